This design comes from an exercise in tuning for small area, a short achievable clock period and few clock cycles on the open sky130 flow, not from production work.
At most, simulation tests tie the RTL to the original design; equivalence was not proved.
The runs stand in the order in which they began. Some may have run side by side, so a run need not build on the results above it, and the first need not be the original design.
The series may have gaps, and a smaller design here may also do less where the tests do not look.
For runs 2, 3, 5, 6 and 8 to 11, only the layout was checked, not whether the RTL still works.

==> flow/design.v <==
module icf_synth (
    input  wire        clk,
    input  wire        rst,
    input  wire        cmd_valid,
    output wire        cmd_ready,
    input  wire [1:0]  cmd_op,      
    input  wire [1:0]  cmd_ch,
    input  wire [2:0]  cmd_reg,
    input  wire [31:0] cmd_data,
    output reg         out_valid,
    output reg  [1:0]  out_ch,
    output reg  [15:0] out_val
);
    localparam OP_TICK  = 2'd0;
    localparam OP_WRITE = 2'd1;
    localparam OP_START = 2'd2;
    localparam MODE_DIRECT  = 2'd1;
    localparam MODE_ELAPSED = 2'd2;
    localparam REG_MODE   = 3'd0;
    localparam REG_INC    = 3'd1;
    localparam REG_AMP    = 3'd2;
    localparam REG_OFFSET = 3'd3;
    localparam REG_OUTMAX = 3'd4;
    localparam REG_PHASE  = 3'd5;
    reg [1:0]  mode   [0:3];
    reg [31:0] inc    [0:3];
    reg [15:0] amp    [0:3];
    reg [15:0] offset [0:3];
    reg [15:0] outmax [0:3];
    reg [32:0] phase  [0:3];    
    reg [31:0] elapsed;         
    reg        busy;            
    reg [1:0]  svc_ch;          
    assign cmd_ready = !busy;
    function [14:0] sine_q;
        input [8:0] k;
        begin
            case (k)
      9'd0: sine_q = 15'd0;
      9'd1: sine_q = 15'd201;
      9'd2: sine_q = 15'd402;
      9'd3: sine_q = 15'd603;
      9'd4: sine_q = 15'd804;
      9'd5: sine_q = 15'd1005;
      9'd6: sine_q = 15'd1206;
      9'd7: sine_q = 15'd1407;
      9'd8: sine_q = 15'd1608;
      9'd9: sine_q = 15'd1809;
      9'd10: sine_q = 15'd2009;
      9'd11: sine_q = 15'd2210;
      9'd12: sine_q = 15'd2410;
      9'd13: sine_q = 15'd2611;
      9'd14: sine_q = 15'd2811;
      9'd15: sine_q = 15'd3012;
      9'd16: sine_q = 15'd3212;
      9'd17: sine_q = 15'd3412;
      9'd18: sine_q = 15'd3612;
      9'd19: sine_q = 15'd3811;
      9'd20: sine_q = 15'd4011;
      9'd21: sine_q = 15'd4210;
      9'd22: sine_q = 15'd4410;
      9'd23: sine_q = 15'd4609;
      9'd24: sine_q = 15'd4808;
      9'd25: sine_q = 15'd5007;
      9'd26: sine_q = 15'd5205;
      9'd27: sine_q = 15'd5404;
      9'd28: sine_q = 15'd5602;
      9'd29: sine_q = 15'd5800;
      9'd30: sine_q = 15'd5998;
      9'd31: sine_q = 15'd6195;
      9'd32: sine_q = 15'd6393;
      9'd33: sine_q = 15'd6590;
      9'd34: sine_q = 15'd6786;
      9'd35: sine_q = 15'd6983;
      9'd36: sine_q = 15'd7179;
      9'd37: sine_q = 15'd7375;
      9'd38: sine_q = 15'd7571;
      9'd39: sine_q = 15'd7767;
      9'd40: sine_q = 15'd7962;
      9'd41: sine_q = 15'd8157;
      9'd42: sine_q = 15'd8351;
      9'd43: sine_q = 15'd8545;
      9'd44: sine_q = 15'd8739;
      9'd45: sine_q = 15'd8933;
      9'd46: sine_q = 15'd9126;
      9'd47: sine_q = 15'd9319;
      9'd48: sine_q = 15'd9512;
      9'd49: sine_q = 15'd9704;
      9'd50: sine_q = 15'd9896;
      9'd51: sine_q = 15'd10087;
      9'd52: sine_q = 15'd10278;
      9'd53: sine_q = 15'd10469;
      9'd54: sine_q = 15'd10659;
      9'd55: sine_q = 15'd10849;
      9'd56: sine_q = 15'd11039;
      9'd57: sine_q = 15'd11228;
      9'd58: sine_q = 15'd11417;
      9'd59: sine_q = 15'd11605;
      9'd60: sine_q = 15'd11793;
      9'd61: sine_q = 15'd11980;
      9'd62: sine_q = 15'd12167;
      9'd63: sine_q = 15'd12353;
      9'd64: sine_q = 15'd12539;
      9'd65: sine_q = 15'd12725;
      9'd66: sine_q = 15'd12910;
      9'd67: sine_q = 15'd13094;
      9'd68: sine_q = 15'd13279;
      9'd69: sine_q = 15'd13462;
      9'd70: sine_q = 15'd13645;
      9'd71: sine_q = 15'd13828;
      9'd72: sine_q = 15'd14010;
      9'd73: sine_q = 15'd14191;
      9'd74: sine_q = 15'd14372;
      9'd75: sine_q = 15'd14553;
      9'd76: sine_q = 15'd14732;
      9'd77: sine_q = 15'd14912;
      9'd78: sine_q = 15'd15090;
      9'd79: sine_q = 15'd15269;
      9'd80: sine_q = 15'd15446;
      9'd81: sine_q = 15'd15623;
      9'd82: sine_q = 15'd15800;
      9'd83: sine_q = 15'd15976;
      9'd84: sine_q = 15'd16151;
      9'd85: sine_q = 15'd16325;
      9'd86: sine_q = 15'd16499;
      9'd87: sine_q = 15'd16673;
      9'd88: sine_q = 15'd16846;
      9'd89: sine_q = 15'd17018;
      9'd90: sine_q = 15'd17189;
      9'd91: sine_q = 15'd17360;
      9'd92: sine_q = 15'd17530;
      9'd93: sine_q = 15'd17700;
      9'd94: sine_q = 15'd17869;
      9'd95: sine_q = 15'd18037;
      9'd96: sine_q = 15'd18204;
      9'd97: sine_q = 15'd18371;
      9'd98: sine_q = 15'd18537;
      9'd99: sine_q = 15'd18703;
      9'd100: sine_q = 15'd18868;
      9'd101: sine_q = 15'd19032;
      9'd102: sine_q = 15'd19195;
      9'd103: sine_q = 15'd19357;
      9'd104: sine_q = 15'd19519;
      9'd105: sine_q = 15'd19680;
      9'd106: sine_q = 15'd19841;
      9'd107: sine_q = 15'd20000;
      9'd108: sine_q = 15'd20159;
      9'd109: sine_q = 15'd20317;
      9'd110: sine_q = 15'd20475;
      9'd111: sine_q = 15'd20631;
      9'd112: sine_q = 15'd20787;
      9'd113: sine_q = 15'd20942;
      9'd114: sine_q = 15'd21096;
      9'd115: sine_q = 15'd21250;
      9'd116: sine_q = 15'd21403;
      9'd117: sine_q = 15'd21554;
      9'd118: sine_q = 15'd21705;
      9'd119: sine_q = 15'd21856;
      9'd120: sine_q = 15'd22005;
      9'd121: sine_q = 15'd22154;
      9'd122: sine_q = 15'd22301;
      9'd123: sine_q = 15'd22448;
      9'd124: sine_q = 15'd22594;
      9'd125: sine_q = 15'd22739;
      9'd126: sine_q = 15'd22884;
      9'd127: sine_q = 15'd23027;
      9'd128: sine_q = 15'd23170;
      9'd129: sine_q = 15'd23311;
      9'd130: sine_q = 15'd23452;
      9'd131: sine_q = 15'd23592;
      9'd132: sine_q = 15'd23731;
      9'd133: sine_q = 15'd23870;
      9'd134: sine_q = 15'd24007;
      9'd135: sine_q = 15'd24143;
      9'd136: sine_q = 15'd24279;
      9'd137: sine_q = 15'd24413;
      9'd138: sine_q = 15'd24547;
      9'd139: sine_q = 15'd24680;
      9'd140: sine_q = 15'd24811;
      9'd141: sine_q = 15'd24942;
      9'd142: sine_q = 15'd25072;
      9'd143: sine_q = 15'd25201;
      9'd144: sine_q = 15'd25329;
      9'd145: sine_q = 15'd25456;
      9'd146: sine_q = 15'd25582;
      9'd147: sine_q = 15'd25708;
      9'd148: sine_q = 15'd25832;
      9'd149: sine_q = 15'd25955;
      9'd150: sine_q = 15'd26077;
      9'd151: sine_q = 15'd26198;
      9'd152: sine_q = 15'd26319;
      9'd153: sine_q = 15'd26438;
      9'd154: sine_q = 15'd26556;
      9'd155: sine_q = 15'd26674;
      9'd156: sine_q = 15'd26790;
      9'd157: sine_q = 15'd26905;
      9'd158: sine_q = 15'd27019;
      9'd159: sine_q = 15'd27133;
      9'd160: sine_q = 15'd27245;
      9'd161: sine_q = 15'd27356;
      9'd162: sine_q = 15'd27466;
      9'd163: sine_q = 15'd27575;
      9'd164: sine_q = 15'd27683;
      9'd165: sine_q = 15'd27790;
      9'd166: sine_q = 15'd27896;
      9'd167: sine_q = 15'd28001;
      9'd168: sine_q = 15'd28105;
      9'd169: sine_q = 15'd28208;
      9'd170: sine_q = 15'd28310;
      9'd171: sine_q = 15'd28411;
      9'd172: sine_q = 15'd28510;
      9'd173: sine_q = 15'd28609;
      9'd174: sine_q = 15'd28706;
      9'd175: sine_q = 15'd28803;
      9'd176: sine_q = 15'd28898;
      9'd177: sine_q = 15'd28992;
      9'd178: sine_q = 15'd29085;
      9'd179: sine_q = 15'd29177;
      9'd180: sine_q = 15'd29268;
      9'd181: sine_q = 15'd29358;
      9'd182: sine_q = 15'd29447;
      9'd183: sine_q = 15'd29534;
      9'd184: sine_q = 15'd29621;
      9'd185: sine_q = 15'd29706;
      9'd186: sine_q = 15'd29791;
      9'd187: sine_q = 15'd29874;
      9'd188: sine_q = 15'd29956;
      9'd189: sine_q = 15'd30037;
      9'd190: sine_q = 15'd30117;
      9'd191: sine_q = 15'd30195;
      9'd192: sine_q = 15'd30273;
      9'd193: sine_q = 15'd30349;
      9'd194: sine_q = 15'd30424;
      9'd195: sine_q = 15'd30498;
      9'd196: sine_q = 15'd30571;
      9'd197: sine_q = 15'd30643;
      9'd198: sine_q = 15'd30714;
      9'd199: sine_q = 15'd30783;
      9'd200: sine_q = 15'd30852;
      9'd201: sine_q = 15'd30919;
      9'd202: sine_q = 15'd30985;
      9'd203: sine_q = 15'd31050;
      9'd204: sine_q = 15'd31113;
      9'd205: sine_q = 15'd31176;
      9'd206: sine_q = 15'd31237;
      9'd207: sine_q = 15'd31297;
      9'd208: sine_q = 15'd31356;
      9'd209: sine_q = 15'd31414;
      9'd210: sine_q = 15'd31470;
      9'd211: sine_q = 15'd31526;
      9'd212: sine_q = 15'd31580;
      9'd213: sine_q = 15'd31633;
      9'd214: sine_q = 15'd31685;
      9'd215: sine_q = 15'd31736;
      9'd216: sine_q = 15'd31785;
      9'd217: sine_q = 15'd31833;
      9'd218: sine_q = 15'd31880;
      9'd219: sine_q = 15'd31926;
      9'd220: sine_q = 15'd31971;
      9'd221: sine_q = 15'd32014;
      9'd222: sine_q = 15'd32057;
      9'd223: sine_q = 15'd32098;
      9'd224: sine_q = 15'd32137;
      9'd225: sine_q = 15'd32176;
      9'd226: sine_q = 15'd32213;
      9'd227: sine_q = 15'd32250;
      9'd228: sine_q = 15'd32285;
      9'd229: sine_q = 15'd32318;
      9'd230: sine_q = 15'd32351;
      9'd231: sine_q = 15'd32382;
      9'd232: sine_q = 15'd32412;
      9'd233: sine_q = 15'd32441;
      9'd234: sine_q = 15'd32469;
      9'd235: sine_q = 15'd32495;
      9'd236: sine_q = 15'd32521;
      9'd237: sine_q = 15'd32545;
      9'd238: sine_q = 15'd32567;
      9'd239: sine_q = 15'd32589;
      9'd240: sine_q = 15'd32609;
      9'd241: sine_q = 15'd32628;
      9'd242: sine_q = 15'd32646;
      9'd243: sine_q = 15'd32663;
      9'd244: sine_q = 15'd32678;
      9'd245: sine_q = 15'd32692;
      9'd246: sine_q = 15'd32705;
      9'd247: sine_q = 15'd32717;
      9'd248: sine_q = 15'd32728;
      9'd249: sine_q = 15'd32737;
      9'd250: sine_q = 15'd32745;
      9'd251: sine_q = 15'd32752;
      9'd252: sine_q = 15'd32757;
      9'd253: sine_q = 15'd32761;
      9'd254: sine_q = 15'd32765;
      9'd255: sine_q = 15'd32766;
      9'd256: sine_q = 15'd32767;
      default: sine_q = 15'd32767;
            endcase
        end
    endfunction
    wire [1:0]  c_mode   = mode[svc_ch];
    wire [31:0] c_inc    = inc[svc_ch];
    wire [15:0] c_amp    = amp[svc_ch];
    wire [15:0] c_offset = offset[svc_ch];
    wire [15:0] c_outmax = outmax[svc_ch];
    wire [32:0] c_phase  = phase[svc_ch];
    wire [33:0] phase_sum  = {1'b0, c_phase} + {2'b00, c_inc};
    wire [32:0] phase_next = (phase_sum > 34'h1_0000_0000) ? 33'd0 : phase_sum[32:0];
    wire [31:0] theta_elapsed = c_inc * elapsed;
    wire [31:0] theta = (c_mode == MODE_DIRECT) ? phase_next[31:0] : theta_elapsed;
    wire [1:0]  quadrant = theta[31:30];
    wire [15:0] qpos     = theta[29:14];
    wire [16:0] mpos     = quadrant[0] ? (17'h10000 - {1'b0, qpos}) : {1'b0, qpos};
    wire [8:0]  tidx     = mpos[16:8];
    wire [7:0]  tfrac    = mpos[7:0];
    wire [14:0] tlo      = sine_q(tidx);
    wire [14:0] thi      = sine_q(tidx + 9'd1);
    wire [7:0]  tdiff    = thi - tlo;
    wire [15:0] tprod    = tdiff * tfrac;
    wire [14:0] mag      = tlo + {7'd0, tprod[15:8]};
    wire signed [16:0] sine = quadrant[1] ? -$signed({2'b00, mag}) : $signed({2'b00, mag});
    wire [15:0] ubias  = sine + 17'sd32768;
    wire [31:0] scaled = ubias * c_amp;
    wire [32:0] sround = {1'b0, scaled} + 33'd32768;
    wire [15:0] level  = sround[31:16];
    wire signed [17:0] biased = $signed({2'b00, level}) + {{2{c_offset[15]}}, c_offset};
    wire [15:0] sample = biased[17] ? 16'd0 :
                         (biased[16:0] > {1'b0, c_outmax}) ? c_outmax : biased[15:0];
    wire c_active = (c_mode == MODE_DIRECT) || (c_mode == MODE_ELAPSED);
    integer i;
    always @(posedge clk) begin
        if (rst) begin
            for (i = 0; i < 4; i = i + 1) begin
                mode[i]   <= 2'd0;
                inc[i]    <= 32'd0;
                amp[i]    <= 16'd0;
                offset[i] <= 16'd0;
                outmax[i] <= 16'd4095;
                phase[i]  <= 33'd0;
            end
            elapsed   <= 32'd0;
            busy      <= 1'b0;
            svc_ch    <= 2'd0;
            out_valid <= 1'b0;
            out_ch    <= 2'd0;
            out_val   <= 16'd0;
        end else begin
            out_valid <= 1'b0;
            if (!busy) begin
                if (cmd_valid) begin
                    case (cmd_op)
                        OP_TICK: begin
                            busy   <= 1'b1;
                            svc_ch <= 2'd0;
                        end
                        OP_WRITE: begin
                            case (cmd_reg)
                                REG_MODE:   mode[cmd_ch]   <= cmd_data[1:0];
                                REG_INC:    inc[cmd_ch]    <= cmd_data;
                                REG_AMP:    amp[cmd_ch]    <= cmd_data[15:0];
                                REG_OFFSET: offset[cmd_ch] <= cmd_data[15:0];
                                REG_OUTMAX: outmax[cmd_ch] <= cmd_data[15:0];
                                REG_PHASE:  phase[cmd_ch]  <= {1'b0, cmd_data};
                                default: ;
                            endcase
                        end
                        OP_START: begin
                            for (i = 0; i < 4; i = i + 1)
                                phase[i] <= 33'd0;
                            elapsed <= 32'd0;
                        end
                        default: ;
                    endcase
                end
            end else begin
                if (c_active) begin
                    out_valid <= 1'b1;
                    out_ch    <= svc_ch;
                    out_val   <= sample;
                end
                if (c_mode == MODE_DIRECT)
                    phase[svc_ch] <= phase_next;
                svc_ch <= svc_ch + 2'd1;
                if (svc_ch == 2'd3) begin
                    busy    <= 1'b0;
                    elapsed <= elapsed + 32'd1;
                end
            end
        end
    end
endmodule
==> flow/run.sh <==
#!/bin/bash
# synth_recipe.tcl (not shown) runs the flow's synth.tcl, then flattens the netlist and writes it again
# the make line also repeats each setting of config.mk as NAME=value (left out here)
make -C /OpenROAD-flow-scripts/flow DESIGN_CONFIG=/design/flow/config.mk WORK_HOME=/design/flow/orfs CLKGATE_MAP_FILE= SYNTH_SCRIPT=/design/flow/synth_recipe.tcl finish
==> flow/config.mk <==
export PLATFORM = sky130hd
export DESIGN_NAME = icf_synth
export DESIGN_NICKNAME = icf_synth
export VERILOG_FILES = /design/flow/design.v
export SDC_FILE = /design/flow/constraint.sdc
export NUM_CORES = 4
export LEC_CHECK = 0
export CAP_MARGIN = 20
export CORE_MARGIN = 2
export CORE_UTILIZATION = 40
export SLEW_MARGIN = 20
export SYNTH_MEMORY_MAX_BITS = 16384
==> flow/constraint.sdc <==
create_clock -name core_clock -period 30.0 [get_ports {clk}]
set_input_delay 6.0000 -clock core_clock [delete_from_list [all_inputs] [get_ports {clk}]]
set_output_delay 6.0000 -clock core_clock [all_outputs]
set_load 0.01 [all_outputs]
==> flow_summary.json, run 1 <==
{
  "portBuffers": 61,
  "postRouteAntennaNets": 0,
  "hold_viol": 0,
  "ios": 62,
  "finalInstanceArea_mm2": 0.0673,
  "syn_area_per_cell_um2": 9.24,
  "hold_buffers": 0,
  "yosys_register_bits": 516,
  "fmax_ghz": 0.0350,
  "grt_pass1_vias": 50800,
  "place_area_mm2": 0.0645,
  "drc": 0,
  "max_stage_delay_ns": 0.64,
  "dp_hpwl_um": 161000,
  "crit_top_cell": "fa_1",
  "dp.cells": 8495,
  "largest_reg_flops": 132,
  "finalNonFillerCells": 8670,
  "worstPathMaxFanout": 17,
  "post-route-min-period_ns": 28.61,
  "setup_slack_ns": 1.39,
  "yosysSeqAreaShare": 0.245,
  "gp_congestion": 0.986,
  "drive_gt1_frac": 0.0972,
  "async_reset_ff_frac": 0,
  "status": "timing/DRC/antenna clean",
  "pre_cts_slack_ns": -0.193,
  "worst_pin_slew_ns": 1.13,
  "root_buffer": "clkbuf_16",
  "coreArea_mm2": 0.152,
  "grt_max_degree": 70,
  "wl_um": 223000,
  "die_height_um": 394,
  "synth_ff_type": "edfxtp_1",
  "setup_viol": 0,
  "synth_cells": 6600,
  "cp.required_ns": 30.59,
  "slew_violations": 0,
  "critPathKind": "flop to flop",
  "crit_path_start_kind": "flop",
  "rows": 143,
  "fin_worst_skew_ns": 0.0441,
  "grt.total_usage": 0.275,
  "cts_sinks": 516,
  "antenna_found_initial": 12,
  "crit_end": "out_val[1]",
  "grt_pass1_wl_um": 328000,
  "vias": 50700,
  "yosysUniqueCellTypes": 108,
  "critical_path_arrival_ns": 29.19,
  "tns_ns": 0,
  "drtIter0Drc": 5773,
  "critPathBufInv": 21,
  "dieWidth_um": 394,
  "synth_nets": 7665,
  "cts_made_buffers": 59,
  "worstHoldPathType": "flop to flop",
  "yosys_warnings": 1,
  "netlist_area_mm2": 0.0610,
  "area_growth_syn_to_layout_pct": 10.5,
  "clkTransAtPathRegs_ns": 0.06,
  "fin_crit_sh": 0.954,
  "reg.largest.list": "phase x132, inc x128",
  "synth_edf_count": 460,
  "routed_via_density": 5.85,
  "gr-total-overflow": 0,
  "firstDrtPassIters": 6,
  "fin_nets": 7648,
  "wire_per_inst_um": 25.7,
  "reg2reg_to": "out_val[1]",
  "slew_headroom": 0.243,
  "htreeDepth": 2,
  "path_delay_family": "adder cells",
  "clockBufferDepth": 3,
  "start_util": 0.402,
  "cts_tree": "built",
  "cp.depth": 115,
  "r2r_cells": 115,
  "critPathSlowestCell": "mux4_2",
  "regMostFlops": "phase",
  "ff2ff_setup_slack_ns": 1.39,
  "end_kind": "flop",
  "die_area_mm2": 0.156,
  "maxCapViolCount": 0,
  "clk_latency_ns": 0.69
}
-- what timing repair did --
item | in CTS | in global routing
gates cloned | 0 | 11
pin swaps | 0 | 10
resized for setup | 1 | 67
setup buffers | 1 | 42
setup endpoints to repair | 16 | 16
-- logic make-up (layout without fill, tap and decap cells) --
group / count (synthesis) / after routing / synth area share
AOI/OAI and AO/OA: 1136 / 1136 / 0.123
xor gates and xnor gates: 221 / 222 / 0.0323
adders and majority gates: 1023 / 1023 / 0.289
buffers and inverters: 1244 / 1268 / 0.0782
DFF: 516 / 516 / 0.245
muxes: 156 / 164 / 0.0479
other: 0 / 7 / 0
and+or+nand+nor: 2304 / 2304 / 0.185
-- cell usage after synthesis, types with 12 or more instances --
| cell type | instances | share of area |
|---|---|---|
| o221ai_1 | 21 | 0.0030 |
| and3_1 | 95 | 0.0097 |
| xor2_1 | 80 | 0.011 |
| nand2_1 | 689 | 0.042 |
| and4_1 | 15 | 0.0022 |
| edfxtp_1 | 460 | 0.23 |
| nor2_1 | 540 | 0.033 |
| nand2b_1 | 41 | 0.0042 |
| mux2i_1 | 32 | 0.0053 |
| a211oi_1 | 66 | 0.0081 |
| mux4_2 | 107 | 0.040 |
| inv_1 | 807 | 0.050 |
| o21ai_1 | 25 | 0.0021 |
| a22oi_1 | 29 | 0.0036 |
| buf_1 | 51 | 0.0031 |
| o211ai_1 | 57 | 0.0070 |
| o22ai_1 | 40 | 0.0041 |
| and2_1 | 522 | 0.054 |
| o21a_1 | 28 | 0.0034 |
| a21o_1 | 46 | 0.0057 |
| fa_1 | 639 | 0.21 |
| o21ai_0 | 228 | 0.019 |
| nand4_1 | 31 | 0.0032 |
| ha_1 | 384 | 0.079 |
| clkbuf_1 | 344 | 0.021 |
| nor2b_1 | 44 | 0.0045 |
| nor3_1 | 85 | 0.0070 |
| xnor2_1 | 137 | 0.020 |
| nand3_1 | 73 | 0.0060 |
| a221oi_1 | 21 | 0.0030 |
| mux2_2 | 17 | 0.0031 |
| o21bai_1 | 33 | 0.0041 |
| a211o_1 | 12 | 0.0017 |
| nor4_1 | 21 | 0.0022 |
| buf_2 | 25 | 0.0021 |
| a21oi_1 | 290 | 0.024 |
| o311ai_0 | 29 | 0.0042 |
| o31ai_1 | 23 | 0.0028 |
| a311oi_1 | 19 | 0.0027 |
| or3_1 | 74 | 0.0076 |
| a31oi_1 | 40 | 0.0041 |
| dfxtp_1 | 56 | 0.018 |
| o2111ai_1 | 13 | 0.0019 |
| or2_2 | 31 | 0.0032 |
-- placed cells by master (no fill, tap or decap), drive strengths merged, types with 21 or more instances in the layout --
master / n
nand2: 690
o21bai: 34
a221oi: 22
buf: 284
xor2: 81
nand4: 31
o311ai: 31
a21oi: 292
nor3: 88
clkdlybuf4s50: 59
a22oi: 30
inv: 813
o21ai: 253
o21a: 28
edfxtp: 460
a211oi: 68
clkbuf: 80
o22ai: 40
o211ai: 58
xnor2: 140
or2: 32
nand3: 73
nor2: 545
nand2b: 41
fa: 639
a31oi: 41
and3: 95
o31ai: 26
ha: 384
nor4: 21
mux2i: 32
o221ai: 21
clkinv: 23
a21o: 46
mux4: 115
dfxtp: 56
or3: 74
and2: 523
nor2b: 44
-- routing by layer --
| layer | wire length (µm) | GRT usage | share of wire | vias to the layer above |
|---|---|---|---|---|
| li1 | - | - | - | 22300 |
| met1 | 94800 | 0.388 | 0.43 | 25600 |
| met2 | 101000 | 0.434 | 0.45 | 2387 |
| met3 | 17300 | 0.0351 | 0.078 | 462 |
| met4 | 9380 | 0.0991 | 0.042 | 8 |
| met5 | 55 | 0 | 0.00025 | - |
-- tightest hold or removal path: stages (launching register included) --
cell	delay [ns]
dfxtp_1	0.35
xor2_1	0.07
nor2_1	0.07
-- cell type report --
cell class	instances	area [µm²]
multi-input combinational	4849	41900
tap	2030	2540
antenna	7	17.5
clock inverter	33	308
sequential	516	14900
inverter	812	3060
clock buffer	78	1580
fill	14800	84400
timing repair buffer	345	2950
-- worst min-delay path by stage --
| stage | start | endpoint | slack (ns) | cells after the start |
|---|---|---|---|---|
| 2_1_floorplan | elapsed[21] | elapsed[21] | 0.48 | 2 |
| 6_report | elapsed[31] | elapsed[31] | 0.52 | 2 |
| 3_3_place_gp | elapsed[31] | elapsed[31] | 0.50 | 2 |
| 5_1_grt | out_val[13] | out_val[13] | 0.56 | 2 |
| 3_5_place_dp | elapsed[31] | elapsed[31] | 0.51 | 2 |
| 4_1_cts | elapsed[31] | elapsed[31] | 0.53 | 2 |
-- stage by stage --
step                      utilization  hold WS (ns)
after detailed placement        0.425         0.512
final                           0.444         0.519
after floorplan                     -         0.479
after global placement          0.425         0.496
after CTS                       0.437         0.530
after global routing            0.444         0.565
Testbench counts, summed over its fixed seeds: cycles 16,227.
Power of run 1 is not shown: the default activity estimate is doubtful for this run.
==> run 2, diff against run 1 <==
==> flow/design.v (replaced) <==
module icf_synth (
    input  wire        clk,
    input  wire        rst,
    input  wire        cmd_valid,
    output wire        cmd_ready,
    input  wire [1:0]  cmd_op,      
    input  wire [1:0]  cmd_ch,
    input  wire [2:0]  cmd_reg,
    input  wire [31:0] cmd_data,
    output reg         out_valid,
    output reg  [1:0]  out_ch,
    output reg  [15:0] out_val
);
    localparam OP_TICK  = 2'd0;
    localparam OP_WRITE = 2'd1;
    localparam OP_START = 2'd2;
    function [14:0] sine_q;
        input [8:0] k;
        begin
            case (k)
                9'd0: sine_q = 15'd0;
                9'd1: sine_q = 15'd201;
                9'd2: sine_q = 15'd402;
                9'd3: sine_q = 15'd603;
                9'd4: sine_q = 15'd804;
                9'd5: sine_q = 15'd1005;
                9'd6: sine_q = 15'd1206;
                9'd7: sine_q = 15'd1407;
                9'd8: sine_q = 15'd1608;
                9'd9: sine_q = 15'd1809;
                9'd10: sine_q = 15'd2009;
                9'd11: sine_q = 15'd2210;
                9'd12: sine_q = 15'd2410;
                9'd13: sine_q = 15'd2611;
                9'd14: sine_q = 15'd2811;
                9'd15: sine_q = 15'd3012;
                9'd16: sine_q = 15'd3212;
                9'd17: sine_q = 15'd3412;
                9'd18: sine_q = 15'd3612;
                9'd19: sine_q = 15'd3811;
                9'd20: sine_q = 15'd4011;
                9'd21: sine_q = 15'd4210;
                9'd22: sine_q = 15'd4410;
                9'd23: sine_q = 15'd4609;
                9'd24: sine_q = 15'd4808;
                9'd25: sine_q = 15'd5007;
                9'd26: sine_q = 15'd5205;
                9'd27: sine_q = 15'd5404;
                9'd28: sine_q = 15'd5602;
                9'd29: sine_q = 15'd5800;
                9'd30: sine_q = 15'd5998;
                9'd31: sine_q = 15'd6195;
                9'd32: sine_q = 15'd6393;
                9'd33: sine_q = 15'd6590;
                9'd34: sine_q = 15'd6786;
                9'd35: sine_q = 15'd6983;
                9'd36: sine_q = 15'd7179;
                9'd37: sine_q = 15'd7375;
                9'd38: sine_q = 15'd7571;
                9'd39: sine_q = 15'd7767;
                9'd40: sine_q = 15'd7962;
                9'd41: sine_q = 15'd8157;
                9'd42: sine_q = 15'd8351;
                9'd43: sine_q = 15'd8545;
                9'd44: sine_q = 15'd8739;
                9'd45: sine_q = 15'd8933;
                9'd46: sine_q = 15'd9126;
                9'd47: sine_q = 15'd9319;
                9'd48: sine_q = 15'd9512;
                9'd49: sine_q = 15'd9704;
                9'd50: sine_q = 15'd9896;
                9'd51: sine_q = 15'd10087;
                9'd52: sine_q = 15'd10278;
                9'd53: sine_q = 15'd10469;
                9'd54: sine_q = 15'd10659;
                9'd55: sine_q = 15'd10849;
                9'd56: sine_q = 15'd11039;
                9'd57: sine_q = 15'd11228;
                9'd58: sine_q = 15'd11417;
                9'd59: sine_q = 15'd11605;
                9'd60: sine_q = 15'd11793;
                9'd61: sine_q = 15'd11980;
                9'd62: sine_q = 15'd12167;
                9'd63: sine_q = 15'd12353;
                9'd64: sine_q = 15'd12539;
                9'd65: sine_q = 15'd12725;
                9'd66: sine_q = 15'd12910;
                9'd67: sine_q = 15'd13094;
                9'd68: sine_q = 15'd13279;
                9'd69: sine_q = 15'd13462;
                9'd70: sine_q = 15'd13645;
                9'd71: sine_q = 15'd13828;
                9'd72: sine_q = 15'd14010;
                9'd73: sine_q = 15'd14191;
                9'd74: sine_q = 15'd14372;
                9'd75: sine_q = 15'd14553;
                9'd76: sine_q = 15'd14732;
                9'd77: sine_q = 15'd14912;
                9'd78: sine_q = 15'd15090;
                9'd79: sine_q = 15'd15269;
                9'd80: sine_q = 15'd15446;
                9'd81: sine_q = 15'd15623;
                9'd82: sine_q = 15'd15800;
                9'd83: sine_q = 15'd15976;
                9'd84: sine_q = 15'd16151;
                9'd85: sine_q = 15'd16325;
                9'd86: sine_q = 15'd16499;
                9'd87: sine_q = 15'd16673;
                9'd88: sine_q = 15'd16846;
                9'd89: sine_q = 15'd17018;
                9'd90: sine_q = 15'd17189;
                9'd91: sine_q = 15'd17360;
                9'd92: sine_q = 15'd17530;
                9'd93: sine_q = 15'd17700;
                9'd94: sine_q = 15'd17869;
                9'd95: sine_q = 15'd18037;
                9'd96: sine_q = 15'd18204;
                9'd97: sine_q = 15'd18371;
                9'd98: sine_q = 15'd18537;
                9'd99: sine_q = 15'd18703;
                9'd100: sine_q = 15'd18868;
                9'd101: sine_q = 15'd19032;
                9'd102: sine_q = 15'd19195;
                9'd103: sine_q = 15'd19357;
                9'd104: sine_q = 15'd19519;
                9'd105: sine_q = 15'd19680;
                9'd106: sine_q = 15'd19841;
                9'd107: sine_q = 15'd20000;
                9'd108: sine_q = 15'd20159;
                9'd109: sine_q = 15'd20317;
                9'd110: sine_q = 15'd20475;
                9'd111: sine_q = 15'd20631;
                9'd112: sine_q = 15'd20787;
                9'd113: sine_q = 15'd20942;
                9'd114: sine_q = 15'd21096;
                9'd115: sine_q = 15'd21250;
                9'd116: sine_q = 15'd21403;
                9'd117: sine_q = 15'd21554;
                9'd118: sine_q = 15'd21705;
                9'd119: sine_q = 15'd21856;
                9'd120: sine_q = 15'd22005;
                9'd121: sine_q = 15'd22154;
                9'd122: sine_q = 15'd22301;
                9'd123: sine_q = 15'd22448;
                9'd124: sine_q = 15'd22594;
                9'd125: sine_q = 15'd22739;
                9'd126: sine_q = 15'd22884;
                9'd127: sine_q = 15'd23027;
                9'd128: sine_q = 15'd23170;
                9'd129: sine_q = 15'd23311;
                9'd130: sine_q = 15'd23452;
                9'd131: sine_q = 15'd23592;
                9'd132: sine_q = 15'd23731;
                9'd133: sine_q = 15'd23870;
                9'd134: sine_q = 15'd24007;
                9'd135: sine_q = 15'd24143;
                9'd136: sine_q = 15'd24279;
                9'd137: sine_q = 15'd24413;
                9'd138: sine_q = 15'd24547;
                9'd139: sine_q = 15'd24680;
                9'd140: sine_q = 15'd24811;
                9'd141: sine_q = 15'd24942;
                9'd142: sine_q = 15'd25072;
                9'd143: sine_q = 15'd25201;
                9'd144: sine_q = 15'd25329;
                9'd145: sine_q = 15'd25456;
                9'd146: sine_q = 15'd25582;
                9'd147: sine_q = 15'd25708;
                9'd148: sine_q = 15'd25832;
                9'd149: sine_q = 15'd25955;
                9'd150: sine_q = 15'd26077;
                9'd151: sine_q = 15'd26198;
                9'd152: sine_q = 15'd26319;
                9'd153: sine_q = 15'd26438;
                9'd154: sine_q = 15'd26556;
                9'd155: sine_q = 15'd26674;
                9'd156: sine_q = 15'd26790;
                9'd157: sine_q = 15'd26905;
                9'd158: sine_q = 15'd27019;
                9'd159: sine_q = 15'd27133;
                9'd160: sine_q = 15'd27245;
                9'd161: sine_q = 15'd27356;
                9'd162: sine_q = 15'd27466;
                9'd163: sine_q = 15'd27575;
                9'd164: sine_q = 15'd27683;
                9'd165: sine_q = 15'd27790;
                9'd166: sine_q = 15'd27896;
                9'd167: sine_q = 15'd28001;
                9'd168: sine_q = 15'd28105;
                9'd169: sine_q = 15'd28208;
                9'd170: sine_q = 15'd28310;
                9'd171: sine_q = 15'd28411;
                9'd172: sine_q = 15'd28510;
                9'd173: sine_q = 15'd28609;
                9'd174: sine_q = 15'd28706;
                9'd175: sine_q = 15'd28803;
                9'd176: sine_q = 15'd28898;
                9'd177: sine_q = 15'd28992;
                9'd178: sine_q = 15'd29085;
                9'd179: sine_q = 15'd29177;
                9'd180: sine_q = 15'd29268;
                9'd181: sine_q = 15'd29358;
                9'd182: sine_q = 15'd29447;
                9'd183: sine_q = 15'd29534;
                9'd184: sine_q = 15'd29621;
                9'd185: sine_q = 15'd29706;
                9'd186: sine_q = 15'd29791;
                9'd187: sine_q = 15'd29874;
                9'd188: sine_q = 15'd29956;
                9'd189: sine_q = 15'd30037;
                9'd190: sine_q = 15'd30117;
                9'd191: sine_q = 15'd30195;
                9'd192: sine_q = 15'd30273;
                9'd193: sine_q = 15'd30349;
                9'd194: sine_q = 15'd30424;
                9'd195: sine_q = 15'd30498;
                9'd196: sine_q = 15'd30571;
                9'd197: sine_q = 15'd30643;
                9'd198: sine_q = 15'd30714;
                9'd199: sine_q = 15'd30783;
                9'd200: sine_q = 15'd30852;
                9'd201: sine_q = 15'd30919;
                9'd202: sine_q = 15'd30985;
                9'd203: sine_q = 15'd31050;
                9'd204: sine_q = 15'd31113;
                9'd205: sine_q = 15'd31176;
                9'd206: sine_q = 15'd31237;
                9'd207: sine_q = 15'd31297;
                9'd208: sine_q = 15'd31356;
                9'd209: sine_q = 15'd31414;
                9'd210: sine_q = 15'd31470;
                9'd211: sine_q = 15'd31526;
                9'd212: sine_q = 15'd31580;
                9'd213: sine_q = 15'd31633;
                9'd214: sine_q = 15'd31685;
                9'd215: sine_q = 15'd31736;
                9'd216: sine_q = 15'd31785;
                9'd217: sine_q = 15'd31833;
                9'd218: sine_q = 15'd31880;
                9'd219: sine_q = 15'd31926;
                9'd220: sine_q = 15'd31971;
                9'd221: sine_q = 15'd32014;
                9'd222: sine_q = 15'd32057;
                9'd223: sine_q = 15'd32098;
                9'd224: sine_q = 15'd32137;
                9'd225: sine_q = 15'd32176;
                9'd226: sine_q = 15'd32213;
                9'd227: sine_q = 15'd32250;
                9'd228: sine_q = 15'd32285;
                9'd229: sine_q = 15'd32318;
                9'd230: sine_q = 15'd32351;
                9'd231: sine_q = 15'd32382;
                9'd232: sine_q = 15'd32412;
                9'd233: sine_q = 15'd32441;
                9'd234: sine_q = 15'd32469;
                9'd235: sine_q = 15'd32495;
                9'd236: sine_q = 15'd32521;
                9'd237: sine_q = 15'd32545;
                9'd238: sine_q = 15'd32567;
                9'd239: sine_q = 15'd32589;
                9'd240: sine_q = 15'd32609;
                9'd241: sine_q = 15'd32628;
                9'd242: sine_q = 15'd32646;
                9'd243: sine_q = 15'd32663;
                9'd244: sine_q = 15'd32678;
                9'd245: sine_q = 15'd32692;
                9'd246: sine_q = 15'd32705;
                9'd247: sine_q = 15'd32717;
                9'd248: sine_q = 15'd32728;
                9'd249: sine_q = 15'd32737;
                9'd250: sine_q = 15'd32745;
                9'd251: sine_q = 15'd32752;
                9'd252: sine_q = 15'd32757;
                9'd253: sine_q = 15'd32761;
                9'd254: sine_q = 15'd32765;
                9'd255: sine_q = 15'd32766;
                9'd256: sine_q = 15'd32767;
                default: sine_q = 15'd0;
            endcase
        end
    endfunction
    function [7:0] sine_d;
        input [8:0] k;
        begin
            case (k)
                9'd0: sine_d = 8'd201;
                9'd1: sine_d = 8'd201;
                9'd2: sine_d = 8'd201;
                9'd3: sine_d = 8'd201;
                9'd4: sine_d = 8'd201;
                9'd5: sine_d = 8'd201;
                9'd6: sine_d = 8'd201;
                9'd7: sine_d = 8'd201;
                9'd8: sine_d = 8'd201;
                9'd9: sine_d = 8'd200;
                9'd10: sine_d = 8'd201;
                9'd11: sine_d = 8'd200;
                9'd12: sine_d = 8'd201;
                9'd13: sine_d = 8'd200;
                9'd14: sine_d = 8'd201;
                9'd15: sine_d = 8'd200;
                9'd16: sine_d = 8'd200;
                9'd17: sine_d = 8'd200;
                9'd18: sine_d = 8'd199;
                9'd19: sine_d = 8'd200;
                9'd20: sine_d = 8'd199;
                9'd21: sine_d = 8'd200;
                9'd22: sine_d = 8'd199;
                9'd23: sine_d = 8'd199;
                9'd24: sine_d = 8'd199;
                9'd25: sine_d = 8'd198;
                9'd26: sine_d = 8'd199;
                9'd27: sine_d = 8'd198;
                9'd28: sine_d = 8'd198;
                9'd29: sine_d = 8'd198;
                9'd30: sine_d = 8'd197;
                9'd31: sine_d = 8'd198;
                9'd32: sine_d = 8'd197;
                9'd33: sine_d = 8'd196;
                9'd34: sine_d = 8'd197;
                9'd35: sine_d = 8'd196;
                9'd36: sine_d = 8'd196;
                9'd37: sine_d = 8'd196;
                9'd38: sine_d = 8'd196;
                9'd39: sine_d = 8'd195;
                9'd40: sine_d = 8'd195;
                9'd41: sine_d = 8'd194;
                9'd42: sine_d = 8'd194;
                9'd43: sine_d = 8'd194;
                9'd44: sine_d = 8'd194;
                9'd45: sine_d = 8'd193;
                9'd46: sine_d = 8'd193;
                9'd47: sine_d = 8'd193;
                9'd48: sine_d = 8'd192;
                9'd49: sine_d = 8'd192;
                9'd50: sine_d = 8'd191;
                9'd51: sine_d = 8'd191;
                9'd52: sine_d = 8'd191;
                9'd53: sine_d = 8'd190;
                9'd54: sine_d = 8'd190;
                9'd55: sine_d = 8'd190;
                9'd56: sine_d = 8'd189;
                9'd57: sine_d = 8'd189;
                9'd58: sine_d = 8'd188;
                9'd59: sine_d = 8'd188;
                9'd60: sine_d = 8'd187;
                9'd61: sine_d = 8'd187;
                9'd62: sine_d = 8'd186;
                9'd63: sine_d = 8'd186;
                9'd64: sine_d = 8'd186;
                9'd65: sine_d = 8'd185;
                9'd66: sine_d = 8'd184;
                9'd67: sine_d = 8'd185;
                9'd68: sine_d = 8'd183;
                9'd69: sine_d = 8'd183;
                9'd70: sine_d = 8'd183;
                9'd71: sine_d = 8'd182;
                9'd72: sine_d = 8'd181;
                9'd73: sine_d = 8'd181;
                9'd74: sine_d = 8'd181;
                9'd75: sine_d = 8'd179;
                9'd76: sine_d = 8'd180;
                9'd77: sine_d = 8'd178;
                9'd78: sine_d = 8'd179;
                9'd79: sine_d = 8'd177;
                9'd80: sine_d = 8'd177;
                9'd81: sine_d = 8'd177;
                9'd82: sine_d = 8'd176;
                9'd83: sine_d = 8'd175;
                9'd84: sine_d = 8'd174;
                9'd85: sine_d = 8'd174;
                9'd86: sine_d = 8'd174;
                9'd87: sine_d = 8'd173;
                9'd88: sine_d = 8'd172;
                9'd89: sine_d = 8'd171;
                9'd90: sine_d = 8'd171;
                9'd91: sine_d = 8'd170;
                9'd92: sine_d = 8'd170;
                9'd93: sine_d = 8'd169;
                9'd94: sine_d = 8'd168;
                9'd95: sine_d = 8'd167;
                9'd96: sine_d = 8'd167;
                9'd97: sine_d = 8'd166;
                9'd98: sine_d = 8'd166;
                9'd99: sine_d = 8'd165;
                9'd100: sine_d = 8'd164;
                9'd101: sine_d = 8'd163;
                9'd102: sine_d = 8'd162;
                9'd103: sine_d = 8'd162;
                9'd104: sine_d = 8'd161;
                9'd105: sine_d = 8'd161;
                9'd106: sine_d = 8'd159;
                9'd107: sine_d = 8'd159;
                9'd108: sine_d = 8'd158;
                9'd109: sine_d = 8'd158;
                9'd110: sine_d = 8'd156;
                9'd111: sine_d = 8'd156;
                9'd112: sine_d = 8'd155;
                9'd113: sine_d = 8'd154;
                9'd114: sine_d = 8'd154;
                9'd115: sine_d = 8'd153;
                9'd116: sine_d = 8'd151;
                9'd117: sine_d = 8'd151;
                9'd118: sine_d = 8'd151;
                9'd119: sine_d = 8'd149;
                9'd120: sine_d = 8'd149;
                9'd121: sine_d = 8'd147;
                9'd122: sine_d = 8'd147;
                9'd123: sine_d = 8'd146;
                9'd124: sine_d = 8'd145;
                9'd125: sine_d = 8'd145;
                9'd126: sine_d = 8'd143;
                9'd127: sine_d = 8'd143;
                9'd128: sine_d = 8'd141;
                9'd129: sine_d = 8'd141;
                9'd130: sine_d = 8'd140;
                9'd131: sine_d = 8'd139;
                9'd132: sine_d = 8'd139;
                9'd133: sine_d = 8'd137;
                9'd134: sine_d = 8'd136;
                9'd135: sine_d = 8'd136;
                9'd136: sine_d = 8'd134;
                9'd137: sine_d = 8'd134;
                9'd138: sine_d = 8'd133;
                9'd139: sine_d = 8'd131;
                9'd140: sine_d = 8'd131;
                9'd141: sine_d = 8'd130;
                9'd142: sine_d = 8'd129;
                9'd143: sine_d = 8'd128;
                9'd144: sine_d = 8'd127;
                9'd145: sine_d = 8'd126;
                9'd146: sine_d = 8'd126;
                9'd147: sine_d = 8'd124;
                9'd148: sine_d = 8'd123;
                9'd149: sine_d = 8'd122;
                9'd150: sine_d = 8'd121;
                9'd151: sine_d = 8'd121;
                9'd152: sine_d = 8'd119;
                9'd153: sine_d = 8'd118;
                9'd154: sine_d = 8'd118;
                9'd155: sine_d = 8'd116;
                9'd156: sine_d = 8'd115;
                9'd157: sine_d = 8'd114;
                9'd158: sine_d = 8'd114;
                9'd159: sine_d = 8'd112;
                9'd160: sine_d = 8'd111;
                9'd161: sine_d = 8'd110;
                9'd162: sine_d = 8'd109;
                9'd163: sine_d = 8'd108;
                9'd164: sine_d = 8'd107;
                9'd165: sine_d = 8'd106;
                9'd166: sine_d = 8'd105;
                9'd167: sine_d = 8'd104;
                9'd168: sine_d = 8'd103;
                9'd169: sine_d = 8'd102;
                9'd170: sine_d = 8'd101;
                9'd171: sine_d = 8'd99;
                9'd172: sine_d = 8'd99;
                9'd173: sine_d = 8'd97;
                9'd174: sine_d = 8'd97;
                9'd175: sine_d = 8'd95;
                9'd176: sine_d = 8'd94;
                9'd177: sine_d = 8'd93;
                9'd178: sine_d = 8'd92;
                9'd179: sine_d = 8'd91;
                9'd180: sine_d = 8'd90;
                9'd181: sine_d = 8'd89;
                9'd182: sine_d = 8'd87;
                9'd183: sine_d = 8'd87;
                9'd184: sine_d = 8'd85;
                9'd185: sine_d = 8'd85;
                9'd186: sine_d = 8'd83;
                9'd187: sine_d = 8'd82;
                9'd188: sine_d = 8'd81;
                9'd189: sine_d = 8'd80;
                9'd190: sine_d = 8'd78;
                9'd191: sine_d = 8'd78;
                9'd192: sine_d = 8'd76;
                9'd193: sine_d = 8'd75;
                9'd194: sine_d = 8'd74;
                9'd195: sine_d = 8'd73;
                9'd196: sine_d = 8'd72;
                9'd197: sine_d = 8'd71;
                9'd198: sine_d = 8'd69;
                9'd199: sine_d = 8'd69;
                9'd200: sine_d = 8'd67;
                9'd201: sine_d = 8'd66;
                9'd202: sine_d = 8'd65;
                9'd203: sine_d = 8'd63;
                9'd204: sine_d = 8'd63;
                9'd205: sine_d = 8'd61;
                9'd206: sine_d = 8'd60;
                9'd207: sine_d = 8'd59;
                9'd208: sine_d = 8'd58;
                9'd209: sine_d = 8'd56;
                9'd210: sine_d = 8'd56;
                9'd211: sine_d = 8'd54;
                9'd212: sine_d = 8'd53;
                9'd213: sine_d = 8'd52;
                9'd214: sine_d = 8'd51;
                9'd215: sine_d = 8'd49;
                9'd216: sine_d = 8'd48;
                9'd217: sine_d = 8'd47;
                9'd218: sine_d = 8'd46;
                9'd219: sine_d = 8'd45;
                9'd220: sine_d = 8'd43;
                9'd221: sine_d = 8'd43;
                9'd222: sine_d = 8'd41;
                9'd223: sine_d = 8'd39;
                9'd224: sine_d = 8'd39;
                9'd225: sine_d = 8'd37;
                9'd226: sine_d = 8'd37;
                9'd227: sine_d = 8'd35;
                9'd228: sine_d = 8'd33;
                9'd229: sine_d = 8'd33;
                9'd230: sine_d = 8'd31;
                9'd231: sine_d = 8'd30;
                9'd232: sine_d = 8'd29;
                9'd233: sine_d = 8'd28;
                9'd234: sine_d = 8'd26;
                9'd235: sine_d = 8'd26;
                9'd236: sine_d = 8'd24;
                9'd237: sine_d = 8'd22;
                9'd238: sine_d = 8'd22;
                9'd239: sine_d = 8'd20;
                9'd240: sine_d = 8'd19;
                9'd241: sine_d = 8'd18;
                9'd242: sine_d = 8'd17;
                9'd243: sine_d = 8'd15;
                9'd244: sine_d = 8'd14;
                9'd245: sine_d = 8'd13;
                9'd246: sine_d = 8'd12;
                9'd247: sine_d = 8'd11;
                9'd248: sine_d = 8'd9;
                9'd249: sine_d = 8'd8;
                9'd250: sine_d = 8'd7;
                9'd251: sine_d = 8'd5;
                9'd252: sine_d = 8'd4;
                9'd253: sine_d = 8'd4;
                9'd254: sine_d = 8'd1;
                9'd255: sine_d = 8'd1;
                9'd256: sine_d = 8'd0;
                default: sine_d = 8'd0;
            endcase
        end
    endfunction
    function [4:0] msb32;
        input [31:0] v;
        integer j;
        begin
            msb32 = 5'd0;
            for (j = 0; j < 32; j = j + 1)
                if (v[j]) msb32 = j;
        end
    endfunction
    reg [1:0]  h;
    reg [1:0]  md0, md1, md2, md3;        
    reg [31:0] in0, in1, in2, in3;        
    reg [15:0] am0, am1, am2, am3;        
    reg [15:0] of0, of1, of2, of3;        
    reg [15:0] ox0, ox1, ox2, ox3;        
    reg [32:0] p0, p1, p2, p3;            
    reg [31:0] a0, a1, a2, a3;            
    reg        cq_v;
    reg [1:0]  cq_op;
    reg [1:0]  cq_ch;
    reg [2:0]  cq_reg;
    reg [31:0] cq_d;
    reg        rdy;           
    reg        iss;           
    reg [2:0]  stc;           
    reg [2:0]  swc;           
    reg [1:0]  stb;           
    reg [31:0] e;             
    reg        clean;         
    reg        mb;            
    reg [1:0]  mch;
    reg [4:0]  mk;
    reg        mfirst;
    assign cmd_ready = rdy;
    wire sweep   = swc != 3'd0;
    wire is_tick = iss && cq_op == OP_TICK;
    wire is_strt = iss && cq_op == OP_START;
    wire is_wr   = iss && cq_op == OP_WRITE;
    wire [31:0] wd = sweep ? 32'd0 : cq_d;
    wire we_mode = sweep || (is_wr && cq_reg == 3'd0);
    wire we_inc  = sweep || (is_wr && cq_reg == 3'd1);
    wire we_amp  = sweep || (is_wr && cq_reg == 3'd2);
    wire we_off  = sweep || (is_wr && cq_reg == 3'd3);
    wire we_omx  = sweep || (is_wr && cq_reg == 3'd4);
    wire we_ph   = is_wr && cq_reg == 3'd5;
    wire clr     = sweep || is_strt || stb != 2'd0;
    wire svc  = is_tick || stc == 3'd1 || stc == 3'd2 || stc == 3'd3;
    wire dir  = md0 == 2'd1;
    wire ela  = md0 == 2'd2;
    wire mstep = mb && h == mch;
    wire ebit  = e[mk];
    wire [32:0] opa = mstep ? (mfirst ? 33'd0 : {1'b0, a0[30:0], 1'b0})
                            : (dir ? p0 : {1'b0, a0});
    wire [31:0] opb = (mstep && !ebit) ? 32'd0 : in0;
    wire [32:0] sum = opa + {1'b0, opb};
    wire        over = sum[32] && (sum[31:0] != 32'd0);
    wire [32:0] pnext = over ? 33'd0 : sum;
    wire [31:0] theta = dir ? (sum[32] ? 32'd0 : sum[31:0]) : a0;
    wire [32:0] p_port = clr ? 33'd0 : we_ph ? {1'b0, cq_d} : (svc && dir) ? pnext : p0;
    wire [31:0] a_port = clr ? 32'd0 : (mstep || (svc && ela)) ? sum[31:0] : a0;
    wire trig = is_wr && !clean &&
                ((cq_reg == 3'd1 && md3 == 2'd2) ||
                 (cq_reg == 3'd0 && cq_d[1:0] == 2'd2 && md0 != 2'd2));
    wire [1:0] h_n   = h + 2'd1;
    wire [2:0] stc_n = rst ? 3'd7 : is_tick ? 3'd1 : (stc == 3'd7 ? 3'd7 : stc + 3'd1);
    wire       swp_n = rst || swc[2] || swc[1];
    wire       mb_n  = !rst && (trig || (mb && !(mstep && mk == 5'd0)));
    wire [1:0] stb_n = rst ? 2'd0 : is_strt ? 2'd3 : (stb != 2'd0 ? stb - 2'd1 : 2'd0);
    wire       hold_n = swp_n || mb_n || stb_n != 2'd0;
    wire        c_v   = rdy ? cmd_valid : (cq_v && !iss);
    wire [1:0]  c_op  = rdy ? cmd_op  : cq_op;
    wire [1:0]  c_ch  = rdy ? cmd_ch  : cq_ch;
    wire [2:0]  c_reg = rdy ? cmd_reg : cq_reg;
    wire [1:0] t_mode = h_n;
    wire [1:0] t_inc  = h_n - 2'd1;
    wire [1:0] t_amp  = h_n - 2'd2;
    wire [1:0] t_off  = h_n - 2'd3;
    wire       k_mode = stc_n >= {1'b0, t_mode};
    wire       k_inc  = stc_n >= {1'b0, t_inc};
    wire       k_amp  = stc_n >= {1'b0, t_amp} + 3'd3;
    wire       k_off  = stc_n >= {1'b0, t_off} + 3'd4;
    wire       k_omx  = stc_n >= {1'b0, t_mode} + 3'd4;
    reg c_ok;
    always @(*) begin
        case (c_op)
            OP_TICK, OP_START: c_ok = h_n == 2'd0 && !hold_n;
            OP_WRITE: begin
                case (c_reg)
                    3'd0: c_ok = !hold_n && c_ch == t_mode && k_mode;
                    3'd1: c_ok = !hold_n && c_ch == t_inc  && k_inc;
                    3'd2: c_ok = !hold_n && c_ch == t_amp  && k_amp;
                    3'd3: c_ok = !hold_n && c_ch == t_off  && k_off;
                    3'd4: c_ok = !hold_n && c_ch == t_mode && k_omx;
                    3'd5: c_ok = !hold_n && c_ch == t_mode && k_mode;
                    default: c_ok = 1'b1;
                endcase
            end
            default: c_ok = 1'b1;
        endcase
    end
    wire iss_n = !rst && c_v && c_ok;
    always @(posedge clk) begin
        h <= rst ? 2'd0 : h + 2'd1;
        md0 <= md1; md1 <= md2; md2 <= md3;
        md3 <= we_mode ? wd[1:0] : md0;
        in0 <= in1; in1 <= in2; in3 <= in0;
        in2 <= we_inc ? wd : in3;
        am0 <= am1; am2 <= am3; am3 <= am0;
        am1 <= we_amp ? wd[15:0] : am2;
        of1 <= of2; of2 <= of3; of3 <= of0;
        of0 <= we_off ? wd[15:0] : of1;
        ox0 <= ox1; ox1 <= ox2; ox2 <= ox3;
        ox3 <= we_omx ? (wd[15:0] ^ {4'd0, {12{!sweep}}}) : ox0;
        p0 <= p1; p1 <= p2; p2 <= p3;
        p3 <= p_port;
        a0 <= a1; a1 <= a2; a2 <= a3;
        a3 <= a_port;
        if (rdy) begin
            cq_op  <= cmd_op;
            cq_ch  <= cmd_ch;
            cq_reg <= cmd_reg;
            cq_d   <= cmd_data;
        end
        cq_v <= !rst && c_v;
        iss  <= iss_n;
        rdy  <= rst || !c_v || iss_n;
        stc <= stc_n;
        swc <= rst ? 3'd4 : (sweep ? swc - 3'd1 : 3'd0);
        stb <= stb_n;
        if (rst || is_strt) begin
            e     <= 32'd0;
            clean <= 1'b1;
        end else if (is_tick) begin
            e     <= e + 32'd1;
            clean <= 1'b0;
        end
        mb <= mb_n;
        if (trig) begin
            mch    <= cq_ch;
            mk     <= msb32(e);
            mfirst <= 1'b1;
        end else if (mstep) begin
            mk     <= mk - 5'd1;
            mfirst <= 1'b0;
        end
    end
    reg        v1, v2, v3, v4;
    reg [17:0] t1;
    reg [14:0] q2;
    reg [7:0]  d2, f2;
    reg        s2;
    reg [15:0] u3;
    reg [15:0] l4;
    wire [1:0]  quad = t1[17:16];
    wire [15:0] qpos = t1[15:0];
    wire [16:0] mpos = quad[0] ? (17'h10000 - {1'b0, qpos}) : {1'b0, qpos};
    wire [15:0] prod = d2 * f2;
    wire [14:0] mag  = q2 + {7'd0, prod[15:8]};
    wire [15:0] ub   = s2 ? (16'h8000 - {1'b0, mag}) : (16'h8000 + {1'b0, mag});
    wire [31:0] scaled = u3 * am1;
    wire [31:0] sround = scaled + 32'd32768;
    wire [15:0] omx    = ox0 ^ 16'h0FFF;
    wire signed [17:0] biased = $signed({2'b00, l4}) + {{2{of0[15]}}, of0};
    wire [15:0] sample = biased[17] ? 16'd0 :
                         (biased[16:0] > {1'b0, omx}) ? omx : biased[15:0];
    always @(posedge clk) begin
        v1 <= !rst && svc && (dir || ela);
        v2 <= !rst && v1;
        v3 <= !rst && v2;
        v4 <= !rst && v3;
        out_valid <= !rst && v4;
        t1 <= theta[31:14];
        q2 <= sine_q(mpos[16:8]);
        d2 <= sine_d(mpos[16:8]);
        f2 <= mpos[7:0];
        s2 <= quad[1];
        u3 <= ub;
        l4 <= sround[31:16];
        out_val <= sample;
        out_ch  <= h;
    end
endmodule
==> run 2 against run 1 <==
Against the previous run:
- count of clock-buffer cells in the layout rose by 29
- worst hold slack got worse by 0.21 ns
- core utilization rose by 0.32 points
- final area fell by 31%
- still clean
- global-route usage fell by 5.1 points
==> flow_summary.json, run 2 <==
{
  "status": "timing/DRC/antenna clean",
  "fin_crit_sh": 0.288,
  "dp.cells": 5786,
  "synth_cells": 4548,
  "yosysUniqueCellTypes": 102,
  "final_common_cell": "dfxtp_1",
  "path_cells": "clkdlybuf4s50_1 -> nor4b_1 -> ha_1 -> nand2_1 -> a21o_1 -> and3_1 -> o22ai_1 -> o31ai_1 -> a21oi_1 -> a211o_1 -> nand3_1 -> o21ai_0 -> nor3_1",
  "yosys-top-cells-area": "dfxtp_1 36%, fa_1 11%, ha_1 7.9%, nand2_1 4.7%, a21oi_1 3.7%",
  "critPathKind": "input port to flop",
  "cts_made_buffers": 78,
  "hold_buffers": 0,
  "fin_nets": 5023,
  "cp.required_ns": 30.55,
  "yosys.area.top_type_share": 0.357,
  "slew_headroom": 0.249,
  "yosys_warnings": 1,
  "yosysSeqAreaShare": 0.385,
  "worstPathMaxFanout": 21,
  "gr-total-overflow": 0,
  "cts_tree": "built",
  "setup_viol": 0,
  "die_area_mm2": 0.107,
  "slew_violations": 0,
  "critical_path_arrival_ns": 9.20,
  "area_growth_syn_to_layout_pct": 10.6,
  "maxCapViolCount": 0,
  "synth_area_leader_cell": "dfxtp_1",
  "cts_sinks": 787,
  "crit_path_start": "rst",
  "worstHoldPathType": "flop to flop",
  "synth_most_common_cell": "dfxtp_1",
  "drive_gt1_frac": 0.0648,
  "grt.total_usage": 0.224,
  "root_buffer": "clkbuf_16",
  "crit_end": "iss",
  "vias": 32900,
  "end_kind": "flop",
  "place_area_mm2": 0.0437,
  "cts_resized": 0,
  "die_height_um": 328,
  "portBuffers": 61,
  "rsz0062_at_grt": "false",
  "grt_pass1_wl_um": 189000,
  "post_cts_buffers": 0,
  "fmax_ghz": 0.116,
  "fin_worst_skew_ns": 0.0337,
  "postRouteAntennaNets": 0,
  "yosys_register_bits": 787,
  "rows": 118,
  "async_reset_ff_frac": 0,
  "critPathSlowestCell": "clkdlybuf4s50_1",
  "dieWidth_um": 328,
  "clockBufferDepth": 3,
  "netlist_area_mm2": 0.0419,
  "max_stage_delay_ns": 0.80,
  "finalNonFillerCells": 5930,
  "ios": 62,
  "synth_commonest_cells": "748 x dfxtp_1, 522 x nand2_1, 361 x inv_1",
  "finalInstanceArea_mm2": 0.0463,
  "htreeDepth": 3,
  "synth_ff_type": "dfxtp_1",
  "synth_edf_count": 39,
  "post-route-min-period_ns": 8.65,
  "wl_um": 121000,
  "worst_pin_slew_ns": 1.12,
  "clk_latency_ns": 0.64,
  "wire_per_inst_um": 20.5,
  "dp_hpwl_um": 82200,
  "r2r_cells": 22,
  "synth_nets": 5085,
  "start_util": 0.404,
  "drc": 0,
  "grt_pass1_vias": 32500,
  "clkTransAtPathRegs_ns": 0.07,
  "reg2reg_to": "l4[15]",
  "r2r-start": "u3[8]",
  "antenna_found_initial": 2,
  "syn_area_per_cell_um2": 9.21,
  "hold_viol": 0,
  "coreArea_mm2": 0.104,
  "hold_depth": 0,
  "gp_congestion": 0.999,
  "drtIter0Drc": 3198,
  "ff2ff_setup_slack_ns": 22.84,
  "grt_max_degree": 117,
  "routed_via_density": 5.54,
  "tns_ns": 0,
  "final_cell_mix": "747 x dfxtp_1, 519 x nand2_1, 360 x inv_1",
  "firstDrtPassIters": 8,
  "crit_path_start_kind": "input port",
  "hold_slack_ns": 0.304
}
-- run 2: cell types whose count changed after synthesis, sizes merged, moves of 120 or more --
| cell | previous run | this run |
|---|---|---|
| and2 | 523 | 192 |
| nand2 | 690 | 522 |
| inv | 810 | 363 |
| fa | 639 | 231 |
| ha | 384 | 264 |
| edfxtp | 460 | 39 |
| dfxtp | 56 | 748 |
| clkbuf | 344 | 197 |
| nor2 | 545 | 302 |
-- run 2: stage by stage --
stage | setup slack [ns] | utilization
2_1_floorplan | 21.82 | -
3_3_place_gp | 20.73 | 0.421
3_5_place_dp | 20.67 | 0.421
4_1_cts | 21.36 | 0.447
5_1_grt | 20.99 | 0.447
6_report | 21.35 | 0.447
-- run 2: metal layers --
metal / wire length (µm) / track usage / vias up / share of wire
met4: 4750 / 0.0885 / 2 / 0.039
met1: 55500 / 0.312 / 15800 / 0.46
met3: 8210 / 0.0348 / 337 / 0.068
met5: 11 / 0 / - / 0.000091
met2: 52900 / 0.347 / 1327 / 0.44
li1: - / - / 15400 / -
-- run 2: worst min-delay path by stage --
stage	start	endpoint	slack (ns)
3_5_place_dp	ox1[0]	ox0[0]	0.31
2_1_floorplan	a1[0]	a0[0]	0.31
5_1_grt	in2[19]	in1[19]	0.31
6_report	a3[4]	a2[4]	0.30
4_1_cts	in2[19]	in1[19]	0.31
3_3_place_gp	p3[8]	p2[8]	0.31
-- run 2: logic make-up after synthesis --
kind of cell | count (synthesis) | share of synthesized area
mux | 76 | 0.0219
simple gates | 1410 | 0.159
flops | 787 | 0.385
buf+inv | 623 | 0.0594
fa+ha+maj | 495 | 0.189
xor+xnor | 143 | 0.0299
compound gates | 1014 | 0.155
-- run 2: area by class of cell --
| class | instances | area, µm² |
|---|---|---|
| clock buffer | 107 | 2280 |
| multi-input combinational | 3138 | 23400 |
| timing repair buffer | 118 | 1050 |
| clock inverter | 36 | 372 |
| fill | 10000 | 57300 |
| inverter | 363 | 1360 |
| sequential | 787 | 16100 |
| antenna | 1 | 2.50 |
| tap | 1380 | 1730 |
-- run 2: worst max-delay path: cells and delay by family --
kind	cells	cell delay, ns
AO/OA/AOI/OAI	6	0.79
AND/OR/NAND/NOR	5	1.23
buffers and inverters	1	0.80
adder cells (fa/ha/maj)	1	0.36
Power of run 2 is not shown: the default activity estimate is doubtful for this run.
--- run 3: outline of the changes from run 2 ---
flow/design.v: 728 -> 1589 lines; modules unchanged: 0
  icf_synth: edited, 728 -> 1589 lines, shown in part
==> module icf_synth as of run 3, first 49 of 1589 lines <==
module icf_synth (
    input  wire        clk,
    input  wire        rst,
    input  wire        cmd_valid,
    output wire        cmd_ready,
    input  wire [1:0]  cmd_op,      
    input  wire [1:0]  cmd_ch,
    input  wire [2:0]  cmd_reg,
    input  wire [31:0] cmd_data,
    output reg         out_valid,
    output reg  [1:0]  out_ch,
    output reg  [15:0] out_val
);
    localparam OP_TICK  = 2'd0;
    localparam OP_WRITE = 2'd1;
    localparam OP_START = 2'd2;
    function [14:0] sine_q;
        input [7:0] k;
        begin
            case (k)
                8'd0: sine_q = 15'd0;
                8'd1: sine_q = 15'd201;
                8'd2: sine_q = 15'd402;
                8'd3: sine_q = 15'd603;
                8'd4: sine_q = 15'd804;
                8'd5: sine_q = 15'd1005;
                8'd6: sine_q = 15'd1206;
                8'd7: sine_q = 15'd1407;
                8'd8: sine_q = 15'd1608;
                8'd9: sine_q = 15'd1809;
                8'd10: sine_q = 15'd2009;
                8'd11: sine_q = 15'd2210;
                8'd12: sine_q = 15'd2410;
                8'd13: sine_q = 15'd2611;
                8'd14: sine_q = 15'd2811;
                8'd15: sine_q = 15'd3012;
                8'd16: sine_q = 15'd3212;
                8'd17: sine_q = 15'd3412;
                8'd18: sine_q = 15'd3612;
                8'd19: sine_q = 15'd3811;
                8'd20: sine_q = 15'd4011;
                8'd21: sine_q = 15'd4210;
                8'd22: sine_q = 15'd4410;
                8'd23: sine_q = 15'd4609;
                8'd24: sine_q = 15'd4808;
                8'd25: sine_q = 15'd5007;
                8'd26: sine_q = 15'd5205;
                8'd27: sine_q = 15'd5404;
                8'd28: sine_q = 15'd5602;
==> run 3 against run 2 <==
Against the previous run:
- critical path depth is 12 lower
- final area shrank 2.6%
- via count down 3.7%
- synthesized area decreased by 3.0%
- worst setup slack gained 1.1 ns
- sequential cell count increased by 1
- count of clock-buffer cells in the layout up 2
- still clean
- clock skew shrank 0.010 ns
- global-route usage decreased by 0.42 points
- critical path type is now flop to output port
- die area decreased by 2.9%
==> flow_summary.json, run 3 <==
{
  "status": "timing/DRC/antenna clean",
  "vias": 31600,
  "worst_pin_slew_ns": 1.15,
  "tns_ns": 0,
  "fin_nets": 4805,
  "min_from": "a2[20]",
  "critPathBufInv": 1,
  "yosysSeqAreaShare": 0.398,
  "fin_crit_sh": 0.253,
  "netlist_area_mm2": 0.0407,
  "rows": 116,
  "synth_most_common_cell": "dfxtp_1",
  "hold_viol": 0,
  "rsz0062_at_grt": "false",
  "die_area_mm2": 0.104,
  "post-route-min-period_ns": 7.59,
  "wire_per_inst_um": 19.7,
  "htreeDepth": 3,
  "async_reset_ff_frac": 0,
  "ff2ff_setup_slack_ns": 22.52,
  "setup_slack_ns": 22.41,
  "portBuffers": 61,
  "grt_pass1_wl_um": 181000,
  "die_height_um": 323,
  "final_cell_mix": "747 x dfxtp_1, 405 x nand2_1, 331 x inv_1",
  "synth_nets": 4870,
  "gr-total-overflow": 0,
  "grt.total_usage": 0.220,
  "min_to": "a1[20]",
  "clockBufferDepth": 3,
  "grt_max_degree": 138,
  "antenna_found_initial": 1,
  "crit_path_start_kind": "flop",
  "synth_ff_type": "dfxtp_1",
  "path_cells": "clkdlybuf4s50_1",
  "setup_viol": 0,
  "dieWidth_um": 323,
  "root_buffer": "clkbuf_16",
  "pre_cts_slack_ns": 21.86,
  "critical_path_arrival_ns": 1.59,
  "cts_resized": 0,
  "path_delay_family": "buffers and inverters",
  "max_stage_delay_ns": 0.56,
  "cts_sinks": 788,
  "hold_depth": 0,
  "yosysUniqueCellTypes": 94,
  "gp_congestion": 1.01,
  "yosys.area.top_type_share": 0.369,
  "worstHoldPathType": "flop to flop",
  "ios": 62,
  "clkTransAtPathRegs_ns": 0.06,
  "critPathKind": "flop to output port",
  "final_common_cell": "dfxtp_1",
  "diodes": 0,
  "synth_area_leader_cell": "dfxtp_1",
  "coreArea_mm2": 0.100,
  "start_util": 0.405,
  "wl_um": 113000,
  "cts_tree": "built",
  "reg2reg_to": "l4[14]",
  "postRouteAntennaNets": 0,
  "clk_latency_ns": 0.63,
  "drc": 0,
  "drive_gt1_frac": 0.0555,
  "r2r-start": "am1[4]",
  "slew_violations": 0,
  "area_growth_syn_to_layout_pct": 11.0,
  "yosys-top-cells-area": "dfxtp_1 37%, fa_1 12%, ha_1 5.4%, and2_1 4.0%, nand2_1 3.7%",
  "cts_made_buffers": 78,
  "maxCapViolCount": 0,
  "routed_via_density": 5.49,
  "r2r_cells": 20,
  "end_kind": "output port",
  "dp_hpwl_um": 76100,
  "synth_cells": 4408,
  "slew_headroom": 0.216,
  "yosys_register_bits": 788,
  "cp.required_ns": 24.00,
  "synth_edf_count": 39,
  "syn_area_per_cell_um2": 9.22,
  "post_cts_buffers": 0,
  "critPathSlowestCell": "clkdlybuf4s50_1",
  "fmax_ghz": 0.132,
  "fin_worst_skew_ns": 0.0234,
  "grt_pass1_vias": 32000,
  "firstDrtPassIters": 6,
  "hold_buffers": 0,
  "worstPathMaxFanout": 2,
  "yosys_warnings": 1,
  "drtIter0Drc": 3262,
  "synth_commonest_cells": "749 x dfxtp_1, 406 x nand2_1, 331 x inv_1"
}
run 3: worst max-delay path by stage:
stage,from,to,cells after the start
floorplan,cmd_reg[2],iss,10
global route,am1[4],l4[14],20
global placement,cmd_reg[2],iss,11
detailed placement,cmd_reg[2],iss,11
CTS,rdy,cmd_ready,1
finish,rdy,cmd_ready,1
run 3: cell type report:
cell class                 count  area [µm²]
clock inverter                28         327
fill                        9842       55300
timing repair buffer         121        1070
multi-input combinational   3021       22400
clock buffer                 109        2190
tap                         1357        1700
sequential                   788       16200
inverter                     333        1250
run 3: cells by family after synthesis:
kind of cell    synth area share
mux                       0.0269
fa+ha+maj                  0.174
buf+inv                   0.0556
simple gates               0.162
flops                      0.398
xor+xnor                  0.0308
compound gates             0.153
run 3: per-layer routing:
| layer | GRT usage | vias to the layer above | share of wire |
|---|---|---|---|
| met3 | 0.0358 | 283 | 0.071 |
| met1 | 0.299 | 15300 | 0.45 |
| met5 | 0 | - | 0.00011 |
| met2 | 0.345 | 1200 | 0.44 |
| li1 | - | 14900 | - |
| met4 | 0.0939 | 2 | 0.040 |
run 3: stage by stage:
step | hold WS, ns | cell area (µm²) | instances | util
2_1_floorplan | 0.310 | 40700 | 4408 | -
3_3_place_gp | 0.310 | 42600 | 5620 | 0.424
3_5_place_dp | 0.312 | 42600 | 5620 | 0.424
4_1_cts | 0.309 | 45100 | 5757 | 0.449
5_1_grt | 0.318 | 45100 | 5757 | 0.449
6_report | 0.308 | 45100 | 5757 | 0.449
Power of run 3 is not shown: the default activity estimate is doubtful for this run.
==> run 4, diff against run 3 <==
--- a/flow/design.v
+++ b/flow/design.v
@@ -575,7 +575,8 @@
     reg [1:0]  mch;
     reg [4:0]  mk;
     reg        mfirst;
-    assign cmd_ready = rdy;
+    reg        nrdy_o;
+    assign cmd_ready = !nrdy_o;
     wire sweep   = swc != 3'd0;
     wire is_tick = iss && cq_op == OP_TICK;
     wire is_strt = iss && cq_op == OP_START;
@@ -668,6 +669,7 @@
         cq_v <= !rst && c_v;
         iss  <= !rst && iss_n;
         rdy  <= rst || !c_v || iss_n;
+        nrdy_o <= !(rst || !c_v || iss_n);
         stc <= rst ? 3'd7 : stc_n;
         swc <= rst ? 3'd4 : (sweep ? swc - 3'd1 : 3'd0);
         stb <= rst ? 2'd0 : stb_n;
==> run 4 against run 3 <==
Against the previous run:
- critical endpoint is now out_val[4]
- final area about the same
- core utilization increased by 0.14 points
- register-to-register slack better by 0.26 ns
- global-route usage is 0.095 points lower
==> flow_summary.json, run 4 <==
{
  "grt.total_usage": 0.219,
  "async_reset_ff_frac": 0,
  "syn_area_per_cell_um2": 9.31,
  "area_growth_syn_to_layout_pct": 11.6,
  "die_area_mm2": 0.104,
  "path_delay_family": "buffers and inverters",
  "die_height_um": 322,
  "grt_pass1_vias": 31000,
  "dieWidth_um": 322,
  "finalNonFillerCells": 5647,
  "antenna_found_initial": 0,
  "yosys.area_share.simple": 0.166,
  "synth_area_leader_cell": "dfxtp_1",
  "postRouteAntennaNets": 0,
  "yosys.area.top_type_share": 0.371,
  "setup_viol": 0,
  "hold_depth": 0,
  "worst_pin_slew_ns": 1.18,
  "critPathBufInv": 1,
  "r2r_cells": 24,
  "netlist_area_mm2": 0.0404,
  "final_cell_mix": "748 x dfxtp_1, 443 x nand2_1, 339 x inv_1",
  "synthMuxAreaShare": 0.0231,
  "ios": 62,
  "fin_worst_skew_ns": 0.0373,
  "cts_sinks": 789,
  "drtIter0Drc": 2573,
  "synth_cells": 4344,
  "synth_comb_area_leader": "adder cells",
  "htreeDepth": 3,
  "tns_ns": 0,
  "end_kind": "output port",
  "rsz0062_at_grt": "false",
  "reg2reg_to": "l4[14]",
  "post-route-min-period_ns": 7.50,
  "gp_congestion": 0.986,
  "synth_most_common_cell": "dfxtp_1",
  "status": "timing/DRC/antenna clean",
  "coreArea_mm2": 0.100,
  "drive_gt1_frac": 0.0648,
  "r2r-start": "u3[14]",
  "post_cts_buffers": 0,
  "yosys-top-cells-area": "dfxtp_1 37%, fa_1 12%, ha_1 5.4%, nand2_1 4.1%, and2_1 3.9%",
  "yosysUniqueCellTypes": 84,
  "crit_end": "out_val[4]",
  "maxCapViolCount": 0,
  "cp.required_ns": 24.00,
  "synth_edf_count": 39,
  "drc": 0,
  "dp_hpwl_um": 77300,
  "critPathSlowestCell": "clkdlybuf4s50_1",
  "slew_violations": 0,
  "synth_commonest_cells": "750 x dfxtp_1, 443 x nand2_1, 341 x inv_1",
  "root_buffer": "clkbuf_16",
  "pre_cts_slack_ns": 21.95,
  "vias": 31200,
  "fmax_ghz": 0.133,
  "start_util": 0.404,
  "slew_headroom": 0.213,
  "cts_made_buffers": 78,
  "final_common_cell": "dfxtp_1",
  "rows": 116,
  "clkTransAtPathRegs_ns": 0.07,
  "critPathKind": "flop to output port",
  "cts_resized": 0,
  "dp.cells": 5507,
  "synth_ff_type": "dfxtp_1",
  "yosysSeqAreaShare": 0.400,
  "path_cells": "clkdlybuf4s50_1",
  "hold_viol": 0,
  "grt_pass1_wl_um": 179000,
  "firstDrtPassIters": 6,
  "diodes": 0,
  "gr-total-overflow": 0,
  "fin_util": 0.451,
  "hold_buffers": 0,
  "fin_crit_sh": 0.250,
  "clockBufferDepth": 3,
  "portBuffers": 61,
  "crit_path_start": "out_val[4]",
  "routed_via_density": 5.52,
  "cts_tree": "built",
  "setup_slack_ns": 22.50,
  "yosys_warnings": 1,
  "critical_path_arrival_ns": 1.50,
  "num-fill-cells": 9695,
  "synth_fa_ha_area_frac": 0.176,
  "worstPathMaxFanout": 1,
  "max_stage_delay_ns": 0.53,
  "fin_nets": 4751,
  "clk_latency_ns": 0.65,
  "yosys_register_bits": 789,
  "synth-compound-area-share": 0.147,
  "cp.depth": 1,
  "wl_um": 113000,
  "worstHoldPathType": "flop to flop",
  "ff2ff_setup_slack_ns": 22.78,
  "wire_per_inst_um": 19.9,
  "crit_path_start_kind": "flop",
  "synth_nets": 4806,
  "synth_xor_area_frac": 0.0316,
  "grt_max_degree": 84
}
[run 4: cell count changes after synthesis, moves of 10 or more]
cell	change
o21ai_0	-77
inv_1	+10
xor2_1	-13
nand2_1	+37
or3_1	-18
nor3_2	+20
mux2i_1	-16
o211ai_1	-10
a221oi_1	+24
a21oi_1	-12
xnor2_1	+16
a221oi_2	+11
[run 4: final cells by class]
type | instances | area [µm²] | area share
clock buffer | 107 | 2330 | 0.0516
clock inverter | 33 | 531 | 0.0118
inverter | 342 | 1280 | 0.0284
multi-input combinational | 2958 | 22100 | 0.490
sequential | 789 | 16200 | 0.359
tap | 1298 | 1620 | 0.0360
timing repair buffer | 120 | 1050 | 0.0233
[run 4: logic make-up after synthesis]
kind of cell,Yosys count
multiplexers,79
XOR/XNOR,146
flip-flops,789
buffers and inverters,597
AO/OA/AOI/OAI,920
AND/OR/NAND/NOR,1392
adder cells (fa/ha/maj),421
[run 4: worst min path at each step]
stage | startpoint | endpoint | slack (ns)
2_1_floorplan | a1[0] | a0[0] | 0.31
3_3_place_gp | a3[22] | a2[22] | 0.31
3_5_place_dp | a2[6] | a1[6] | 0.31
4_1_cts | a3[19] | a2[19] | 0.31
5_1_grt | of2[6] | of1[6] | 0.33
6_report | a3[19] | a2[19] | 0.31
[run 4: stage by stage]
stage / hold WS (ns) / area [µm²]
6_report: 0.314 / 45100
5_1_grt: 0.327 / 45100
4_1_cts: 0.313 / 45100
3_5_place_dp: 0.312 / 42300
3_3_place_gp: 0.309 / 42300
2_1_floorplan: 0.310 / 40400
[run 4: metal layers]
metal | vias to the layer above | track usage | share of wire
met1 | 15100 | 0.305 | 0.45
li1 | 14600 | - | -
met3 | 253 | 0.0342 | 0.064
met5 | - | 0 | 0
met4 | 0 | 0.0781 | 0.033
met2 | 1129 | 0.343 | 0.45
Testbench counts for the RTL of run 4, summed over its fixed seeds: cycles 13,508.
Power of run 4 is not shown: the default activity estimate is doubtful for this run.
==> run 5, diff against run 4 <==
--- a/flow/design.v
+++ b/flow/design.v
@@ -612,38 +612,44 @@
     wire       mb_n  = trig || (mb && !(mstep && mk == 5'd0));
     wire [1:0] stb_n = is_strt ? 2'd3 : (stb != 2'd0 ? stb - 2'd1 : 2'd0);
     wire       hold_n = swp_n || mb_n || stb_n != 2'd0;
-    wire        c_v   = rdy ? cmd_valid : (cq_v && !iss);
-    wire [1:0]  c_op  = rdy ? cmd_op  : cq_op;
-    wire [1:0]  c_ch  = rdy ? cmd_ch  : cq_ch;
-    wire [2:0]  c_reg = rdy ? cmd_reg : cq_reg;
-    wire [1:0] t_mode = h_n;
     wire [1:0] t_inc  = h_n - 2'd1;
     wire [1:0] t_amp  = h_n - 2'd2;
     wire [1:0] t_off  = h_n - 2'd3;
-    wire       k_mode = stc_n >= {1'b0, t_mode};
+    wire       k_mode = stc_n >= {1'b0, h_n};
     wire       k_inc  = stc_n >= {1'b0, t_inc};
     wire       k_amp  = stc_n >= {1'b0, t_amp} + 3'd3;
-    wire       k_off  = stc_n >= {1'b0, t_off} + 3'd4;
-    wire       k_omx  = stc_n >= {1'b0, t_mode} + 3'd4;
-    reg c_ok;
-    always @(*) begin
-        case (c_op)
-            OP_TICK, OP_START: c_ok = h_n == 2'd0 && !hold_n;
-            OP_WRITE: begin
-                case (c_reg)
-                    3'd0: c_ok = !hold_n && c_ch == t_mode && k_mode;
-                    3'd1: c_ok = !hold_n && c_ch == t_inc  && k_inc;
-                    3'd2: c_ok = !hold_n && c_ch == t_amp  && k_amp;
-                    3'd3: c_ok = !hold_n && c_ch == t_off  && k_off;
-                    3'd4: c_ok = !hold_n && c_ch == t_mode && k_omx;
-                    3'd5: c_ok = !hold_n && c_ch == t_mode && k_mode;
-                    default: c_ok = 1'b1;
-                endcase
-            end
-            default: c_ok = 1'b1;
-        endcase
-    end
-    wire iss_n = c_v && c_ok;
+    wire       k_off  = stc_n >= {1'b0, t_off} + 3'd3;
+    wire       k_omx  = stc_n >= {1'b0, h_n} + 3'd4;
+    wire       ok_t   = h_n == 2'd0 && !hold_n;
+    wire       ok_w0  = !hold_n && k_mode;
+    wire       ok_w1  = !hold_n && k_inc;
+    wire       ok_w2  = !hold_n && k_amp;
+    wire       ok_w3  = !hold_n && k_off;
+    wire       ok_w4  = !hold_n && k_omx;
+    function cmd_ok;
+        input [1:0] op;
+        input [2:0] rg;
+        input [1:0] d;
+        begin
+            case (op)
+                OP_TICK, OP_START: cmd_ok = ok_t;
+                OP_WRITE:
+                    case (rg)
+                        3'd0: cmd_ok = ok_w0 && d == 2'd0;
+                        3'd1: cmd_ok = ok_w1 && d == 2'd3;
+                        3'd2: cmd_ok = ok_w2 && d == 2'd2;
+                        3'd3: cmd_ok = ok_w3 && d == 2'd1;
+                        3'd4: cmd_ok = ok_w4 && d == 2'd0;
+                        3'd5: cmd_ok = ok_w0 && d == 2'd0;
+                        default: cmd_ok = 1'b1;
+                    endcase
+                default: cmd_ok = 1'b1;
+            endcase
+        end
+    endfunction
+    wire c_v   = rdy ? cmd_valid : (cq_v && !iss);
+    wire iss_n = rdy ? (cmd_valid && cmd_ok(cmd_op, cmd_reg, cmd_ch - h_n))
+                     : (cq_v && !iss && cmd_ok(cq_op, cq_reg, cq_ch - h_n));
     always @(posedge clk) begin
         h <= rst ? 2'd0 : h + 2'd1;
         md0 <= md1; md1 <= md2; md2 <= md3;
@@ -696,7 +702,8 @@
     reg [7:0]  d2, f2;
     reg        o2, s2;
     reg [15:0] u3;
-    reg [15:0] l4;
+    reg [17:0] h4a, h4b;
+    reg        c4;
     wire        odd  = t1[16];
     wire [7:0]  tk   = t1[15:8] ^ {8{odd}};
     wire ip_0 = d2[0] & f2[0];
@@ -1160,415 +1167,444 @@
     wire am_269 = (am_31 & am_46) | (am_31 & am_61) | (am_46 & am_61);
     wire am_270 = am_76 ^ am_91 ^ am_106;
     wire am_271 = (am_76 & am_91) | (am_76 & am_106) | (am_91 & am_106);
-    wire am_272 = am_121 ^ am_136;
-    wire am_273 = am_121 & am_136;
+    wire am_272 = am_121 ^ am_136 ^ am_151;
+    wire am_273 = (am_121 & am_136) | (am_121 & am_151) | (am_136 & am_151);
     wire am_274 = am_47 ^ am_62 ^ am_77;
     wire am_275 = (am_47 & am_62) | (am_47 & am_77) | (am_62 & am_77);
     wire am_276 = am_92 ^ am_107 ^ am_122;
     wire am_277 = (am_92 & am_107) | (am_92 & am_122) | (am_107 & am_122);
-    wire am_278 = am_63 ^ am_78 ^ am_93;
-    wire am_279 = (am_63 & am_78) | (am_63 & am_93) | (am_78 & am_93);
-    wire am_280 = am_9 ^ am_24;
-    wire am_281 = am_9 & am_24;
-    wire am_282 = am_10 ^ am_25 ^ am_40;
-    wire am_283 = (am_10 & am_25) | (am_10 & am_40) | (am_25 & am_40);
-    wire am_284 = am_55 ^ am_70;
-    wire am_285 = am_55 & am_70;
-    wire am_286 = am_11 ^ am_26 ^ am_41;
-    wire am_287 = (am_11 & am_26) | (am_11 & am_41) | (am_26 & am_41);
-    wire am_288 = am_56 ^ am_71 ^ am_86;
-    wire am_289 = (am_56 & am_71) | (am_56 & am_86) | (am_71 & am_86);
-    wire am_290 = am_101 ^ am_116;
-    wire am_291 = am_101 & am_116;
-    wire am_292 = am_12 ^ am_27 ^ am_42;
-    wire am_293 = (am_12 & am_27) | (am_12 & am_42) | (am_27 & am_42);
-    wire am_294 = am_57 ^ am_72 ^ am_87;
-    wire am_295 = (am_57 & am_72) | (am_57 & am_87) | (am_72 & am_87);
-    wire am_296 = am_102 ^ am_117 ^ am_132;
-    wire am_297 = (am_102 & am_117) | (am_102 & am_132) | (am_117 & am_132);
-    wire am_298 = am_147 ^ am_162;
-    wire am_299 = am_147 & am_162;
-    wire am_300 = am_43 ^ am_58 ^ am_73;
-    wire am_301 = (am_43 & am_58) | (am_43 & am_73) | (am_58 & am_73);
-    wire am_302 = am_88 ^ am_103 ^ am_118;
-    wire am_303 = (am_88 & am_103) | (am_88 & am_118) | (am_103 & am_118);
-    wire am_304 = am_133 ^ am_148 ^ am_163;
-    wire am_305 = (am_133 & am_148) | (am_133 & am_163) | (am_148 & am_163);
-    wire am_306 = am_178 ^ am_193 ^ am_208;
-    wire am_307 = (am_178 & am_193) | (am_178 & am_208) | (am_193 & am_208);
-    wire am_308 = am_89 ^ am_104 ^ am_119;
-    wire am_309 = (am_89 & am_104) | (am_89 & am_119) | (am_104 & am_119);
-    wire am_310 = am_134 ^ am_149 ^ am_164;
-    wire am_311 = (am_134 & am_149) | (am_134 & am_164) | (am_149 & am_164);
-    wire am_312 = am_179 ^ am_194 ^ am_209;
-    wire am_313 = (am_179 & am_194) | (am_179 & am_209) | (am_194 & am_209);
-    wire am_314 = am_224 ^ am_258 ^ am_260;
-    wire am_315 = (am_224 & am_258) | (am_224 & am_260) | (am_258 & am_260);
-    wire am_316 = am_150 ^ am_165 ^ am_180;
-    wire am_317 = (am_150 & am_165) | (am_150 & am_180) | (am_165 & am_180);
-    wire am_318 = am_195 ^ am_210 ^ am_225;
-    wire am_319 = (am_195 & am_210) | (am_195 & am_225) | (am_210 & am_225);
-    wire am_320 = am_240 ^ 1'b1 ^ am_262;
-    wire am_321 = (am_240 & 1'b1) | (am_240 & am_262) | (1'b1 & am_262);
-    wire am_322 = am_264 ^ am_266 ^ am_259;
-    wire am_323 = (am_264 & am_266) | (am_264 & am_259) | (am_266 & am_259);
-    wire am_324 = am_151 ^ am_166 ^ am_181;
-    wire am_325 = (am_151 & am_166) | (am_151 & am_181) | (am_166 & am_181);
-    wire am_326 = am_196 ^ am_211 ^ am_226;
-    wire am_327 = (am_196 & am_211) | (am_196 & am_226) | (am_211 & am_226);
-    wire am_328 = am_241 ^ am_268 ^ am_270;
-    wire am_329 = (am_241 & am_268) | (am_241 & am_270) | (am_268 & am_270);
-    wire am_330 = am_272 ^ am_263 ^ am_265;
-    wire am_331 = (am_272 & am_263) | (am_272 & am_265) | (am_263 & am_265);
-    wire am_332 = am_137 ^ am_152 ^ am_167;
-    wire am_333 = (am_137 & am_152) | (am_137 & am_167) | (am_152 & am_167);
-    wire am_334 = am_182 ^ am_197 ^ am_212;
-    wire am_335 = (am_182 & am_197) | (am_182 & am_212) | (am_197 & am_212);
-    wire am_336 = am_227 ^ am_242 ^ am_274;
-    wire am_337 = (am_227 & am_242) | (am_227 & am_274) | (am_242 & am_274);
-    wire am_338 = am_276 ^ am_269 ^ am_271;
-    wire am_339 = (am_276 & am_269) | (am_276 & am_271) | (am_269 & am_271);
-    wire am_340 = am_108 ^ am_123 ^ am_138;
-    wire am_341 = (am_108 & am_123) | (am_108 & am_138) | (am_123 & am_138);
-    wire am_342 = am_153 ^ am_168 ^ am_183;
-    wire am_343 = (am_153 & am_168) | (am_153 & am_183) | (am_168 & am_183);
-    wire am_344 = am_198 ^ am_213 ^ am_228;
-    wire am_345 = (am_198 & am_213) | (am_198 & am_228) | (am_213 & am_228);
-    wire am_346 = am_243 ^ am_278 ^ am_275;
-    wire am_347 = (am_243 & am_278) | (am_243 & am_275) | (am_278 & am_275);
-    wire am_348 = am_79 ^ am_94 ^ am_109;
-    wire am_349 = (am_79 & am_94) | (am_79 & am_109) | (am_94 & am_109);
-    wire am_350 = am_124 ^ am_139 ^ am_154;
-    wire am_351 = (am_124 & am_139) | (am_124 & am_154) | (am_139 & am_154);
-    wire am_352 = am_169 ^ am_184 ^ am_199;
-    wire am_353 = (am_169 & am_184) | (am_169 & am_199) | (am_184 & am_199);
-    wire am_354 = am_214 ^ am_229 ^ am_244;
-    wire am_355 = (am_214 & am_229) | (am_214 & am_244) | (am_229 & am_244);
-    wire am_356 = am_95 ^ am_110 ^ am_125;
-    wire am_357 = (am_95 & am_110) | (am_95 & am_125) | (am_110 & am_125);
-    wire am_358 = am_140 ^ am_155 ^ am_170;
-    wire am_359 = (am_140 & am_155) | (am_140 & am_170) | (am_155 & am_170);
-    wire am_360 = am_185 ^ am_200 ^ am_215;
-    wire am_361 = (am_185 & am_200) | (am_185 & am_215) | (am_200 & am_215);
-    wire am_362 = am_111 ^ am_126 ^ am_141;
-    wire am_363 = (am_111 & am_126) | (am_111 & am_141) | (am_126 & am_141);
-    wire am_364 = am_156 ^ am_171 ^ am_186;
-    wire am_365 = (am_156 & am_171) | (am_156 & am_186) | (am_171 & am_186);
-    wire am_366 = am_127 ^ am_142 ^ am_157;
-    wire am_367 = (am_127 & am_142) | (am_127 & am_157) | (am_142 & am_157);
-    wire am_368 = am_6 ^ am_21;
-    wire am_369 = am_6 & am_21;
-    wire am_370 = am_7 ^ am_22 ^ am_37;
-    wire am_371 = (am_7 & am_22) | (am_7 & am_37) | (am_22 & am_37);
-    wire am_372 = am_52 ^ am_67;
-    wire am_373 = am_52 & am_67;
-    wire am_374 = am_8 ^ am_23 ^ am_38;
-    wire am_375 = (am_8 & am_23) | (am_8 & am_38) | (am_23 & am_38);
-    wire am_376 = am_53 ^ am_68 ^ am_83;
-    wire am_377 = (am_53 & am_68) | (am_53 & am_83) | (am_68 & am_83);
-    wire am_378 = am_98 ^ am_113;
-    wire am_379 = am_98 & am_113;
-    wire am_380 = am_39 ^ am_54 ^ am_69;
-    wire am_381 = (am_39 & am_54) | (am_39 & am_69) | (am_54 & am_69);
-    wire am_382 = am_84 ^ am_99 ^ am_114;
-    wire am_383 = (am_84 & am_99) | (am_84 & am_114) | (am_99 & am_114);
-    wire am_384 = am_129 ^ am_144 ^ am_280;
-    wire am_385 = (am_129 & am_144) | (am_129 & am_280) | (am_144 & am_280);
-    wire am_386 = am_85 ^ am_100 ^ am_115;
-    wire am_387 = (am_85 & am_100) | (am_85 & am_115) | (am_100 & am_115);
-    wire am_388 = am_130 ^ am_145 ^ am_160;
-    wire am_389 = (am_130 & am_145) | (am_130 & am_160) | (am_145 & am_160);
-    wire am_390 = am_282 ^ am_284 ^ am_281;
-    wire am_391 = (am_282 & am_284) | (am_282 & am_281) | (am_284 & am_281);
-    wire am_392 = am_131 ^ am_146 ^ am_161;
-    wire am_393 = (am_131 & am_146) | (am_131 & am_161) | (am_146 & am_161);
-    wire am_394 = am_176 ^ am_286 ^ am_288;
-    wire am_395 = (am_176 & am_286) | (am_176 & am_288) | (am_286 & am_288);
-    wire am_396 = am_290 ^ am_283 ^ am_285;
-    wire am_397 = (am_290 & am_283) | (am_290 & am_285) | (am_283 & am_285);
-    wire am_398 = am_177 ^ am_192 ^ am_292;
-    wire am_399 = (am_177 & am_192) | (am_177 & am_292) | (am_192 & am_292);
-    wire am_400 = am_294 ^ am_296 ^ am_298;
-    wire am_401 = (am_294 & am_296) | (am_294 & am_298) | (am_296 & am_298);
-    wire am_402 = am_287 ^ am_289 ^ am_291;
-    wire am_403 = (am_287 & am_289) | (am_287 & am_291) | (am_289 & am_291);
-    wire am_404 = am_256 ^ am_300 ^ am_302;
-    wire am_405 = (am_256 & am_300) | (am_256 & am_302) | (am_300 & am_302);
-    wire am_406 = am_304 ^ am_306 ^ am_293;
-    wire am_407 = (am_304 & am_306) | (am_304 & am_293) | (am_306 & am_293);
-    wire am_408 = am_295 ^ am_297 ^ am_299;
-    wire am_409 = (am_295 & am_297) | (am_295 & am_299) | (am_297 & am_299);
-    wire am_410 = am_257 ^ am_308 ^ am_310;
-    wire am_411 = (am_257 & am_308) | (am_257 & am_310) | (am_308 & am_310);
-    wire am_412 = am_312 ^ am_314 ^ am_301;
-    wire am_413 = (am_312 & am_314) | (am_312 & am_301) | (am_314 & am_301);
-    wire am_414 = am_303 ^ am_305 ^ am_307;
-    wire am_415 = (am_303 & am_305) | (am_303 & am_307) | (am_305 & am_307);
-    wire am_416 = am_261 ^ am_316 ^ am_318;
-    wire am_417 = (am_261 & am_316) | (am_261 & am_318) | (am_316 & am_318);
-    wire am_418 = am_320 ^ am_322 ^ am_309;
-    wire am_419 = (am_320 & am_322) | (am_320 & am_309) | (am_322 & am_309);
-    wire am_420 = am_311 ^ am_313 ^ am_315;
-    wire am_421 = (am_311 & am_313) | (am_311 & am_315) | (am_313 & am_315);
-    wire am_422 = am_267 ^ am_324 ^ am_326;
-    wire am_423 = (am_267 & am_324) | (am_267 & am_326) | (am_324 & am_326);
-    wire am_424 = am_328 ^ am_330 ^ am_317;
-    wire am_425 = (am_328 & am_330) | (am_328 & am_317) | (am_330 & am_317);
-    wire am_426 = am_319 ^ am_321 ^ am_323;
-    wire am_427 = (am_319 & am_321) | (am_319 & am_323) | (am_321 & am_323);
-    wire am_428 = am_273 ^ am_332 ^ am_334;
-    wire am_429 = (am_273 & am_332) | (am_273 & am_334) | (am_332 & am_334);
-    wire am_430 = am_336 ^ am_338 ^ am_325;
-    wire am_431 = (am_336 & am_338) | (am_336 & am_325) | (am_338 & am_325);
-    wire am_432 = am_327 ^ am_329 ^ am_331;
-    wire am_433 = (am_327 & am_329) | (am_327 & am_331) | (am_329 & am_331);
-    wire am_434 = am_277 ^ am_340 ^ am_342;
-    wire am_435 = (am_277 & am_340) | (am_277 & am_342) | (am_340 & am_342);
-    wire am_436 = am_344 ^ am_346 ^ am_333;
-    wire am_437 = (am_344 & am_346) | (am_344 & am_333) | (am_346 & am_333);
-    wire am_438 = am_335 ^ am_337 ^ am_339;
-    wire am_439 = (am_335 & am_337) | (am_335 & am_339) | (am_337 & am_339);
-    wire am_440 = am_279 ^ am_348 ^ am_350;
-    wire am_441 = (am_279 & am_348) | (am_279 & am_350) | (am_348 & am_350);
-    wire am_442 = am_352 ^ am_354 ^ am_341;
-    wire am_443 = (am_352 & am_354) | (am_352 & am_341) | (am_354 & am_341);
-    wire am_444 = am_343 ^ am_345 ^ am_347;
-    wire am_445 = (am_343 & am_345) | (am_343 & am_347) | (am_345 & am_347);
-    wire am_446 = am_230 ^ am_245 ^ am_356;
-    wire am_447 = (am_230 & am_245) | (am_230 & am_356) | (am_245 & am_356);
-    wire am_448 = am_358 ^ am_360 ^ am_349;
-    wire am_449 = (am_358 & am_360) | (am_358 & am_349) | (am_360 & am_349);
-    wire am_450 = am_351 ^ am_353 ^ am_355;
-    wire am_451 = (am_351 & am_353) | (am_351 & am_355) | (am_353 & am_355);
-    wire am_452 = am_201 ^ am_216 ^ am_231;
-    wire am_453 = (am_201 & am_216) | (am_201 & am_231) | (am_216 & am_231);
-    wire am_454 = am_246 ^ am_362 ^ am_364;
-    wire am_455 = (am_246 & am_362) | (am_246 & am_364) | (am_362 & am_364);
-    wire am_456 = am_357 ^ am_359 ^ am_361;
-    wire am_457 = (am_357 & am_359) | (am_357 & am_361) | (am_359 & am_361);
-    wire am_458 = am_172 ^ am_187 ^ am_202;
-    wire am_459 = (am_172 & am_187) | (am_172 & am_202) | (am_187 & am_202);
-    wire am_460 = am_217 ^ am_232 ^ am_247;
-    wire am_461 = (am_217 & am_232) | (am_217 & am_247) | (am_232 & am_247);
-    wire am_462 = am_366 ^ am_363 ^ am_365;
-    wire am_463 = (am_366 & am_363) | (am_366 & am_365) | (am_363 & am_365);
-    wire am_464 = am_143 ^ am_158 ^ am_173;
-    wire am_465 = (am_143 & am_158) | (am_143 & am_173) | (am_158 & am_173);
-    wire am_466 = am_188 ^ am_203 ^ am_218;
-    wire am_467 = (am_188 & am_203) | (am_188 & am_218) | (am_203 & am_218);
-    wire am_468 = am_233 ^ am_248 ^ am_367;
-    wire am_469 = (am_233 & am_248) | (am_233 & am_367) | (am_248 & am_367);
-    wire am_470 = am_159 ^ am_174 ^ am_189;
-    wire am_471 = (am_159 & am_174) | (am_159 & am_189) | (am_174 & am_189);
-    wire am_472 = am_204 ^ am_219 ^ am_234;
-    wire am_473 = (am_204 & am_219) | (am_204 & am_234) | (am_219 & am_234);
-    wire am_474 = am_175 ^ am_190 ^ am_205;
-    wire am_475 = (am_175 & am_190) | (am_175 & am_205) | (am_190 & am_205);
-    wire am_476 = am_4 ^ am_19;
-    wire am_477 = am_4 & am_19;
-    wire am_478 = am_5 ^ am_20 ^ am_35;
-    wire am_479 = (am_5 & am_20) | (am_5 & am_35) | (am_20 & am_35);
-    wire am_480 = am_50 ^ am_65;
-    wire am_481 = am_50 & am_65;
-    wire am_482 = am_36 ^ am_51 ^ am_66;
-    wire am_483 = (am_36 & am_51) | (am_36 & am_66) | (am_51 & am_66);
-    wire am_484 = am_81 ^ am_96 ^ am_368;
-    wire am_485 = (am_81 & am_96) | (am_81 & am_368) | (am_96 & am_368);
-    wire am_486 = am_82 ^ am_97 ^ am_112;
-    wire am_487 = (am_82 & am_97) | (am_82 & am_112) | (am_97 & am_112);
-    wire am_488 = am_370 ^ am_372 ^ am_369;
-    wire am_489 = (am_370 & am_372) | (am_370 & am_369) | (am_372 & am_369);
-    wire am_490 = am_128 ^ am_374 ^ am_376;
-    wire am_491 = (am_128 & am_374) | (am_128 & am_376) | (am_374 & am_376);
-    wire am_492 = am_378 ^ am_371 ^ am_373;
-    wire am_493 = (am_378 & am_371) | (am_378 & am_373) | (am_371 & am_373);
-    wire am_494 = am_380 ^ am_382 ^ am_384;
-    wire am_495 = (am_380 & am_382) | (am_380 & am_384) | (am_382 & am_384);
-    wire am_496 = am_375 ^ am_377 ^ am_379;
-    wire am_497 = (am_375 & am_377) | (am_375 & am_379) | (am_377 & am_379);
-    wire am_498 = am_386 ^ am_388 ^ am_390;
-    wire am_499 = (am_386 & am_388) | (am_386 & am_390) | (am_388 & am_390);
-    wire am_500 = am_381 ^ am_383 ^ am_385;
-    wire am_501 = (am_381 & am_383) | (am_381 & am_385) | (am_383 & am_385);
-    wire am_502 = am_392 ^ am_394 ^ am_396;
-    wire am_503 = (am_392 & am_394) | (am_392 & am_396) | (am_394 & am_396);
-    wire am_504 = am_387 ^ am_389 ^ am_391;
-    wire am_505 = (am_387 & am_389) | (am_387 & am_391) | (am_389 & am_391);
-    wire am_506 = am_398 ^ am_400 ^ am_402;
-    wire am_507 = (am_398 & am_400) | (am_398 & am_402) | (am_400 & am_402);
-    wire am_508 = am_393 ^ am_395 ^ am_397;
-    wire am_509 = (am_393 & am_395) | (am_393 & am_397) | (am_395 & am_397);
-    wire am_510 = am_404 ^ am_406 ^ am_408;
-    wire am_511 = (am_404 & am_406) | (am_404 & am_408) | (am_406 & am_408);
-    wire am_512 = am_399 ^ am_401 ^ am_403;
-    wire am_513 = (am_399 & am_401) | (am_399 & am_403) | (am_401 & am_403);
-    wire am_514 = am_410 ^ am_412 ^ am_414;
-    wire am_515 = (am_410 & am_412) | (am_410 & am_414) | (am_412 & am_414);
-    wire am_516 = am_405 ^ am_407 ^ am_409;
-    wire am_517 = (am_405 & am_407) | (am_405 & am_409) | (am_407 & am_409);
-    wire am_518 = am_416 ^ am_418 ^ am_420;
-    wire am_519 = (am_416 & am_418) | (am_416 & am_420) | (am_418 & am_420);
-    wire am_520 = am_411 ^ am_413 ^ am_415;
-    wire am_521 = (am_411 & am_413) | (am_411 & am_415) | (am_413 & am_415);
-    wire am_522 = am_422 ^ am_424 ^ am_426;
-    wire am_523 = (am_422 & am_424) | (am_422 & am_426) | (am_424 & am_426);
-    wire am_524 = am_417 ^ am_419 ^ am_421;
-    wire am_525 = (am_417 & am_419) | (am_417 & am_421) | (am_419 & am_421);
-    wire am_526 = am_428 ^ am_430 ^ am_432;
-    wire am_527 = (am_428 & am_430) | (am_428 & am_432) | (am_430 & am_432);
-    wire am_528 = am_423 ^ am_425 ^ am_427;
-    wire am_529 = (am_423 & am_425) | (am_423 & am_427) | (am_425 & am_427);
-    wire am_530 = am_434 ^ am_436 ^ am_438;
-    wire am_531 = (am_434 & am_436) | (am_434 & am_438) | (am_436 & am_438);
-    wire am_532 = am_429 ^ am_431 ^ am_433;
-    wire am_533 = (am_429 & am_431) | (am_429 & am_433) | (am_431 & am_433);
-    wire am_534 = am_440 ^ am_442 ^ am_444;
-    wire am_535 = (am_440 & am_442) | (am_440 & am_444) | (am_442 & am_444);
-    wire am_536 = am_435 ^ am_437 ^ am_439;
-    wire am_537 = (am_435 & am_437) | (am_435 & am_439) | (am_437 & am_439);
-    wire am_538 = am_446 ^ am_448 ^ am_450;
-    wire am_539 = (am_446 & am_448) | (am_446 & am_450) | (am_448 & am_450);
-    wire am_540 = am_441 ^ am_443 ^ am_445;
-    wire am_541 = (am_441 & am_443) | (am_441 & am_445) | (am_443 & am_445);
-    wire am_542 = am_452 ^ am_454 ^ am_456;
-    wire am_543 = (am_452 & am_454) | (am_452 & am_456) | (am_454 & am_456);
-    wire am_544 = am_447 ^ am_449 ^ am_451;
-    wire am_545 = (am_447 & am_449) | (am_447 & am_451) | (am_449 & am_451);
-    wire am_546 = am_458 ^ am_460 ^ am_462;
-    wire am_547 = (am_458 & am_460) | (am_458 & am_462) | (am_460 & am_462);
-    wire am_548 = am_453 ^ am_455 ^ am_457;
-    wire am_549 = (am_453 & am_455) | (am_453 & am_457) | (am_455 & am_457);
-    wire am_550 = am_464 ^ am_466 ^ am_468;
-    wire am_551 = (am_464 & am_466) | (am_464 & am_468) | (am_466 & am_468);
-    wire am_552 = am_459 ^ am_461 ^ am_463;
-    wire am_553 = (am_459 & am_461) | (am_459 & am_463) | (am_461 & am_463);
-    wire am_554 = am_249 ^ am_470 ^ am_472;
-    wire am_555 = (am_249 & am_470) | (am_249 & am_472) | (am_470 & am_472);
-    wire am_556 = am_465 ^ am_467 ^ am_469;
-    wire am_557 = (am_465 & am_467) | (am_465 & am_469) | (am_467 & am_469);
-    wire am_558 = am_220 ^ am_235 ^ am_250;
-    wire am_559 = (am_220 & am_235) | (am_220 & am_250) | (am_235 & am_250);
-    wire am_560 = am_474 ^ am_471 ^ am_473;
-    wire am_561 = (am_474 & am_471) | (am_474 & am_473) | (am_471 & am_473);
-    wire am_562 = am_191 ^ am_206 ^ am_221;
-    wire am_563 = (am_191 & am_206) | (am_191 & am_221) | (am_206 & am_221);
-    wire am_564 = am_236 ^ am_251 ^ am_475;
-    wire am_565 = (am_236 & am_251) | (am_236 & am_475) | (am_251 & am_475);
-    wire am_566 = am_207 ^ am_222 ^ am_237;
-    wire am_567 = (am_207 & am_222) | (am_207 & am_237) | (am_222 & am_237);
-    wire am_568 = am_3 ^ am_18;
-    wire am_569 = am_3 & am_18;
-    wire am_570 = am_34 ^ am_49 ^ am_64;
-    wire am_571 = (am_34 & am_49) | (am_34 & am_64) | (am_49 & am_64);
-    wire am_572 = am_80 ^ am_478 ^ am_480;
-    wire am_573 = (am_80 & am_478) | (am_80 & am_480) | (am_478 & am_480);
-    wire am_574 = am_482 ^ am_484 ^ am_479;
-    wire am_575 = (am_482 & am_484) | (am_482 & am_479) | (am_484 & am_479);
-    wire am_576 = am_486 ^ am_488 ^ am_483;
-    wire am_577 = (am_486 & am_488) | (am_486 & am_483) | (am_488 & am_483);
-    wire am_578 = am_490 ^ am_492 ^ am_487;
-    wire am_579 = (am_490 & am_492) | (am_490 & am_487) | (am_492 & am_487);
-    wire am_580 = am_494 ^ am_496 ^ am_491;
-    wire am_581 = (am_494 & am_496) | (am_494 & am_491) | (am_496 & am_491);
-    wire am_582 = am_498 ^ am_500 ^ am_495;
-    wire am_583 = (am_498 & am_500) | (am_498 & am_495) | (am_500 & am_495);
-    wire am_584 = am_502 ^ am_504 ^ am_499;
-    wire am_585 = (am_502 & am_504) | (am_502 & am_499) | (am_504 & am_499);
-    wire am_586 = am_506 ^ am_508 ^ am_503;
-    wire am_587 = (am_506 & am_508) | (am_506 & am_503) | (am_508 & am_503);
-    wire am_588 = am_510 ^ am_512 ^ am_507;
-    wire am_589 = (am_510 & am_512) | (am_510 & am_507) | (am_512 & am_507);
-    wire am_590 = am_514 ^ am_516 ^ am_511;
-    wire am_591 = (am_514 & am_516) | (am_514 & am_511) | (am_516 & am_511);
-    wire am_592 = am_518 ^ am_520 ^ am_515;
-    wire am_593 = (am_518 & am_520) | (am_518 & am_515) | (am_520 & am_515);
-    wire am_594 = am_522 ^ am_524 ^ am_519;
-    wire am_595 = (am_522 & am_524) | (am_522 & am_519) | (am_524 & am_519);
-    wire am_596 = am_526 ^ am_528 ^ am_523;
-    wire am_597 = (am_526 & am_528) | (am_526 & am_523) | (am_528 & am_523);
-    wire am_598 = am_530 ^ am_532 ^ am_527;
-    wire am_599 = (am_530 & am_532) | (am_530 & am_527) | (am_532 & am_527);
-    wire am_600 = am_534 ^ am_536 ^ am_531;
-    wire am_601 = (am_534 & am_536) | (am_534 & am_531) | (am_536 & am_531);
-    wire am_602 = am_538 ^ am_540 ^ am_535;
-    wire am_603 = (am_538 & am_540) | (am_538 & am_535) | (am_540 & am_535);
-    wire am_604 = am_542 ^ am_544 ^ am_539;
-    wire am_605 = (am_542 & am_544) | (am_542 & am_539) | (am_544 & am_539);
-    wire am_606 = am_546 ^ am_548 ^ am_543;
-    wire am_607 = (am_546 & am_548) | (am_546 & am_543) | (am_548 & am_543);
-    wire am_608 = am_550 ^ am_552 ^ am_547;
-    wire am_609 = (am_550 & am_552) | (am_550 & am_547) | (am_552 & am_547);
-    wire am_610 = am_554 ^ am_556 ^ am_551;
-    wire am_611 = (am_554 & am_556) | (am_554 & am_551) | (am_556 & am_551);
-    wire am_612 = am_558 ^ am_560 ^ am_555;
-    wire am_613 = (am_558 & am_560) | (am_558 & am_555) | (am_560 & am_555);
-    wire am_614 = am_562 ^ am_564 ^ am_559;
-    wire am_615 = (am_562 & am_564) | (am_562 & am_559) | (am_564 & am_559);
-    wire am_616 = am_252 ^ am_566 ^ am_563;
-    wire am_617 = (am_252 & am_566) | (am_252 & am_563) | (am_566 & am_563);
-    wire am_618 = am_223 ^ am_238 ^ am_253;
-    wire am_619 = (am_223 & am_238) | (am_223 & am_253) | (am_238 & am_253);
-    wire am_620 = am_2 ^ am_17;
-    wire am_621 = am_2 & am_17;
-    wire am_622 = am_33 ^ am_48 ^ am_568;
-    wire am_623 = (am_33 & am_48) | (am_33 & am_568) | (am_48 & am_568);
-    wire am_624 = am_476 ^ am_570 ^ am_569;
-    wire am_625 = (am_476 & am_570) | (am_476 & am_569) | (am_570 & am_569);
-    wire am_626 = am_477 ^ am_572 ^ am_571;
-    wire am_627 = (am_477 & am_572) | (am_477 & am_571) | (am_572 & am_571);
-    wire am_628 = am_481 ^ am_574 ^ am_573;
-    wire am_629 = (am_481 & am_574) | (am_481 & am_573) | (am_574 & am_573);
-    wire am_630 = am_485 ^ am_576 ^ am_575;
-    wire am_631 = (am_485 & am_576) | (am_485 & am_575) | (am_576 & am_575);
-    wire am_632 = am_489 ^ am_578 ^ am_577;
-    wire am_633 = (am_489 & am_578) | (am_489 & am_577) | (am_578 & am_577);
-    wire am_634 = am_493 ^ am_580 ^ am_579;
-    wire am_635 = (am_493 & am_580) | (am_493 & am_579) | (am_580 & am_579);
-    wire am_636 = am_497 ^ am_582 ^ am_581;
-    wire am_637 = (am_497 & am_582) | (am_497 & am_581) | (am_582 & am_581);
-    wire am_638 = am_501 ^ am_584 ^ am_583;
-    wire am_639 = (am_501 & am_584) | (am_501 & am_583) | (am_584 & am_583);
-    wire am_640 = am_505 ^ am_586 ^ am_585;
-    wire am_641 = (am_505 & am_586) | (am_505 & am_585) | (am_586 & am_585);
-    wire am_642 = am_509 ^ am_588 ^ am_587;
-    wire am_643 = (am_509 & am_588) | (am_509 & am_587) | (am_588 & am_587);
-    wire am_644 = am_513 ^ am_590 ^ am_589;
-    wire am_645 = (am_513 & am_590) | (am_513 & am_589) | (am_590 & am_589);
-    wire am_646 = am_517 ^ am_592 ^ am_591;
-    wire am_647 = (am_517 & am_592) | (am_517 & am_591) | (am_592 & am_591);
-    wire am_648 = am_521 ^ am_594 ^ am_593;
-    wire am_649 = (am_521 & am_594) | (am_521 & am_593) | (am_594 & am_593);
-    wire am_650 = am_525 ^ am_596 ^ am_595;
-    wire am_651 = (am_525 & am_596) | (am_525 & am_595) | (am_596 & am_595);
-    wire am_652 = am_529 ^ am_598 ^ am_597;
-    wire am_653 = (am_529 & am_598) | (am_529 & am_597) | (am_598 & am_597);
-    wire am_654 = am_533 ^ am_600 ^ am_599;
-    wire am_655 = (am_533 & am_600) | (am_533 & am_599) | (am_600 & am_599);
-    wire am_656 = am_537 ^ am_602 ^ am_601;
-    wire am_657 = (am_537 & am_602) | (am_537 & am_601) | (am_602 & am_601);
-    wire am_658 = am_541 ^ am_604 ^ am_603;
-    wire am_659 = (am_541 & am_604) | (am_541 & am_603) | (am_604 & am_603);
-    wire am_660 = am_545 ^ am_606 ^ am_605;
-    wire am_661 = (am_545 & am_606) | (am_545 & am_605) | (am_606 & am_605);
-    wire am_662 = am_549 ^ am_608 ^ am_607;
-    wire am_663 = (am_549 & am_608) | (am_549 & am_607) | (am_608 & am_607);
-    wire am_664 = am_553 ^ am_610 ^ am_609;
-    wire am_665 = (am_553 & am_610) | (am_553 & am_609) | (am_610 & am_609);
-    wire am_666 = am_557 ^ am_612 ^ am_611;
-    wire am_667 = (am_557 & am_612) | (am_557 & am_611) | (am_612 & am_611);
-    wire am_668 = am_561 ^ am_614 ^ am_613;
-    wire am_669 = (am_561 & am_614) | (am_561 & am_613) | (am_614 & am_613);
-    wire am_670 = am_565 ^ am_616 ^ am_615;
-    wire am_671 = (am_565 & am_616) | (am_565 & am_615) | (am_616 & am_615);
-    wire am_672 = am_567 ^ am_618 ^ am_617;
-    wire am_673 = (am_567 & am_618) | (am_567 & am_617) | (am_618 & am_617);
-    wire am_674 = am_239 ^ am_254 ^ am_619;
-    wire am_675 = (am_239 & am_254) | (am_239 & am_619) | (am_254 & am_619);
-    wire [31:0] asum_r0 = {1'b0,am_255,am_674,am_672,am_670,am_668,am_666,am_664,am_662,am_660,am_658,am_656,am_654,am_652,am_650,am_648,am_646,am_644,am_642,am_640,am_638,am_636,am_634,am_632,am_630,am_628,am_626,am_624,am_622,am_32,am_1,am_0};
-    wire [31:0] asum_r1 = {1'b0,am_675,am_673,am_671,am_669,am_667,am_665,am_663,am_661,am_659,am_657,am_655,am_653,am_651,am_649,am_647,am_645,am_643,am_641,am_639,am_637,am_635,am_633,am_631,am_629,am_627,am_625,am_623,am_621,am_620,am_16,1'b0};
-    wire [31:0] asum = asum_r0 + asum_r1;
+    wire am_278 = am_137 ^ am_152;
+    wire am_279 = am_137 & am_152;
+    wire am_280 = am_63 ^ am_78 ^ am_93;
+    wire am_281 = (am_63 & am_78) | (am_63 & am_93) | (am_78 & am_93);
+    wire am_282 = am_108 ^ am_123 ^ am_138;
+    wire am_283 = (am_108 & am_123) | (am_108 & am_138) | (am_123 & am_138);
+    wire am_284 = am_79 ^ am_94 ^ am_109;
+    wire am_285 = (am_79 & am_94) | (am_79 & am_109) | (am_94 & am_109);
+    wire am_286 = am_9 ^ am_24;
+    wire am_287 = am_9 & am_24;
+    wire am_288 = am_10 ^ am_25 ^ am_40;
+    wire am_289 = (am_10 & am_25) | (am_10 & am_40) | (am_25 & am_40);
+    wire am_290 = am_55 ^ am_70;
+    wire am_291 = am_55 & am_70;
+    wire am_292 = am_11 ^ am_26 ^ am_41;
+    wire am_293 = (am_11 & am_26) | (am_11 & am_41) | (am_26 & am_41);
+    wire am_294 = am_56 ^ am_71 ^ am_86;
+    wire am_295 = (am_56 & am_71) | (am_56 & am_86) | (am_71 & am_86);
+    wire am_296 = am_101 ^ am_116;
+    wire am_297 = am_101 & am_116;
+    wire am_298 = am_12 ^ am_27 ^ am_42;
+    wire am_299 = (am_12 & am_27) | (am_12 & am_42) | (am_27 & am_42);
+    wire am_300 = am_57 ^ am_72 ^ am_87;
+    wire am_301 = (am_57 & am_72) | (am_57 & am_87) | (am_72 & am_87);
+    wire am_302 = am_102 ^ am_117 ^ am_132;
+    wire am_303 = (am_102 & am_117) | (am_102 & am_132) | (am_117 & am_132);
+    wire am_304 = am_147 ^ am_162;
+    wire am_305 = am_147 & am_162;
+    wire am_306 = am_43 ^ am_58 ^ am_73;
+    wire am_307 = (am_43 & am_58) | (am_43 & am_73) | (am_58 & am_73);
+    wire am_308 = am_88 ^ am_103 ^ am_118;
+    wire am_309 = (am_88 & am_103) | (am_88 & am_118) | (am_103 & am_118);
+    wire am_310 = am_133 ^ am_148 ^ am_163;
+    wire am_311 = (am_133 & am_148) | (am_133 & am_163) | (am_148 & am_163);
+    wire am_312 = am_178 ^ am_193 ^ am_208;
+    wire am_313 = (am_178 & am_193) | (am_178 & am_208) | (am_193 & am_208);
+    wire am_314 = am_89 ^ am_104 ^ am_119;
+    wire am_315 = (am_89 & am_104) | (am_89 & am_119) | (am_104 & am_119);
+    wire am_316 = am_134 ^ am_149 ^ am_164;
+    wire am_317 = (am_134 & am_149) | (am_134 & am_164) | (am_149 & am_164);
+    wire am_318 = am_179 ^ am_194 ^ am_209;
+    wire am_319 = (am_179 & am_194) | (am_179 & am_209) | (am_194 & am_209);
+    wire am_320 = am_224 ^ am_258 ^ am_260;
+    wire am_321 = (am_224 & am_258) | (am_224 & am_260) | (am_258 & am_260);
+    wire am_322 = am_150 ^ am_165 ^ am_180;
+    wire am_323 = (am_150 & am_165) | (am_150 & am_180) | (am_165 & am_180);
+    wire am_324 = am_195 ^ am_210 ^ am_225;
+    wire am_325 = (am_195 & am_210) | (am_195 & am_225) | (am_210 & am_225);
+    wire am_326 = am_240 ^ 1'b1 ^ am_262;
+    wire am_327 = (am_240 & 1'b1) | (am_240 & am_262) | (1'b1 & am_262);
+    wire am_328 = am_264 ^ am_266 ^ am_259;
+    wire am_329 = (am_264 & am_266) | (am_264 & am_259) | (am_266 & am_259);
+    wire am_330 = am_166 ^ am_181 ^ am_196;
+    wire am_331 = (am_166 & am_181) | (am_166 & am_196) | (am_181 & am_196);
+    wire am_332 = am_211 ^ am_226 ^ am_241;
+    wire am_333 = (am_211 & am_226) | (am_211 & am_241) | (am_226 & am_241);
+    wire am_334 = of1[0] ^ am_268 ^ am_270;
+    wire am_335 = (of1[0] & am_268) | (of1[0] & am_270) | (am_268 & am_270);
+    wire am_336 = am_272 ^ am_263 ^ am_265;
+    wire am_337 = (am_272 & am_263) | (am_272 & am_265) | (am_263 & am_265);
+    wire am_338 = am_167 ^ am_182 ^ am_197;
+    wire am_339 = (am_167 & am_182) | (am_167 & am_197) | (am_182 & am_197);
+    wire am_340 = am_212 ^ am_227 ^ am_242;
+    wire am_341 = (am_212 & am_227) | (am_212 & am_242) | (am_227 & am_242);
+    wire am_342 = of1[1] ^ am_274 ^ am_276;
+    wire am_343 = (of1[1] & am_274) | (of1[1] & am_276) | (am_274 & am_276);
+    wire am_344 = am_278 ^ am_269 ^ am_271;
+    wire am_345 = (am_278 & am_269) | (am_278 & am_271) | (am_269 & am_271);
+    wire am_346 = am_153 ^ am_168 ^ am_183;
+    wire am_347 = (am_153 & am_168) | (am_153 & am_183) | (am_168 & am_183);
+    wire am_348 = am_198 ^ am_213 ^ am_228;
+    wire am_349 = (am_198 & am_213) | (am_198 & am_228) | (am_213 & am_228);
+    wire am_350 = am_243 ^ of1[2] ^ am_280;
+    wire am_351 = (am_243 & of1[2]) | (am_243 & am_280) | (of1[2] & am_280);
+    wire am_352 = am_282 ^ am_275 ^ am_277;
+    wire am_353 = (am_282 & am_275) | (am_282 & am_277) | (am_275 & am_277);
+    wire am_354 = am_124 ^ am_139 ^ am_154;
+    wire am_355 = (am_124 & am_139) | (am_124 & am_154) | (am_139 & am_154);
+    wire am_356 = am_169 ^ am_184 ^ am_199;
+    wire am_357 = (am_169 & am_184) | (am_169 & am_199) | (am_184 & am_199);
+    wire am_358 = am_214 ^ am_229 ^ am_244;
+    wire am_359 = (am_214 & am_229) | (am_214 & am_244) | (am_229 & am_244);
+    wire am_360 = of1[3] ^ am_284 ^ am_281;
+    wire am_361 = (of1[3] & am_284) | (of1[3] & am_281) | (am_284 & am_281);
+    wire am_362 = am_95 ^ am_110 ^ am_125;
+    wire am_363 = (am_95 & am_110) | (am_95 & am_125) | (am_110 & am_125);
+    wire am_364 = am_140 ^ am_155 ^ am_170;
+    wire am_365 = (am_140 & am_155) | (am_140 & am_170) | (am_155 & am_170);
+    wire am_366 = am_185 ^ am_200 ^ am_215;
+    wire am_367 = (am_185 & am_200) | (am_185 & am_215) | (am_200 & am_215);
+    wire am_368 = am_230 ^ am_245 ^ of1[4];
+    wire am_369 = (am_230 & am_245) | (am_230 & of1[4]) | (am_245 & of1[4]);
+    wire am_370 = am_111 ^ am_126 ^ am_141;
+    wire am_371 = (am_111 & am_126) | (am_111 & am_141) | (am_126 & am_141);
+    wire am_372 = am_156 ^ am_171 ^ am_186;
+    wire am_373 = (am_156 & am_171) | (am_156 & am_186) | (am_171 & am_186);
+    wire am_374 = am_201 ^ am_216 ^ am_231;
+    wire am_375 = (am_201 & am_216) | (am_201 & am_231) | (am_216 & am_231);
+    wire am_376 = am_127 ^ am_142 ^ am_157;
+    wire am_377 = (am_127 & am_142) | (am_127 & am_157) | (am_142 & am_157);
+    wire am_378 = am_172 ^ am_187 ^ am_202;
+    wire am_379 = (am_172 & am_187) | (am_172 & am_202) | (am_187 & am_202);
+    wire am_380 = am_143 ^ am_158 ^ am_173;
+    wire am_381 = (am_143 & am_158) | (am_143 & am_173) | (am_158 & am_173);
+    wire am_382 = am_6 ^ am_21;
+    wire am_383 = am_6 & am_21;
+    wire am_384 = am_7 ^ am_22 ^ am_37;
+    wire am_385 = (am_7 & am_22) | (am_7 & am_37) | (am_22 & am_37);
+    wire am_386 = am_52 ^ am_67;
+    wire am_387 = am_52 & am_67;
+    wire am_388 = am_8 ^ am_23 ^ am_38;
+    wire am_389 = (am_8 & am_23) | (am_8 & am_38) | (am_23 & am_38);
+    wire am_390 = am_53 ^ am_68 ^ am_83;
+    wire am_391 = (am_53 & am_68) | (am_53 & am_83) | (am_68 & am_83);
+    wire am_392 = am_98 ^ am_113;
+    wire am_393 = am_98 & am_113;
+    wire am_394 = am_39 ^ am_54 ^ am_69;
+    wire am_395 = (am_39 & am_54) | (am_39 & am_69) | (am_54 & am_69);
+    wire am_396 = am_84 ^ am_99 ^ am_114;
+    wire am_397 = (am_84 & am_99) | (am_84 & am_114) | (am_99 & am_114);
+    wire am_398 = am_129 ^ am_144 ^ am_286;
+    wire am_399 = (am_129 & am_144) | (am_129 & am_286) | (am_144 & am_286);
+    wire am_400 = am_85 ^ am_100 ^ am_115;
+    wire am_401 = (am_85 & am_100) | (am_85 & am_115) | (am_100 & am_115);
+    wire am_402 = am_130 ^ am_145 ^ am_160;
+    wire am_403 = (am_130 & am_145) | (am_130 & am_160) | (am_145 & am_160);
+    wire am_404 = am_288 ^ am_290 ^ am_287;
+    wire am_405 = (am_288 & am_290) | (am_288 & am_287) | (am_290 & am_287);
+    wire am_406 = am_131 ^ am_146 ^ am_161;
+    wire am_407 = (am_131 & am_146) | (am_131 & am_161) | (am_146 & am_161);
+    wire am_408 = am_176 ^ am_292 ^ am_294;
+    wire am_409 = (am_176 & am_292) | (am_176 & am_294) | (am_292 & am_294);
+    wire am_410 = am_296 ^ am_289 ^ am_291;
+    wire am_411 = (am_296 & am_289) | (am_296 & am_291) | (am_289 & am_291);
+    wire am_412 = am_177 ^ am_192 ^ am_298;
+    wire am_413 = (am_177 & am_192) | (am_177 & am_298) | (am_192 & am_298);
+    wire am_414 = am_300 ^ am_302 ^ am_304;
+    wire am_415 = (am_300 & am_302) | (am_300 & am_304) | (am_302 & am_304);
+    wire am_416 = am_293 ^ am_295 ^ am_297;
+    wire am_417 = (am_293 & am_295) | (am_293 & am_297) | (am_295 & am_297);
+    wire am_418 = am_256 ^ am_306 ^ am_308;
+    wire am_419 = (am_256 & am_306) | (am_256 & am_308) | (am_306 & am_308);
+    wire am_420 = am_310 ^ am_312 ^ am_299;
+    wire am_421 = (am_310 & am_312) | (am_310 & am_299) | (am_312 & am_299);
+    wire am_422 = am_301 ^ am_303 ^ am_305;
+    wire am_423 = (am_301 & am_303) | (am_301 & am_305) | (am_303 & am_305);
+    wire am_424 = am_257 ^ am_314 ^ am_316;
+    wire am_425 = (am_257 & am_314) | (am_257 & am_316) | (am_314 & am_316);
+    wire am_426 = am_318 ^ am_320 ^ am_307;
+    wire am_427 = (am_318 & am_320) | (am_318 & am_307) | (am_320 & am_307);
+    wire am_428 = am_309 ^ am_311 ^ am_313;
+    wire am_429 = (am_309 & am_311) | (am_309 & am_313) | (am_311 & am_313);
+    wire am_430 = am_261 ^ am_322 ^ am_324;
+    wire am_431 = (am_261 & am_322) | (am_261 & am_324) | (am_322 & am_324);
+    wire am_432 = am_326 ^ am_328 ^ am_315;
+    wire am_433 = (am_326 & am_328) | (am_326 & am_315) | (am_328 & am_315);
+    wire am_434 = am_317 ^ am_319 ^ am_321;
+    wire am_435 = (am_317 & am_319) | (am_317 & am_321) | (am_319 & am_321);
+    wire am_436 = am_267 ^ am_330 ^ am_332;
+    wire am_437 = (am_267 & am_330) | (am_267 & am_332) | (am_330 & am_332);
+    wire am_438 = am_334 ^ am_336 ^ am_323;
+    wire am_439 = (am_334 & am_336) | (am_334 & am_323) | (am_336 & am_323);
+    wire am_440 = am_325 ^ am_327 ^ am_329;
+    wire am_441 = (am_325 & am_327) | (am_325 & am_329) | (am_327 & am_329);
+    wire am_442 = am_273 ^ am_338 ^ am_340;
+    wire am_443 = (am_273 & am_338) | (am_273 & am_340) | (am_338 & am_340);
+    wire am_444 = am_342 ^ am_344 ^ am_331;
+    wire am_445 = (am_342 & am_344) | (am_342 & am_331) | (am_344 & am_331);
+    wire am_446 = am_333 ^ am_335 ^ am_337;
+    wire am_447 = (am_333 & am_335) | (am_333 & am_337) | (am_335 & am_337);
+    wire am_448 = am_279 ^ am_346 ^ am_348;
+    wire am_449 = (am_279 & am_346) | (am_279 & am_348) | (am_346 & am_348);
+    wire am_450 = am_350 ^ am_352 ^ am_339;
+    wire am_451 = (am_350 & am_352) | (am_350 & am_339) | (am_352 & am_339);
+    wire am_452 = am_341 ^ am_343 ^ am_345;
+    wire am_453 = (am_341 & am_343) | (am_341 & am_345) | (am_343 & am_345);
+    wire am_454 = am_283 ^ am_354 ^ am_356;
+    wire am_455 = (am_283 & am_354) | (am_283 & am_356) | (am_354 & am_356);
+    wire am_456 = am_358 ^ am_360 ^ am_347;
+    wire am_457 = (am_358 & am_360) | (am_358 & am_347) | (am_360 & am_347);
+    wire am_458 = am_349 ^ am_351 ^ am_353;
+    wire am_459 = (am_349 & am_351) | (am_349 & am_353) | (am_351 & am_353);
+    wire am_460 = am_285 ^ am_362 ^ am_364;
+    wire am_461 = (am_285 & am_362) | (am_285 & am_364) | (am_362 & am_364);
+    wire am_462 = am_366 ^ am_368 ^ am_355;
+    wire am_463 = (am_366 & am_368) | (am_366 & am_355) | (am_368 & am_355);
+    wire am_464 = am_357 ^ am_359 ^ am_361;
+    wire am_465 = (am_357 & am_359) | (am_357 & am_361) | (am_359 & am_361);
+    wire am_466 = am_246 ^ of1[5] ^ am_370;
+    wire am_467 = (am_246 & of1[5]) | (am_246 & am_370) | (of1[5] & am_370);
+    wire am_468 = am_372 ^ am_374 ^ am_363;
+    wire am_469 = (am_372 & am_374) | (am_372 & am_363) | (am_374 & am_363);
+    wire am_470 = am_365 ^ am_367 ^ am_369;
+    wire am_471 = (am_365 & am_367) | (am_365 & am_369) | (am_367 & am_369);
+    wire am_472 = am_217 ^ am_232 ^ am_247;
+    wire am_473 = (am_217 & am_232) | (am_217 & am_247) | (am_232 & am_247);
+    wire am_474 = of1[6] ^ am_376 ^ am_378;
+    wire am_475 = (of1[6] & am_376) | (of1[6] & am_378) | (am_376 & am_378);
+    wire am_476 = am_371 ^ am_373 ^ am_375;
+    wire am_477 = (am_371 & am_373) | (am_371 & am_375) | (am_373 & am_375);
+    wire am_478 = am_188 ^ am_203 ^ am_218;
+    wire am_479 = (am_188 & am_203) | (am_188 & am_218) | (am_203 & am_218);
+    wire am_480 = am_233 ^ am_248 ^ of1[7];
+    wire am_481 = (am_233 & am_248) | (am_233 & of1[7]) | (am_248 & of1[7]);
+    wire am_482 = am_380 ^ am_377 ^ am_379;
+    wire am_483 = (am_380 & am_377) | (am_380 & am_379) | (am_377 & am_379);
+    wire am_484 = am_159 ^ am_174 ^ am_189;
+    wire am_485 = (am_159 & am_174) | (am_159 & am_189) | (am_174 & am_189);
+    wire am_486 = am_204 ^ am_219 ^ am_234;
+    wire am_487 = (am_204 & am_219) | (am_204 & am_234) | (am_219 & am_234);
+    wire am_488 = am_249 ^ of1[8] ^ am_381;
+    wire am_489 = (am_249 & of1[8]) | (am_249 & am_381) | (of1[8] & am_381);
+    wire am_490 = am_175 ^ am_190 ^ am_205;
+    wire am_491 = (am_175 & am_190) | (am_175 & am_205) | (am_190 & am_205);
+    wire am_492 = am_220 ^ am_235 ^ am_250;
+    wire am_493 = (am_220 & am_235) | (am_220 & am_250) | (am_235 & am_250);
+    wire am_494 = am_191 ^ am_206 ^ am_221;
+    wire am_495 = (am_191 & am_206) | (am_191 & am_221) | (am_206 & am_221);
+    wire am_496 = am_4 ^ am_19;
+    wire am_497 = am_4 & am_19;
+    wire am_498 = am_5 ^ am_20 ^ am_35;
+    wire am_499 = (am_5 & am_20) | (am_5 & am_35) | (am_20 & am_35);
+    wire am_500 = am_50 ^ am_65;
+    wire am_501 = am_50 & am_65;
+    wire am_502 = am_36 ^ am_51 ^ am_66;
+    wire am_503 = (am_36 & am_51) | (am_36 & am_66) | (am_51 & am_66);
+    wire am_504 = am_81 ^ am_96 ^ am_382;
+    wire am_505 = (am_81 & am_96) | (am_81 & am_382) | (am_96 & am_382);
+    wire am_506 = am_82 ^ am_97 ^ am_112;
+    wire am_507 = (am_82 & am_97) | (am_82 & am_112) | (am_97 & am_112);
+    wire am_508 = am_384 ^ am_386 ^ am_383;
+    wire am_509 = (am_384 & am_386) | (am_384 & am_383) | (am_386 & am_383);
+    wire am_510 = am_128 ^ am_388 ^ am_390;
+    wire am_511 = (am_128 & am_388) | (am_128 & am_390) | (am_388 & am_390);
+    wire am_512 = am_392 ^ am_385 ^ am_387;
+    wire am_513 = (am_392 & am_385) | (am_392 & am_387) | (am_385 & am_387);
+    wire am_514 = am_394 ^ am_396 ^ am_398;
+    wire am_515 = (am_394 & am_396) | (am_394 & am_398) | (am_396 & am_398);
+    wire am_516 = am_389 ^ am_391 ^ am_393;
+    wire am_517 = (am_389 & am_391) | (am_389 & am_393) | (am_391 & am_393);
+    wire am_518 = am_400 ^ am_402 ^ am_404;
+    wire am_519 = (am_400 & am_402) | (am_400 & am_404) | (am_402 & am_404);
+    wire am_520 = am_395 ^ am_397 ^ am_399;
+    wire am_521 = (am_395 & am_397) | (am_395 & am_399) | (am_397 & am_399);
+    wire am_522 = am_406 ^ am_408 ^ am_410;
+    wire am_523 = (am_406 & am_408) | (am_406 & am_410) | (am_408 & am_410);
+    wire am_524 = am_401 ^ am_403 ^ am_405;
+    wire am_525 = (am_401 & am_403) | (am_401 & am_405) | (am_403 & am_405);
+    wire am_526 = am_412 ^ am_414 ^ am_416;
+    wire am_527 = (am_412 & am_414) | (am_412 & am_416) | (am_414 & am_416);
+    wire am_528 = am_407 ^ am_409 ^ am_411;
+    wire am_529 = (am_407 & am_409) | (am_407 & am_411) | (am_409 & am_411);
+    wire am_530 = am_418 ^ am_420 ^ am_422;
+    wire am_531 = (am_418 & am_420) | (am_418 & am_422) | (am_420 & am_422);
+    wire am_532 = am_413 ^ am_415 ^ am_417;
+    wire am_533 = (am_413 & am_415) | (am_413 & am_417) | (am_415 & am_417);
+    wire am_534 = am_424 ^ am_426 ^ am_428;
+    wire am_535 = (am_424 & am_426) | (am_424 & am_428) | (am_426 & am_428);
+    wire am_536 = am_419 ^ am_421 ^ am_423;
+    wire am_537 = (am_419 & am_421) | (am_419 & am_423) | (am_421 & am_423);
+    wire am_538 = am_430 ^ am_432 ^ am_434;
+    wire am_539 = (am_430 & am_432) | (am_430 & am_434) | (am_432 & am_434);
+    wire am_540 = am_425 ^ am_427 ^ am_429;
+    wire am_541 = (am_425 & am_427) | (am_425 & am_429) | (am_427 & am_429);
+    wire am_542 = am_436 ^ am_438 ^ am_440;
+    wire am_543 = (am_436 & am_438) | (am_436 & am_440) | (am_438 & am_440);
+    wire am_544 = am_431 ^ am_433 ^ am_435;
+    wire am_545 = (am_431 & am_433) | (am_431 & am_435) | (am_433 & am_435);
+    wire am_546 = am_442 ^ am_444 ^ am_446;
+    wire am_547 = (am_442 & am_444) | (am_442 & am_446) | (am_444 & am_446);
+    wire am_548 = am_437 ^ am_439 ^ am_441;
+    wire am_549 = (am_437 & am_439) | (am_437 & am_441) | (am_439 & am_441);
+    wire am_550 = am_448 ^ am_450 ^ am_452;
+    wire am_551 = (am_448 & am_450) | (am_448 & am_452) | (am_450 & am_452);
+    wire am_552 = am_443 ^ am_445 ^ am_447;
+    wire am_553 = (am_443 & am_445) | (am_443 & am_447) | (am_445 & am_447);
+    wire am_554 = am_454 ^ am_456 ^ am_458;
+    wire am_555 = (am_454 & am_456) | (am_454 & am_458) | (am_456 & am_458);
+    wire am_556 = am_449 ^ am_451 ^ am_453;
+    wire am_557 = (am_449 & am_451) | (am_449 & am_453) | (am_451 & am_453);
+    wire am_558 = am_460 ^ am_462 ^ am_464;
+    wire am_559 = (am_460 & am_462) | (am_460 & am_464) | (am_462 & am_464);
+    wire am_560 = am_455 ^ am_457 ^ am_459;
+    wire am_561 = (am_455 & am_457) | (am_455 & am_459) | (am_457 & am_459);
+    wire am_562 = am_466 ^ am_468 ^ am_470;
+    wire am_563 = (am_466 & am_468) | (am_466 & am_470) | (am_468 & am_470);
+    wire am_564 = am_461 ^ am_463 ^ am_465;
+    wire am_565 = (am_461 & am_463) | (am_461 & am_465) | (am_463 & am_465);
+    wire am_566 = am_472 ^ am_474 ^ am_476;
+    wire am_567 = (am_472 & am_474) | (am_472 & am_476) | (am_474 & am_476);
+    wire am_568 = am_467 ^ am_469 ^ am_471;
+    wire am_569 = (am_467 & am_469) | (am_467 & am_471) | (am_469 & am_471);
+    wire am_570 = am_478 ^ am_480 ^ am_482;
+    wire am_571 = (am_478 & am_480) | (am_478 & am_482) | (am_480 & am_482);
+    wire am_572 = am_473 ^ am_475 ^ am_477;
+    wire am_573 = (am_473 & am_475) | (am_473 & am_477) | (am_475 & am_477);
+    wire am_574 = am_484 ^ am_486 ^ am_488;
+    wire am_575 = (am_484 & am_486) | (am_484 & am_488) | (am_486 & am_488);
+    wire am_576 = am_479 ^ am_481 ^ am_483;
+    wire am_577 = (am_479 & am_481) | (am_479 & am_483) | (am_481 & am_483);
+    wire am_578 = of1[9] ^ am_490 ^ am_492;
+    wire am_579 = (of1[9] & am_490) | (of1[9] & am_492) | (am_490 & am_492);
+    wire am_580 = am_485 ^ am_487 ^ am_489;
+    wire am_581 = (am_485 & am_487) | (am_485 & am_489) | (am_487 & am_489);
+    wire am_582 = am_236 ^ am_251 ^ of1[10];
+    wire am_583 = (am_236 & am_251) | (am_236 & of1[10]) | (am_251 & of1[10]);
+    wire am_584 = am_494 ^ am_491 ^ am_493;
+    wire am_585 = (am_494 & am_491) | (am_494 & am_493) | (am_491 & am_493);
+    wire am_586 = am_207 ^ am_222 ^ am_237;
+    wire am_587 = (am_207 & am_222) | (am_207 & am_237) | (am_222 & am_237);
+    wire am_588 = am_252 ^ of1[11] ^ am_495;
+    wire am_589 = (am_252 & of1[11]) | (am_252 & am_495) | (of1[11] & am_495);
+    wire am_590 = am_223 ^ am_238 ^ am_253;
+    wire am_591 = (am_223 & am_238) | (am_223 & am_253) | (am_238 & am_253);
+    wire am_592 = am_3 ^ am_18;
+    wire am_593 = am_3 & am_18;
+    wire am_594 = am_34 ^ am_49 ^ am_64;
+    wire am_595 = (am_34 & am_49) | (am_34 & am_64) | (am_49 & am_64);
+    wire am_596 = am_80 ^ am_498 ^ am_500;
+    wire am_597 = (am_80 & am_498) | (am_80 & am_500) | (am_498 & am_500);
+    wire am_598 = am_502 ^ am_504 ^ am_499;
+    wire am_599 = (am_502 & am_504) | (am_502 & am_499) | (am_504 & am_499);
+    wire am_600 = am_506 ^ am_508 ^ am_503;
+    wire am_601 = (am_506 & am_508) | (am_506 & am_503) | (am_508 & am_503);
+    wire am_602 = am_510 ^ am_512 ^ am_507;
+    wire am_603 = (am_510 & am_512) | (am_510 & am_507) | (am_512 & am_507);
+    wire am_604 = am_514 ^ am_516 ^ am_511;
+    wire am_605 = (am_514 & am_516) | (am_514 & am_511) | (am_516 & am_511);
+    wire am_606 = am_518 ^ am_520 ^ am_515;
+    wire am_607 = (am_518 & am_520) | (am_518 & am_515) | (am_520 & am_515);
+    wire am_608 = am_522 ^ am_524 ^ am_519;
+    wire am_609 = (am_522 & am_524) | (am_522 & am_519) | (am_524 & am_519);
+    wire am_610 = am_526 ^ am_528 ^ am_523;
+    wire am_611 = (am_526 & am_528) | (am_526 & am_523) | (am_528 & am_523);
+    wire am_612 = am_530 ^ am_532 ^ am_527;
+    wire am_613 = (am_530 & am_532) | (am_530 & am_527) | (am_532 & am_527);
+    wire am_614 = am_534 ^ am_536 ^ am_531;
+    wire am_615 = (am_534 & am_536) | (am_534 & am_531) | (am_536 & am_531);
+    wire am_616 = am_538 ^ am_540 ^ am_535;
+    wire am_617 = (am_538 & am_540) | (am_538 & am_535) | (am_540 & am_535);
+    wire am_618 = am_542 ^ am_544 ^ am_539;
+    wire am_619 = (am_542 & am_544) | (am_542 & am_539) | (am_544 & am_539);
+    wire am_620 = am_546 ^ am_548 ^ am_543;
+    wire am_621 = (am_546 & am_548) | (am_546 & am_543) | (am_548 & am_543);
+    wire am_622 = am_550 ^ am_552 ^ am_547;
+    wire am_623 = (am_550 & am_552) | (am_550 & am_547) | (am_552 & am_547);
+    wire am_624 = am_554 ^ am_556 ^ am_551;
+    wire am_625 = (am_554 & am_556) | (am_554 & am_551) | (am_556 & am_551);
+    wire am_626 = am_558 ^ am_560 ^ am_555;
+    wire am_627 = (am_558 & am_560) | (am_558 & am_555) | (am_560 & am_555);
+    wire am_628 = am_562 ^ am_564 ^ am_559;
+    wire am_629 = (am_562 & am_564) | (am_562 & am_559) | (am_564 & am_559);
+    wire am_630 = am_566 ^ am_568 ^ am_563;
+    wire am_631 = (am_566 & am_568) | (am_566 & am_563) | (am_568 & am_563);
+    wire am_632 = am_570 ^ am_572 ^ am_567;
+    wire am_633 = (am_570 & am_572) | (am_570 & am_567) | (am_572 & am_567);
+    wire am_634 = am_574 ^ am_576 ^ am_571;
+    wire am_635 = (am_574 & am_576) | (am_574 & am_571) | (am_576 & am_571);
+    wire am_636 = am_578 ^ am_580 ^ am_575;
+    wire am_637 = (am_578 & am_580) | (am_578 & am_575) | (am_580 & am_575);
+    wire am_638 = am_582 ^ am_584 ^ am_579;
+    wire am_639 = (am_582 & am_584) | (am_582 & am_579) | (am_584 & am_579);
+    wire am_640 = am_586 ^ am_588 ^ am_583;
+    wire am_641 = (am_586 & am_588) | (am_586 & am_583) | (am_588 & am_583);
+    wire am_642 = of1[12] ^ am_590 ^ am_587;
+    wire am_643 = (of1[12] & am_590) | (of1[12] & am_587) | (am_590 & am_587);
+    wire am_644 = am_239 ^ am_254 ^ of1[13];
+    wire am_645 = (am_239 & am_254) | (am_239 & of1[13]) | (am_254 & of1[13]);
+    wire am_646 = am_2 ^ am_17;
+    wire am_647 = am_2 & am_17;
+    wire am_648 = am_33 ^ am_48 ^ am_592;
+    wire am_649 = (am_33 & am_48) | (am_33 & am_592) | (am_48 & am_592);
+    wire am_650 = am_496 ^ am_594 ^ am_593;
+    wire am_651 = (am_496 & am_594) | (am_496 & am_593) | (am_594 & am_593);
+    wire am_652 = am_497 ^ am_596 ^ am_595;
+    wire am_653 = (am_497 & am_596) | (am_497 & am_595) | (am_596 & am_595);
+    wire am_654 = am_501 ^ am_598 ^ am_597;
+    wire am_655 = (am_501 & am_598) | (am_501 & am_597) | (am_598 & am_597);
+    wire am_656 = am_505 ^ am_600 ^ am_599;
+    wire am_657 = (am_505 & am_600) | (am_505 & am_599) | (am_600 & am_599);
+    wire am_658 = am_509 ^ am_602 ^ am_601;
+    wire am_659 = (am_509 & am_602) | (am_509 & am_601) | (am_602 & am_601);
+    wire am_660 = am_513 ^ am_604 ^ am_603;
+    wire am_661 = (am_513 & am_604) | (am_513 & am_603) | (am_604 & am_603);
+    wire am_662 = am_517 ^ am_606 ^ am_605;
+    wire am_663 = (am_517 & am_606) | (am_517 & am_605) | (am_606 & am_605);
+    wire am_664 = am_521 ^ am_608 ^ am_607;
+    wire am_665 = (am_521 & am_608) | (am_521 & am_607) | (am_608 & am_607);
+    wire am_666 = am_525 ^ am_610 ^ am_609;
+    wire am_667 = (am_525 & am_610) | (am_525 & am_609) | (am_610 & am_609);
+    wire am_668 = am_529 ^ am_612 ^ am_611;
+    wire am_669 = (am_529 & am_612) | (am_529 & am_611) | (am_612 & am_611);
+    wire am_670 = am_533 ^ am_614 ^ am_613;
+    wire am_671 = (am_533 & am_614) | (am_533 & am_613) | (am_614 & am_613);
+    wire am_672 = am_537 ^ am_616 ^ am_615;
+    wire am_673 = (am_537 & am_616) | (am_537 & am_615) | (am_616 & am_615);
+    wire am_674 = am_541 ^ am_618 ^ am_617;
+    wire am_675 = (am_541 & am_618) | (am_541 & am_617) | (am_618 & am_617);
+    wire am_676 = am_545 ^ am_620 ^ am_619;
+    wire am_677 = (am_545 & am_620) | (am_545 & am_619) | (am_620 & am_619);
+    wire am_678 = am_549 ^ am_622 ^ am_621;
+    wire am_679 = (am_549 & am_622) | (am_549 & am_621) | (am_622 & am_621);
+    wire am_680 = am_553 ^ am_624 ^ am_623;
+    wire am_681 = (am_553 & am_624) | (am_553 & am_623) | (am_624 & am_623);
+    wire am_682 = am_557 ^ am_626 ^ am_625;
+    wire am_683 = (am_557 & am_626) | (am_557 & am_625) | (am_626 & am_625);
+    wire am_684 = am_561 ^ am_628 ^ am_627;
+    wire am_685 = (am_561 & am_628) | (am_561 & am_627) | (am_628 & am_627);
+    wire am_686 = am_565 ^ am_630 ^ am_629;
+    wire am_687 = (am_565 & am_630) | (am_565 & am_629) | (am_630 & am_629);
+    wire am_688 = am_569 ^ am_632 ^ am_631;
+    wire am_689 = (am_569 & am_632) | (am_569 & am_631) | (am_632 & am_631);
+    wire am_690 = am_573 ^ am_634 ^ am_633;
+    wire am_691 = (am_573 & am_634) | (am_573 & am_633) | (am_634 & am_633);
+    wire am_692 = am_577 ^ am_636 ^ am_635;
+    wire am_693 = (am_577 & am_636) | (am_577 & am_635) | (am_636 & am_635);
+    wire am_694 = am_581 ^ am_638 ^ am_637;
+    wire am_695 = (am_581 & am_638) | (am_581 & am_637) | (am_638 & am_637);
+    wire am_696 = am_585 ^ am_640 ^ am_639;
+    wire am_697 = (am_585 & am_640) | (am_585 & am_639) | (am_640 & am_639);
+    wire am_698 = am_589 ^ am_642 ^ am_641;
+    wire am_699 = (am_589 & am_642) | (am_589 & am_641) | (am_642 & am_641);
+    wire am_700 = am_591 ^ am_644 ^ am_643;
+    wire am_701 = (am_591 & am_644) | (am_591 & am_643) | (am_644 & am_643);
+    wire am_702 = am_255 ^ of1[14] ^ am_645;
+    wire am_703 = (am_255 & of1[14]) | (am_255 & am_645) | (of1[14] & am_645);
+    wire [33:0] asum_r0 = {of1[15],of1[15],of1[15],am_702,am_700,am_698,am_696,am_694,am_692,am_690,am_688,am_686,am_684,am_682,am_680,am_678,am_676,am_674,am_672,am_670,am_668,am_666,am_664,am_662,am_660,am_658,am_656,am_654,am_652,am_650,am_648,am_32,am_1,am_0};
+    wire [33:0] asum_r1 = {1'b0,1'b0,am_703,am_701,am_699,am_697,am_695,am_693,am_691,am_689,am_687,am_685,am_683,am_681,am_679,am_677,am_675,am_673,am_671,am_669,am_667,am_665,am_663,am_661,am_659,am_657,am_655,am_653,am_651,am_649,am_647,am_646,am_16,1'b0};
+    wire [16:0] alo = {1'b0, asum_r0[15:0]} + {1'b0, asum_r1[15:0]};
+    wire [18:0] bsum   = {h4a, 1'b1} + {h4b, c4};
+    wire [17:0] biased = bsum[18:1];
     wire [15:0] omx    = ox0 ^ 16'h0FFF;
-    wire signed [17:0] biased = $signed({2'b00, l4}) + {{2{of0[15]}}, of0};
     wire [15:0] sample = biased[17] ? 16'd0 :
                          (biased[16:0] > {1'b0, omx}) ? omx : biased[15:0];
     always @(posedge clk) begin
@@ -1584,7 +1620,9 @@
         o2 <= odd;
         s2 <= t1[17];
         u3 <= ub;
-        l4 <= asum[31:16];
+        h4a <= asum_r0[33:16];
+        h4b <= asum_r1[33:16];
+        c4  <= alo[16];
         out_val <= sample;
         out_ch  <= h;
     end
==> run 5 against run 4 <==
Against the previous run:
- wire length is 0.20% lower
- worst hold slack better by 0.0038 ns
- register-to-register slack improved by 0.28 ns
- non-clock buffer count grew 1
- core utilization fell by 0.11 points
- sequential share of layout area grew 0.58 points
- first-iteration DRC count shrank 1.4%
- synthesized area is 0.72% higher
- count of clock-buffer cells in the layout decreased by 2
- clock skew down 0.011 ns
- global-route usage down 0.26 points
- die area rose by 0.71%
==> flow_summary.json, run 5 <==
{
  "status": "timing/DRC/antenna clean",
  "die_area_mm2": 0.104,
  "cp.required_ns": 30.53,
  "yosys_register_bits": 806,
  "final_common_cell": "dfxtp_1",
  "synth_edf_count": 46,
  "clkTransAtPathRegs_ns": 0.07,
  "clk_latency_ns": 0.63,
  "min_to": "a0[21]",
  "ff2ff_setup_slack_ns": 23.06,
  "synth_nets": 4761,
  "dieWidth_um": 323,
  "setup_viol": 0,
  "r2r-start": "mk[0]",
  "end_kind": "flop",
  "slew_violations": 0,
  "synth_most_common_cell": "dfxtp_1",
  "synth_commonest_cells": "760 x dfxtp_1, 406 x nand2_1, 323 x inv_1",
  "area_growth_syn_to_layout_pct": 11.8,
  "dp_hpwl_um": 77600,
  "die_height_um": 323,
  "dp.cells": 5534,
  "post-route-min-period_ns": 7.75,
  "critPathKind": "input port to flop",
  "gr-total-overflow": 0,
  "fin_worst_skew_ns": 0.0263,
  "yosys-top-cells-area": "dfxtp_1 37%, fa_1 13%, ha_1 5.0%, and2_1 4.3%, nand2_1 3.7%",
  "routed_via_density": 5.39,
  "ios": 62,
  "grt_pass1_vias": 30600,
  "clockBufferDepth": 3,
  "cts_made_buffers": 78,
  "firstDrtPassIters": 6,
  "grt.total_usage": 0.216,
  "drc": 0,
  "rsz0062_at_grt": "false",
  "vias": 30600,
  "coreArea_mm2": 0.101,
  "worstPathMaxFanout": 4,
  "syn_area_per_cell_um2": 9.48,
  "wl_um": 112000,
  "num-fill-cells": 9813,
  "yosys.area.top_type_share": 0.374,
  "htreeDepth": 3,
  "rows": 117,
  "maxCapViolCount": 0,
  "synth_area_leader_cell": "dfxtp_1",
  "drtIter0Drc": 2537,
  "hold_slack_ns": 0.318,
  "synth_ff_type": "dfxtp_1",
  "crit_path_start_kind": "input port",
  "grt_max_degree": 83,
  "grt_pass1_wl_um": 177000,
  "synth_cells": 4296,
  "slew_headroom": 0.217,
  "worst_pin_slew_ns": 1.17,
  "yosysSeqAreaShare": 0.408,
  "wire_per_inst_um": 19.8,
  "fmax_ghz": 0.129,
  "yosysUniqueCellTypes": 81,
  "critical_path_arrival_ns": 8.28,
  "cts_tree": "built",
  "root_buffer": "clkbuf_16",
  "fin_util": 0.450,
  "gp_congestion": 0.973,
  "start_util": 0.402,
  "fin_nets": 4711,
  "hold_viol": 0,
  "hold_buffers": 0,
  "cts_resized": 0,
  "final_cell_mix": "758 x dfxtp_1, 403 x nand2_1, 321 x inv_1",
  "fin_crit_sh": 0.258,
  "netlist_area_mm2": 0.0407,
  "async_reset_ff_frac": 0,
  "reg2reg_to": "p3[22]",
  "r2r_cells": 20,
  "worstHoldPathType": "flop to flop",
  "cts_sinks": 806,
  "post_cts_buffers": 0,
  "hold_depth": 0,
  "tns_ns": 0,
  "finalNonFillerCells": 5678,
  "min_from": "a1[21]",
  "portBuffers": 61,
  "postRouteAntennaNets": 0,
  "drive_gt1_frac": 0.0596,
  "antenna_found_initial": 1,
  "yosys_warnings": 1
}
==> run 5: changes by cell type in the layout (fill, tap and decap cells not counted), moves of 14 or more <==
cell	change
a221oi_1	-26
and2_1	+26
fa_1	+14
inv_1	-18
mux2i_1	+20
nand2_1	-40
nand3_1	-25
nor3_2	-19
o211ai_1	+21
==> run 5: critical path, stage by stage <==
cell	delay, ns
clkdlybuf4s50_1	0.48
inv_1	0.05
ha_1	0.20
xnor2_1	0.18
xnor2_1	0.14
nor3_1	0.19
a31oi_1	0.06
nor4b_1	0.25
a21oi_1	0.08
o21ai_0	0.15
nand2_1	0.07
o21ai_0	0.08
a31oi_1	0.14
and2_1	0.20
==> run 5: cell type report <==
type                       count  area, µm²  share of cell area
tap                         1368       1710              0.0376
timing repair buffer         121       1070              0.0235
multi-input combinational   2914      22100               0.485
clock inverter                38        578              0.0127
inverter                     325       1220              0.0268
sequential                   806      16600               0.364
antenna                        1       2.50           0.0000549
clock buffer                 105       2260              0.0496
==> run 5: how the worst max path moves through the flow <==
| stage | start | to | slack, ns | depth (start not counted) |
|---|---|---|---|---|
| after global routing | cmd_ch[0] | nrdy_o | 21.97 | 14 |
| after floorplan | cmd_ch[0] | nrdy_o | 22.28 | 13 |
| after global placement | cmd_ch[0] | nrdy_o | 21.54 | 13 |
| final | cmd_ch[0] | nrdy_o | 22.25 | 14 |
| after detailed placement | cmd_ch[0] | nrdy_o | 21.59 | 14 |
| after CTS | cmd_ch[0] | nrdy_o | 22.27 | 14 |
==> run 5: logic make-up (layout without fill, tap and decap cells) <==
kind of cell	count (synthesis)	in the layout	share of synthesized area
adder cells (fa/ha/maj)	424	424	0.178
AND/OR/NAND/NOR	1331	1331	0.157
AO/OA/AOI/OAI	918	918	0.146
flip-flops	806	806	0.408
multiplexers	96	96	0.0267
other	0	1	0
XOR/XNOR	145	145	0.0312
buffers and inverters	576	589	0.0533
==> run 5: stage by stage <==
step	worst slack [ns]	cell area [µm²]
finish	22.25	45500
global route	21.97	45500
CTS	22.27	45500
detailed placement	21.59	42700
global placement	21.54	42700
floorplan	22.28	40700
==> run 5: routing by layer <==
layer | track usage | part of all wire | vias to the layer above | wire length, µm
met3 | 0.0340 | 0.066 | 238 | 7450
met4 | 0.0727 | 0.032 | 2 | 3600
met5 | 0 | 0.000089 | - | 10
met2 | 0.346 | 0.45 | 1084 | 50300
met1 | 0.297 | 0.45 | 14900 | 51000
li1 | - | - | 14400 | -
Power of run 5 is not shown: the default activity estimate is doubtful for this run.
==> run 6, diff against run 5 <==
--- a/flow/config.mk
+++ b/flow/config.mk
@@ -7,6 +7,6 @@
 export LEC_CHECK = 0
 export CAP_MARGIN = 20
 export CORE_MARGIN = 2
-export CORE_UTILIZATION = 40
+export CORE_UTILIZATION = 65
 export SLEW_MARGIN = 20
 export SYNTH_MEMORY_MAX_BITS = 16384
==> run 6 against run 5 <==
Against the previous run:
- critical path type unchanged
- sequential cell count is the same
- cell count shrank 9.6%
- count of clock-buffer cells in the layout grew 4
- worst hold slack lost 0.0016 ns
- highest routed layer unchanged
==> flow_summary.json, run 6 <==
{
  "antenna_found_initial": 3,
  "yosysSeqAreaShare": 0.408,
  "ff2ff_setup_slack_ns": 23.34,
  "final_common_cell": "dfxtp_1",
  "clkTransAtPathRegs_ns": 0.06,
  "critPathKind": "input port to flop",
  "dp_hpwl_um": 72500,
  "async_reset_ff_frac": 0,
  "critical_path_arrival_ns": 8.30,
  "post-route-min-period_ns": 7.78,
  "portBuffers": 61,
  "hold_depth": 0,
  "die_height_um": 254,
  "clockBufferDepth": 3,
  "wl_um": 109000,
  "synth_nets": 4761,
  "firstDrtPassIters": 6,
  "cts_tree": "built",
  "setup_viol": 0,
  "synth_ff_type": "dfxtp_1",
  "area_growth_syn_to_layout_pct": 9.39,
  "status": "timing/DRC/antenna clean",
  "grt_pass1_wl_um": 171000,
  "syn_area_per_cell_um2": 9.48,
  "reg2reg_to": "p3[0]",
  "crit_path_start": "cmd_ch[0]",
  "synth_commonest_cells": "760 x dfxtp_1, 406 x nand2_1, 323 x inv_1",
  "rsz0062_at_grt": "false",
  "postRouteAntennaNets": 0,
  "clk_latency_ns": 0.63,
  "yosys_register_bits": 806,
  "synth_most_common_cell": "dfxtp_1",
  "htreeDepth": 3,
  "netlist_area_mm2": 0.0407,
  "synth_area_leader_cell": "dfxtp_1",
  "tns_ns": 0,
  "dieWidth_um": 254,
  "end_kind": "flop",
  "root_buffer": "clkbuf_16",
  "slew_headroom": 0.190,
  "grt.total_usage": 0.341,
  "vias": 31300,
  "cp.required_ns": 30.52,
  "cts_sinks": 806,
  "fin_worst_skew_ns": 0.0186,
  "final_cell_mix": "758 x dfxtp_1, 403 x nand2_1, 321 x inv_1",
  "crit_end": "nrdy_o",
  "wire_per_inst_um": 21.2,
  "gp_congestion": 1.05,
  "drtIter0Drc": 3025,
  "hold_buffers": 0,
  "die_area_mm2": 0.0647,
  "diodes": 0,
  "routed_via_density": 6.09,
  "r2r-start": "mk[0]",
  "yosys.area.top_type_share": 0.374,
  "cts_resized": 0,
  "ios": 62,
  "fin_crit_sh": 0.259,
  "post_cts_buffers": 0,
  "rows": 91,
  "fmax_ghz": 0.129,
  "synth_cells": 4296,
  "coreArea_mm2": 0.0618,
  "yosys_warnings": 1,
  "cts_made_buffers": 77,
  "crit_path_start_kind": "input port",
  "drc": 0,
  "yosys-top-cells-area": "dfxtp_1 37%, fa_1 13%, ha_1 5.0%, and2_1 4.3%, nand2_1 3.7%",
  "grt_max_degree": 83,
  "r2r_cells": 20,
  "synth_edf_count": 46,
  "worst_pin_slew_ns": 1.18,
  "slew_violations": 0,
  "fin_nets": 4703,
  "grt_pass1_vias": 30900,
  "maxCapViolCount": 0,
  "yosysUniqueCellTypes": 81,
  "gr-total-overflow": 0,
  "hold_viol": 0,
  "worstHoldPathType": "flop to flop",
  "start_util": 0.659,
  "drive_gt1_frac": 0.0547,
  "worstPathMaxFanout": 4
}
run 6: cell counts after synthesis:
No cell type changed its count.
run 6: area by class of cell:
cell class              instances  area [µm²]
repair buffers                114        1010
fillers                      4693       17300
multi-input cells            2914       22100
flip-flops and latches        806       16600
well taps                     837        1050
inverters                     325        1220
clock inverters                27         335
clock buffers                 109        2220
run 6: logic make-up (layout without fill, tap and decap cells):
kind of cell	after synthesis	count (layout)	share of synthesized area
buf+inv	576	575	0.0533
mux	96	96	0.0267
flops	806	806	0.408
fa+ha+maj	424	424	0.178
simple gates	1331	1331	0.157
xor+xnor	145	145	0.0312
compound gates	918	918	0.146
run 6: routing by layer:
metal / vias to the layer above / global-route usage / share of wire
met2: 1440 / 0.524 / 0.44
met1: 15000 / 0.465 / 0.42
met5: - / 0 / 0.00021
met3: 327 / 0.0753 / 0.091
li1: 14400 / - / -
met4: 4 / 0.150 / 0.041
run 6: through the flow:
stage	setup WS [ns]	std cells	area (µm²)	hold WS, ns	utilization
final	22.22	5132	44500	0.316	0.720
after global routing	21.99	5132	44500	0.325	0.720
after CTS	22.23	5131	44500	0.319	0.720
after detailed placement	21.57	4995	42000	0.312	0.679
after global placement	21.53	4995	42000	0.309	0.679
after floorplan	22.28	4296	40700	0.310	-
run 6: how the worst min path moves through the flow:
stage                 start      end  slack [ns]
global placement    in2[16]  in1[16]        0.31
global route         p1[20]   p0[20]        0.32
finish               a1[13]   a0[13]        0.32
floorplan             a1[0]    a0[0]        0.31
CTS                  of2[5]   of1[5]        0.32
detailed placement   am3[0]   am2[0]        0.31
run 6: worst max-delay path: stages:
cell and delay (ns):
clkdlybuf4s50_1 0.48, inv_1 0.05, ha_1 0.20, xnor2_1 0.18, xnor2_1 0.14, nor3_1 0.19
a31oi_1 0.06, nor4b_1 0.26, a21oi_1 0.07, o21ai_0 0.18, nand2_1 0.07, o21ai_0 0.07
a31oi_1 0.13, and2_1 0.22
Power of run 6 is not shown: the default activity estimate is doubtful for this run.
==> run 7, diff against run 6 <==
==> flow/design.v: back to that of run 4 <==
==> flow/flow/run.sh (new file) <==
#!/bin/bash
# The standard layout (standard synthesis unchanged), with ORFS's timing repair
# aimed at a slack of 23 ns, that is at paths of at most 7 ns within the 30 ns clock.
# The clock, the constraints and every other step are the standard ones.
set -euo pipefail
bash standard.sh synth > synth.log 2>&1
bash standard.sh finish SETUP_SLACK_MARGIN=23 > layout.log 2>&1
==> flow/standard.sh (new file) <==
#!/bin/bash
# synth_recipe.tcl (not shown) runs the flow's synth.tcl, then flattens the netlist and writes it again
# the make line also repeats each setting of config.mk as NAME=value (left out here)
make -C /OpenROAD-flow-scripts/flow DESIGN_CONFIG=/design/flow/config.mk WORK_HOME=/design/flow/orfs CLKGATE_MAP_FILE= SYNTH_SCRIPT=/design/flow/synth_recipe.tcl "${@:-finish}"
--- a/flow/config.mk
+++ b/flow/config.mk
@@ -7,6 +7,6 @@
 export LEC_CHECK = 0
 export CAP_MARGIN = 20
 export CORE_MARGIN = 2
-export CORE_UTILIZATION = 65
+export CORE_UTILIZATION = 40
 export SLEW_MARGIN = 20
 export SYNTH_MEMORY_MAX_BITS = 16384
removed: flow/run.sh
==> run 7 against run 6 <==
Against the previous run:
- synthesized area decreased by 0.71%
- non-clock buffer count increased by 12
- clock skew increased by 0.013 ns
- worst setup slack improved by 0.68 ns
- synthesized cell count increased by 1.1%
- count of clock-buffer cells in the layout increased by 1
- sequential share of layout area decreased by 1.3 points
- final area increased by 1.3%
- critical endpoint is now cmd_ready
==> flow_summary.json, run 7 <==
{
  "status": "timing/DRC/antenna clean",
  "slew_headroom": 0.194,
  "area_growth_syn_to_layout_pct": 11.6,
  "clkTransAtPathRegs_ns": 0.06,
  "htreeDepth": 3,
  "synth_nets": 4806,
  "cts_made_buffers": 79,
  "slew_violations": 0,
  "gp_congestion": 0.971,
  "portBuffers": 61,
  "diodes": 0,
  "post-route-min-period_ns": 7.10,
  "postRouteAntennaNets": 0,
  "grt_max_degree": 72,
  "min_from": "p1[15]",
  "gr-total-overflow": 0,
  "clockBufferDepth": 3,
  "synth_ff_type": "dfxtp_1",
  "yosys_warnings": 1,
  "ff2ff_setup_slack_ns": 23.36,
  "yosysUniqueCellTypes": 84,
  "yosys.area.top_type_share": 0.371,
  "final_cell_mix": "724 x dfxtp_1, 442 x nand2_1, 338 x inv_1",
  "netlist_area_mm2": 0.0404,
  "worst_pin_slew_ns": 1.20,
  "worstPathMaxFanout": 1,
  "syn_area_per_cell_um2": 9.31,
  "dp_hpwl_um": 77300,
  "synth_most_common_cell": "dfxtp_1",
  "firstDrtPassIters": 6,
  "die_height_um": 322,
  "final_common_cell": "dfxtp_1",
  "yosys-top-cells-area": "dfxtp_1 37%, fa_1 12%, ha_1 5.4%, nand2_1 4.1%, and2_1 3.9%",
  "pre_cts_slack_ns": 21.93,
  "clk_latency_ns": 0.63,
  "drive_gt1_frac": 0.0799,
  "synth_cells": 4344,
  "dp.cells": 5506,
  "cts_sinks": 789,
  "cp.required_ns": 24.00,
  "synth_commonest_cells": "750 x dfxtp_1, 443 x nand2_1, 341 x inv_1",
  "maxCapViolCount": 0,
  "grt_pass1_vias": 30800,
  "tns_ns": 0,
  "finalNonFillerCells": 5655,
  "critPathKind": "flop to output port",
  "synth_edf_count": 39,
  "worstHoldPathType": "flop to flop",
  "wl_um": 113000,
  "drc": 0,
  "end_kind": "output port",
  "grt_pass1_wl_um": 179000,
  "crit_path_start_kind": "flop",
  "yosysSeqAreaShare": 0.400,
  "start_util": 0.404,
  "setup_viol": 0,
  "vias": 31100,
  "synth_area_leader_cell": "dfxtp_1",
  "yosys_register_bits": 789,
  "fin_nets": 4759,
  "coreArea_mm2": 0.100,
  "rsz0062_at_grt": "true",
  "setup_slack_ns": 22.90,
  "critical_path_arrival_ns": 1.10,
  "fmax_ghz": 0.141,
  "rows": 116,
  "hold_buffers": 0,
  "hold_depth": 0,
  "dieWidth_um": 322,
  "fin_worst_skew_ns": 0.0319,
  "async_reset_ff_frac": 0,
  "min_to": "p0[15]",
  "reg2reg_to": "l4[14]",
  "drtIter0Drc": 2789,
  "ios": 62,
  "routed_via_density": 5.51,
  "hold_viol": 0,
  "root_buffer": "clkbuf_16",
  "cts_tree": "built",
  "wire_per_inst_um": 20.0,
  "r2r_cells": 21,
  "grt.total_usage": 0.219,
  "antenna_found_initial": 1,
  "fin_crit_sh": 0.237,
  "r2r-start": "u3[10]",
  "hold_slack_ns": 0.311,
  "die_area_mm2": 0.104
}
==> run 7: cell type report <==
class,instances,area (µm²)
fill,9613,55000
multi-input combinational,2959,22300
sequential,789,16200
clock buffer,110,2280
tap,1298,1620
inverter,342,1280
timing repair buffer,126,1070
clock inverter,31,365
==> run 7: layer usage <==
layer,part of all wire,vias up,GRT usage
met4,0.034,2,0.0798
met5,0.00013,-,0
li1,-,14700,-
met3,0.067,238,0.0333
met2,0.45,1078,0.341
met1,0.45,15100,0.307
==> run 7: stage by stage <==
stage,cell area [µm²],utilization
final,45100,0.451
after global routing,45100,0.451
after CTS,44900,0.449
after global placement,42300,0.422
after floorplan,40400,-
after detailed placement,42300,0.422
==> run 7: worst max path at each step <==
stage               cells past startpoint   endpoint       start  slack (ns)
floorplan                              11     nrdy_o  cmd_reg[2]       22.61
global placement                       12     nrdy_o   cmd_ch[1]       21.88
detailed placement                     12     nrdy_o   cmd_ch[1]       21.93
CTS                                     2  cmd_ready      nrdy_o       22.85
global route                            2  cmd_ready      nrdy_o       22.86
finish                                  2  cmd_ready      nrdy_o       22.90
==> run 7: repair_timing <==
action	CTS	global route
pin swaps	10	12
gates cloned	0	1
hold endpoints to repair	0	0
setup endpoints to repair	59	52
setup buffers	2	5
resized for setup	122	39
==> run 7: cell families after synthesis <==
group / synth area share
compound gates: 0.147
mux: 0.0231
simple gates: 0.166
fa+ha+maj: 0.176
flops: 0.400
xor+xnor: 0.0316
buf+inv: 0.0559
==> run 7: critical path, stage by stage (launching register included) <==
cell and delay (ns):
dfxtp_2 0.33, inv_2 0.03, buf_6 0.11
Testbench counts for the RTL of run 7, summed over its fixed seeds: cycles 13,508.
Power of run 7 is not shown: the default activity estimate is doubtful for this run.
==> run 8, diff against run 7 <==
--- a/flow/design.v
+++ b/flow/design.v
@@ -612,38 +612,44 @@
     wire       mb_n  = trig || (mb && !(mstep && mk == 5'd0));
     wire [1:0] stb_n = is_strt ? 2'd3 : (stb != 2'd0 ? stb - 2'd1 : 2'd0);
     wire       hold_n = swp_n || mb_n || stb_n != 2'd0;
-    wire        c_v   = rdy ? cmd_valid : (cq_v && !iss);
-    wire [1:0]  c_op  = rdy ? cmd_op  : cq_op;
-    wire [1:0]  c_ch  = rdy ? cmd_ch  : cq_ch;
-    wire [2:0]  c_reg = rdy ? cmd_reg : cq_reg;
-    wire [1:0] t_mode = h_n;
     wire [1:0] t_inc  = h_n - 2'd1;
     wire [1:0] t_amp  = h_n - 2'd2;
     wire [1:0] t_off  = h_n - 2'd3;
-    wire       k_mode = stc_n >= {1'b0, t_mode};
+    wire       k_mode = stc_n >= {1'b0, h_n};
     wire       k_inc  = stc_n >= {1'b0, t_inc};
     wire       k_amp  = stc_n >= {1'b0, t_amp} + 3'd3;
-    wire       k_off  = stc_n >= {1'b0, t_off} + 3'd4;
-    wire       k_omx  = stc_n >= {1'b0, t_mode} + 3'd4;
-    reg c_ok;
-    always @(*) begin
-        case (c_op)
-            OP_TICK, OP_START: c_ok = h_n == 2'd0 && !hold_n;
-            OP_WRITE: begin
-                case (c_reg)
-                    3'd0: c_ok = !hold_n && c_ch == t_mode && k_mode;
-                    3'd1: c_ok = !hold_n && c_ch == t_inc  && k_inc;
-                    3'd2: c_ok = !hold_n && c_ch == t_amp  && k_amp;
-                    3'd3: c_ok = !hold_n && c_ch == t_off  && k_off;
-                    3'd4: c_ok = !hold_n && c_ch == t_mode && k_omx;
-                    3'd5: c_ok = !hold_n && c_ch == t_mode && k_mode;
-                    default: c_ok = 1'b1;
-                endcase
-            end
-            default: c_ok = 1'b1;
-        endcase
-    end
-    wire iss_n = c_v && c_ok;
+    wire       k_off  = stc_n >= {1'b0, t_off} + 3'd3;
+    wire       k_omx  = stc_n >= {1'b0, h_n} + 3'd4;
+    wire       ok_t   = h_n == 2'd0 && !hold_n;
+    wire       ok_w0  = !hold_n && k_mode;
+    wire       ok_w1  = !hold_n && k_inc;
+    wire       ok_w2  = !hold_n && k_amp;
+    wire       ok_w3  = !hold_n && k_off;
+    wire       ok_w4  = !hold_n && k_omx;
+    function cmd_ok;
+        input [1:0] op;
+        input [2:0] rg;
+        input [1:0] ch;
+        begin
+            case (op)
+                OP_TICK, OP_START: cmd_ok = ok_t;
+                OP_WRITE:
+                    case (rg)
+                        3'd0: cmd_ok = ok_w0 && ch == h_n;
+                        3'd1: cmd_ok = ok_w1 && ch == t_inc;
+                        3'd2: cmd_ok = ok_w2 && ch == t_amp;
+                        3'd3: cmd_ok = ok_w3 && ch == t_off;
+                        3'd4: cmd_ok = ok_w4 && ch == h_n;
+                        3'd5: cmd_ok = ok_w0 && ch == h_n;
+                        default: cmd_ok = 1'b1;
+                    endcase
+                default: cmd_ok = 1'b1;
+            endcase
+        end
+    endfunction
+    wire c_v   = rdy ? cmd_valid : (cq_v && !iss);
+    wire iss_n = rdy ? (cmd_valid && cmd_ok(cmd_op, cmd_reg, cmd_ch))
+                     : (cq_v && !iss && cmd_ok(cq_op, cq_reg, cq_ch));
     always @(posedge clk) begin
         h <= rst ? 2'd0 : h + 2'd1;
         md0 <= md1; md1 <= md2; md2 <= md3;
@@ -696,7 +702,8 @@
     reg [7:0]  d2, f2;
     reg        o2, s2;
     reg [15:0] u3;
-    reg [15:0] l4;
+    reg [17:0] h4a, h4b;
+    reg        c4;
     wire        odd  = t1[16];
     wire [7:0]  tk   = t1[15:8] ^ {8{odd}};
     wire ip_0 = d2[0] & f2[0];
@@ -1160,415 +1167,444 @@
     wire am_269 = (am_31 & am_46) | (am_31 & am_61) | (am_46 & am_61);
     wire am_270 = am_76 ^ am_91 ^ am_106;
     wire am_271 = (am_76 & am_91) | (am_76 & am_106) | (am_91 & am_106);
-    wire am_272 = am_121 ^ am_136;
-    wire am_273 = am_121 & am_136;
+    wire am_272 = am_121 ^ am_136 ^ am_151;
+    wire am_273 = (am_121 & am_136) | (am_121 & am_151) | (am_136 & am_151);
     wire am_274 = am_47 ^ am_62 ^ am_77;
     wire am_275 = (am_47 & am_62) | (am_47 & am_77) | (am_62 & am_77);
     wire am_276 = am_92 ^ am_107 ^ am_122;
     wire am_277 = (am_92 & am_107) | (am_92 & am_122) | (am_107 & am_122);
-    wire am_278 = am_63 ^ am_78 ^ am_93;
-    wire am_279 = (am_63 & am_78) | (am_63 & am_93) | (am_78 & am_93);
-    wire am_280 = am_9 ^ am_24;
-    wire am_281 = am_9 & am_24;
-    wire am_282 = am_10 ^ am_25 ^ am_40;
-    wire am_283 = (am_10 & am_25) | (am_10 & am_40) | (am_25 & am_40);
-    wire am_284 = am_55 ^ am_70;
-    wire am_285 = am_55 & am_70;
-    wire am_286 = am_11 ^ am_26 ^ am_41;
-    wire am_287 = (am_11 & am_26) | (am_11 & am_41) | (am_26 & am_41);
-    wire am_288 = am_56 ^ am_71 ^ am_86;
-    wire am_289 = (am_56 & am_71) | (am_56 & am_86) | (am_71 & am_86);
-    wire am_290 = am_101 ^ am_116;
-    wire am_291 = am_101 & am_116;
-    wire am_292 = am_12 ^ am_27 ^ am_42;
-    wire am_293 = (am_12 & am_27) | (am_12 & am_42) | (am_27 & am_42);
-    wire am_294 = am_57 ^ am_72 ^ am_87;
-    wire am_295 = (am_57 & am_72) | (am_57 & am_87) | (am_72 & am_87);
-    wire am_296 = am_102 ^ am_117 ^ am_132;
-    wire am_297 = (am_102 & am_117) | (am_102 & am_132) | (am_117 & am_132);
-    wire am_298 = am_147 ^ am_162;
-    wire am_299 = am_147 & am_162;
-    wire am_300 = am_43 ^ am_58 ^ am_73;
-    wire am_301 = (am_43 & am_58) | (am_43 & am_73) | (am_58 & am_73);
-    wire am_302 = am_88 ^ am_103 ^ am_118;
-    wire am_303 = (am_88 & am_103) | (am_88 & am_118) | (am_103 & am_118);
-    wire am_304 = am_133 ^ am_148 ^ am_163;
-    wire am_305 = (am_133 & am_148) | (am_133 & am_163) | (am_148 & am_163);
-    wire am_306 = am_178 ^ am_193 ^ am_208;
-    wire am_307 = (am_178 & am_193) | (am_178 & am_208) | (am_193 & am_208);
-    wire am_308 = am_89 ^ am_104 ^ am_119;
-    wire am_309 = (am_89 & am_104) | (am_89 & am_119) | (am_104 & am_119);
-    wire am_310 = am_134 ^ am_149 ^ am_164;
-    wire am_311 = (am_134 & am_149) | (am_134 & am_164) | (am_149 & am_164);
-    wire am_312 = am_179 ^ am_194 ^ am_209;
-    wire am_313 = (am_179 & am_194) | (am_179 & am_209) | (am_194 & am_209);
-    wire am_314 = am_224 ^ am_258 ^ am_260;
-    wire am_315 = (am_224 & am_258) | (am_224 & am_260) | (am_258 & am_260);
-    wire am_316 = am_150 ^ am_165 ^ am_180;
-    wire am_317 = (am_150 & am_165) | (am_150 & am_180) | (am_165 & am_180);
-    wire am_318 = am_195 ^ am_210 ^ am_225;
-    wire am_319 = (am_195 & am_210) | (am_195 & am_225) | (am_210 & am_225);
-    wire am_320 = am_240 ^ 1'b1 ^ am_262;
-    wire am_321 = (am_240 & 1'b1) | (am_240 & am_262) | (1'b1 & am_262);
-    wire am_322 = am_264 ^ am_266 ^ am_259;
-    wire am_323 = (am_264 & am_266) | (am_264 & am_259) | (am_266 & am_259);
-    wire am_324 = am_151 ^ am_166 ^ am_181;
-    wire am_325 = (am_151 & am_166) | (am_151 & am_181) | (am_166 & am_181);
-    wire am_326 = am_196 ^ am_211 ^ am_226;
-    wire am_327 = (am_196 & am_211) | (am_196 & am_226) | (am_211 & am_226);
-    wire am_328 = am_241 ^ am_268 ^ am_270;
-    wire am_329 = (am_241 & am_268) | (am_241 & am_270) | (am_268 & am_270);
-    wire am_330 = am_272 ^ am_263 ^ am_265;
-    wire am_331 = (am_272 & am_263) | (am_272 & am_265) | (am_263 & am_265);
-    wire am_332 = am_137 ^ am_152 ^ am_167;
-    wire am_333 = (am_137 & am_152) | (am_137 & am_167) | (am_152 & am_167);
-    wire am_334 = am_182 ^ am_197 ^ am_212;
-    wire am_335 = (am_182 & am_197) | (am_182 & am_212) | (am_197 & am_212);
-    wire am_336 = am_227 ^ am_242 ^ am_274;
-    wire am_337 = (am_227 & am_242) | (am_227 & am_274) | (am_242 & am_274);
-    wire am_338 = am_276 ^ am_269 ^ am_271;
-    wire am_339 = (am_276 & am_269) | (am_276 & am_271) | (am_269 & am_271);
-    wire am_340 = am_108 ^ am_123 ^ am_138;
-    wire am_341 = (am_108 & am_123) | (am_108 & am_138) | (am_123 & am_138);
-    wire am_342 = am_153 ^ am_168 ^ am_183;
-    wire am_343 = (am_153 & am_168) | (am_153 & am_183) | (am_168 & am_183);
-    wire am_344 = am_198 ^ am_213 ^ am_228;
-    wire am_345 = (am_198 & am_213) | (am_198 & am_228) | (am_213 & am_228);
-    wire am_346 = am_243 ^ am_278 ^ am_275;
-    wire am_347 = (am_243 & am_278) | (am_243 & am_275) | (am_278 & am_275);
-    wire am_348 = am_79 ^ am_94 ^ am_109;
-    wire am_349 = (am_79 & am_94) | (am_79 & am_109) | (am_94 & am_109);
-    wire am_350 = am_124 ^ am_139 ^ am_154;
-    wire am_351 = (am_124 & am_139) | (am_124 & am_154) | (am_139 & am_154);
-    wire am_352 = am_169 ^ am_184 ^ am_199;
-    wire am_353 = (am_169 & am_184) | (am_169 & am_199) | (am_184 & am_199);
-    wire am_354 = am_214 ^ am_229 ^ am_244;
-    wire am_355 = (am_214 & am_229) | (am_214 & am_244) | (am_229 & am_244);
-    wire am_356 = am_95 ^ am_110 ^ am_125;
-    wire am_357 = (am_95 & am_110) | (am_95 & am_125) | (am_110 & am_125);
-    wire am_358 = am_140 ^ am_155 ^ am_170;
-    wire am_359 = (am_140 & am_155) | (am_140 & am_170) | (am_155 & am_170);
-    wire am_360 = am_185 ^ am_200 ^ am_215;
-    wire am_361 = (am_185 & am_200) | (am_185 & am_215) | (am_200 & am_215);
-    wire am_362 = am_111 ^ am_126 ^ am_141;
-    wire am_363 = (am_111 & am_126) | (am_111 & am_141) | (am_126 & am_141);
-    wire am_364 = am_156 ^ am_171 ^ am_186;
-    wire am_365 = (am_156 & am_171) | (am_156 & am_186) | (am_171 & am_186);
-    wire am_366 = am_127 ^ am_142 ^ am_157;
-    wire am_367 = (am_127 & am_142) | (am_127 & am_157) | (am_142 & am_157);
-    wire am_368 = am_6 ^ am_21;
-    wire am_369 = am_6 & am_21;
-    wire am_370 = am_7 ^ am_22 ^ am_37;
-    wire am_371 = (am_7 & am_22) | (am_7 & am_37) | (am_22 & am_37);
-    wire am_372 = am_52 ^ am_67;
-    wire am_373 = am_52 & am_67;
-    wire am_374 = am_8 ^ am_23 ^ am_38;
-    wire am_375 = (am_8 & am_23) | (am_8 & am_38) | (am_23 & am_38);
-    wire am_376 = am_53 ^ am_68 ^ am_83;
-    wire am_377 = (am_53 & am_68) | (am_53 & am_83) | (am_68 & am_83);
-    wire am_378 = am_98 ^ am_113;
-    wire am_379 = am_98 & am_113;
-    wire am_380 = am_39 ^ am_54 ^ am_69;
-    wire am_381 = (am_39 & am_54) | (am_39 & am_69) | (am_54 & am_69);
-    wire am_382 = am_84 ^ am_99 ^ am_114;
-    wire am_383 = (am_84 & am_99) | (am_84 & am_114) | (am_99 & am_114);
-    wire am_384 = am_129 ^ am_144 ^ am_280;
-    wire am_385 = (am_129 & am_144) | (am_129 & am_280) | (am_144 & am_280);
-    wire am_386 = am_85 ^ am_100 ^ am_115;
-    wire am_387 = (am_85 & am_100) | (am_85 & am_115) | (am_100 & am_115);
-    wire am_388 = am_130 ^ am_145 ^ am_160;
-    wire am_389 = (am_130 & am_145) | (am_130 & am_160) | (am_145 & am_160);
-    wire am_390 = am_282 ^ am_284 ^ am_281;
-    wire am_391 = (am_282 & am_284) | (am_282 & am_281) | (am_284 & am_281);
-    wire am_392 = am_131 ^ am_146 ^ am_161;
-    wire am_393 = (am_131 & am_146) | (am_131 & am_161) | (am_146 & am_161);
-    wire am_394 = am_176 ^ am_286 ^ am_288;
-    wire am_395 = (am_176 & am_286) | (am_176 & am_288) | (am_286 & am_288);
-    wire am_396 = am_290 ^ am_283 ^ am_285;
-    wire am_397 = (am_290 & am_283) | (am_290 & am_285) | (am_283 & am_285);
-    wire am_398 = am_177 ^ am_192 ^ am_292;
-    wire am_399 = (am_177 & am_192) | (am_177 & am_292) | (am_192 & am_292);
-    wire am_400 = am_294 ^ am_296 ^ am_298;
-    wire am_401 = (am_294 & am_296) | (am_294 & am_298) | (am_296 & am_298);
-    wire am_402 = am_287 ^ am_289 ^ am_291;
-    wire am_403 = (am_287 & am_289) | (am_287 & am_291) | (am_289 & am_291);
-    wire am_404 = am_256 ^ am_300 ^ am_302;
-    wire am_405 = (am_256 & am_300) | (am_256 & am_302) | (am_300 & am_302);
-    wire am_406 = am_304 ^ am_306 ^ am_293;
-    wire am_407 = (am_304 & am_306) | (am_304 & am_293) | (am_306 & am_293);
-    wire am_408 = am_295 ^ am_297 ^ am_299;
-    wire am_409 = (am_295 & am_297) | (am_295 & am_299) | (am_297 & am_299);
-    wire am_410 = am_257 ^ am_308 ^ am_310;
-    wire am_411 = (am_257 & am_308) | (am_257 & am_310) | (am_308 & am_310);
-    wire am_412 = am_312 ^ am_314 ^ am_301;
-    wire am_413 = (am_312 & am_314) | (am_312 & am_301) | (am_314 & am_301);
-    wire am_414 = am_303 ^ am_305 ^ am_307;
-    wire am_415 = (am_303 & am_305) | (am_303 & am_307) | (am_305 & am_307);
-    wire am_416 = am_261 ^ am_316 ^ am_318;
-    wire am_417 = (am_261 & am_316) | (am_261 & am_318) | (am_316 & am_318);
-    wire am_418 = am_320 ^ am_322 ^ am_309;
-    wire am_419 = (am_320 & am_322) | (am_320 & am_309) | (am_322 & am_309);
-    wire am_420 = am_311 ^ am_313 ^ am_315;
-    wire am_421 = (am_311 & am_313) | (am_311 & am_315) | (am_313 & am_315);
-    wire am_422 = am_267 ^ am_324 ^ am_326;
-    wire am_423 = (am_267 & am_324) | (am_267 & am_326) | (am_324 & am_326);
-    wire am_424 = am_328 ^ am_330 ^ am_317;
-    wire am_425 = (am_328 & am_330) | (am_328 & am_317) | (am_330 & am_317);
-    wire am_426 = am_319 ^ am_321 ^ am_323;
-    wire am_427 = (am_319 & am_321) | (am_319 & am_323) | (am_321 & am_323);
-    wire am_428 = am_273 ^ am_332 ^ am_334;
-    wire am_429 = (am_273 & am_332) | (am_273 & am_334) | (am_332 & am_334);
-    wire am_430 = am_336 ^ am_338 ^ am_325;
-    wire am_431 = (am_336 & am_338) | (am_336 & am_325) | (am_338 & am_325);
-    wire am_432 = am_327 ^ am_329 ^ am_331;
-    wire am_433 = (am_327 & am_329) | (am_327 & am_331) | (am_329 & am_331);
-    wire am_434 = am_277 ^ am_340 ^ am_342;
-    wire am_435 = (am_277 & am_340) | (am_277 & am_342) | (am_340 & am_342);
-    wire am_436 = am_344 ^ am_346 ^ am_333;
-    wire am_437 = (am_344 & am_346) | (am_344 & am_333) | (am_346 & am_333);
-    wire am_438 = am_335 ^ am_337 ^ am_339;
-    wire am_439 = (am_335 & am_337) | (am_335 & am_339) | (am_337 & am_339);
-    wire am_440 = am_279 ^ am_348 ^ am_350;
-    wire am_441 = (am_279 & am_348) | (am_279 & am_350) | (am_348 & am_350);
-    wire am_442 = am_352 ^ am_354 ^ am_341;
-    wire am_443 = (am_352 & am_354) | (am_352 & am_341) | (am_354 & am_341);
-    wire am_444 = am_343 ^ am_345 ^ am_347;
-    wire am_445 = (am_343 & am_345) | (am_343 & am_347) | (am_345 & am_347);
-    wire am_446 = am_230 ^ am_245 ^ am_356;
-    wire am_447 = (am_230 & am_245) | (am_230 & am_356) | (am_245 & am_356);
-    wire am_448 = am_358 ^ am_360 ^ am_349;
-    wire am_449 = (am_358 & am_360) | (am_358 & am_349) | (am_360 & am_349);
-    wire am_450 = am_351 ^ am_353 ^ am_355;
-    wire am_451 = (am_351 & am_353) | (am_351 & am_355) | (am_353 & am_355);
-    wire am_452 = am_201 ^ am_216 ^ am_231;
-    wire am_453 = (am_201 & am_216) | (am_201 & am_231) | (am_216 & am_231);
-    wire am_454 = am_246 ^ am_362 ^ am_364;
-    wire am_455 = (am_246 & am_362) | (am_246 & am_364) | (am_362 & am_364);
-    wire am_456 = am_357 ^ am_359 ^ am_361;
-    wire am_457 = (am_357 & am_359) | (am_357 & am_361) | (am_359 & am_361);
-    wire am_458 = am_172 ^ am_187 ^ am_202;
-    wire am_459 = (am_172 & am_187) | (am_172 & am_202) | (am_187 & am_202);
-    wire am_460 = am_217 ^ am_232 ^ am_247;
-    wire am_461 = (am_217 & am_232) | (am_217 & am_247) | (am_232 & am_247);
-    wire am_462 = am_366 ^ am_363 ^ am_365;
-    wire am_463 = (am_366 & am_363) | (am_366 & am_365) | (am_363 & am_365);
-    wire am_464 = am_143 ^ am_158 ^ am_173;
-    wire am_465 = (am_143 & am_158) | (am_143 & am_173) | (am_158 & am_173);
-    wire am_466 = am_188 ^ am_203 ^ am_218;
-    wire am_467 = (am_188 & am_203) | (am_188 & am_218) | (am_203 & am_218);
-    wire am_468 = am_233 ^ am_248 ^ am_367;
-    wire am_469 = (am_233 & am_248) | (am_233 & am_367) | (am_248 & am_367);
-    wire am_470 = am_159 ^ am_174 ^ am_189;
-    wire am_471 = (am_159 & am_174) | (am_159 & am_189) | (am_174 & am_189);
-    wire am_472 = am_204 ^ am_219 ^ am_234;
-    wire am_473 = (am_204 & am_219) | (am_204 & am_234) | (am_219 & am_234);
-    wire am_474 = am_175 ^ am_190 ^ am_205;
-    wire am_475 = (am_175 & am_190) | (am_175 & am_205) | (am_190 & am_205);
-    wire am_476 = am_4 ^ am_19;
-    wire am_477 = am_4 & am_19;
-    wire am_478 = am_5 ^ am_20 ^ am_35;
-    wire am_479 = (am_5 & am_20) | (am_5 & am_35) | (am_20 & am_35);
-    wire am_480 = am_50 ^ am_65;
-    wire am_481 = am_50 & am_65;
-    wire am_482 = am_36 ^ am_51 ^ am_66;
-    wire am_483 = (am_36 & am_51) | (am_36 & am_66) | (am_51 & am_66);
-    wire am_484 = am_81 ^ am_96 ^ am_368;
-    wire am_485 = (am_81 & am_96) | (am_81 & am_368) | (am_96 & am_368);
-    wire am_486 = am_82 ^ am_97 ^ am_112;
-    wire am_487 = (am_82 & am_97) | (am_82 & am_112) | (am_97 & am_112);
-    wire am_488 = am_370 ^ am_372 ^ am_369;
-    wire am_489 = (am_370 & am_372) | (am_370 & am_369) | (am_372 & am_369);
-    wire am_490 = am_128 ^ am_374 ^ am_376;
-    wire am_491 = (am_128 & am_374) | (am_128 & am_376) | (am_374 & am_376);
-    wire am_492 = am_378 ^ am_371 ^ am_373;
-    wire am_493 = (am_378 & am_371) | (am_378 & am_373) | (am_371 & am_373);
-    wire am_494 = am_380 ^ am_382 ^ am_384;
-    wire am_495 = (am_380 & am_382) | (am_380 & am_384) | (am_382 & am_384);
-    wire am_496 = am_375 ^ am_377 ^ am_379;
-    wire am_497 = (am_375 & am_377) | (am_375 & am_379) | (am_377 & am_379);
-    wire am_498 = am_386 ^ am_388 ^ am_390;
-    wire am_499 = (am_386 & am_388) | (am_386 & am_390) | (am_388 & am_390);
-    wire am_500 = am_381 ^ am_383 ^ am_385;
-    wire am_501 = (am_381 & am_383) | (am_381 & am_385) | (am_383 & am_385);
-    wire am_502 = am_392 ^ am_394 ^ am_396;
-    wire am_503 = (am_392 & am_394) | (am_392 & am_396) | (am_394 & am_396);
-    wire am_504 = am_387 ^ am_389 ^ am_391;
-    wire am_505 = (am_387 & am_389) | (am_387 & am_391) | (am_389 & am_391);
-    wire am_506 = am_398 ^ am_400 ^ am_402;
-    wire am_507 = (am_398 & am_400) | (am_398 & am_402) | (am_400 & am_402);
-    wire am_508 = am_393 ^ am_395 ^ am_397;
-    wire am_509 = (am_393 & am_395) | (am_393 & am_397) | (am_395 & am_397);
-    wire am_510 = am_404 ^ am_406 ^ am_408;
-    wire am_511 = (am_404 & am_406) | (am_404 & am_408) | (am_406 & am_408);
-    wire am_512 = am_399 ^ am_401 ^ am_403;
-    wire am_513 = (am_399 & am_401) | (am_399 & am_403) | (am_401 & am_403);
-    wire am_514 = am_410 ^ am_412 ^ am_414;
-    wire am_515 = (am_410 & am_412) | (am_410 & am_414) | (am_412 & am_414);
-    wire am_516 = am_405 ^ am_407 ^ am_409;
-    wire am_517 = (am_405 & am_407) | (am_405 & am_409) | (am_407 & am_409);
-    wire am_518 = am_416 ^ am_418 ^ am_420;
-    wire am_519 = (am_416 & am_418) | (am_416 & am_420) | (am_418 & am_420);
-    wire am_520 = am_411 ^ am_413 ^ am_415;
-    wire am_521 = (am_411 & am_413) | (am_411 & am_415) | (am_413 & am_415);
-    wire am_522 = am_422 ^ am_424 ^ am_426;
-    wire am_523 = (am_422 & am_424) | (am_422 & am_426) | (am_424 & am_426);
-    wire am_524 = am_417 ^ am_419 ^ am_421;
-    wire am_525 = (am_417 & am_419) | (am_417 & am_421) | (am_419 & am_421);
-    wire am_526 = am_428 ^ am_430 ^ am_432;
-    wire am_527 = (am_428 & am_430) | (am_428 & am_432) | (am_430 & am_432);
-    wire am_528 = am_423 ^ am_425 ^ am_427;
-    wire am_529 = (am_423 & am_425) | (am_423 & am_427) | (am_425 & am_427);
-    wire am_530 = am_434 ^ am_436 ^ am_438;
-    wire am_531 = (am_434 & am_436) | (am_434 & am_438) | (am_436 & am_438);
-    wire am_532 = am_429 ^ am_431 ^ am_433;
-    wire am_533 = (am_429 & am_431) | (am_429 & am_433) | (am_431 & am_433);
-    wire am_534 = am_440 ^ am_442 ^ am_444;
-    wire am_535 = (am_440 & am_442) | (am_440 & am_444) | (am_442 & am_444);
-    wire am_536 = am_435 ^ am_437 ^ am_439;
-    wire am_537 = (am_435 & am_437) | (am_435 & am_439) | (am_437 & am_439);
-    wire am_538 = am_446 ^ am_448 ^ am_450;
-    wire am_539 = (am_446 & am_448) | (am_446 & am_450) | (am_448 & am_450);
-    wire am_540 = am_441 ^ am_443 ^ am_445;
-    wire am_541 = (am_441 & am_443) | (am_441 & am_445) | (am_443 & am_445);
-    wire am_542 = am_452 ^ am_454 ^ am_456;
-    wire am_543 = (am_452 & am_454) | (am_452 & am_456) | (am_454 & am_456);
-    wire am_544 = am_447 ^ am_449 ^ am_451;
-    wire am_545 = (am_447 & am_449) | (am_447 & am_451) | (am_449 & am_451);
-    wire am_546 = am_458 ^ am_460 ^ am_462;
-    wire am_547 = (am_458 & am_460) | (am_458 & am_462) | (am_460 & am_462);
-    wire am_548 = am_453 ^ am_455 ^ am_457;
-    wire am_549 = (am_453 & am_455) | (am_453 & am_457) | (am_455 & am_457);
-    wire am_550 = am_464 ^ am_466 ^ am_468;
-    wire am_551 = (am_464 & am_466) | (am_464 & am_468) | (am_466 & am_468);
-    wire am_552 = am_459 ^ am_461 ^ am_463;
-    wire am_553 = (am_459 & am_461) | (am_459 & am_463) | (am_461 & am_463);
-    wire am_554 = am_249 ^ am_470 ^ am_472;
-    wire am_555 = (am_249 & am_470) | (am_249 & am_472) | (am_470 & am_472);
-    wire am_556 = am_465 ^ am_467 ^ am_469;
-    wire am_557 = (am_465 & am_467) | (am_465 & am_469) | (am_467 & am_469);
-    wire am_558 = am_220 ^ am_235 ^ am_250;
-    wire am_559 = (am_220 & am_235) | (am_220 & am_250) | (am_235 & am_250);
-    wire am_560 = am_474 ^ am_471 ^ am_473;
-    wire am_561 = (am_474 & am_471) | (am_474 & am_473) | (am_471 & am_473);
-    wire am_562 = am_191 ^ am_206 ^ am_221;
-    wire am_563 = (am_191 & am_206) | (am_191 & am_221) | (am_206 & am_221);
-    wire am_564 = am_236 ^ am_251 ^ am_475;
-    wire am_565 = (am_236 & am_251) | (am_236 & am_475) | (am_251 & am_475);
-    wire am_566 = am_207 ^ am_222 ^ am_237;
-    wire am_567 = (am_207 & am_222) | (am_207 & am_237) | (am_222 & am_237);
-    wire am_568 = am_3 ^ am_18;
-    wire am_569 = am_3 & am_18;
-    wire am_570 = am_34 ^ am_49 ^ am_64;
-    wire am_571 = (am_34 & am_49) | (am_34 & am_64) | (am_49 & am_64);
-    wire am_572 = am_80 ^ am_478 ^ am_480;
-    wire am_573 = (am_80 & am_478) | (am_80 & am_480) | (am_478 & am_480);
-    wire am_574 = am_482 ^ am_484 ^ am_479;
-    wire am_575 = (am_482 & am_484) | (am_482 & am_479) | (am_484 & am_479);
-    wire am_576 = am_486 ^ am_488 ^ am_483;
-    wire am_577 = (am_486 & am_488) | (am_486 & am_483) | (am_488 & am_483);
-    wire am_578 = am_490 ^ am_492 ^ am_487;
-    wire am_579 = (am_490 & am_492) | (am_490 & am_487) | (am_492 & am_487);
-    wire am_580 = am_494 ^ am_496 ^ am_491;
-    wire am_581 = (am_494 & am_496) | (am_494 & am_491) | (am_496 & am_491);
-    wire am_582 = am_498 ^ am_500 ^ am_495;
-    wire am_583 = (am_498 & am_500) | (am_498 & am_495) | (am_500 & am_495);
-    wire am_584 = am_502 ^ am_504 ^ am_499;
-    wire am_585 = (am_502 & am_504) | (am_502 & am_499) | (am_504 & am_499);
-    wire am_586 = am_506 ^ am_508 ^ am_503;
-    wire am_587 = (am_506 & am_508) | (am_506 & am_503) | (am_508 & am_503);
-    wire am_588 = am_510 ^ am_512 ^ am_507;
-    wire am_589 = (am_510 & am_512) | (am_510 & am_507) | (am_512 & am_507);
-    wire am_590 = am_514 ^ am_516 ^ am_511;
-    wire am_591 = (am_514 & am_516) | (am_514 & am_511) | (am_516 & am_511);
-    wire am_592 = am_518 ^ am_520 ^ am_515;
-    wire am_593 = (am_518 & am_520) | (am_518 & am_515) | (am_520 & am_515);
-    wire am_594 = am_522 ^ am_524 ^ am_519;
-    wire am_595 = (am_522 & am_524) | (am_522 & am_519) | (am_524 & am_519);
-    wire am_596 = am_526 ^ am_528 ^ am_523;
-    wire am_597 = (am_526 & am_528) | (am_526 & am_523) | (am_528 & am_523);
-    wire am_598 = am_530 ^ am_532 ^ am_527;
-    wire am_599 = (am_530 & am_532) | (am_530 & am_527) | (am_532 & am_527);
-    wire am_600 = am_534 ^ am_536 ^ am_531;
-    wire am_601 = (am_534 & am_536) | (am_534 & am_531) | (am_536 & am_531);
-    wire am_602 = am_538 ^ am_540 ^ am_535;
-    wire am_603 = (am_538 & am_540) | (am_538 & am_535) | (am_540 & am_535);
-    wire am_604 = am_542 ^ am_544 ^ am_539;
-    wire am_605 = (am_542 & am_544) | (am_542 & am_539) | (am_544 & am_539);
-    wire am_606 = am_546 ^ am_548 ^ am_543;
-    wire am_607 = (am_546 & am_548) | (am_546 & am_543) | (am_548 & am_543);
-    wire am_608 = am_550 ^ am_552 ^ am_547;
-    wire am_609 = (am_550 & am_552) | (am_550 & am_547) | (am_552 & am_547);
-    wire am_610 = am_554 ^ am_556 ^ am_551;
-    wire am_611 = (am_554 & am_556) | (am_554 & am_551) | (am_556 & am_551);
-    wire am_612 = am_558 ^ am_560 ^ am_555;
-    wire am_613 = (am_558 & am_560) | (am_558 & am_555) | (am_560 & am_555);
-    wire am_614 = am_562 ^ am_564 ^ am_559;
-    wire am_615 = (am_562 & am_564) | (am_562 & am_559) | (am_564 & am_559);
-    wire am_616 = am_252 ^ am_566 ^ am_563;
-    wire am_617 = (am_252 & am_566) | (am_252 & am_563) | (am_566 & am_563);
-    wire am_618 = am_223 ^ am_238 ^ am_253;
-    wire am_619 = (am_223 & am_238) | (am_223 & am_253) | (am_238 & am_253);
-    wire am_620 = am_2 ^ am_17;
-    wire am_621 = am_2 & am_17;
-    wire am_622 = am_33 ^ am_48 ^ am_568;
-    wire am_623 = (am_33 & am_48) | (am_33 & am_568) | (am_48 & am_568);
-    wire am_624 = am_476 ^ am_570 ^ am_569;
-    wire am_625 = (am_476 & am_570) | (am_476 & am_569) | (am_570 & am_569);
-    wire am_626 = am_477 ^ am_572 ^ am_571;
-    wire am_627 = (am_477 & am_572) | (am_477 & am_571) | (am_572 & am_571);
-    wire am_628 = am_481 ^ am_574 ^ am_573;
-    wire am_629 = (am_481 & am_574) | (am_481 & am_573) | (am_574 & am_573);
-    wire am_630 = am_485 ^ am_576 ^ am_575;
-    wire am_631 = (am_485 & am_576) | (am_485 & am_575) | (am_576 & am_575);
-    wire am_632 = am_489 ^ am_578 ^ am_577;
-    wire am_633 = (am_489 & am_578) | (am_489 & am_577) | (am_578 & am_577);
-    wire am_634 = am_493 ^ am_580 ^ am_579;
-    wire am_635 = (am_493 & am_580) | (am_493 & am_579) | (am_580 & am_579);
-    wire am_636 = am_497 ^ am_582 ^ am_581;
-    wire am_637 = (am_497 & am_582) | (am_497 & am_581) | (am_582 & am_581);
-    wire am_638 = am_501 ^ am_584 ^ am_583;
-    wire am_639 = (am_501 & am_584) | (am_501 & am_583) | (am_584 & am_583);
-    wire am_640 = am_505 ^ am_586 ^ am_585;
-    wire am_641 = (am_505 & am_586) | (am_505 & am_585) | (am_586 & am_585);
-    wire am_642 = am_509 ^ am_588 ^ am_587;
-    wire am_643 = (am_509 & am_588) | (am_509 & am_587) | (am_588 & am_587);
-    wire am_644 = am_513 ^ am_590 ^ am_589;
-    wire am_645 = (am_513 & am_590) | (am_513 & am_589) | (am_590 & am_589);
-    wire am_646 = am_517 ^ am_592 ^ am_591;
-    wire am_647 = (am_517 & am_592) | (am_517 & am_591) | (am_592 & am_591);
-    wire am_648 = am_521 ^ am_594 ^ am_593;
-    wire am_649 = (am_521 & am_594) | (am_521 & am_593) | (am_594 & am_593);
-    wire am_650 = am_525 ^ am_596 ^ am_595;
-    wire am_651 = (am_525 & am_596) | (am_525 & am_595) | (am_596 & am_595);
-    wire am_652 = am_529 ^ am_598 ^ am_597;
-    wire am_653 = (am_529 & am_598) | (am_529 & am_597) | (am_598 & am_597);
-    wire am_654 = am_533 ^ am_600 ^ am_599;
-    wire am_655 = (am_533 & am_600) | (am_533 & am_599) | (am_600 & am_599);
-    wire am_656 = am_537 ^ am_602 ^ am_601;
-    wire am_657 = (am_537 & am_602) | (am_537 & am_601) | (am_602 & am_601);
-    wire am_658 = am_541 ^ am_604 ^ am_603;
-    wire am_659 = (am_541 & am_604) | (am_541 & am_603) | (am_604 & am_603);
-    wire am_660 = am_545 ^ am_606 ^ am_605;
-    wire am_661 = (am_545 & am_606) | (am_545 & am_605) | (am_606 & am_605);
-    wire am_662 = am_549 ^ am_608 ^ am_607;
-    wire am_663 = (am_549 & am_608) | (am_549 & am_607) | (am_608 & am_607);
-    wire am_664 = am_553 ^ am_610 ^ am_609;
-    wire am_665 = (am_553 & am_610) | (am_553 & am_609) | (am_610 & am_609);
-    wire am_666 = am_557 ^ am_612 ^ am_611;
-    wire am_667 = (am_557 & am_612) | (am_557 & am_611) | (am_612 & am_611);
-    wire am_668 = am_561 ^ am_614 ^ am_613;
-    wire am_669 = (am_561 & am_614) | (am_561 & am_613) | (am_614 & am_613);
-    wire am_670 = am_565 ^ am_616 ^ am_615;
-    wire am_671 = (am_565 & am_616) | (am_565 & am_615) | (am_616 & am_615);
-    wire am_672 = am_567 ^ am_618 ^ am_617;
-    wire am_673 = (am_567 & am_618) | (am_567 & am_617) | (am_618 & am_617);
-    wire am_674 = am_239 ^ am_254 ^ am_619;
-    wire am_675 = (am_239 & am_254) | (am_239 & am_619) | (am_254 & am_619);
-    wire [31:0] asum_r0 = {1'b0,am_255,am_674,am_672,am_670,am_668,am_666,am_664,am_662,am_660,am_658,am_656,am_654,am_652,am_650,am_648,am_646,am_644,am_642,am_640,am_638,am_636,am_634,am_632,am_630,am_628,am_626,am_624,am_622,am_32,am_1,am_0};
-    wire [31:0] asum_r1 = {1'b0,am_675,am_673,am_671,am_669,am_667,am_665,am_663,am_661,am_659,am_657,am_655,am_653,am_651,am_649,am_647,am_645,am_643,am_641,am_639,am_637,am_635,am_633,am_631,am_629,am_627,am_625,am_623,am_621,am_620,am_16,1'b0};
-    wire [31:0] asum = asum_r0 + asum_r1;
+    wire am_278 = am_137 ^ am_152;
+    wire am_279 = am_137 & am_152;
+    wire am_280 = am_63 ^ am_78 ^ am_93;
+    wire am_281 = (am_63 & am_78) | (am_63 & am_93) | (am_78 & am_93);
+    wire am_282 = am_108 ^ am_123 ^ am_138;
+    wire am_283 = (am_108 & am_123) | (am_108 & am_138) | (am_123 & am_138);
+    wire am_284 = am_79 ^ am_94 ^ am_109;
+    wire am_285 = (am_79 & am_94) | (am_79 & am_109) | (am_94 & am_109);
+    wire am_286 = am_9 ^ am_24;
+    wire am_287 = am_9 & am_24;
+    wire am_288 = am_10 ^ am_25 ^ am_40;
+    wire am_289 = (am_10 & am_25) | (am_10 & am_40) | (am_25 & am_40);
+    wire am_290 = am_55 ^ am_70;
+    wire am_291 = am_55 & am_70;
+    wire am_292 = am_11 ^ am_26 ^ am_41;
+    wire am_293 = (am_11 & am_26) | (am_11 & am_41) | (am_26 & am_41);
+    wire am_294 = am_56 ^ am_71 ^ am_86;
+    wire am_295 = (am_56 & am_71) | (am_56 & am_86) | (am_71 & am_86);
+    wire am_296 = am_101 ^ am_116;
+    wire am_297 = am_101 & am_116;
+    wire am_298 = am_12 ^ am_27 ^ am_42;
+    wire am_299 = (am_12 & am_27) | (am_12 & am_42) | (am_27 & am_42);
+    wire am_300 = am_57 ^ am_72 ^ am_87;
+    wire am_301 = (am_57 & am_72) | (am_57 & am_87) | (am_72 & am_87);
+    wire am_302 = am_102 ^ am_117 ^ am_132;
+    wire am_303 = (am_102 & am_117) | (am_102 & am_132) | (am_117 & am_132);
+    wire am_304 = am_147 ^ am_162;
+    wire am_305 = am_147 & am_162;
+    wire am_306 = am_43 ^ am_58 ^ am_73;
+    wire am_307 = (am_43 & am_58) | (am_43 & am_73) | (am_58 & am_73);
+    wire am_308 = am_88 ^ am_103 ^ am_118;
+    wire am_309 = (am_88 & am_103) | (am_88 & am_118) | (am_103 & am_118);
+    wire am_310 = am_133 ^ am_148 ^ am_163;
+    wire am_311 = (am_133 & am_148) | (am_133 & am_163) | (am_148 & am_163);
+    wire am_312 = am_178 ^ am_193 ^ am_208;
+    wire am_313 = (am_178 & am_193) | (am_178 & am_208) | (am_193 & am_208);
+    wire am_314 = am_89 ^ am_104 ^ am_119;
+    wire am_315 = (am_89 & am_104) | (am_89 & am_119) | (am_104 & am_119);
+    wire am_316 = am_134 ^ am_149 ^ am_164;
+    wire am_317 = (am_134 & am_149) | (am_134 & am_164) | (am_149 & am_164);
+    wire am_318 = am_179 ^ am_194 ^ am_209;
+    wire am_319 = (am_179 & am_194) | (am_179 & am_209) | (am_194 & am_209);
+    wire am_320 = am_224 ^ am_258 ^ am_260;
+    wire am_321 = (am_224 & am_258) | (am_224 & am_260) | (am_258 & am_260);
+    wire am_322 = am_150 ^ am_165 ^ am_180;
+    wire am_323 = (am_150 & am_165) | (am_150 & am_180) | (am_165 & am_180);
+    wire am_324 = am_195 ^ am_210 ^ am_225;
+    wire am_325 = (am_195 & am_210) | (am_195 & am_225) | (am_210 & am_225);
+    wire am_326 = am_240 ^ 1'b1 ^ am_262;
+    wire am_327 = (am_240 & 1'b1) | (am_240 & am_262) | (1'b1 & am_262);
+    wire am_328 = am_264 ^ am_266 ^ am_259;
+    wire am_329 = (am_264 & am_266) | (am_264 & am_259) | (am_266 & am_259);
+    wire am_330 = am_166 ^ am_181 ^ am_196;
+    wire am_331 = (am_166 & am_181) | (am_166 & am_196) | (am_181 & am_196);
+    wire am_332 = am_211 ^ am_226 ^ am_241;
+    wire am_333 = (am_211 & am_226) | (am_211 & am_241) | (am_226 & am_241);
+    wire am_334 = of1[0] ^ am_268 ^ am_270;
+    wire am_335 = (of1[0] & am_268) | (of1[0] & am_270) | (am_268 & am_270);
+    wire am_336 = am_272 ^ am_263 ^ am_265;
+    wire am_337 = (am_272 & am_263) | (am_272 & am_265) | (am_263 & am_265);
+    wire am_338 = am_167 ^ am_182 ^ am_197;
+    wire am_339 = (am_167 & am_182) | (am_167 & am_197) | (am_182 & am_197);
+    wire am_340 = am_212 ^ am_227 ^ am_242;
+    wire am_341 = (am_212 & am_227) | (am_212 & am_242) | (am_227 & am_242);
+    wire am_342 = of1[1] ^ am_274 ^ am_276;
+    wire am_343 = (of1[1] & am_274) | (of1[1] & am_276) | (am_274 & am_276);
+    wire am_344 = am_278 ^ am_269 ^ am_271;
+    wire am_345 = (am_278 & am_269) | (am_278 & am_271) | (am_269 & am_271);
+    wire am_346 = am_153 ^ am_168 ^ am_183;
+    wire am_347 = (am_153 & am_168) | (am_153 & am_183) | (am_168 & am_183);
+    wire am_348 = am_198 ^ am_213 ^ am_228;
+    wire am_349 = (am_198 & am_213) | (am_198 & am_228) | (am_213 & am_228);
+    wire am_350 = am_243 ^ of1[2] ^ am_280;
+    wire am_351 = (am_243 & of1[2]) | (am_243 & am_280) | (of1[2] & am_280);
+    wire am_352 = am_282 ^ am_275 ^ am_277;
+    wire am_353 = (am_282 & am_275) | (am_282 & am_277) | (am_275 & am_277);
+    wire am_354 = am_124 ^ am_139 ^ am_154;
+    wire am_355 = (am_124 & am_139) | (am_124 & am_154) | (am_139 & am_154);
+    wire am_356 = am_169 ^ am_184 ^ am_199;
+    wire am_357 = (am_169 & am_184) | (am_169 & am_199) | (am_184 & am_199);
+    wire am_358 = am_214 ^ am_229 ^ am_244;
+    wire am_359 = (am_214 & am_229) | (am_214 & am_244) | (am_229 & am_244);
+    wire am_360 = of1[3] ^ am_284 ^ am_281;
+    wire am_361 = (of1[3] & am_284) | (of1[3] & am_281) | (am_284 & am_281);
+    wire am_362 = am_95 ^ am_110 ^ am_125;
+    wire am_363 = (am_95 & am_110) | (am_95 & am_125) | (am_110 & am_125);
+    wire am_364 = am_140 ^ am_155 ^ am_170;
+    wire am_365 = (am_140 & am_155) | (am_140 & am_170) | (am_155 & am_170);
+    wire am_366 = am_185 ^ am_200 ^ am_215;
+    wire am_367 = (am_185 & am_200) | (am_185 & am_215) | (am_200 & am_215);
+    wire am_368 = am_230 ^ am_245 ^ of1[4];
+    wire am_369 = (am_230 & am_245) | (am_230 & of1[4]) | (am_245 & of1[4]);
+    wire am_370 = am_111 ^ am_126 ^ am_141;
+    wire am_371 = (am_111 & am_126) | (am_111 & am_141) | (am_126 & am_141);
+    wire am_372 = am_156 ^ am_171 ^ am_186;
+    wire am_373 = (am_156 & am_171) | (am_156 & am_186) | (am_171 & am_186);
+    wire am_374 = am_201 ^ am_216 ^ am_231;
+    wire am_375 = (am_201 & am_216) | (am_201 & am_231) | (am_216 & am_231);
+    wire am_376 = am_127 ^ am_142 ^ am_157;
+    wire am_377 = (am_127 & am_142) | (am_127 & am_157) | (am_142 & am_157);
+    wire am_378 = am_172 ^ am_187 ^ am_202;
+    wire am_379 = (am_172 & am_187) | (am_172 & am_202) | (am_187 & am_202);
+    wire am_380 = am_143 ^ am_158 ^ am_173;
+    wire am_381 = (am_143 & am_158) | (am_143 & am_173) | (am_158 & am_173);
+    wire am_382 = am_6 ^ am_21;
+    wire am_383 = am_6 & am_21;
+    wire am_384 = am_7 ^ am_22 ^ am_37;
+    wire am_385 = (am_7 & am_22) | (am_7 & am_37) | (am_22 & am_37);
+    wire am_386 = am_52 ^ am_67;
+    wire am_387 = am_52 & am_67;
+    wire am_388 = am_8 ^ am_23 ^ am_38;
+    wire am_389 = (am_8 & am_23) | (am_8 & am_38) | (am_23 & am_38);
+    wire am_390 = am_53 ^ am_68 ^ am_83;
+    wire am_391 = (am_53 & am_68) | (am_53 & am_83) | (am_68 & am_83);
+    wire am_392 = am_98 ^ am_113;
+    wire am_393 = am_98 & am_113;
+    wire am_394 = am_39 ^ am_54 ^ am_69;
+    wire am_395 = (am_39 & am_54) | (am_39 & am_69) | (am_54 & am_69);
+    wire am_396 = am_84 ^ am_99 ^ am_114;
+    wire am_397 = (am_84 & am_99) | (am_84 & am_114) | (am_99 & am_114);
+    wire am_398 = am_129 ^ am_144 ^ am_286;
+    wire am_399 = (am_129 & am_144) | (am_129 & am_286) | (am_144 & am_286);
+    wire am_400 = am_85 ^ am_100 ^ am_115;
+    wire am_401 = (am_85 & am_100) | (am_85 & am_115) | (am_100 & am_115);
+    wire am_402 = am_130 ^ am_145 ^ am_160;
+    wire am_403 = (am_130 & am_145) | (am_130 & am_160) | (am_145 & am_160);
+    wire am_404 = am_288 ^ am_290 ^ am_287;
+    wire am_405 = (am_288 & am_290) | (am_288 & am_287) | (am_290 & am_287);
+    wire am_406 = am_131 ^ am_146 ^ am_161;
+    wire am_407 = (am_131 & am_146) | (am_131 & am_161) | (am_146 & am_161);
+    wire am_408 = am_176 ^ am_292 ^ am_294;
+    wire am_409 = (am_176 & am_292) | (am_176 & am_294) | (am_292 & am_294);
+    wire am_410 = am_296 ^ am_289 ^ am_291;
+    wire am_411 = (am_296 & am_289) | (am_296 & am_291) | (am_289 & am_291);
+    wire am_412 = am_177 ^ am_192 ^ am_298;
+    wire am_413 = (am_177 & am_192) | (am_177 & am_298) | (am_192 & am_298);
+    wire am_414 = am_300 ^ am_302 ^ am_304;
+    wire am_415 = (am_300 & am_302) | (am_300 & am_304) | (am_302 & am_304);
+    wire am_416 = am_293 ^ am_295 ^ am_297;
+    wire am_417 = (am_293 & am_295) | (am_293 & am_297) | (am_295 & am_297);
+    wire am_418 = am_256 ^ am_306 ^ am_308;
+    wire am_419 = (am_256 & am_306) | (am_256 & am_308) | (am_306 & am_308);
+    wire am_420 = am_310 ^ am_312 ^ am_299;
+    wire am_421 = (am_310 & am_312) | (am_310 & am_299) | (am_312 & am_299);
+    wire am_422 = am_301 ^ am_303 ^ am_305;
+    wire am_423 = (am_301 & am_303) | (am_301 & am_305) | (am_303 & am_305);
+    wire am_424 = am_257 ^ am_314 ^ am_316;
+    wire am_425 = (am_257 & am_314) | (am_257 & am_316) | (am_314 & am_316);
+    wire am_426 = am_318 ^ am_320 ^ am_307;
+    wire am_427 = (am_318 & am_320) | (am_318 & am_307) | (am_320 & am_307);
+    wire am_428 = am_309 ^ am_311 ^ am_313;
+    wire am_429 = (am_309 & am_311) | (am_309 & am_313) | (am_311 & am_313);
+    wire am_430 = am_261 ^ am_322 ^ am_324;
+    wire am_431 = (am_261 & am_322) | (am_261 & am_324) | (am_322 & am_324);
+    wire am_432 = am_326 ^ am_328 ^ am_315;
+    wire am_433 = (am_326 & am_328) | (am_326 & am_315) | (am_328 & am_315);
+    wire am_434 = am_317 ^ am_319 ^ am_321;
+    wire am_435 = (am_317 & am_319) | (am_317 & am_321) | (am_319 & am_321);
+    wire am_436 = am_267 ^ am_330 ^ am_332;
+    wire am_437 = (am_267 & am_330) | (am_267 & am_332) | (am_330 & am_332);
+    wire am_438 = am_334 ^ am_336 ^ am_323;
+    wire am_439 = (am_334 & am_336) | (am_334 & am_323) | (am_336 & am_323);
+    wire am_440 = am_325 ^ am_327 ^ am_329;
+    wire am_441 = (am_325 & am_327) | (am_325 & am_329) | (am_327 & am_329);
+    wire am_442 = am_273 ^ am_338 ^ am_340;
+    wire am_443 = (am_273 & am_338) | (am_273 & am_340) | (am_338 & am_340);
+    wire am_444 = am_342 ^ am_344 ^ am_331;
+    wire am_445 = (am_342 & am_344) | (am_342 & am_331) | (am_344 & am_331);
+    wire am_446 = am_333 ^ am_335 ^ am_337;
+    wire am_447 = (am_333 & am_335) | (am_333 & am_337) | (am_335 & am_337);
+    wire am_448 = am_279 ^ am_346 ^ am_348;
+    wire am_449 = (am_279 & am_346) | (am_279 & am_348) | (am_346 & am_348);
+    wire am_450 = am_350 ^ am_352 ^ am_339;
+    wire am_451 = (am_350 & am_352) | (am_350 & am_339) | (am_352 & am_339);
+    wire am_452 = am_341 ^ am_343 ^ am_345;
+    wire am_453 = (am_341 & am_343) | (am_341 & am_345) | (am_343 & am_345);
+    wire am_454 = am_283 ^ am_354 ^ am_356;
+    wire am_455 = (am_283 & am_354) | (am_283 & am_356) | (am_354 & am_356);
+    wire am_456 = am_358 ^ am_360 ^ am_347;
+    wire am_457 = (am_358 & am_360) | (am_358 & am_347) | (am_360 & am_347);
+    wire am_458 = am_349 ^ am_351 ^ am_353;
+    wire am_459 = (am_349 & am_351) | (am_349 & am_353) | (am_351 & am_353);
+    wire am_460 = am_285 ^ am_362 ^ am_364;
+    wire am_461 = (am_285 & am_362) | (am_285 & am_364) | (am_362 & am_364);
+    wire am_462 = am_366 ^ am_368 ^ am_355;
+    wire am_463 = (am_366 & am_368) | (am_366 & am_355) | (am_368 & am_355);
+    wire am_464 = am_357 ^ am_359 ^ am_361;
+    wire am_465 = (am_357 & am_359) | (am_357 & am_361) | (am_359 & am_361);
+    wire am_466 = am_246 ^ of1[5] ^ am_370;
+    wire am_467 = (am_246 & of1[5]) | (am_246 & am_370) | (of1[5] & am_370);
+    wire am_468 = am_372 ^ am_374 ^ am_363;
+    wire am_469 = (am_372 & am_374) | (am_372 & am_363) | (am_374 & am_363);
+    wire am_470 = am_365 ^ am_367 ^ am_369;
+    wire am_471 = (am_365 & am_367) | (am_365 & am_369) | (am_367 & am_369);
+    wire am_472 = am_217 ^ am_232 ^ am_247;
+    wire am_473 = (am_217 & am_232) | (am_217 & am_247) | (am_232 & am_247);
+    wire am_474 = of1[6] ^ am_376 ^ am_378;
+    wire am_475 = (of1[6] & am_376) | (of1[6] & am_378) | (am_376 & am_378);
+    wire am_476 = am_371 ^ am_373 ^ am_375;
+    wire am_477 = (am_371 & am_373) | (am_371 & am_375) | (am_373 & am_375);
+    wire am_478 = am_188 ^ am_203 ^ am_218;
+    wire am_479 = (am_188 & am_203) | (am_188 & am_218) | (am_203 & am_218);
+    wire am_480 = am_233 ^ am_248 ^ of1[7];
+    wire am_481 = (am_233 & am_248) | (am_233 & of1[7]) | (am_248 & of1[7]);
+    wire am_482 = am_380 ^ am_377 ^ am_379;
+    wire am_483 = (am_380 & am_377) | (am_380 & am_379) | (am_377 & am_379);
+    wire am_484 = am_159 ^ am_174 ^ am_189;
+    wire am_485 = (am_159 & am_174) | (am_159 & am_189) | (am_174 & am_189);
+    wire am_486 = am_204 ^ am_219 ^ am_234;
+    wire am_487 = (am_204 & am_219) | (am_204 & am_234) | (am_219 & am_234);
+    wire am_488 = am_249 ^ of1[8] ^ am_381;
+    wire am_489 = (am_249 & of1[8]) | (am_249 & am_381) | (of1[8] & am_381);
+    wire am_490 = am_175 ^ am_190 ^ am_205;
+    wire am_491 = (am_175 & am_190) | (am_175 & am_205) | (am_190 & am_205);
+    wire am_492 = am_220 ^ am_235 ^ am_250;
+    wire am_493 = (am_220 & am_235) | (am_220 & am_250) | (am_235 & am_250);
+    wire am_494 = am_191 ^ am_206 ^ am_221;
+    wire am_495 = (am_191 & am_206) | (am_191 & am_221) | (am_206 & am_221);
+    wire am_496 = am_4 ^ am_19;
+    wire am_497 = am_4 & am_19;
+    wire am_498 = am_5 ^ am_20 ^ am_35;
+    wire am_499 = (am_5 & am_20) | (am_5 & am_35) | (am_20 & am_35);
+    wire am_500 = am_50 ^ am_65;
+    wire am_501 = am_50 & am_65;
+    wire am_502 = am_36 ^ am_51 ^ am_66;
+    wire am_503 = (am_36 & am_51) | (am_36 & am_66) | (am_51 & am_66);
+    wire am_504 = am_81 ^ am_96 ^ am_382;
+    wire am_505 = (am_81 & am_96) | (am_81 & am_382) | (am_96 & am_382);
+    wire am_506 = am_82 ^ am_97 ^ am_112;
+    wire am_507 = (am_82 & am_97) | (am_82 & am_112) | (am_97 & am_112);
+    wire am_508 = am_384 ^ am_386 ^ am_383;
+    wire am_509 = (am_384 & am_386) | (am_384 & am_383) | (am_386 & am_383);
+    wire am_510 = am_128 ^ am_388 ^ am_390;
+    wire am_511 = (am_128 & am_388) | (am_128 & am_390) | (am_388 & am_390);
+    wire am_512 = am_392 ^ am_385 ^ am_387;
+    wire am_513 = (am_392 & am_385) | (am_392 & am_387) | (am_385 & am_387);
+    wire am_514 = am_394 ^ am_396 ^ am_398;
+    wire am_515 = (am_394 & am_396) | (am_394 & am_398) | (am_396 & am_398);
+    wire am_516 = am_389 ^ am_391 ^ am_393;
+    wire am_517 = (am_389 & am_391) | (am_389 & am_393) | (am_391 & am_393);
+    wire am_518 = am_400 ^ am_402 ^ am_404;
+    wire am_519 = (am_400 & am_402) | (am_400 & am_404) | (am_402 & am_404);
+    wire am_520 = am_395 ^ am_397 ^ am_399;
+    wire am_521 = (am_395 & am_397) | (am_395 & am_399) | (am_397 & am_399);
+    wire am_522 = am_406 ^ am_408 ^ am_410;
+    wire am_523 = (am_406 & am_408) | (am_406 & am_410) | (am_408 & am_410);
+    wire am_524 = am_401 ^ am_403 ^ am_405;
+    wire am_525 = (am_401 & am_403) | (am_401 & am_405) | (am_403 & am_405);
+    wire am_526 = am_412 ^ am_414 ^ am_416;
+    wire am_527 = (am_412 & am_414) | (am_412 & am_416) | (am_414 & am_416);
+    wire am_528 = am_407 ^ am_409 ^ am_411;
+    wire am_529 = (am_407 & am_409) | (am_407 & am_411) | (am_409 & am_411);
+    wire am_530 = am_418 ^ am_420 ^ am_422;
+    wire am_531 = (am_418 & am_420) | (am_418 & am_422) | (am_420 & am_422);
+    wire am_532 = am_413 ^ am_415 ^ am_417;
+    wire am_533 = (am_413 & am_415) | (am_413 & am_417) | (am_415 & am_417);
+    wire am_534 = am_424 ^ am_426 ^ am_428;
+    wire am_535 = (am_424 & am_426) | (am_424 & am_428) | (am_426 & am_428);
+    wire am_536 = am_419 ^ am_421 ^ am_423;
+    wire am_537 = (am_419 & am_421) | (am_419 & am_423) | (am_421 & am_423);
+    wire am_538 = am_430 ^ am_432 ^ am_434;
+    wire am_539 = (am_430 & am_432) | (am_430 & am_434) | (am_432 & am_434);
+    wire am_540 = am_425 ^ am_427 ^ am_429;
+    wire am_541 = (am_425 & am_427) | (am_425 & am_429) | (am_427 & am_429);
+    wire am_542 = am_436 ^ am_438 ^ am_440;
+    wire am_543 = (am_436 & am_438) | (am_436 & am_440) | (am_438 & am_440);
+    wire am_544 = am_431 ^ am_433 ^ am_435;
+    wire am_545 = (am_431 & am_433) | (am_431 & am_435) | (am_433 & am_435);
+    wire am_546 = am_442 ^ am_444 ^ am_446;
+    wire am_547 = (am_442 & am_444) | (am_442 & am_446) | (am_444 & am_446);
+    wire am_548 = am_437 ^ am_439 ^ am_441;
+    wire am_549 = (am_437 & am_439) | (am_437 & am_441) | (am_439 & am_441);
+    wire am_550 = am_448 ^ am_450 ^ am_452;
+    wire am_551 = (am_448 & am_450) | (am_448 & am_452) | (am_450 & am_452);
+    wire am_552 = am_443 ^ am_445 ^ am_447;
+    wire am_553 = (am_443 & am_445) | (am_443 & am_447) | (am_445 & am_447);
+    wire am_554 = am_454 ^ am_456 ^ am_458;
+    wire am_555 = (am_454 & am_456) | (am_454 & am_458) | (am_456 & am_458);
+    wire am_556 = am_449 ^ am_451 ^ am_453;
+    wire am_557 = (am_449 & am_451) | (am_449 & am_453) | (am_451 & am_453);
+    wire am_558 = am_460 ^ am_462 ^ am_464;
+    wire am_559 = (am_460 & am_462) | (am_460 & am_464) | (am_462 & am_464);
+    wire am_560 = am_455 ^ am_457 ^ am_459;
+    wire am_561 = (am_455 & am_457) | (am_455 & am_459) | (am_457 & am_459);
+    wire am_562 = am_466 ^ am_468 ^ am_470;
+    wire am_563 = (am_466 & am_468) | (am_466 & am_470) | (am_468 & am_470);
+    wire am_564 = am_461 ^ am_463 ^ am_465;
+    wire am_565 = (am_461 & am_463) | (am_461 & am_465) | (am_463 & am_465);
+    wire am_566 = am_472 ^ am_474 ^ am_476;
+    wire am_567 = (am_472 & am_474) | (am_472 & am_476) | (am_474 & am_476);
+    wire am_568 = am_467 ^ am_469 ^ am_471;
+    wire am_569 = (am_467 & am_469) | (am_467 & am_471) | (am_469 & am_471);
+    wire am_570 = am_478 ^ am_480 ^ am_482;
+    wire am_571 = (am_478 & am_480) | (am_478 & am_482) | (am_480 & am_482);
+    wire am_572 = am_473 ^ am_475 ^ am_477;
+    wire am_573 = (am_473 & am_475) | (am_473 & am_477) | (am_475 & am_477);
+    wire am_574 = am_484 ^ am_486 ^ am_488;
+    wire am_575 = (am_484 & am_486) | (am_484 & am_488) | (am_486 & am_488);
+    wire am_576 = am_479 ^ am_481 ^ am_483;
+    wire am_577 = (am_479 & am_481) | (am_479 & am_483) | (am_481 & am_483);
+    wire am_578 = of1[9] ^ am_490 ^ am_492;
+    wire am_579 = (of1[9] & am_490) | (of1[9] & am_492) | (am_490 & am_492);
+    wire am_580 = am_485 ^ am_487 ^ am_489;
+    wire am_581 = (am_485 & am_487) | (am_485 & am_489) | (am_487 & am_489);
+    wire am_582 = am_236 ^ am_251 ^ of1[10];
+    wire am_583 = (am_236 & am_251) | (am_236 & of1[10]) | (am_251 & of1[10]);
+    wire am_584 = am_494 ^ am_491 ^ am_493;
+    wire am_585 = (am_494 & am_491) | (am_494 & am_493) | (am_491 & am_493);
+    wire am_586 = am_207 ^ am_222 ^ am_237;
+    wire am_587 = (am_207 & am_222) | (am_207 & am_237) | (am_222 & am_237);
+    wire am_588 = am_252 ^ of1[11] ^ am_495;
+    wire am_589 = (am_252 & of1[11]) | (am_252 & am_495) | (of1[11] & am_495);
+    wire am_590 = am_223 ^ am_238 ^ am_253;
+    wire am_591 = (am_223 & am_238) | (am_223 & am_253) | (am_238 & am_253);
+    wire am_592 = am_3 ^ am_18;
+    wire am_593 = am_3 & am_18;
+    wire am_594 = am_34 ^ am_49 ^ am_64;
+    wire am_595 = (am_34 & am_49) | (am_34 & am_64) | (am_49 & am_64);
+    wire am_596 = am_80 ^ am_498 ^ am_500;
+    wire am_597 = (am_80 & am_498) | (am_80 & am_500) | (am_498 & am_500);
+    wire am_598 = am_502 ^ am_504 ^ am_499;
+    wire am_599 = (am_502 & am_504) | (am_502 & am_499) | (am_504 & am_499);
+    wire am_600 = am_506 ^ am_508 ^ am_503;
+    wire am_601 = (am_506 & am_508) | (am_506 & am_503) | (am_508 & am_503);
+    wire am_602 = am_510 ^ am_512 ^ am_507;
+    wire am_603 = (am_510 & am_512) | (am_510 & am_507) | (am_512 & am_507);
+    wire am_604 = am_514 ^ am_516 ^ am_511;
+    wire am_605 = (am_514 & am_516) | (am_514 & am_511) | (am_516 & am_511);
+    wire am_606 = am_518 ^ am_520 ^ am_515;
+    wire am_607 = (am_518 & am_520) | (am_518 & am_515) | (am_520 & am_515);
+    wire am_608 = am_522 ^ am_524 ^ am_519;
+    wire am_609 = (am_522 & am_524) | (am_522 & am_519) | (am_524 & am_519);
+    wire am_610 = am_526 ^ am_528 ^ am_523;
+    wire am_611 = (am_526 & am_528) | (am_526 & am_523) | (am_528 & am_523);
+    wire am_612 = am_530 ^ am_532 ^ am_527;
+    wire am_613 = (am_530 & am_532) | (am_530 & am_527) | (am_532 & am_527);
+    wire am_614 = am_534 ^ am_536 ^ am_531;
+    wire am_615 = (am_534 & am_536) | (am_534 & am_531) | (am_536 & am_531);
+    wire am_616 = am_538 ^ am_540 ^ am_535;
+    wire am_617 = (am_538 & am_540) | (am_538 & am_535) | (am_540 & am_535);
+    wire am_618 = am_542 ^ am_544 ^ am_539;
+    wire am_619 = (am_542 & am_544) | (am_542 & am_539) | (am_544 & am_539);
+    wire am_620 = am_546 ^ am_548 ^ am_543;
+    wire am_621 = (am_546 & am_548) | (am_546 & am_543) | (am_548 & am_543);
+    wire am_622 = am_550 ^ am_552 ^ am_547;
+    wire am_623 = (am_550 & am_552) | (am_550 & am_547) | (am_552 & am_547);
+    wire am_624 = am_554 ^ am_556 ^ am_551;
+    wire am_625 = (am_554 & am_556) | (am_554 & am_551) | (am_556 & am_551);
+    wire am_626 = am_558 ^ am_560 ^ am_555;
+    wire am_627 = (am_558 & am_560) | (am_558 & am_555) | (am_560 & am_555);
+    wire am_628 = am_562 ^ am_564 ^ am_559;
+    wire am_629 = (am_562 & am_564) | (am_562 & am_559) | (am_564 & am_559);
+    wire am_630 = am_566 ^ am_568 ^ am_563;
+    wire am_631 = (am_566 & am_568) | (am_566 & am_563) | (am_568 & am_563);
+    wire am_632 = am_570 ^ am_572 ^ am_567;
+    wire am_633 = (am_570 & am_572) | (am_570 & am_567) | (am_572 & am_567);
+    wire am_634 = am_574 ^ am_576 ^ am_571;
+    wire am_635 = (am_574 & am_576) | (am_574 & am_571) | (am_576 & am_571);
+    wire am_636 = am_578 ^ am_580 ^ am_575;
+    wire am_637 = (am_578 & am_580) | (am_578 & am_575) | (am_580 & am_575);
+    wire am_638 = am_582 ^ am_584 ^ am_579;
+    wire am_639 = (am_582 & am_584) | (am_582 & am_579) | (am_584 & am_579);
+    wire am_640 = am_586 ^ am_588 ^ am_583;
+    wire am_641 = (am_586 & am_588) | (am_586 & am_583) | (am_588 & am_583);
+    wire am_642 = of1[12] ^ am_590 ^ am_587;
+    wire am_643 = (of1[12] & am_590) | (of1[12] & am_587) | (am_590 & am_587);
+    wire am_644 = am_239 ^ am_254 ^ of1[13];
+    wire am_645 = (am_239 & am_254) | (am_239 & of1[13]) | (am_254 & of1[13]);
+    wire am_646 = am_2 ^ am_17;
+    wire am_647 = am_2 & am_17;
+    wire am_648 = am_33 ^ am_48 ^ am_592;
+    wire am_649 = (am_33 & am_48) | (am_33 & am_592) | (am_48 & am_592);
+    wire am_650 = am_496 ^ am_594 ^ am_593;
+    wire am_651 = (am_496 & am_594) | (am_496 & am_593) | (am_594 & am_593);
+    wire am_652 = am_497 ^ am_596 ^ am_595;
+    wire am_653 = (am_497 & am_596) | (am_497 & am_595) | (am_596 & am_595);
+    wire am_654 = am_501 ^ am_598 ^ am_597;
+    wire am_655 = (am_501 & am_598) | (am_501 & am_597) | (am_598 & am_597);
+    wire am_656 = am_505 ^ am_600 ^ am_599;
+    wire am_657 = (am_505 & am_600) | (am_505 & am_599) | (am_600 & am_599);
+    wire am_658 = am_509 ^ am_602 ^ am_601;
+    wire am_659 = (am_509 & am_602) | (am_509 & am_601) | (am_602 & am_601);
+    wire am_660 = am_513 ^ am_604 ^ am_603;
+    wire am_661 = (am_513 & am_604) | (am_513 & am_603) | (am_604 & am_603);
+    wire am_662 = am_517 ^ am_606 ^ am_605;
+    wire am_663 = (am_517 & am_606) | (am_517 & am_605) | (am_606 & am_605);
+    wire am_664 = am_521 ^ am_608 ^ am_607;
+    wire am_665 = (am_521 & am_608) | (am_521 & am_607) | (am_608 & am_607);
+    wire am_666 = am_525 ^ am_610 ^ am_609;
+    wire am_667 = (am_525 & am_610) | (am_525 & am_609) | (am_610 & am_609);
+    wire am_668 = am_529 ^ am_612 ^ am_611;
+    wire am_669 = (am_529 & am_612) | (am_529 & am_611) | (am_612 & am_611);
+    wire am_670 = am_533 ^ am_614 ^ am_613;
+    wire am_671 = (am_533 & am_614) | (am_533 & am_613) | (am_614 & am_613);
+    wire am_672 = am_537 ^ am_616 ^ am_615;
+    wire am_673 = (am_537 & am_616) | (am_537 & am_615) | (am_616 & am_615);
+    wire am_674 = am_541 ^ am_618 ^ am_617;
+    wire am_675 = (am_541 & am_618) | (am_541 & am_617) | (am_618 & am_617);
+    wire am_676 = am_545 ^ am_620 ^ am_619;
+    wire am_677 = (am_545 & am_620) | (am_545 & am_619) | (am_620 & am_619);
+    wire am_678 = am_549 ^ am_622 ^ am_621;
+    wire am_679 = (am_549 & am_622) | (am_549 & am_621) | (am_622 & am_621);
+    wire am_680 = am_553 ^ am_624 ^ am_623;
+    wire am_681 = (am_553 & am_624) | (am_553 & am_623) | (am_624 & am_623);
+    wire am_682 = am_557 ^ am_626 ^ am_625;
+    wire am_683 = (am_557 & am_626) | (am_557 & am_625) | (am_626 & am_625);
+    wire am_684 = am_561 ^ am_628 ^ am_627;
+    wire am_685 = (am_561 & am_628) | (am_561 & am_627) | (am_628 & am_627);
+    wire am_686 = am_565 ^ am_630 ^ am_629;
+    wire am_687 = (am_565 & am_630) | (am_565 & am_629) | (am_630 & am_629);
+    wire am_688 = am_569 ^ am_632 ^ am_631;
+    wire am_689 = (am_569 & am_632) | (am_569 & am_631) | (am_632 & am_631);
+    wire am_690 = am_573 ^ am_634 ^ am_633;
+    wire am_691 = (am_573 & am_634) | (am_573 & am_633) | (am_634 & am_633);
+    wire am_692 = am_577 ^ am_636 ^ am_635;
+    wire am_693 = (am_577 & am_636) | (am_577 & am_635) | (am_636 & am_635);
+    wire am_694 = am_581 ^ am_638 ^ am_637;
+    wire am_695 = (am_581 & am_638) | (am_581 & am_637) | (am_638 & am_637);
+    wire am_696 = am_585 ^ am_640 ^ am_639;
+    wire am_697 = (am_585 & am_640) | (am_585 & am_639) | (am_640 & am_639);
+    wire am_698 = am_589 ^ am_642 ^ am_641;
+    wire am_699 = (am_589 & am_642) | (am_589 & am_641) | (am_642 & am_641);
+    wire am_700 = am_591 ^ am_644 ^ am_643;
+    wire am_701 = (am_591 & am_644) | (am_591 & am_643) | (am_644 & am_643);
+    wire am_702 = am_255 ^ of1[14] ^ am_645;
+    wire am_703 = (am_255 & of1[14]) | (am_255 & am_645) | (of1[14] & am_645);
+    wire [33:0] asum_r0 = {of1[15],of1[15],of1[15],am_702,am_700,am_698,am_696,am_694,am_692,am_690,am_688,am_686,am_684,am_682,am_680,am_678,am_676,am_674,am_672,am_670,am_668,am_666,am_664,am_662,am_660,am_658,am_656,am_654,am_652,am_650,am_648,am_32,am_1,am_0};
+    wire [33:0] asum_r1 = {1'b0,1'b0,am_703,am_701,am_699,am_697,am_695,am_693,am_691,am_689,am_687,am_685,am_683,am_681,am_679,am_677,am_675,am_673,am_671,am_669,am_667,am_665,am_663,am_661,am_659,am_657,am_655,am_653,am_651,am_649,am_647,am_646,am_16,1'b0};
+    wire [16:0] alo = {1'b0, asum_r0[15:0]} + {1'b0, asum_r1[15:0]};
+    wire [18:0] bsum   = {h4a, 1'b1} + {h4b, c4};
+    wire [17:0] biased = bsum[18:1];
     wire [15:0] omx    = ox0 ^ 16'h0FFF;
-    wire signed [17:0] biased = $signed({2'b00, l4}) + {{2{of0[15]}}, of0};
     wire [15:0] sample = biased[17] ? 16'd0 :
                          (biased[16:0] > {1'b0, omx}) ? omx : biased[15:0];
     always @(posedge clk) begin
@@ -1584,7 +1620,9 @@
         o2 <= odd;
         s2 <= t1[17];
         u3 <= ub;
-        l4 <= asum[31:16];
+        h4a <= asum_r0[33:16];
+        h4b <= asum_r1[33:16];
+        c4  <= alo[16];
         out_val <= sample;
         out_ch  <= h;
     end
--- a/flow/config.mk
+++ b/flow/config.mk
@@ -7,6 +7,6 @@
 export LEC_CHECK = 0
 export CAP_MARGIN = 20
 export CORE_MARGIN = 2
-export CORE_UTILIZATION = 40
+export CORE_UTILIZATION = 65
 export SLEW_MARGIN = 20
 export SYNTH_MEMORY_MAX_BITS = 16384
==> run 8 against run 7 <==
Against the previous run:
- worst setup slack worse by 0.0085 ns
- count of clock-buffer cells in the layout is 1 lower
- still clean
- highest routed layer unchanged
- die area is 37% lower
- maximum frequency is 0.12% lower
- synthesized cell count is 2.0% higher
- sequential share of layout area is 0.72 points higher
- sequential cell count is 17 higher
==> flow_summary.json, run 8 <==
{
  "gr-total-overflow": 0,
  "final_cell_mix": "748 x dfxtp_1, 462 x nand2_1, 328 x a21oi_1",
  "critPathSlowestCell": "dfxtp_2",
  "grt.total_usage": 0.348,
  "maxCapViolCount": 0,
  "cts_sinks": 806,
  "root_buffer": "clkbuf_16",
  "yosysUniqueCellTypes": 86,
  "final_common_cell": "dfxtp_1",
  "synth_cells": 4432,
  "max_stage_delay_ns": 0.37,
  "rsz0062_at_grt": "true",
  "portBuffers": 61,
  "yosysSeqAreaShare": 0.403,
  "post_cts_buffers": 0,
  "gp_congestion": 1.04,
  "hold_buffers": 0,
  "worstPathMaxFanout": 1,
  "rows": 92,
  "critPathKind": "flop to output port",
  "start_util": 0.655,
  "hold_slack_ns": 0.291,
  "drc": 0,
  "syn_area_per_cell_um2": 9.29,
  "grt_max_degree": 81,
  "netlist_area_mm2": 0.0412,
  "cts_tree": "built",
  "synth_ff_type": "dfxtp_1",
  "slew_headroom": 0.236,
  "critPathBufInv": 1,
  "wire_per_inst_um": 21.5,
  "synth_most_common_cell": "dfxtp_1",
  "cts_made_buffers": 80,
  "cp.required_ns": 24.00,
  "setup_viol": 0,
  "path_delay_family": "flip-flops",
  "crit_path_start_kind": "flop",
  "synth_commonest_cells": "760 x dfxtp_1, 463 x nand2_1, 329 x a21oi_1",
  "dp_hpwl_um": 76300,
  "postRouteAntennaNets": 0,
  "antenna_found_initial": 2,
  "num-fill-cells": 4815,
  "coreArea_mm2": 0.0629,
  "clkTransAtPathRegs_ns": 0.07,
  "slew_violations": 0,
  "synth-compound-area-share": 0.152,
  "end_kind": "output port",
  "worstHoldPathType": "flop to flop",
  "fin_crit_sh": 0.237,
  "synth_nets": 4895,
  "die_area_mm2": 0.0654,
  "status": "timing/DRC/antenna clean",
  "drive_gt1_frac": 0.0685,
  "synth_fa_ha_area_frac": 0.175,
  "tns_ns": 0,
  "ios": 62,
  "routed_via_density": 6.15,
  "wl_um": 113000,
  "synth_edf_count": 46,
  "yosys.area.top_type_share": 0.370,
  "firstDrtPassIters": 9,
  "yosys_register_bits": 806,
  "synth_area_leader_cell": "dfxtp_1",
  "vias": 32400,
  "hold_viol": 0,
  "critical_path_arrival_ns": 1.11,
  "die_height_um": 256,
  "synth_xor_area_frac": 0.0301,
  "htreeDepth": 3,
  "async_reset_ff_frac": 0,
  "yosys.area_share.simple": 0.166,
  "worst_pin_slew_ns": 1.15,
  "yosys_warnings": 1,
  "fin_worst_skew_ns": 0.0420,
  "clockBufferDepth": 3,
  "synth_comb_area_leader": "adder cells",
  "grt_pass1_vias": 32900,
  "drtIter0Drc": 3185,
  "fmax_ghz": 0.141,
  "post-route-min-period_ns": 7.11,
  "fin_util": 0.720,
  "grt_pass1_wl_um": 181000,
  "area_growth_syn_to_layout_pct": 9.89,
  "synthMuxAreaShare": 0.0195,
  "dieWidth_um": 256,
  "fin_nets": 4826,
  "path_cells": "buf_6",
  "yosys-top-cells-area": "dfxtp_1 37%, fa_1 13%, ha_1 4.9%, and2_1 4.3%, nand2_1 4.2%",
  "clk_latency_ns": 0.63
}
[run 8: cell types whose count changed in the layout (fill, tap and decap cells not counted), moves of 15 or more]
| cell | delta |
|---|---|
| and2_1 | +31 |
| a221oi_1 | -15 |
| xnor2_1 | -21 |
| dfxtp_1 | +24 |
| a21oi_1 | +44 |
| nand2_1 | +20 |
| o22ai_1 | +18 |
| nor3_2 | -18 |
| nor3_1 | +17 |
| nand3_1 | -20 |
| nor2_1 | -28 |
[run 8: worst paths after layout]
kind / startpoint / endpoint / slack, ns / cells after the start
max: out_valid / out_valid / 22.89 / 1
min: p1[15] / p0[15] / 0.29 / 0
max reg2reg: f2[1] / u3[15] / 23.85 / 20
min reg2reg: p1[15] / p0[15] / 0.29 / 0
[run 8: metal layers]
| metal | global-route usage | wire [µm] |
|---|---|---|
| met4 | 0.142 | 4410 |
| met1 | 0.468 | 46800 |
| met2 | 0.557 | 51800 |
| met3 | 0.0668 | 10100 |
| met5 | 0 | 13 |
[run 8: stage by stage]
step / instance area, µm² / instances / setup slack [ns]
after global routing: 45200 / 5272 / 22.88
final: 45200 / 5272 / 22.89
after global placement: 42500 / 5127 / 21.83
after floorplan: 41200 / 4432 / 22.73
after CTS: 45200 / 5271 / 22.86
after detailed placement: 42500 / 5127 / 21.80
[run 8: what timing repair did]
item / 4_1_cts / 5_1_grt
gates resized for setup: 111 / 17
pin swaps: 8 / 2
setup endpoints to repair: 55 / 55
[run 8: logic make-up (layout without fill, tap and decap cells)]
kind of cell    after synthesis  count (layout)
mux                          67              67
flops                       806             806
xor+xnor                    140             140
fa+ha+maj                   421             421
compound gates              988             988
other cells                   0               1
buf+inv                     599             592
simple gates               1411            1411
[run 8: layout make-up]
type                       instances  area (µm²)  area share
inverter                         331        1240      0.0275
tap                              846        1060      0.0234
multi-input combinational       3027       22600       0.499
antenna                            1        2.50   0.0000553
sequential                       806       16600       0.367
clock inverter                    35         403     0.00891
timing repair buffer             117         977      0.0216
clock buffer                     109        2360      0.0521
Power of run 8 is not shown: the default activity estimate is doubtful for this run.
==> run 9, diff against run 8 <==
--- a/flow/config.mk
+++ b/flow/config.mk
@@ -8,5 +8,6 @@
 export CAP_MARGIN = 20
 export CORE_MARGIN = 2
 export CORE_UTILIZATION = 65
+export CTS_BUF_LIST = sky130_fd_sc_hd__clkbuf_4 sky130_fd_sc_hd__clkbuf_8
 export SLEW_MARGIN = 20
 export SYNTH_MEMORY_MAX_BITS = 16384
==> run 9 against run 8 <==
Against the previous run:
- still clean on timing, DRC and antenna
- count of clock-buffer cells in the layout rose by 74
- sequential cell count did not move
- die area did not move
- synthesized area did not move
- non-clock buffer count did not move
- cell count rose by 1.4%
- critical path depth did not move
- via count rose by 0.25%
- maximum frequency fell by 1.1%
- clock skew rose by 0.021 ns
- register-to-register slack got worse by 0.02 ns
- core utilization fell by 0.23 points
- critical endpoint unchanged
- largest cell class unchanged
==> flow_summary.json, run 9 <==
{
  "status": "timing/DRC/antenna clean",
  "worstHoldPathType": "flop to flop",
  "pre_cts_slack_ns": 21.80,
  "synth_ff_type": "dfxtp_1",
  "cts_made_buffers": 116,
  "grt_pass1_wl_um": 180000,
  "dieWidth_um": 256,
  "cp.required_ns": 24.00,
  "fin_worst_skew_ns": 0.0633,
  "path_cells": "buf_6",
  "ios": 62,
  "wl_um": 112000,
  "yosys.area.top_type_share": 0.370,
  "synth_edf_count": 46,
  "synth_comb_area_leader": "adder cells",
  "gr-usage-met3": 0.0699,
  "area_growth_syn_to_layout_pct": 9.53,
  "synth_area_leader_cell": "dfxtp_1",
  "hold_viol": 0,
  "critPathBufInv": 1,
  "post-route-min-period_ns": 7.19,
  "yosys_register_bits": 806,
  "syn_area_per_cell_um2": 9.29,
  "drive_gt1_frac": 0.0845,
  "start_util": 0.655,
  "rows": 92,
  "synth_commonest_cells": "760 x dfxtp_1, 463 x nand2_1, 329 x a21oi_1",
  "max_stage_delay_ns": 0.36,
  "yosysUniqueCellTypes": 86,
  "clkTransAtPathRegs_ns": 0.07,
  "rsz0062_at_grt": "true",
  "clk_latency_ns": 0.73,
  "synth_fa_ha_area_frac": 0.175,
  "crit_path_start_kind": "flop",
  "postRouteAntennaNets": 0,
  "grt_max_degree": 81,
  "slew_headroom": 0.242,
  "fin_nets": 4862,
  "met2_usage": 0.548,
  "hold_buffers": 0,
  "cts_tree": "built",
  "slew_violations": 0,
  "portBuffers": 61,
  "fmax_ghz": 0.139,
  "r2r_cells": 18,
  "setup_slack_ns": 22.81,
  "firstDrtPassIters": 9,
  "path_delay_family": "flip-flops",
  "maxCapViolCount": 0,
  "yosys-top-cells-area": "dfxtp_1 37%, fa_1 13%, ha_1 4.9%, and2_1 4.3%, nand2_1 4.2%",
  "yosys.area_share.simple": 0.166,
  "setup_viol": 0,
  "hold_depth": 0,
  "yosys_warnings": 1,
  "worstPathMaxFanout": 1,
  "grt_busiest_layer": "met2",
  "cts_sinks": 806,
  "fin_crit_sh": 0.240,
  "gr-total-overflow": 0,
  "root_buffer": "clkbuf_8",
  "async_reset_ff_frac": 0,
  "post_cts_buffers": 0,
  "synthMuxAreaShare": 0.0195,
  "critPathSlowestCell": "dfxtp_4",
  "met1_usage": 0.467,
  "synth_nets": 4895,
  "die_height_um": 256,
  "dp.cells": 5127,
  "finalNonFillerCells": 5344,
  "critPathKind": "flop to output port",
  "drtIter0Drc": 3162,
  "yosysSeqAreaShare": 0.403,
  "grt.total_usage": 0.345,
  "netlist_area_mm2": 0.0412,
  "final_cell_mix": "749 x dfxtp_1, 462 x nand2_1, 328 x a21oi_1",
  "routed_via_density": 6.08,
  "antenna_found_initial": 2,
  "wire_per_inst_um": 21.0,
  "critical_path_arrival_ns": 1.19,
  "drc": 0,
  "end_kind": "output port",
  "synth_most_common_cell": "dfxtp_1",
  "die_area_mm2": 0.0654,
  "vias": 32500,
  "gp_congestion": 1.04,
  "dp_hpwl_um": 76300,
  "synth_xor_area_frac": 0.0301,
  "synth-compound-area-share": 0.152,
  "tns_ns": 0,
  "final_common_cell": "dfxtp_1",
  "clockBufferDepth": 3,
  "worst_pin_slew_ns": 1.14,
  "coreArea_mm2": 0.0629,
  "cp.depth": 1,
  "htreeDepth": 3,
  "grt_pass1_vias": 32900,
  "synth_cells": 4432
}
==> run 9: cell counts after synthesis <==
No cell type changed its count.
==> run 9: layer usage <==
| metal | wire [µm] | part of all wire | vias up |
|---|---|---|---|
| met5 | 0 | 0 | - |
| met4 | 4310 | 0.038 | 0 |
| met3 | 9810 | 0.087 | 316 |
| met2 | 51000 | 0.45 | 1494 |
| met1 | 47100 | 0.42 | 15700 |
| li1 | - | - | 15000 |
==> run 9: cell families (layout without fill, tap and decap cells) <==
family | count (synthesis) | after routing
XOR/XNOR | 140 | 140
flip-flops | 806 | 806
AND/OR/NAND/NOR | 1411 | 1411
buffers and inverters | 599 | 663
adder cells (fa/ha/maj) | 421 | 421
multiplexers | 67 | 67
AO/OA/AOI/OAI | 988 | 988
other | 0 | 2
==> run 9: layout make-up <==
cell class | instances | area (µm²)
Tap cell | 846 | 1060
Clock buffer | 183 | 2230
Fill cell | 4878 | 17800
Sequential cell | 806 | 16600
Antenna cell | 2 | 5.00
Timing Repair Buffer | 117 | 975
Multi-Input combinational cell | 3027 | 22600
Clock inverter | 32 | 387
Inverter | 331 | 1240
==> run 9: timing repair <==
item / in CTS / in global routing
pin swaps: 1 / 2
setup endpoints to repair: 55 / 23
resized for setup: 97 / 22
==> run 9: through the flow <==
step / util / hold slack (ns) / instance area, µm²
after floorplan: - / 0.310 / 41200
after global placement: 0.676 / 0.309 / 42500
after detailed placement: 0.676 / 0.312 / 42500
after CTS: 0.716 / 0.281 / 45000
after global routing: 0.717 / 0.290 / 45100
final: 0.717 / 0.285 / 45100
==> run 9: final timing paths <==
check	slack (ns)	to	start
worst min-delay path	0.29	in1[22]	in2[22]
worst max-delay path	22.81	out_valid	out_valid
worst min register to register	0.29	in1[22]	in2[22]
worst max register to register	23.83	p3[32]	mk[0]
Power of run 9 is not shown: the default activity estimate is doubtful for this run.
==> run 10, diff against run 9 <==
==> flow/flow/run.sh (replaced) <==
#!/bin/bash
# The standard layout (standard synthesis unchanged), with ORFS's timing repair
# aimed at a slack of 23 ns, that is at paths of at most 7 ns within the 30 ns clock,
# and clock tree synthesis without dummy loads. The clock, the constraints and every
# other step are the standard ones.
set -euo pipefail
bash standard.sh synth > synth.log 2>&1
bash standard.sh finish SETUP_SLACK_MARGIN=23 \
  "CTS_ARGS=-sink_clustering_enable -repair_clock_nets -dont_use_dummy_load -buf_list {sky130_fd_sc_hd__clkbuf_4 sky130_fd_sc_hd__clkbuf_8}" \
  > layout.log 2>&1
==> run 10 against run 9 <==
Against the previous run:
- die area unchanged
- worst hold slack worse by 0.032 ns
- via count down 0.71%
- global-route usage shrank 0.27 points
- worst setup slack improved by 0.032 ns
- register-to-register slack lost 0.02 ns
- core utilization down 1.6 points
- sequential share of layout area grew 0.85 points
- synthesized area unchanged
- largest cell class unchanged
==> flow_summary.json, run 10 <==
{
  "status": "timing/DRC/antenna clean",
  "portBuffers": 61,
  "drtIter0Drc": 3049,
  "synth_cells": 4432,
  "fin_worst_skew_ns": 0.105,
  "grt_pass1_vias": 32600,
  "tns_ns": 0,
  "hold_viol": 0,
  "fin_util": 0.701,
  "crit_path_start": "out_valid",
  "ff2ff_setup_slack_ns": 23.81,
  "antenna_found_initial": 2,
  "worstHoldPathType": "flop to flop",
  "cts_tree": "built",
  "gp_congestion": 1.04,
  "root_buffer": "clkbuf_8",
  "fmax_ghz": 0.140,
  "post-route-min-period_ns": 7.16,
  "clkTransAtPathRegs_ns": 0.06,
  "netlist_area_mm2": 0.0412,
  "place_area_mm2": 0.0425,
  "post_cts_buffers": 0,
  "worstPathMaxFanout": 1,
  "clockBufferDepth": 3,
  "yosys-top-cells-area": "dfxtp_1 37%, fa_1 13%, ha_1 4.9%, and2_1 4.3%, nand2_1 4.2%",
  "clk_latency_ns": 0.71,
  "synth_ff_type": "dfxtp_1",
  "setup_viol": 0,
  "vias": 32300,
  "crit_path_start_kind": "flop",
  "r2r_cells": 18,
  "maxCapViolCount": 0,
  "cp.depth": 1,
  "cts_sinks": 806,
  "max_stage_delay_ns": 0.36,
  "ios": 62,
  "async_reset_ff_frac": 0,
  "fin_nets": 4862,
  "synth_commonest_cells": "760 x dfxtp_1, 463 x nand2_1, 329 x a21oi_1",
  "finalInstanceArea_mm2": 0.0441,
  "grt.total_usage": 0.342,
  "synth_most_common_cell": "dfxtp_1",
  "htreeDepth": 3,
  "rsz0062_at_grt": "true",
  "critPathSlowestCell": "dfxtp_4",
  "hold_slack_ns": 0.253,
  "grt_max_degree": 81,
  "path_delay_family": "flip-flops",
  "hold_buffers": 0,
  "grt_pass1_wl_um": 178000,
  "wl_um": 111000,
  "critical_path_arrival_ns": 1.16,
  "die_area_mm2": 0.0654,
  "syn_area_per_cell_um2": 9.29,
  "area_growth_syn_to_layout_pct": 7.08,
  "num-fill-cells": 5022,
  "drc": 0,
  "wire_per_inst_um": 21.2,
  "yosys_warnings": 1,
  "final_cell_mix": "749 x dfxtp_1, 462 x nand2_1, 328 x a21oi_1",
  "yosys_register_bits": 806,
  "routed_via_density": 6.15,
  "path_cells": "buf_6",
  "cts_made_buffers": 116,
  "final_common_cell": "dfxtp_1",
  "slew_headroom": 0.228,
  "postRouteAntennaNets": 0,
  "coreArea_mm2": 0.0629,
  "gr-total-overflow": 0,
  "dieWidth_um": 256,
  "end_kind": "output port",
  "synth_edf_count": 46,
  "rows": 92,
  "synth_nets": 4895,
  "cp.required_ns": 24.00,
  "worst_pin_slew_ns": 1.16,
  "yosys.area.top_type_share": 0.370,
  "fin_crit_sh": 0.239,
  "drive_gt1_frac": 0.0641,
  "crit_end": "out_valid",
  "reg2reg_to": "p3[32]",
  "firstDrtPassIters": 8,
  "synth_area_leader_cell": "dfxtp_1",
  "die_height_um": 256,
  "yosysSeqAreaShare": 0.403,
  "critPathBufInv": 1,
  "dp_hpwl_um": 76300,
  "critPathKind": "flop to output port",
  "slew_violations": 0,
  "start_util": 0.655,
  "yosysUniqueCellTypes": 86,
  "r2r-start": "mk[0]"
}
run 10: cell types whose count changed in the layout (fill, tap and decap cells not counted), sizes merged:
cell	delta
clkinvlp	-5
clkinv	-16
clkbuf	-67
bufinv	-6
clkdlybuf4s50	-1
inv	-5
dlymetal6s2s	+1
run 10: what timing repair did:
item	4_1_cts	5_1_grt
setup endpoints to repair	55	27
pin swaps	3	2
resized for setup	97	24
run 10: cell type report:
class                      instances  area, µm²  area share
multi-input combinational       3027      22600       0.512
clock buffer                     116       1600      0.0362
antenna                            2       5.00    0.000114
tap                              846       1060      0.0240
sequential                       806      16600       0.377
inverter                         331       1240      0.0282
timing repair buffer             117        977      0.0222
run 10: through the flow:
stage | worst slack (ns) | std cells
finish | 22.84 | 5245
global route | 22.77 | 5245
CTS | 22.78 | 5243
detailed placement | 21.80 | 5127
global placement | 21.83 | 5127
floorplan | 22.73 | 4432
run 10: per-layer routing:
| layer | track usage | wire, µm |
|---|---|---|
| met5 | 0 | 0 |
| met4 | 0.136 | 4080 |
| met3 | 0.0704 | 10300 |
| met2 | 0.540 | 50500 |
| met1 | 0.465 | 46400 |
run 10: logic make-up after synthesis:
group | synth area share
buf+inv | 0.0546
xor+xnor | 0.0301
fa+ha+maj | 0.175
flops | 0.403
compound gates | 0.152
mux | 0.0195
simple gates | 0.166
run 10: worst min-delay path by stage:
stage | start | endpoint | slack, ns | cells past startpoint
after floorplan | a1[0] | a0[0] | 0.31 | 0
after global placement | of0[4] | of3[4] | 0.31 | 0
after detailed placement | a2[7] | a1[7] | 0.31 | 0
after CTS | in2[22] | in1[22] | 0.24 | 0
after global routing | in2[22] | in1[22] | 0.25 | 0
final | in2[22] | in1[22] | 0.25 | 0
Power of run 10 is not shown: the default activity estimate is doubtful for this run.
==> run 11, diff against run 10 <==
--- a/flow/config.mk
+++ b/flow/config.mk
@@ -5,6 +5,7 @@
 export SDC_FILE = /design/flow/constraint.sdc
 export NUM_CORES = 4
 export LEC_CHECK = 0
+export ABC_AREA = 1
 export CAP_MARGIN = 20
 export CORE_MARGIN = 2
 export CORE_UTILIZATION = 65
==> run 11 against run 10 <==
Against the previous run:
- cell count is 8.5% higher
- sequential cell count stayed put
- highest routed layer is now met5
- final area is 1.4% lower
- still clean
==> flow_summary.json, run 11 <==
{
  "status": "timing/DRC/antenna clean",
  "synth_edf_count": 46,
  "path_delay_family": "flip-flops",
  "grt_max_degree": 66,
  "cts_made_buffers": 115,
  "grt.total_usage": 0.378,
  "critPathSlowestCell": "dfxtp_2",
  "worstHoldPathType": "flop to flop",
  "max_stage_delay_ns": 0.33,
  "synth_nets": 5297,
  "drtIter0Drc": 3599,
  "path_cells": "buf_6",
  "setup_viol": 0,
  "fin_nets": 5314,
  "hold_buffers": 0,
  "fin_worst_skew_ns": 0.172,
  "synth_commonest_cells": "909 x nand2_1, 870 x inv_1, 760 x dfxtp_1",
  "clk_latency_ns": 0.77,
  "yosys-top-cells-area": "dfxtp_1 37%, fa_1 13%, nand2_1 8.4%, inv_1 8.0%, ha_1 5.0%",
  "routed_via_density": 5.87,
  "slew_violations": 0,
  "drive_gt1_frac": 0.0683,
  "cts_tree": "built",
  "final_cell_mix": "907 x nand2_1, 867 x inv_1, 754 x dfxtp_1",
  "hold_slack_ns": 0.202,
  "start_util": 0.658,
  "num-fill-cells": 4725,
  "grt_pass1_wl_um": 187000,
  "worstPathMaxFanout": 1,
  "htreeDepth": 3,
  "rows": 91,
  "end_kind": "output port",
  "postRouteAntennaNets": 0,
  "synth_area_leader_cell": "dfxtp_1",
  "die_area_mm2": 0.0645,
  "maxCapViolCount": 0,
  "firstDrtPassIters": 7,
  "cp.required_ns": 24.00,
  "routedLengthMet1_um": 48900,
  "synth_cells": 4834,
  "fmax_ghz": 0.139,
  "final_common_cell": "nand2_1",
  "syn_area_per_cell_um2": 8.40,
  "yosysSeqAreaShare": 0.409,
  "post-route-min-period_ns": 7.22,
  "wl_met3_um": 12000,
  "critPathKind": "flop to output port",
  "grt_pass1_vias": 34000,
  "fin_util": 0.704,
  "yosys_warnings": 1,
  "netlist_area_mm2": 0.0406,
  "top_layer": "met5",
  "synth_ff_type": "dfxtp_1",
  "dp_hpwl_um": 86300,
  "gr-total-overflow": 0,
  "critical_path_arrival_ns": 1.22,
  "clockBufferDepth": 3,
  "tns_ns": 0,
  "worst_pin_slew_ns": 1.16,
  "wire_per_inst_um": 21.3,
  "portBuffers": 61,
  "hold_viol": 0,
  "cts_sinks": 806,
  "root_buffer": "clkbuf_8",
  "crit_path_start_kind": "flop",
  "rsz0062_at_grt": "true",
  "die_height_um": 254,
  "yosysUniqueCellTypes": 75,
  "vias": 33400,
  "async_reset_ff_frac": 0,
  "yosys.area.top_type_share": 0.375,
  "slew_headroom": 0.208,
  "wl_um": 121000,
  "clkTransAtPathRegs_ns": 0.06,
  "drc": 0,
  "synth_most_common_cell": "nand2_1",
  "gp_congestion": 1.01,
  "critPathBufInv": 1,
  "coreArea_mm2": 0.0617,
  "dieWidth_um": 254,
  "yosys_register_bits": 806,
  "area_growth_syn_to_layout_pct": 7.05,
  "antenna_found_initial": 4,
  "routed-wl-met2_um": 53700,
  "fin_crit_sh": 0.241,
  "ios": 62
}
-- run 11: changes by cell type in the layout (fill, tap and decap cells not counted), moves of 53 or more --
cell,before,now
o21ai_0,200,315
nand3_1,102,165
and2_1,283,2
mux2i_1,53,0
nand2_1,462,907
inv_1,325,867
nor3_1,102,46
-- run 11: stage by stage --
stage | setup WS [ns] | cells | area [µm²]
after floorplan | 22.81 | 4834 | 40600
after global placement | 21.64 | 5566 | 41900
after detailed placement | 21.57 | 5566 | 41900
after CTS | 22.73 | 5683 | 43400
after global routing | 22.74 | 5688 | 43500
final | 22.78 | 5689 | 43500
-- run 11: layout make-up --
class / instances / area [µm²] / area share
inverters: 895 / 3360 / 0.0774
repair buffers: 117 / 967 / 0.0223
flip-flops and latches: 806 / 16600 / 0.382
clock buffers: 115 / 1580 / 0.0364
well taps: 837 / 1050 / 0.0241
repair inverters: 1 / 7.51 / 0.000173
diodes: 3 / 7.51 / 0.000173
multi-input cells: 2915 / 19900 / 0.457
-- run 11: kinds of logic (layout without fill, tap and decap cells) --
group           Yosys count  in the layout  share of synthesized area
compound gates          875            875                      0.127
flops                   806            806                      0.409
xor+xnor                115            115                     0.0256
fa+ha+maj               421            421                      0.178
simple gates           1504           1504                      0.157
other cells               0              3                          0
buf+inv                1113           1128                      0.104
-- run 11: repair_timing --
item | in CTS | in global routing
setup buffers | 1 | 3
pin swaps | 1 | 1
gates resized for setup | 98 | 11
gates cloned | 1 | 0
setup endpoints to repair | 48 | 57
-- run 11: per-layer routing --
metal  vias up  track usage
met5         -            0
met2      1917        0.587
met3       446       0.0776
met4         2        0.198
li1      15200            -
met1     15800        0.499
-- run 11: path summary, 6_finish.rpt --
kind                            cells past startpoint           to   startpoint  slack, ns
worst min-delay path                                0      of1[12]      of2[12]       0.20
worst max-delay path                                1  out_val[13]  out_val[13]      22.78
worst min register to register                      0      of1[12]      of2[12]       0.20
worst max register to register                     28        t1[5]        mk[0]      23.71
Power of run 11 is not shown: the default activity estimate is doubtful for this run.
==> run 12, diff against run 11 <==
--- a/flow/design.v
+++ b/flow/design.v
@@ -604,64 +604,61 @@
     wire [32:0] p_port = clr ? 33'd0 : we_ph ? {1'b0, cq_d} : (svc && dir) ? pnext : p0;
     wire [31:0] a_port = clr ? 32'd0 : (mstep || (svc && ela)) ? sum[31:0] : a0;
     wire trig = is_wr && !clean &&
-                ((cq_reg == 3'd1 && md3 == 2'd2) ||
-                 (cq_reg == 3'd0 && cq_d[1:0] == 2'd2 && md0 != 2'd2));
+                ((cq_reg == 3'd1 && md2 == 2'd2) ||
+                 (cq_reg == 3'd0 && cq_d[1:0] == 2'd2 && md3 != 2'd2));
     wire [1:0] h_n   = h + 2'd1;
     wire [2:0] stc_n = is_tick ? 3'd1 : (stc == 3'd7 ? 3'd7 : stc + 3'd1);
     wire       swp_n = swc[2] || swc[1];
     wire       mb_n  = trig || (mb && !(mstep && mk == 5'd0));
     wire [1:0] stb_n = is_strt ? 2'd3 : (stb != 2'd0 ? stb - 2'd1 : 2'd0);
     wire       hold_n = swp_n || mb_n || stb_n != 2'd0;
-    wire [1:0] t_inc  = h_n - 2'd1;
-    wire [1:0] t_amp  = h_n - 2'd2;
-    wire [1:0] t_off  = h_n - 2'd3;
-    wire       k_mode = stc_n >= {1'b0, h_n};
+    wire        c_v   = rdy ? cmd_valid : (cq_v && !iss);
+    wire [1:0]  c_op  = rdy ? cmd_op  : cq_op;
+    wire [1:0]  c_ch  = rdy ? cmd_ch  : cq_ch;
+    wire [2:0]  c_reg = rdy ? cmd_reg : cq_reg;
+    wire [1:0] t_ph   = h_n;
+    wire [1:0] t_mode = h_n - 2'd1;
+    wire [1:0] t_inc  = h_n - 2'd2;
+    wire [1:0] t_amp  = h_n - 2'd3;
+    wire [1:0] t_off  = h_n;
+    wire [1:0] t_omx  = h_n - 2'd1;
+    wire       k_ph   = stc_n >= {1'b0, t_ph};
+    wire       k_mode = stc_n >= {1'b0, t_mode};
     wire       k_inc  = stc_n >= {1'b0, t_inc};
     wire       k_amp  = stc_n >= {1'b0, t_amp} + 3'd3;
-    wire       k_off  = stc_n >= {1'b0, t_off} + 3'd3;
-    wire       k_omx  = stc_n >= {1'b0, h_n} + 3'd4;
-    wire       ok_t   = h_n == 2'd0 && !hold_n;
-    wire       ok_w0  = !hold_n && k_mode;
-    wire       ok_w1  = !hold_n && k_inc;
-    wire       ok_w2  = !hold_n && k_amp;
-    wire       ok_w3  = !hold_n && k_off;
-    wire       ok_w4  = !hold_n && k_omx;
-    function cmd_ok;
-        input [1:0] op;
-        input [2:0] rg;
-        input [1:0] ch;
-        begin
-            case (op)
-                OP_TICK, OP_START: cmd_ok = ok_t;
-                OP_WRITE:
-                    case (rg)
-                        3'd0: cmd_ok = ok_w0 && ch == h_n;
-                        3'd1: cmd_ok = ok_w1 && ch == t_inc;
-                        3'd2: cmd_ok = ok_w2 && ch == t_amp;
-                        3'd3: cmd_ok = ok_w3 && ch == t_off;
-                        3'd4: cmd_ok = ok_w4 && ch == h_n;
-                        3'd5: cmd_ok = ok_w0 && ch == h_n;
-                        default: cmd_ok = 1'b1;
-                    endcase
-                default: cmd_ok = 1'b1;
-            endcase
-        end
-    endfunction
-    wire c_v   = rdy ? cmd_valid : (cq_v && !iss);
-    wire iss_n = rdy ? (cmd_valid && cmd_ok(cmd_op, cmd_reg, cmd_ch))
-                     : (cq_v && !iss && cmd_ok(cq_op, cq_reg, cq_ch));
+    wire       k_off  = stc_n >= {1'b0, t_off} + 3'd4;
+    wire       k_omx  = stc_n >= {1'b0, t_omx} + 3'd4;
+    reg c_ok;
+    always @(*) begin
+        case (c_op)
+            OP_TICK, OP_START: c_ok = h_n == 2'd0 && !hold_n;
+            OP_WRITE: begin
+                case (c_reg)
+                    3'd0: c_ok = !hold_n && c_ch == t_mode && k_mode;
+                    3'd1: c_ok = !hold_n && c_ch == t_inc  && k_inc;
+                    3'd2: c_ok = !hold_n && c_ch == t_amp  && k_amp;
+                    3'd3: c_ok = !hold_n && c_ch == t_off  && k_off;
+                    3'd4: c_ok = !hold_n && c_ch == t_omx  && k_omx;
+                    3'd5: c_ok = !hold_n && c_ch == t_ph   && k_ph;
+                    default: c_ok = 1'b1;
+                endcase
+            end
+            default: c_ok = 1'b1;
+        endcase
+    end
+    wire iss_n = c_v && c_ok;
     always @(posedge clk) begin
-        h <= rst ? 2'd0 : h + 2'd1;
-        md0 <= md1; md1 <= md2; md2 <= md3;
-        md3 <= we_mode ? wd[1:0] : md0;
-        in0 <= in1; in1 <= in2; in3 <= in0;
-        in2 <= we_inc ? wd : in3;
-        am0 <= am1; am2 <= am3; am3 <= am0;
-        am1 <= we_amp ? wd[15:0] : am2;
-        of1 <= of2; of2 <= of3; of3 <= of0;
-        of0 <= we_off ? wd[15:0] : of1;
-        ox0 <= ox1; ox1 <= ox2; ox2 <= ox3;
-        ox3 <= we_omx ? (wd[15:0] ^ {4'd0, {12{!sweep}}}) : ox0;
+        h <= rst ? 2'd1 : h + 2'd1;
+        md0 <= md1; md1 <= md2; md3 <= md0;
+        md2 <= we_mode ? wd[1:0] : md3;
+        in0 <= in1; in2 <= in3; in3 <= in0;
+        in1 <= we_inc ? wd : in2;
+        am1 <= am2; am2 <= am3; am3 <= am0;
+        am0 <= we_amp ? wd[15:0] : am1;
+        of0 <= of1; of1 <= of2; of2 <= of3;
+        of3 <= we_off ? wd[15:0] : of0;
+        ox0 <= ox1; ox1 <= ox2; ox3 <= ox0;
+        ox2 <= we_omx ? (wd[15:0] ^ {4'd0, {12{!sweep}}}) : ox3;
         p0 <= p1; p1 <= p2; p2 <= p3;
         p3 <= p_port;
         a0 <= a1; a1 <= a2; a2 <= a3;
@@ -702,8 +699,7 @@
     reg [7:0]  d2, f2;
     reg        o2, s2;
     reg [15:0] u3;
-    reg [17:0] h4a, h4b;
-    reg        c4;
+    reg [15:0] l4;
     wire        odd  = t1[16];
     wire [7:0]  tk   = t1[15:8] ^ {8{odd}};
     wire ip_0 = d2[0] & f2[0];
@@ -1167,444 +1163,415 @@
     wire am_269 = (am_31 & am_46) | (am_31 & am_61) | (am_46 & am_61);
     wire am_270 = am_76 ^ am_91 ^ am_106;
     wire am_271 = (am_76 & am_91) | (am_76 & am_106) | (am_91 & am_106);
-    wire am_272 = am_121 ^ am_136 ^ am_151;
-    wire am_273 = (am_121 & am_136) | (am_121 & am_151) | (am_136 & am_151);
+    wire am_272 = am_121 ^ am_136;
+    wire am_273 = am_121 & am_136;
     wire am_274 = am_47 ^ am_62 ^ am_77;
     wire am_275 = (am_47 & am_62) | (am_47 & am_77) | (am_62 & am_77);
     wire am_276 = am_92 ^ am_107 ^ am_122;
     wire am_277 = (am_92 & am_107) | (am_92 & am_122) | (am_107 & am_122);
-    wire am_278 = am_137 ^ am_152;
-    wire am_279 = am_137 & am_152;
-    wire am_280 = am_63 ^ am_78 ^ am_93;
-    wire am_281 = (am_63 & am_78) | (am_63 & am_93) | (am_78 & am_93);
-    wire am_282 = am_108 ^ am_123 ^ am_138;
-    wire am_283 = (am_108 & am_123) | (am_108 & am_138) | (am_123 & am_138);
-    wire am_284 = am_79 ^ am_94 ^ am_109;
-    wire am_285 = (am_79 & am_94) | (am_79 & am_109) | (am_94 & am_109);
-    wire am_286 = am_9 ^ am_24;
-    wire am_287 = am_9 & am_24;
-    wire am_288 = am_10 ^ am_25 ^ am_40;
-    wire am_289 = (am_10 & am_25) | (am_10 & am_40) | (am_25 & am_40);
-    wire am_290 = am_55 ^ am_70;
-    wire am_291 = am_55 & am_70;
-    wire am_292 = am_11 ^ am_26 ^ am_41;
-    wire am_293 = (am_11 & am_26) | (am_11 & am_41) | (am_26 & am_41);
-    wire am_294 = am_56 ^ am_71 ^ am_86;
-    wire am_295 = (am_56 & am_71) | (am_56 & am_86) | (am_71 & am_86);
-    wire am_296 = am_101 ^ am_116;
-    wire am_297 = am_101 & am_116;
-    wire am_298 = am_12 ^ am_27 ^ am_42;
-    wire am_299 = (am_12 & am_27) | (am_12 & am_42) | (am_27 & am_42);
-    wire am_300 = am_57 ^ am_72 ^ am_87;
-    wire am_301 = (am_57 & am_72) | (am_57 & am_87) | (am_72 & am_87);
-    wire am_302 = am_102 ^ am_117 ^ am_132;
-    wire am_303 = (am_102 & am_117) | (am_102 & am_132) | (am_117 & am_132);
-    wire am_304 = am_147 ^ am_162;
-    wire am_305 = am_147 & am_162;
-    wire am_306 = am_43 ^ am_58 ^ am_73;
-    wire am_307 = (am_43 & am_58) | (am_43 & am_73) | (am_58 & am_73);
-    wire am_308 = am_88 ^ am_103 ^ am_118;
-    wire am_309 = (am_88 & am_103) | (am_88 & am_118) | (am_103 & am_118);
-    wire am_310 = am_133 ^ am_148 ^ am_163;
-    wire am_311 = (am_133 & am_148) | (am_133 & am_163) | (am_148 & am_163);
-    wire am_312 = am_178 ^ am_193 ^ am_208;
-    wire am_313 = (am_178 & am_193) | (am_178 & am_208) | (am_193 & am_208);
-    wire am_314 = am_89 ^ am_104 ^ am_119;
-    wire am_315 = (am_89 & am_104) | (am_89 & am_119) | (am_104 & am_119);
-    wire am_316 = am_134 ^ am_149 ^ am_164;
-    wire am_317 = (am_134 & am_149) | (am_134 & am_164) | (am_149 & am_164);
-    wire am_318 = am_179 ^ am_194 ^ am_209;
-    wire am_319 = (am_179 & am_194) | (am_179 & am_209) | (am_194 & am_209);
-    wire am_320 = am_224 ^ am_258 ^ am_260;
-    wire am_321 = (am_224 & am_258) | (am_224 & am_260) | (am_258 & am_260);
-    wire am_322 = am_150 ^ am_165 ^ am_180;
-    wire am_323 = (am_150 & am_165) | (am_150 & am_180) | (am_165 & am_180);
-    wire am_324 = am_195 ^ am_210 ^ am_225;
-    wire am_325 = (am_195 & am_210) | (am_195 & am_225) | (am_210 & am_225);
-    wire am_326 = am_240 ^ 1'b1 ^ am_262;
-    wire am_327 = (am_240 & 1'b1) | (am_240 & am_262) | (1'b1 & am_262);
-    wire am_328 = am_264 ^ am_266 ^ am_259;
-    wire am_329 = (am_264 & am_266) | (am_264 & am_259) | (am_266 & am_259);
-    wire am_330 = am_166 ^ am_181 ^ am_196;
-    wire am_331 = (am_166 & am_181) | (am_166 & am_196) | (am_181 & am_196);
-    wire am_332 = am_211 ^ am_226 ^ am_241;
-    wire am_333 = (am_211 & am_226) | (am_211 & am_241) | (am_226 & am_241);
-    wire am_334 = of1[0] ^ am_268 ^ am_270;
-    wire am_335 = (of1[0] & am_268) | (of1[0] & am_270) | (am_268 & am_270);
-    wire am_336 = am_272 ^ am_263 ^ am_265;
-    wire am_337 = (am_272 & am_263) | (am_272 & am_265) | (am_263 & am_265);
-    wire am_338 = am_167 ^ am_182 ^ am_197;
-    wire am_339 = (am_167 & am_182) | (am_167 & am_197) | (am_182 & am_197);
-    wire am_340 = am_212 ^ am_227 ^ am_242;
-    wire am_341 = (am_212 & am_227) | (am_212 & am_242) | (am_227 & am_242);
-    wire am_342 = of1[1] ^ am_274 ^ am_276;
-    wire am_343 = (of1[1] & am_274) | (of1[1] & am_276) | (am_274 & am_276);
-    wire am_344 = am_278 ^ am_269 ^ am_271;
-    wire am_345 = (am_278 & am_269) | (am_278 & am_271) | (am_269 & am_271);
-    wire am_346 = am_153 ^ am_168 ^ am_183;
-    wire am_347 = (am_153 & am_168) | (am_153 & am_183) | (am_168 & am_183);
-    wire am_348 = am_198 ^ am_213 ^ am_228;
-    wire am_349 = (am_198 & am_213) | (am_198 & am_228) | (am_213 & am_228);
-    wire am_350 = am_243 ^ of1[2] ^ am_280;
-    wire am_351 = (am_243 & of1[2]) | (am_243 & am_280) | (of1[2] & am_280);
-    wire am_352 = am_282 ^ am_275 ^ am_277;
-    wire am_353 = (am_282 & am_275) | (am_282 & am_277) | (am_275 & am_277);
-    wire am_354 = am_124 ^ am_139 ^ am_154;
-    wire am_355 = (am_124 & am_139) | (am_124 & am_154) | (am_139 & am_154);
-    wire am_356 = am_169 ^ am_184 ^ am_199;
-    wire am_357 = (am_169 & am_184) | (am_169 & am_199) | (am_184 & am_199);
-    wire am_358 = am_214 ^ am_229 ^ am_244;
-    wire am_359 = (am_214 & am_229) | (am_214 & am_244) | (am_229 & am_244);
-    wire am_360 = of1[3] ^ am_284 ^ am_281;
-    wire am_361 = (of1[3] & am_284) | (of1[3] & am_281) | (am_284 & am_281);
-    wire am_362 = am_95 ^ am_110 ^ am_125;
-    wire am_363 = (am_95 & am_110) | (am_95 & am_125) | (am_110 & am_125);
-    wire am_364 = am_140 ^ am_155 ^ am_170;
-    wire am_365 = (am_140 & am_155) | (am_140 & am_170) | (am_155 & am_170);
-    wire am_366 = am_185 ^ am_200 ^ am_215;
-    wire am_367 = (am_185 & am_200) | (am_185 & am_215) | (am_200 & am_215);
-    wire am_368 = am_230 ^ am_245 ^ of1[4];
-    wire am_369 = (am_230 & am_245) | (am_230 & of1[4]) | (am_245 & of1[4]);
-    wire am_370 = am_111 ^ am_126 ^ am_141;
-    wire am_371 = (am_111 & am_126) | (am_111 & am_141) | (am_126 & am_141);
-    wire am_372 = am_156 ^ am_171 ^ am_186;
-    wire am_373 = (am_156 & am_171) | (am_156 & am_186) | (am_171 & am_186);
-    wire am_374 = am_201 ^ am_216 ^ am_231;
-    wire am_375 = (am_201 & am_216) | (am_201 & am_231) | (am_216 & am_231);
-    wire am_376 = am_127 ^ am_142 ^ am_157;
-    wire am_377 = (am_127 & am_142) | (am_127 & am_157) | (am_142 & am_157);
-    wire am_378 = am_172 ^ am_187 ^ am_202;
-    wire am_379 = (am_172 & am_187) | (am_172 & am_202) | (am_187 & am_202);
-    wire am_380 = am_143 ^ am_158 ^ am_173;
-    wire am_381 = (am_143 & am_158) | (am_143 & am_173) | (am_158 & am_173);
-    wire am_382 = am_6 ^ am_21;
-    wire am_383 = am_6 & am_21;
-    wire am_384 = am_7 ^ am_22 ^ am_37;
-    wire am_385 = (am_7 & am_22) | (am_7 & am_37) | (am_22 & am_37);
-    wire am_386 = am_52 ^ am_67;
-    wire am_387 = am_52 & am_67;
-    wire am_388 = am_8 ^ am_23 ^ am_38;
-    wire am_389 = (am_8 & am_23) | (am_8 & am_38) | (am_23 & am_38);
-    wire am_390 = am_53 ^ am_68 ^ am_83;
-    wire am_391 = (am_53 & am_68) | (am_53 & am_83) | (am_68 & am_83);
-    wire am_392 = am_98 ^ am_113;
-    wire am_393 = am_98 & am_113;
-    wire am_394 = am_39 ^ am_54 ^ am_69;
-    wire am_395 = (am_39 & am_54) | (am_39 & am_69) | (am_54 & am_69);
-    wire am_396 = am_84 ^ am_99 ^ am_114;
-    wire am_397 = (am_84 & am_99) | (am_84 & am_114) | (am_99 & am_114);
-    wire am_398 = am_129 ^ am_144 ^ am_286;
-    wire am_399 = (am_129 & am_144) | (am_129 & am_286) | (am_144 & am_286);
-    wire am_400 = am_85 ^ am_100 ^ am_115;
-    wire am_401 = (am_85 & am_100) | (am_85 & am_115) | (am_100 & am_115);
-    wire am_402 = am_130 ^ am_145 ^ am_160;
-    wire am_403 = (am_130 & am_145) | (am_130 & am_160) | (am_145 & am_160);
-    wire am_404 = am_288 ^ am_290 ^ am_287;
-    wire am_405 = (am_288 & am_290) | (am_288 & am_287) | (am_290 & am_287);
-    wire am_406 = am_131 ^ am_146 ^ am_161;
-    wire am_407 = (am_131 & am_146) | (am_131 & am_161) | (am_146 & am_161);
-    wire am_408 = am_176 ^ am_292 ^ am_294;
-    wire am_409 = (am_176 & am_292) | (am_176 & am_294) | (am_292 & am_294);
-    wire am_410 = am_296 ^ am_289 ^ am_291;
-    wire am_411 = (am_296 & am_289) | (am_296 & am_291) | (am_289 & am_291);
-    wire am_412 = am_177 ^ am_192 ^ am_298;
-    wire am_413 = (am_177 & am_192) | (am_177 & am_298) | (am_192 & am_298);
-    wire am_414 = am_300 ^ am_302 ^ am_304;
-    wire am_415 = (am_300 & am_302) | (am_300 & am_304) | (am_302 & am_304);
-    wire am_416 = am_293 ^ am_295 ^ am_297;
-    wire am_417 = (am_293 & am_295) | (am_293 & am_297) | (am_295 & am_297);
-    wire am_418 = am_256 ^ am_306 ^ am_308;
-    wire am_419 = (am_256 & am_306) | (am_256 & am_308) | (am_306 & am_308);
-    wire am_420 = am_310 ^ am_312 ^ am_299;
-    wire am_421 = (am_310 & am_312) | (am_310 & am_299) | (am_312 & am_299);
-    wire am_422 = am_301 ^ am_303 ^ am_305;
-    wire am_423 = (am_301 & am_303) | (am_301 & am_305) | (am_303 & am_305);
-    wire am_424 = am_257 ^ am_314 ^ am_316;
-    wire am_425 = (am_257 & am_314) | (am_257 & am_316) | (am_314 & am_316);
-    wire am_426 = am_318 ^ am_320 ^ am_307;
-    wire am_427 = (am_318 & am_320) | (am_318 & am_307) | (am_320 & am_307);
-    wire am_428 = am_309 ^ am_311 ^ am_313;
-    wire am_429 = (am_309 & am_311) | (am_309 & am_313) | (am_311 & am_313);
-    wire am_430 = am_261 ^ am_322 ^ am_324;
-    wire am_431 = (am_261 & am_322) | (am_261 & am_324) | (am_322 & am_324);
-    wire am_432 = am_326 ^ am_328 ^ am_315;
-    wire am_433 = (am_326 & am_328) | (am_326 & am_315) | (am_328 & am_315);
-    wire am_434 = am_317 ^ am_319 ^ am_321;
-    wire am_435 = (am_317 & am_319) | (am_317 & am_321) | (am_319 & am_321);
-    wire am_436 = am_267 ^ am_330 ^ am_332;
-    wire am_437 = (am_267 & am_330) | (am_267 & am_332) | (am_330 & am_332);
-    wire am_438 = am_334 ^ am_336 ^ am_323;
-    wire am_439 = (am_334 & am_336) | (am_334 & am_323) | (am_336 & am_323);
-    wire am_440 = am_325 ^ am_327 ^ am_329;
-    wire am_441 = (am_325 & am_327) | (am_325 & am_329) | (am_327 & am_329);
-    wire am_442 = am_273 ^ am_338 ^ am_340;
-    wire am_443 = (am_273 & am_338) | (am_273 & am_340) | (am_338 & am_340);
-    wire am_444 = am_342 ^ am_344 ^ am_331;
-    wire am_445 = (am_342 & am_344) | (am_342 & am_331) | (am_344 & am_331);
-    wire am_446 = am_333 ^ am_335 ^ am_337;
-    wire am_447 = (am_333 & am_335) | (am_333 & am_337) | (am_335 & am_337);
-    wire am_448 = am_279 ^ am_346 ^ am_348;
-    wire am_449 = (am_279 & am_346) | (am_279 & am_348) | (am_346 & am_348);
-    wire am_450 = am_350 ^ am_352 ^ am_339;
-    wire am_451 = (am_350 & am_352) | (am_350 & am_339) | (am_352 & am_339);
-    wire am_452 = am_341 ^ am_343 ^ am_345;
-    wire am_453 = (am_341 & am_343) | (am_341 & am_345) | (am_343 & am_345);
-    wire am_454 = am_283 ^ am_354 ^ am_356;
-    wire am_455 = (am_283 & am_354) | (am_283 & am_356) | (am_354 & am_356);
-    wire am_456 = am_358 ^ am_360 ^ am_347;
-    wire am_457 = (am_358 & am_360) | (am_358 & am_347) | (am_360 & am_347);
-    wire am_458 = am_349 ^ am_351 ^ am_353;
-    wire am_459 = (am_349 & am_351) | (am_349 & am_353) | (am_351 & am_353);
-    wire am_460 = am_285 ^ am_362 ^ am_364;
-    wire am_461 = (am_285 & am_362) | (am_285 & am_364) | (am_362 & am_364);
-    wire am_462 = am_366 ^ am_368 ^ am_355;
-    wire am_463 = (am_366 & am_368) | (am_366 & am_355) | (am_368 & am_355);
-    wire am_464 = am_357 ^ am_359 ^ am_361;
-    wire am_465 = (am_357 & am_359) | (am_357 & am_361) | (am_359 & am_361);
-    wire am_466 = am_246 ^ of1[5] ^ am_370;
-    wire am_467 = (am_246 & of1[5]) | (am_246 & am_370) | (of1[5] & am_370);
-    wire am_468 = am_372 ^ am_374 ^ am_363;
-    wire am_469 = (am_372 & am_374) | (am_372 & am_363) | (am_374 & am_363);
-    wire am_470 = am_365 ^ am_367 ^ am_369;
-    wire am_471 = (am_365 & am_367) | (am_365 & am_369) | (am_367 & am_369);
-    wire am_472 = am_217 ^ am_232 ^ am_247;
-    wire am_473 = (am_217 & am_232) | (am_217 & am_247) | (am_232 & am_247);
-    wire am_474 = of1[6] ^ am_376 ^ am_378;
-    wire am_475 = (of1[6] & am_376) | (of1[6] & am_378) | (am_376 & am_378);
-    wire am_476 = am_371 ^ am_373 ^ am_375;
-    wire am_477 = (am_371 & am_373) | (am_371 & am_375) | (am_373 & am_375);
-    wire am_478 = am_188 ^ am_203 ^ am_218;
-    wire am_479 = (am_188 & am_203) | (am_188 & am_218) | (am_203 & am_218);
-    wire am_480 = am_233 ^ am_248 ^ of1[7];
-    wire am_481 = (am_233 & am_248) | (am_233 & of1[7]) | (am_248 & of1[7]);
-    wire am_482 = am_380 ^ am_377 ^ am_379;
-    wire am_483 = (am_380 & am_377) | (am_380 & am_379) | (am_377 & am_379);
-    wire am_484 = am_159 ^ am_174 ^ am_189;
-    wire am_485 = (am_159 & am_174) | (am_159 & am_189) | (am_174 & am_189);
-    wire am_486 = am_204 ^ am_219 ^ am_234;
-    wire am_487 = (am_204 & am_219) | (am_204 & am_234) | (am_219 & am_234);
-    wire am_488 = am_249 ^ of1[8] ^ am_381;
-    wire am_489 = (am_249 & of1[8]) | (am_249 & am_381) | (of1[8] & am_381);
-    wire am_490 = am_175 ^ am_190 ^ am_205;
-    wire am_491 = (am_175 & am_190) | (am_175 & am_205) | (am_190 & am_205);
-    wire am_492 = am_220 ^ am_235 ^ am_250;
-    wire am_493 = (am_220 & am_235) | (am_220 & am_250) | (am_235 & am_250);
-    wire am_494 = am_191 ^ am_206 ^ am_221;
-    wire am_495 = (am_191 & am_206) | (am_191 & am_221) | (am_206 & am_221);
-    wire am_496 = am_4 ^ am_19;
-    wire am_497 = am_4 & am_19;
-    wire am_498 = am_5 ^ am_20 ^ am_35;
-    wire am_499 = (am_5 & am_20) | (am_5 & am_35) | (am_20 & am_35);
-    wire am_500 = am_50 ^ am_65;
-    wire am_501 = am_50 & am_65;
-    wire am_502 = am_36 ^ am_51 ^ am_66;
-    wire am_503 = (am_36 & am_51) | (am_36 & am_66) | (am_51 & am_66);
-    wire am_504 = am_81 ^ am_96 ^ am_382;
-    wire am_505 = (am_81 & am_96) | (am_81 & am_382) | (am_96 & am_382);
-    wire am_506 = am_82 ^ am_97 ^ am_112;
-    wire am_507 = (am_82 & am_97) | (am_82 & am_112) | (am_97 & am_112);
-    wire am_508 = am_384 ^ am_386 ^ am_383;
-    wire am_509 = (am_384 & am_386) | (am_384 & am_383) | (am_386 & am_383);
-    wire am_510 = am_128 ^ am_388 ^ am_390;
-    wire am_511 = (am_128 & am_388) | (am_128 & am_390) | (am_388 & am_390);
-    wire am_512 = am_392 ^ am_385 ^ am_387;
-    wire am_513 = (am_392 & am_385) | (am_392 & am_387) | (am_385 & am_387);
-    wire am_514 = am_394 ^ am_396 ^ am_398;
-    wire am_515 = (am_394 & am_396) | (am_394 & am_398) | (am_396 & am_398);
-    wire am_516 = am_389 ^ am_391 ^ am_393;
-    wire am_517 = (am_389 & am_391) | (am_389 & am_393) | (am_391 & am_393);
-    wire am_518 = am_400 ^ am_402 ^ am_404;
-    wire am_519 = (am_400 & am_402) | (am_400 & am_404) | (am_402 & am_404);
-    wire am_520 = am_395 ^ am_397 ^ am_399;
-    wire am_521 = (am_395 & am_397) | (am_395 & am_399) | (am_397 & am_399);
-    wire am_522 = am_406 ^ am_408 ^ am_410;
-    wire am_523 = (am_406 & am_408) | (am_406 & am_410) | (am_408 & am_410);
-    wire am_524 = am_401 ^ am_403 ^ am_405;
-    wire am_525 = (am_401 & am_403) | (am_401 & am_405) | (am_403 & am_405);
-    wire am_526 = am_412 ^ am_414 ^ am_416;
-    wire am_527 = (am_412 & am_414) | (am_412 & am_416) | (am_414 & am_416);
-    wire am_528 = am_407 ^ am_409 ^ am_411;
-    wire am_529 = (am_407 & am_409) | (am_407 & am_411) | (am_409 & am_411);
-    wire am_530 = am_418 ^ am_420 ^ am_422;
-    wire am_531 = (am_418 & am_420) | (am_418 & am_422) | (am_420 & am_422);
-    wire am_532 = am_413 ^ am_415 ^ am_417;
-    wire am_533 = (am_413 & am_415) | (am_413 & am_417) | (am_415 & am_417);
-    wire am_534 = am_424 ^ am_426 ^ am_428;
-    wire am_535 = (am_424 & am_426) | (am_424 & am_428) | (am_426 & am_428);
-    wire am_536 = am_419 ^ am_421 ^ am_423;
-    wire am_537 = (am_419 & am_421) | (am_419 & am_423) | (am_421 & am_423);
-    wire am_538 = am_430 ^ am_432 ^ am_434;
-    wire am_539 = (am_430 & am_432) | (am_430 & am_434) | (am_432 & am_434);
-    wire am_540 = am_425 ^ am_427 ^ am_429;
-    wire am_541 = (am_425 & am_427) | (am_425 & am_429) | (am_427 & am_429);
-    wire am_542 = am_436 ^ am_438 ^ am_440;
-    wire am_543 = (am_436 & am_438) | (am_436 & am_440) | (am_438 & am_440);
-    wire am_544 = am_431 ^ am_433 ^ am_435;
-    wire am_545 = (am_431 & am_433) | (am_431 & am_435) | (am_433 & am_435);
-    wire am_546 = am_442 ^ am_444 ^ am_446;
-    wire am_547 = (am_442 & am_444) | (am_442 & am_446) | (am_444 & am_446);
-    wire am_548 = am_437 ^ am_439 ^ am_441;
-    wire am_549 = (am_437 & am_439) | (am_437 & am_441) | (am_439 & am_441);
-    wire am_550 = am_448 ^ am_450 ^ am_452;
-    wire am_551 = (am_448 & am_450) | (am_448 & am_452) | (am_450 & am_452);
-    wire am_552 = am_443 ^ am_445 ^ am_447;
-    wire am_553 = (am_443 & am_445) | (am_443 & am_447) | (am_445 & am_447);
-    wire am_554 = am_454 ^ am_456 ^ am_458;
-    wire am_555 = (am_454 & am_456) | (am_454 & am_458) | (am_456 & am_458);
-    wire am_556 = am_449 ^ am_451 ^ am_453;
-    wire am_557 = (am_449 & am_451) | (am_449 & am_453) | (am_451 & am_453);
-    wire am_558 = am_460 ^ am_462 ^ am_464;
-    wire am_559 = (am_460 & am_462) | (am_460 & am_464) | (am_462 & am_464);
-    wire am_560 = am_455 ^ am_457 ^ am_459;
-    wire am_561 = (am_455 & am_457) | (am_455 & am_459) | (am_457 & am_459);
-    wire am_562 = am_466 ^ am_468 ^ am_470;
-    wire am_563 = (am_466 & am_468) | (am_466 & am_470) | (am_468 & am_470);
-    wire am_564 = am_461 ^ am_463 ^ am_465;
-    wire am_565 = (am_461 & am_463) | (am_461 & am_465) | (am_463 & am_465);
-    wire am_566 = am_472 ^ am_474 ^ am_476;
-    wire am_567 = (am_472 & am_474) | (am_472 & am_476) | (am_474 & am_476);
-    wire am_568 = am_467 ^ am_469 ^ am_471;
-    wire am_569 = (am_467 & am_469) | (am_467 & am_471) | (am_469 & am_471);
-    wire am_570 = am_478 ^ am_480 ^ am_482;
-    wire am_571 = (am_478 & am_480) | (am_478 & am_482) | (am_480 & am_482);
-    wire am_572 = am_473 ^ am_475 ^ am_477;
-    wire am_573 = (am_473 & am_475) | (am_473 & am_477) | (am_475 & am_477);
-    wire am_574 = am_484 ^ am_486 ^ am_488;
-    wire am_575 = (am_484 & am_486) | (am_484 & am_488) | (am_486 & am_488);
-    wire am_576 = am_479 ^ am_481 ^ am_483;
-    wire am_577 = (am_479 & am_481) | (am_479 & am_483) | (am_481 & am_483);
-    wire am_578 = of1[9] ^ am_490 ^ am_492;
-    wire am_579 = (of1[9] & am_490) | (of1[9] & am_492) | (am_490 & am_492);
-    wire am_580 = am_485 ^ am_487 ^ am_489;
-    wire am_581 = (am_485 & am_487) | (am_485 & am_489) | (am_487 & am_489);
-    wire am_582 = am_236 ^ am_251 ^ of1[10];
-    wire am_583 = (am_236 & am_251) | (am_236 & of1[10]) | (am_251 & of1[10]);
-    wire am_584 = am_494 ^ am_491 ^ am_493;
-    wire am_585 = (am_494 & am_491) | (am_494 & am_493) | (am_491 & am_493);
-    wire am_586 = am_207 ^ am_222 ^ am_237;
-    wire am_587 = (am_207 & am_222) | (am_207 & am_237) | (am_222 & am_237);
-    wire am_588 = am_252 ^ of1[11] ^ am_495;
-    wire am_589 = (am_252 & of1[11]) | (am_252 & am_495) | (of1[11] & am_495);
-    wire am_590 = am_223 ^ am_238 ^ am_253;
-    wire am_591 = (am_223 & am_238) | (am_223 & am_253) | (am_238 & am_253);
-    wire am_592 = am_3 ^ am_18;
-    wire am_593 = am_3 & am_18;
-    wire am_594 = am_34 ^ am_49 ^ am_64;
-    wire am_595 = (am_34 & am_49) | (am_34 & am_64) | (am_49 & am_64);
-    wire am_596 = am_80 ^ am_498 ^ am_500;
-    wire am_597 = (am_80 & am_498) | (am_80 & am_500) | (am_498 & am_500);
-    wire am_598 = am_502 ^ am_504 ^ am_499;
-    wire am_599 = (am_502 & am_504) | (am_502 & am_499) | (am_504 & am_499);
-    wire am_600 = am_506 ^ am_508 ^ am_503;
-    wire am_601 = (am_506 & am_508) | (am_506 & am_503) | (am_508 & am_503);
-    wire am_602 = am_510 ^ am_512 ^ am_507;
-    wire am_603 = (am_510 & am_512) | (am_510 & am_507) | (am_512 & am_507);
-    wire am_604 = am_514 ^ am_516 ^ am_511;
-    wire am_605 = (am_514 & am_516) | (am_514 & am_511) | (am_516 & am_511);
-    wire am_606 = am_518 ^ am_520 ^ am_515;
-    wire am_607 = (am_518 & am_520) | (am_518 & am_515) | (am_520 & am_515);
-    wire am_608 = am_522 ^ am_524 ^ am_519;
-    wire am_609 = (am_522 & am_524) | (am_522 & am_519) | (am_524 & am_519);
-    wire am_610 = am_526 ^ am_528 ^ am_523;
-    wire am_611 = (am_526 & am_528) | (am_526 & am_523) | (am_528 & am_523);
-    wire am_612 = am_530 ^ am_532 ^ am_527;
-    wire am_613 = (am_530 & am_532) | (am_530 & am_527) | (am_532 & am_527);
-    wire am_614 = am_534 ^ am_536 ^ am_531;
-    wire am_615 = (am_534 & am_536) | (am_534 & am_531) | (am_536 & am_531);
-    wire am_616 = am_538 ^ am_540 ^ am_535;
-    wire am_617 = (am_538 & am_540) | (am_538 & am_535) | (am_540 & am_535);
-    wire am_618 = am_542 ^ am_544 ^ am_539;
-    wire am_619 = (am_542 & am_544) | (am_542 & am_539) | (am_544 & am_539);
-    wire am_620 = am_546 ^ am_548 ^ am_543;
-    wire am_621 = (am_546 & am_548) | (am_546 & am_543) | (am_548 & am_543);
-    wire am_622 = am_550 ^ am_552 ^ am_547;
-    wire am_623 = (am_550 & am_552) | (am_550 & am_547) | (am_552 & am_547);
-    wire am_624 = am_554 ^ am_556 ^ am_551;
-    wire am_625 = (am_554 & am_556) | (am_554 & am_551) | (am_556 & am_551);
-    wire am_626 = am_558 ^ am_560 ^ am_555;
-    wire am_627 = (am_558 & am_560) | (am_558 & am_555) | (am_560 & am_555);
-    wire am_628 = am_562 ^ am_564 ^ am_559;
-    wire am_629 = (am_562 & am_564) | (am_562 & am_559) | (am_564 & am_559);
-    wire am_630 = am_566 ^ am_568 ^ am_563;
-    wire am_631 = (am_566 & am_568) | (am_566 & am_563) | (am_568 & am_563);
-    wire am_632 = am_570 ^ am_572 ^ am_567;
-    wire am_633 = (am_570 & am_572) | (am_570 & am_567) | (am_572 & am_567);
-    wire am_634 = am_574 ^ am_576 ^ am_571;
-    wire am_635 = (am_574 & am_576) | (am_574 & am_571) | (am_576 & am_571);
-    wire am_636 = am_578 ^ am_580 ^ am_575;
-    wire am_637 = (am_578 & am_580) | (am_578 & am_575) | (am_580 & am_575);
-    wire am_638 = am_582 ^ am_584 ^ am_579;
-    wire am_639 = (am_582 & am_584) | (am_582 & am_579) | (am_584 & am_579);
-    wire am_640 = am_586 ^ am_588 ^ am_583;
-    wire am_641 = (am_586 & am_588) | (am_586 & am_583) | (am_588 & am_583);
-    wire am_642 = of1[12] ^ am_590 ^ am_587;
-    wire am_643 = (of1[12] & am_590) | (of1[12] & am_587) | (am_590 & am_587);
-    wire am_644 = am_239 ^ am_254 ^ of1[13];
-    wire am_645 = (am_239 & am_254) | (am_239 & of1[13]) | (am_254 & of1[13]);
-    wire am_646 = am_2 ^ am_17;
-    wire am_647 = am_2 & am_17;
-    wire am_648 = am_33 ^ am_48 ^ am_592;
-    wire am_649 = (am_33 & am_48) | (am_33 & am_592) | (am_48 & am_592);
-    wire am_650 = am_496 ^ am_594 ^ am_593;
-    wire am_651 = (am_496 & am_594) | (am_496 & am_593) | (am_594 & am_593);
-    wire am_652 = am_497 ^ am_596 ^ am_595;
-    wire am_653 = (am_497 & am_596) | (am_497 & am_595) | (am_596 & am_595);
-    wire am_654 = am_501 ^ am_598 ^ am_597;
-    wire am_655 = (am_501 & am_598) | (am_501 & am_597) | (am_598 & am_597);
-    wire am_656 = am_505 ^ am_600 ^ am_599;
-    wire am_657 = (am_505 & am_600) | (am_505 & am_599) | (am_600 & am_599);
-    wire am_658 = am_509 ^ am_602 ^ am_601;
-    wire am_659 = (am_509 & am_602) | (am_509 & am_601) | (am_602 & am_601);
-    wire am_660 = am_513 ^ am_604 ^ am_603;
-    wire am_661 = (am_513 & am_604) | (am_513 & am_603) | (am_604 & am_603);
-    wire am_662 = am_517 ^ am_606 ^ am_605;
-    wire am_663 = (am_517 & am_606) | (am_517 & am_605) | (am_606 & am_605);
-    wire am_664 = am_521 ^ am_608 ^ am_607;
-    wire am_665 = (am_521 & am_608) | (am_521 & am_607) | (am_608 & am_607);
-    wire am_666 = am_525 ^ am_610 ^ am_609;
-    wire am_667 = (am_525 & am_610) | (am_525 & am_609) | (am_610 & am_609);
-    wire am_668 = am_529 ^ am_612 ^ am_611;
-    wire am_669 = (am_529 & am_612) | (am_529 & am_611) | (am_612 & am_611);
-    wire am_670 = am_533 ^ am_614 ^ am_613;
-    wire am_671 = (am_533 & am_614) | (am_533 & am_613) | (am_614 & am_613);
-    wire am_672 = am_537 ^ am_616 ^ am_615;
-    wire am_673 = (am_537 & am_616) | (am_537 & am_615) | (am_616 & am_615);
-    wire am_674 = am_541 ^ am_618 ^ am_617;
-    wire am_675 = (am_541 & am_618) | (am_541 & am_617) | (am_618 & am_617);
-    wire am_676 = am_545 ^ am_620 ^ am_619;
-    wire am_677 = (am_545 & am_620) | (am_545 & am_619) | (am_620 & am_619);
-    wire am_678 = am_549 ^ am_622 ^ am_621;
-    wire am_679 = (am_549 & am_622) | (am_549 & am_621) | (am_622 & am_621);
-    wire am_680 = am_553 ^ am_624 ^ am_623;
-    wire am_681 = (am_553 & am_624) | (am_553 & am_623) | (am_624 & am_623);
-    wire am_682 = am_557 ^ am_626 ^ am_625;
-    wire am_683 = (am_557 & am_626) | (am_557 & am_625) | (am_626 & am_625);
-    wire am_684 = am_561 ^ am_628 ^ am_627;
-    wire am_685 = (am_561 & am_628) | (am_561 & am_627) | (am_628 & am_627);
-    wire am_686 = am_565 ^ am_630 ^ am_629;
-    wire am_687 = (am_565 & am_630) | (am_565 & am_629) | (am_630 & am_629);
-    wire am_688 = am_569 ^ am_632 ^ am_631;
-    wire am_689 = (am_569 & am_632) | (am_569 & am_631) | (am_632 & am_631);
-    wire am_690 = am_573 ^ am_634 ^ am_633;
-    wire am_691 = (am_573 & am_634) | (am_573 & am_633) | (am_634 & am_633);
-    wire am_692 = am_577 ^ am_636 ^ am_635;
-    wire am_693 = (am_577 & am_636) | (am_577 & am_635) | (am_636 & am_635);
-    wire am_694 = am_581 ^ am_638 ^ am_637;
-    wire am_695 = (am_581 & am_638) | (am_581 & am_637) | (am_638 & am_637);
-    wire am_696 = am_585 ^ am_640 ^ am_639;
-    wire am_697 = (am_585 & am_640) | (am_585 & am_639) | (am_640 & am_639);
-    wire am_698 = am_589 ^ am_642 ^ am_641;
-    wire am_699 = (am_589 & am_642) | (am_589 & am_641) | (am_642 & am_641);
-    wire am_700 = am_591 ^ am_644 ^ am_643;
-    wire am_701 = (am_591 & am_644) | (am_591 & am_643) | (am_644 & am_643);
-    wire am_702 = am_255 ^ of1[14] ^ am_645;
-    wire am_703 = (am_255 & of1[14]) | (am_255 & am_645) | (of1[14] & am_645);
-    wire [33:0] asum_r0 = {of1[15],of1[15],of1[15],am_702,am_700,am_698,am_696,am_694,am_692,am_690,am_688,am_686,am_684,am_682,am_680,am_678,am_676,am_674,am_672,am_670,am_668,am_666,am_664,am_662,am_660,am_658,am_656,am_654,am_652,am_650,am_648,am_32,am_1,am_0};
-    wire [33:0] asum_r1 = {1'b0,1'b0,am_703,am_701,am_699,am_697,am_695,am_693,am_691,am_689,am_687,am_685,am_683,am_681,am_679,am_677,am_675,am_673,am_671,am_669,am_667,am_665,am_663,am_661,am_659,am_657,am_655,am_653,am_651,am_649,am_647,am_646,am_16,1'b0};
-    wire [16:0] alo = {1'b0, asum_r0[15:0]} + {1'b0, asum_r1[15:0]};
-    wire [18:0] bsum   = {h4a, 1'b1} + {h4b, c4};
-    wire [17:0] biased = bsum[18:1];
+    wire am_278 = am_63 ^ am_78 ^ am_93;
+    wire am_279 = (am_63 & am_78) | (am_63 & am_93) | (am_78 & am_93);
+    wire am_280 = am_9 ^ am_24;
+    wire am_281 = am_9 & am_24;
+    wire am_282 = am_10 ^ am_25 ^ am_40;
+    wire am_283 = (am_10 & am_25) | (am_10 & am_40) | (am_25 & am_40);
+    wire am_284 = am_55 ^ am_70;
+    wire am_285 = am_55 & am_70;
+    wire am_286 = am_11 ^ am_26 ^ am_41;
+    wire am_287 = (am_11 & am_26) | (am_11 & am_41) | (am_26 & am_41);
+    wire am_288 = am_56 ^ am_71 ^ am_86;
+    wire am_289 = (am_56 & am_71) | (am_56 & am_86) | (am_71 & am_86);
+    wire am_290 = am_101 ^ am_116;
+    wire am_291 = am_101 & am_116;
+    wire am_292 = am_12 ^ am_27 ^ am_42;
+    wire am_293 = (am_12 & am_27) | (am_12 & am_42) | (am_27 & am_42);
+    wire am_294 = am_57 ^ am_72 ^ am_87;
+    wire am_295 = (am_57 & am_72) | (am_57 & am_87) | (am_72 & am_87);
+    wire am_296 = am_102 ^ am_117 ^ am_132;
+    wire am_297 = (am_102 & am_117) | (am_102 & am_132) | (am_117 & am_132);
+    wire am_298 = am_147 ^ am_162;
+    wire am_299 = am_147 & am_162;
+    wire am_300 = am_43 ^ am_58 ^ am_73;
+    wire am_301 = (am_43 & am_58) | (am_43 & am_73) | (am_58 & am_73);
+    wire am_302 = am_88 ^ am_103 ^ am_118;
+    wire am_303 = (am_88 & am_103) | (am_88 & am_118) | (am_103 & am_118);
+    wire am_304 = am_133 ^ am_148 ^ am_163;
+    wire am_305 = (am_133 & am_148) | (am_133 & am_163) | (am_148 & am_163);
+    wire am_306 = am_178 ^ am_193 ^ am_208;
+    wire am_307 = (am_178 & am_193) | (am_178 & am_208) | (am_193 & am_208);
+    wire am_308 = am_89 ^ am_104 ^ am_119;
+    wire am_309 = (am_89 & am_104) | (am_89 & am_119) | (am_104 & am_119);
+    wire am_310 = am_134 ^ am_149 ^ am_164;
+    wire am_311 = (am_134 & am_149) | (am_134 & am_164) | (am_149 & am_164);
+    wire am_312 = am_179 ^ am_194 ^ am_209;
+    wire am_313 = (am_179 & am_194) | (am_179 & am_209) | (am_194 & am_209);
+    wire am_314 = am_224 ^ am_258 ^ am_260;
+    wire am_315 = (am_224 & am_258) | (am_224 & am_260) | (am_258 & am_260);
+    wire am_316 = am_150 ^ am_165 ^ am_180;
+    wire am_317 = (am_150 & am_165) | (am_150 & am_180) | (am_165 & am_180);
+    wire am_318 = am_195 ^ am_210 ^ am_225;
+    wire am_319 = (am_195 & am_210) | (am_195 & am_225) | (am_210 & am_225);
+    wire am_320 = am_240 ^ 1'b1 ^ am_262;
+    wire am_321 = (am_240 & 1'b1) | (am_240 & am_262) | (1'b1 & am_262);
+    wire am_322 = am_264 ^ am_266 ^ am_259;
+    wire am_323 = (am_264 & am_266) | (am_264 & am_259) | (am_266 & am_259);
+    wire am_324 = am_151 ^ am_166 ^ am_181;
+    wire am_325 = (am_151 & am_166) | (am_151 & am_181) | (am_166 & am_181);
+    wire am_326 = am_196 ^ am_211 ^ am_226;
+    wire am_327 = (am_196 & am_211) | (am_196 & am_226) | (am_211 & am_226);
+    wire am_328 = am_241 ^ am_268 ^ am_270;
+    wire am_329 = (am_241 & am_268) | (am_241 & am_270) | (am_268 & am_270);
+    wire am_330 = am_272 ^ am_263 ^ am_265;
+    wire am_331 = (am_272 & am_263) | (am_272 & am_265) | (am_263 & am_265);
+    wire am_332 = am_137 ^ am_152 ^ am_167;
+    wire am_333 = (am_137 & am_152) | (am_137 & am_167) | (am_152 & am_167);
+    wire am_334 = am_182 ^ am_197 ^ am_212;
+    wire am_335 = (am_182 & am_197) | (am_182 & am_212) | (am_197 & am_212);
+    wire am_336 = am_227 ^ am_242 ^ am_274;
+    wire am_337 = (am_227 & am_242) | (am_227 & am_274) | (am_242 & am_274);
+    wire am_338 = am_276 ^ am_269 ^ am_271;
+    wire am_339 = (am_276 & am_269) | (am_276 & am_271) | (am_269 & am_271);
+    wire am_340 = am_108 ^ am_123 ^ am_138;
+    wire am_341 = (am_108 & am_123) | (am_108 & am_138) | (am_123 & am_138);
+    wire am_342 = am_153 ^ am_168 ^ am_183;
+    wire am_343 = (am_153 & am_168) | (am_153 & am_183) | (am_168 & am_183);
+    wire am_344 = am_198 ^ am_213 ^ am_228;
+    wire am_345 = (am_198 & am_213) | (am_198 & am_228) | (am_213 & am_228);
+    wire am_346 = am_243 ^ am_278 ^ am_275;
+    wire am_347 = (am_243 & am_278) | (am_243 & am_275) | (am_278 & am_275);
+    wire am_348 = am_79 ^ am_94 ^ am_109;
+    wire am_349 = (am_79 & am_94) | (am_79 & am_109) | (am_94 & am_109);
+    wire am_350 = am_124 ^ am_139 ^ am_154;
+    wire am_351 = (am_124 & am_139) | (am_124 & am_154) | (am_139 & am_154);
+    wire am_352 = am_169 ^ am_184 ^ am_199;
+    wire am_353 = (am_169 & am_184) | (am_169 & am_199) | (am_184 & am_199);
+    wire am_354 = am_214 ^ am_229 ^ am_244;
+    wire am_355 = (am_214 & am_229) | (am_214 & am_244) | (am_229 & am_244);
+    wire am_356 = am_95 ^ am_110 ^ am_125;
+    wire am_357 = (am_95 & am_110) | (am_95 & am_125) | (am_110 & am_125);
+    wire am_358 = am_140 ^ am_155 ^ am_170;
+    wire am_359 = (am_140 & am_155) | (am_140 & am_170) | (am_155 & am_170);
+    wire am_360 = am_185 ^ am_200 ^ am_215;
+    wire am_361 = (am_185 & am_200) | (am_185 & am_215) | (am_200 & am_215);
+    wire am_362 = am_111 ^ am_126 ^ am_141;
+    wire am_363 = (am_111 & am_126) | (am_111 & am_141) | (am_126 & am_141);
+    wire am_364 = am_156 ^ am_171 ^ am_186;
+    wire am_365 = (am_156 & am_171) | (am_156 & am_186) | (am_171 & am_186);
+    wire am_366 = am_127 ^ am_142 ^ am_157;
+    wire am_367 = (am_127 & am_142) | (am_127 & am_157) | (am_142 & am_157);
+    wire am_368 = am_6 ^ am_21;
+    wire am_369 = am_6 & am_21;
+    wire am_370 = am_7 ^ am_22 ^ am_37;
+    wire am_371 = (am_7 & am_22) | (am_7 & am_37) | (am_22 & am_37);
+    wire am_372 = am_52 ^ am_67;
+    wire am_373 = am_52 & am_67;
+    wire am_374 = am_8 ^ am_23 ^ am_38;
+    wire am_375 = (am_8 & am_23) | (am_8 & am_38) | (am_23 & am_38);
+    wire am_376 = am_53 ^ am_68 ^ am_83;
+    wire am_377 = (am_53 & am_68) | (am_53 & am_83) | (am_68 & am_83);
+    wire am_378 = am_98 ^ am_113;
+    wire am_379 = am_98 & am_113;
+    wire am_380 = am_39 ^ am_54 ^ am_69;
+    wire am_381 = (am_39 & am_54) | (am_39 & am_69) | (am_54 & am_69);
+    wire am_382 = am_84 ^ am_99 ^ am_114;
+    wire am_383 = (am_84 & am_99) | (am_84 & am_114) | (am_99 & am_114);
+    wire am_384 = am_129 ^ am_144 ^ am_280;
+    wire am_385 = (am_129 & am_144) | (am_129 & am_280) | (am_144 & am_280);
+    wire am_386 = am_85 ^ am_100 ^ am_115;
+    wire am_387 = (am_85 & am_100) | (am_85 & am_115) | (am_100 & am_115);
+    wire am_388 = am_130 ^ am_145 ^ am_160;
+    wire am_389 = (am_130 & am_145) | (am_130 & am_160) | (am_145 & am_160);
+    wire am_390 = am_282 ^ am_284 ^ am_281;
+    wire am_391 = (am_282 & am_284) | (am_282 & am_281) | (am_284 & am_281);
+    wire am_392 = am_131 ^ am_146 ^ am_161;
+    wire am_393 = (am_131 & am_146) | (am_131 & am_161) | (am_146 & am_161);
+    wire am_394 = am_176 ^ am_286 ^ am_288;
+    wire am_395 = (am_176 & am_286) | (am_176 & am_288) | (am_286 & am_288);
+    wire am_396 = am_290 ^ am_283 ^ am_285;
+    wire am_397 = (am_290 & am_283) | (am_290 & am_285) | (am_283 & am_285);
+    wire am_398 = am_177 ^ am_192 ^ am_292;
+    wire am_399 = (am_177 & am_192) | (am_177 & am_292) | (am_192 & am_292);
+    wire am_400 = am_294 ^ am_296 ^ am_298;
+    wire am_401 = (am_294 & am_296) | (am_294 & am_298) | (am_296 & am_298);
+    wire am_402 = am_287 ^ am_289 ^ am_291;
+    wire am_403 = (am_287 & am_289) | (am_287 & am_291) | (am_289 & am_291);
+    wire am_404 = am_256 ^ am_300 ^ am_302;
+    wire am_405 = (am_256 & am_300) | (am_256 & am_302) | (am_300 & am_302);
+    wire am_406 = am_304 ^ am_306 ^ am_293;
+    wire am_407 = (am_304 & am_306) | (am_304 & am_293) | (am_306 & am_293);
+    wire am_408 = am_295 ^ am_297 ^ am_299;
+    wire am_409 = (am_295 & am_297) | (am_295 & am_299) | (am_297 & am_299);
+    wire am_410 = am_257 ^ am_308 ^ am_310;
+    wire am_411 = (am_257 & am_308) | (am_257 & am_310) | (am_308 & am_310);
+    wire am_412 = am_312 ^ am_314 ^ am_301;
+    wire am_413 = (am_312 & am_314) | (am_312 & am_301) | (am_314 & am_301);
+    wire am_414 = am_303 ^ am_305 ^ am_307;
+    wire am_415 = (am_303 & am_305) | (am_303 & am_307) | (am_305 & am_307);
+    wire am_416 = am_261 ^ am_316 ^ am_318;
+    wire am_417 = (am_261 & am_316) | (am_261 & am_318) | (am_316 & am_318);
+    wire am_418 = am_320 ^ am_322 ^ am_309;
+    wire am_419 = (am_320 & am_322) | (am_320 & am_309) | (am_322 & am_309);
+    wire am_420 = am_311 ^ am_313 ^ am_315;
+    wire am_421 = (am_311 & am_313) | (am_311 & am_315) | (am_313 & am_315);
+    wire am_422 = am_267 ^ am_324 ^ am_326;
+    wire am_423 = (am_267 & am_324) | (am_267 & am_326) | (am_324 & am_326);
+    wire am_424 = am_328 ^ am_330 ^ am_317;
+    wire am_425 = (am_328 & am_330) | (am_328 & am_317) | (am_330 & am_317);
+    wire am_426 = am_319 ^ am_321 ^ am_323;
+    wire am_427 = (am_319 & am_321) | (am_319 & am_323) | (am_321 & am_323);
+    wire am_428 = am_273 ^ am_332 ^ am_334;
+    wire am_429 = (am_273 & am_332) | (am_273 & am_334) | (am_332 & am_334);
+    wire am_430 = am_336 ^ am_338 ^ am_325;
+    wire am_431 = (am_336 & am_338) | (am_336 & am_325) | (am_338 & am_325);
+    wire am_432 = am_327 ^ am_329 ^ am_331;
+    wire am_433 = (am_327 & am_329) | (am_327 & am_331) | (am_329 & am_331);
+    wire am_434 = am_277 ^ am_340 ^ am_342;
+    wire am_435 = (am_277 & am_340) | (am_277 & am_342) | (am_340 & am_342);
+    wire am_436 = am_344 ^ am_346 ^ am_333;
+    wire am_437 = (am_344 & am_346) | (am_344 & am_333) | (am_346 & am_333);
+    wire am_438 = am_335 ^ am_337 ^ am_339;
+    wire am_439 = (am_335 & am_337) | (am_335 & am_339) | (am_337 & am_339);
+    wire am_440 = am_279 ^ am_348 ^ am_350;
+    wire am_441 = (am_279 & am_348) | (am_279 & am_350) | (am_348 & am_350);
+    wire am_442 = am_352 ^ am_354 ^ am_341;
+    wire am_443 = (am_352 & am_354) | (am_352 & am_341) | (am_354 & am_341);
+    wire am_444 = am_343 ^ am_345 ^ am_347;
+    wire am_445 = (am_343 & am_345) | (am_343 & am_347) | (am_345 & am_347);
+    wire am_446 = am_230 ^ am_245 ^ am_356;
+    wire am_447 = (am_230 & am_245) | (am_230 & am_356) | (am_245 & am_356);
+    wire am_448 = am_358 ^ am_360 ^ am_349;
+    wire am_449 = (am_358 & am_360) | (am_358 & am_349) | (am_360 & am_349);
+    wire am_450 = am_351 ^ am_353 ^ am_355;
+    wire am_451 = (am_351 & am_353) | (am_351 & am_355) | (am_353 & am_355);
+    wire am_452 = am_201 ^ am_216 ^ am_231;
+    wire am_453 = (am_201 & am_216) | (am_201 & am_231) | (am_216 & am_231);
+    wire am_454 = am_246 ^ am_362 ^ am_364;
+    wire am_455 = (am_246 & am_362) | (am_246 & am_364) | (am_362 & am_364);
+    wire am_456 = am_357 ^ am_359 ^ am_361;
+    wire am_457 = (am_357 & am_359) | (am_357 & am_361) | (am_359 & am_361);
+    wire am_458 = am_172 ^ am_187 ^ am_202;
+    wire am_459 = (am_172 & am_187) | (am_172 & am_202) | (am_187 & am_202);
+    wire am_460 = am_217 ^ am_232 ^ am_247;
+    wire am_461 = (am_217 & am_232) | (am_217 & am_247) | (am_232 & am_247);
+    wire am_462 = am_366 ^ am_363 ^ am_365;
+    wire am_463 = (am_366 & am_363) | (am_366 & am_365) | (am_363 & am_365);
+    wire am_464 = am_143 ^ am_158 ^ am_173;
+    wire am_465 = (am_143 & am_158) | (am_143 & am_173) | (am_158 & am_173);
+    wire am_466 = am_188 ^ am_203 ^ am_218;
+    wire am_467 = (am_188 & am_203) | (am_188 & am_218) | (am_203 & am_218);
+    wire am_468 = am_233 ^ am_248 ^ am_367;
+    wire am_469 = (am_233 & am_248) | (am_233 & am_367) | (am_248 & am_367);
+    wire am_470 = am_159 ^ am_174 ^ am_189;
+    wire am_471 = (am_159 & am_174) | (am_159 & am_189) | (am_174 & am_189);
+    wire am_472 = am_204 ^ am_219 ^ am_234;
+    wire am_473 = (am_204 & am_219) | (am_204 & am_234) | (am_219 & am_234);
+    wire am_474 = am_175 ^ am_190 ^ am_205;
+    wire am_475 = (am_175 & am_190) | (am_175 & am_205) | (am_190 & am_205);
+    wire am_476 = am_4 ^ am_19;
+    wire am_477 = am_4 & am_19;
+    wire am_478 = am_5 ^ am_20 ^ am_35;
+    wire am_479 = (am_5 & am_20) | (am_5 & am_35) | (am_20 & am_35);
+    wire am_480 = am_50 ^ am_65;
+    wire am_481 = am_50 & am_65;
+    wire am_482 = am_36 ^ am_51 ^ am_66;
+    wire am_483 = (am_36 & am_51) | (am_36 & am_66) | (am_51 & am_66);
+    wire am_484 = am_81 ^ am_96 ^ am_368;
+    wire am_485 = (am_81 & am_96) | (am_81 & am_368) | (am_96 & am_368);
+    wire am_486 = am_82 ^ am_97 ^ am_112;
+    wire am_487 = (am_82 & am_97) | (am_82 & am_112) | (am_97 & am_112);
+    wire am_488 = am_370 ^ am_372 ^ am_369;
+    wire am_489 = (am_370 & am_372) | (am_370 & am_369) | (am_372 & am_369);
+    wire am_490 = am_128 ^ am_374 ^ am_376;
+    wire am_491 = (am_128 & am_374) | (am_128 & am_376) | (am_374 & am_376);
+    wire am_492 = am_378 ^ am_371 ^ am_373;
+    wire am_493 = (am_378 & am_371) | (am_378 & am_373) | (am_371 & am_373);
+    wire am_494 = am_380 ^ am_382 ^ am_384;
+    wire am_495 = (am_380 & am_382) | (am_380 & am_384) | (am_382 & am_384);
+    wire am_496 = am_375 ^ am_377 ^ am_379;
+    wire am_497 = (am_375 & am_377) | (am_375 & am_379) | (am_377 & am_379);
+    wire am_498 = am_386 ^ am_388 ^ am_390;
+    wire am_499 = (am_386 & am_388) | (am_386 & am_390) | (am_388 & am_390);
+    wire am_500 = am_381 ^ am_383 ^ am_385;
+    wire am_501 = (am_381 & am_383) | (am_381 & am_385) | (am_383 & am_385);
+    wire am_502 = am_392 ^ am_394 ^ am_396;
+    wire am_503 = (am_392 & am_394) | (am_392 & am_396) | (am_394 & am_396);
+    wire am_504 = am_387 ^ am_389 ^ am_391;
+    wire am_505 = (am_387 & am_389) | (am_387 & am_391) | (am_389 & am_391);
+    wire am_506 = am_398 ^ am_400 ^ am_402;
+    wire am_507 = (am_398 & am_400) | (am_398 & am_402) | (am_400 & am_402);
+    wire am_508 = am_393 ^ am_395 ^ am_397;
+    wire am_509 = (am_393 & am_395) | (am_393 & am_397) | (am_395 & am_397);
+    wire am_510 = am_404 ^ am_406 ^ am_408;
+    wire am_511 = (am_404 & am_406) | (am_404 & am_408) | (am_406 & am_408);
+    wire am_512 = am_399 ^ am_401 ^ am_403;
+    wire am_513 = (am_399 & am_401) | (am_399 & am_403) | (am_401 & am_403);
+    wire am_514 = am_410 ^ am_412 ^ am_414;
+    wire am_515 = (am_410 & am_412) | (am_410 & am_414) | (am_412 & am_414);
+    wire am_516 = am_405 ^ am_407 ^ am_409;
+    wire am_517 = (am_405 & am_407) | (am_405 & am_409) | (am_407 & am_409);
+    wire am_518 = am_416 ^ am_418 ^ am_420;
+    wire am_519 = (am_416 & am_418) | (am_416 & am_420) | (am_418 & am_420);
+    wire am_520 = am_411 ^ am_413 ^ am_415;
+    wire am_521 = (am_411 & am_413) | (am_411 & am_415) | (am_413 & am_415);
+    wire am_522 = am_422 ^ am_424 ^ am_426;
+    wire am_523 = (am_422 & am_424) | (am_422 & am_426) | (am_424 & am_426);
+    wire am_524 = am_417 ^ am_419 ^ am_421;
+    wire am_525 = (am_417 & am_419) | (am_417 & am_421) | (am_419 & am_421);
+    wire am_526 = am_428 ^ am_430 ^ am_432;
+    wire am_527 = (am_428 & am_430) | (am_428 & am_432) | (am_430 & am_432);
+    wire am_528 = am_423 ^ am_425 ^ am_427;
+    wire am_529 = (am_423 & am_425) | (am_423 & am_427) | (am_425 & am_427);
+    wire am_530 = am_434 ^ am_436 ^ am_438;
+    wire am_531 = (am_434 & am_436) | (am_434 & am_438) | (am_436 & am_438);
+    wire am_532 = am_429 ^ am_431 ^ am_433;
+    wire am_533 = (am_429 & am_431) | (am_429 & am_433) | (am_431 & am_433);
+    wire am_534 = am_440 ^ am_442 ^ am_444;
+    wire am_535 = (am_440 & am_442) | (am_440 & am_444) | (am_442 & am_444);
+    wire am_536 = am_435 ^ am_437 ^ am_439;
+    wire am_537 = (am_435 & am_437) | (am_435 & am_439) | (am_437 & am_439);
+    wire am_538 = am_446 ^ am_448 ^ am_450;
+    wire am_539 = (am_446 & am_448) | (am_446 & am_450) | (am_448 & am_450);
+    wire am_540 = am_441 ^ am_443 ^ am_445;
+    wire am_541 = (am_441 & am_443) | (am_441 & am_445) | (am_443 & am_445);
+    wire am_542 = am_452 ^ am_454 ^ am_456;
+    wire am_543 = (am_452 & am_454) | (am_452 & am_456) | (am_454 & am_456);
+    wire am_544 = am_447 ^ am_449 ^ am_451;
+    wire am_545 = (am_447 & am_449) | (am_447 & am_451) | (am_449 & am_451);
+    wire am_546 = am_458 ^ am_460 ^ am_462;
+    wire am_547 = (am_458 & am_460) | (am_458 & am_462) | (am_460 & am_462);
+    wire am_548 = am_453 ^ am_455 ^ am_457;
+    wire am_549 = (am_453 & am_455) | (am_453 & am_457) | (am_455 & am_457);
+    wire am_550 = am_464 ^ am_466 ^ am_468;
+    wire am_551 = (am_464 & am_466) | (am_464 & am_468) | (am_466 & am_468);
+    wire am_552 = am_459 ^ am_461 ^ am_463;
+    wire am_553 = (am_459 & am_461) | (am_459 & am_463) | (am_461 & am_463);
+    wire am_554 = am_249 ^ am_470 ^ am_472;
+    wire am_555 = (am_249 & am_470) | (am_249 & am_472) | (am_470 & am_472);
+    wire am_556 = am_465 ^ am_467 ^ am_469;
+    wire am_557 = (am_465 & am_467) | (am_465 & am_469) | (am_467 & am_469);
+    wire am_558 = am_220 ^ am_235 ^ am_250;
+    wire am_559 = (am_220 & am_235) | (am_220 & am_250) | (am_235 & am_250);
+    wire am_560 = am_474 ^ am_471 ^ am_473;
+    wire am_561 = (am_474 & am_471) | (am_474 & am_473) | (am_471 & am_473);
+    wire am_562 = am_191 ^ am_206 ^ am_221;
+    wire am_563 = (am_191 & am_206) | (am_191 & am_221) | (am_206 & am_221);
+    wire am_564 = am_236 ^ am_251 ^ am_475;
+    wire am_565 = (am_236 & am_251) | (am_236 & am_475) | (am_251 & am_475);
+    wire am_566 = am_207 ^ am_222 ^ am_237;
+    wire am_567 = (am_207 & am_222) | (am_207 & am_237) | (am_222 & am_237);
+    wire am_568 = am_3 ^ am_18;
+    wire am_569 = am_3 & am_18;
+    wire am_570 = am_34 ^ am_49 ^ am_64;
+    wire am_571 = (am_34 & am_49) | (am_34 & am_64) | (am_49 & am_64);
+    wire am_572 = am_80 ^ am_478 ^ am_480;
+    wire am_573 = (am_80 & am_478) | (am_80 & am_480) | (am_478 & am_480);
+    wire am_574 = am_482 ^ am_484 ^ am_479;
+    wire am_575 = (am_482 & am_484) | (am_482 & am_479) | (am_484 & am_479);
+    wire am_576 = am_486 ^ am_488 ^ am_483;
+    wire am_577 = (am_486 & am_488) | (am_486 & am_483) | (am_488 & am_483);
+    wire am_578 = am_490 ^ am_492 ^ am_487;
+    wire am_579 = (am_490 & am_492) | (am_490 & am_487) | (am_492 & am_487);
+    wire am_580 = am_494 ^ am_496 ^ am_491;
+    wire am_581 = (am_494 & am_496) | (am_494 & am_491) | (am_496 & am_491);
+    wire am_582 = am_498 ^ am_500 ^ am_495;
+    wire am_583 = (am_498 & am_500) | (am_498 & am_495) | (am_500 & am_495);
+    wire am_584 = am_502 ^ am_504 ^ am_499;
+    wire am_585 = (am_502 & am_504) | (am_502 & am_499) | (am_504 & am_499);
+    wire am_586 = am_506 ^ am_508 ^ am_503;
+    wire am_587 = (am_506 & am_508) | (am_506 & am_503) | (am_508 & am_503);
+    wire am_588 = am_510 ^ am_512 ^ am_507;
+    wire am_589 = (am_510 & am_512) | (am_510 & am_507) | (am_512 & am_507);
+    wire am_590 = am_514 ^ am_516 ^ am_511;
+    wire am_591 = (am_514 & am_516) | (am_514 & am_511) | (am_516 & am_511);
+    wire am_592 = am_518 ^ am_520 ^ am_515;
+    wire am_593 = (am_518 & am_520) | (am_518 & am_515) | (am_520 & am_515);
+    wire am_594 = am_522 ^ am_524 ^ am_519;
+    wire am_595 = (am_522 & am_524) | (am_522 & am_519) | (am_524 & am_519);
+    wire am_596 = am_526 ^ am_528 ^ am_523;
+    wire am_597 = (am_526 & am_528) | (am_526 & am_523) | (am_528 & am_523);
+    wire am_598 = am_530 ^ am_532 ^ am_527;
+    wire am_599 = (am_530 & am_532) | (am_530 & am_527) | (am_532 & am_527);
+    wire am_600 = am_534 ^ am_536 ^ am_531;
+    wire am_601 = (am_534 & am_536) | (am_534 & am_531) | (am_536 & am_531);
+    wire am_602 = am_538 ^ am_540 ^ am_535;
+    wire am_603 = (am_538 & am_540) | (am_538 & am_535) | (am_540 & am_535);
+    wire am_604 = am_542 ^ am_544 ^ am_539;
+    wire am_605 = (am_542 & am_544) | (am_542 & am_539) | (am_544 & am_539);
+    wire am_606 = am_546 ^ am_548 ^ am_543;
+    wire am_607 = (am_546 & am_548) | (am_546 & am_543) | (am_548 & am_543);
+    wire am_608 = am_550 ^ am_552 ^ am_547;
+    wire am_609 = (am_550 & am_552) | (am_550 & am_547) | (am_552 & am_547);
+    wire am_610 = am_554 ^ am_556 ^ am_551;
+    wire am_611 = (am_554 & am_556) | (am_554 & am_551) | (am_556 & am_551);
+    wire am_612 = am_558 ^ am_560 ^ am_555;
+    wire am_613 = (am_558 & am_560) | (am_558 & am_555) | (am_560 & am_555);
+    wire am_614 = am_562 ^ am_564 ^ am_559;
+    wire am_615 = (am_562 & am_564) | (am_562 & am_559) | (am_564 & am_559);
+    wire am_616 = am_252 ^ am_566 ^ am_563;
+    wire am_617 = (am_252 & am_566) | (am_252 & am_563) | (am_566 & am_563);
+    wire am_618 = am_223 ^ am_238 ^ am_253;
+    wire am_619 = (am_223 & am_238) | (am_223 & am_253) | (am_238 & am_253);
+    wire am_620 = am_2 ^ am_17;
+    wire am_621 = am_2 & am_17;
+    wire am_622 = am_33 ^ am_48 ^ am_568;
+    wire am_623 = (am_33 & am_48) | (am_33 & am_568) | (am_48 & am_568);
+    wire am_624 = am_476 ^ am_570 ^ am_569;
+    wire am_625 = (am_476 & am_570) | (am_476 & am_569) | (am_570 & am_569);
+    wire am_626 = am_477 ^ am_572 ^ am_571;
+    wire am_627 = (am_477 & am_572) | (am_477 & am_571) | (am_572 & am_571);
+    wire am_628 = am_481 ^ am_574 ^ am_573;
+    wire am_629 = (am_481 & am_574) | (am_481 & am_573) | (am_574 & am_573);
+    wire am_630 = am_485 ^ am_576 ^ am_575;
+    wire am_631 = (am_485 & am_576) | (am_485 & am_575) | (am_576 & am_575);
+    wire am_632 = am_489 ^ am_578 ^ am_577;
+    wire am_633 = (am_489 & am_578) | (am_489 & am_577) | (am_578 & am_577);
+    wire am_634 = am_493 ^ am_580 ^ am_579;
+    wire am_635 = (am_493 & am_580) | (am_493 & am_579) | (am_580 & am_579);
+    wire am_636 = am_497 ^ am_582 ^ am_581;
+    wire am_637 = (am_497 & am_582) | (am_497 & am_581) | (am_582 & am_581);
+    wire am_638 = am_501 ^ am_584 ^ am_583;
+    wire am_639 = (am_501 & am_584) | (am_501 & am_583) | (am_584 & am_583);
+    wire am_640 = am_505 ^ am_586 ^ am_585;
+    wire am_641 = (am_505 & am_586) | (am_505 & am_585) | (am_586 & am_585);
+    wire am_642 = am_509 ^ am_588 ^ am_587;
+    wire am_643 = (am_509 & am_588) | (am_509 & am_587) | (am_588 & am_587);
+    wire am_644 = am_513 ^ am_590 ^ am_589;
+    wire am_645 = (am_513 & am_590) | (am_513 & am_589) | (am_590 & am_589);
+    wire am_646 = am_517 ^ am_592 ^ am_591;
+    wire am_647 = (am_517 & am_592) | (am_517 & am_591) | (am_592 & am_591);
+    wire am_648 = am_521 ^ am_594 ^ am_593;
+    wire am_649 = (am_521 & am_594) | (am_521 & am_593) | (am_594 & am_593);
+    wire am_650 = am_525 ^ am_596 ^ am_595;
+    wire am_651 = (am_525 & am_596) | (am_525 & am_595) | (am_596 & am_595);
+    wire am_652 = am_529 ^ am_598 ^ am_597;
+    wire am_653 = (am_529 & am_598) | (am_529 & am_597) | (am_598 & am_597);
+    wire am_654 = am_533 ^ am_600 ^ am_599;
+    wire am_655 = (am_533 & am_600) | (am_533 & am_599) | (am_600 & am_599);
+    wire am_656 = am_537 ^ am_602 ^ am_601;
+    wire am_657 = (am_537 & am_602) | (am_537 & am_601) | (am_602 & am_601);
+    wire am_658 = am_541 ^ am_604 ^ am_603;
+    wire am_659 = (am_541 & am_604) | (am_541 & am_603) | (am_604 & am_603);
+    wire am_660 = am_545 ^ am_606 ^ am_605;
+    wire am_661 = (am_545 & am_606) | (am_545 & am_605) | (am_606 & am_605);
+    wire am_662 = am_549 ^ am_608 ^ am_607;
+    wire am_663 = (am_549 & am_608) | (am_549 & am_607) | (am_608 & am_607);
+    wire am_664 = am_553 ^ am_610 ^ am_609;
+    wire am_665 = (am_553 & am_610) | (am_553 & am_609) | (am_610 & am_609);
+    wire am_666 = am_557 ^ am_612 ^ am_611;
+    wire am_667 = (am_557 & am_612) | (am_557 & am_611) | (am_612 & am_611);
+    wire am_668 = am_561 ^ am_614 ^ am_613;
+    wire am_669 = (am_561 & am_614) | (am_561 & am_613) | (am_614 & am_613);
+    wire am_670 = am_565 ^ am_616 ^ am_615;
+    wire am_671 = (am_565 & am_616) | (am_565 & am_615) | (am_616 & am_615);
+    wire am_672 = am_567 ^ am_618 ^ am_617;
+    wire am_673 = (am_567 & am_618) | (am_567 & am_617) | (am_618 & am_617);
+    wire am_674 = am_239 ^ am_254 ^ am_619;
+    wire am_675 = (am_239 & am_254) | (am_239 & am_619) | (am_254 & am_619);
+    wire [31:0] asum_r0 = {1'b0,am_255,am_674,am_672,am_670,am_668,am_666,am_664,am_662,am_660,am_658,am_656,am_654,am_652,am_650,am_648,am_646,am_644,am_642,am_640,am_638,am_636,am_634,am_632,am_630,am_628,am_626,am_624,am_622,am_32,am_1,am_0};
+    wire [31:0] asum_r1 = {1'b0,am_675,am_673,am_671,am_669,am_667,am_665,am_663,am_661,am_659,am_657,am_655,am_653,am_651,am_649,am_647,am_645,am_643,am_641,am_639,am_637,am_635,am_633,am_631,am_629,am_627,am_625,am_623,am_621,am_620,am_16,1'b0};
+    wire [31:0] asum = asum_r0 + asum_r1;
     wire [15:0] omx    = ox0 ^ 16'h0FFF;
+    wire signed [17:0] biased = $signed({2'b00, l4}) + {{2{of0[15]}}, of0};
     wire [15:0] sample = biased[17] ? 16'd0 :
                          (biased[16:0] > {1'b0, omx}) ? omx : biased[15:0];
     always @(posedge clk) begin
@@ -1620,9 +1587,7 @@
         o2 <= odd;
         s2 <= t1[17];
         u3 <= ub;
-        h4a <= asum_r0[33:16];
-        h4b <= asum_r1[33:16];
-        c4  <= alo[16];
+        l4 <= asum[31:16];
         out_val <= sample;
         out_ch  <= h;
     end
--- a/flow/config.mk
+++ b/flow/config.mk
@@ -5,7 +5,6 @@
 export SDC_FILE = /design/flow/constraint.sdc
 export NUM_CORES = 4
 export LEC_CHECK = 0
-export ABC_AREA = 1
 export CAP_MARGIN = 20
 export CORE_MARGIN = 2
 export CORE_UTILIZATION = 65
==> run 12 against run 11 <==
Against the previous run:
- worst setup slack better by 0.062 ns
- count of clock-buffer cells in the layout stayed put
- final area is 0.88% lower
- die area is 1.0% lower
- maximum frequency is 0.87% higher
- synthesized cell count is 10% lower
- sequential cell count is 17 lower
- critical path depth is 11 higher
==> flow_summary.json, run 12 <==
{
  "drc": 0,
  "setup_viol": 0,
  "coreArea_mm2": 0.0614,
  "met2_usage": 0.512,
  "synth-compound-area-share": 0.150,
  "grt_pass1_wl_um": 168000,
  "yosys.area.top_type_share": 0.374,
  "area_growth_syn_to_layout_pct": 7.20,
  "path_cells": "dlygate4sd2_1 -> mux2i_2 -> xnor2_2 -> buf_4 -> nor3b_1 -> a31oi_2 -> a21oi_2 -> a211oi_2 -> o22ai_1 -> nand2b_1 -> nand2_1 -> inv_1",
  "gr-total-overflow": 0,
  "portBuffers": 61,
  "critical_path_arrival_ns": 7.72,
  "postRouteAntennaNets": 0,
  "clk_latency_ns": 0.71,
  "worstPathMaxFanout": 2,
  "grt_pass1_vias": 30900,
  "die_area_mm2": 0.0638,
  "synth_comb_area_leader": "adder cells",
  "synth_ff_type": "dfxtp_1",
  "tns_ns": 0,
  "syn_area_per_cell_um2": 9.27,
  "hold_slack_ns": 0.280,
  "fin_worst_skew_ns": 0.0868,
  "yosys-top-cells-area": "dfxtp_1 37%, fa_1 12%, ha_1 5.4%, nand2_1 4.3%, and2_1 4.1%",
  "htreeDepth": 3,
  "rsz0062_at_grt": "true",
  "hold_buffers": 0,
  "ios": 62,
  "final_common_cell": "dfxtp_1",
  "antenna_found_initial": 5,
  "clkTransAtPathRegs_ns": 0.06,
  "root_buffer": "clkbuf_8",
  "cts_tree": "built",
  "routed_via_density": 6.14,
  "synth_most_common_cell": "dfxtp_1",
  "synth_commonest_cells": "750 x dfxtp_1, 461 x nand2_1, 314 x nor2_1",
  "critPathSlowestCell": "dlygate4sd2_1",
  "fin_nets": 4777,
  "gp_congestion": 1.02,
  "synthMuxAreaShare": 0.0209,
  "synth_nets": 4794,
  "critPathKind": "input port to flop",
  "dieWidth_um": 253,
  "yosys.area_share.simple": 0.165,
  "status": "timing/DRC/antenna clean",
  "path_delay_family": "compound AO/OA/AOI/OAI gates",
  "maxCapViolCount": 0,
  "setup_slack_ns": 22.84,
  "hold_depth": 0,
  "firstDrtPassIters": 7,
  "hold_viol": 0,
  "clockBufferDepth": 3,
  "synth_xor_area_frac": 0.0309,
  "yosysUniqueCellTypes": 84,
  "worstHoldPathType": "flop to flop",
  "fmax_ghz": 0.140,
  "gr-usage-met3": 0.0718,
  "async_reset_ff_frac": 0,
  "end_kind": "flop",
  "fin_crit_sh": 0.239,
  "met1_usage": 0.461,
  "drive_gt1_frac": 0.0677,
  "yosys_register_bits": 789,
  "grt_busiest_layer": "met2",
  "r2r_cells": 19,
  "netlist_area_mm2": 0.0402,
  "worst_pin_slew_ns": 1.12,
  "cp.required_ns": 30.56,
  "grt_max_degree": 84,
  "synth_fa_ha_area_frac": 0.177,
  "yosysSeqAreaShare": 0.403,
  "wire_per_inst_um": 20.6,
  "slew_violations": 0,
  "cts_made_buffers": 115,
  "rows": 91,
  "synth_edf_count": 39,
  "max_stage_delay_ns": 0.24,
  "synth_cells": 4333,
  "cp.depth": 12,
  "synth_area_leader_cell": "dfxtp_1",
  "wl_um": 105000,
  "start_util": 0.655,
  "drtIter0Drc": 3106,
  "pre_cts_slack_ns": 21.91,
  "cts_sinks": 789,
  "critPathBufInv": 3,
  "vias": 31300,
  "grt.total_usage": 0.333,
  "die_height_um": 253,
  "post-route-min-period_ns": 7.16,
  "slew_headroom": 0.255,
  "crit_path_start_kind": "input port",
  "dp_hpwl_um": 71700,
  "final_cell_mix": "740 x dfxtp_1, 457 x nand2_1, 313 x nor2_1",
  "yosys_warnings": 1
}
## run 12: cell families after synthesis
family          after synthesis
simple gates               1391
compound gates              948
flops                       789
buf+inv                     574
fa+ha+maj                   420
xor+xnor                    140
mux                          71
## run 12: per-stage QoR
stage          cells  cell area (µm²)  utilization
2_1_floorplan   4333            40200            -
3_3_place_gp    4977            41400        0.674
3_5_place_dp    4977            41400        0.674
4_1_cts         5100            42900        0.700
5_1_grt         5105            43100        0.702
6_report        5106            43100        0.702
## run 12: metal layers
layer / vias up / part of all wire / wire [µm]
li1: 14600 / - / -
met1: 14900 / 0.43 / 45500
met2: 1507 / 0.44 / 46500
met3: 336 / 0.089 / 9390
met4: 2 / 0.038 / 3950
met5: - / 0.00011 / 12
## run 12: cell type report
type	count	area (µm²)
multi-input cells	2970	22100
inverters	312	1170
repair buffers	128	1040
fillers	4844	18300
clock buffers	115	1580
diodes	2	5.00
well taps	790	988
flip-flops and latches	789	16200
## run 12: final timing paths
| kind | start | to | slack (ns) |
|---|---|---|---|
| min reg2reg | of1[6] | of0[6] | 0.28 |
| max reg2reg | u3[7] | l4[14] | 23.35 |
| min | of1[6] | of0[6] | 0.28 |
| max | cmd_ch[1] | nrdy_o | 22.84 |
## run 12: what timing repair did
item / 4_1_cts / 5_1_grt
pin swaps: 12 / 13
resized for setup: 100 / 24
setup buffers: 8 / 4
endpoints found under the setup margin: 30 / 92
Testbench counts for the RTL of run 12, summed over its fixed seeds: cycles 13,492.
Power of run 12 is not shown: the default activity estimate is doubtful for this run.
==> run 13, diff against run 12 <==
--- a/flow/config.mk
+++ b/flow/config.mk
@@ -5,6 +5,7 @@
 export SDC_FILE = /design/flow/constraint.sdc
 export NUM_CORES = 4
 export LEC_CHECK = 0
+export ABC_AREA = 1
 export CAP_MARGIN = 20
 export CORE_MARGIN = 2
 export CORE_UTILIZATION = 65
==> run 13 against run 12 <==
Against the previous run:
- first-iteration DRC count grew 16%
- critical path depth shrank 10
- critical endpoint is now cmd_ready
- critical path type is now flop to output port
- still clean on timing, DRC and antenna
- synthesized cell count grew 12%
- final area is essentially flat
- wire length grew 15%
- die area shrank 0.36%
- non-clock buffer count shrank 13
==> flow_summary.json, run 13 <==
{
  "status": "timing/DRC/antenna clean",
  "rsz0062_at_grt": "true",
  "max_stage_delay_ns": 0.32,
  "r2r_cells": 18,
  "synth_ff_type": "dfxtp_1",
  "root_buffer": "clkbuf_8",
  "fmax_ghz": 0.139,
  "cts_made_buffers": 117,
  "slew_violations": 0,
  "grt_pass1_vias": 32800,
  "critPathKind": "flop to output port",
  "crit_path_start": "nrdy_o",
  "yosysSeqAreaShare": 0.404,
  "vias": 33400,
  "grt_pass1_wl_um": 186000,
  "fin_crit_sh": 0.240,
  "start_util": 0.661,
  "synth_cells": 4841,
  "final_common_cell": "nand2_1",
  "fin_nets": 5320,
  "slew_headroom": 0.233,
  "drtIter0Drc": 3589,
  "postRouteAntennaNets": 0,
  "antenna_found_initial": 5,
  "grt.total_usage": 0.384,
  "path_delay_family": "flip-flops",
  "synth_nets": 5302,
  "worst_pin_slew_ns": 1.15,
  "crit_end": "cmd_ready",
  "synth_commonest_cells": "958 x nand2_1, 798 x inv_1, 750 x dfxtp_1",
  "clk_latency_ns": 0.77,
  "maxCapViolCount": 0,
  "grt_max_degree": 66,
  "drc": 0,
  "reg2reg_to": "l4[9]",
  "end_kind": "output port",
  "worstPathMaxFanout": 1,
  "gr-usage-met3": 0.0795,
  "area_growth_syn_to_layout_pct": 7.51,
  "path_cells": "inv_2 -> buf_6",
  "yosys_warnings": 1,
  "critPathBufInv": 2,
  "post-route-min-period_ns": 7.19,
  "clockBufferDepth": 3,
  "cts_tree": "built",
  "synth_most_common_cell": "nand2_1",
  "cp.required_ns": 24.00,
  "gr-total-overflow": 0,
  "met1_usage": 0.511,
  "yosys.area.top_type_share": 0.375,
  "met2_usage": 0.589,
  "die_height_um": 252,
  "die_area_mm2": 0.0636,
  "r2r-start": "u3[9]",
  "grt_busiest_layer": "met2",
  "yosys_register_bits": 789,
  "synth_area_leader_cell": "dfxtp_1",
  "min_from": "in1[3]",
  "yosysUniqueCellTypes": 81,
  "wire_per_inst_um": 21.5,
  "dieWidth_um": 252,
  "setup_viol": 0,
  "htreeDepth": 3,
  "syn_area_per_cell_um2": 8.27,
  "routed_via_density": 5.92,
  "fin_worst_skew_ns": 0.125,
  "crit_path_start_kind": "flop",
  "worstHoldPathType": "flop to flop",
  "dp_hpwl_um": 88500,
  "rows": 90,
  "critical_path_arrival_ns": 1.19,
  "wl_um": 121000,
  "cp.depth": 2,
  "coreArea_mm2": 0.0606,
  "hold_viol": 0,
  "clkTransAtPathRegs_ns": 0.06,
  "portBuffers": 61,
  "gp_congestion": 1.07,
  "async_reset_ff_frac": 0,
  "synth_edf_count": 39,
  "final_cell_mix": "954 x nand2_1, 793 x inv_1, 737 x dfxtp_1",
  "critPathSlowestCell": "dfxtp_2",
  "firstDrtPassIters": 8,
  "hold_buffers": 0,
  "cts_sinks": 789,
  "ff2ff_setup_slack_ns": 23.43,
  "drive_gt1_frac": 0.0671,
  "tns_ns": 0,
  "ios": 62,
  "yosys-top-cells-area": "dfxtp_1 38%, fa_1 12%, nand2_1 9.0%, inv_1 7.5%, ha_1 5.4%",
  "netlist_area_mm2": 0.0400
}
-- run 13: cell count changes in the layout (fill, tap and decap cells not counted), sizes merged, moves of 20 or more --
cell    previous run  this run
xnor2             79        43
nor2b             26         0
and2             262         0
a21o              30        10
mux2i             58         0
nand3            102       182
nand2b            31         0
a211oi            58        20
nand2            461       973
o21ai            215       347
o311ai            28         7
inv              309       806
and3              26         0
-- run 13: per-layer routing --
metal	vias up	share of wire
met4	2	0.058
met2	1908	0.44
met3	429	0.10
li1	15300	-
met1	15800	0.40
met5	-	0.00015
-- run 13: stage by stage --
step / instances / utilization / setup WS, ns / hold slack, ns / area, µm²
6_report: 5641 / 0.710 / 22.81 / 0.277 / 43000
5_1_grt: 5640 / 0.710 / 22.77 / 0.277 / 43000
4_1_cts: 5633 / 0.708 / 22.76 / 0.271 / 42900
3_5_place_dp: 5511 / 0.681 / 21.47 / 0.312 / 41200
3_3_place_gp: 5511 / 0.681 / 21.52 / 0.310 / 41200
2_1_floorplan: 4841 / - / 22.62 / 0.310 / 40100
-- run 13: worst min-delay path by stage --
stage / to / slack (ns) / depth (start not counted)
6_report: in0[3] / 0.28 / 0
3_3_place_gp: p0[22] / 0.31 / 0
4_1_cts: p1[4] / 0.27 / 0
5_1_grt: p1[4] / 0.28 / 0
2_1_floorplan: a0[0] / 0.31 / 0
3_5_place_dp: a0[23] / 0.31 / 0
-- run 13: repair_timing --
| item | 4_1_cts | 5_1_grt |
|---|---|---|
| pin swaps | 13 | 14 |
| gates cloned | 0 | 0 |
| resized for setup | 102 | 35 |
| endpoints found under the hold margin | 0 | 0 |
| setup endpoints to repair | 56 | 41 |
| setup buffers | 5 | 5 |
-- run 13: logic make-up after synthesis --
logic type,after synthesis,share of synthesized area
flip-flops,789,0.404
adder cells (fa/ha/maj),419,0.177
AO/OA/AOI/OAI,877,0.128
buffers and inverters,1030,0.0974
AND/OR/NAND/NOR,1603,0.166
XOR/XNOR,123,0.0275
-- run 13: area by class of cell --
class                           count  area (µm²)
Multi-Input combinational cell   3022       20200
Fill cell                        4735       17500
Sequential cell                   789       16200
Inverter                          814        3060
Clock buffer                      117        1610
Timing Repair Buffer              115        1010
Tap cell                          782         978
Antenna cell                        2        5.00
Power of run 13 is not shown: the default activity estimate is doubtful for this run.
==> run 14, diff against run 13 <==
==> flow/flow/run.sh (replaced) <==
#!/bin/bash
# The standard layout (standard synthesis unchanged), with ORFS's timing repair
# aimed at a slack of 23 ns, that is at paths of at most 7 ns within the 30 ns clock,
# and clock tree synthesis without dummy loads, with clkbuf_8 buffers and sink clusters
# of up to 18 flip-flops. The clock, the constraints and every other step are the
# standard ones.
set -euo pipefail
bash standard.sh synth > synth.log 2>&1
bash standard.sh finish SETUP_SLACK_MARGIN=23 \
  "CTS_ARGS=-sink_clustering_enable -repair_clock_nets -dont_use_dummy_load -buf_list {sky130_fd_sc_hd__clkbuf_8} -sink_clustering_size 18 -sink_clustering_max_diameter 70" \
  > layout.log 2>&1
--- a/flow/config.mk
+++ b/flow/config.mk
@@ -5,7 +5,6 @@
 export SDC_FILE = /design/flow/constraint.sdc
 export NUM_CORES = 4
 export LEC_CHECK = 0
-export ABC_AREA = 1
 export CAP_MARGIN = 20
 export CORE_MARGIN = 2
 export CORE_UTILIZATION = 65
==> run 14 against run 13 <==
Against the previous run:
- count of clock-buffer cells in the layout shrank 64
- still clean
- worst setup slack gained 0.026 ns
- worst hold slack got worse by 0.0046 ns
- wire length decreased by 14%
- largest cell class unchanged
- core utilization fell by 2.2 points
- via count decreased by 7.4%
- sequential cell count did not move
- first-iteration DRC count shrank 11%
- non-clock buffer count grew 12
- register-to-register slack got worse by 0.09 ns
==> flow_summary.json, run 14 <==
{
  "status": "timing/DRC/antenna clean",
  "root_buffer": "clkbuf_8",
  "yosys_warnings": 1,
  "firstDrtPassIters": 10,
  "yosys.area_share.simple": 0.165,
  "htreeDepth": 2,
  "yosysSeqAreaShare": 0.403,
  "num-fill-cells": 4928,
  "hold_depth": 0,
  "async_reset_ff_frac": 0,
  "post-route-min-period_ns": 7.16,
  "min_to": "am2[15]",
  "synth_edf_count": 39,
  "slew_violations": 0,
  "syn_area_per_cell_um2": 9.27,
  "ff2ff_setup_slack_ns": 23.34,
  "yosysUniqueCellTypes": 84,
  "ios": 62,
  "min_from": "am3[15]",
  "grt_pass1_vias": 30300,
  "maxCapViolCount": 0,
  "synth_commonest_cells": "750 x dfxtp_1, 461 x nand2_1, 314 x nor2_1",
  "critical_path_arrival_ns": 1.16,
  "seqCellArea_mm2": 0.0162,
  "final_common_cell": "dfxtp_1",
  "tns_ns": 0,
  "multi_input_area_mm2": 0.0221,
  "grt.total_usage": 0.329,
  "clkTransAtPathRegs_ns": 0.10,
  "coreArea_mm2": 0.0614,
  "synth_comb_area_leader": "adder cells",
  "clockBufferDepth": 3,
  "dieWidth_um": 253,
  "yosys_register_bits": 789,
  "drc": 0,
  "cp.required_ns": 24.00,
  "rows": 91,
  "area_growth_syn_to_layout_pct": 5.16,
  "clk_latency_ns": 0.71,
  "vias": 30900,
  "r2r-start": "mk[0]",
  "postRouteAntennaNets": 0,
  "gr-total-overflow": 0,
  "synth-compound-area-share": 0.150,
  "setup_viol": 0,
  "fin_nets": 4714,
  "dp_hpwl_um": 71700,
  "synth_area_leader_cell": "dfxtp_1",
  "hold_viol": 0,
  "slew_headroom": 0.239,
  "worstHoldPathType": "flop to flop",
  "synth_nets": 4794,
  "synth_ff_type": "dfxtp_1",
  "yosys.area.top_type_share": 0.374,
  "drive_gt1_frac": 0.0541,
  "grt_pass1_wl_um": 166000,
  "cts_sinks": 789,
  "worstPathMaxFanout": 1,
  "netlist_area_mm2": 0.0402,
  "die_height_um": 253,
  "synth_most_common_cell": "dfxtp_1",
  "routed_via_density": 6.13,
  "gp_congestion": 1.02,
  "fin_worst_skew_ns": 0.119,
  "rsz0062_at_grt": "true",
  "synth_xor_area_frac": 0.0309,
  "r2r_cells": 21,
  "reg2reg_to": "p3[13]",
  "fmax_ghz": 0.140,
  "start_util": 0.655,
  "wire_per_inst_um": 20.7,
  "crit_path_start_kind": "flop",
  "portBuffers": 61,
  "synth_fa_ha_area_frac": 0.177,
  "worst_pin_slew_ns": 1.14,
  "cts_tree": "built",
  "cts_made_buffers": 53,
  "wl_um": 104000,
  "final_cell_mix": "739 x dfxtp_1, 456 x nand2_1, 313 x nor2_1",
  "critPathKind": "flop to output port",
  "grt_max_degree": 84,
  "antenna_found_initial": 5,
  "hold_buffers": 0,
  "synthMuxAreaShare": 0.0209,
  "synth_cells": 4333,
  "fin_crit_sh": 0.239,
  "die_area_mm2": 0.0638,
  "drtIter0Drc": 3189,
  "yosys-top-cells-area": "dfxtp_1 37%, fa_1 12%, ha_1 5.4%, nand2_1 4.3%, and2_1 4.1%",
  "end_kind": "output port"
}
## run 14: changes by cell type after synthesis, sizes merged, moves of 38 or more
cell and change:
and2 +262, nand3 -80, inv -498, a211oi +38, o21ai -132, nand2 -512, mux2i +58
## run 14: metal layers
| metal | part of all wire | up-vias | GRT usage |
|---|---|---|---|
| li1 | - | 14400 | - |
| met1 | 0.44 | 14800 | 0.462 |
| met2 | 0.44 | 1371 | 0.509 |
| met3 | 0.086 | 307 | 0.0612 |
| met4 | 0.036 | 2 | 0.120 |
| met5 | 0.00012 | - | 0 |
## run 14: repair_timing
item	CTS	global route
gates resized for setup	102	28
endpoints found under the setup margin	31	92
setup buffers	8	2
pin swaps	12	12
## run 14: area by class of cell
type,count,share of cell area
flip-flops and latches,789,0.383
inverters,312,0.0277
multi-input cells,2970,0.523
clock buffers,53,0.0173
diodes,3,0.000178
well taps,790,0.0234
repair buffers,127,0.0249
## run 14: cells by family after synthesis
| group | count (synthesis) |
|---|---|
| XOR/XNOR | 140 |
| adder cells (fa/ha/maj) | 420 |
| flip-flops | 789 |
| buffers and inverters | 574 |
| multiplexers | 71 |
| AO/OA/AOI/OAI | 948 |
| AND/OR/NAND/NOR | 1391 |
## run 14: worst max-delay path by stage
stage	from	endpoint	slack, ns	cells after the start
6_report	nrdy_o	cmd_ready	22.84	2
5_1_grt	cmd_ch[0]	nrdy_o	22.73	12
4_1_cts	nrdy_o	cmd_ready	22.77	2
3_5_place_dp	cmd_ch[1]	nrdy_o	21.91	12
3_3_place_gp	cmd_reg[2]	rdy	21.87	13
2_1_floorplan	cmd_ch[0]	nrdy_o	22.54	11
## run 14: worst max-delay path, stage by stage, from the launching register on
cell,delay [ns]
dfxtp_2,0.34
inv_2,0.03
buf_6,0.11
## run 14: per-stage QoR
stage	utilization	instances	setup WS, ns	cell area, µm²	hold WS [ns]
2_1_floorplan	-	4333	22.54	40200	0.310
3_3_place_gp	0.674	4977	21.87	41400	0.310
3_5_place_dp	0.674	4977	21.91	41400	0.312
4_1_cts	0.686	5038	22.77	42100	0.264
5_1_grt	0.688	5042	22.73	42200	0.281
6_report	0.688	5044	22.84	42300	0.273
Power of run 14 is not shown: the default activity estimate is doubtful for this run.
==> run 15, diff against run 14 <==
--- a/flow/config.mk
+++ b/flow/config.mk
@@ -5,6 +5,7 @@
 export SDC_FILE = /design/flow/constraint.sdc
 export NUM_CORES = 4
 export LEC_CHECK = 0
+export ABC_AREA = 1
 export CAP_MARGIN = 20
 export CORE_MARGIN = 2
 export CORE_UTILIZATION = 65
==> run 15 against run 14 <==
Against the previous run:
- sequential cell count unchanged
- via count up 6.6%
- wire length up 16%
- clock skew down 0.019 ns
- die area down 0.36%
- critical path depth unchanged
- core utilization up 0.79 points
- global-route usage up 5.1 points
- synthesized cell count up 12%
- final area down 0.15%
- highest routed layer unchanged
==> flow_summary.json, run 15 <==
{
  "fin_crit_sh": 0.241,
  "synth_fa_ha_area_frac": 0.177,
  "syn_area_per_cell_um2": 8.27,
  "max_stage_delay_ns": 0.34,
  "drc": 0,
  "clockBufferDepth": 3,
  "status": "timing/DRC/antenna clean",
  "htreeDepth": 2,
  "wire_per_inst_um": 21.6,
  "critical_path_arrival_ns": 1.22,
  "gp_congestion": 1.07,
  "cts_sinks": 789,
  "yosys.area.top_type_share": 0.375,
  "hold_viol": 0,
  "yosysUniqueCellTypes": 81,
  "final_cell_mix": "954 x nand2_1, 793 x inv_1, 737 x dfxtp_1",
  "tns_ns": 0,
  "multi_input_area_mm2": 0.0202,
  "cts_tree": "built",
  "gr-total-overflow": 0,
  "area_growth_syn_to_layout_pct": 5.39,
  "critPathKind": "flop to output port",
  "setup_viol": 0,
  "grt.total_usage": 0.380,
  "maxCapViolCount": 0,
  "worst_pin_slew_ns": 1.16,
  "antenna_found_initial": 5,
  "cp.required_ns": 24.00,
  "die_height_um": 252,
  "synth_area_leader_cell": "dfxtp_1",
  "rows": 90,
  "synth_commonest_cells": "958 x nand2_1, 798 x inv_1, 750 x dfxtp_1",
  "routed_via_density": 5.90,
  "synth_nets": 5302,
  "synth_comb_area_leader": "adder cells",
  "yosys_register_bits": 789,
  "yosys-top-cells-area": "dfxtp_1 38%, fa_1 12%, nand2_1 9.0%, inv_1 7.5%, ha_1 5.4%",
  "fmax_ghz": 0.139,
  "rsz0062_at_grt": "true",
  "pre_cts_slack_ns": 21.47,
  "drtIter0Drc": 3735,
  "yosys_warnings": 1,
  "clk_latency_ns": 0.75,
  "firstDrtPassIters": 8,
  "postRouteAntennaNets": 0,
  "synth_xor_area_frac": 0.0275,
  "portBuffers": 61,
  "worstPathMaxFanout": 1,
  "coreArea_mm2": 0.0606,
  "slew_violations": 0,
  "dieWidth_um": 252,
  "cts_made_buffers": 56,
  "fin_worst_skew_ns": 0.100,
  "fin_nets": 5258,
  "slew_headroom": 0.224,
  "grt_pass1_vias": 32100,
  "drive_gt1_frac": 0.0551,
  "synth_ff_type": "dfxtp_1",
  "clkTransAtPathRegs_ns": 0.11,
  "synth_edf_count": 39,
  "die_area_mm2": 0.0636,
  "start_util": 0.661,
  "yosys.area_share.simple": 0.166,
  "wl_um": 120000,
  "hold_buffers": 0,
  "vias": 32900,
  "num-fill-cells": 4864,
  "synth_most_common_cell": "nand2_1",
  "crit_path_start_kind": "flop",
  "netlist_area_mm2": 0.0400,
  "path_cells": "inv_2 -> buf_6",
  "setup_slack_ns": 22.78,
  "critPathSlowestCell": "dfxtp_2",
  "seqCellArea_mm2": 0.0162,
  "grt_max_degree": 66,
  "synth_cells": 4841,
  "dp_hpwl_um": 88500,
  "ios": 62,
  "post-route-min-period_ns": 7.22,
  "worstHoldPathType": "flop to flop",
  "end_kind": "output port",
  "synthMuxAreaShare": 0,
  "root_buffer": "clkbuf_8",
  "async_reset_ff_frac": 0,
  "yosysSeqAreaShare": 0.404,
  "grt_pass1_wl_um": 185000,
  "fin_util": 0.696,
  "synth-compound-area-share": 0.128,
  "final_common_cell": "nand2_1"
}
run 15: routing by layer:
metal,vias to the layer above,share of wire,global-route usage
li1,15200,-,-
met1,15600,0.40,0.514
met2,1802,0.44,0.586
met3,406,0.10,0.0713
met4,2,0.057,0.193
met5,-,0.00011,0
run 15: critical path, delay by kind of cell, from the launching register on:
family | cells | cell delay (ns)
flops | 1 | 0.34
buf+inv | 2 | 0.13
run 15: area by class of cell:
type | instances | area share
multi-input cells | 3022 | 0.478
flip-flops and latches | 789 | 0.384
inverters | 814 | 0.0726
repair buffers | 114 | 0.0237
well taps | 782 | 0.0232
clock buffers | 56 | 0.0183
diodes | 2 | 0.000119
run 15: timing repair:
action / in CTS / in global routing
pin swaps: 11 / 13
setup buffers: 5 / 4
setup endpoints to repair: 56 / 41
gates resized for setup: 105 / 30
run 15: path summary, 6_finish.rpt:
| path | from | to | slack [ns] | cells past startpoint |
|---|---|---|---|---|
| worst max-delay path | nrdy_o | cmd_ready | 22.78 | 2 |
| worst min-delay path | a1[8] | a0[8] | 0.27 | 0 |
| worst max register to register | u3[9] | l4[9] | 23.40 | 18 |
| worst min register to register | a1[8] | a0[8] | 0.27 | 0 |
run 15: per-stage QoR:
| step | area [µm²] | hold slack [ns] | std cells |
|---|---|---|---|
| after floorplan | 40100 | 0.310 | 4841 |
| after detailed placement | 41200 | 0.312 | 5511 |
| after CTS | 42000 | 0.266 | 5572 |
| after global routing | 42200 | 0.264 | 5578 |
| after global placement | 41200 | 0.310 | 5511 |
| final | 42200 | 0.266 | 5579 |
run 15: cells by family after synthesis:
| family | Yosys count |
|---|---|
| AOI/OAI and AO/OA | 877 |
| xor gates and xnor gates | 123 |
| adders and majority gates | 419 |
| buffers and inverters | 1030 |
| DFF | 789 |
| and+or+nand+nor | 1603 |
Power of run 15 is not shown: the default activity estimate is doubtful for this run.
==> run 16, diff against run 15 <==
==> flow/flow/run.sh (replaced) <==
#!/bin/bash
# The standard layout (standard synthesis unchanged), with ORFS's timing repair
# aimed at a slack of 23 ns, that is at paths of at most 7 ns within the 30 ns clock;
# port buffers inserted as buf_1 rather than a delay cell (flow/ports.tcl); and clock
# tree synthesis without dummy loads, with clkbuf_8 buffers and sink clusters of up to
# 18 flip-flops. The clock, the constraints and every other step are the standard ones.
set -euo pipefail
here=$(pwd)
bash standard.sh synth > synth.log 2>&1
bash standard.sh finish SETUP_SLACK_MARGIN=23 POST_GLOBAL_PLACE_TCL=$here/flow/ports.tcl \
  "CTS_ARGS=-sink_clustering_enable -repair_clock_nets -dont_use_dummy_load -buf_list {sky130_fd_sc_hd__clkbuf_8} -sink_clustering_size 18 -sink_clustering_max_diameter 70" \
  > layout.log 2>&1
==> flow/flow/ports.tcl (new file) <==
# Sourced after global placement: the port buffers that buffer_ports inserted as
# clkdlybuf4s50_1 (a delay cell) become plain buf_1; timing repair later upsizes the
# ones on paths that need it. Every port keeps its buffer.
foreach inst [[ord::get_db_block] getInsts] {
  set name [$inst getName]
  if {[regexp {^(input|output)[0-9]+$} $name] &&
      [[$inst getMaster] getName] eq "sky130_fd_sc_hd__clkdlybuf4s50_1"} {
    replace_cell $name sky130_fd_sc_hd__buf_1
  }
}
--- a/flow/config.mk
+++ b/flow/config.mk
@@ -8,7 +8,6 @@
 export ABC_AREA = 1
 export CAP_MARGIN = 20
 export CORE_MARGIN = 2
-export CORE_UTILIZATION = 65
-export CTS_BUF_LIST = sky130_fd_sc_hd__clkbuf_4 sky130_fd_sc_hd__clkbuf_8
+export CORE_UTILIZATION = 75
 export SLEW_MARGIN = 20
 export SYNTH_MEMORY_MAX_BITS = 16384
==> run 16 against run 15 <==
Against the previous run:
- via count is 5.5% higher
- maximum frequency is 0.14% higher
- first-iteration DRC count is 33% higher
- non-clock buffer count is 16 lower
- sequential share of layout area is 0.63 points higher
- largest cell class unchanged
- final area is 1.5% lower
- cell count is 2.0% lower
==> flow_summary.json, run 16 <==
{
  "path_cells": "inv_1 -> buf_2",
  "fin_nets": 5237,
  "grt_pass1_vias": 34700,
  "grt_max_degree": 72,
  "drive_gt1_frac": 0.0503,
  "netlist_area_mm2": 0.0400,
  "met2_usage": 0.683,
  "antenna_found_initial": 5,
  "rsz0062_at_grt": "true",
  "finalInstanceArea_mm2": 0.0415,
  "crit_path_start_kind": "flop",
  "yosys_warnings": 1,
  "yosys.area.top_type_share": 0.375,
  "die_area_mm2": 0.0552,
  "wire_per_inst_um": 23.0,
  "final_common_cell": "nand2_1",
  "synth_nets": 5302,
  "wl_um": 126000,
  "clkTransAtPathRegs_ns": 0.10,
  "yosysSeqAreaShare": 0.404,
  "cts_sinks": 789,
  "drc": 0,
  "setup_slack_ns": 22.79,
  "ios": 62,
  "pre_cts_slack_ns": 21.81,
  "yosysUniqueCellTypes": 81,
  "synth_ff_type": "dfxtp_1",
  "crit_path_start": "nrdy_o",
  "die_height_um": 235,
  "hold_slack_ns": 0.298,
  "portBuffers": 61,
  "crit_end": "cmd_ready",
  "end_kind": "output port",
  "synth_area_leader_cell": "dfxtp_1",
  "yosys-top-cells-area": "dfxtp_1 38%, fa_1 12%, nand2_1 9.0%, inv_1 7.5%, ha_1 5.4%",
  "r2r-start": "am1[2]",
  "final_cell_mix": "956 x nand2_1, 795 x inv_1, 730 x dfxtp_1",
  "postRouteAntennaNets": 0,
  "cp.required_ns": 24.00,
  "max_stage_delay_ns": 0.32,
  "hold_viol": 0,
  "tns_ns": 0,
  "critical_path_arrival_ns": 1.21,
  "place_area_mm2": 0.0407,
  "status": "timing/DRC/antenna clean",
  "maxCapViolCount": 0,
  "gr-total-overflow": 0,
  "fin_crit_sh": 0.240,
  "critPathKind": "flop to output port",
  "async_reset_ff_frac": 0,
  "routed_via_density": 6.36,
  "yosys_register_bits": 789,
  "start_util": 0.760,
  "cts_tree": "built",
  "gr-usage-met3": 0.120,
  "post-route-min-period_ns": 7.21,
  "cts_made_buffers": 51,
  "worst_pin_slew_ns": 1.09,
  "fmax_ghz": 0.139,
  "rows": 84,
  "firstDrtPassIters": 13,
  "synth_edf_count": 39,
  "syn_area_per_cell_um2": 8.27,
  "worstHoldPathType": "flop to flop",
  "slew_headroom": 0.271,
  "fin_worst_skew_ns": 0.0858,
  "met1_usage": 0.563,
  "reg2reg_to": "l4[14]",
  "ff2ff_setup_slack_ns": 23.22,
  "synth_most_common_cell": "nand2_1",
  "root_buffer": "clkbuf_8",
  "synth_commonest_cells": "958 x nand2_1, 798 x inv_1, 750 x dfxtp_1",
  "drtIter0Drc": 4959,
  "htreeDepth": 2,
  "slew_violations": 0,
  "synth_cells": 4841,
  "dieWidth_um": 235,
  "grt.total_usage": 0.452,
  "grt_busiest_layer": "met2",
  "clk_latency_ns": 0.73,
  "vias": 34800,
  "worstPathMaxFanout": 1,
  "area_growth_syn_to_layout_pct": 3.76,
  "coreArea_mm2": 0.0527,
  "clockBufferDepth": 3,
  "setup_viol": 0,
  "critPathSlowestCell": "dfxtp_1",
  "dp_hpwl_um": 90800,
  "grt_pass1_wl_um": 194000,
  "r2r_cells": 20
}
==> run 16: repair_timing <==
item                                    CTS  global route
setup buffers                             0             1
endpoints found under the setup margin   39            34
hold buffers                              0             0
pin swaps                                 0             1
gates cloned                              0             0
gates resized for setup                  26            25
==> run 16: stage by stage <==
step,instances,utilization
after global routing,5464,0.789
final,5467,0.789
after CTS,5461,0.787
after floorplan,4841,-
after global placement,5410,0.780
after detailed placement,5410,0.773
==> run 16: layout make-up <==
cell class | instances | area (µm²)
Antenna cell | 5 | 12.5
Clock buffer | 51 | 702
Fill cell | 3232 | 11100
Inverter | 814 | 3060
Multi-Input combinational cell | 3022 | 20100
Sequential cell | 789 | 16200
Tap cell | 688 | 861
Timing Repair Buffer | 98 | 589
==> run 16: worst min path at each step <==
stage / from / to / slack, ns / cells after the start
after detailed placement: a3[30] / a2[30] / 0.31 / 0
after global routing: in1[11] / in0[11] / 0.30 / 0
final: in1[11] / in0[11] / 0.30 / 0
after global placement: of1[1] / of0[1] / 0.31 / 0
after floorplan: a1[0] / a0[0] / 0.31 / 0
after CTS: in1[11] / in0[11] / 0.30 / 0
==> run 16: routing by layer <==
metal  vias up  wire length, µm
met5         -               27
met4         4            11200
met3       819            15300
met2      2582            54100
met1     16200            45200
li1      15200                -
==> run 16: cells by family after synthesis <==
| group | count (synthesis) | synth area share |
|---|---|---|
| buf+inv | 1030 | 0.0974 |
| flops | 789 | 0.404 |
| simple gates | 1603 | 0.166 |
| xor+xnor | 123 | 0.0275 |
| fa+ha+maj | 419 | 0.177 |
| compound gates | 877 | 0.128 |
==> run 16: critical path, delay by kind of cell, from the launching register on <==
kind / cells / cell delay (ns)
buffers and inverters: 2 / 0.17
flip-flops: 1 / 0.32
Power of run 16 is not shown: the default activity estimate is doubtful for this run.
==> run 17, diff against run 16 <==
==> flow/flow/run.sh (replaced) <==
#!/bin/bash
# The standard layout (standard synthesis unchanged), with ORFS's timing repair
# aimed at a slack of 23 ns, that is at paths of at most 7 ns within the 30 ns clock,
# and clock tree synthesis without dummy loads, with clkbuf_16 buffers and sink clusters
# of up to 24 flip-flops. The clock, the constraints and every other step are the
# standard ones.
set -euo pipefail
bash standard.sh synth > synth.log 2>&1
bash standard.sh finish SETUP_SLACK_MARGIN=23 \
  "CTS_ARGS=-sink_clustering_enable -repair_clock_nets -dont_use_dummy_load -buf_list {sky130_fd_sc_hd__clkbuf_16} -sink_clustering_size 24 -sink_clustering_max_diameter 90" \
  > layout.log 2>&1
--- a/flow/config.mk
+++ b/flow/config.mk
@@ -8,6 +8,7 @@
 export ABC_AREA = 1
 export CAP_MARGIN = 20
 export CORE_MARGIN = 2
-export CORE_UTILIZATION = 75
+export CORE_UTILIZATION = 65
+export CTS_BUF_LIST = sky130_fd_sc_hd__clkbuf_4 sky130_fd_sc_hd__clkbuf_8
 export SLEW_MARGIN = 20
 export SYNTH_MEMORY_MAX_BITS = 16384
removed: flow/flow/ports.tcl
==> run 17 against run 16 <==
Against the previous run:
- critical path depth is the same
- synthesized area did not move
- final area grew 2.3%
- synthesized cell count stayed put
- first-iteration DRC count decreased by 23%
- critical endpoint unchanged
- maximum frequency up 1.5%
- global-route usage shrank 7.2 points
- count of clock-buffer cells in the layout is 8 lower
- core utilization is 8.7 points lower
- highest routed layer unchanged
- die area increased by 15%
==> flow_summary.json, run 17 <==
{
  "hold_viol": 0,
  "critical_path_arrival_ns": 1.10,
  "synth_ff_type": "dfxtp_1",
  "cts_made_buffers": 43,
  "async_reset_ff_frac": 0,
  "gr-total-overflow": 0,
  "area_growth_syn_to_layout_pct": 6.20,
  "slew_violations": 0,
  "tns_ns": 0,
  "fin_crit_sh": 0.237,
  "final_cell_mix": "954 x nand2_1, 793 x inv_1, 736 x dfxtp_1",
  "netlist_area_mm2": 0.0400,
  "dp_hpwl_um": 88500,
  "maxCapViolCount": 0,
  "max_stage_delay_ns": 0.33,
  "postRouteAntennaNets": 0,
  "root_buffer": "clkbuf_16",
  "setup_viol": 0,
  "yosysUniqueCellTypes": 81,
  "portBuffers": 61,
  "yosys_register_bits": 789,
  "final_common_cell": "nand2_1",
  "syn_area_per_cell_um2": 8.27,
  "fin_nets": 5246,
  "cts_sinks": 789,
  "rows": 90,
  "status": "timing/DRC/antenna clean",
  "critPathKind": "flop to output port",
  "ios": 62,
  "coreArea_mm2": 0.0606,
  "yosys.area.top_type_share": 0.375,
  "grt_pass1_wl_um": 185000,
  "htreeDepth": 2,
  "hold_buffers": 0,
  "clockBufferDepth": 3,
  "drtIter0Drc": 3812,
  "die_height_um": 252,
  "worstHoldPathType": "flop to flop",
  "fin_worst_skew_ns": 0.108,
  "synth_edf_count": 39,
  "synth_cells": 4841,
  "fmax_ghz": 0.141,
  "end_kind": "output port",
  "cp.required_ns": 24.00,
  "worstPathMaxFanout": 1,
  "seqCellArea_mm2": 0.0162,
  "vias": 33000,
  "routed_via_density": 5.93,
  "synth_area_leader_cell": "dfxtp_1",
  "yosysSeqAreaShare": 0.404,
  "post-route-min-period_ns": 7.10,
  "dieWidth_um": 252,
  "grt_pass1_vias": 32100,
  "drc": 0,
  "rsz0062_at_grt": "true",
  "grt_max_degree": 66,
  "worst_pin_slew_ns": 1.15,
  "firstDrtPassIters": 7,
  "multi_input_area_mm2": 0.0202,
  "synth_most_common_cell": "nand2_1",
  "wl_um": 121000,
  "start_util": 0.661,
  "synth_nets": 5302,
  "slew_headroom": 0.233,
  "yosys-top-cells-area": "dfxtp_1 38%, fa_1 12%, nand2_1 9.0%, inv_1 7.5%, ha_1 5.4%",
  "yosys_warnings": 1,
  "cts_tree": "built",
  "die_area_mm2": 0.0636,
  "clk_latency_ns": 0.64,
  "num-fill-cells": 4771,
  "clkTransAtPathRegs_ns": 0.09,
  "gp_congestion": 1.07,
  "wire_per_inst_um": 21.7,
  "grt.total_usage": 0.380,
  "critPathSlowestCell": "dfxtp_2",
  "drive_gt1_frac": 0.0537,
  "antenna_found_initial": 6,
  "synth_commonest_cells": "958 x nand2_1, 798 x inv_1, 750 x dfxtp_1",
  "path_cells": "inv_2 -> buf_6",
  "crit_path_start_kind": "flop"
}
==> run 17: worst paths after layout <==
check	start	end	slack, ns	depth (start not counted)
max	nrdy_o	cmd_ready	22.90	2
min	a3[22]	a2[22]	0.26	0
max reg2reg	u3[15]	l4[14]	23.49	20
min reg2reg	a3[22]	a2[22]	0.26	0
==> run 17: cell type report <==
cell class                 instances  area share
clock buffer                      43      0.0253
sequential                       789       0.381
timing repair buffer             115      0.0237
antenna                            1   0.0000589
multi-input combinational       3022       0.475
tap                              782      0.0230
inverter                         814      0.0720
==> run 17: repair_timing <==
action	in CTS	in global routing
gates cloned	0	0
setup buffers	6	4
pin swaps	13	14
setup endpoints to repair	56	24
resized for setup	109	31
==> run 17: kinds of logic (layout without fill, tap and decap cells) <==
kind of cell | Yosys count | count (layout) | synth area share
adders and majority gates | 419 | 419 | 0.177
other | 0 | 1 | 0
xor gates and xnor gates | 123 | 123 | 0.0275
AOI/OAI and AO/OA | 877 | 877 | 0.128
and+or+nand+nor | 1603 | 1603 | 0.166
DFF | 789 | 789 | 0.404
buffers and inverters | 1030 | 972 | 0.0974
==> run 17: routing by layer <==
layer  global-route usage  part of all wire
met4                0.191             0.058
met2                0.587              0.44
met3               0.0751             0.097
met5                    0           0.00057
met1                0.512              0.41
==> run 17: critical path, delay by kind of cell (launching register included) <==
family,cells,cell delay [ns]
DFF,1,0.33
buffers and inverters,2,0.13
==> run 17: per-stage QoR <==
stage | setup WS (ns) | utilization | std cells | hold slack, ns | instance area (µm²)
2_1_floorplan | 22.62 | - | 4841 | 0.310 | 40100
3_3_place_gp | 21.52 | 0.681 | 5511 | 0.310 | 41200
3_5_place_dp | 21.47 | 0.681 | 5511 | 0.312 | 41200
4_1_cts | 22.86 | 0.699 | 5560 | 0.263 | 42300
5_1_grt | 22.86 | 0.702 | 5565 | 0.272 | 42500
6_report | 22.90 | 0.702 | 5566 | 0.261 | 42500
Power of run 17 is not shown: the default activity estimate is doubtful for this run.
==> run 18, diff against run 17 <==
--- a/flow/design.v
+++ b/flow/design.v
@@ -564,7 +564,8 @@
     reg [1:0]  cq_ch;
     reg [2:0]  cq_reg;
     reg [31:0] cq_d;
-    reg        rdy;           
+    reg        nrdy;          
+    wire       rdy = !nrdy;
     reg        iss;           
     reg [2:0]  stc;           
     reg [2:0]  swc;           
@@ -575,8 +576,8 @@
     reg [1:0]  mch;
     reg [4:0]  mk;
     reg        mfirst;
-    reg        nrdy_o;
-    assign cmd_ready = !nrdy_o;
+    reg        rdy_o;
+    assign cmd_ready = rdy_o;
     wire sweep   = swc != 3'd0;
     wire is_tick = iss && cq_op == OP_TICK;
     wire is_strt = iss && cq_op == OP_START;
@@ -671,8 +672,8 @@
         end
         cq_v <= !rst && c_v;
         iss  <= !rst && iss_n;
-        rdy  <= rst || !c_v || iss_n;
-        nrdy_o <= !(rst || !c_v || iss_n);
+        nrdy  <= !(rst || !c_v || iss_n);
+        rdy_o <= rst || !c_v || iss_n;
         stc <= rst ? 3'd7 : stc_n;
         swc <= rst ? 3'd4 : (sweep ? swc - 3'd1 : 3'd0);
         stb <= rst ? 2'd0 : stb_n;
==> flow/flow/run.sh (replaced) <==
#!/bin/bash
# The standard layout (standard synthesis unchanged), with ORFS's timing repair
# aimed at a slack of 23 ns, that is at paths of at most 7 ns within the 30 ns clock;
# port buffers inserted as buf_1 rather than a delay cell (flow/ports.tcl); and clock
# tree synthesis without dummy loads, with clkbuf_16 buffers and sink clusters of up to
# 24 flip-flops. The clock, the constraints and every other step are the standard ones.
set -euo pipefail
here=$(pwd)
bash standard.sh synth > synth.log 2>&1
bash standard.sh finish SETUP_SLACK_MARGIN=23 POST_GLOBAL_PLACE_TCL=$here/flow/ports.tcl \
  "CTS_ARGS=-sink_clustering_enable -repair_clock_nets -dont_use_dummy_load -buf_list {sky130_fd_sc_hd__clkbuf_16} -sink_clustering_size 24 -sink_clustering_max_diameter 90" \
  > layout.log 2>&1
==> flow/flow/ports.tcl (new file) <==
# Sourced after global placement: the port buffers that buffer_ports inserted as
# clkdlybuf4s50_1 (a delay cell) become plain buf_1; timing repair later upsizes the
# ones on paths that need it. Every port keeps its buffer.
foreach inst [[ord::get_db_block] getInsts] {
  set name [$inst getName]
  if {[regexp {^(input|output)[0-9]+$} $name] &&
      [[$inst getMaster] getName] eq "sky130_fd_sc_hd__clkdlybuf4s50_1"} {
    replace_cell $name sky130_fd_sc_hd__buf_1
  }
}
--- a/flow/config.mk
+++ b/flow/config.mk
@@ -8,7 +8,6 @@
 export ABC_AREA = 1
 export CAP_MARGIN = 20
 export CORE_MARGIN = 2
-export CORE_UTILIZATION = 65
-export CTS_BUF_LIST = sky130_fd_sc_hd__clkbuf_4 sky130_fd_sc_hd__clkbuf_8
+export CORE_UTILIZATION = 75
 export SLEW_MARGIN = 20
 export SYNTH_MEMORY_MAX_BITS = 16384
==> run 18 against run 17 <==
Against the previous run:
- sequential share of layout area increased by 0.46 points
- still clean
- count of clock-buffer cells in the layout shrank 2
- non-clock buffer count is 6 lower
- die area shrank 13%
- first-iteration DRC count rose by 50%
==> flow_summary.json, run 18 <==
{
  "synth_edf_count": 39,
  "clkTransAtPathRegs_ns": 0.09,
  "antenna_found_initial": 8,
  "yosys.area.top_type_share": 0.375,
  "postRouteAntennaNets": 0,
  "wl_um": 134000,
  "fin_crit_sh": 0.236,
  "critPathKind": "flop to output port",
  "fin_nets": 5238,
  "grt.total_usage": 0.481,
  "critPathBufInv": 1,
  "synth_area_leader_cell": "dfxtp_1",
  "yosys_warnings": 1,
  "synth_comb_area_leader": "adder cells",
  "routed_via_density": 6.54,
  "synthMuxAreaShare": 0,
  "cts_made_buffers": 41,
  "drtIter0Drc": 5707,
  "yosysSeqAreaShare": 0.404,
  "worstHoldPathType": "flop to flop",
  "firstDrtPassIters": 12,
  "synth_most_common_cell": "nand2_1",
  "synth_commonest_cells": "982 x nand2_1, 814 x inv_1, 750 x dfxtp_1",
  "fmax_ghz": 0.141,
  "ios": 62,
  "drive_gt1_frac": 0.0513,
  "rsz0062_at_grt": "true",
  "path_delay_family": "flip-flops",
  "cts_sinks": 789,
  "coreArea_mm2": 0.0527,
  "vias": 35800,
  "start_util": 0.760,
  "worstPathMaxFanout": 1,
  "netlist_area_mm2": 0.0400,
  "yosys_register_bits": 789,
  "setup_viol": 0,
  "cp.required_ns": 24.00,
  "yosys-top-cells-area": "dfxtp_1 38%, fa_1 12%, nand2_1 9.2%, inv_1 7.6%, ha_1 5.4%",
  "htreeDepth": 2,
  "die_area_mm2": 0.0552,
  "yosys.area_share.simple": 0.164,
  "grt_pass1_vias": 36100,
  "grt_pass1_wl_um": 205000,
  "dp_hpwl_um": 91300,
  "critical_path_arrival_ns": 1.07,
  "critPathSlowestCell": "dfxtp_1",
  "synth_cells": 4840,
  "max_stage_delay_ns": 0.33,
  "hold_viol": 0,
  "maxCapViolCount": 0,
  "cts_tree": "built",
  "clk_latency_ns": 0.63,
  "final_cell_mix": "978 x nand2_1, 809 x inv_1, 727 x dfxtp_1",
  "end_kind": "output port",
  "synth-compound-area-share": 0.129,
  "tns_ns": 0,
  "die_height_um": 235,
  "status": "timing/DRC/antenna clean",
  "worst_pin_slew_ns": 1.21,
  "wire_per_inst_um": 24.6,
  "area_growth_syn_to_layout_pct": 4.99,
  "slew_violations": 0,
  "path_cells": "buf_2",
  "fin_worst_skew_ns": 0.0809,
  "root_buffer": "clkbuf_16",
  "synth_fa_ha_area_frac": 0.177,
  "syn_area_per_cell_um2": 8.27,
  "ff2ff_setup_slack_ns": 23.25,
  "rows": 84,
  "synth_ff_type": "dfxtp_1",
  "synth_nets": 5301,
  "drc": 0,
  "async_reset_ff_frac": 0,
  "post-route-min-period_ns": 7.07,
  "final_common_cell": "nand2_1",
  "crit_path_start_kind": "flop",
  "grt_max_degree": 66,
  "synth_xor_area_frac": 0.0273,
  "dieWidth_um": 235,
  "slew_headroom": 0.183,
  "clockBufferDepth": 3,
  "gr-total-overflow": 0,
  "portBuffers": 61,
  "yosysUniqueCellTypes": 74
}
## run 18: worst paths after layout
check / startpoint / to / depth (start not counted)
max reg2reg: u3[7] / l4[14] / 18
min reg2reg: in3[15] / in2[15] / 0
max: out_ch[1] / out_ch[1] / 1
min: in3[15] / in2[15] / 0
## run 18: cell type report
| type | count | area, µm² |
|---|---|---|
| Timing Repair Buffer | 109 | 707 |
| Multi-Input combinational cell | 3007 | 20100 |
| Inverter | 828 | 3110 |
| Fill cell | 3017 | 10600 |
| Tap cell | 688 | 861 |
| Sequential cell | 789 | 16200 |
| Antenna cell | 5 | 12.5 |
| Timing Repair inverter | 1 | 7.51 |
| Clock buffer | 41 | 1030 |
## run 18: metal layers
layer | routed length (µm) | vias up | part of all wire | GRT usage
met3 | 18300 | 1034 | 0.14 | 0.157
met4 | 12800 | 6 | 0.095 | 0.372
met2 | 57600 | 3162 | 0.43 | 0.716
li1 | - | 15100 | - | -
met5 | 42 | - | 0.00031 | 0.00433
met1 | 45700 | 16400 | 0.34 | 0.579
## run 18: cells by family after synthesis
family          Yosys count
simple gates           1581
buf+inv                1044
compound gates          884
flops                   789
fa+ha+maj               419
xor+xnor                123
## run 18: metrics by stage
| step | hold WS (ns) | cells | util | cell area [µm²] | worst slack [ns] |
|---|---|---|---|---|---|
| after detailed placement | 0.312 | 5419 | 0.774 | 40800 | 21.83 |
| after global placement | 0.309 | 5419 | 0.781 | 41100 | 21.67 |
| after CTS | 0.246 | 5460 | 0.795 | 41800 | 22.91 |
| after global routing | 0.262 | 5463 | 0.798 | 42000 | 22.91 |
| final | 0.267 | 5468 | 0.798 | 42000 | 22.93 |
| after floorplan | 0.310 | 4840 | - | 40100 | 22.75 |
## run 18: timing repair
| action | in CTS | in global routing |
|---|---|---|
| pin swaps | 0 | 3 |
| hold buffers | 0 | 0 |
| gates resized for setup | 30 | 34 |
| setup endpoints to repair | 44 | 46 |
| setup buffers | 0 | 0 |
| gates cloned | 0 | 1 |
Testbench counts for the RTL of run 18, summed over its fixed seeds: cycles 13,492.
Power of run 18 is not shown: the default activity estimate is doubtful for this run.
==> run 19, diff against run 18 <==
--- a/flow/config.mk
+++ b/flow/config.mk
@@ -8,6 +8,6 @@
 export ABC_AREA = 1
 export CAP_MARGIN = 20
 export CORE_MARGIN = 2
-export CORE_UTILIZATION = 75
+export CORE_UTILIZATION = 70
 export SLEW_MARGIN = 20
 export SYNTH_MEMORY_MAX_BITS = 16384
==> run 19 against run 18 <==
Against the previous run:
- sequential share of layout area is essentially flat
- largest cell class unchanged
- die area rose by 7.0%
- maximum frequency is essentially flat
- sequential cell count stayed put
- non-clock buffer count fell by 4
- count of clock-buffer cells in the layout decreased by 1
- critical path type unchanged
==> flow_summary.json, run 19 <==
{
  "setup_viol": 0,
  "portBuffers": 61,
  "start_util": 0.709,
  "clockBufferDepth": 3,
  "syn_area_per_cell_um2": 8.27,
  "finalInstanceArea_mm2": 0.0420,
  "critPathKind": "flop to output port",
  "routed_via_density": 6.18,
  "yosys_register_bits": 789,
  "drtIter0Drc": 4107,
  "dieWidth_um": 243,
  "worstPathMaxFanout": 1,
  "slew_violations": 0,
  "synth_commonest_cells": "982 x nand2_1, 814 x inv_1, 750 x dfxtp_1",
  "clkTransAtPathRegs_ns": 0.09,
  "path_delay_family": "flip-flops",
  "yosys.area.top_type_share": 0.375,
  "synth_ff_type": "dfxtp_1",
  "yosys-top-cells-area": "dfxtp_1 38%, fa_1 12%, nand2_1 9.2%, inv_1 7.6%, ha_1 5.4%",
  "slew_headroom": 0.277,
  "grt_pass1_vias": 34100,
  "cts_made_buffers": 40,
  "drive_gt1_frac": 0.0470,
  "area_growth_syn_to_layout_pct": 4.88,
  "yosysSeqAreaShare": 0.404,
  "status": "timing/DRC/antenna clean",
  "synth_most_common_cell": "nand2_1",
  "final_cell_mix": "978 x nand2_1, 809 x inv_1, 742 x dfxtp_1",
  "synth_area_leader_cell": "dfxtp_1",
  "max_stage_delay_ns": 0.33,
  "cts_sinks": 789,
  "synth-compound-area-share": 0.129,
  "worstHoldPathType": "flop to flop",
  "fin_worst_skew_ns": 0.113,
  "wl_um": 126000,
  "path_cells": "buf_6",
  "grt.total_usage": 0.422,
  "fmax_ghz": 0.141,
  "root_buffer": "clkbuf_16",
  "grt_pass1_wl_um": 192000,
  "post-route-min-period_ns": 7.07,
  "critPathSlowestCell": "dfxtp_2",
  "fin_util": 0.743,
  "dp.cells": 5484,
  "cts_tree": "built",
  "htreeDepth": 2,
  "rsz0062_at_grt": "true",
  "synth_edf_count": 39,
  "fin_crit_sh": 0.236,
  "wire_per_inst_um": 22.7,
  "async_reset_ff_frac": 0,
  "critical_path_arrival_ns": 1.07,
  "cp.required_ns": 24.00,
  "synth_comb_area_leader": "adder cells",
  "finalNonFillerCells": 5528,
  "dp_hpwl_um": 90600,
  "synth_cells": 4840,
  "worst_pin_slew_ns": 1.08,
  "coreArea_mm2": 0.0565,
  "yosys_warnings": 1,
  "yosysUniqueCellTypes": 74,
  "die_area_mm2": 0.0591,
  "firstDrtPassIters": 6,
  "tns_ns": 0,
  "synthMuxAreaShare": 0,
  "synth_fa_ha_area_frac": 0.177,
  "gr-total-overflow": 0,
  "final_common_cell": "nand2_1",
  "clk_latency_ns": 0.63,
  "drc": 0,
  "vias": 34100,
  "end_kind": "output port",
  "synth_nets": 5301,
  "fin_nets": 5233,
  "rows": 87,
  "critPathBufInv": 1,
  "ios": 62,
  "grt_max_degree": 67,
  "hold_viol": 0,
  "yosys.area_share.simple": 0.164,
  "place_area_mm2": 0.0408,
  "maxCapViolCount": 0,
  "netlist_area_mm2": 0.0400,
  "antenna_found_initial": 6,
  "crit_path_start_kind": "flop",
  "die_height_um": 243,
  "postRouteAntennaNets": 0,
  "synth_xor_area_frac": 0.0273
}
-- run 19: area by class of cell --
class,instances,area [µm²]
Sequential cell,789,16200
Fill cell,3910,14500
Inverter,828,3110
Clock buffer,40,1000
Antenna cell,2,5.00
Tap cell,756,946
Timing Repair inverter,1,7.51
Multi-Input combinational cell,3007,20100
Timing Repair Buffer,105,641
-- run 19: logic make-up (layout without fill, tap and decap cells) --
| kind of cell | Yosys count | in the layout |
|---|---|---|
| other | 0 | 2 |
| AOI/OAI and AO/OA | 884 | 884 |
| and+or+nand+nor | 1581 | 1581 |
| xor gates and xnor gates | 123 | 123 |
| buffers and inverters | 1044 | 974 |
| adders and majority gates | 419 | 419 |
| DFF | 789 | 789 |
-- run 19: timing repair --
action | CTS | global route
pin swaps | 0 | 1
setup buffers | 0 | 0
cloned | 0 | 1
hold buffers | 0 | 0
setup endpoints to repair | 40 | 42
gates resized for setup | 25 | 19
-- run 19: metrics by stage --
stage / setup WS, ns / hold WS [ns]
2_1_floorplan: 22.75 / 0.310
3_3_place_gp: 21.63 / 0.309
3_5_place_dp: 21.87 / 0.312
4_1_cts: 22.92 / 0.280
5_1_grt: 22.91 / 0.289
6_report: 22.93 / 0.284
-- run 19: layer usage --
metal | wire [µm] | global-route usage
met1 | 47700 | 0.538
met2 | 56000 | 0.664
met3 | 13100 | 0.0865
met4 | 8870 | 0.258
met5 | 19 | 0
-- run 19: final timing paths --
path	start	endpoint	slack (ns)	cells past startpoint
worst min-delay path	p2[2]	p1[2]	0.28	0
worst min register to register	p2[2]	p1[2]	0.28	0
worst max-delay path	out_ch[1]	out_ch[1]	22.93	1
worst max register to register	am1[3]	l4[12]	23.41	20
Power of run 19 is not shown: the default activity estimate is doubtful for this run.
==> run 20, diff against run 19 <==
==> flow/flow/run.sh (replaced) <==
#!/bin/bash
# The standard layout (standard synthesis unchanged), with ORFS's timing repair
# aimed at a slack of 22.95 ns, that is at paths of at most 7.05 ns within the 30 ns clock;
# port buffers inserted as buf_1 rather than a delay cell (flow/ports.tcl); and clock
# tree synthesis without dummy loads, with clkbuf_16 buffers and sink clusters of up to
# 24 flip-flops. The clock, the constraints and every other step are the standard ones.
set -euo pipefail
here=$(pwd)
bash standard.sh synth > synth.log 2>&1
bash standard.sh finish SETUP_SLACK_MARGIN=22.95 POST_GLOBAL_PLACE_TCL=$here/flow/ports.tcl \
  "CTS_ARGS=-sink_clustering_enable -repair_clock_nets -dont_use_dummy_load -buf_list {sky130_fd_sc_hd__clkbuf_16} -sink_clustering_size 24 -sink_clustering_max_diameter 90" \
  > layout.log 2>&1
==> run 20 against run 19 <==
Against the previous run:
- final area is essentially flat
- count of clock-buffer cells in the layout is the same
- highest routed layer unchanged
- via count is essentially flat
- still clean on timing, DRC and antenna
- maximum frequency is essentially flat
- non-clock buffer count is the same
- largest cell class unchanged
- critical path depth is the same
==> flow_summary.json, run 20 <==
{
  "antenna_found_initial": 6,
  "gr-total-overflow": 0,
  "cts_sinks": 789,
  "cts_made_buffers": 40,
  "post_cts_buffers": 0,
  "worstPathMaxFanout": 1,
  "wire_per_inst_um": 22.7,
  "firstDrtPassIters": 9,
  "setup_slack_ns": 22.93,
  "setup_viol": 0,
  "synth_edf_count": 39,
  "maxCapViolCount": 0,
  "path_delay_family": "flip-flops",
  "yosys.area.top_type_share": 0.375,
  "end_kind": "output port",
  "netlist_area_mm2": 0.0400,
  "fin_worst_skew_ns": 0.112,
  "clockBufferDepth": 3,
  "start_util": 0.709,
  "fin_crit_sh": 0.236,
  "hold_depth": 0,
  "worstHoldPathType": "flop to flop",
  "root_buffer": "clkbuf_16",
  "slew_violations": 0,
  "fmax_ghz": 0.141,
  "critPathSlowestCell": "dfxtp_2",
  "cp.required_ns": 24.00,
  "drive_gt1_frac": 0.0470,
  "wl_um": 125000,
  "yosys_register_bits": 789,
  "dp.cells": 5484,
  "synth_ff_type": "dfxtp_1",
  "cp.depth": 1,
  "status": "timing/DRC/antenna clean",
  "critPathKind": "flop to output port",
  "async_reset_ff_frac": 0,
  "cts_tree": "built",
  "ff2ff_setup_slack_ns": 23.43,
  "synth_most_common_cell": "nand2_1",
  "portBuffers": 61,
  "htreeDepth": 2,
  "grt.total_usage": 0.422,
  "r2r_cells": 20,
  "worst_pin_slew_ns": 1.07,
  "pre_cts_slack_ns": 21.87,
  "hold_slack_ns": 0.282,
  "yosysUniqueCellTypes": 74,
  "clkTransAtPathRegs_ns": 0.09,
  "hold_viol": 0,
  "grt_pass1_wl_um": 192000,
  "routed_via_density": 6.18,
  "grt_max_degree": 67,
  "rows": 87,
  "synth_cells": 4840,
  "fin_nets": 5233,
  "tns_ns": 0,
  "slew_headroom": 0.268,
  "vias": 34200,
  "die_area_mm2": 0.0591,
  "yosys-top-cells-area": "dfxtp_1 38%, fa_1 12%, nand2_1 9.2%, inv_1 7.6%, ha_1 5.4%",
  "final_common_cell": "nand2_1",
  "clk_latency_ns": 0.63,
  "yosys_warnings": 1,
  "yosysSeqAreaShare": 0.404,
  "synth_commonest_cells": "982 x nand2_1, 814 x inv_1, 750 x dfxtp_1",
  "path_cells": "buf_6",
  "coreArea_mm2": 0.0565,
  "crit_path_start_kind": "flop",
  "synth_area_leader_cell": "dfxtp_1",
  "postRouteAntennaNets": 0,
  "post-route-min-period_ns": 7.07,
  "ios": 62,
  "area_growth_syn_to_layout_pct": 4.81,
  "finalNonFillerCells": 5530,
  "grt_pass1_vias": 34100,
  "drtIter0Drc": 4172,
  "die_height_um": 243,
  "critPathBufInv": 1,
  "synth_nets": 5301,
  "syn_area_per_cell_um2": 8.27,
  "critical_path_arrival_ns": 1.07,
  "max_stage_delay_ns": 0.33,
  "rsz0062_at_grt": "true",
  "drc": 0,
  "final_cell_mix": "978 x nand2_1, 809 x inv_1, 742 x dfxtp_1",
  "dieWidth_um": 243,
  "hold_buffers": 0,
  "dp_hpwl_um": 90600
}
run 20: cell counts after synthesis:
Identical to the previous run, type by type.
run 20: what timing repair did:
| item | in CTS | in global routing |
|---|---|---|
| setup endpoints to repair | 37 | 32 |
| resized for setup | 19 | 20 |
| cloned | 0 | 1 |
| endpoints found under the hold margin | 0 | 0 |
run 20: path summary, 6_finish.rpt:
kind,startpoint,endpoint
hold / removal,p2[2],p1[2]
setup reg to reg,am1[3],l4[12]
setup / recovery,out_ch[1],out_ch[1]
hold reg to reg,p2[2],p1[2]
run 20: stage by stage:
step	util	instance area [µm²]
detailed placement	0.723	40800
finish	0.743	42000
global route	0.743	42000
global placement	0.730	41200
floorplan	-	40100
CTS	0.741	41900
run 20: area by class of cell:
class                      count  area, µm²
tap                          756        946
inverter                     828       3110
sequential                   789      16200
multi-input combinational   3007      20100
clock buffer                  40       1000
fill                        3913      14500
timing repair buffer         105        616
antenna                        4       10.0
timing repair inverter         1       7.51
run 20: logic make-up (layout without fill, tap and decap cells):
group / after synthesis / count (layout) / synth area share
xor+xnor: 123 / 123 / 0.0273
buf+inv: 1044 / 974 / 0.0987
simple gates: 1581 / 1581 / 0.164
compound gates: 884 / 884 / 0.129
flops: 789 / 789 / 0.404
fa+ha+maj: 419 / 419 / 0.177
other cells: 0 / 4 / 0
run 20: routing by layer:
layer / GRT usage / share of wire / vias to the layer above / routed length (µm)
met4: 0.258 / 0.072 / 2 / 9010
met2: 0.664 / 0.44 / 2342 / 55800
li1: - / - / 15100 / -
met5: 0 / 0.00015 / - / 19
met3: 0.0865 / 0.11 / 608 / 13900
met1: 0.538 / 0.37 / 16100 / 46800
Power of run 20 is not shown: the default activity estimate is doubtful for this run.

afterwards: timing with drivers on the ports:
The flow's constraints put no driver on any port. The routed layouts listed below were extracted and timed again, unchanged, in two steps. Step 1 sets driving cells, clkbuf_16 on the clock port and buf_2 on the other inputs (assumed; they add their load-dependent delay and slew). Step 2 also shifts input and output timing later by t, the mid clock arrival at the registers, as if the neighbouring blocks saw the same clock. a / b / c = ideal / step 1 / step 2; a / b = the first two.
run | t, ns | setup slack, ns | worst setup path at the end
run 1 | 0.743 | 1.393 / 1.393 / 1.393 | register to register
run 2 | 0.682 | 21.352 / 21.393 / 20.711 | input to register
run 3 | 0.682 | 22.406 / 22.337 / 21.865 | input to register
run 4 | 0.689 | 22.504 / 22.442 / 21.932 | input to register
run 5 | 0.685 | 22.248 / 22.293 / 21.608 | input to register
run 6 | 0.682 | 22.219 / 22.255 / 21.573 | input to register
run 7 | 0.684 | 22.896 / 22.830 / 22.340 | input to register
run 8 | 0.675 | 22.888 / 22.824 / 22.321 | input to register
run 9 | 0.766 | 22.806 / 22.742 / 22.313 | input to register
run 10 | 0.732 | 22.838 / 22.775 / 22.283 | input to register
run 11 | 0.744 | 22.782 / 22.724 / 22.401 | input to register
run 12 | 0.724 | 22.844 / 22.804 / 22.159 | input to register
run 13 | 0.771 | 22.814 / 22.751 / 22.341 | input to register
run 14 | 0.715 | 22.840 / 22.776 / 22.161 | input to register
run 15 | 0.748 | 22.783 / 22.720 / 22.438 | input to register
run 16 | 0.746 | 22.793 / 22.733 / 22.403 | input to register
run 17 | 0.654 | 22.898 / 22.833 / 22.414 | input to register
run 18 | 0.654 | 22.926 / 22.858 / 22.471 | input to register
run 19 | 0.644 | 22.930 / 22.867 / 22.532 | input to register
run 20 | 0.643 | 22.931 / 22.867 / 22.438 | input to register
After both steps every run listed still meets setup and hold. For run 12, which loses most, drivers alone change the setup slack by -0.040 ns; drivers and shift together by -0.685 ns.
